Source: an optimization exercise on an open RTL-to-GDS flow (aim: small area, a short achievable clock period and few clock cycles). Production flows keep margins and buffers that such runs may drop.
At most, simulation tests tie the RTL to the original design; equivalence was not proved.
The runs stand in the order in which they began. Some may have run side by side, so a run need not build on the results above it, and the first need not be the original design.
Some runs may be left out. An edit can pass the tests and still lose a function that they never use.
For runs 2 to 6, 11 to 14, 19, 24, 25, 27, 28 and 31 to 38, only the layout was checked, not whether the RTL still works.

**flow/design.v**
```verilog
module s88_scanner (
    input  wire        clk,
    input  wire        rst,           
    input  wire        cmd_valid,
    input  wire        cmd_enable,
    input  wire [7:0]  cmd_mc,
    output wire        cmd_ready,
    output wire        req_valid,
    output wire        req_start,
    output wire [5:0]  req_want,
    input  wire        bat_valid,
    input  wire [31:0] bat_value,
    input  wire [5:0]  bat_n,
    output reg         ev_valid,
    output reg  [7:0]  ev_addr,
    output reg  [1:0]  ev_state,
    input  wire        ev_ready
);
    localparam MODULE_COUNT_MAX = 16;
    localparam CAP = MODULE_COUNT_MAX * 8;      
    localparam ST_UNKNOWN = 2'd0;
    localparam ST_LOW     = 2'd1;
    localparam ST_HIGH    = 2'd2;
    reg [1:0]  regst [0:CAP-1];                 
    reg        enabled;
    reg [7:0]  input_count;                     
    reg [7:0]  scan_index;                      
    reg        busy;                            
    reg [31:0] bits;                            
    reg [5:0]  take;                            
    reg [5:0]  k;                               
    reg        partial;                         
    wire [7:0] remaining = input_count - scan_index;
    assign req_want  = (remaining > 8'd32) ? 6'd32 : remaining[5:0];
    assign req_start = (scan_index == 8'd0);
    assign req_valid = enabled && !busy && !cmd_valid;    
    assign cmd_ready = !busy;
    wire [5:0] n_clip = (bat_n > 6'd32) ? 6'd32 : bat_n;
    wire [5:0] take_w = (n_clip < req_want) ? n_clip : req_want;
    wire [31:0] justified = (n_clip == 6'd0) ? 32'd0 : (bat_value >> (6'd32 - n_clip));
    wire       slot_free = !ev_valid || ev_ready;
    wire [1:0] new_st    = bits[k[4:0]] ? ST_HIGH : ST_LOW;
    wire [1:0] old_st    = regst[scan_index[6:0]];
    wire       last_bit  = (k + 6'd1 == take);
    wire       cycle_end = partial || (scan_index + 8'd1 >= input_count);
    integer i;
    always @(posedge clk) begin
        if (rst) begin
            enabled     <= 1'b0;
            input_count <= 8'd8;
            scan_index  <= 8'd0;
            busy        <= 1'b0;
            bits        <= 32'd0;
            take        <= 6'd0;
            k           <= 6'd0;
            partial     <= 1'b0;
            ev_valid    <= 1'b0;
            ev_addr     <= 8'd0;
            ev_state    <= ST_UNKNOWN;
        end else begin
            if (ev_valid && ev_ready)
                ev_valid <= 1'b0;
            if (!busy) begin
                if (cmd_valid) begin
                    if (cmd_enable) begin
                        if (!enabled && cmd_mc >= 8'd1 && cmd_mc <= MODULE_COUNT_MAX) begin
                            for (i = 0; i < CAP; i = i + 1)
                                regst[i] <= ST_UNKNOWN;
                            input_count <= {cmd_mc[4:0], 3'b000};
                            scan_index  <= 8'd0;
                            enabled     <= 1'b1;
                        end
                    end else begin
                        enabled <= 1'b0;
                    end
                end else if (req_valid && bat_valid) begin
                    bits    <= justified;
                    take    <= take_w;
                    partial <= (n_clip < 6'd32);
                    k       <= 6'd0;
                    if (take_w == 6'd0) begin
                        scan_index <= 8'd0;
                    end else begin
                        busy <= 1'b1;
                    end
                end
            end else if (slot_free) begin
                if (new_st != old_st) begin
                    regst[scan_index[6:0]] <= new_st;
                    ev_valid <= 1'b1;
                    ev_addr  <= scan_index + 8'd1;
                    ev_state <= new_st;
                end
                k <= k + 6'd1;
                if (last_bit) begin
                    busy <= 1'b0;
                    scan_index <= cycle_end ? 8'd0 : scan_index + 8'd1;
                end else begin
                    scan_index <= scan_index + 8'd1;
                end
            end
        end
    end
endmodule
```
**flow/run.sh**
```bash
#!/bin/bash
# synth_recipe.tcl (not shown) runs the flow's synth.tcl, then flattens the netlist and writes it again
# the make line also repeats each setting of config.mk as NAME=value (left out here)
make -C /OpenROAD-flow-scripts/flow DESIGN_CONFIG=/design/flow/config.mk WORK_HOME=/design/flow/orfs CLKGATE_MAP_FILE= SYNTH_SCRIPT=/design/flow/synth_recipe.tcl finish
```
**flow/config.mk**
```make
export PLATFORM = sky130hd
export DESIGN_NAME = s88_scanner
export DESIGN_NICKNAME = s88_scanner
export VERILOG_FILES = /design/flow/design.v
export SDC_FILE = /design/flow/constraint.sdc
export NUM_CORES = 4
export LEC_CHECK = 0
export CAP_MARGIN = 20
export CORE_MARGIN = 2
export CORE_UTILIZATION = 40
export SLEW_MARGIN = 20
```
**flow/constraint.sdc**
```tcl
create_clock -name core_clock -period 10.0 [get_ports {clk}]
set_input_delay 2.0000 -clock core_clock [delete_from_list [all_inputs] [get_ports {clk}]]
set_output_delay 2.0000 -clock core_clock [all_outputs]
set_load 0.01 [all_outputs]
```
==> results of run 1 <==
[final cells by class]
class | count | area share
Sequential cell | 334 | 0.461
Multi-Input combinational cell | 1128 | 0.391
Clock buffer | 50 | 0.0512
Clock inverter | 17 | 0.0129
Inverter | 22 | 0.00412
Tap cell | 585 | 0.0365
Timing Repair Buffer | 92 | 0.0430
[layer usage]
layer | GRT usage | part of all wire
met1 | 0.262 | 0.42
met4 | 0.0678 | 0.030
met5 | 0 | 0
met2 | 0.348 | 0.49
met3 | 0.0379 | 0.063
[state kept, by name (all words and copies together), names as in the netlist, 2 cells and up, named ones only]
signal	flops
k	6
ev_addr	8
scan_index	8
ev_state	2
input_count	5
regst	256
take	6
bits	32
[kinds of logic (layout without fill, tap and decap cells)]
kind of cell,count (synthesis),in the layout,synth area share
compound gates,324,324,0.110
xor+xnor,21,21,0.0104
fa+ha+maj,19,19,0.0135
buf+inv,152,181,0.0373
flops,334,334,0.525
mux,201,201,0.168
simple gates,563,563,0.135
[metrics by stage]
stage	hold slack (ps)	area, sq um	setup WS (ps)	instances
floorplan	429	17600	5160	1614
global placement	449	18800	4450	2161
detailed placement	450	18800	4360	2161
CTS	457	20100	3890	2228
global route	478	20100	3640	2228
finish	460	20100	3860	2228
[synthesized netlist by cell type (all sizes together), types with 5 or more instances]
library cell	n
o21ai	167
and2	5
a21oi	53
clkbuf	83
nand2	92
o2111ai	9
edfxtp	256
mux2i	123
a31oi	7
a211oi	9
nand2b	7
nand4	12
nand3b	5
inv	22
buf	47
o211ai	11
a21o	5
or3	13
o21a	5
nor3	20
a22oi	29
o22ai	7
xor2	9
nand3	23
nor2	358
nor3b	5
nor2b	12
ha	19
xnor2	12
mux4	74
dfxtp	78
[worst reg2reg max path: stages, from the launching register on]
cell	delay, ps
dfxtp_1	530
inv_1	220
ha_1	470
nor4b_1	360
o31a_1	220
mux2i_1	100
nor3_1	170
o21a_1	280
inv_1	170
nor3_1	440
inv_1	100
ha_1	210
a21o_1	170
a21o_1	190
a21o_1	220
nor3_1	410
a22oi_1	180
a2bb2oi_1	210
o21ai_0	620
a32o_1	260
[worst min-delay path by stage]
stage | slack [ps] | endpoint | depth (start not counted) | startpoint
2_1_floorplan | 430 | bits[2]$_SDFFE_PP0P_ | 2 | bits[2]$_SDFFE_PP0P_
3_3_place_gp | 450 | bits[3]$_SDFFE_PP0P_ | 2 | bits[3]$_SDFFE_PP0P_
3_5_place_dp | 450 | bits[3]$_SDFFE_PP0P_ | 2 | bits[3]$_SDFFE_PP0P_
4_1_cts | 460 | bits[3]$_SDFFE_PP0P_ | 2 | bits[3]$_SDFFE_PP0P_
5_1_grt | 480 | bits[2]$_SDFFE_PP0P_ | 2 | bits[2]$_SDFFE_PP0P_
6_report | 460 | bits[3]$_SDFFE_PP0P_ | 2 | bits[3]$_SDFFE_PP0P_
==> notes.md, run 1 <==
* Max Buffers Root-to-Sink at 3
* RSZ-0062 raised after global routing: no
* Worst EP required at roughly 8000 ps
* Via/cell ratio at around 5.8
* Reg2Reg Launch Point: scan_index[3]$_SDFFE_PP0P_
* IO Count at roughly 70
* Die W at 214 microns
* Multi-input logic area at just under 0.008 sq mm
* Cells on worst reg2reg path at 19
* Row Count at 76
* CP endpoint kind: output port
* CTS tree: built
* Kind of critical path: flip-flop to output port
* Vias in the first global route at 12800
* Commonest non-fill, non-tap cell in the layout: nor2_1
* CTS H-tree lvls at 2
* CP Buf/Inv Count at 3
* Maximum clock rate at roughly 0.16 GHz
* Crit path to: req_want[2]
* Fin crit period at 6140 ps
* Final setup violation count at 0
* Total wire length at 46600 microns
* Antenna-violating nets left at 0
* FF+latch count, synth at around 330
* Synth warn at 1
* Final RePlAce weighted congestion at roughly 0.84
* Slew headroom at 0.244
* Critical path, cell by cell: inv_1 > ha_1 > nor4b_1 > o31a_1 > mux2i_1 > nor3_1 > o21a_1 > inv_1 > nor3_1 > clkdlybuf4s50_1
* Setup slack, reg-to-reg at 4380 ps
* Status: finished clean
* FF+latch area at between 0.009 and 0.01 sq mm
* Area grow syn2layout at 13.9%
* Antenna violations before repair at 0
* Cell Area, Synth at 0.0176 sq mm
* DR iter-0 viols at between 1000 and 1500
* Cts hold-fix bufs at 0
* Netlist cell types at between 60 and 70
* Initial Utilization at 0.407
* CP max stage cell: clkdlybuf4s50_1
* Family with the most delay on the worst path: buffers and inverters
* Slew @ Worst Pin at 1130 ps
* Worst Path Arrival at ~4100 ps
* Leading post-synthesis cells by cell area: edfxtp_1 44%, mux4_2 9.3%, dfxtp_1 8.9%, nor2_1 7.6%, mux2i_1 6.9%
* Layout fillers at a little under 4000
* IO Port Bufs at 71
* Nets at between 1500 and 2000
* Max-Cap Viols at 0
* Slew Limit Fails at 0
* GRT overflow at 0
* Share of cells above drive strength 1 at 0.105
* Clock sink count at approximately 330
* Ant. Diodes at 0
* Pre-Repair DR Iteration Count at 7
* Core area at between 0.04 and 0.05 sq mm
* Critical Path Start Type: flip-flop
* Tcrit/Tclk final at 0.614
* Final Hold Viols at 0
* Crit path launch: scan_index[3]$_SDFFE_PP0P_
* Cell taking the most area after synthesis: edfxtp_1
* Async set-or-reset flop fraction in the synthesized netlist at 0
* CTS root buffer: clkbuf_16
* Cell count after synthesis at 1614
* Die height at between 200 and 250 microns
* Register area share after synthesis at 0.525
* Largest net degree at the start of global routing at roughly 110
* Clk slew on worst S/H paths at roughly 60 ps
* Crit. path cell count at 10
* Synth Area per Inst at 10.9 sq um
* Post-CTS sizing at 0
* Avg WL per Cell at roughly 21 microns
* EDFF count, synth at 256
* Die area at between 0.04 and 0.05 sq mm
* Post-CTS setup buffer count at 0
* Final Core Density at 0.464
* Num CTS Buffers at 37
* Main synth FF type: edfxtp_1
* Worst stage delay on the critical path at 630 ps
* Crit-path max FO at 10
* DRC at 0
* Worst skew pair latency at ~550 ps
* TNS Setup at 0 ps
* Via Count at 12800
* Hold Crit Class: flip-flop to flip-flop
* First-pass GRT wire length at between 70000 and 80000 microns
* Post-route clock skew at about 23 ps
* Top cell type's share of synthesized area at 0.437
* DPL Wire Length at around 31000 microns
* Total track usage at 0.204
* Commonest non-fill, non-tap cells in the layout: 358 x nor2_1, 256 x edfxtp_1, 164 x o21ai_0
Testbench counts, summed over its fixed seeds: cycles 316,621.
Power of run 1 is not shown: the default activity estimate is doubtful for this run.
==> run 2, diff against run 1 <==
==> flow/design.v (replaced) <==
module s88_scanner (
    input  wire        clk,
    input  wire        rst,           
    input  wire        cmd_valid,
    input  wire        cmd_enable,
    input  wire [7:0]  cmd_mc,
    output wire        cmd_ready,
    output wire        req_valid,
    output wire        req_start,
    output wire [5:0]  req_want,
    input  wire        bat_valid,
    input  wire [31:0] bat_value,
    input  wire [5:0]  bat_n,
    output reg         ev_valid,
    output reg  [7:0]  ev_addr,
    output wire [1:0]  ev_state,
    input  wire        ev_ready
);
    reg [31:0] w0, w1, w2, w3;
    reg [1:0]  ph;
    reg [7:0]  hw;                  
    reg        enabled;
    reg [3:0]  mcm;                 
    reg [1:0]  pq;                  
    reg        vld;                 
    reg [31:0] v;                   
    reg [5:0]  take;
    reg [4:0]  sh;                  
    reg        ev_st;               
    assign ev_state = {ev_st, ~ev_st};
    wire [1:0] lastw = mcm[3:2];
    wire       want_full = (pq != lastw);
    wire [5:0] want = want_full ? 6'd32 : {3'd1 + {1'b0, mcm[1:0]}, 3'b000};
    assign req_start = (pq == 2'd0);
    assign req_want  = want;
    wire       work = vld && (sh == 5'd0);
    wire [31:0] x = v ^ w0;
    wire       unk_word = (hw[7:5] == {1'b0, ph});
    reg  [31:0] m;
    integer j;
    always @* begin
        for (j = 0; j < 32; j = j + 1)
            m[j] = work && (j < take) && ((unk_word && (j >= hw[4:0])) || x[j]);
    end
    reg  [31:0] pre;                
    reg  [31:0] lo;
    reg  [4:0]  idx;
    always @* begin
        pre[0] = 1'b0;
        for (j = 1; j < 32; j = j + 1)
            pre[j] = pre[j-1] | m[j-1];
        lo = m & ~pre;
        idx = 5'd0;
        for (j = 0; j < 32; j = j + 1)
            if (lo[j]) idx = idx | j[4:0];
    end
    wire any   = |m;
    wire multi = |(m & pre);
    wire lo_v  = |(lo & v);
    wire lo_unk = unk_word && (idx >= hw[4:0]);
    wire slot  = !ev_valid || ev_ready;
    wire emit  = any && slot;
    wire done  = work && (!any || (!multi && slot));
    wire done_r = work && (!any || (!multi && !ev_valid));
    assign req_valid = enabled && (vld ? (done_r && (ph + 2'd1 == pq)) : (ph == pq));
    assign cmd_ready = !vld;
    wire acc = req_valid && bat_valid;
    wire rot = done || (!vld && (ph != pq));
    wire [31:0] hn = w0 ^ (lo & x & {32{slot}});
    wire [5:0] take_w = (bat_n >= want) ? want : bat_n;
    wire       part_w = !bat_n[5];                  
    wire       ce_w   = part_w || !want_full;
    always @(posedge clk) begin
        if (rot) begin
            w0 <= w1; w1 <= w2; w2 <= w3; w3 <= hn;
        end else begin
            w0 <= hn;
        end
    end
    always @(posedge clk) begin
        if (acc) begin
            v    <= bat_value;
            take <= take_w;
            sh   <= (part_w && bat_n[4:0] != 5'd0) ? (5'd0 - bat_n[4:0]) : 5'd0;
        end else if (vld && sh != 5'd0) begin
            v  <= {1'b0, v[31:1]};
            sh <= sh - 5'd1;
        end
        if (emit) begin
            ev_addr <= {1'b0, ph, idx} + 8'd1;
            ev_st   <= lo_v;
        end
    end
    always @(posedge clk) begin
        if (rst) begin
            enabled  <= 1'b0;
            vld      <= 1'b0;
            ev_valid <= 1'b0;
        end else begin
            if (slot)
                ev_valid <= any;
            if (emit && lo_unk)
                hw <= hw + 8'd1;
            if (rot)
                ph <= ph + 2'd1;
            if (acc) begin
                vld <= 1'b1;
                pq  <= ce_w ? 2'd0 : pq + 2'd1;
            end else if (done) begin
                vld <= 1'b0;
            end
            if (cmd_valid && cmd_ready) begin
                if (cmd_enable) begin
                    if (!enabled && cmd_mc >= 8'd1 && cmd_mc <= 8'd16) begin
                        enabled <= 1'b1;
                        mcm     <= cmd_mc[3:0] - 4'd1;
                        hw      <= 8'd0;
                        pq      <= 2'd0;
                        ph      <= 2'd0;
                    end
                end else begin
                    enabled <= 1'b0;
                end
            end
        end
    end
endmodule
==> run 2 against run 1 <==
Against the previous run: flip-flop and latch count down 135; sequential share of layout area down 1.9 points; non-clock buffer count down 8; register-to-register slack worse by 1400 ps; synthesized cell count down 41%; largest cell class unchanged.
==> notes.md, run 2 <==
* Antenna-violating nets left at 0
* Post-CTS setup buffer count at 0
* Vias in the first global route at about 7900
* Commonest cells in the netlist: 164 x edfxtp_1, 62 x nand2_1, 58 x nor2_1
* Slew headroom at 0.282
* Final setup violation count at 0
* DRC at 0
* Hold Crit Class: flip-flop to flip-flop
* FF+latch count, synth at between 150 and 200
* RSZ-0062 raised after global routing: no
* Clk slew on worst S/H paths at 80 ps
* Synth warn at 1
* Share of cells above drive strength 1 at 0.156
* Status: finished clean
* Cell count after synthesis at between 900 and 1000
* Commonest non-fill, non-tap cell in the layout: edfxtp_1
* Async set-or-reset flop fraction in the synthesized netlist at 0
* CTS H-tree lvls at 4
* Worst Path Arrival at about 5800 ps
* Nets at around 1100
* Leading post-synthesis cells by cell area: edfxtp_1 44%, dfxtp_1 6.3%, mux2_2 5.7%, mux2_4 3.9%, xnor2_1 2.6%
* Synth Area per Inst at between 10 and 15 sq um
* DPL Wire Length at between 20000 and 25000 microns
* Final RePlAce weighted congestion at about 0.94
* Die area at between 0.02 and 0.03 sq mm
* Tcrit/Tclk final at 0.776
* Initial Utilization at 0.409
* Clock sink count at 199
* Commonest non-fill, non-tap cells in the layout: 164 x edfxtp_1, 68 x clkdlybuf4s50_1, 62 x nand2_1
* Worst skew pair latency at 450 ps
* Total track usage at 0.221
* Via Count at between 8000 and 9000
* Netlist cell types at 85
* Via/cell ratio at about 5.8
* IO Port Bufs at just under 70
* Slew Limit Fails at 0
* Area grow syn2layout at 14.6%
* Cell Area, Synth at between 0.01 and 0.015 sq mm
* Final Hold Viols at 0
* Cell taking the most area after synthesis: edfxtp_1
* Critical Path Start Type: flip-flop
* Row Count at 60
* Kind of critical path: flip-flop to output port
* Cts hold-fix bufs at 0
* Num CTS Buffers at 17
* Crit-path max FO at 16
* Fin crit period at slightly below 8000 ps
* Ant. Diodes at 0
* CP endpoint kind: output port
* Main synth FF type: edfxtp_1
* Core area at 0.0271 sq mm
* Pre-Repair DR Iteration Count at 5
* Maximum clock rate at approximately 0.13 GHz
* Die W at ~170 microns
* Max Buffers Root-to-Sink at 2
* Avg WL per Cell at 22.5 microns
* Slew @ Worst Pin at roughly 1100 ps
* Total wire length at ~31000 microns
* GRT overflow at 0
* Largest net degree at the start of global routing at between 50 and 60
* Post-route clock skew at 20.5 ps
* IO Count at just over 70
* CTS tree: built
* Post-CTS sizing at 0
* TNS Setup at 0 ps
* Count leader, synth: edfxtp_1
* DR iter-0 viols at 777
* Worst EP required at roughly 8000 ps
* Die height at about 170 microns
* CTS root buffer: clkbuf_16
* First-pass GRT wire length at roughly 48000 microns
* Register area share after synthesis at 0.507
* Max-Cap Viols at 0
* Top cell type's share of synthesized area at 0.444
* Antenna violations before repair at 0
* EDFF count, synth at around 160
==> run 2: cell count changes in the layout (fill, tap and decap cells not counted), sizes merged, moves of 33 or more <==
cell    previous run  this run
nor2             358        59
o21ai            167        23
mux2i            123         9
edfxtp           256       164
mux2               4        90
mux4              74         0
dfxtp             78        35
clkbuf            50        17
==> run 2: worst max-delay path: stages (launching register included) <==
cell and delay [ps]:
edfxtp_1 660, inv_1 160, ha_1 230, o21bai_1 250, a2bb2oi_1 210, o211ai_1 180
nand4_1 610, nor3_2 840, a21boi_0 180, or4_1 600, nor4_4 560, a21o_1 190
a21o_1 100, clkdlybuf4s50_1 540
==> run 2: per-stage QoR <==
stage	std cells	utilization	setup WS, ps	area [sq um]	hold WS (ps)
after floorplan	959	-	3900	11100	400
after global placement	1363	0.447	2860	12100	401
after detailed placement	1363	0.447	2790	12100	405
after CTS	1395	0.469	2290	12700	411
after global routing	1395	0.469	1810	12700	415
final	1395	0.469	2240	12700	418
==> run 2: worst paths after layout <==
| kind | from | to | slack [ps] | depth (start not counted) |
|---|---|---|---|---|
| setup / recovery | hw[1]$_DFFE_PN_ | req_valid | 2240 | 13 |
| hold / removal | w2[18]$_DFFE_PP_ | w1[18]$_DFFE_PP_ | 420 | 0 |
| setup reg to reg | ph[1]$_DFFE_PN_ | hw[6]$_DFFE_PN_ | 2970 | 19 |
| hold reg to reg | w2[18]$_DFFE_PP_ | w1[18]$_DFFE_PP_ | 420 | 0 |
==> run 2: kinds of logic after synthesis <==
| family | Yosys count | share of synthesized area |
|---|---|---|
| AO/OA/AOI/OAI | 178 | 0.122 |
| XOR/XNOR | 57 | 0.0450 |
| adder cells (fa/ha/maj) | 23 | 0.0257 |
| buffers and inverters | 87 | 0.0371 |
| flip-flops | 199 | 0.507 |
| multiplexers | 99 | 0.109 |
| other | 1 | 0.000338 |
| AND/OR/NAND/NOR | 313 | 0.153 |
==> run 2: final cells by class <==
cell class                      instances  area (sq um)
Timing Repair Buffer                   84           801
Clock buffer                           17           425
Multi-Input combinational cell        673          5090
Fill cell                            2509         14400
Clock inverter                         15           170
Sequential cell                       199          5630
Tap cell                              372           465
Inverter                               35           133
==> run 2: metal layers <==
| metal | vias up | GRT usage | wire (microns) |
|---|---|---|---|
| met5 | - | 0 | 0 |
| met1 | 3890 | 0.307 | 14500 |
| met4 | 0 | 0.0884 | 1050 |
| li1 | 3803 | - | - |
| met2 | 269 | 0.346 | 14300 |
| met3 | 63 | 0.0345 | 1500 |
Power of run 2 is not shown: the default activity estimate is doubtful for this run.
==> run 3, diff against run 2 <==
--- a/flow/design.v
+++ b/flow/design.v
@@ -18,15 +18,20 @@
 );
     reg [31:0] w0, w1, w2, w3;
     reg [1:0]  ph;
-    reg [7:0]  hw;                  
+    reg [2:0]  hw_w;                
+    reg [4:0]  hw_b;
     reg        enabled;
     reg [3:0]  mcm;                 
     reg [1:0]  pq;                  
     reg        vld;                 
     reg [31:0] v;                   
-    reg [5:0]  take;
+    reg [5:0]  take;                
+    reg [5:0]  p;                   
     reg [4:0]  sh;                  
     reg        ev_st;               
+    reg        e1_v;                
+    reg [7:0]  e1_addr;
+    reg        e1_st;
     assign ev_state = {ev_st, ~ev_st};
     wire [1:0] lastw = mcm[3:2];
     wire       want_full = (pq != lastw);
@@ -34,13 +39,14 @@
     assign req_start = (pq == 2'd0);
     assign req_want  = want;
     wire       work = vld && (sh == 5'd0);
+    wire       unk_word = (hw_w == {1'b0, ph});
+    wire [5:0] e = unk_word ? {1'b0, hw_b} : 6'd32;
     wire [31:0] x = v ^ w0;
-    wire       unk_word = (hw[7:5] == {1'b0, ph});
     reg  [31:0] m;
     integer j;
     always @* begin
         for (j = 0; j < 32; j = j + 1)
-            m[j] = work && (j < take) && ((unk_word && (j >= hw[4:0])) || x[j]);
+            m[j] = work && (j >= p) && (j < take) && (x[j] || (j >= e));
     end
     reg  [31:0] pre;                
     reg  [31:0] lo;
@@ -54,27 +60,29 @@
         for (j = 0; j < 32; j = j + 1)
             if (lo[j]) idx = idx | j[4:0];
     end
-    wire any   = |m;
-    wire multi = |(m & pre);
-    wire lo_v  = |(lo & v);
-    wire lo_unk = unk_word && (idx >= hw[4:0]);
-    wire slot  = !ev_valid || ev_ready;
-    wire emit  = any && slot;
-    wire done  = work && (!any || (!multi && slot));
-    wire done_r = work && (!any || (!multi && !ev_valid));
+    wire       any   = |m;
+    wire       multi = |(m & pre);
+    wire       lo_v  = |(lo & v);
+    wire [5:0] idx1  = {1'b0, idx} + 6'd1;
+    wire [7:0] addr  = {1'b0, ph, 5'd0} + {2'd0, idx1};
+    wire slot0 = !ev_valid || ev_ready;
+    wire can   = !e1_v || slot0;
+    wire emit  = any && can;
+    wire done  = work && (!any || (!multi && can));
+    wire done_r = work && (!any || (!multi && !e1_v));
     assign req_valid = enabled && (vld ? (done_r && (ph + 2'd1 == pq)) : (ph == pq));
     assign cmd_ready = !vld;
     wire acc = req_valid && bat_valid;
     wire rot = done || (!vld && (ph != pq));
-    wire [31:0] hn = w0 ^ (lo & x & {32{slot}});
     wire [5:0] take_w = (bat_n >= want) ? want : bat_n;
     wire       part_w = !bat_n[5];                  
     wire       ce_w   = part_w || !want_full;
+    reg  [31:0] tk;
+    always @* for (j = 0; j < 32; j = j + 1) tk[j] = vld && (j < take);
     always @(posedge clk) begin
         if (rot) begin
-            w0 <= w1; w1 <= w2; w2 <= w3; w3 <= hn;
-        end else begin
-            w0 <= hn;
+            w0 <= w1; w1 <= w2; w2 <= w3;
+            w3 <= (v & tk) | (w0 & ~tk);
         end
     end
     always @(posedge clk) begin
@@ -86,9 +94,22 @@
             v  <= {1'b0, v[31:1]};
             sh <= sh - 5'd1;
         end
-        if (emit) begin
-            ev_addr <= {1'b0, ph, idx} + 8'd1;
-            ev_st   <= lo_v;
+        if (acc)
+            p <= 6'd0;
+        else if (emit)
+            p <= idx1;
+        if (slot0) begin
+            if (e1_v) begin
+                ev_addr <= e1_addr;
+                ev_st   <= e1_st;
+            end else if (emit) begin
+                ev_addr <= addr;
+                ev_st   <= lo_v;
+            end
+        end
+        if (emit && (e1_v || !slot0)) begin
+            e1_addr <= addr;
+            e1_st   <= lo_v;
         end
     end
     always @(posedge clk) begin
@@ -96,11 +117,22 @@
             enabled  <= 1'b0;
             vld      <= 1'b0;
             ev_valid <= 1'b0;
+            e1_v     <= 1'b0;
         end else begin
-            if (slot)
-                ev_valid <= any;
-            if (emit && lo_unk)
-                hw <= hw + 8'd1;
+            if (slot0) begin
+                ev_valid <= e1_v || emit;
+                e1_v     <= e1_v && emit;
+            end else if (emit) begin
+                e1_v     <= 1'b1;
+            end
+            if (done && unk_word && take > {1'b0, hw_b}) begin
+                if (take[5]) begin
+                    hw_w <= hw_w + 3'd1;
+                    hw_b <= 5'd0;
+                end else begin
+                    hw_b <= take[4:0];
+                end
+            end
             if (rot)
                 ph <= ph + 2'd1;
             if (acc) begin
@@ -114,7 +146,8 @@
                     if (!enabled && cmd_mc >= 8'd1 && cmd_mc <= 8'd16) begin
                         enabled <= 1'b1;
                         mcm     <= cmd_mc[3:0] - 4'd1;
-                        hw      <= 8'd0;
+                        hw_w    <= 3'd0;
+                        hw_b    <= 5'd0;
                         pq      <= 2'd0;
                         ph      <= 2'd0;
                     end
--- a/flow/config.mk
+++ b/flow/config.mk
@@ -8,4 +8,5 @@
 export CAP_MARGIN = 20
 export CORE_MARGIN = 2
 export CORE_UTILIZATION = 40
+export SETUP_SLACK_MARGIN = 5
 export SLEW_MARGIN = 20
==> run 3 against run 2 <==
Against the previous run: sequential share of layout area decreased by 1.4 points; maximum frequency increased by 30%; largest cell class unchanged; clock-buffer cell count increased by 14; global-route usage increased by 1.9 points; highest routed layer unchanged.
==> notes.md, run 3 <==
* Cell Area, Synth at roughly 0.012 sq mm
* Clock sink count at 215
* Commonest non-fill, non-tap cell in the layout: edfxtp_1
* Antenna violations before repair at 1
* Slew headroom at 0.409
* Clk slew on worst S/H paths at 60 ps
* Row Count at 63
* Worst skew pair latency at between 500 and 600 ps
* Pre-Repair DR Iteration Count at 5
* Die W at 176 microns
* DPL Wire Length at about 25000 microns
* DR WL met2 at ~16000 microns
* Tcrit/Tclk final at 0.597
* CTS H-tree lvls at 1
* Netlist cell types at 95
* Total track usage at 0.240
* Total wire length at around 37000 microns
* Final RePlAce weighted congestion at 1.00
* Die area at a little over 0.03 sq mm
* Largest net degree at the start of global routing at roughly 70
* Final Core Density at 0.504
* Core area at 0.0294 sq mm
* Hold Crit Class: flip-flop to flip-flop
* Synth Area per Inst at between 10 and 15 sq um
* Num CTS Buffers at 23
* WL met3 at 3140 microns
* Final setup violation count at 0
* Slew @ Worst Pin at slightly below 900 ps
* Dpl cells at around 1400
* Cell taking the most area after synthesis: edfxtp_1
* DR iter-0 viols at just over 900
* Maximum clock rate at around 0.17 GHz
* Vias in the first global route at between 9000 and 10000
* Async set-or-reset flop fraction in the synthesized netlist at 0
* Commonest non-fill, non-tap cells in the layout: 205 x edfxtp_1, 91 x buf_4, 82 x nand2_1
* Slew Limit Fails at 0
* Max Buffers Root-to-Sink at 3
* IO Count at ~70
* Count leader, synth: edfxtp_1
* CTS tree: built
* Top sig layer: met4
* CP endpoint kind: output port
* IO Port Bufs at 68
* Synth warn at 1
* Cell count after synthesis at 1033
* GRT overflow at 0
* Critical Path Start Type: flip-flop
* Worst hold path stage count at 0
* EDFF count, synth at roughly 210
* Via/cell ratio at between 5 and 6
* Antenna-violating nets left at 0
* Kind of critical path: flip-flop to output port
* Top cell type's share of synthesized area at 0.519
* Die height at ~180 microns
* TNS Setup at 0 ps
* First-pass GRT wire length at 56400 microns
* Hold slack at ~410 ps
* Worst Path Arrival at about 4000 ps
* Commonest cells in the netlist: 205 x edfxtp_1, 85 x nand2_1, 75 x nor2_1
* DRC at 0
* Share of cells above drive strength 1 at 0.232
* Status: finished clean
* Nets at 1243
* Via Count at a little over 9000
* Avg WL per Cell at about 24 microns
* Crit-path max FO at 5
* Fin cells at roughly 1600
* FF+latch count, synth at between 200 and 250
* Cells on worst reg2reg path at 14
* Post-route clock skew at between 7 and 8 ps
* Cts hold-fix bufs at 0
* Register area share after synthesis at 0.536
* Area grow syn2layout at 25.1%
* CTS root buffer: clkbuf_16
* Main synth FF type: edfxtp_1
* Final Hold Viols at 0
* Met1 WL at between 15000 and 20000 microns
* RSZ-0062 raised after global routing: yes
* Initial Utilization at 0.403
* Fin crit period at 5970 ps
* Worst EP required at around 8000 ps
* Max-Cap Viols at 0
* Leading post-synthesis cells by cell area: edfxtp_1 52%, mux2_2 3.4%, nand2_1 2.7%, mux2_1 2.7%, nor2_1 2.4%
run 3: cell types whose count changed after synthesis, moves of 20 or more:
| cell | previous run | this run |
|---|---|---|
| nand2_1 | 62 | 85 |
| mux2_1 | 5 | 28 |
| a21oi_1 | 20 | 46 |
| mux2_4 | 29 | 0 |
| o21ai_0 | 23 | 48 |
| mux2_2 | 56 | 36 |
| dfxtp_1 | 35 | 10 |
| edfxtp_1 | 164 | 205 |
run 3: critical path, stage by stage, from the launching register on:
cell and delay, ps:
edfxtp_1 480, buf_12 200, buf_4 140, buf_4 150, and3_1 210, a21oi_1 260, nor4_4 90, buf_4 200
nor4_4 280, nor3b_1 360, nand3_1 140, o22ai_1 210, a21oi_2 130, nor4b_4 300, o211a_1 180, buf_2 130
run 3: metrics by stage:
step / worst slack [ps] / instance area, sq um
finish: 4030 / 14800
detailed placement: 3310 / 12900
floorplan: 4980 / 12000
global route: 3820 / 14800
global placement: 3370 / 12900
CTS: 4110 / 14600
run 3: path summary, 6_finish.rpt:
path	startpoint	end	slack (ps)
hold / removal	w2[30]$_DFFE_PN_	w1[30]$_DFFE_PN_	410
setup reg to reg	hw_w[1]$_DFFE_PN_	ph[0]$_DFFE_PN_	5160
setup / recovery	take[4]$_DFFE_PN_	req_valid	4030
hold reg to reg	w2[30]$_DFFE_PN_	w1[30]$_DFFE_PN_	410
run 3: per-layer routing:
layer  up-vias  track usage
li1       4216            -
met2       525        0.362
met3       133       0.0377
met4         0        0.104
met1      4433        0.344
met5         -            0
run 3: timing repair:
item | CTS | global route
setup endpoints to repair | 152 | 62
pin swaps | 25 | 11
cloned | 2 | 1
resized for setup | 67 | 24
setup buffers | 79 | 6
endpoints found under the hold margin | 0 | 0
run 3: area by class of cell:
type	count	area, sq um
fill	2617	14600
sequential	215	6360
multi-input combinational	727	5590
timing repair buffer	169	1550
clock buffer	31	636
tap	390	488
inverter	34	131
clock inverter	6	67.6
antenna	1	2.50
run 3: logic make-up (layout without fill, tap and decap cells):
kind of cell | count (synthesis) | after routing | synth area share
AOI/OAI and AO/OA | 237 | 238 | 0.142
xor gates and xnor gates | 51 | 51 | 0.0402
adders and majority gates | 24 | 24 | 0.0247
buffers and inverters | 94 | 240 | 0.0377
DFF | 215 | 215 | 0.536
muxes | 75 | 75 | 0.0701
other | 1 | 4 | 0.000316
and+or+nand+nor | 336 | 336 | 0.149
Power of run 3 is not shown: the default activity estimate is doubtful for this run.
==> run 4, diff against run 3 <==
--- a/flow/config.mk
+++ b/flow/config.mk
@@ -8,5 +8,4 @@
 export CAP_MARGIN = 20
 export CORE_MARGIN = 2
 export CORE_UTILIZATION = 40
-export SETUP_SLACK_MARGIN = 5
 export SLEW_MARGIN = 20
==> run 4 against run 3 <==
Against the previous run: still clean on timing, DRC and antenna; die area unchanged; critical path depth shrank 4; setup slack worse by 1800 ps; clock skew grew 14 ps; non-clock buffer count down 89; register-to-register slack worse by 1800 ps; global-route usage up 0.23 points; sequential share of layout area up 3.9 points; clock-buffer cell count is 1 higher; area after synthesis stayed put; via count down 6.1%; critical endpoint unchanged; largest cell class unchanged.
==> notes.md, run 4 <==
* Die W at about 180 microns
* Cell Area, Synth at 0.0119 sq mm
* Post-CTS setup buffer count at 0
* TNS Setup at 0 ps
* Top cell type's share of synthesized area at 0.519
* Area grow syn2layout at 14.5%
* Synth Area per Inst at between 10 and 15 sq um
* Total wire length at around 38000 microns
* Fin crit period at about 7800 ps
* Commonest non-fill, non-tap cell in the layout: edfxtp_1
* IO Count at just over 70
* Maximum clock rate at around 0.13 GHz
* Max-Cap Viols at 0
* First-pass GRT wire length at around 56000 microns
* Share of cells above drive strength 1 at 0.117
* Max Buffers Root-to-Sink at 3
* Kind of critical path: flip-flop to output port
* GRT overflow at 0
* Status: finished clean
* Tcrit/Tclk final at 0.779
* Crit-path max FO at 21
* CTS H-tree lvls at 1
* Num CTS Buffers at 24
* Antenna-violating nets left at 0
* Nets at between 1000 and 1500
* Die area at slightly above 0.03 sq mm
* Worst skew pair latency at 540 ps
* Hold Crit Class: flip-flop to flip-flop
* Total track usage at 0.243
* Post-CTS sizing at 0
* Main synth FF type: edfxtp_1
* Register area share after synthesis at 0.536
* Final setup violation count at 0
* Slew @ Worst Pin at ~1100 ps
* Netlist cell types at 95
* Leading post-synthesis cells by cell area: edfxtp_1 52%, mux2_2 3.4%, nand2_1 2.7%, mux2_1 2.7%, nor2_1 2.4%
* Cell count after synthesis at approximately 1000
* Via/cell ratio at ~5.9
* Row Count at 63
* Vias in the first global route at 8526
* Initial Utilization at 0.403
* Commonest non-fill, non-tap cells in the layout: 205 x edfxtp_1, 85 x nand2_1, 75 x nor2_1
* DRC at 0
* CTS tree: built
* Final RePlAce weighted congestion at between 0.9 and 1
* RSZ-0062 raised after global routing: no
* Antenna violations before repair at 0
* Clock sink count at between 200 and 250
* EDFF count, synth at 205
* Final Hold Viols at 0
* Slew headroom at 0.287
* Count leader, synth: edfxtp_1
* Clk slew on worst S/H paths at about 70 ps
* Worst EP required at ~8000 ps
* Die height at ~180 microns
* Critical Path Start Type: flip-flop
* DR iter-0 viols at 981
* Ant. Diodes at 0
* Worst Path Arrival at just under 6000 ps
* CP endpoint kind: output port
* Slew Limit Fails at 0
* Cts hold-fix bufs at 0
* Async set-or-reset flop fraction in the synthesized netlist at 0
* Avg WL per Cell at between 20 and 30 microns
* Largest net degree at the start of global routing at about 70
* Via Count at just under 9000
* FF+latch count, synth at about 220
* Synth warn at 1
* Cell taking the most area after synthesis: edfxtp_1
* DPL Wire Length at 27500 microns
* IO Port Bufs at between 60 and 70
* Commonest cells in the netlist: 205 x edfxtp_1, 85 x nand2_1, 75 x nor2_1
* Pre-Repair DR Iteration Count at 7
* Post-route clock skew at about 21 ps
* CTS root buffer: clkbuf_16
* Core area at 0.0294 sq mm
-- run 4: cell counts after synthesis --
Identical to the previous run, type by type.
-- run 4: logic make-up after synthesis --
family / after synthesis / synth area share
buffers and inverters: 94 / 0.0377
AOI/OAI and AO/OA: 237 / 0.142
xor gates and xnor gates: 51 / 0.0402
and+or+nand+nor: 336 / 0.149
other: 1 / 0.000316
DFF: 215 / 0.536
muxes: 75 / 0.0701
adders and majority gates: 24 / 0.0247
-- run 4: per-stage QoR --
| stage | area, sq um | util | hold WS, ps | instances | worst slack (ps) |
|---|---|---|---|---|---|
| after CTS | 13600 | 0.462 | 414 | 1488 | 2270 |
| after global routing | 13600 | 0.462 | 420 | 1488 | 1930 |
| final | 13600 | 0.462 | 412 | 1488 | 2210 |
| after detailed placement | 12800 | 0.436 | 405 | 1445 | 2860 |
| after floorplan | 11900 | - | 400 | 1035 | 3860 |
| after global placement | 12800 | 0.436 | 400 | 1445 | 3010 |
-- run 4: cell type report --
class                      instances  area, sq um
fill                            2694        15800
sequential                       215         6360
multi-input combinational        726         5080
timing repair buffer              80          771
clock buffer                      32          661
tap                              390          488
inverter                          34          128
clock inverter                    11         95.1
-- run 4: worst max-delay path, stage by stage (launching register included) --
cell	delay, ps
edfxtp_1	710
or4_1	750
o21ai_1	220
a211oi_1	130
nor3_2	300
nand4_1	540
nand4b_2	710
o32ai_2	450
o2111ai_2	250
nor4b_2	410
o211a_1	230
clkdlybuf4s50_1	550
-- run 4: routing by layer --
metal | track usage | vias to the layer above | routed length [microns] | part of all wire
met4 | 0.0702 | 0 | 1200 | 0.032
met2 | 0.383 | 283 | 17000 | 0.45
met1 | 0.351 | 4334 | 17800 | 0.47
met5 | 0 | - | 0 | 0
li1 | - | 4059 | - | -
met3 | 0.0308 | 66 | 1780 | 0.047
-- run 4: final timing paths --
| kind | cells after the start | end | slack, ps | from |
|---|---|---|---|---|
| max | 11 | req_valid | 2210 | take[2]$_SDFFCE_PN0N_ |
| min | 0 | w1[3]$_DFFE_PN_ | 410 | w2[3]$_DFFE_PN_ |
| max reg2reg | 13 | v[28]$_DFFE_PP_ | 3380 | take[2]$_SDFFCE_PN0N_ |
| min reg2reg | 0 | w1[3]$_DFFE_PN_ | 410 | w2[3]$_DFFE_PN_ |
Power of run 4 is not shown: the default activity estimate is doubtful for this run.
==> run 5, diff against run 4 <==
==> flow/design.v (replaced) <==
module s88_scanner (
    input  wire        clk,
    input  wire        rst,           
    input  wire        cmd_valid,
    input  wire        cmd_enable,
    input  wire [7:0]  cmd_mc,
    output wire        cmd_ready,
    output wire        req_valid,
    output wire        req_start,
    output wire [5:0]  req_want,
    input  wire        bat_valid,
    input  wire [31:0] bat_value,
    input  wire [5:0]  bat_n,
    output reg         ev_valid,
    output reg  [7:0]  ev_addr,
    output wire [1:0]  ev_state,
    input  wire        ev_ready
);
    reg [31:0] w0, w1, w2, w3;
    reg [1:0]  ph;
    reg [2:0]  hw_w;                
    reg [4:0]  hw_b;
    reg        enabled;
    reg [3:0]  mcm;                 
    reg [1:0]  pq;                  
    reg        vld;                 
    reg        fast;
    reg        f1;                  
    reg [31:0] v;
    reg [5:0]  take;                
    reg [4:0]  sh;                  
    reg [4:0]  k;                   
    reg        kfin;                
    reg        ev_st;               
    reg        e1_v;                
    reg [7:0]  e1_addr;
    reg        e1_st;
    assign ev_state = {ev_st, ~ev_st};
    wire [1:0] lastw = mcm[3:2];
    wire       want_full = (pq != lastw) || (mcm[1:0] == 2'd3);
    wire [5:0] want = (pq != lastw) ? 6'd32 : {3'd1 + {1'b0, mcm[1:0]}, 3'b000};
    assign req_start = (pq == 2'd0);
    assign req_want  = want;
    wire can = !e1_v;               
    wire [31:0] m = v ^ w0;
    reg  [31:0] pre;                
    reg  [4:0]  idx;
    integer j;
    always @* begin
        pre[0] = 1'b0;
        for (j = 1; j < 32; j = j + 1)
            pre[j] = pre[j-1] | m[j-1];
        idx = 5'd0;
        for (j = 0; j < 32; j = j + 1)
            if (m[j] && !pre[j]) idx = idx | j[4:0];
    end
    wire [31:0] lo    = m & ~pre;
    wire        any   = |m;
    wire        multi = |(m & pre);
    wire        f_act  = vld && fast;
    wire        f_emit = f_act && any && can;
    wire        f_done = f_act && f1 && can;
    wire        s_act  = vld && !fast && (sh == 5'd0) && !kfin;
    wire        s_in   = ({1'b0, k} < take);
    wire        s_unk  = (hw_w == {1'b0, ph}) && (k >= hw_b);
    wire        s_chg  = s_in && (s_unk || (v[0] ^ w0[0]));
    wire        s_step = s_act && (!s_chg || can);
    wire        s_emit = s_act && s_chg && can;
    wire        s_nb   = s_in ? v[0] : w0[0];
    wire        s_done = vld && !fast && kfin;
    wire done = f_done || s_done;
    wire emit = f_emit || s_emit;
    wire [6:0] eidx  = {ph, fast ? idx : k};
    wire [7:0] eaddr = {1'b0, eidx} + 8'd1;
    wire       est   = fast ? |(lo & v) : v[0];
    assign req_valid = enabled && (vld ? (f_act && f1 && can && (ph + 2'd1 == pq))
                                       : (ph == pq));
    assign cmd_ready = !vld;
    wire acc = req_valid && bat_valid;
    wire rot = done || (!vld && (ph != pq));
    wire [5:0] take_w = (bat_n >= want) ? want : bat_n;
    wire       part_w = !bat_n[5];                  
    wire       ce_w   = part_w || (pq == lastw);
    wire       fast_w = !part_w && want_full && (hw_w > {1'b0, pq});
    wire [31:0] dn = bat_value ^ w1;
    reg  [31:0] dpre;
    always @* begin
        dpre[0] = 1'b0;
        for (j = 1; j < 32; j = j + 1)
            dpre[j] = dpre[j-1] | dn[j-1];
    end
    wire dn_le1 = !(|(dn & dpre));
    wire [31:0] hn = w0 ^ (lo & {32{f_emit}});
    always @(posedge clk) begin
        if (rot) begin
            w0 <= w1; w1 <= w2; w2 <= w3; w3 <= hn;
        end else if (s_step) begin
            w0 <= {s_nb, w0[31:1]};
        end else begin
            w0 <= hn;
        end
    end
    always @(posedge clk) begin
        if (acc) begin
            v    <= bat_value;
            take <= take_w;
            fast <= fast_w;
            sh   <= (part_w && bat_n[4:0] != 5'd0) ? (5'd0 - bat_n[4:0]) : 5'd0;
            k    <= 5'd0;
            kfin <= 1'b0;
            f1   <= vld && fast_w && dn_le1;
        end else begin
            if (vld && !fast && sh != 5'd0) begin
                v  <= {v[0], v[31:1]};
                sh <= sh - 5'd1;
            end else if (s_step) begin
                v  <= {v[0], v[31:1]};
                k  <= k + 5'd1;
                if (k == 5'd31)
                    kfin <= 1'b1;
            end
            if (f_act && !multi)
                f1 <= 1'b1;
        end
        if (!ev_valid || ev_ready) begin
            if (e1_v) begin
                ev_addr <= e1_addr;
                ev_st   <= e1_st;
            end else if (emit) begin
                ev_addr <= eaddr;
                ev_st   <= est;
            end
        end
        if (emit && ev_valid && !ev_ready) begin
            e1_addr <= eaddr;
            e1_st   <= est;
        end
    end
    always @(posedge clk) begin
        if (rst) begin
            enabled  <= 1'b0;
            vld      <= 1'b0;
            ev_valid <= 1'b0;
            e1_v     <= 1'b0;
        end else begin
            if (!ev_valid || ev_ready) begin
                ev_valid <= e1_v || emit;
                e1_v     <= 1'b0;
            end else if (emit) begin
                e1_v     <= 1'b1;
            end
            if (s_done && hw_w == {1'b0, ph} && take > {1'b0, hw_b}) begin
                if (take[5]) begin
                    hw_w <= hw_w + 3'd1;
                    hw_b <= 5'd0;
                end else begin
                    hw_b <= take[4:0];
                end
            end
            if (rot)
                ph <= ph + 2'd1;
            if (acc) begin
                vld <= 1'b1;
                pq  <= ce_w ? 2'd0 : pq + 2'd1;
            end else if (done) begin
                vld <= 1'b0;
            end
            if (cmd_valid && cmd_ready) begin
                if (cmd_enable) begin
                    if (!enabled && cmd_mc >= 8'd1 && cmd_mc <= 8'd16) begin
                        enabled <= 1'b1;
                        mcm     <= cmd_mc[3:0] - 4'd1;
                        hw_w    <= 3'd0;
                        hw_b    <= 5'd0;
                        pq      <= 2'd0;
                        ph      <= 2'd0;
                    end
                end else begin
                    enabled <= 1'b0;
                end
            end
        end
    end
endmodule
--- a/flow/config.mk
+++ b/flow/config.mk
@@ -8,4 +8,5 @@
 export CAP_MARGIN = 20
 export CORE_MARGIN = 2
 export CORE_UTILIZATION = 40
+export SETUP_SLACK_MARGIN = 5
 export SLEW_MARGIN = 20
==> run 5 against run 4 <==
Against the previous run: clock-buffer cell count is 3 higher; critical path depth down 7; via count is 4.3% lower; global-route usage decreased by 5.5 points; flip-flop and latch count is 2 higher; maximum frequency increased by 63%; area after synthesis decreased by 0.59%; critical endpoint unchanged; largest cell class unchanged.
==> notes.md, run 5 <==
* Status: finished clean
* Post-CTS setup buffer count at 0
* Commonest non-fill, non-tap cells in the layout: 175 x edfxtp_1, 168 x nand2_1, 68 x clkdlybuf4s50_1
* Max-Cap Viols at 0
* Final Core Density at 0.475
* RSZ-0062 raised after global routing: no
* Layout fillers at 2667
* Slew headroom at 0.251
* Total wire length at roughly 29000 microns
* GRT overflow at 0
* Slew Limit Fails at 0
* Pre-CTS WS at 4790 ps
* Cts hold-fix bufs at 0
* Largest net degree at the start of global routing at a little under 90
* DR iter-0 viols at 549
* Async set-or-reset flop fraction in the synthesized netlist at 0
* CP endpoint kind: output port
* Initial Utilization at 0.408
* Cell Area, Synth at between 0.01 and 0.015 sq mm
* Area grow syn2layout at 16.3%
* Antenna violations before repair at 0
* Worst EP required at about 8000 ps
* Via Count at 8363
* Fin crit period at 4770 ps
* IO Port Bufs at 68
* Cell taking the most area after synthesis: edfxtp_1
* Vias in the first global route at 8162
* Slew @ Worst Pin at about 1100 ps
* TNS Setup at 0 ps
* Total track usage at 0.188
* DRC at 0
* Die area at roughly 0.031 sq mm
* Tcrit/Tclk final at 0.477
* Row Count at 62
* Die height at around 180 microns
* Top cell type's share of synthesized area at 0.446
* Kind of critical path: flip-flop to output port
* Final RePlAce weighted congestion at 0.937
* Via/cell ratio at 5.35
* Maximum clock rate at roughly 0.21 GHz
* Worst skew pair latency at 530 ps
* Commonest non-fill, non-tap cell in the layout: edfxtp_1
* Core area at ~0.029 sq mm
* Cell count after synthesis at between 1000 and 1500
* Synth warn at 1
* FF+latch count, synth at 217
* Main synth FF type: edfxtp_1
* Final Hold Viols at 0
* CTS tree: built
* Synth Area per Inst at around 11 sq um
* Register area share after synthesis at 0.517
* Pre-Repair DR Iteration Count at 5
* Leading post-synthesis cells by cell area: edfxtp_1 45%, dfxtp_1 7.1%, nand2_1 5.4%, xnor2_1 4.2%, xor2_1 3.6%
* Post-CTS sizing at 0
* Netlist cell types at between 70 and 80
* CTS root buffer: clkbuf_16
* Antenna-violating nets left at 0
* Count leader, synth: edfxtp_1
* Avg WL per Cell at about 18 microns
* First-pass GRT wire length at 45700 microns
* Ant. Diodes at 0
* Hold Crit Class: flip-flop to flip-flop
* IO Count at 72
* Clk slew on worst S/H paths at about 60 ps
* Nets at ~1200
* EDFF count, synth at ~180
* Die W at 176 microns
* Fin worst setup slack at around 5200 ps
* Clock sink count at between 200 and 250
* DPL Wire Length at roughly 20000 microns
* Critical Path Start Type: flip-flop
* Num CTS Buffers at 25
* CTS H-tree lvls at 1
* Max Buffers Root-to-Sink at 3
* Crit-path max FO at 17
* Final setup violation count at 0
* Worst Path Arrival at about 2800 ps
* Post-route clock skew at 13.9 ps
* Share of cells above drive strength 1 at 0.0814
* Commonest cells in the netlist: 175 x edfxtp_1, 168 x nand2_1, 61 x nor2_1
run 5: cell count changes after synthesis, sizes merged, moves of 16 or more:
cell,previous run,this run
nand2,85,168
inv,33,55
buf,36,12
mux2i,11,30
xor2,33,49
mux2,64,37
dfxtp,10,42
xnor2,18,58
edfxtp,205,175
run 5: worst paths after layout:
check / startpoint / end / slack (ps) / cells past startpoint
hold / removal: w2[10]$_DFFE_PN_ / w1[10]$_DFFE_PN_ / 420 / 0
setup reg to reg: v[0]$_DFFE_PP_ / ev_addr[6]$_DFFE_PP_ / 5730 / 12
setup / recovery: fast$_DFFE_PP_ / req_valid / 5230 / 4
hold reg to reg: w2[10]$_DFFE_PN_ / w1[10]$_DFFE_PN_ / 420 / 0
run 5: cell type report:
class / instances / area [sq um] / area share
Inverter: 55 / 210 / 0.0153
Timing Repair Buffer: 73 / 738 / 0.0539
Tap cell: 384 / 480 / 0.0351
Clock inverter: 11 / 120 / 0.00877
Multi-Input combinational cell: 789 / 5340 / 0.390
Clock buffer: 35 / 713 / 0.0521
Sequential cell: 217 / 6100 / 0.445
run 5: routing by layer:
metal	wire, microns	track usage	vias up
li1	-	-	4101
met3	1520	0.0284	48
met5	0	0	-
met2	13100	0.303	221
met4	750	0.0548	0
met1	13100	0.263	3993
run 5: logic make-up after synthesis:
kind of cell               after synthesis  synth area share
xor gates and xnor gates               107            0.0802
muxes                                   67            0.0609
AOI/OAI and AO/OA                      201             0.110
adders and majority gates               50            0.0497
other                                    1          0.000318
DFF                                    217             0.517
and+or+nand+nor                        361             0.151
buffers and inverters                   90            0.0311
run 5: critical path, cell delays in order (launching register included):
cell             delay, ps
edfxtp_1               790
nand2_1                320
nor4b_1                360
o21a_1                 210
clkdlybuf4s50_1        560
run 5: through the flow:
| step | area (sq um) | hold WS [ps] | cells |
|---|---|---|---|
| global placement | 12800 | 401 | 1517 |
| floorplan | 11800 | 400 | 1096 |
| CTS | 13700 | 419 | 1563 |
| detailed placement | 12800 | 405 | 1517 |
| finish | 13700 | 418 | 1564 |
| global route | 13700 | 423 | 1564 |
Power of run 5 is not shown: the default activity estimate is doubtful for this run.
==> run 6, diff against run 5 <==
--- a/flow/config.mk
+++ b/flow/config.mk
@@ -8,5 +8,4 @@
 export CAP_MARGIN = 20
 export CORE_MARGIN = 2
 export CORE_UTILIZATION = 40
-export SETUP_SLACK_MARGIN = 5
 export SLEW_MARGIN = 20
==> run 6 against run 5 <==
Against the previous run: clock skew stayed put; area after synthesis unchanged; core utilization stayed put; global-route usage did not move; setup slack is the same; critical endpoint unchanged.
==> notes.md, run 6 <==
* Status: finished clean
* Hold slack at around 420 ps
* TNS Setup at 0 ps
* Nets at roughly 1200
* Slew Limit Fails at 0
* Max Buffers Root-to-Sink at 3
* Final RePlAce weighted congestion at about 0.94
* Slew @ Worst Pin at between 1000 and 1500 ps
* Maximum clock rate at between 0.2 and 0.25 GHz
* Main synth FF type: edfxtp_1
* Dpl cells at 1517
* IO Port Bufs at 68
* Share of cells above drive strength 1 at 0.0814
* Max-Cap Viols at 0
* Netlist cell types at just under 80
* Commonest non-fill, non-tap cells in the layout: 175 x edfxtp_1, 168 x nand2_1, 68 x clkdlybuf4s50_1
* CTS tree: built
* Area grow syn2layout at 16.3%
* Final Hold Viols at 0
* Worst EP required at ~8000 ps
* RSZ-0062 raised after global routing: no
* Worst skew pair latency at around 530 ps
* Total track usage at 0.188
* Cell count after synthesis at ~1100
* IO Count at between 70 and 80
* Async set-or-reset flop fraction in the synthesized netlist at 0
* Final setup violation count at 0
* Synth Area per Inst at between 10 and 15 sq um
* Total wire length at around 29000 microns
* CTS H-tree lvls at 1
* Reg2Reg Launch Point: v[0]$_DFFE_PP_
* Commonest cells in the netlist: 175 x edfxtp_1, 168 x nand2_1, 61 x nor2_1
* Commonest non-fill, non-tap cell in the layout: edfxtp_1
* Pre-Repair DR Iteration Count at 5
* Count leader, synth: edfxtp_1
* Cell Area, Synth at about 0.012 sq mm
* Leading post-synthesis cells by cell area: edfxtp_1 45%, dfxtp_1 7.1%, nand2_1 5.4%, xnor2_1 4.2%, xor2_1 3.6%
* Row Count at 62
* First-pass GRT wire length at about 46000 microns
* Critical path, cell by cell: nand2_1 > nor4b_1 > o21a_1 > clkdlybuf4s50_1
* Worst Path Arrival at ~2800 ps
* CTS root buffer: clkbuf_16
* Die area at 0.0308 sq mm
* Vias in the first global route at about 8200
* Die W at around 180 microns
* Hold Crit Start: w2[10]$_DFFE_PN_
* Fin crit period at 4770 ps
* Crit-path max FO at 17
* Family with the most delay on the worst path: flip-flops
* Worst stage delay on the critical path at 790 ps
* Post-CTS sizing at 0
* DR iter-0 viols at roughly 550
* Initial Utilization at 0.408
* Via/cell ratio at 5.35
* Synth warn at 1
* Cell taking the most area after synthesis: edfxtp_1
* Cts hold-fix bufs at 0
* Hold Crit Class: flip-flop to flip-flop
* Fin cells at roughly 1600
* EDFF count, synth at between 150 and 200
* CP endpoint kind: output port
* Post-route clock skew at between 10 and 15 ps
* Clock sink count at between 200 and 250
* FF+latch count, synth at between 200 and 250
* Antenna violations before repair at 0
* DRC at 0
* Core area at between 0.02 and 0.03 sq mm
* Tcrit/Tclk final at 0.477
* Via Count at ~8400
* Layout fillers at about 2700
* Clk slew on worst S/H paths at around 60 ps
* Post-CTS setup buffer count at 0
* Final Core Density at 0.475
* Die height at roughly 180 microns
* Critical Path Start Type: flip-flop
* Kind of critical path: flip-flop to output port
* Num CTS Buffers at 25
* Slew headroom at 0.251
* Avg WL per Cell at 18.2 microns
* Largest net degree at the start of global routing at roughly 90
* CP Buf/Inv Count at 1
* Ant. Diodes at 0
* CP max stage cell: edfxtp_1
* Top cell type's share of synthesized area at 0.446
* GRT overflow at 0
* DPL Wire Length at just over 20000 microns
* Register area share after synthesis at 0.517
* Crit path launch: fast$_DFFE_PP_
* Antenna-violating nets left at 0
## run 6: cell counts after synthesis
No cell type changed its count.
## run 6: logic make-up (layout without fill, tap and decap cells)
kind of cell	after synthesis	in the layout	synth area share
flip-flops	217	217	0.517
buffers and inverters	90	174	0.0311
adder cells (fa/ha/maj)	50	50	0.0497
AO/OA/AOI/OAI	201	201	0.110
XOR/XNOR	107	107	0.0802
multiplexers	67	67	0.0609
AND/OR/NAND/NOR	361	361	0.151
other	1	3	0.000318
## run 6: layout make-up
type / count / area, sq um / share of cell area
inverters: 55 / 210 / 0.0153
flip-flops and latches: 217 / 6100 / 0.445
clock inverters: 11 / 120 / 0.00877
clock buffers: 35 / 713 / 0.0521
multi-input cells: 789 / 5340 / 0.390
repair buffers: 73 / 738 / 0.0539
well taps: 384 / 480 / 0.0351
## run 6: path summary, 6_finish.rpt
check	endpoint	slack, ps	cells after the start
max	req_valid	5230	4
min	w1[10]$_DFFE_PN_	420	0
max reg2reg	ev_addr[6]$_DFFE_PP_	5730	12
min reg2reg	w1[10]$_DFFE_PN_	420	0
## run 6: metal layers
layer  wire [microns]  vias up  track usage
met2            13100      221        0.303
met1            13100     3993        0.263
li1                 -     4101            -
met3             1520       48       0.0284
met4              750        0       0.0548
met5                0        -            0
## run 6: per-stage QoR
| stage | instance area (sq um) | setup slack [ps] |
|---|---|---|
| after detailed placement | 12800 | 4790 |
| after CTS | 13700 | 5220 |
| final | 13700 | 5230 |
| after floorplan | 11800 | 5350 |
| after global placement | 12800 | 4860 |
| after global routing | 13700 | 5030 |
Power of run 6 is not shown: the default activity estimate is doubtful for this run.
==> run 7, diff against run 6 <==
==> flow/design.v (replaced) <==
module s88_scanner (
    input  wire        clk,
    input  wire        rst,           
    input  wire        cmd_valid,
    input  wire        cmd_enable,
    input  wire [7:0]  cmd_mc,
    output wire        cmd_ready,
    output reg         req_valid,
    output wire        req_start,
    output wire [5:0]  req_want,
    input  wire        bat_valid,
    input  wire [31:0] bat_value,
    input  wire [5:0]  bat_n,
    output reg         ev_valid,
    output reg  [7:0]  ev_addr,
    output wire [1:0]  ev_state,
    input  wire        ev_ready
);
    reg [31:0] w0, w1, w2, w3;
    reg [1:0]  ph;
    reg [2:0]  hw_w;                
    reg [4:0]  hw_b;
    reg        enabled;
    reg [3:0]  mcm;                 
    reg [1:0]  pq;                  
    reg        vld;                 
    reg        fast;
    reg        f1;                  
    reg [31:0] v;
    reg [5:0]  take;                
    reg [4:0]  sh;                  
    reg [4:0]  k;                   
    reg        kfin;                
    reg        ev_st;               
    reg        e1_v;                
    reg [7:0]  e1_addr;
    reg        e1_st;
    integer j;
    assign ev_state  = {ev_st, ~ev_st};
    assign cmd_ready = !vld;
    wire [1:0] lastw = mcm[3:2];
    wire       want_full = (pq != lastw) || (mcm[1:0] == 2'd3);
    wire [5:0] want = (pq != lastw) ? 6'd32 : {3'd1 + {1'b0, mcm[1:0]}, 3'b000};
    assign req_start = (pq == 2'd0);
    assign req_want  = want;
    wire can = !e1_v;               
    wire [31:0] m = v ^ w0;
    reg  [31:0] pre;                
    always @* begin
        pre[0] = 1'b0;
        for (j = 1; j < 32; j = j + 1)
            pre[j] = pre[j-1] | m[j-1];
    end
    wire [31:0] lo    = m & ~pre;
    wire        any   = |m;
    wire        multi = |(m & pre);
    reg  [5:0]  idx1;               
    always @* begin
        idx1 = 6'd0;
        for (j = 0; j < 32; j = j + 1)
            if (lo[j]) idx1 = idx1 | (j + 1);
    end
    wire        f_act  = vld && fast;
    wire        f_emit = f_act && any && can;
    wire        f_done = f_act && f1 && can;
    wire        s_act  = vld && !fast && (sh == 5'd0) && !kfin;
    wire        s_in   = ({1'b0, k} < take);
    wire        s_unk  = (hw_w == {1'b0, ph}) && (k >= hw_b);
    wire        s_chg  = s_in && (s_unk || (v[0] ^ w0[0]));
    wire        s_step = s_act && (!s_chg || can);
    wire        s_emit = s_act && s_chg && can;
    wire        s_nb   = s_in ? v[0] : w0[0];
    wire        s_done = vld && !fast && kfin;
    wire done = f_done || s_done;
    wire emit = f_emit || s_emit;
    wire [5:0] eoff  = fast ? idx1 : ({1'b0, k} + 6'd1);
    wire [7:0] eaddr = {{1'b0, ph} + {2'b00, eoff[5]}, eoff[4:0]};
    wire       est   = fast ? |(lo & v) : v[0];
    wire acc = req_valid && bat_valid;
    wire rot = done || (!vld && (ph != pq));
    wire [5:0] take_w = (bat_n >= want) ? want : bat_n;
    wire       part_w = !bat_n[5];                  
    wire       ce_w   = part_w || (pq == lastw);
    wire       fast_w = !part_w && want_full && (hw_w > {1'b0, pq});
    wire [31:0] dn = bat_value ^ w1;
    reg  [31:0] t_any [0:5];
    reg  [31:0] t_mul [0:5];
    integer l;
    always @* begin
        for (j = 0; j < 32; j = j + 1) begin
            t_any[0][j] = dn[j];
            t_mul[0][j] = 1'b0;
        end
        for (l = 1; l < 6; l = l + 1)
            for (j = 0; j < 32; j = j + 1)
                if (j < (32 >> l)) begin
                    t_any[l][j] = t_any[l-1][2*j] | t_any[l-1][2*j+1];
                    t_mul[l][j] = t_mul[l-1][2*j] | t_mul[l-1][2*j+1]
                                | (t_any[l-1][2*j] & t_any[l-1][2*j+1]);
                end else begin
                    t_any[l][j] = 1'b0;
                    t_mul[l][j] = 1'b0;
                end
    end
    wire dn_le1 = !t_mul[5][0];
    wire       vld_n  = acc || (vld && !done);
    wire       fast_n = acc ? fast_w : fast;
    wire       f1_n   = acc ? (vld && fast_w && dn_le1) : (f1 || (f_act && !multi));
    wire       slot0  = !ev_valid || ev_ready;
    wire       evv_n  = slot0 ? (e1_v || emit) : 1'b1;
    wire       e1v_n  = slot0 ? 1'b0 : (e1_v || emit);
    wire       cmd_t  = cmd_valid && !vld;
    wire       en_cmd = cmd_t && cmd_enable && !enabled && cmd_mc >= 8'd1 && cmd_mc <= 8'd16;
    wire       en_n   = en_cmd || (enabled && !(cmd_t && !cmd_enable));
    wire [1:0] ph_n   = en_cmd ? 2'd0 : (rot ? ph + 2'd1 : ph);
    wire [1:0] pq_n   = en_cmd ? 2'd0 : (acc ? (ce_w ? 2'd0 : pq + 2'd1) : pq);
    wire       rv_n   = en_n && (vld_n ? (fast_n && f1_n && !e1v_n && (ph_n + 2'd1 == pq_n))
                                       : (ph_n == pq_n));
    wire [31:0] hn = w0 ^ (lo & {32{f_emit}});
    always @(posedge clk) begin
        if (rot) begin
            w0 <= w1; w1 <= w2; w2 <= w3; w3 <= hn;
        end else if (s_step) begin
            w0 <= {s_nb, w0[31:1]};
        end else begin
            w0 <= hn;
        end
    end
    always @(posedge clk) begin
        fast <= fast_n;
        f1   <= f1_n;
        ph   <= ph_n;
        pq   <= pq_n;
        if (acc) begin
            v    <= bat_value;
            take <= take_w;
            sh   <= (part_w && bat_n[4:0] != 5'd0) ? (5'd0 - bat_n[4:0]) : 5'd0;
            k    <= 5'd0;
            kfin <= 1'b0;
        end else if (vld && !fast && sh != 5'd0) begin
            v  <= {v[0], v[31:1]};
            sh <= sh - 5'd1;
        end else if (s_step) begin
            v  <= {v[0], v[31:1]};
            k  <= k + 5'd1;
            if (k == 5'd31)
                kfin <= 1'b1;
        end
        if (slot0) begin
            if (e1_v) begin
                ev_addr <= e1_addr;
                ev_st   <= e1_st;
            end else if (emit) begin
                ev_addr <= eaddr;
                ev_st   <= est;
            end
        end
        if (emit && !slot0) begin
            e1_addr <= eaddr;
            e1_st   <= est;
        end
        if (s_done && hw_w == {1'b0, ph} && take > {1'b0, hw_b}) begin
            if (take[5]) begin
                hw_w <= hw_w + 3'd1;
                hw_b <= 5'd0;
            end else begin
                hw_b <= take[4:0];
            end
        end
        if (en_cmd) begin
            mcm  <= cmd_mc[3:0] - 4'd1;
            hw_w <= 3'd0;
            hw_b <= 5'd0;
        end
    end
    always @(posedge clk) begin
        if (rst) begin
            enabled   <= 1'b0;
            vld       <= 1'b0;
            ev_valid  <= 1'b0;
            e1_v      <= 1'b0;
            req_valid <= 1'b0;
        end else begin
            enabled   <= en_n;
            vld       <= vld_n;
            ev_valid  <= evv_n;
            e1_v      <= e1v_n;
            req_valid <= rv_n;
        end
    end
endmodule
==> flow/flow/run.sh (new file) <==
#!/bin/bash
bash standard.sh SETUP_SLACK_MARGIN=6  finish > standard.log 2>&1
==> flow/standard.sh (new file) <==
#!/bin/bash
# synth_recipe.tcl (not shown) runs the flow's synth.tcl, then flattens the netlist and writes it again
# the make line also repeats each setting of config.mk as NAME=value (left out here)
make -C /OpenROAD-flow-scripts/flow DESIGN_CONFIG=/design/flow/config.mk WORK_HOME=/design/flow/orfs CLKGATE_MAP_FILE= SYNTH_SCRIPT=/design/flow/synth_recipe.tcl "${@:-finish}"
removed: flow/run.sh
==> run 7 against run 6 <==
Against the previous run: cell area shrank 1.6%; synthesized cell count shrank 0.37%; sequential share of layout area shrank 0.14 points; clock-buffer cell count down 3; routed wire length up 4.7%; critical path depth is 5 higher; critical path type is now input port to flip-flop; highest routed layer unchanged.
==> notes.md, run 7 <==
* Commonest non-fill, non-tap cell in the layout: edfxtp_1
* Slew Limit Fails at 0
* Critical Path Start Type: input port
* Fin crit period at around 4000 ps
* Commonest cells in the netlist: 161 x edfxtp_1, 158 x nand2_1, 96 x nor2_1
* Maximum clock rate at around 0.25 GHz
* Tcrit/Tclk final at 0.395
* Worst skew pair latency at 530 ps
* Clk slew on worst S/H paths at approximately 70 ps
* FF+latch count, synth at between 200 and 250
* EDFF count, synth at ~160
* Count leader, synth: edfxtp_1
* Top sig layer: met4
* GRT overflow at 0
* DR iter-0 viols at a little over 600
* Synth warn at 3
* Final setup violation count at 0
* First-pass GRT wire length at 47100 microns
* Slew headroom at 0.310
* Total track usage at 0.198
* Vias in the first global route at about 8300
* Post-route clock skew at ~18 ps
* Worst EP required at 10460 ps
* Hold Crit Class: flip-flop to flip-flop
* Final RePlAce weighted congestion at between 0.8 and 0.9
* Layout fillers at 2615
* RSZ-0062 raised after global routing: yes
* Register area share after synthesis at 0.525
* Crit-path max FO at 3
* Synth Area per Inst at 10.4 sq um
* Commonest non-fill, non-tap cells in the layout: 161 x edfxtp_1, 158 x nand2_1, 95 x nor2_1
* Slew @ Worst Pin at 1030 ps
* Nets at 1245
* Total wire length at 29800 microns
* Via Count at 8498
* Fin worst setup slack at 6050 ps
* Initial Utilization at 0.407
* Avg WL per Cell at 19.2 microns
* DR WL met2 at 13300 microns
* Cell Area, Synth at 0.0114 sq mm
* DPL Wire Length at between 20000 and 25000 microns
* Core area at between 0.02 and 0.03 sq mm
* Pre-CTS WS at about 5400 ps
* IO Count at 72
* Via/cell ratio at around 5.5
* Worst Path Arrival at ~4400 ps
* IO Port Bufs at between 60 and 70
* Main synth FF type: edfxtp_1
* WL met3 at roughly 1800 microns
* CTS H-tree lvls at 1
* FF+latch area at between 0.005 and 0.006 sq mm
* Num CTS Buffers at 26
* Ant. Diodes at 0
* Area grow syn2layout at 18.4%
* Cts hold-fix bufs at 0
* TNS Setup at 0 ps
* Largest net degree at the start of global routing at 65
* CP endpoint kind: flip-flop
* Async set-or-reset flop fraction in the synthesized netlist at 0
* DRC at 0
* Kind of critical path: input port to flip-flop
* Antenna violations before repair at 0
* Die height at roughly 170 microns
* Antenna-violating nets left at 0
* Cell count after synthesis at ~1100
* CTS root buffer: clkbuf_16
* Netlist cell types at 78
* Top cell type's share of synthesized area at 0.425
* Status: finished clean
* CTS tree: built
* Die area at around 0.030 sq mm
* Clock sink count at between 200 and 250
* Final Hold Viols at 0
* Cell taking the most area after synthesis: edfxtp_1
* Leading post-synthesis cells by cell area: edfxtp_1 42%, dfxtp_1 10%, nand2_1 5.2%, xor2_1 4.7%, ha_1 3.7%
* Max Buffers Root-to-Sink at 3
* Met1 WL at between 10000 and 15000 microns
* Max-Cap Viols at 0
* Share of cells above drive strength 1 at 0.103
* Pre-Repair DR Iteration Count at 5
* Multi-input logic area at 0.00512 sq mm
* Row Count at slightly above 60
* Die W at between 150 and 200 microns
-- run 7: cell count changes after synthesis, moves of 11 or more --
cell      previous run  this run
edfxtp_1           175       161
o22ai_1              5        23
o21a_1              16         5
xor2_1              49        61
dfxtp_1             42        57
mux2_1              12         0
mux2i_1             30         8
xnor2_1             57        33
nor2_1              61        96
o21ai_1             22         1
-- run 7: stage by stage --
step	hold slack (ps)	util	instance area, sq um	instances
6_report	411	0.482	13500	1557
5_1_grt	422	0.482	13500	1557
4_1_cts	409	0.481	13400	1557
3_5_place_dp	405	0.446	12500	1509
3_3_place_gp	401	0.446	12500	1509
2_1_floorplan	400	-	11400	1092
-- run 7: what timing repair did --
action / in CTS / in global routing
resized for setup: 8 / 10
setup buffers: 0 / 0
setup endpoints to repair: 4 / 4
-- run 7: area by class of cell --
class,instances,share of cell area
Sequential cell,218,0.444
Clock inverter,16,0.0150
Clock buffer,32,0.0545
Tap cell,378,0.0351
Multi-Input combinational cell,781,0.380
Inverter,54,0.0152
Timing Repair Buffer,78,0.0568
-- run 7: kinds of logic (layout without fill, tap and decap cells) --
group | after synthesis | after routing | share of synthesized area
flops | 218 | 218 | 0.525
other cells | 1 | 3 | 0.000329
fa+ha+maj | 52 | 52 | 0.0532
xor+xnor | 94 | 94 | 0.0723
simple gates | 400 | 400 | 0.166
buf+inv | 93 | 180 | 0.0325
mux | 38 | 38 | 0.0370
compound gates | 194 | 194 | 0.113
-- run 7: path summary, 6_finish.rpt --
path,startpoint,endpoint,slack (ps),cells after the start
worst min-delay path,w2[29]$_DFFE_PP_,w1[29]$_DFFE_PP_,410,0
worst min register to register,w2[29]$_DFFE_PP_,w1[29]$_DFFE_PP_,410,0
worst max-delay path,bat_value[20],req_valid$_SDFF_PP0_,6050,9
worst max register to register,v[0]$_DFFE_PP_,ev_addr[0]$_DFFE_PP_,6350,7
-- run 7: routing by layer --
layer,GRT usage,vias up
li1,-,4106
met1,0.293,4094
met2,0.306,251
met3,0.0257,47
met4,0.0533,0
met5,0,-
-- run 7: critical path: stages --
cell             delay (ps)
clkdlybuf4s50_1         450
xor2_1                  220
nor4_1                  440
nand2_1                 170
maj3_1                  370
o32a_1                  180
o31ai_1                 320
a21oi_1                 130
o21ai_1                 140
Testbench counts for the RTL of run 7, summed over its fixed seeds: cycles 11,461.
Power of run 7 is not shown: the default activity estimate is doubtful for this run.
==> run 8, diff against run 7 <==
==> flow/flow/run.sh (replaced) <==
#!/bin/bash
bash standard.sh SETUP_SLACK_MARGIN=7  finish > standard.log 2>&1
==> run 8 against run 7 <==
Against the previous run: still clean on timing, DRC and antenna; clock skew fell by 5.2 ps; routed wire length rose by 9.4%; first-iteration DRC count is 3.1% higher; cell area increased by 15%; cell count increased by 5.1%; critical path depth down 5; via count increased by 5.3%; sequential share of layout area is 5.6 points lower; largest cell class is now multi-input combinational cells; highest routed layer unchanged.
==> notes.md, run 8 <==
* Commonest cells in the netlist: 161 x edfxtp_1, 158 x nand2_1, 96 x nor2_1
* Commonest non-fill, non-tap cell in the layout: edfxtp_1
* IO Port Bufs at 68
* Worst stage delay on the critical path at about 430 ps
* Critical Path Start Type: flip-flop
* Antenna violations before repair at 1
* Area grow syn2layout at 36.0%
* TNS Setup at 0 ps
* Worst EP required at around 8000 ps
* Kind of critical path: flip-flop to output port
* Crit-path max FO at 3
* Max Buffers Root-to-Sink at 3
* Row Count at a little over 60
* Total wire length at approximately 33000 microns
* CP max stage cell: edfxtp_1
* CP endpoint kind: output port
* Max-Cap Viols at 0
* Fin crit period at between 3000 and 4000 ps
* Main combinational cell family by area after synthesis: simple AND/OR/NAND/NOR gates
* Hold Crit Class: flip-flop to flip-flop
* CTS tree: built
* Adder-cell share of the synthesized area at 0.0532
* Tcrit/Tclk final at 0.366
* Largest net degree at the start of global routing at 62
* FF+latch count, synth at between 200 and 250
* Pre-Repair DR Iteration Count at 7
* Avg WL per Cell at between 15 and 20 microns
* Critical path, cell by cell: xnor2_2 > nand2_2 > or2_4 > buf_6
* Layout fillers at 2438
* Register area share after synthesis at 0.525
* Vias in the first global route at roughly 8900
* Nets at 1326
* Antenna-violating nets left at 0
* Setup slack, reg-to-reg at between 6000 and 7000 ps
* Status: finished clean
* Commonest non-fill, non-tap cells in the layout: 161 x edfxtp_1, 153 x nand2_1, 86 x nor2_1
* Final RePlAce weighted congestion at 0.922
* Total track usage at 0.213
* RSZ-0062 raised after global routing: yes
* IO Count at slightly above 70
* Post-synthesis compound-gate area fraction at 0.113
* Synth Area per Inst at 10.4 sq um
* Leading post-synthesis cells by cell area: edfxtp_1 42%, dfxtp_1 10%, nand2_1 5.2%, xor2_1 4.7%, ha_1 3.7%
* Main synth FF type: edfxtp_1
* CTS H-tree lvls at 1
* Worst Path Arrival at between 1500 and 2000 ps
* Clk slew on worst S/H paths at roughly 60 ps
* DPL Wire Length at roughly 22000 microns
* DRC at 0
* DR iter-0 viols at around 640
* Initial Utilization at 0.407
* CTS root buffer: clkbuf_16
* Maximum clock rate at around 0.27 GHz
* Synth warn at 3
* First-pass GRT wire length at about 50000 microns
* XOR/XNOR Fraction of Synth Area at 0.0723
* Ant. Diodes at 0
* Netlist cell types at between 70 and 80
* Cell taking the most area after synthesis: edfxtp_1
* Top cell type's share of synthesized area at 0.425
* Core area at 0.0279 sq mm
* Simple-gate share of the synthesized area at 0.166
* GRT overflow at 0
* Slew @ Worst Pin at roughly 700 ps
* Die height at about 170 microns
* Via Count at roughly 8900
* Worst skew pair latency at 530 ps
* Via/cell ratio at roughly 5.5
* EDFF count, synth at roughly 160
* Clock sink count at 218
* Num CTS Buffers at 24
* Die W at 173 microns
* Final setup violation count at 0
* Slew Limit Fails at 0
* Cell count after synthesis at roughly 1100
* Die area at ~0.030 sq mm
* Slew headroom at 0.528
* Cell Area, Synth at between 0.01 and 0.015 sq mm
* Mux contribution to synthesized area at 0.0370
* Share of cells above drive strength 1 at 0.319
* Async set-or-reset flop fraction in the synthesized netlist at 0
* Post-route clock skew at between 10 and 15 ps
* Final Hold Viols at 0
* Count leader, synth: edfxtp_1
run 8: cell counts after synthesis:
No cell type changed its count.
run 8: worst paths after layout:
path,startpoint,endpoint,depth (start not counted)
setup / recovery,mcm[3]$_DFFE_PP_,req_want[5],4
hold / removal,w3[11]$_DFFE_PP_,w2[11]$_DFFE_PP_,0
setup reg to reg,v[19]$_DFFE_PP_,ev_addr[6]$_DFFE_PP_,10
hold reg to reg,w3[11]$_DFFE_PP_,w2[11]$_DFFE_PP_,0
run 8: layer usage:
metal	wire length [microns]	GRT usage	vias up
met3	1870	0.0361	66
met5	0	0	-
met1	14700	0.296	4343
met2	15000	0.339	270
li1	-	-	4266
met4	1090	0.0703	0
run 8: stage by stage:
stage          worst slack (ps)  hold slack (ps)   util  cell area (sq um)  std cells
2_1_floorplan              6550              400      -              11700       1092
3_3_place_gp               5580              401  0.453              12700       1506
3_5_place_dp               5540              405  0.453              12700       1506
4_1_cts                    6360              419  0.528              14700       1608
5_1_grt                    6310              420  0.554              15500       1636
6_report                   6340              413  0.554              15500       1636
run 8: repair_timing:
item	4_1_cts	5_1_grt
hold buffers	0	0
setup buffers	56	26
gates resized for setup	400	113
cloned	2	2
pin swaps	74	47
endpoints found under the setup margin	315	194
run 8: kinds of logic (layout without fill, tap and decap cells):
kind of cell / count (synthesis) / count (layout)
other: 1 / 3
buffers and inverters: 93 / 256
XOR/XNOR: 94 / 94
AO/OA/AOI/OAI: 194 / 194
adder cells (fa/ha/maj): 52 / 52
multiplexers: 38 / 38
flip-flops: 218 / 218
AND/OR/NAND/NOR: 400 / 403
run 8: worst max-delay path: cells and delay by family, from the launching register on:
kind,cells,cell delay (ps)
AND/OR/NAND/NOR,2,350
flip-flops,1,430
XOR/XNOR,1,230
buffers and inverters,1,120
run 8: cell type report:
class / instances / area [sq um] / area share
clock buffers: 28 / 647 / 0.0418
clock inverters: 16 / 143 / 0.00921
inverters: 54 / 250 / 0.0162
flip-flops and latches: 218 / 5990 / 0.387
repair buffers: 158 / 1300 / 0.0840
multi-input cells: 784 / 6680 / 0.431
well taps: 378 / 473 / 0.0305
Power of run 8 is not shown: the default activity estimate is doubtful for this run.
==> run 9, diff against run 8 <==
==> flow/flow/run.sh (replaced) <==
#!/bin/bash
bash standard.sh SETUP_SLACK_MARGIN=6 "BUFFER_PORTS_ARGS=-buffer_cell sky130_fd_sc_hd__buf_2" finish > standard.log 2>&1
==> run 9 against run 8 <==
Against the previous run: first-iteration DRC count grew 18%; synthesized cell count is the same; maximum frequency shrank 5.2%; highest routed layer unchanged.
==> notes.md, run 9 <==
* Cell Area, Synth at approximately 0.011 sq mm
* Initial Utilization at 0.407
* Die height at ~170 microns
* Post-CTS setup buffer count at 0
* Area grow syn2layout at 13.4%
* Vias in the first global route at between 8000 and 9000
* Commonest cells in the netlist: 161 x edfxtp_1, 158 x nand2_1, 96 x nor2_1
* Met1 Resource Use GR at 0.283
* EDFF count, synth at 161
* Share of cells above drive strength 1 at 0.147
* Dpl cells at between 1500 and 2000
* Setup slack, reg-to-reg at 6210 ps
* Pre-Repair DR Iteration Count at 5
* IO Port Bufs at around 70
* Fin cells at roughly 1600
* Final RePlAce weighted congestion at 0.923
* Slew headroom at 0.301
* Core area at between 0.02 and 0.03 sq mm
* Slew @ Worst Pin at between 1000 and 1500 ps
* Async set-or-reset flop fraction in the synthesized netlist at 0
* IO Count at around 70
* Via Count at 8498
* Commonest non-fill, non-tap cell in the layout: edfxtp_1
* Largest net degree at the start of global routing at a little under 70
* Synth warn at 3
* Register area share after synthesis at 0.525
* FF+latch count, synth at roughly 220
* Busiest grt layer: met2
* Post-CTS sizing at 0
* Nets at approximately 1200
* Num CTS Buffers at 25
* Ant. Diodes at 0
* CTS tree: built
* Synth Area per Inst at ~10 sq um
* Via/cell ratio at between 5 and 6
* GRT overflow at 0
* Critical Path Start Type: flip-flop
* Worst EP required at around 8000 ps
* Crit-path max FO at 7
* Post-route clock skew at roughly 12 ps
* Kind of critical path: flip-flop to output port
* Hold slack at slightly above 400 ps
* Maximum clock rate at 0.259 GHz
* Total track usage at 0.197
* Netlist cell types at approximately 80
* Cts hold-fix bufs at 0
* Dpl cell area at 0.0121 sq mm
* CP endpoint kind: output port
* TNS Setup at 0 ps
* Worst skew pair latency at around 520 ps
* Worst Path Arrival at about 1900 ps
* Commonest non-fill, non-tap cells in the layout: 161 x edfxtp_1, 158 x nand2_1, 96 x nor2_1
* Slew Limit Fails at 0
* Clock sink count at 218
* Total wire length at slightly below 30000 microns
* Final Hold Viols at 0
* First-pass GRT wire length at 46900 microns
* Antenna-violating nets left at 0
* Main synth FF type: edfxtp_1
* Cell taking the most area after synthesis: edfxtp_1
* Leading post-synthesis cells by cell area: edfxtp_1 42%, dfxtp_1 10%, nand2_1 5.2%, xor2_1 4.7%, ha_1 3.7%
* CTS root buffer: clkbuf_16
* Clk slew on worst S/H paths at approximately 60 ps
* Die W at ~170 microns
* Hold Crit Class: flip-flop to flip-flop
* Avg WL per Cell at roughly 19 microns
* Row Count at 61
* Status: finished clean
* DPL Wire Length at between 20000 and 25000 microns
* Die area at roughly 0.030 sq mm
* CTS H-tree lvls at 1
* Top cell type's share of synthesized area at 0.425
* Layout fillers at 2676
* RSZ-0062 raised after global routing: no
* Final setup violation count at 0
* Fin crit period at a little under 4000 ps
* Tcrit/Tclk final at 0.385
* Max-Cap Viols at 0
* Cell count after synthesis at 1090
* Count leader, synth: edfxtp_1
* Met3 Use GR at 0.0352
* DRC at 0
* Max Buffers Root-to-Sink at 3
* Antenna violations before repair at 0
* GR Layer Usage met2 at 0.312
* Design area at between 0.01 and 0.015 sq mm
* DR iter-0 viols at between 700 and 800
[run 9: cell type report]
type                       count  area, sq um  area share
inverter                      54          205      0.0159
multi-input combinational    781         5070       0.393
clock inverter                14          103     0.00795
tap                          378          473      0.0367
timing repair buffer          77          408      0.0316
sequential                   218         5980       0.463
clock buffer                  31          668      0.0518
[run 9: worst max-delay path, stage by stage (launching register included)]
cell	delay [ps]
dfxtp_1	490
xnor2_1	210
nand2_1	130
or2_2	350
buf_2	150
[run 9: path summary, 6_finish.rpt]
path,depth (start not counted),startpoint,endpoint
worst max-delay path,4,pq[0]$_DFF_P_,req_want[5]
worst min register to register,0,w3[9]$_DFFE_PP_,w2[9]$_DFFE_PP_
worst min-delay path,0,w3[9]$_DFFE_PP_,w2[9]$_DFFE_PP_
worst max register to register,7,v[0]$_DFFE_PP_,ev_addr[0]$_DFFE_PP_
[run 9: per-stage QoR]
step | setup WS, ps | utilization
global placement | 5850 | 0.434
CTS | 6130 | 0.461
floorplan | 6280 | -
finish | 6150 | 0.462
detailed placement | 5830 | 0.434
global route | 6060 | 0.462
[run 9: logic make-up after synthesis]
| logic type | Yosys count | synth area share |
|---|---|---|
| simple gates | 400 | 0.166 |
| flops | 218 | 0.525 |
| compound gates | 194 | 0.113 |
| xor+xnor | 94 | 0.0723 |
| buf+inv | 93 | 0.0325 |
| fa+ha+maj | 52 | 0.0532 |
| mux | 38 | 0.0370 |
| other cells | 1 | 0.000329 |
[run 9: routing by layer]
layer / share of wire / routed length, microns
met1: 0.48 / 14200
met2: 0.44 / 13200
met3: 0.057 / 1700
met4: 0.023 / 695
met5: 0 / 0
Power of run 9 is not shown: the default activity estimate is doubtful for this run.
==> run 10, diff against run 9 <==
==> flow/flow/run.sh (replaced) <==
#!/bin/bash
bash standard.sh SETUP_SLACK_MARGIN=6.5 "BUFFER_PORTS_ARGS=-buffer_cell sky130_fd_sc_hd__buf_2" finish > standard.log 2>&1
==> run 10 against run 9 <==
Against the previous run: core utilization rose by 1.5 points; synthesized cell count did not move; sequential share of layout area fell by 1.4 points; routed wire length rose by 0.90%; non-clock buffer count rose by 13; via count rose by 0.49%; worst hold slack improved by 3.1 ps; first-iteration DRC count fell by 20%; clock-buffer cell count fell by 3; flip-flop and latch count did not move; still clean; area after synthesis did not move; critical path type unchanged.
==> notes.md, run 10 <==
* Synth Area per Inst at 10.4 sq um
* Fin crit period at ~3600 ps
* Leading post-synthesis cells by cell area: edfxtp_1 42%, dfxtp_1 10%, nand2_1 5.2%, xor2_1 4.7%, ha_1 3.7%
* Max Buffers Root-to-Sink at 3
* Worst Path Arrival at roughly 1600 ps
* GRT overflow at 0
* Ant. Diodes at 0
* Vias in the first global route at around 8400
* Reg2Reg Launch Point: v[5]$_DFFE_PP_
* Synth warn at 3
* Crit path launch: mcm[3]$_DFFE_PP_
* Design area at about 0.013 sq mm
* DR iter-0 viols at between 600 and 700
* Total wire length at between 30000 and 40000 microns
* Via/cell ratio at 5.45
* Dpl cell area at 0.0121 sq mm
* First-pass GRT wire length at between 40000 and 50000 microns
* Final RePlAce weighted congestion at 1.00
* Final Hold Viols at 0
* Share of cells above drive strength 1 at 0.191
* Final Core Density at 0.477
* IO Port Bufs at 68
* Cell taking the most area after synthesis: edfxtp_1
* Crit path to: req_want[5]
* Die area at ~0.03 sq mm
* Largest net degree at the start of global routing at 65
* Slew @ Worst Pin at just under 900 ps
* CTS root buffer: clkbuf_16
* Via Count at approximately 8500
* Core area at between 0.02 and 0.03 sq mm
* Pre-Repair DR Iteration Count at 5
* Row Count at 61
* Slew headroom at 0.410
* FF+latch count, synth at about 220
* Slew Limit Fails at 0
* Commonest cells in the netlist: 161 x edfxtp_1, 158 x nand2_1, 96 x nor2_1
* Hold slack at 417 ps
* Maximum clock rate at about 0.28 GHz
* Status: finished clean
* Count leader, synth: edfxtp_1
* Post-route clock skew at ~21 ps
* Avg WL per Cell at between 15 and 20 microns
* Register area share after synthesis at 0.525
* Area grow syn2layout at 17.1%
* Initial Utilization at 0.407
* Netlist cell types at around 80
* Main synth FF type: edfxtp_1
* CP endpoint kind: output port
* Antenna-violating nets left at 0
* Top cell type's share of synthesized area at 0.425
* Async set-or-reset flop fraction in the synthesized netlist at 0
* Cell count after synthesis at approximately 1100
* Setup slack, reg-to-reg at roughly 6600 ps
* Hold Crit Class: flip-flop to flip-flop
* Kind of critical path: flip-flop to output port
* TNS Setup at 0 ps
* CTS H-tree lvls at 1
* EDFF count, synth at about 160
* Total track usage at 0.198
* Commonest non-fill, non-tap cell in the layout: edfxtp_1
* Antenna violations before repair at 0
* Crit-path max FO at 3
* Max-Cap Viols at 0
* Nets at 1256
* Worst EP required at about 8000 ps
* DPL Wire Length at 21400 microns
* DRC at 0
* Cells on worst reg2reg path at 9
* Final setup violation count at 0
* Clock sink count at roughly 220
* Clk slew on worst S/H paths at roughly 60 ps
* Num CTS Buffers at 25
* Worst skew pair latency at 530 ps
* Die W at between 150 and 200 microns
* Critical Path Start Type: flip-flop
* Tcrit/Tclk final at 0.363
* Worst r2r dst: ev_addr[4]$_DFFE_PP_
* Commonest non-fill, non-tap cells in the layout: 161 x edfxtp_1, 156 x nand2_1, 94 x nor2_1
* RSZ-0062 raised after global routing: yes
* Cell Area, Synth at 0.0114 sq mm
* Die height at ~170 microns
* CTS tree: built
* IO Count at 72
run 10: cells by family (layout without fill, tap and decap cells):
group / count (synthesis) / after routing / synth area share
compound gates: 194 / 194 / 0.113
xor+xnor: 94 / 94 / 0.0723
fa+ha+maj: 52 / 52 / 0.0532
buf+inv: 93 / 190 / 0.0325
flops: 218 / 218 / 0.525
mux: 38 / 38 / 0.0370
other cells: 1 / 3 / 0.000329
simple gates: 400 / 400 / 0.166
run 10: metal layers:
metal / wire length [microns] / share of wire / global-route usage
met5: 0 / 0 / 0
met4: 633 / 0.021 / 0.0487
met3: 1630 / 0.054 / 0.0303
met2: 13500 / 0.45 / 0.311
met1: 14300 / 0.48 / 0.286
run 10: how the worst min path moves through the flow:
stage | from | end | slack (ps) | depth (start not counted)
CTS | w3[0]$_DFFE_PP_ | w2[0]$_DFFE_PP_ | 420 | 0
global placement | w2[28]$_DFFE_PP_ | w1[28]$_DFFE_PP_ | 400 | 0
floorplan | w2[0]$_DFFE_PP_ | w1[0]$_DFFE_PP_ | 400 | 0
finish | w3[4]$_DFFE_PP_ | w2[4]$_DFFE_PP_ | 420 | 0
detailed placement | w3[25]$_DFFE_PP_ | w2[25]$_DFFE_PP_ | 400 | 0
global route | w3[4]$_DFFE_PP_ | w2[4]$_DFFE_PP_ | 420 | 0
run 10: worst max-delay path: stages, from the launching register on:
cell,delay [ps]
edfxtp_1,410
xnor2_2,180
nand2_2,110
or2_4,290
buf_6,130
run 10: per-stage QoR:
step	setup slack, ps	instances
3_5_place_dp	5600	1506
6_report	6370	1567
4_1_cts	6370	1556
3_3_place_gp	5680	1506
2_1_floorplan	6500	1092
5_1_grt	6320	1567
run 10: area by class of cell:
cell class,instances,area [sq um]
Sequential cell,218,5980
Clock inverter,18,129
Fill cell,2645,14600
Clock buffer,28,667
Tap cell,378,473
Timing Repair Buffer,90,547
Multi-Input combinational cell,781,5320
Inverter,54,213
run 10: repair_timing:
item	CTS	global route
pin swaps	5	5
gates resized for setup	21	30
hold buffers	0	0
setup endpoints to repair	35	41
setup buffers	4	11
endpoints found under the hold margin	0	0
Power of run 10 is not shown: the default activity estimate is doubtful for this run.
==> run 11, diff against run 10 <==
--- a/flow/design.v
+++ b/flow/design.v
@@ -6,8 +6,8 @@
     input  wire [7:0]  cmd_mc,
     output wire        cmd_ready,
     output reg         req_valid,
-    output wire        req_start,
-    output wire [5:0]  req_want,
+    output reg         req_start,
+    output reg  [5:0]  req_want,
     input  wire        bat_valid,
     input  wire [31:0] bat_value,
     input  wire [5:0]  bat_n,
@@ -40,9 +40,7 @@
     assign cmd_ready = !vld;
     wire [1:0] lastw = mcm[3:2];
     wire       want_full = (pq != lastw) || (mcm[1:0] == 2'd3);
-    wire [5:0] want = (pq != lastw) ? 6'd32 : {3'd1 + {1'b0, mcm[1:0]}, 3'b000};
-    assign req_start = (pq == 2'd0);
-    assign req_want  = want;
+    wire [5:0] want = req_want;
     wire can = !e1_v;               
     wire [31:0] m = v ^ w0;
     reg  [31:0] pre;                
@@ -114,6 +112,7 @@
     wire       en_n   = en_cmd || (enabled && !(cmd_t && !cmd_enable));
     wire [1:0] ph_n   = en_cmd ? 2'd0 : (rot ? ph + 2'd1 : ph);
     wire [1:0] pq_n   = en_cmd ? 2'd0 : (acc ? (ce_w ? 2'd0 : pq + 2'd1) : pq);
+    wire [3:0] mcm_n  = en_cmd ? cmd_mc[3:0] - 4'd1 : mcm;
     wire       rv_n   = en_n && (vld_n ? (fast_n && f1_n && !e1v_n && (ph_n + 2'd1 == pq_n))
                                        : (ph_n == pq_n));
     wire [31:0] hn = w0 ^ (lo & {32{f_emit}});
@@ -167,8 +166,10 @@
                 hw_b <= take[4:0];
             end
         end
+        mcm       <= mcm_n;
+        req_start <= (pq_n == 2'd0);
+        req_want  <= (pq_n != mcm_n[3:2]) ? 6'd32 : {3'd1 + {1'b0, mcm_n[1:0]}, 3'b000};
         if (en_cmd) begin
-            mcm  <= cmd_mc[3:0] - 4'd1;
             hw_w <= 3'd0;
             hw_b <= 5'd0;
         end
==> flow/flow/run.sh (replaced) <==
#!/bin/bash
bash standard.sh SETUP_SLACK_MARGIN=6.5 "BUFFER_PORTS_ARGS=-buffer_cell sky130_fd_sc_hd__buf_2" ABC_AREA=1 finish > standard.log 2>&1
==> run 11 against run 10 <==
Against the previous run: still clean; cell count up 20%; synthesized cell count is 25% higher; register-to-register slack better by 20 ps; setup slack gained 250 ps; first-iteration DRC count up 38%.
==> notes.md, run 11 <==
* Worst skew pair latency at about 530 ps
* Via/cell ratio at 5.07
* Share of cells above drive strength 1 at 0.188
* Hold Path Sink: w1[12]$_DFFE_PP_
* IO Count at between 70 and 80
* Slew headroom at 0.375
* Total wire length at 31200 microns
* Vias in the first global route at slightly above 9000
* Final Hold Viols at 0
* Critical Path Start Type: flip-flop
* FF+latch count, synth at 222
* Initial Utilization at 0.405
* CP endpoint kind: flip-flop
* Count leader, synth: nand2_1
* Largest net degree at the start of global routing at between 70 and 80
* Final RePlAce weighted congestion at between 0.9 and 1
* Cts hold-fix bufs at 0
* Max-Cap Viols at 0
* Reg2Reg Launch Point: v[0]$_DFFE_PP_
* Nets at approximately 1600
* Main synth FF type: edfxtp_1
* Total track usage at 0.196
* Status: finished clean
* RSZ-0062 raised after global routing: yes
* DR iter-0 viols at 831
* Fin crit period at roughly 3400 ps
* Worst r2r dst: w0[30]$_DFF_P_
* Leading post-synthesis cells by cell area: edfxtp_1 40%, dfxtp_1 11%, nand2_1 9.4%, o21ai_0 5.5%, inv_1 5.1%
* Clk slew on worst S/H paths at approximately 60 ps
* Slew @ Worst Pin at 933 ps
* IO Port Bufs at 68
* Cell taking the most area after synthesis: edfxtp_1
* Num CTS Buffers at 25
* Worst Path Arrival at 3780 ps
* CTS tree: built
* Clock sink count at between 200 and 250
* Die W at 177 microns
* Crit-path max FO at 5
* EDFF count, synth at between 150 and 200
* Final setup violation count at 0
* Core area at between 0.02 and 0.03 sq mm
* TNS Setup at 0 ps
* Cell count after synthesis at around 1400
* Cells on worst reg2reg path at 23
* Synth warn at 3
* Commonest cells in the netlist: 300 x nand2_1, 163 x inv_1, 157 x edfxtp_1
* First-pass GRT wire length at 48400 microns
* Die height at 177 microns
* Ant. Diodes at 0
* Via Count at roughly 9600
* Worst hold path stage count at 0
* Antenna violations before repair at 0
* DPL Wire Length at approximately 21000 microns
* Synth Area per Inst at a little under 9 sq um
* GRT overflow at 0
* Worst EP required at between 10000 and 15000 ps
* Hold Crit Start: w2[12]$_DFFE_PP_
* Dpl cell area at 0.0127 sq mm
* CTS root buffer: clkbuf_16
* Kind of critical path: flip-flop to flip-flop
* Die area at about 0.031 sq mm
* Setup slack, reg-to-reg at ~6600 ps
* Tcrit/Tclk final at 0.337
* Netlist cell types at 57
* Max Buffers Root-to-Sink at 3
* Register area share after synthesis at 0.504
* Commonest non-fill, non-tap cells in the layout: 294 x nand2_1, 159 x inv_1, 157 x edfxtp_1
* Row Count at 63
* Slew Limit Fails at 0
* Multi-input logic area at around 0.0055 sq mm
* Cell Area, Synth at around 0.012 sq mm
* Top cell type's share of synthesized area at 0.395
* Avg WL per Cell at between 15 and 20 microns
* Commonest non-fill, non-tap cell in the layout: nand2_1
* Design area at ~0.014 sq mm
* Antenna-violating nets left at 0
* Async set-or-reset flop fraction in the synthesized netlist at 0
* DRC at 0
* CTS H-tree lvls at 1
* FF+latch area at between 0.006 and 0.007 sq mm
* Pre-Repair DR Iteration Count at 5
* Hold Crit Class: flip-flop to flip-flop
* Post-route clock skew at between 15 and 20 ps
* Layout fillers at about 2800
* Area grow syn2layout at 19.4%
* Maximum clock rate at a little under 0.3 GHz
run 11: per-layer routing:
layer / wire length [microns] / part of all wire / track usage
met1: 14400 / 0.46 / 0.269
met2: 14200 / 0.45 / 0.316
met3: 1590 / 0.051 / 0.0279
met4: 1040 / 0.033 / 0.0696
met5: 0 / 0 / 0
run 11: kinds of logic (layout without fill, tap and decap cells):
logic type	count (synthesis)	count (layout)	share of synthesized area
simple gates	591	591	0.230
compound gates	242	242	0.116
flops	222	222	0.504
buf+inv	203	341	0.0654
xor+xnor	66	66	0.0497
fa+ha+maj	32	32	0.0336
other cells	1	3	0.000314
mux	1	1	0.000944
run 11: layout make-up:
cell class,instances,area share
sequential,222,0.422
clock inverter,13,0.00843
tap,390,0.0343
timing repair buffer,123,0.0582
timing repair inverter,2,0.000878
clock buffer,32,0.0472
multi-input combinational,935,0.383
inverter,171,0.0456
run 11: worst max path at each step:
stage	start	endpoint	cells past startpoint
2_1_floorplan	bat_valid	req_valid$_SDFF_PP0_	14
3_3_place_gp	bat_valid	req_valid$_SDFF_PP0_	13
3_5_place_dp	bat_valid	req_valid$_SDFF_PP0_	13
4_1_cts	bat_valid	req_valid$_SDFF_PP0_	13
5_1_grt	v[0]$_DFFE_PP_	w0[30]$_DFF_P_	23
6_report	v[0]$_DFFE_PP_	w0[30]$_DFF_P_	23
run 11: critical path: stages (launching register included):
cell and delay (ps):
edfxtp_1 430, ha_4 320, nand3_4 100, nor2_8 110, buf_6 130, nand2_4 60
nor2_4 140, nand2_2 90, nor2_4 100, nand4_4 110, nor2_4 170, nand2_2 90
nor2_4 150, nand4_4 110, nor2_4 180, nand2_2 90, nor2_4 150, nand2_4 90
nor4_4 230, nand2_1 70, nand2_1 80, nand2_2 80, nor2_4 120, o21ai_2 60
run 11: timing repair:
| action | CTS | global route |
|---|---|---|
| gates resized for setup | 11 | 55 |
| setup endpoints to repair | 89 | 56 |
| setup buffers | 18 | 30 |
| gates cloned | 2 | 2 |
| pin swaps | 8 | 23 |
run 11: through the flow:
stage	utilization	hold WS (ps)	cells	setup WS, ps
global route	0.483	422	1888	6390
finish	0.483	416	1888	6630
global placement	0.431	400	1791	5760
floorplan	-	400	1360	6510
CTS	0.465	414	1856	6400
detailed placement	0.431	405	1791	5740
Power of run 11 is not shown: the default activity estimate is doubtful for this run.
==> run 12, diff against run 11 <==
==> flow/flow/run.sh (replaced) <==
#!/bin/bash
bash standard.sh SETUP_SLACK_MARGIN=6.5 "BUFFER_PORTS_ARGS=-buffer_cell sky130_fd_sc_hd__buf_2"  finish > standard.log 2>&1
==> run 12 against run 11 <==
Against the previous run: routed wire length rose by 4.4%; cell count fell by 13%; worst hold slack improved by 2.8 ps; via count fell by 5.7%; critical endpoint is now req_valid$_SDFF_PP0_; clock-buffer cell count fell by 1; flip-flop and latch count did not move; cell area fell by 2.5%; synthesized cell count fell by 15%; register-to-register slack improved by 50 ps; critical path type is now input port to flip-flop; global-route usage rose by 1.3 points.
==> notes.md, run 12 <==
* Status: finished clean
* Ant. Diodes at 0
* Tcrit/Tclk final at 0.359
* Pre-Repair DR Iteration Count at 5
* Worst stage delay on the critical path at between 500 and 600 ps
* Top sig layer: met4
* Nets at about 1300
* Cell taking the most area after synthesis: edfxtp_1
* Async set-or-reset flop fraction in the synthesized netlist at 0
* Num CTS Buffers at 24
* Leading post-synthesis cells by cell area: edfxtp_1 40%, dfxtp_1 11%, xnor2_1 5.3%, nand2_1 5.2%, o21ai_0 4.0%
* Maximum clock rate at ~0.28 GHz
* RSZ-0062 raised after global routing: yes
* Kind of critical path: input port to flip-flop
* Die area at 0.0311 sq mm
* DPL Wire Length at 22900 microns
* Antenna-violating nets left at 0
* Slew Limit Fails at 0
* Main synth FF type: edfxtp_1
* CTS root buffer: clkbuf_16
* Core area at slightly below 0.03 sq mm
* Post-route clock skew at between 10 and 15 ps
* EDFF count, synth at between 150 and 200
* Avg WL per Cell at roughly 20 microns
* Final setup violation count at 0
* CTS H-tree lvls at 1
* Worst EP required at around 10000 ps
* CTS tree: built
* Commonest non-fill, non-tap cell in the layout: nand2_1
* IO Port Bufs at a little under 70
* GRT overflow at 0
* Hold slack at 418 ps
* Initial Utilization at 0.404
* Die W at between 150 and 200 microns
* Hold Crit Class: flip-flop to flip-flop
* TNS Setup at 0 ps
* Critical Path Start Type: input port
* Fin crit period at roughly 3600 ps
* Crit-path max FO at 3
* Worst hold path stage count at 0
* Netlist cell types at 84
* Fin cells at 1640
* Share of cells above drive strength 1 at 0.184
* Via/cell ratio at 5.51
* Total wire length at 32600 microns
* Slew headroom at 0.406
* Cell count after synthesis at approximately 1200
* Worst Path Arrival at 4060 ps
* Vias in the first global route at just under 9000
* CP endpoint kind: flip-flop
* IO Count at 72
* Slew @ Worst Pin at slightly below 900 ps
* Commonest cells in the netlist: 163 x nand2_1, 157 x edfxtp_1, 96 x o21ai_0
* Cells on worst reg2reg path at 8
* Antenna violations before repair at 0
* Die height at approximately 180 microns
* Top cell type's share of synthesized area at 0.397
* Largest net degree at the start of global routing at 73
* Final Hold Viols at 0
* Max Buffers Root-to-Sink at 3
* Dpl cells at roughly 1600
* FF+latch count, synth at ~220
* Final RePlAce weighted congestion at between 0.9 and 1
* Clock sink count at ~220
* DR WL met2 at between 10000 and 15000 microns
* Area grow syn2layout at 16.9%
* Clk slew on worst S/H paths at approximately 60 ps
* Row Count at 63
* Max-Cap Viols at 0
* Synth warn at 3
* Critical path, cell by cell: buf_2 > xnor2_1 > o22ai_1 > or4_1 > a221oi_1 > nand4_1 > a2bb2oi_1 > o21ai_2 > a31o_2
* Met1 WL at ~15000 microns
* Register area share after synthesis at 0.507
* Synth Area per Inst at about 10 sq um
* First-pass GRT wire length at about 50000 microns
* DR iter-0 viols at between 800 and 900
* CP max stage cell: or4_1
* Worst skew pair latency at ~530 ps
* Commonest non-fill, non-tap cells in the layout: 162 x nand2_1, 157 x edfxtp_1, 95 x o21ai_0
* Count leader, synth: nand2_1
* DRC at 0
* Total track usage at 0.209
* Cell Area, Synth at 0.0119 sq mm
* Via Count at roughly 9000
* WL met3 at between 1500 and 2000 microns
## run 12: cell types whose count changed in the layout (fill, tap and decap cells not counted), sizes merged, moves of 9 or more
cell and delta:
xnor2 +30, inv -113, nand2 -149, nor3 +13
mux2i +12, a22oi +12, maj3 +15, nand3 -22
nor2 -83, xor2 +9, mux2 +34, nand2b +18
o21ai -46, buf -30
## run 12: path summary, 6_finish.rpt
| kind | start | end | slack [ps] |
|---|---|---|---|
| min reg2reg | w3[7]$_DFFE_PP_ | w2[7]$_DFFE_PP_ | 420 |
| max reg2reg | v[0]$_DFFE_PP_ | ev_st$_DFFE_PP_ | 6680 |
| max | bat_value[5] | req_valid$_SDFF_PP0_ | 6410 |
| min | w3[7]$_DFFE_PP_ | w2[7]$_DFFE_PP_ | 420 |
## run 12: worst max-delay path: cells and delay by family
family	cells	cell delay, ps
buf+inv	1	120
simple gates	2	700
xor+xnor	1	380
compound gates	5	840
## run 12: logic make-up (layout without fill, tap and decap cells)
family | count (synthesis) | in the layout | share of synthesized area
muxes | 47 | 47 | 0.0452
and+or+nand+nor | 391 | 392 | 0.160
buffers and inverters | 96 | 189 | 0.0331
xor gates and xnor gates | 105 | 105 | 0.0793
other | 1 | 3 | 0.000316
AOI/OAI and AO/OA | 245 | 245 | 0.129
adders and majority gates | 47 | 47 | 0.0464
DFF | 222 | 222 | 0.507
## run 12: timing repair
action | in CTS | in global routing
setup buffers | 11 | 7
cloned | 3 | 0
endpoints found under the setup margin | 40 | 103
hold buffers | 0 | 0
endpoints found under the hold margin | 0 | 0
pin swaps | 8 | 12
resized for setup | 36 | 30
## run 12: per-layer routing
layer  track usage  vias to the layer above
met5             0                        -
met4        0.0751                        0
met3        0.0351                       73
met2         0.323                      273
met1         0.295                     4344
li1              -                     4345
## run 12: area by class of cell
type	instances	area [sq um]
Inverter	54	218
Sequential cell	222	6020
Timing Repair Buffer	93	652
Clock buffer	31	658
Tap cell	390	488
Fill cell	2708	15500
Multi-Input combinational cell	839	5770
Clock inverter	11	81.3
## run 12: through the flow
step           worst slack (ps)  utilization  instance area [sq um]
2_1_floorplan              6020            -                  11900
3_3_place_gp               5140        0.428                  12600
3_5_place_dp               5110        0.428                  12600
4_1_cts                    6360        0.463                  13600
5_1_grt                    6360        0.472                  13900
6_report                   6410        0.472                  13900
Power of run 12 is not shown: the default activity estimate is doubtful for this run.
==> run 13, diff against run 12 <==
==> flow/flow/run.sh (replaced) <==
#!/bin/bash
bash standard.sh SETUP_SLACK_MARGIN=6.5 "BUFFER_PORTS_ARGS=-buffer_cell sky130_fd_sc_hd__buf_2" CTS_BUF_LIST=sky130_fd_sc_hd__clkbuf_8 CTS_CLUSTER_SIZE=30 finish > standard.log 2>&1
==> run 13 against run 12 <==
Against the previous run: critical path type unchanged; highest routed layer unchanged; setup slack got worse by 81 ps; core utilization fell by 0.49 points; register-to-register slack got worse by 30 ps; first-iteration DRC count fell by 7.9%; routed wire length barely moved; sequential share of layout area rose by 0.45 points; via count rose by 0.86%.
==> notes.md, run 13 <==
* IO Port Bufs at 68
* Worst Path Arrival at roughly 4200 ps
* Status: finished clean
* IO Count at 72
* CP Buf/Inv Count at 1
* Max-Cap Viols at 0
* Netlist cell types at 84
* DRC at 0
* Synth warn at 3
* Largest net degree at the start of global routing at 73
* FF+latch count, synth at roughly 220
* Avg WL per Cell at ~20 microns
* Main synth FF type: edfxtp_1
* Cts hold-fix bufs at 0
* Synth Area per Inst at around 10 sq um
* Register area share after synthesis at 0.507
* Post-route clock skew at about 24 ps
* Leading post-synthesis cells by cell area: edfxtp_1 40%, dfxtp_1 11%, xnor2_1 5.3%, nand2_1 5.2%, o21ai_0 4.0%
* Clock sink count at 222
* GRT overflow at 0
* Hold Crit Class: flip-flop to flip-flop
* Commonest cells in the netlist: 163 x nand2_1, 157 x edfxtp_1, 96 x o21ai_0
* CTS root buffer: clkbuf_8
* Total wire length at around 33000 microns
* CTS tree: built
* Kind of critical path: input port to flip-flop
* Cell Area, Synth at approximately 0.012 sq mm
* Cell count after synthesis at between 1000 and 1500
* First-pass GRT wire length at 50700 microns
* Final RePlAce weighted congestion at about 0.94
* Worst skew pair latency at between 500 and 600 ps
* Slew Limit Fails at 0
* Commonest non-fill, non-tap cell in the layout: nand2_1
* Die area at 0.0311 sq mm
* Async set-or-reset flop fraction in the synthesized netlist at 0
* Clk slew on worst S/H paths at around 60 ps
* Initial Utilization at 0.404
* Area grow syn2layout at 15.7%
* CP endpoint kind: flip-flop
* Via Count at slightly above 9000
* Layout fillers at 2748
* Final setup violation count at 0
* Num CTS Buffers at 39
* CP max stage cell: or4b_4
* Worst EP required at 10480 ps
* Pre-Repair DR Iteration Count at 5
* Maximum clock rate at 0.272 GHz
* Family with the most delay on the worst path: simple AND/OR/NAND/NOR gates
* Commonest non-fill, non-tap cells in the layout: 162 x nand2_1, 157 x edfxtp_1, 94 x o21ai_0
* Top cell type's share of synthesized area at 0.397
* Critical Path Start Type: input port
* Worst r2r dst: req_valid$_SDFF_PP0_
* Max Buffers Root-to-Sink at 3
* Antenna-violating nets left at 0
* Via/cell ratio at roughly 5.5
* DPL Wire Length at around 23000 microns
* Reg2Reg Launch Point: fast$_DFF_P_
* Crit path launch: cmd_mc[6]
* CTS H-tree lvls at 2
* Cells on worst reg2reg path at 10
* Slew @ Worst Pin at between 900 and 1000 ps
* Setup slack, reg-to-reg at 6650 ps
* Share of cells above drive strength 1 at 0.184
* Tcrit/Tclk final at 0.367
* Vias in the first global route at around 8900
* Core area at 0.0294 sq mm
* Crit-path max FO at 5
* Hold Path Sink: w1[25]$_DFFE_PP_
* Count leader, synth: nand2_1
* EDFF count, synth at between 150 and 200
* Nets at approximately 1300
* RSZ-0062 raised after global routing: yes
* Worst stage delay on the critical path at about 540 ps
* Hold Crit Start: w2[25]$_DFFE_PP_
* DR iter-0 viols at 785
* Final Hold Viols at 0
* Row Count at 63
* Die height at 176 microns
* Antenna violations before repair at 0
* Ant. Diodes at 0
* Slew headroom at 0.395
* Total track usage at 0.211
* Worst hold path stage count at 0
* Critical path, cell by cell: buf_2 > or4b_4 > nor3_4 > and3_4 > a21oi_1 > or3_1 > mux2_2 > nor4_2 > a31o_2
* Die W at between 150 and 200 microns
* Cell taking the most area after synthesis: edfxtp_1
* Fin crit period at between 3000 and 4000 ps
* TNS Setup at 0 ps
-- run 13: cell counts after synthesis --
No cell type changed its count.
-- run 13: cell type report --
cell class / count / area (sq um) / area share
Sequential cell: 222 / 6020 / 0.438
Multi-Input combinational cell: 839 / 5660 / 0.412
Clock buffer: 47 / 647 / 0.0471
Timing Repair Buffer: 86 / 582 / 0.0423
Tap cell: 390 / 488 / 0.0355
Inverter: 54 / 213 / 0.0155
Clock inverter: 24 / 135 / 0.00983
-- run 13: cell families after synthesis --
logic type	after synthesis	synth area share
buf+inv	96	0.0331
simple gates	391	0.160
other cells	1	0.000316
xor+xnor	105	0.0793
compound gates	245	0.129
flops	222	0.507
mux	47	0.0452
fa+ha+maj	47	0.0464
-- run 13: what timing repair did --
action                     in CTS  in global routing
pin swaps                       3                  7
gates cloned                    3                  0
gates resized for setup        18                 27
setup buffers                   2                  9
setup endpoints to repair      40                129
-- run 13: how the worst max path moves through the flow --
stage | endpoint | slack (ps) | depth (start not counted)
after CTS | req_valid$_SDFF_PP0_ | 6340 | 9
after detailed placement | req_valid$_SDFF_PP0_ | 5110 | 12
after global routing | req_valid$_SDFF_PP0_ | 6280 | 9
after global placement | req_valid$_SDFF_PP0_ | 5140 | 9
final | req_valid$_SDFF_PP0_ | 6330 | 9
after floorplan | req_want[5]$_SDFF_PP1_ | 6020 | 9
-- run 13: metal layers --
layer  GRT usage  routed length, microns  up-vias
li1            -                       -     4375
met1       0.299                   15300     4339
met2       0.323                   14200      316
met3      0.0364                    1910       83
met4      0.0844                    1220        0
met5           0                       0        -
-- run 13: through the flow --
step	std cells	util	worst slack [ps]	area, sq um	hold slack (ps)
2_1_floorplan	1156	-	6020	11900	400
3_3_place_gp	1577	0.428	5140	12600	400
3_5_place_dp	1577	0.428	5110	12600	405
4_1_cts	1653	0.460	6340	13500	412
5_1_grt	1662	0.467	6280	13700	418
6_report	1662	0.467	6330	13700	416
Power of run 13 is not shown: the default activity estimate is doubtful for this run.
==> run 14, diff against run 13 <==
==> flow/flow/run.sh (replaced) <==
#!/bin/bash
bash standard.sh SETUP_SLACK_MARGIN=6.5 "BUFFER_PORTS_ARGS=-buffer_cell sky130_fd_sc_hd__buf_2" CTS_BUF_LIST=sky130_fd_sc_hd__clkbuf_8 CTS_CLUSTER_SIZE=30 CORE_UTILIZATION=60 finish > standard.log 2>&1
==> run 14 against run 13 <==
Against the previous run: still clean; sequential share of layout area rose by 0.56 points; worst hold slack got worse by 4.4 ps; maximum frequency is 0.33% lower; setup slack got worse by 12 ps; flip-flop and latch count did not move; die area shrank 33%; core utilization grew 23 points; critical path type unchanged; highest routed layer unchanged.
==> notes.md, run 14 <==
* Status: finished clean
* Kind of critical path: input port to flip-flop
* Critical path, cell by cell: buf_2 > xnor2_1 > a22oi_1 > or4_1 > nor4_1 > nand4_1 > a2bb2oi_1 > o21ai_2 > a31o_2
* Antenna-violating nets left at 0
* Setup slack, reg-to-reg at between 6000 and 7000 ps
* Fin crit period at around 3700 ps
* Synth Area per Inst at between 10 and 15 sq um
* Pre-Repair DR Iteration Count at 5
* Slew Limit Fails at 0
* Met1 Resource Use GR at 0.418
* Design area at ~0.014 sq mm
* Crit path launch: bat_value[13]
* Family with the most delay on the worst path: simple AND/OR/NAND/NOR gates
* Area grow syn2layout at 14.2%
* CP endpoint kind: flip-flop
* GR Layer Usage met2 at 0.442
* Die area at between 0.02 and 0.025 sq mm
* Final RePlAce weighted congestion at between 1 and 1.5
* CTS H-tree lvls at 2
* Total track usage at 0.293
* RSZ-0062 raised after global routing: yes
* Vias in the first global route at approximately 8500
* Via Count at 9207
* Row Count at around 50
* Post-route clock skew at 18.8 ps
* Dpl cell area at about 0.012 sq mm
* Share of cells above drive strength 1 at 0.179
* IO Count at 72
* CTS root buffer: clkbuf_8
* CP max stage cell: or4_1
* Leading post-synthesis cells by cell area: edfxtp_1 40%, dfxtp_1 11%, xnor2_1 5.3%, nand2_1 5.2%, o21ai_0 4.0%
* Mux contribution to synthesized area at 0.0452
* Final setup violation count at 0
* Slew @ Worst Pin at 818 ps
* Worst EP required at 10480 ps
* Avg WL per Cell at between 15 and 20 microns
* Main synth FF type: edfxtp_1
* Commonest non-fill, non-tap cells in the layout: 162 x nand2_1, 157 x edfxtp_1, 95 x o21ai_0
* Dpl cells at 1455
* Critical Path Start Type: input port
* Cts hold-fix bufs at 0
* Nets at about 1300
* Total wire length at roughly 31000 microns
* IO Port Bufs at 68
* Worst stage delay on the critical path at roughly 500 ps
* DPL Wire Length at approximately 22000 microns
* Simple-gate share of the synthesized area at 0.160
* First-pass GRT wire length at about 46000 microns
* Commonest cells in the netlist: 163 x nand2_1, 157 x edfxtp_1, 96 x o21ai_0
* Num CTS Buffers at 39
* Post-synthesis compound-gate area fraction at 0.129
* Cell taking the most area after synthesis: edfxtp_1
* Die W at between 100 and 150 microns
* Cell count after synthesis at 1154
* Hold Path Sink: w1[12]$_DFFE_PP_
* Clock sink count at roughly 220
* Initial Utilization at 0.610
* DRC at 0
* Count leader, synth: nand2_1
* Final Hold Viols at 0
* Via/cell ratio at 5.99
* Commonest non-fill, non-tap cell in the layout: nand2_1
* Largest net degree at the start of global routing at 68
* Main combinational cell family by area after synthesis: simple AND/OR/NAND/NOR gates
* Die height at around 140 microns
* EDFF count, synth at about 160
* Register area share after synthesis at 0.507
* Adder-cell share of the synthesized area at 0.0464
* Netlist cell types at 84
* XOR/XNOR Fraction of Synth Area at 0.0793
* FF+latch count, synth at between 200 and 250
* FF+latch area at around 0.006 sq mm
* Synth warn at 3
* Final Core Density at 0.697
* Worst r2r dst: ev_st$_DFFE_PP_
* CP Buf/Inv Count at 1
* Slew headroom at 0.449
* Reg2Reg Launch Point: v[13]$_DFFE_PP_
* TNS Setup at 0 ps
* Top cell type's share of synthesized area at 0.397
* Cell Area, Synth at approximately 0.012 sq mm
* Tcrit/Tclk final at 0.369
* DR iter-0 viols at between 800 and 900
* Multi-input logic area at approximately 0.0056 sq mm
* Worst hold path stage count at 0
* Max-Cap Viols at 0
* CTS tree: built
* Layout fillers at 1504
* Async set-or-reset flop fraction in the synthesized netlist at 0
* Busiest grt layer: met2
* Ant. Diodes at 0
* Cells on worst reg2reg path at 8
* Hold Crit Class: flip-flop to flip-flop
* GRT overflow at 0
* Crit-path max FO at 3
* Max Buffers Root-to-Sink at 3
* Worst Path Arrival at about 4200 ps
* Worst skew pair latency at 540 ps
* Maximum clock rate at around 0.27 GHz
* Antenna violations before repair at 0
* Hold Crit Start: w2[12]$_DFFE_PP_
* Fin cells at between 1500 and 2000
* Clk slew on worst S/H paths at 70 ps
* Core area at around 0.019 sq mm
* Met3 Use GR at 0.0589
## run 14: cell counts after synthesis
Identical to the previous run, type by type.
## run 14: layout make-up
cell class,count,share of cell area
sequential,222,0.444
multi-input combinational,839,0.416
clock buffer,47,0.0477
timing repair buffer,85,0.0391
tap,265,0.0244
inverter,54,0.0157
clock inverter,24,0.0138
## run 14: logic make-up after synthesis
kind of cell,Yosys count
simple gates,391
compound gates,245
flops,222
xor+xnor,105
buf+inv,96
fa+ha+maj,47
mux,47
other cells,1
## run 14: worst max-delay path by stage
stage                                         to  cells after the start
after detailed placement    req_valid$_SDFF_PP0_                     11
after global placement      req_valid$_SDFF_PP0_                     11
after floorplan           req_want[5]$_SDFF_PP1_                      9
final                       req_valid$_SDFF_PP0_                      9
after global routing        req_valid$_SDFF_PP0_                     12
after CTS                   req_valid$_SDFF_PP0_                     10
## run 14: worst register-to-register path, cell delays in order (launching register included)
cell	delay [ps]
edfxtp_1	480
xnor2_2	450
nand4_2	340
nor3_4	540
nand4_2	290
or2_2	360
nor3b_1	370
o32a_2	270
mux2_2	170
## run 14: per-stage QoR
step | worst slack, ps | hold slack (ps)
finish | 6310 | 411
global route | 6230 | 417
CTS | 6270 | 412
detailed placement | 4880 | 405
global placement | 4960 | 400
floorplan | 6020 | 400
## run 14: what timing repair did
action                                  4_1_cts  5_1_grt
pin swaps                                     2        6
endpoints found under the setup margin       42       35
setup buffers                                 3        5
gates resized for setup                      19       14
cloned                                        2        0
## run 14: routing by layer
layer	vias to the layer above	wire, microns
met3	74	2270
met5	-	0
met1	4385	14000
met4	0	997
li1	4365	-
met2	383	13300
Power of run 14 is not shown: the default activity estimate is doubtful for this run.
==> run 15, diff against run 14 <==
--- a/flow/design.v
+++ b/flow/design.v
@@ -27,7 +27,7 @@
     reg        fast;
     reg        f1;                  
     reg [31:0] v;
-    reg [5:0]  take;                
+    reg [5:0]  nv;                  
     reg [4:0]  sh;                  
     reg [4:0]  k;                   
     reg        kfin;                
@@ -62,8 +62,8 @@
     wire        f_emit = f_act && any && can;
     wire        f_done = f_act && f1 && can;
     wire        s_act  = vld && !fast && (sh == 5'd0) && !kfin;
-    wire        s_in   = ({1'b0, k} < take);
-    wire        s_unk  = (hw_w == {1'b0, ph}) && (k >= hw_b);
+    wire        s_in   = ({1'b0, k} < nv) && ((ph != lastw) || (k[4:3] <= mcm[1:0]));
+    wire        s_unk  = (hw_w == {1'b0, ph}) && (k == hw_b);
     wire        s_chg  = s_in && (s_unk || (v[0] ^ w0[0]));
     wire        s_step = s_act && (!s_chg || can);
     wire        s_emit = s_act && s_chg && can;
@@ -76,7 +76,6 @@
     wire       est   = fast ? |(lo & v) : v[0];
     wire acc = req_valid && bat_valid;
     wire rot = done || (!vld && (ph != pq));
-    wire [5:0] take_w = (bat_n >= want) ? want : bat_n;
     wire       part_w = !bat_n[5];                  
     wire       ce_w   = part_w || (pq == lastw);
     wire       fast_w = !part_w && want_full && (hw_w > {1'b0, pq});
@@ -132,7 +131,7 @@
         pq   <= pq_n;
         if (acc) begin
             v    <= bat_value;
-            take <= take_w;
+            nv   <= bat_n[5] ? 6'd32 : bat_n;
             sh   <= (part_w && bat_n[4:0] != 5'd0) ? (5'd0 - bat_n[4:0]) : 5'd0;
             k    <= 5'd0;
             kfin <= 1'b0;
@@ -158,14 +157,8 @@
             e1_addr <= eaddr;
             e1_st   <= est;
         end
-        if (s_done && hw_w == {1'b0, ph} && take > {1'b0, hw_b}) begin
-            if (take[5]) begin
-                hw_w <= hw_w + 3'd1;
-                hw_b <= 5'd0;
-            end else begin
-                hw_b <= take[4:0];
-            end
-        end
+        if (s_step && s_in && s_unk)
+            {hw_w, hw_b} <= {hw_w, hw_b} + 8'd1;
         mcm       <= mcm_n;
         req_start <= (pq_n == 2'd0);
         req_want  <= (pq_n != mcm_n[3:2]) ? 6'd32 : {3'd1 + {1'b0, mcm_n[1:0]}, 3'b000};
==> flow/flow/run.sh (replaced) <==
#!/bin/bash
bash standard.sh SETUP_SLACK_MARGIN=7 "BUFFER_PORTS_ARGS=-buffer_cell sky130_fd_sc_hd__buf_2"  finish > standard.log 2>&1
==> run 15 against run 14 <==
Against the previous run: via count shrank 2.3%; routed wire length grew 4.2%; cell area grew 9.7%; synthesized cell count shrank 4.1%; critical path depth is the same; first-iteration DRC count shrank 25%; clock-buffer cell count shrank 8; clock skew shrank 3.6 ps; cell count grew 6.3%; largest cell class is now multi-input combinational cells.
==> notes.md, run 15 <==
* Status: finished clean
* Reg2Reg Launch Point: v[6]$_DFFE_PP_
* Nets at ~1300
* Antenna-violating nets left at 0
* Die height at about 170 microns
* Clock sink count at 222
* GR Layer Usage met2 at 0.326
* Worst r2r dst: w0[22]$_DFF_P_
* Slew Limit Fails at 0
* Synth Area per Inst at about 10 sq um
* Final setup violation count at 0
* Area grow syn2layout at 28.9%
* IO Port Bufs at slightly below 70
* Async set-or-reset flop fraction in the synthesized netlist at 0
* Main combinational cell family by area after synthesis: simple AND/OR/NAND/NOR gates
* First-pass GRT wire length at 48600 microns
* RSZ-0062 raised after global routing: yes
* Crit-path max FO at 3
* Crit path launch: bat_value[8]
* CP endpoint kind: flip-flop
* DPL Wire Length at around 21000 microns
* Fin crit period at about 3200 ps
* Die W at roughly 170 microns
* EDFF count, synth at about 160
* Clk slew on worst S/H paths at about 60 ps
* Hold Path Sink: w1[0]$_DFFE_PP_
* TNS Setup at 0 ps
* Setup slack, reg-to-reg at about 7000 ps
* Post-synthesis compound-gate area fraction at 0.114
* Die area at just over 0.03 sq mm
* Final RePlAce weighted congestion at about 0.95
* Register area share after synthesis at 0.521
* Slew @ Worst Pin at between 800 and 900 ps
* CTS H-tree lvls at 1
* Cells on worst reg2reg path at 8
* Via/cell ratio at 5.51
* IO Count at around 70
* CTS root buffer: clkbuf_16
* Worst hold path stage count at 0
* Share of cells above drive strength 1 at 0.287
* Busiest grt layer: met2
* Mux contribution to synthesized area at 0.0520
* Final Hold Viols at 0
* DRC at 0
* Largest net degree at the start of global routing at between 60 and 70
* Worst Path Arrival at about 3600 ps
* Netlist cell types at 70
* Leading post-synthesis cells by cell area: edfxtp_1 41%, dfxtp_1 11%, xnor2_1 5.3%, nand2_1 4.6%, xor2_1 3.0%
* Avg WL per Cell at a little under 20 microns
* Total track usage at 0.204
* Cell taking the most area after synthesis: edfxtp_1
* Pre-Repair DR Iteration Count at 5
* Vias in the first global route at around 8500
* Adder-cell share of the synthesized area at 0.0349
* Row Count at between 60 and 70
* Initial Utilization at 0.405
* Simple-gate share of the synthesized area at 0.162
* Met3 Use GR at 0.0291
* Hold slack at between 400 and 500 ps
* Antenna violations before repair at 0
* Max Buffers Root-to-Sink at 3
* Slew headroom at 0.450
* XOR/XNOR Fraction of Synth Area at 0.0855
* Worst skew pair latency at between 500 and 600 ps
* Hold Crit Start: w2[0]$_DFFE_PP_
* Worst EP required at 10420 ps
* Kind of critical path: input port to flip-flop
* CTS tree: built
* Maximum clock rate at 0.317 GHz
* Commonest cells in the netlist: 157 x edfxtp_1, 142 x nand2_1, 82 x nor2_1
* Cell Area, Synth at around 0.012 sq mm
* Core area at about 0.029 sq mm
* Commonest non-fill, non-tap cell in the layout: edfxtp_1
* Tcrit/Tclk final at 0.315
* DR iter-0 viols at 631
* Top cell type's share of synthesized area at 0.408
* Ant. Diodes at 0
* Cell count after synthesis at 1107
* Commonest non-fill, non-tap cells in the layout: 157 x edfxtp_1, 138 x nand2_1, 75 x nor2_1
* Critical Path Start Type: input port
* GRT overflow at 0
* Main synth FF type: edfxtp_1
* Synth warn at 3
* Hold Crit Class: flip-flop to flip-flop
* Total wire length at between 30000 and 40000 microns
* Max-Cap Viols at 0
* Count leader, synth: edfxtp_1
* Via Count at 8996
* Num CTS Buffers at 25
* Final Core Density at 0.521
* Met1 Resource Use GR at 0.288
* Post-route clock skew at between 15 and 20 ps
* FF+latch count, synth at 222
==> run 15: worst max-delay path by stage <==
stage                                  end  slack (ps)  cells past startpoint
detailed placement    req_valid$_SDFF_PP0_        4690                      9
finish                req_valid$_SDFF_PP0_        6850                      9
CTS                 req_want[5]$_SDFF_PP1_        6840                      7
floorplan           req_want[5]$_SDFF_PP1_        6480                      8
global placement      req_valid$_SDFF_PP0_        4810                      9
global route          req_valid$_SDFF_PP0_        6740                      9
==> run 15: critical path, cell delays in order <==
cell,delay [ps]
buf_2,130
xnor2_2,150
nand4_1,230
o21ai_0,150
a22oi_1,250
o21ai_0,130
a22oi_1,190
o21ai_2,120
a31o_2,210
==> run 15: layer usage <==
metal,vias to the layer above,share of wire,wire [microns]
met1,4312,0.45,14200
met5,-,0,0
met4,0,0.036,1140
li1,4317,-,-
met3,82,0.061,1950
met2,285,0.46,14600
==> run 15: layout make-up <==
| type | instances | area [sq um] |
|---|---|---|
| inverters | 46 | 250 |
| repair buffers | 133 | 927 |
| clock buffers | 39 | 749 |
| well taps | 384 | 480 |
| multi-input cells | 801 | 6390 |
| flip-flops and latches | 222 | 6030 |
| repair inverters | 2 | 27.5 |
| clock inverters | 6 | 32.5 |
| fillers | 2600 | 13700 |
==> run 15: cells by family after synthesis <==
group / after synthesis
mux: 56
buf+inv: 90
flops: 222
simple gates: 391
other cells: 1
xor+xnor: 111
compound gates: 201
fa+ha+maj: 35
==> run 15: per-stage QoR <==
| step | setup WS, ps | area, sq um | cells |
|---|---|---|---|
| 2_1_floorplan | 6480 | 12200 | 1109 |
| 3_3_place_gp | 4810 | 12800 | 1523 |
| 3_5_place_dp | 4690 | 12800 | 1523 |
| 4_1_cts | 6840 | 14300 | 1607 |
| 5_1_grt | 6740 | 14900 | 1633 |
| 6_report | 6850 | 14900 | 1633 |
==> run 15: timing repair <==
item / 4_1_cts / 5_1_grt
cloned: 4 / 3
hold buffers: 0 / 0
setup endpoints to repair: 255 / 167
pin swaps: 26 / 26
setup buffers: 35 / 23
gates resized for setup: 76 / 68
Testbench counts for the RTL of run 15, summed over its fixed seeds: cycles 11,461.
Power of run 15 is not shown: the default activity estimate is doubtful for this run.
==> run 16, diff against run 15 <==
==> flow/flow/run.sh (replaced) <==
#!/bin/bash
bash standard.sh SETUP_SLACK_MARGIN=6.75 "BUFFER_PORTS_ARGS=-buffer_cell sky130_fd_sc_hd__buf_2"  finish > standard.log 2>&1
==> run 16 against run 15 <==
Against the previous run: routed wire length decreased by 2.7%; critical path depth unchanged; sequential share of layout area increased by 2.1 points; clock skew decreased by 5.2 ps; flip-flop and latch count unchanged; maximum frequency decreased by 3.3%; critical endpoint is now w0[22]$_DFF_P_.
==> notes.md, run 16 <==
* Status: finished clean
* Tcrit/Tclk final at 0.326
* Worst skew pair latency at approximately 540 ps
* IO Port Bufs at 68
* Crit path launch: v[5]$_DFFE_PP_
* Max Buffers Root-to-Sink at 3
* Maximum clock rate at around 0.31 GHz
* XOR/XNOR Fraction of Synth Area at 0.0855
* Main combinational cell family by area after synthesis: simple AND/OR/NAND/NOR gates
* Commonest non-fill, non-tap cells in the layout: 157 x edfxtp_1, 137 x nand2_1, 77 x nor2_1
* Row Count at 62
* Slew Limit Fails at 0
* Area grow syn2layout at 22.5%
* Crit-path max FO at 5
* Count leader, synth: edfxtp_1
* Register area share after synthesis at 0.521
* Setup slack, reg-to-reg at ~6700 ps
* Leading post-synthesis cells by cell area: edfxtp_1 41%, dfxtp_1 11%, xnor2_1 5.3%, nand2_1 4.6%, xor2_1 3.0%
* Worst r2r dst: w0[22]$_DFF_P_
* Hold Crit Class: flip-flop to flip-flop
* Total track usage at 0.199
* Antenna violations before repair at 0
* Commonest cells in the netlist: 157 x edfxtp_1, 142 x nand2_1, 82 x nor2_1
* Post-route clock skew at 9.95 ps
* Clock sink count at 222
* Max-Cap Viols at 0
* FF+latch count, synth at roughly 220
* Final Hold Viols at 0
* GRT overflow at 0
* Slew @ Worst Pin at 736 ps
* Mux contribution to synthesized area at 0.0520
* CTS H-tree lvls at 1
* Final RePlAce weighted congestion at between 0.9 and 1
* Layout fillers at 2668
* Via Count at between 8000 and 9000
* Synth warn at 3
* EDFF count, synth at 157
* Kind of critical path: flip-flop to flip-flop
* Avg WL per Cell at 19.3 microns
* Pre-Repair DR Iteration Count at 5
* Total wire length at about 31000 microns
* Worst EP required at roughly 10000 ps
* Ant. Diodes at 0
* Top cell type's share of synthesized area at 0.408
* Core area at approximately 0.029 sq mm
* Critical Path Start Type: flip-flop
* Synth Area per Inst at ~10 sq um
* Initial Utilization at 0.405
* Slew headroom at 0.509
* Fin crit period at 3260 ps
* First-pass GRT wire length at between 40000 and 50000 microns
* Commonest non-fill, non-tap cell in the layout: edfxtp_1
* Post-synthesis compound-gate area fraction at 0.114
* Vias in the first global route at roughly 8400
* Main synth FF type: edfxtp_1
* Multi-input logic area at between 0.005 and 0.006 sq mm
* Die W at about 170 microns
* Share of cells above drive strength 1 at 0.240
* Via/cell ratio at 5.55
* Cell count after synthesis at 1107
* Simple-gate share of the synthesized area at 0.162
* IO Count at 72
* Crit path to: w0[22]$_DFF_P_
* FF+latch area at 0.00602 sq mm
* CTS tree: built
* Netlist cell types at 70
* CP endpoint kind: flip-flop
* Die area at between 0.03 and 0.04 sq mm
* DR iter-0 viols at between 500 and 600
* Cells on worst reg2reg path at 9
* RSZ-0062 raised after global routing: yes
* Cell taking the most area after synthesis: edfxtp_1
* DRC at 0
* TNS Setup at 0 ps
* Largest net degree at the start of global routing at 58
* Cts hold-fix bufs at 0
* Clk slew on worst S/H paths at around 60 ps
* Num CTS Buffers at 25
* DPL Wire Length at around 21000 microns
* Async set-or-reset flop fraction in the synthesized netlist at 0
* Nets at 1277
* Worst Path Arrival at roughly 3700 ps
* Cell Area, Synth at about 0.012 sq mm
* CTS root buffer: clkbuf_16
* Reg2Reg Launch Point: v[5]$_DFFE_PP_
* Die height at approximately 170 microns
* Final setup violation count at 0
* Antenna-violating nets left at 0
* Adder-cell share of the synthesized area at 0.0349
## run 16: cell count changes in the layout (fill, tap and decap cells not counted), moves of 5 or more
cell | before | now
o21ai_0 | 38 | 43
xnor2_1 | 18 | 27
xnor2_4 | 23 | 6
buf_2 | 61 | 66
buf_4 | 59 | 38
xnor2_2 | 31 | 39
## run 16: timing repair
item / 4_1_cts / 5_1_grt
setup endpoints to repair: 215 / 114
pin swaps: 5 / 13
cloned: 2 / 1
setup buffers: 16 / 17
gates resized for setup: 42 / 68
hold endpoints to repair: 0 / 0
## run 16: logic make-up (layout without fill, tap and decap cells)
family | Yosys count | in the layout
simple gates | 391 | 392
buf+inv | 90 | 203
compound gates | 201 | 201
fa+ha+maj | 35 | 35
other cells | 1 | 3
flops | 222 | 222
xor+xnor | 111 | 111
mux | 56 | 56
## run 16: layout make-up
cell class | instances | area share
flip-flops and latches | 222 | 0.426
multi-input cells | 798 | 0.418
repair buffers | 110 | 0.0504
clock buffers | 36 | 0.0493
well taps | 384 | 0.0340
inverters | 46 | 0.0157
clock inverters | 10 | 0.00628
repair inverters | 1 | 0.000796
## run 16: worst min path at each step
stage	from	to	slack, ps	cells past startpoint
2_1_floorplan	w2[0]$_DFFE_PP_	w1[0]$_DFFE_PP_	400	0
3_3_place_gp	w2[22]$_DFFE_PP_	w1[22]$_DFFE_PP_	400	0
5_1_grt	w2[20]$_DFFE_PP_	w1[20]$_DFFE_PP_	420	0
3_5_place_dp	w2[20]$_DFFE_PP_	w1[20]$_DFFE_PP_	400	0
4_1_cts	w2[13]$_DFFE_PP_	w1[13]$_DFFE_PP_	410	0
6_report	w2[13]$_DFFE_PP_	w1[13]$_DFFE_PP_	410	0
## run 16: routing by layer
| layer | vias to the layer above | track usage | routed length [microns] |
|---|---|---|---|
| met1 | 4317 | 0.274 | 14000 |
| li1 | 4272 | - | - |
| met5 | - | 0 | 0 |
| met3 | 69 | 0.0282 | 1690 |
| met4 | 0 | 0.0658 | 1160 |
| met2 | 264 | 0.323 | 14100 |
## run 16: worst max-delay path, cell delays in order, from the launching register on
cell and delay (ps):
edfxtp_1 480, xnor2_2 220, nand4_1 240, buf_4 210, or4_4 450, or4_4 480
or3b_4 460, nor2_4 140, mux2_4 310, o21a_1 160
## run 16: per-stage QoR
stage                     cell area [sq um]  std cells  hold slack [ps]  worst slack, ps  utilization
final                                 14100       1607              409             6740        0.496
after global routing                  14100       1607              424             6670        0.496
after CTS                             13600       1589              411             6730        0.476
after detailed placement              12400       1525              405             4920        0.435
after global placement                12400       1525              401             5090        0.435
after floorplan                       11700       1109              400             6480            -
Power of run 16 is not shown: the default activity estimate is doubtful for this run.
==> run 17, diff against run 16 <==
==> flow/flow/run.sh (replaced) <==
#!/bin/bash
bash standard.sh SETUP_SLACK_MARGIN=6.75 "BUFFER_PORTS_ARGS=-buffer_cell sky130_fd_sc_hd__buf_2" ABC_AREA=1 finish > standard.log 2>&1
==> run 17 against run 16 <==
Against the previous run: setup slack worse by 430 ps; area after synthesis is 0.24% higher; sequential share of layout area is 2.0 points lower; clock skew is 12 ps higher; highest routed layer unchanged; flip-flop and latch count stayed put; still clean on timing, DRC and antenna; largest cell class unchanged.
==> notes.md, run 17 <==
* Status: finished clean
* Die area at between 0.03 and 0.04 sq mm
* Worst skew pair latency at roughly 530 ps
* Slew Limit Fails at 0
* Via Count at between 9000 and 10000
* EDFF count, synth at between 150 and 200
* Crit-path max FO at 3
* TNS Setup at 0 ps
* Area grow syn2layout at 28.3%
* Final Hold Viols at 0
* Core area at about 0.029 sq mm
* Netlist cell types at 56
* Setup slack, reg-to-reg at roughly 6600 ps
* Cts hold-fix bufs at 0
* Leading post-synthesis cells by cell area: edfxtp_1 41%, dfxtp_1 11%, nand2_1 9.3%, o21ai_0 6.2%, inv_1 5.2%
* Cells on worst reg2reg path at 19
* Max-Cap Viols at 0
* CP max stage cell: o41ai_4
* Main synth FF type: edfxtp_1
* Fin crit period at between 3000 and 4000 ps
* Max Buffers Root-to-Sink at 3
* Critical Path Start Type: input port
* Worst hold path stage count at 0
* Row Count at 62
* DRC at 0
* CTS H-tree lvls at 1
* Layout fillers at 2602
* Total track usage at 0.204
* Commonest cells in the netlist: 288 x nand2_1, 159 x inv_1, 157 x edfxtp_1
* Clock sink count at 222
* Top cell type's share of synthesized area at 0.407
* Hold Crit Start: w3[14]$_DFFE_PP_
* CTS root buffer: clkbuf_16
* Synth warn at 3
* Maximum clock rate at ~0.27 GHz
* Dpl cells at approximately 1700
* Critical path, cell by cell: buf_6 > xnor2_2 > inv_2 > nor4_4 > nand2_1 > buf_6 > buf_6 > buf_6 > o22a_1 > o41ai_4 > nand3_2 > a21oi_2
* Async set-or-reset flop fraction in the synthesized netlist at 0
* Reg2Reg Launch Point: v[0]$_DFFE_PP_
* Worst r2r dst: ev_addr[6]$_DFFE_PP_
* First-pass GRT wire length at between 40000 and 50000 microns
* Slew @ Worst Pin at 755 ps
* GRT overflow at 0
* Crit path top cell by count: buf_6
* Cell count after synthesis at roughly 1300
* Worst EP required at 10450 ps
* Clk slew on worst S/H paths at roughly 60 ps
* CTS tree: built
* Fin cells at ~1900
* Pre-Repair DR Iteration Count at 5
* RSZ-0062 raised after global routing: yes
* Vias in the first global route at ~9400
* Worst stage delay on the critical path at ~460 ps
* Family with the most delay on the worst path: compound AO/OA/AOI/OAI gates
* DPL Wire Length at roughly 21000 microns
* Via/cell ratio at 5.20
* Antenna-violating nets left at 0
* IO Port Bufs at between 60 and 70
* Cell Area, Synth at roughly 0.012 sq mm
* Post-route clock skew at between 20 and 25 ps
* Count leader, synth: nand2_1
* Tcrit/Tclk final at 0.369
* Hold Crit Class: flip-flop to flip-flop
* Synth Area per Inst at about 8.8 sq um
* Die height at about 170 microns
* Share of cells above drive strength 1 at 0.251
* Die W at between 150 and 200 microns
* Commonest non-fill, non-tap cells in the layout: 269 x nand2_1, 157 x edfxtp_1, 141 x inv_1
* CP endpoint kind: flip-flop
* Antenna violations before repair at 0
* Hold Path Sink: w2[14]$_DFFE_PP_
* Ant. Diodes at 0
* FF+latch count, synth at 222
* Avg WL per Cell at approximately 17 microns
* Initial Utilization at 0.404
* Worst Path Arrival at about 4100 ps
* Nets at between 1500 and 2000
* Num CTS Buffers at 25
* Register area share after synthesis at 0.520
* IO Count at 72
* Final setup violation count at 0
* Total wire length at between 30000 and 40000 microns
* Slew headroom at 0.495
* DR iter-0 viols at approximately 750
* Final RePlAce weighted congestion at between 0.9 and 1
* Cell taking the most area after synthesis: edfxtp_1
* Largest net degree at the start of global routing at between 80 and 90
* Commonest non-fill, non-tap cell in the layout: nand2_1
* Kind of critical path: input port to flip-flop
* CP Buf/Inv Count at 5
run 17: cell type report:
type	count	area [sq um]	area share
multi-input cells	898	5660	0.381
inverters	163	648	0.0436
repair inverters	2	12.5	0.000843
flip-flops and latches	222	6020	0.405
clock inverters	9	121	0.00817
well taps	384	480	0.0324
clock buffers	36	707	0.0476
repair buffers	156	1200	0.0806
run 17: worst reg2reg max path, delay by kind of cell (launching register included):
kind / cells / cell delay [ps]
compound gates: 1 / 240
fa+ha+maj: 3 / 680
simple gates: 14 / 1660
buf+inv: 1 / 140
flops: 1 / 430
run 17: routing by layer:
metal | global-route usage | vias up | part of all wire
met5 | 0 | - | 0
met4 | 0.0676 | 0 | 0.031
met3 | 0.0252 | 61 | 0.047
met2 | 0.342 | 277 | 0.47
met1 | 0.275 | 4667 | 0.45
li1 | - | 4716 | -
run 17: timing repair:
action | CTS | global route
endpoints found under the setup margin | 99 | 128
pin swaps | 37 | 67
resized for setup | 112 | 102
cloned | 3 | 2
setup buffers | 60 | 22
run 17: worst max-delay path by stage:
stage | start | end | slack [ps] | cells past startpoint
floorplan | cmd_mc[1] | req_valid$_SDFF_PP0_ | 6300 | 13
global placement | cmd_mc[1] | req_valid$_SDFF_PP0_ | 5680 | 14
detailed placement | cmd_mc[1] | req_valid$_SDFF_PP0_ | 5600 | 14
CTS | bat_value[29] | req_valid$_SDFF_PP0_ | 6440 | 11
global route | bat_value[23] | req_valid$_SDFF_PP0_ | 6280 | 12
finish | bat_value[23] | req_valid$_SDFF_PP0_ | 6310 | 12
run 17: logic make-up after synthesis:
group,Yosys count,share of synthesized area
simple gates,568,0.225
buf+inv,198,0.0655
other cells,1,0.000324
compound gates,227,0.107
fa+ha+maj,21,0.0227
flops,222,0.520
mux,1,0.000865
xor+xnor,76,0.0588
run 17: per-stage QoR:
stage	setup slack, ps	utilization	hold slack [ps]	instance area, sq um
6_report	6310	0.519	416	14800
5_1_grt	6280	0.519	424	14800
4_1_cts	6440	0.499	419	14300
3_5_place_dp	5600	0.435	405	12400
3_3_place_gp	5680	0.435	401	12400
2_1_floorplan	6300	-	400	11700
Power of run 17 is not shown: the default activity estimate is doubtful for this run.
==> run 18, diff against run 17 <==
==> flow/flow/run.sh (replaced) <==
#!/bin/bash
bash standard.sh SETUP_SLACK_MARGIN=6.5 "BUFFER_PORTS_ARGS=-buffer_cell sky130_fd_sc_hd__buf_2"  finish > standard.log 2>&1
==> run 18 against run 17 <==
Against the previous run: still clean; routed wire length is 7.4% lower; die area decreased by 0.24%; sequential share of layout area increased by 4.0 points; setup slack gained 280 ps; register-to-register slack better by 20 ps; clock skew up 1.4 ps; cell area decreased by 9.1%; maximum frequency is 8.1% higher; highest routed layer unchanged.
==> notes.md, run 18 <==
* Nets at about 1300
* Netlist cell types at 70
* Core area at 0.0285 sq mm
* Final setup violation count at 0
* Via Count at ~8600
* Antenna-violating nets left at 0
* First-pass GRT wire length at 45600 microns
* CTS H-tree lvls at 1
* Commonest cells in the netlist: 157 x edfxtp_1, 142 x nand2_1, 82 x nor2_1
* Register area share after synthesis at 0.521
* IO Port Bufs at 68
* DRC at 0
* Die W at ~170 microns
* Cell Area, Synth at ~0.012 sq mm
* Worst Path Arrival at 3880 ps
* Top cell type's share of synthesized area at 0.408
* Pre-Repair DR Iteration Count at 6
* DPL Wire Length at around 21000 microns
* Async set-or-reset flop fraction in the synthesized netlist at 0
* TNS Setup at 0 ps
* Worst EP required at around 10000 ps
* CP endpoint kind: flip-flop
* Synth Area per Inst at between 10 and 15 sq um
* Largest net degree at the start of global routing at between 50 and 60
* Slew @ Worst Pin at about 940 ps
* Post-route clock skew at between 20 and 25 ps
* Crit path launch: bat_valid
* Num CTS Buffers at 25
* Area grow syn2layout at 16.9%
* Worst stage delay on the critical path at between 200 and 300 ps
* Crit path top cell by count: nor3_1
* Crit-path max FO at 29
* FF+latch count, synth at 222
* Critical Path Start Type: input port
* Slew Limit Fails at 0
* Synth warn at 3
* Vias in the first global route at 8104
* Share of cells above drive strength 1 at 0.178
* Layout fillers at about 2800
* RSZ-0062 raised after global routing: yes
* Max-Cap Viols at 0
* Slew headroom at 0.372
* Count leader, synth: edfxtp_1
* Die height at around 170 microns
* XOR/XNOR Fraction of Synth Area at 0.0855
* Crit path to: req_valid$_SDFF_PP0_
* Simple-gate share of the synthesized area at 0.162
* Hold slack at ~420 ps
* Hold Crit Start: w2[2]$_DFFE_PP_
* CTS tree: built
* Final Hold Viols at 0
* Fin crit period at around 3400 ps
* Reg2Reg Launch Point: v[2]$_DFFE_PP_
* CP max stage cell: o21ai_2
* Status: finished clean
* Hold Crit Class: flip-flop to flip-flop
* IO Count at a little over 70
* Mux contribution to synthesized area at 0.0520
* Row Count at 62
* Total track usage at 0.191
* Max Buffers Root-to-Sink at 3
* Commonest non-fill, non-tap cell in the layout: edfxtp_1
* Initial Utilization at 0.405
* Post-synthesis compound-gate area fraction at 0.114
* Main synth FF type: edfxtp_1
* Avg WL per Cell at between 15 and 20 microns
* GRT overflow at 0
* CTS root buffer: clkbuf_16
* Ant. Diodes at 0
* Cells on worst reg2reg path at 8
* Main combinational cell family by area after synthesis: simple AND/OR/NAND/NOR gates
* Commonest non-fill, non-tap cells in the layout: 157 x edfxtp_1, 140 x nand2_1, 81 x nor2_1
* Maximum clock rate at just under 0.3 GHz
* Clk slew on worst S/H paths at roughly 60 ps
* Clock sink count at approximately 220
* Adder-cell share of the synthesized area at 0.0349
* Cell taking the most area after synthesis: edfxtp_1
* Kind of critical path: input port to flip-flop
* Cell count after synthesis at approximately 1100
* Setup slack, reg-to-reg at 6620 ps
* Die area at approximately 0.030 sq mm
* Critical path, cell by cell: buf_2 > nand2_2 > buf_12 > inv_16 > buf_16 > nor3_1 > o211ai_1 > nor3_1 > nand4_1 > o21ai_2 > a31o_2
* DR iter-0 viols at 754
* Worst r2r dst: w0[22]$_DFF_P_
* Leading post-synthesis cells by cell area: edfxtp_1 41%, dfxtp_1 11%, xnor2_1 5.3%, nand2_1 4.6%, xor2_1 3.0%
* Worst skew pair latency at 540 ps
* Total wire length at 29900 microns
* Antenna violations before repair at 0
* Via/cell ratio at around 5.4
* Tcrit/Tclk final at 0.341
* EDFF count, synth at around 160
* Final RePlAce weighted congestion at 0.888
[run 18: cell count changes after synthesis, moves of 16 or more]
cell,before,now
xnor2_1,54,70
inv_1,159,44
o21ai_0,143,44
nor2_1,130,82
xor2_1,20,39
mux2i_1,1,27
nand2_1,288,142
mux2_2,0,28
[run 18: timing repair]
| action | CTS | global route |
|---|---|---|
| setup endpoints to repair | 105 | 94 |
| pin swaps | 5 | 5 |
| gates cloned | 0 | 1 |
| setup buffers | 6 | 5 |
| gates resized for setup | 16 | 27 |
| hold buffers | 0 | 0 |
[run 18: logic make-up (layout without fill, tap and decap cells)]
family,Yosys count,in the layout
compound gates,201,201
xor+xnor,111,111
fa+ha+maj,35,35
buf+inv,90,180
flops,222,222
mux,56,56
other cells,1,3
simple gates,391,391
[run 18: worst min path at each step]
stage	endpoint	slack (ps)	cells past startpoint
after global routing	w1[29]$_DFFE_PP_	420	0
after floorplan	w1[0]$_DFFE_PP_	400	0
final	w1[2]$_DFFE_PP_	420	0
after CTS	w2[26]$_DFFE_PP_	420	0
after detailed placement	w2[26]$_DFFE_PP_	400	0
after global placement	w1[4]$_DFFE_PP_	400	0
[run 18: metrics by stage]
| stage | cell area, sq um | util | setup slack [ps] | std cells |
|---|---|---|---|---|
| floorplan | 11700 | - | 6440 | 1109 |
| global placement | 12400 | 0.433 | 5400 | 1525 |
| detailed placement | 12400 | 0.433 | 5310 | 1525 |
| CTS | 13300 | 0.466 | 6390 | 1577 |
| global route | 13500 | 0.473 | 6470 | 1583 |
| finish | 13500 | 0.473 | 6590 | 1583 |
[run 18: per-layer routing]
| metal | GRT usage | routed length [microns] | vias to the layer above |
|---|---|---|---|
| li1 | - | - | 4189 |
| met1 | 0.269 | 13900 | 4096 |
| met2 | 0.309 | 13600 | 238 |
| met3 | 0.0280 | 1630 | 52 |
| met4 | 0.0490 | 753 | 0 |
| met5 | 0 | 0 | - |
[run 18: area by class of cell]
| cell class | count | area, sq um | share of cell area |
|---|---|---|---|
| clock buffer | 36 | 757 | 0.0561 |
| timing repair buffer | 88 | 544 | 0.0403 |
| inverter | 46 | 196 | 0.0145 |
| tap | 384 | 480 | 0.0356 |
| clock inverter | 10 | 57.6 | 0.00426 |
| sequential | 222 | 6020 | 0.446 |
| multi-input combinational | 797 | 5450 | 0.404 |
[run 18: worst max-delay path, delay by kind of cell]
family	cells	cell delay (ps)
AOI/OAI and AO/OA	3	550
buffers and inverters	4	600
and+or+nand+nor	4	700
Power of run 18 is not shown: the default activity estimate is doubtful for this run.
==> run 19, diff against run 18 <==
--- a/flow/design.v
+++ b/flow/design.v
@@ -49,7 +49,14 @@
         for (j = 1; j < 32; j = j + 1)
             pre[j] = pre[j-1] | m[j-1];
     end
+    reg  [31:0] pre2;               
+    always @* begin
+        pre2[0] = 1'b0;
+        for (j = 1; j < 32; j = j + 1)
+            pre2[j] = pre2[j-1] | (pre[j-1] & m[j-1]);
+    end
     wire [31:0] lo    = m & ~pre;
+    wire        many  = |(m & pre2);
     wire        any   = |m;
     wire        multi = |(m & pre);
     reg  [5:0]  idx1;               
@@ -102,7 +109,7 @@
     wire dn_le1 = !t_mul[5][0];
     wire       vld_n  = acc || (vld && !done);
     wire       fast_n = acc ? fast_w : fast;
-    wire       f1_n   = acc ? (vld && fast_w && dn_le1) : (f1 || (f_act && !multi));
+    wire       f1_n   = acc ? (vld && fast_w && dn_le1) : (f1 || (f_act && (can ? !many : !multi)));
     wire       slot0  = !ev_valid || ev_ready;
     wire       evv_n  = slot0 ? (e1_v || emit) : 1'b1;
     wire       e1v_n  = slot0 ? 1'b0 : (e1_v || emit);
==> run 19 against run 18 <==
Against the previous run: sequential share of layout area decreased by 2.3 points; worst hold slack about the same; setup slack got worse by 180 ps; clock skew decreased by 8.3 ps; register-to-register slack got worse by 60 ps; still clean; area after synthesis increased by 3.3%.
==> notes.md, run 19 <==
* Via Count at 9205
* DR iter-0 viols at 676
* Worst skew pair latency at 520 ps
* Tcrit/Tclk final at 0.359
* TNS Setup at 0 ps
* DRC at 0
* Final setup violation count at 0
* Post-route clock skew at around 15 ps
* Total track usage at 0.206
* Synth Area per Inst at slightly above 10 sq um
* Ant. Diodes at 0
* IO Port Bufs at 68
* Row Count at 63
* Via/cell ratio at about 5.5
* GRT overflow at 0
* Slew headroom at 0.343
* Hold slack at about 420 ps
* Async set-or-reset flop fraction in the synthesized netlist at 0
* Layout fillers at ~2800
* Fin crit period at 3590 ps
* Antenna violations before repair at 0
* Final RePlAce weighted congestion at about 0.88
* CTS root buffer: clkbuf_16
* Multi-input logic area at approximately 0.0061 sq mm
* Kind of critical path: input port to flip-flop
* Crit. path cell count at 11
* Cts hold-fix bufs at 0
* Synth warn at 3
* Pre-Repair DR Iteration Count at 6
* EDFF count, synth at approximately 160
* Setup slack, reg-to-reg at approximately 6600 ps
* Commonest non-fill, non-tap cells in the layout: 189 x nand2_1, 157 x edfxtp_1, 82 x o21ai_0
* Slew Limit Fails at 0
* Cells on worst reg2reg path at 10
* Die height at about 180 microns
* Vias in the first global route at 8798
* Family with the most delay on the worst path: simple AND/OR/NAND/NOR gates
* Max-Cap Viols at 0
* CP endpoint kind: flip-flop
* Antenna-violating nets left at 0
* CTS H-tree lvls at 1
* Worst stage delay on the critical path at approximately 340 ps
* Initial Utilization at 0.405
* Core area at ~0.029 sq mm
* Register area share after synthesis at 0.504
* Top cell type's share of synthesized area at 0.395
* Slew @ Worst Pin at between 900 and 1000 ps
* Final Hold Viols at 0
* Largest net degree at the start of global routing at 91
* Share of cells above drive strength 1 at 0.199
* Cell count after synthesis at roughly 1200
* Cell taking the most area after synthesis: edfxtp_1
* Crit-path max FO at 2
* Hold Crit Class: flip-flop to flip-flop
* FF+latch area at between 0.006 and 0.007 sq mm
* CP Buf/Inv Count at 1
* Count leader, synth: nand2_1
* CP max stage cell: or3_4
* Netlist cell types at 77
* RSZ-0062 raised after global routing: yes
* Commonest non-fill, non-tap cell in the layout: nand2_1
* Maximum clock rate at 0.278 GHz
* Final Core Density at 0.483
* FF+latch count, synth at between 200 and 250
* Die area at 0.0312 sq mm
* Worst hold path stage count at 0
* First-pass GRT wire length at between 50000 and 60000 microns
* Commonest cells in the netlist: 191 x nand2_1, 157 x edfxtp_1, 85 x o21ai_0
* DPL Wire Length at 23400 microns
* Worst EP required at approximately 10000 ps
* Critical path, cell by cell: buf_6 > xor2_2 > or2_4 > or2_4 > or2_4 > or3_4 > o21ai_2 > nand2_1 > o21ai_2 > a41oi_4 > o31ai_2
* Clk slew on worst S/H paths at around 60 ps
* Num CTS Buffers at 25
* Clock sink count at approximately 220
* Main synth FF type: edfxtp_1
* Critical Path Start Type: input port
* Total wire length at about 32000 microns
* IO Count at 72
* Area grow syn2layout at 19.4%
* Leading post-synthesis cells by cell area: edfxtp_1 40%, dfxtp_1 11%, nand2_1 6.0%, xor2_1 4.8%, xnor2_1 3.7%
* Crit path top cell by count: or2_4
* CTS tree: built
* Cell Area, Synth at 0.0119 sq mm
* Worst Path Arrival at between 4000 and 5000 ps
* Nets at ~1300
* Die W at 177 microns
* Max Buffers Root-to-Sink at 3
* Avg WL per Cell at between 15 and 20 microns
* Status: finished clean
==> run 19: changes by cell type in the layout (fill, tap and decap cells not counted), moves of 8 or more <==
cell | previous run | this run
xnor2_4 | 1 | 12
nand2_1 | 140 | 189
a31oi_1 | 16 | 3
xnor2_1 | 59 | 33
nor2b_1 | 15 | 7
nand3_1 | 36 | 15
xor2_1 | 39 | 59
a22oi_1 | 14 | 2
buf_4 | 16 | 29
o21ai_0 | 43 | 82
nand4_1 | 26 | 11
==> run 19: logic make-up (layout without fill, tap and decap cells) <==
group | count (synthesis) | in the layout | synth area share
and+or+nand+nor | 410 | 410 | 0.158
AOI/OAI and AO/OA | 237 | 237 | 0.127
DFF | 222 | 222 | 0.504
xor gates and xnor gates | 122 | 122 | 0.0933
buffers and inverters | 84 | 186 | 0.0285
muxes | 64 | 64 | 0.0569
adders and majority gates | 33 | 33 | 0.0321
other | 1 | 3 | 0.000314
==> run 19: path summary, 6_finish.rpt <==
| kind | to | start |
|---|---|---|
| worst max-delay path | req_valid$_SDFF_PP0_ | bat_value[23] |
| worst min-delay path | w1[6]$_DFFE_PP_ | w2[6]$_DFFE_PP_ |
| worst max register to register | req_valid$_SDFF_PP0_ | v[14]$_DFFE_PP_ |
| worst min register to register | w1[6]$_DFFE_PP_ | w2[6]$_DFFE_PP_ |
==> run 19: area by class of cell <==
type | instances | share of cell area
Inverter | 41 | 0.0108
Tap cell | 390 | 0.0343
Multi-Input combinational cell | 869 | 0.431
Clock buffer | 32 | 0.0516
Sequential cell | 222 | 0.422
Clock inverter | 13 | 0.00676
Timing Repair Buffer | 100 | 0.0433
==> run 19: per-layer routing <==
layer / wire [microns] / share of wire / global-route usage
met3: 1400 / 0.043 / 0.0236
met2: 14700 / 0.46 / 0.330
met1: 15100 / 0.47 / 0.289
met5: 0 / 0 / 0
met4: 1180 / 0.037 / 0.0706
==> run 19: through the flow <==
stage	instance area [sq um]	setup slack, ps	cells
4_1_cts	13900	6380	1652
2_1_floorplan	12000	6200	1175
3_3_place_gp	12700	5400	1601
5_1_grt	14200	6370	1667
6_report	14200	6410	1667
3_5_place_dp	12700	5310	1601
==> run 19: what timing repair did <==
action,CTS,global route
endpoints found under the setup margin,63,35
pin swaps,14,14
setup buffers,6,15
gates resized for setup,43,38
Power of run 19 is not shown: the default activity estimate is doubtful for this run.
==> run 20, diff against run 19 <==
--- a/flow/design.v
+++ b/flow/design.v
@@ -49,14 +49,7 @@
         for (j = 1; j < 32; j = j + 1)
             pre[j] = pre[j-1] | m[j-1];
     end
-    reg  [31:0] pre2;               
-    always @* begin
-        pre2[0] = 1'b0;
-        for (j = 1; j < 32; j = j + 1)
-            pre2[j] = pre2[j-1] | (pre[j-1] & m[j-1]);
-    end
     wire [31:0] lo    = m & ~pre;
-    wire        many  = |(m & pre2);
     wire        any   = |m;
     wire        multi = |(m & pre);
     reg  [5:0]  idx1;               
@@ -109,7 +102,7 @@
     wire dn_le1 = !t_mul[5][0];
     wire       vld_n  = acc || (vld && !done);
     wire       fast_n = acc ? fast_w : fast;
-    wire       f1_n   = acc ? (vld && fast_w && dn_le1) : (f1 || (f_act && (can ? !many : !multi)));
+    wire       f1_n   = acc ? (vld && fast_w && dn_le1) : (f1 || (f_act && !multi));
     wire       slot0  = !ev_valid || ev_ready;
     wire       evv_n  = slot0 ? (e1_v || emit) : 1'b1;
     wire       e1v_n  = slot0 ? 1'b0 : (e1_v || emit);
==> flow/flow/run.sh (replaced) <==
#!/bin/bash
bash standard.sh SETUP_SLACK_MARGIN=6.5 "BUFFER_PORTS_ARGS=-buffer_cell sky130_fd_sc_hd__buf_2" CTS_CLUSTER_SIZE=30 CTS_CLUSTER_DIAMETER=150 finish > standard.log 2>&1
==> run 20 against run 19 <==
Against the previous run: critical path depth increased by 1; clock skew increased by 18 ps; clock-buffer cell count decreased by 16; highest routed layer unchanged; critical path type unchanged; maximum frequency increased by 3.2%; critical endpoint unchanged; routed wire length decreased by 8.5%; via count decreased by 7.9%; area after synthesis decreased by 3.2%; global-route usage decreased by 1.7 points; cell area decreased by 8.6%; register-to-register slack improved by 40 ps; first-iteration DRC count increased by 2.5%.
==> notes.md, run 20 <==
* Die W at roughly 170 microns
* Top cell type's share of synthesized area at 0.408
* Clk slew on worst S/H paths at ~120 ps
* Critical path, cell by cell: buf_2 > nand2_2 > buf_12 > inv_12 > buf_12 > o211ai_1 > nor4_1 > nand4_1 > nor4_1 > a22oi_1 > o21ai_2 > a31o_2
* Kind of critical path: input port to flip-flop
* Die area at 0.0302 sq mm
* Cell count after synthesis at about 1100
* CTS root buffer: clkbuf_16
* Ant. Diodes at 0
* DR iter-0 viols at 693
* Leading post-synthesis cells by cell area: edfxtp_1 41%, dfxtp_1 11%, xnor2_1 5.3%, nand2_1 4.6%, xor2_1 3.0%
* Async set-or-reset flop fraction in the synthesized netlist at 0
* Setup slack, reg-to-reg at ~6600 ps
* Register area share after synthesis at 0.521
* Vias in the first global route at 8003
* Max-Cap Viols at 0
* Via/cell ratio at 5.45
* Design area at roughly 0.013 sq mm
* Worst skew pair latency at ~500 ps
* Tcrit/Tclk final at 0.348
* Core area at between 0.02 and 0.03 sq mm
* Mux contribution to synthesized area at 0.0520
* XOR/XNOR Fraction of Synth Area at 0.0855
* Num CTS Buffers at 11
* DRC at 0
* IO Port Bufs at 68
* Post-route clock skew at ~33 ps
* Dpl cell area at approximately 0.012 sq mm
* Fin worst setup slack at 6520 ps
* Commonest cells in the netlist: 157 x edfxtp_1, 142 x nand2_1, 82 x nor2_1
* Largest net degree at the start of global routing at 59
* Slew Limit Fails at 0
* Die height at approximately 170 microns
* Nets at 1239
* Worst r2r dst: v[9]$_DFFE_PP_
* Final Hold Viols at 0
* Antenna violations before repair at 0
* RSZ-0062 raised after global routing: yes
* Reg2Reg Launch Point: k[1]$_SDFFE_PP0P_
* Clock sink count at about 220
* Area grow syn2layout at 12.7%
* CTS tree: built
* Cell taking the most area after synthesis: edfxtp_1
* Final setup violation count at 0
* Pre-Repair DR Iteration Count at 7
* Synth Area per Inst at approximately 10 sq um
* IO Count at a little over 70
* Main synth FF type: edfxtp_1
* CTS H-tree lvls at 1
* CP max stage cell: nor4_1
* Count leader, synth: edfxtp_1
* Slew @ Worst Pin at about 870 ps
* EDFF count, synth at 157
* Commonest non-fill, non-tap cell in the layout: edfxtp_1
* Dpl cells at 1525
* Critical Path Start Type: input port
* First-pass GRT wire length at between 40000 and 50000 microns
* Hold Path Sink: w2[22]$_DFFE_PP_
* TNS Setup at 0 ps
* Initial Utilization at 0.405
* Netlist cell types at 70
* Pre-CTS WS at roughly 5300 ps
* Total track usage at 0.189
* Final RePlAce weighted congestion at approximately 0.89
* Cts hold-fix bufs at 0
* Post-synthesis compound-gate area fraction at 0.114
* Antenna-violating nets left at 0
* Worst EP required at 10440 ps
* Via Count at around 8500
* Main combinational cell family by area after synthesis: simple AND/OR/NAND/NOR gates
* Share of cells above drive strength 1 at 0.161
* Worst Path Arrival at approximately 3900 ps
* Max Buffers Root-to-Sink at 3
* DPL Wire Length at between 20000 and 25000 microns
* Worst stage delay on the critical path at about 280 ps
* Maximum clock rate at 0.287 GHz
* Layout fillers at approximately 2800
* Cell Area, Synth at 0.0115 sq mm
* Adder-cell share of the synthesized area at 0.0349
* Fin cells at approximately 1600
* Hold Crit Class: flip-flop to flip-flop
* Status: finished clean
* Worst hold path stage count at 0
* Fin crit period at roughly 3500 ps
* Total wire length at between 20000 and 30000 microns
* Row Count at a little over 60
* FF+latch count, synth at around 220
* CP endpoint kind: flip-flop
* Simple-gate share of the synthesized area at 0.162
* GRT overflow at 0
* Crit-path max FO at 29
* Synth warn at 3
* Avg WL per Cell at 19.1 microns
* Cells on worst reg2reg path at 7
* Slew headroom at 0.417
* Hold Crit Start: w3[22]$_DFFE_PP_
* Commonest non-fill, non-tap cells in the layout: 157 x edfxtp_1, 140 x nand2_1, 81 x nor2_1
[run 20: cell count changes after synthesis, sizes merged, moves of 7 or more]
| cell | before | now |
|---|---|---|
| nand2 | 191 | 142 |
| o21ai | 88 | 44 |
| xor2 | 65 | 39 |
| nand3 | 21 | 39 |
| nand4 | 11 | 26 |
| xnor2 | 57 | 72 |
| a31oi | 3 | 16 |
| a22oi | 2 | 14 |
| nor2b | 7 | 15 |
| o31ai | 15 | 7 |
| nor3 | 33 | 26 |
| o22a | 0 | 7 |
| or2 | 10 | 3 |
[run 20: stage by stage]
stage | utilization | hold WS [ps]
after floorplan | - | 400
after CTS | 0.449 | 420
after global routing | 0.456 | 420
after global placement | 0.433 | 400
after detailed placement | 0.433 | 405
final | 0.456 | 408
[run 20: what timing repair did]
action,CTS,global route
setup buffers,6,5
pin swaps,5,6
resized for setup,17,27
hold endpoints to repair,0,0
gates cloned,0,1
setup endpoints to repair,104,103
[run 20: kinds of logic after synthesis]
| family | count (synthesis) |
|---|---|
| AO/OA/AOI/OAI | 201 |
| XOR/XNOR | 111 |
| adder cells (fa/ha/maj) | 35 |
| buffers and inverters | 90 |
| flip-flops | 222 |
| multiplexers | 56 |
| other | 1 |
| AND/OR/NAND/NOR | 391 |
[run 20: worst max-delay path, delay by kind of cell]
kind	cells	cell delay [ps]
compound gates	4	500
buf+inv	4	660
simple gates	4	720
[run 20: area by class of cell]
class / instances / area, sq um / area share
Clock inverter: 1 / 20.0 / 0.00154
Inverter: 46 / 193 / 0.0148
Clock buffer: 16 / 294 / 0.0226
Sequential cell: 222 / 6020 / 0.462
Timing Repair Buffer: 88 / 537 / 0.0412
Multi-Input combinational cell: 797 / 5480 / 0.421
Tap cell: 384 / 480 / 0.0369
[run 20: routing by layer]
metal | vias up | GRT usage | part of all wire
li1 | 4148 | - | -
met1 | 4057 | 0.269 | 0.47
met2 | 239 | 0.312 | 0.46
met3 | 31 | 0.0221 | 0.051
met4 | 0 | 0.0413 | 0.021
met5 | - | 0 | 0
[run 20: how the worst max path moves through the flow]
stage               cells past startpoint  slack, ps  startpoint                endpoint
floorplan                               8       6440   cmd_valid  req_want[5]$_SDFF_PP1_
global placement                       12       5400   bat_valid    req_valid$_SDFF_PP0_
detailed placement                     11       5310   bat_valid    req_valid$_SDFF_PP0_
CTS                                    12       6380   bat_valid    req_valid$_SDFF_PP0_
global route                           12       6400   bat_valid    req_valid$_SDFF_PP0_
finish                                 12       6520   bat_valid    req_valid$_SDFF_PP0_
Testbench counts for the RTL of run 20, summed over its fixed seeds: cycles 11,461.
Power of run 20 is not shown: the default activity estimate is doubtful for this run.
==> run 21, diff against run 20 <==
==> flow/flow/run.sh (replaced) <==
#!/bin/bash
bash standard.sh SETUP_SLACK_MARGIN=6.5 "BUFFER_PORTS_ARGS=-buffer_cell sky130_fd_sc_hd__buf_2" CTS_CLUSTER_SIZE=20 CTS_CLUSTER_DIAMETER=150 finish > standard.log 2>&1
==> run 21 against run 20 <==
Against the previous run: routed wire length rose by 1.7%; register-to-register slack about the same; sequential share of layout area decreased by 0.48 points; flip-flop and latch count did not move; largest cell class unchanged; critical path type unchanged; clock skew fell by 1.8 ps; first-iteration DRC count down 4.3%; critical endpoint unchanged; highest routed layer unchanged.
==> notes.md, run 21 <==
* Critical path, cell by cell: buf_2 > nand2_2 > buf_12 > clkinv_8 > buf_12 > nor3_1 > o211ai_1 > nor3_1 > nand4_1 > o21ai_2 > a31o_2
* Synth warn at 3
* Kind of critical path: input port to flip-flop
* Cts hold-fix bufs at 0
* IO Port Bufs at roughly 70
* Post-route clock skew at slightly above 30 ps
* Status: finished clean
* Antenna-violating nets left at 0
* Avg WL per Cell at about 19 microns
* Commonest non-fill, non-tap cell in the layout: edfxtp_1
* CTS H-tree lvls at 1
* Clock sink count at about 220
* Leading post-synthesis cells by cell area: edfxtp_1 41%, dfxtp_1 11%, xnor2_1 5.3%, nand2_1 4.6%, xor2_1 3.0%
* Total wire length at about 30000 microns
* Top cell type's share of synthesized area at 0.408
* Final Hold Viols at 0
* GRT overflow at 0
* Worst skew pair latency at around 500 ps
* Hold Crit Class: flip-flop to flip-flop
* Commonest non-fill, non-tap cells in the layout: 157 x edfxtp_1, 140 x nand2_1, 81 x nor2_1
* Slew Limit Fails at 0
* Core area at ~0.029 sq mm
* Dpl cell area at 0.0124 sq mm
* Netlist cell types at 70
* Cell Area, Synth at between 0.01 and 0.015 sq mm
* Ant. Diodes at 0
* Count leader, synth: edfxtp_1
* Cell taking the most area after synthesis: edfxtp_1
* Worst Path Arrival at about 3900 ps
* CTS root buffer: clkbuf_16
* Multi-input logic area at between 0.005 and 0.006 sq mm
* Worst stage delay on the critical path at roughly 270 ps
* Register area share after synthesis at 0.521
* CP max stage cell: o21ai_2
* Total track usage at 0.190
* FF+latch count, synth at around 220
* CP Buf/Inv Count at 4
* IO Count at slightly above 70
* Slew headroom at 0.396
* EDFF count, synth at approximately 160
* Async set-or-reset flop fraction in the synthesized netlist at 0
* Max-Cap Viols at 0
* RSZ-0062 raised after global routing: yes
* Row Count at 62
* Family with the most delay on the worst path: simple AND/OR/NAND/NOR gates
* Main synth FF type: edfxtp_1
* DR iter-0 viols at between 600 and 700
* Initial Utilization at 0.405
* First-pass GRT wire length at 45400 microns
* Design area at roughly 0.013 sq mm
* Crit-path max FO at 29
* Layout fillers at 2788
* Worst EP required at 10440 ps
* Slew @ Worst Pin at ~900 ps
* Final RePlAce weighted congestion at 0.888
* Antenna violations before repair at 0
* Final Core Density at 0.461
* Via Count at approximately 8500
* Fin cells at between 1500 and 2000
* Nets at between 1000 and 1500
* FF+latch area at between 0.006 and 0.007 sq mm
* Commonest cells in the netlist: 157 x edfxtp_1, 142 x nand2_1, 82 x nor2_1
* Share of cells above drive strength 1 at 0.165
* Final setup violation count at 0
* DPL Wire Length at 21300 microns
* Area grow syn2layout at 13.9%
* CP endpoint kind: flip-flop
* Vias in the first global route at around 8100
* Die height at between 150 and 200 microns
* Dpl cells at 1525
* Critical Path Start Type: input port
* Clk slew on worst S/H paths at ~100 ps
* Maximum clock rate at between 0.2 and 0.3 GHz
* Num CTS Buffers at 15
* Synth Area per Inst at 10.4 sq um
* Fin crit period at approximately 3400 ps
* Largest net degree at the start of global routing at 59
* Via/cell ratio at approximately 5.5
* TNS Setup at 0 ps
* Cell count after synthesis at about 1100
* DRC at 0
* Pre-Repair DR Iteration Count at 5
* CTS tree: built
* Max Buffers Root-to-Sink at 3
* Die area at 0.0302 sq mm
* Die W at approximately 170 microns
* Tcrit/Tclk final at 0.342
[run 21: cell types whose count changed in the layout (fill, tap and decap cells not counted)]
cell	previous run	this run
clkbuf_16	12	16
clkbuf_1	5	8
buf_4	16	17
clkinv_8	0	1
inv_12	1	0
nand3_4	2	3
[run 21: what timing repair did]
action	4_1_cts	5_1_grt
gates cloned	0	2
endpoints found under the hold margin	0	0
gates resized for setup	16	28
setup buffers	7	5
endpoints found under the setup margin	104	76
pin swaps	5	5
[run 21: layout make-up]
cell class              instances  share of cell area
clock buffers                  23              0.0308
clock inverters                 1             0.00152
inverters                      46              0.0146
multi-input cells             798               0.418
flip-flops and latches        222               0.457
well taps                     384              0.0365
repair buffers                 89              0.0414
[run 21: through the flow]
step	hold WS (ps)	setup WS [ps]
final	407	6580
after global routing	414	6480
after CTS	408	6350
after detailed placement	405	5310
after global placement	400	5400
after floorplan	400	6440
[run 21: metal layers]
layer	part of all wire	track usage
met4	0.032	0.0508
met2	0.45	0.310
met3	0.048	0.0225
met5	0	0
met1	0.47	0.269
[run 21: kinds of logic after synthesis]
| group | after synthesis | share of synthesized area |
|---|---|---|
| compound gates | 201 | 0.114 |
| fa+ha+maj | 35 | 0.0349 |
| other cells | 1 | 0.000325 |
| xor+xnor | 111 | 0.0855 |
| mux | 56 | 0.0520 |
| simple gates | 391 | 0.162 |
| flops | 222 | 0.521 |
| buf+inv | 90 | 0.0308 |
[run 21: final timing paths]
kind	start	to	slack, ps	cells after the start
setup / recovery	bat_valid	req_valid$_SDFF_PP0_	6580	11
setup reg to reg	v[1]$_DFFE_PP_	w0[22]$_DFF_P_	6610	8
hold / removal	w2[23]$_DFFE_PP_	w1[23]$_DFFE_PP_	410	0
hold reg to reg	w2[23]$_DFFE_PP_	w1[23]$_DFFE_PP_	410	0
Power of run 21 is not shown: the default activity estimate is doubtful for this run.
==> run 22, diff against run 21 <==
==> flow/flow/run.sh (replaced) <==
#!/bin/bash
bash standard.sh SETUP_SLACK_MARGIN=6.5 "BUFFER_PORTS_ARGS=-buffer_cell sky130_fd_sc_hd__buf_2" CTS_CLUSTER_SIZE=16 CTS_CLUSTER_DIAMETER=100 finish > standard.log 2>&1
==> run 22 against run 21 <==
Against the previous run: setup slack gained 14 ps; flip-flop and latch count unchanged; routed wire length fell by 0.72%; synthesized cell count did not move; cell count grew 0.38%; via count up 0.39%; critical path type is now flip-flop to flip-flop; largest cell class unchanged; highest routed layer unchanged.
==> notes.md, run 22 <==
* Total wire length at 29900 microns
* Initial Utilization at 0.405
* Row Count at 62
* Main synth FF type: edfxtp_1
* Via/cell ratio at ~5.5
* GR Layer Usage met2 at 0.308
* Met3 Use GR at 0.0252
* CP Buf/Inv Count at 2
* Worst skew pair latency at 510 ps
* Leading post-synthesis cells by cell area: edfxtp_1 41%, dfxtp_1 11%, xnor2_1 5.3%, nand2_1 4.6%, xor2_1 3.0%
* Nets at ~1200
* Maximum clock rate at between 0.2 and 0.3 GHz
* Status: finished clean
* Cell taking the most area after synthesis: edfxtp_1
* Worst stage delay on the critical path at ~800 ps
* Core area at between 0.02 and 0.03 sq mm
* Kind of critical path: flip-flop to flip-flop
* Register area share after synthesis at 0.521
* Critical Path Start Type: flip-flop
* Via Count at roughly 8600
* Commonest cells in the netlist: 157 x edfxtp_1, 142 x nand2_1, 82 x nor2_1
* Async set-or-reset flop fraction in the synthesized netlist at 0
* Slew headroom at 0.373
* Clock sink count at 222
* Total track usage at 0.191
* Final Hold Viols at 0
* Pre-Repair DR Iteration Count at 5
* Critical path, cell by cell: xnor2_2 > nand4_1 > buf_4 > buf_4 > nor4_1 > nand4b_1 > o2111ai_1 > nor4_1 > a21oi_1 > mux2_2
* Synth warn at 3
* Cell Area, Synth at approximately 0.012 sq mm
* Worst Path Arrival at 3780 ps
* Slew Limit Fails at 0
* Commonest non-fill, non-tap cells in the layout: 157 x edfxtp_1, 140 x nand2_1, 81 x nor2_1
* Final setup violation count at 0
* CP endpoint kind: flip-flop
* TNS Setup at 0 ps
* Slew @ Worst Pin at 936 ps
* Hold Crit Class: flip-flop to flip-flop
* CTS H-tree lvls at 1
* Share of cells above drive strength 1 at 0.166
* Commonest non-fill, non-tap cell in the layout: edfxtp_1
* Fin crit period at 3410 ps
* Synth Area per Inst at approximately 10 sq um
* Cell count after synthesis at ~1100
* EDFF count, synth at around 160
* Final RePlAce weighted congestion at 0.888
* Tcrit/Tclk final at 0.341
* Ant. Diodes at 0
* IO Count at 72
* GRT overflow at 0
* CTS root buffer: clkbuf_16
* CP max stage cell: nor4_1
* Worst EP required at a little over 10000 ps
* FF+latch count, synth at around 220
* Max-Cap Viols at 0
* Family with the most delay on the worst path: simple AND/OR/NAND/NOR gates
* CTS tree: built
* Count leader, synth: edfxtp_1
* IO Port Bufs at 68
* Die height at 174 microns
* Antenna-violating nets left at 0
* Crit-path max FO at 5
* First-pass GRT wire length at between 40000 and 50000 microns
* Cts hold-fix bufs at 0
* Largest net degree at the start of global routing at between 50 and 60
* Die area at about 0.030 sq mm
* Avg WL per Cell at 19.1 microns
* Layout fillers at approximately 2800
* Max Buffers Root-to-Sink at 3
* Clk slew on worst S/H paths at 80 ps
* Area grow syn2layout at 14.4%
* Met1 Resource Use GR at 0.272
* Top cell type's share of synthesized area at 0.408
* Die W at about 170 microns
* RSZ-0062 raised after global routing: yes
* Post-route clock skew at around 24 ps
* DR iter-0 viols at about 700
* Vias in the first global route at 8052
* DPL Wire Length at 21300 microns
* Netlist cell types at 70
* Antenna violations before repair at 0
* Num CTS Buffers at 17
* Busiest grt layer: met2
* DRC at 0
[run 22: final timing paths]
path | depth (start not counted) | from | end | slack (ps)
max | 10 | v[3]$_DFFE_PP_ | ev_st$_DFFE_PP_ | 6590
min | 0 | w2[23]$_DFFE_PP_ | w1[23]$_DFFE_PP_ | 400
max reg2reg | 10 | v[3]$_DFFE_PP_ | ev_st$_DFFE_PP_ | 6590
min reg2reg | 0 | w2[23]$_DFFE_PP_ | w1[23]$_DFFE_PP_ | 400
[run 22: per-stage QoR]
step / util / std cells / worst slack, ps / hold WS, ps / area [sq um]
finish: 0.463 / 1569 / 6590 / 400 / 13200
CTS: 0.455 / 1560 / 6370 / 411 / 13000
global route: 0.463 / 1569 / 6490 / 420 / 13200
global placement: 0.433 / 1525 / 5400 / 400 / 12400
detailed placement: 0.433 / 1525 / 5310 / 405 / 12400
floorplan: - / 1109 / 6440 / 400 / 11700
[run 22: layer usage]
| layer | vias to the layer above | routed length [microns] | part of all wire |
|---|---|---|---|
| met5 | - | 0 | 0 |
| met3 | 44 | 1480 | 0.049 |
| met4 | 0 | 740 | 0.025 |
| li1 | 4171 | - | - |
| met1 | 4114 | 14200 | 0.47 |
| met2 | 231 | 13500 | 0.45 |
[run 22: kinds of logic (layout without fill, tap and decap cells)]
logic type,count (synthesis),in the layout,synth area share
XOR/XNOR,111,111,0.0855
buffers and inverters,90,166,0.0308
other,1,3,0.000325
multiplexers,56,56,0.0520
flip-flops,222,222,0.521
AO/OA/AOI/OAI,201,201,0.114
adder cells (fa/ha/maj),35,35,0.0349
AND/OR/NAND/NOR,391,391,0.162
[run 22: area by class of cell]
cell class	instances	area (sq um)	share of cell area
clock buffers	28	477	0.0361
clock inverters	1	8.76	0.000663
inverters	46	193	0.0146
multi-input cells	797	5470	0.414
flip-flops and latches	222	6020	0.456
well taps	384	480	0.0364
repair buffers	91	563	0.0426
[run 22: what timing repair did]
| action | CTS | global route |
|---|---|---|
| pin swaps | 5 | 6 |
| gates resized for setup | 16 | 27 |
| endpoints found under the hold margin | 0 | 0 |
| setup endpoints to repair | 104 | 120 |
| gates cloned | 0 | 1 |
| setup buffers | 6 | 8 |
Power of run 22 is not shown: the default activity estimate is doubtful for this run.
==> run 23, diff against run 22 <==
==> flow/flow/run.sh (replaced) <==
#!/bin/bash
bash standard.sh SETUP_SLACK_MARGIN=6.75 "BUFFER_PORTS_ARGS=-buffer_cell sky130_fd_sc_hd__buf_2" CTS_CLUSTER_SIZE=20 CTS_CLUSTER_DIAMETER=150 finish > standard.log 2>&1
==> run 23 against run 22 <==
Against the previous run: cell area increased by 4.2%; global-route usage rose by 0.63 points; maximum frequency rose by 3.5%; critical path depth did not move; setup slack improved by 120 ps; cell count increased by 1.7%; first-iteration DRC count down 19%; sequential share of layout area fell by 1.8 points; core utilization up 2.0 points; via count rose by 3.4%; clock skew is 6.4 ps higher; critical endpoint is now req_valid$_SDFF_PP0_; largest cell class unchanged; highest routed layer unchanged.
==> notes.md, run 23 <==
* Main synth FF type: edfxtp_1
* Worst EP required at about 10000 ps
* Initial Utilization at 0.405
* First-pass GRT wire length at 47100 microns
* DRC at 0
* EDFF count, synth at about 160
* RSZ-0062 raised after global routing: yes
* Max-Cap Viols at 0
* Ant. Diodes at 0
* Cell Area, Synth at roughly 0.012 sq mm
* Avg WL per Cell at around 19 microns
* Nets at 1276
* Final setup violation count at 0
* CTS root buffer: clkbuf_16
* Clock sink count at ~220
* CTS tree: built
* CP max stage cell: o31ai_2
* Slew headroom at 0.518
* Total track usage at 0.197
* Commonest cells in the netlist: 157 x edfxtp_1, 142 x nand2_1, 82 x nor2_1
* Maximum clock rate at slightly above 0.3 GHz
* Total wire length at between 30000 and 40000 microns
* Die height at approximately 170 microns
* Final RePlAce weighted congestion at just over 0.9
* IO Count at between 70 and 80
* Leading post-synthesis cells by cell area: edfxtp_1 41%, dfxtp_1 11%, xnor2_1 5.3%, nand2_1 4.6%, xor2_1 3.0%
* Post-route clock skew at 30.6 ps
* IO Port Bufs at 68
* Critical Path Start Type: input port
* Tcrit/Tclk final at 0.329
* Synth warn at 3
* Area grow syn2layout at 19.2%
* Via/cell ratio at 5.55
* TNS Setup at 0 ps
* Status: finished clean
* Largest net degree at the start of global routing at 58
* Antenna violations before repair at 0
* Core area at between 0.02 and 0.03 sq mm
* Register area share after synthesis at 0.521
* Netlist cell types at 70
* Hold Crit Class: flip-flop to flip-flop
* DR iter-0 viols at approximately 570
* DPL Wire Length at between 20000 and 25000 microns
* GRT overflow at 0
* Row Count at 62
* Crit-path max FO at 29
* Fin crit period at ~3300 ps
* Cell count after synthesis at 1107
* Final Hold Viols at 0
* Kind of critical path: input port to flip-flop
* CP Buf/Inv Count at 3
* Pre-Repair DR Iteration Count at 5
* Top cell type's share of synthesized area at 0.408
* Slew @ Worst Pin at slightly above 700 ps
* CP endpoint kind: flip-flop
* FF+latch count, synth at approximately 220
* Family with the most delay on the worst path: compound AO/OA/AOI/OAI gates
* Die W at around 170 microns
* Worst Path Arrival at approximately 3700 ps
* Critical path, cell by cell: buf_2 > nand2_2 > buf_12 > clkinv_16 > o211ai_1 > o31ai_2 > xor2_1 > o211a_1 > and3_1 > a31o_2
* Synth Area per Inst at around 10 sq um
* Slew Limit Fails at 0
* Async set-or-reset flop fraction in the synthesized netlist at 0
* Clk slew on worst S/H paths at 80 ps
* Worst stage delay on the critical path at 320 ps
* Die area at a little over 0.03 sq mm
* Num CTS Buffers at 15
* Count leader, synth: edfxtp_1
* Max Buffers Root-to-Sink at 3
* Via Count at 8852
* Vias in the first global route at 8408
* Commonest non-fill, non-tap cell in the layout: edfxtp_1
* Antenna-violating nets left at 0
* Cts hold-fix bufs at 0
* Share of cells above drive strength 1 at 0.225
* Commonest non-fill, non-tap cells in the layout: 157 x edfxtp_1, 136 x nand2_1, 76 x nor2_1
* CTS H-tree lvls at 1
* Worst skew pair latency at approximately 500 ps
* Cell taking the most area after synthesis: edfxtp_1
## run 23: final timing paths
path	startpoint	end	slack [ps]	cells after the start
setup / recovery	bat_valid	req_valid$_SDFF_PP0_	6710	10
hold / removal	w3[10]$_DFFE_PP_	w2[10]$_DFFE_PP_	400	0
setup reg to reg	v[0]$_DFFE_PP_	ev_addr[3]$_DFFE_PP_	6790	9
hold reg to reg	w3[10]$_DFFE_PP_	w2[10]$_DFFE_PP_	400	0
## run 23: layer usage
layer / track usage / wire [microns] / vias to the layer above
met5: 0 / 0 / -
met1: 0.268 / 13700 / 4277
li1: - / - / 4233
met4: 0.0651 / 1040 / 0
met3: 0.0269 / 1670 / 64
met2: 0.325 / 14300 / 278
## run 23: per-stage QoR
| stage | utilization | cell area (sq um) | std cells | setup slack [ps] | hold slack (ps) |
|---|---|---|---|---|---|
| after CTS | 0.463 | 13200 | 1568 | 6600 | 405 |
| after global routing | 0.482 | 13800 | 1595 | 6600 | 421 |
| final | 0.482 | 13800 | 1595 | 6710 | 403 |
| after floorplan | - | 11700 | 1109 | 6480 | 400 |
| after detailed placement | 0.435 | 12400 | 1525 | 4920 | 405 |
| after global placement | 0.435 | 12400 | 1525 | 5090 | 401 |
## run 23: cells by family after synthesis
kind of cell,Yosys count,synth area share
simple gates,391,0.162
flops,222,0.521
mux,56,0.0520
xor+xnor,111,0.0855
compound gates,201,0.114
fa+ha+maj,35,0.0349
other cells,1,0.000325
buf+inv,90,0.0308
## run 23: what timing repair did
action,CTS,global route
setup buffers,16,26
gates cloned,2,1
resized for setup,39,61
endpoints found under the hold margin,0,0
pin swaps,6,20
setup endpoints to repair,215,149
## run 23: layout make-up
| class | instances | area (sq um) |
|---|---|---|
| repair inverters | 1 | 11.3 |
| inverters | 46 | 223 |
| clock inverters | 1 | 20.0 |
| multi-input cells | 798 | 5810 |
| well taps | 384 | 480 |
| repair buffers | 119 | 796 |
| clock buffers | 24 | 409 |
| fillers | 2708 | 14800 |
| flip-flops and latches | 222 | 6020 |
Power of run 23 is not shown: the default activity estimate is doubtful for this run.
==> run 24, diff against run 23 <==
--- a/flow/design.v
+++ b/flow/design.v
@@ -49,7 +49,14 @@
         for (j = 1; j < 32; j = j + 1)
             pre[j] = pre[j-1] | m[j-1];
     end
+    reg  [31:0] pre2;               
+    always @* begin
+        pre2[0] = 1'b0;
+        for (j = 1; j < 32; j = j + 1)
+            pre2[j] = pre2[j-1] | (pre[j-1] & m[j-1]);
+    end
     wire [31:0] lo    = m & ~pre;
+    wire        many  = |(m & pre2);
     wire        any   = |m;
     wire        multi = |(m & pre);
     reg  [5:0]  idx1;               
@@ -102,7 +109,7 @@
     wire dn_le1 = !t_mul[5][0];
     wire       vld_n  = acc || (vld && !done);
     wire       fast_n = acc ? fast_w : fast;
-    wire       f1_n   = acc ? (vld && fast_w && dn_le1) : (f1 || (f_act && !multi));
+    wire       f1_n   = acc ? (vld && fast_w && dn_le1) : (f1 || (f_act && (can ? !many : !multi)));
     wire       slot0  = !ev_valid || ev_ready;
     wire       evv_n  = slot0 ? (e1_v || emit) : 1'b1;
     wire       e1v_n  = slot0 ? 1'b0 : (e1_v || emit);
==> flow/flow/run.sh (replaced) <==
#!/bin/bash
bash standard.sh SETUP_SLACK_MARGIN=6.25 "BUFFER_PORTS_ARGS=-buffer_cell sky130_fd_sc_hd__buf_1" CTS_CLUSTER_SIZE=20 CTS_CLUSTER_DIAMETER=150 finish > standard.log 2>&1
==> run 24 against run 23 <==
Against the previous run: clock skew decreased by 13 ps; maximum frequency shrank 10%; flip-flop and latch count unchanged; die area rose by 3.3%; cell area fell by 2.5%; non-clock buffer count down 32; critical path type unchanged.
==> notes.md, run 24 <==
* Status: finished clean
* Antenna-violating nets left at 0
* Nets at 1310
* Kind of critical path: input port to flip-flop
* Commonest non-fill, non-tap cells in the layout: 189 x nand2_1, 157 x edfxtp_1, 83 x o21ai_0
* Antenna violations before repair at 0
* First-pass GRT wire length at roughly 49000 microns
* Worst Path Arrival at slightly above 4000 ps
* Post-route clock skew at about 17 ps
* Final Hold Viols at 0
* Critical Path Start Type: input port
* Reg2Reg Launch Point: v[14]$_DFFE_PP_
* Worst skew pair latency at 490 ps
* Register area share after synthesis at 0.504
* Share of cells above drive strength 1 at 0.100
* Layout fillers at roughly 2900
* RSZ-0062 raised after global routing: yes
* Fin crit period at about 3700 ps
* Hold Crit Start: w2[6]$_DFFE_PP_
* Slew Limit Fails at 0
* Cells on worst reg2reg path at 10
* DRC at 0
* Slew @ Worst Pin at 982 ps
* Netlist cell types at between 70 and 80
* CTS root buffer: clkbuf_16
* Simple-gate share of the synthesized area at 0.158
* Die W at between 150 and 200 microns
* Cell Area, Synth at 0.0119 sq mm
* Avg WL per Cell at 19.6 microns
* Largest net degree at the start of global routing at 84
* FF+latch count, synth at between 200 and 250
* Count leader, synth: nand2_1
* Maximum clock rate at about 0.27 GHz
* TNS Setup at 0 ps
* Clock sink count at between 200 and 250
* Final RePlAce weighted congestion at between 0.9 and 1
* Crit-path max FO at 2
* Pre-Repair DR Iteration Count at 6
* CTS H-tree lvls at 1
* Worst hold path stage count at 0
* Ant. Diodes at 0
* Top cell type's share of synthesized area at 0.395
* Max-Cap Viols at 0
* Die height at around 180 microns
* Commonest non-fill, non-tap cell in the layout: nand2_1
* Vias in the first global route at 8720
* GRT overflow at 0
* Worst r2r dst: req_valid$_SDFF_PP0_
* XOR/XNOR Fraction of Synth Area at 0.0933
* Max Buffers Root-to-Sink at 3
* Setup slack, reg-to-reg at 6340 ps
* Row Count at 63
* Total wire length at approximately 32000 microns
* DR iter-0 viols at around 840
* Post-synthesis compound-gate area fraction at 0.127
* Hold Path Sink: w1[6]$_DFFE_PP_
* Main combinational cell family by area after synthesis: simple AND/OR/NAND/NOR gates
* Clk slew on worst S/H paths at approximately 90 ps
* EDFF count, synth at 157
* Mux contribution to synthesized area at 0.0569
* Worst EP required at ~10000 ps
* Initial Utilization at 0.405
* Final setup violation count at 0
* Leading post-synthesis cells by cell area: edfxtp_1 40%, dfxtp_1 11%, nand2_1 6.0%, xor2_1 4.8%, xnor2_1 3.7%
* Core area at ~0.03 sq mm
* IO Port Bufs at 68
* Adder-cell share of the synthesized area at 0.0321
* Num CTS Buffers at 15
* CP endpoint kind: flip-flop
* Main synth FF type: edfxtp_1
* DPL Wire Length at between 20000 and 25000 microns
* CTS tree: built
* Hold Crit Class: flip-flop to flip-flop
* Async set-or-reset flop fraction in the synthesized netlist at 0
* Via Count at 9076
* Multi-input logic area at slightly below 0.006 sq mm
* Cell count after synthesis at roughly 1200
* Slew headroom at 0.344
* Total track usage at 0.202
* Tcrit/Tclk final at 0.367
* Die area at roughly 0.031 sq mm
* Via/cell ratio at between 5 and 6
* FF+latch area at roughly 0.006 sq mm
* Cell taking the most area after synthesis: edfxtp_1
* Commonest cells in the netlist: 191 x nand2_1, 157 x edfxtp_1, 85 x o21ai_0
* IO Count at 72
* Area grow syn2layout at 12.5%
* Synth warn at 3
* Synth Area per Inst at between 10 and 15 sq um
[run 24: cell types whose count changed after synthesis, sizes merged, moves of 15 or more]
cell / delta
nand4: -15
xnor2: -15
nand3: -18
nand2: +49
xor2: +26
o21ai: +44
[run 24: metrics by stage]
step	instance area (sq um)	util	hold slack (ps)	cells	setup slack, ps
final	13400	0.455	423	1635	6330
after global placement	12600	0.428	402	1601	5480
after global routing	13400	0.455	432	1635	6170
after CTS	13100	0.446	424	1626	6260
after floorplan	12000	-	400	1175	6190
after detailed placement	12600	0.428	405	1601	5470
[run 24: worst max-delay path: stages]
cell and delay (ps):
buf_1 100, xor2_1 160, or2_4 260, or2_4 250, or2_4 250, maj3_1 320
o21ai_1 130, nand2_1 60, o21ai_1 90, a41oi_2 220, o31ai_2 220
[run 24: worst max path at each step]
stage	cells past startpoint	startpoint	end
4_1_cts	10	v[17]$_DFFE_PP_	ev_addr[6]$_DFFE_PP_
3_3_place_gp	11	v[1]$_DFFE_PP_	req_valid$_SDFF_PP0_
5_1_grt	11	bat_valid	req_valid$_SDFF_PP0_
2_1_floorplan	10	bat_value[17]	req_valid$_SDFF_PP0_
6_report	11	bat_value[22]	req_valid$_SDFF_PP0_
3_5_place_dp	11	v[1]$_DFFE_PP_	req_valid$_SDFF_PP0_
[run 24: kinds of logic after synthesis]
logic type,Yosys count
fa+ha+maj,33
xor+xnor,122
other cells,1
compound gates,237
buf+inv,84
mux,64
simple gates,410
flops,222
[run 24: cell type report]
type | instances | area share
inverter | 41 | 0.0115
sequential | 222 | 0.448
multi-input combinational | 870 | 0.440
tap | 390 | 0.0363
clock buffer | 24 | 0.0305
clock inverter | 1 | 0.00149
timing repair buffer | 87 | 0.0324
[run 24: routing by layer]
metal | track usage | up-vias | share of wire
li1 | - | 4372 | -
met1 | 0.280 | 4340 | 0.46
met2 | 0.325 | 297 | 0.45
met3 | 0.0260 | 67 | 0.053
met4 | 0.0682 | 0 | 0.039
met5 | 0 | - | 0
[run 24: repair_timing]
item                                    in CTS  in global routing
endpoints found under the setup margin      24                 18
setup buffers                                0                  7
gates cloned                                 0                  2
gates resized for setup                     15                 28
hold buffers                                 0                  0
pin swaps                                    0                  4
Power of run 24 is not shown: the default activity estimate is doubtful for this run.
==> run 25, diff against run 24 <==
==> flow/flow/run.sh (replaced) <==
#!/bin/bash
bash standard.sh SETUP_SLACK_MARGIN=6.5 "BUFFER_PORTS_ARGS=-buffer_cell sky130_fd_sc_hd__buf_1" CTS_CLUSTER_SIZE=20 CTS_CLUSTER_DIAMETER=150 finish > standard.log 2>&1
==> run 25 against run 24 <==
Against the previous run: via count down 1.1%; sequential share of layout area down 0.56 points; routed wire length up 0.13%; first-iteration DRC count down 29%; critical path depth unchanged; maximum frequency up 1.6%; area after synthesis unchanged; die area unchanged; worst hold slack worse by 9.1 ps; clock skew up 8.5 ps; core utilization up 0.59 points; cell area up 1.3%.
==> notes.md, run 25 <==
* Cell Area, Synth at around 0.012 sq mm
* Adder-cell share of the synthesized area at 0.0321
* Avg WL per Cell at between 15 and 20 microns
* Status: finished clean
* XOR/XNOR Fraction of Synth Area at 0.0933
* Worst hold path stage count at 0
* Register area share after synthesis at 0.504
* Cell count after synthesis at 1173
* Via Count at around 9000
* GR Layer Usage met2 at 0.328
* CTS H-tree lvls at 1
* Area grow syn2layout at 14.0%
* IO Count at 72
* Largest net degree at the start of global routing at 84
* Main combinational cell family by area after synthesis: simple AND/OR/NAND/NOR gates
* Total wire length at between 30000 and 40000 microns
* Max Buffers Root-to-Sink at 3
* EDFF count, synth at roughly 160
* RSZ-0062 raised after global routing: yes
* Post-synthesis compound-gate area fraction at 0.127
* DRC at 0
* Synth warn at 3
* Final Hold Viols at 0
* Slew @ Worst Pin at between 1000 and 1500 ps
* Hold Crit Start: w3[14]$_DFFE_PP_
* TNS Setup at 0 ps
* FF+latch count, synth at around 220
* GRT overflow at 0
* Netlist cell types at 77
* Busiest grt layer: met2
* Cell taking the most area after synthesis: edfxtp_1
* Worst r2r dst: req_valid$_SDFF_PP0_
* Commonest non-fill, non-tap cells in the layout: 190 x nand2_1, 157 x edfxtp_1, 82 x o21ai_0
* CP endpoint kind: flip-flop
* Antenna-violating nets left at 0
* Synth Area per Inst at ~10 sq um
* First-pass GRT wire length at roughly 50000 microns
* Top cell type's share of synthesized area at 0.395
* Die height at roughly 180 microns
* Final RePlAce weighted congestion at 0.988
* Num CTS Buffers at 15
* Count leader, synth: nand2_1
* Setup slack, reg-to-reg at between 6000 and 7000 ps
* Critical Path Start Type: input port
* Leading post-synthesis cells by cell area: edfxtp_1 40%, dfxtp_1 11%, nand2_1 6.0%, xor2_1 4.8%, xnor2_1 3.7%
* Simple-gate share of the synthesized area at 0.158
* Async set-or-reset flop fraction in the synthesized netlist at 0
* Cts hold-fix bufs at 0
* Total track usage at 0.207
* Hold Path Sink: w2[14]$_DFFE_PP_
* CTS tree: built
* Worst EP required at between 10000 and 15000 ps
* Post-route clock skew at 25.9 ps
* DR iter-0 viols at 595
* Slew headroom at 0.314
* Hold Crit Class: flip-flop to flip-flop
* Mux contribution to synthesized area at 0.0569
* Via/cell ratio at 5.48
* DPL Wire Length at around 23000 microns
* Crit-path max FO at 2
* Die area at between 0.03 and 0.04 sq mm
* Clock sink count at approximately 220
* Commonest non-fill, non-tap cell in the layout: nand2_1
* Initial Utilization at 0.405
* CTS root buffer: clkbuf_16
* Core area at between 0.02 and 0.03 sq mm
* IO Port Bufs at a little under 70
* Worst Path Arrival at just over 4000 ps
* Clk slew on worst S/H paths at approximately 100 ps
* Share of cells above drive strength 1 at 0.123
* Commonest cells in the netlist: 191 x nand2_1, 157 x edfxtp_1, 85 x o21ai_0
* Antenna violations before repair at 0
* Die W at between 150 and 200 microns
* Vias in the first global route at slightly below 9000
* Ant. Diodes at 0
* Nets at roughly 1300
* Final setup violation count at 0
* Maximum clock rate at roughly 0.28 GHz
* Met1 Resource Use GR at 0.293
* Tcrit/Tclk final at 0.361
* Reg2Reg Launch Point: v[0]$_DFFE_PP_
* Fin crit period at approximately 3600 ps
* Kind of critical path: input port to flip-flop
* Worst skew pair latency at approximately 500 ps
* Main synth FF type: edfxtp_1
* Met3 Use GR at 0.0210
* Slew Limit Fails at 0
* Cells on worst reg2reg path at 10
* Max-Cap Viols at 0
* Pre-Repair DR Iteration Count at 7
* Row Count at 63
run 25: logic make-up after synthesis:
kind of cell | Yosys count
AO/OA/AOI/OAI | 237
adder cells (fa/ha/maj) | 33
XOR/XNOR | 122
AND/OR/NAND/NOR | 410
other | 1
multiplexers | 64
flip-flops | 222
buffers and inverters | 84
run 25: timing repair:
action,in CTS,in global routing
pin swaps,5,19
gates cloned,1,0
resized for setup,37,44
setup buffers,7,3
endpoints found under the setup margin,125,64
run 25: metrics by stage:
stage,util,setup WS (ps),std cells,hold WS (ps),area (sq um)
after floorplan,-,6200,1175,400,12000
final,0.461,6390,1636,414,13600
after detailed placement,0.429,5320,1601,405,12600
after global placement,0.429,5490,1601,401,12600
after CTS,0.453,6390,1633,417,13400
after global routing,0.461,6310,1636,418,13600
run 25: critical path, cell delays in order:
cell and delay, ps:
buf_8 100, xor2_2 170, or2_4 280, or2_4 260, or2_4 230, maj3_2 310, o21ai_2 100, nand2_1 50
o21ai_1 90, a41oi_2 210, o31ai_2 230
run 25: layout make-up:
class / instances / area (sq um)
clock buffers: 23 / 405
clock inverters: 1 / 20.0
fillers: 2847 / 15900
inverters: 41 / 154
multi-input cells: 870 / 6050
flip-flops and latches: 222 / 6020
well taps: 390 / 488
repair buffers: 89 / 464
run 25: worst max path at each step:
stage                         startpoint              endpoint  slack [ps]  cells past startpoint
after CTS                  bat_value[22]  req_valid$_SDFF_PP0_        6390                     11
final                      bat_value[23]  req_valid$_SDFF_PP0_        6390                     11
after floorplan            bat_value[22]  req_valid$_SDFF_PP0_        6200                     10
after detailed placement  v[1]$_DFFE_PP_  req_valid$_SDFF_PP0_        5320                     10
after global placement    v[1]$_DFFE_PP_  req_valid$_SDFF_PP0_        5490                     10
after global routing           bat_valid  req_valid$_SDFF_PP0_        6310                     11
run 25: metal layers:
metal / up-vias / part of all wire
li1: 4377 / -
met1: 4306 / 0.47
met2: 236 / 0.45
met3: 53 / 0.043
met4: 0 / 0.035
met5: - / 0
Power of run 25 is not shown: the default activity estimate is doubtful for this run.
==> run 26, diff against run 25 <==
--- a/flow/design.v
+++ b/flow/design.v
@@ -49,14 +49,7 @@
         for (j = 1; j < 32; j = j + 1)
             pre[j] = pre[j-1] | m[j-1];
     end
-    reg  [31:0] pre2;               
-    always @* begin
-        pre2[0] = 1'b0;
-        for (j = 1; j < 32; j = j + 1)
-            pre2[j] = pre2[j-1] | (pre[j-1] & m[j-1]);
-    end
     wire [31:0] lo    = m & ~pre;
-    wire        many  = |(m & pre2);
     wire        any   = |m;
     wire        multi = |(m & pre);
     reg  [5:0]  idx1;               
@@ -109,7 +102,7 @@
     wire dn_le1 = !t_mul[5][0];
     wire       vld_n  = acc || (vld && !done);
     wire       fast_n = acc ? fast_w : fast;
-    wire       f1_n   = acc ? (vld && fast_w && dn_le1) : (f1 || (f_act && (can ? !many : !multi)));
+    wire       f1_n   = acc ? (vld && fast_w && dn_le1) : (f1 || (f_act && !multi));
     wire       slot0  = !ev_valid || ev_ready;
     wire       evv_n  = slot0 ? (e1_v || emit) : 1'b1;
     wire       e1v_n  = slot0 ? 1'b0 : (e1_v || emit);
==> run 26 against run 25 <==
Against the previous run: clock skew down 7.9 ps; core utilization down 0.12 points; die area down 3.2%; cell area down 3.4%; cell count down 4.1%; flip-flop and latch count unchanged; clock-buffer cell count up 1; non-clock buffer count up 5.
==> notes.md, run 26 <==
* Status: finished clean
* CTS tree: built
* Reg2Reg Launch Point: v[23]$_DFFE_PP_
* Max Buffers Root-to-Sink at 3
* Crit-path max FO at 7
* Commonest non-fill, non-tap cells in the layout: 157 x edfxtp_1, 138 x nand2_1, 81 x nor2_1
* Antenna violations before repair at 0
* Kind of critical path: flip-flop to output port
* Share of cells above drive strength 1 at 0.114
* Antenna-violating nets left at 0
* RSZ-0062 raised after global routing: no
* Via Count at just under 9000
* Async set-or-reset flop fraction in the synthesized netlist at 0
* FF+latch count, synth at around 220
* Top cell type's share of synthesized area at 0.408
* Cell taking the most area after synthesis: edfxtp_1
* Tcrit/Tclk final at 0.345
* Core area at about 0.029 sq mm
* Cts hold-fix bufs at 0
* IO Count at 72
* Num CTS Buffers at 15
* Synth warn at 3
* Initial Utilization at 0.405
* Cell Area, Synth at 0.0115 sq mm
* Hold Crit Class: flip-flop to flip-flop
* DPL Wire Length at approximately 21000 microns
* Critical Path Start Type: flip-flop
* Busiest grt layer: met2
* CTS H-tree lvls at 1
* First-pass GRT wire length at 45600 microns
* Hold Crit Start: w3[8]$_DFFE_PP_
* Hold Path Sink: w2[8]$_DFFE_PP_
* Cells on worst reg2reg path at 9
* Die height at approximately 170 microns
* Main synth FF type: edfxtp_1
* GRT overflow at 0
* Commonest non-fill, non-tap cell in the layout: edfxtp_1
* Commonest cells in the netlist: 157 x edfxtp_1, 142 x nand2_1, 82 x nor2_1
* Worst EP required at 8000 ps
* Final Hold Viols at 0
* Total wire length at ~31000 microns
* IO Port Bufs at 68
* Area grow syn2layout at 13.7%
* Total track usage at 0.191
* GR Layer Usage met2 at 0.309
* Count leader, synth: edfxtp_1
* Slew Limit Fails at 0
* TNS Setup at 0 ps
* Leading post-synthesis cells by cell area: edfxtp_1 41%, dfxtp_1 11%, xnor2_1 5.3%, nand2_1 4.6%, xor2_1 3.0%
* Die W at approximately 170 microns
* DR iter-0 viols at between 600 and 700
* DRC at 0
* Row Count at a little over 60
* Avg WL per Cell at between 15 and 20 microns
* Setup slack, reg-to-reg at 6620 ps
* Slew headroom at 0.439
* Final RePlAce weighted congestion at 0.917
* Clk slew on worst S/H paths at ~80 ps
* FF+latch area at about 0.006 sq mm
* Worst r2r dst: w0[2]$_DFF_P_
* Layout fillers at 2782
* CTS root buffer: clkbuf_16
* Nets at around 1300
* Ant. Diodes at 0
* Post-route clock skew at approximately 18 ps
* Multi-input logic area at between 0.005 and 0.006 sq mm
* EDFF count, synth at roughly 160
* Worst hold path stage count at 0
* Clock sink count at between 200 and 250
* Die area at about 0.03 sq mm
* Vias in the first global route at roughly 8200
* Netlist cell types at 70
* Final setup violation count at 0
* Largest net degree at the start of global routing at between 60 and 70
* Pre-Repair DR Iteration Count at 5
* CP endpoint kind: output port
* Met3 Use GR at 0.0247
* Max-Cap Viols at 0
* Worst Path Arrival at about 1500 ps
* Met1 Resource Use GR at 0.264
* Synth Area per Inst at approximately 10 sq um
* Worst skew pair latency at 480 ps
* Fin crit period at approximately 3500 ps
* Via/cell ratio at approximately 5.5
* Cell count after synthesis at ~1100
* Register area share after synthesis at 0.521
* Maximum clock rate at 0.290 GHz
* Slew @ Worst Pin at 840 ps
run 26: cell count changes in the layout (fill, tap and decap cells not counted), moves of 7 or more:
cell / before / now
nand2_1: 190 / 138
xnor2_4: 8 / 1
o22a_1: 0 / 7
o31ai_1: 12 / 5
a31oi_1: 3 / 15
a22oi_1: 2 / 14
xnor2_1: 36 / 60
nand3_1: 15 / 35
nor2b_1: 7 / 15
nand4_1: 11 / 26
xor2_1: 60 / 39
o21ai_0: 82 / 43
run 26: per-layer routing:
metal	wire (microns)	share of wire
met5	0	0
met4	1170	0.038
met3	1700	0.056
met2	13600	0.44
met1	14100	0.46
run 26: through the flow:
step / hold WS [ps] / cell area (sq um) / util / setup WS [ps] / instances
6_report: 423 / 13100 / 0.460 / 6550 / 1569
5_1_grt: 431 / 13100 / 0.460 / 6500 / 1569
4_1_cts: 423 / 12800 / 0.449 / 6470 / 1556
3_5_place_dp: 405 / 12300 / 0.430 / 5520 / 1525
3_3_place_gp: 401 / 12300 / 0.430 / 5560 / 1525
2_1_floorplan: 400 / 11700 / - / 6440 / 1109
run 26: area by class of cell:
cell class / instances / share of cell area
clock buffer: 24 / 0.0311
timing repair buffer: 94 / 0.0409
multi-input combinational: 798 / 0.418
tap: 384 / 0.0366
clock inverter: 1 / 0.00152
inverter: 46 / 0.0141
sequential: 222 / 0.458
run 26: cells by family after synthesis:
group	after synthesis	share of synthesized area
compound gates	201	0.114
mux	56	0.0520
xor+xnor	111	0.0855
flops	222	0.521
buf+inv	90	0.0308
fa+ha+maj	35	0.0349
other cells	1	0.000325
simple gates	391	0.162
run 26: how the worst max path moves through the flow:
| stage | endpoint | cells past startpoint | slack, ps | from |
|---|---|---|---|---|
| after detailed placement | req_valid$_SDFF_PP0_ | 11 | 5520 | bat_valid |
| after CTS | req_valid$_SDFF_PP0_ | 11 | 6470 | bat_valid |
| after global placement | req_valid$_SDFF_PP0_ | 11 | 5560 | bat_valid |
| after floorplan | req_want[5]$_SDFF_PP1_ | 8 | 6440 | cmd_valid |
| after global routing | w0[2]$_DFF_P_ | 9 | 6500 | v[20]$_DFFE_PP_ |
| final | cmd_ready | 2 | 6550 | vld$_SDFF_PP0_ |
run 26: what timing repair did:
| item | CTS | global route |
|---|---|---|
| setup buffers | 6 | 9 |
| resized for setup | 14 | 31 |
| setup endpoints to repair | 99 | 104 |
| cloned | 0 | 4 |
| pin swaps | 3 | 6 |
run 26: critical path, stage by stage, from the launching register on:
cell	delay [ps]
dfxtp_1	600
inv_1	200
buf_1	170
Testbench counts for the RTL of run 26, summed over its fixed seeds: cycles 11,461.
Power of run 26 is not shown: the default activity estimate is doubtful for this run.
==> run 27, diff against run 26 <==
--- a/flow/design.v
+++ b/flow/design.v
@@ -112,7 +112,9 @@
     wire [1:0] ph_n   = en_cmd ? 2'd0 : (rot ? ph + 2'd1 : ph);
     wire [1:0] pq_n   = en_cmd ? 2'd0 : (acc ? (ce_w ? 2'd0 : pq + 2'd1) : pq);
     wire [3:0] mcm_n  = en_cmd ? cmd_mc[3:0] - 4'd1 : mcm;
-    wire       rv_n   = en_n && (vld_n ? (fast_n && f1_n && !e1v_n && (ph_n + 2'd1 == pq_n))
+    wire       kfin_n = !acc && (kfin || (s_step && k == 5'd31));
+    wire       rv_n   = en_n && (vld_n ? (((fast_n && f1_n && !e1v_n) || (!fast_n && kfin_n))
+                                          && (ph_n + 2'd1 == pq_n))
                                        : (ph_n == pq_n));
     wire [31:0] hn = w0 ^ (lo & {32{f_emit}});
     always @(posedge clk) begin
@@ -129,20 +131,18 @@
         f1   <= f1_n;
         ph   <= ph_n;
         pq   <= pq_n;
+        kfin <= kfin_n;
         if (acc) begin
             v    <= bat_value;
             nv   <= bat_n[5] ? 6'd32 : bat_n;
             sh   <= (part_w && bat_n[4:0] != 5'd0) ? (5'd0 - bat_n[4:0]) : 5'd0;
             k    <= 5'd0;
-            kfin <= 1'b0;
         end else if (vld && !fast && sh != 5'd0) begin
             v  <= {v[0], v[31:1]};
             sh <= sh - 5'd1;
         end else if (s_step) begin
             v  <= {v[0], v[31:1]};
             k  <= k + 5'd1;
-            if (k == 5'd31)
-                kfin <= 1'b1;
         end
         if (slot0) begin
             if (e1_v) begin
==> run 27 against run 26 <==
Against the previous run: core utilization is 1.9 points higher; synthesized cell count is 0.72% higher; routed wire length is 7.4% lower; via count is 2.6% lower; clock-buffer cell count stayed put; clock skew is 17 ps higher; die area hardly changed; highest routed layer unchanged.
==> notes.md, run 27 <==
* Kind of critical path: input port to flip-flop
* Reg2Reg Launch Point: v[1]$_DFFE_PP_
* Die W at approximately 170 microns
* CP max stage cell: or4b_4
* Largest net degree at the start of global routing at 86
* Commonest non-fill, non-tap cell in the layout: nand2_1
* IO Count at 72
* Final Hold Viols at 0
* Ant. Diodes at 0
* CTS tree: built
* Via/cell ratio at about 5.3
* Clk slew on worst S/H paths at around 90 ps
* RSZ-0062 raised after global routing: yes
* CP endpoint kind: flip-flop
* Crit path launch: bat_value[8]
* Top cell type's share of synthesized area at 0.408
* DR iter-0 viols at between 600 and 700
* Pre-Repair DR Iteration Count at 5
* Row Count at 62
* Synth warn at 3
* Slew Limit Fails at 0
* Status: finished clean
* Avg WL per Cell at 17.9 microns
* Antenna-violating nets left at 0
* Count leader, synth: nand2_1
* EDFF count, synth at 157
* Dpl cells at 1533
* Hold Crit Class: flip-flop to flip-flop
* Cell count after synthesis at around 1100
* Nets at 1262
* Die height at between 150 and 200 microns
* Worst EP required at between 10000 and 15000 ps
* Clock sink count at 222
* Crit path to: req_valid$_SDFF_PP0_
* Share of cells above drive strength 1 at 0.162
* CTS root buffer: clkbuf_16
* Crit-path max FO at 3
* Top sig layer: met4
* Max Buffers Root-to-Sink at 3
* DPL Wire Length at just under 20000 microns
* Netlist cell types at about 70
* FF+latch count, synth at 222
* Async set-or-reset flop fraction in the synthesized netlist at 0
* DRC at 0
* DR WL met2 at ~13000 microns
* Commonest non-fill, non-tap cells in the layout: 172 x nand2_1, 157 x edfxtp_1, 82 x nor2_1
* Post-route clock skew at around 35 ps
* CTS H-tree lvls at 1
* Worst Path Arrival at 4100 ps
* Critical path, cell by cell: clkbuf_2 > xnor2_4 > nand2_2 > a2111oi_4 > o2111ai_2 > nor3_2 > a31oi_4 > or4b_4 > a21boi_1
* Slew headroom at 0.293
* Maximum clock rate at between 0.2 and 0.3 GHz
* Hold slack at 413 ps
* Via Count at ~8400
* Slew @ Worst Pin at between 1000 and 1500 ps
* Critical Path Start Type: input port
* Tcrit/Tclk final at 0.366
* Leading post-synthesis cells by cell area: edfxtp_1 41%, dfxtp_1 11%, nand2_1 5.7%, xnor2_1 5.2%, mux2_2 3.2%
* Total wire length at roughly 28000 microns
* Max-Cap Viols at 0
* Worst stage delay on the critical path at around 530 ps
* Synth Area per Inst at slightly above 10 sq um
* Vias in the first global route at 7891
* Antenna violations before repair at 0
* Num CTS Buffers at 15
* Core area at 0.0285 sq mm
* Cts hold-fix bufs at 0
* First-pass GRT wire length at between 40000 and 50000 microns
* Total track usage at 0.184
* Die area at 0.0303 sq mm
* Commonest cells in the netlist: 175 x nand2_1, 157 x edfxtp_1, 84 x nor2_1
* IO Port Bufs at 68
* Setup slack, reg-to-reg at 6650 ps
* Final RePlAce weighted congestion at 0.912
* Area grow syn2layout at 18.2%
* Cells on worst reg2reg path at 10
* Final setup violation count at 0
* Main synth FF type: edfxtp_1
* Cell Area, Synth at approximately 0.012 sq mm
* Register area share after synthesis at 0.520
* Worst skew pair latency at ~500 ps
* Initial Utilization at 0.405
* Met1 WL at approximately 13000 microns
* GRT overflow at 0
* TNS Setup at 0 ps
* Fin cells at between 1500 and 2000
* Worst r2r dst: req_valid$_SDFF_PP0_
* WL met3 at approximately 1600 microns
* Fin crit period at about 3700 ps
* Cell taking the most area after synthesis: edfxtp_1
## run 27: kinds of logic (layout without fill, tap and decap cells)
kind of cell / Yosys count / in the layout / share of synthesized area
compound gates: 189 / 189 / 0.101
xor+xnor: 113 / 113 / 0.0895
fa+ha+maj: 33 / 33 / 0.0331
buf+inv: 93 / 172 / 0.0332
flops: 222 / 222 / 0.520
mux: 65 / 65 / 0.0601
other cells: 1 / 3 / 0.000324
simple gates: 399 / 400 / 0.162
## run 27: how the worst min path moves through the flow
| stage | from | to | slack, ps | depth (start not counted) |
|---|---|---|---|---|
| after floorplan | w2[0]$_DFFE_PP_ | w1[0]$_DFFE_PP_ | 400 | 0 |
| after global placement | w3[5]$_DFFE_PP_ | w2[5]$_DFFE_PP_ | 400 | 0 |
| after detailed placement | w3[3]$_DFFE_PP_ | w2[3]$_DFFE_PP_ | 410 | 0 |
| after CTS | w2[9]$_DFFE_PP_ | w1[9]$_DFFE_PP_ | 420 | 0 |
| after global routing | w2[9]$_DFFE_PP_ | w1[9]$_DFFE_PP_ | 420 | 0 |
| final | w2[9]$_DFFE_PP_ | w1[9]$_DFFE_PP_ | 410 | 0 |
## run 27: layer usage
metal	global-route usage	vias up
met5	0	-
met4	0.0392	0
met3	0.0295	31
met2	0.291	191
met1	0.265	4070
li1	-	4153
## run 27: area by class of cell
cell class / instances / area, sq um
multi-input cells: 803 / 5950
clock inverters: 1 / 20.0
flip-flops and latches: 222 / 6020
fillers: 2708 / 14900
well taps: 384 / 480
clock buffers: 24 / 409
inverters: 50 / 188
repair buffers: 97 / 602
## run 27: repair_timing
action	4_1_cts	5_1_grt
gates resized for setup	67	83
setup buffers	11	9
gates cloned	3	0
endpoints found under the setup margin	26	19
pin swaps	20	39
## run 27: stage by stage
| step | utilization | setup slack, ps | instance area, sq um |
|---|---|---|---|
| after detailed placement | 0.429 | 4920 | 12200 |
| after CTS | 0.461 | 6390 | 13200 |
| after global placement | 0.429 | 5090 | 12200 |
| after floorplan | - | 6020 | 11600 |
| final | 0.479 | 6340 | 13700 |
| after global routing | 0.479 | 6240 | 13700 |
## run 27: critical path, delay by kind of cell
| family | cells | cell delay (ps) |
|---|---|---|
| AOI/OAI and AO/OA | 4 | 830 |
| xor gates and xnor gates | 1 | 230 |
| buffers and inverters | 1 | 130 |
| and+or+nand+nor | 3 | 900 |
Power of run 27 is not shown: the default activity estimate is doubtful for this run.
==> run 28, diff against run 27 <==
==> flow/flow/run.sh (replaced) <==
#!/bin/bash
bash standard.sh SETUP_SLACK_MARGIN=6.6 "BUFFER_PORTS_ARGS=-buffer_cell sky130_fd_sc_hd__buf_1" CTS_CLUSTER_SIZE=20 CTS_CLUSTER_DIAMETER=150 finish > standard.log 2>&1
==> run 28 against run 27 <==
Against the previous run: area after synthesis unchanged; via count up 0.27%; synthesized cell count unchanged; flip-flop and latch count unchanged; worst hold slack better by 5.0 ps; cell area down 0.78%; sequential share of layout area up 0.35 points; register-to-register slack about the same; critical path type unchanged; largest cell class unchanged.
==> notes.md, run 28 <==
* Status: finished clean
* GRT overflow at 0
* Post-route clock skew at approximately 22 ps
* Synth warn at 3
* First-pass GRT wire length at between 40000 and 50000 microns
* Max-Cap Viols at 0
* Largest net degree at the start of global routing at 90
* Cell count after synthesis at 1115
* Cell Area, Synth at 0.0116 sq mm
* Share of cells above drive strength 1 at 0.156
* CTS root buffer: clkbuf_16
* CTS tree: built
* Die area at 0.0303 sq mm
* Via Count at between 8000 and 9000
* IO Port Bufs at between 60 and 70
* Via/cell ratio at 5.34
* Commonest non-fill, non-tap cells in the layout: 174 x nand2_1, 157 x edfxtp_1, 82 x nor2_1
* Synth Area per Inst at ~10 sq um
* Final setup violation count at 0
* DRC at 0
* Clk slew on worst S/H paths at ~90 ps
* Worst skew pair latency at between 400 and 500 ps
* CP endpoint kind: flip-flop
* Die height at 174 microns
* Final Hold Viols at 0
* Ant. Diodes at 0
* Netlist cell types at around 70
* Hold Crit Class: flip-flop to flip-flop
* Kind of critical path: input port to flip-flop
* Avg WL per Cell at about 18 microns
* Crit-path max FO at 3
* Fin crit period at roughly 3600 ps
* Commonest non-fill, non-tap cell in the layout: nand2_1
* Clock sink count at between 200 and 250
* FF+latch count, synth at about 220
* Tcrit/Tclk final at 0.360
* Count leader, synth: nand2_1
* Layout fillers at 2706
* Slew headroom at 0.293
* Core area at 0.0285 sq mm
* Antenna-violating nets left at 0
* Area grow syn2layout at 17.3%
* EDFF count, synth at 157
* Total wire length at 29200 microns
* RSZ-0062 raised after global routing: yes
* Worst EP required at 10420 ps
* Final RePlAce weighted congestion at roughly 0.93
* DR iter-0 viols at about 630
* Worst Path Arrival at approximately 4000 ps
* DPL Wire Length at about 20000 microns
* Leading post-synthesis cells by cell area: edfxtp_1 41%, dfxtp_1 11%, nand2_1 5.7%, xnor2_1 5.2%, mux2_2 3.2%
* Slew @ Worst Pin at 1050 ps
* Antenna violations before repair at 0
* Pre-Repair DR Iteration Count at 5
* Initial Utilization at 0.405
* Main synth FF type: edfxtp_1
* Critical Path Start Type: input port
* Nets at 1266
* Top cell type's share of synthesized area at 0.408
* Commonest cells in the netlist: 175 x nand2_1, 157 x edfxtp_1, 84 x nor2_1
* CTS H-tree lvls at 1
* Num CTS Buffers at 15
* Total track usage at 0.192
* Register area share after synthesis at 0.520
* Vias in the first global route at about 8300
* Async set-or-reset flop fraction in the synthesized netlist at 0
* Max Buffers Root-to-Sink at 3
* Cell taking the most area after synthesis: edfxtp_1
* Row Count at slightly above 60
* IO Count at 72
* Slew Limit Fails at 0
* TNS Setup at 0 ps
* Maximum clock rate at 0.278 GHz
* Die W at about 170 microns
==> run 28: changes by cell type in the layout (fill, tap and decap cells not counted), moves of 3 or more <==
cell      before  now
clkbuf_2       7    0
buf_4         22   25
buf_1         48   56
xnor2_2       24   36
inv_2          3    0
o22ai_2        3    0
inv_4          0    3
xnor2_4       16    5
o22ai_1        9   13
buf_2          6    9
==> run 28: logic make-up after synthesis <==
group,share of synthesized area
flip-flops,0.520
AO/OA/AOI/OAI,0.101
XOR/XNOR,0.0895
adder cells (fa/ha/maj),0.0331
buffers and inverters,0.0332
multiplexers,0.0601
other,0.000324
AND/OR/NAND/NOR,0.162
==> run 28: area by class of cell <==
| cell class | count | area, sq um | area share |
|---|---|---|---|
| inverters | 50 | 195 | 0.0144 |
| clock inverters | 1 | 20.0 | 0.00148 |
| well taps | 384 | 480 | 0.0354 |
| flip-flops and latches | 222 | 6020 | 0.444 |
| clock buffers | 24 | 409 | 0.0302 |
| multi-input cells | 802 | 5780 | 0.426 |
| repair buffers | 102 | 659 | 0.0486 |
==> run 28: repair_timing <==
action | 4_1_cts | 5_1_grt
pin swaps | 23 | 3
setup endpoints to repair | 51 | 34
setup buffers | 19 | 2
gates resized for setup | 85 | 30
hold buffers | 0 | 0
cloned | 4 | 0
==> run 28: metal layers <==
metal | vias up | GRT usage | part of all wire
met4 | 0 | 0.0557 | 0.029
met3 | 49 | 0.0232 | 0.047
met1 | 4039 | 0.273 | 0.47
met5 | - | 0 | 0
met2 | 239 | 0.307 | 0.45
li1 | 4141 | - | -
==> run 28: metrics by stage <==
step | area, sq um | hold slack, ps | cells | worst slack [ps] | util
after detailed placement | 12300 | 405 | 1535 | 5340 | 0.430
final | 13600 | 418 | 1585 | 6400 | 0.475
after global placement | 12300 | 400 | 1535 | 5400 | 0.430
after CTS | 13400 | 421 | 1583 | 6470 | 0.468
after floorplan | 11600 | 400 | 1117 | 6020 | -
after global routing | 13600 | 431 | 1585 | 6350 | 0.475
==> run 28: path summary, 6_finish.rpt <==
path	start	end	slack [ps]	cells past startpoint
worst max-delay path	bat_value[31]	req_valid$_SDFF_PP0_	6400	9
worst min register to register	w2[11]$_DFFE_PP_	w1[11]$_DFFE_PP_	420	0
worst max register to register	v[14]$_DFFE_PP_	req_valid$_SDFF_PP0_	6660	10
worst min-delay path	w2[11]$_DFFE_PP_	w1[11]$_DFFE_PP_	420	0
==> run 28: critical path, cell delays in order <==
cell and delay [ps]:
buf_1 220, xnor2_2 180, a22oi_1 150, a2111oi_2 310, o2111ai_1 200, nor3_2 200, a31oi_4 140, or4b_1 480
a21boi_1 130
Power of run 28 is not shown: the default activity estimate is doubtful for this run.
==> run 29, diff against run 28 <==
--- a/flow/design.v
+++ b/flow/design.v
@@ -112,9 +112,7 @@
     wire [1:0] ph_n   = en_cmd ? 2'd0 : (rot ? ph + 2'd1 : ph);
     wire [1:0] pq_n   = en_cmd ? 2'd0 : (acc ? (ce_w ? 2'd0 : pq + 2'd1) : pq);
     wire [3:0] mcm_n  = en_cmd ? cmd_mc[3:0] - 4'd1 : mcm;
-    wire       kfin_n = !acc && (kfin || (s_step && k == 5'd31));
-    wire       rv_n   = en_n && (vld_n ? (((fast_n && f1_n && !e1v_n) || (!fast_n && kfin_n))
-                                          && (ph_n + 2'd1 == pq_n))
+    wire       rv_n   = en_n && (vld_n ? (fast_n && f1_n && !e1v_n && (ph_n + 2'd1 == pq_n))
                                        : (ph_n == pq_n));
     wire [31:0] hn = w0 ^ (lo & {32{f_emit}});
     always @(posedge clk) begin
@@ -131,18 +129,20 @@
         f1   <= f1_n;
         ph   <= ph_n;
         pq   <= pq_n;
-        kfin <= kfin_n;
         if (acc) begin
             v    <= bat_value;
             nv   <= bat_n[5] ? 6'd32 : bat_n;
             sh   <= (part_w && bat_n[4:0] != 5'd0) ? (5'd0 - bat_n[4:0]) : 5'd0;
             k    <= 5'd0;
+            kfin <= 1'b0;
         end else if (vld && !fast && sh != 5'd0) begin
             v  <= {v[0], v[31:1]};
             sh <= sh - 5'd1;
         end else if (s_step) begin
             v  <= {v[0], v[31:1]};
             k  <= k + 5'd1;
+            if (k == 5'd31)
+                kfin <= 1'b1;
         end
         if (slot0) begin
             if (e1_v) begin
==> flow/flow/run.sh (replaced) <==
#!/bin/bash
bash standard.sh SETUP_SLACK_MARGIN=6.5 "BUFFER_PORTS_ARGS=-buffer_cell sky130_fd_sc_hd__buf_1" CTS_CLUSTER_SIZE=20 CTS_CLUSTER_DIAMETER=150 MATCH_CELL_FOOTPRINT=0 finish > standard.log 2>&1
==> run 29 against run 28 <==
Against the previous run: clock skew is 1.9 ps lower; cell area is 4.1% lower; area after synthesis hardly changed; sequential share of layout area is 1.9 points higher; register-to-register slack worse by 40 ps; clock-buffer cell count stayed put; flip-flop and latch count stayed put; die area hardly changed; non-clock buffer count is 16 lower; maximum frequency is 4.0% higher; critical path type is now flip-flop to output port; critical endpoint is now cmd_ready; largest cell class unchanged; highest routed layer unchanged.
==> notes.md, run 29 <==
* Status: finished clean
* Final Hold Viols at 0
* First-pass GRT wire length at between 40000 and 50000 microns
* Ant. Diodes at 0
* CTS tree: built
* Initial Utilization at 0.405
* Main synth FF type: edfxtp_1
* EDFF count, synth at about 160
* Kind of critical path: flip-flop to output port
* IO Count at 72
* Fin crit period at ~3500 ps
* Setup slack, reg-to-reg at about 6600 ps
* Top cell type's share of synthesized area at 0.408
* CP endpoint kind: output port
* Async set-or-reset flop fraction in the synthesized netlist at 0
* Worst EP required at about 8000 ps
* DPL Wire Length at between 20000 and 25000 microns
* Fin cells at approximately 1600
* Avg WL per Cell at roughly 19 microns
* DR iter-0 viols at 674
* Row Count at 62
* Antenna violations before repair at 0
* Total track usage at 0.188
* Commonest cells in the netlist: 157 x edfxtp_1, 142 x nand2_1, 82 x nor2_1
* CTS root buffer: clkbuf_16
* Worst r2r dst: w0[22]$_DFF_P_
* Cell Area, Synth at 0.0115 sq mm
* Largest net degree at the start of global routing at 59
* Via Count at between 8000 and 9000
* Synth warn at 3
* Dpl cell area at 0.0123 sq mm
* CTS H-tree lvls at 1
* Hold Crit Class: flip-flop to flip-flop
* Register area share after synthesis at 0.521
* Hold Path Sink: w1[7]$_DFFE_PP_
* Total wire length at ~29000 microns
* Die height at roughly 170 microns
* Vias in the first global route at 8052
* Dpl cells at 1525
* Maximum clock rate at roughly 0.29 GHz
* Cells on worst reg2reg path at 8
* Max-Cap Viols at 0
* Nets at ~1200
* Crit-path max FO at 7
* Via/cell ratio at 5.50
* Die W at between 150 and 200 microns
* Hold Crit Start: w2[7]$_DFFE_PP_
* Commonest non-fill, non-tap cells in the layout: 157 x edfxtp_1, 140 x nand2_1, 81 x nor2_1
* Slew headroom at 0.391
* Synth Area per Inst at ~10 sq um
* Design area at about 0.013 sq mm
* Netlist cell types at 70
* Count leader, synth: edfxtp_1
* Cell taking the most area after synthesis: edfxtp_1
* Die area at about 0.030 sq mm
* Commonest non-fill, non-tap cell in the layout: edfxtp_1
* Slew Limit Fails at 0
* Worst Path Arrival at approximately 1500 ps
* Clock sink count at 222
* IO Port Bufs at slightly below 70
* Antenna-violating nets left at 0
* Clk slew on worst S/H paths at roughly 80 ps
* Reg2Reg Launch Point: v[3]$_DFFE_PP_
* Slew @ Worst Pin at 905 ps
* Share of cells above drive strength 1 at 0.101
* Area grow syn2layout at 12.6%
* Post-route clock skew at roughly 20 ps
* Num CTS Buffers at 15
* Pre-Repair DR Iteration Count at 5
* Worst skew pair latency at 490 ps
* GRT overflow at 0
* Tcrit/Tclk final at 0.346
* TNS Setup at 0 ps
* RSZ-0062 raised after global routing: yes
* Final setup violation count at 0
* FF+latch count, synth at approximately 220
* Worst hold path stage count at 0
* Leading post-synthesis cells by cell area: edfxtp_1 41%, dfxtp_1 11%, xnor2_1 5.3%, nand2_1 4.6%, xor2_1 3.0%
* Hold slack at approximately 400 ps
* DRC at 0
* Max Buffers Root-to-Sink at 3
* Core area at 0.0285 sq mm
* Final RePlAce weighted congestion at about 0.97
* Cell count after synthesis at about 1100
* Critical Path Start Type: flip-flop
==> run 29: changes by cell type after synthesis, sizes merged, moves of 8 or more <==
| cell | delta |
|---|---|
| a22oi | +9 |
| a31oi | +10 |
| nand2 | -33 |
| nand3 | +12 |
| nand4 | +8 |
| o21ai | -20 |
==> run 29: critical path, stage by stage (launching register included) <==
cell     delay, ps
dfxtp_1        610
inv_1          200
buf_1          170
==> run 29: logic make-up (layout without fill, tap and decap cells) <==
family | count (synthesis) | in the layout | synth area share
multiplexers | 56 | 56 | 0.0520
AO/OA/AOI/OAI | 201 | 201 | 0.114
other | 1 | 3 | 0.000325
flip-flops | 222 | 222 | 0.521
AND/OR/NAND/NOR | 391 | 391 | 0.162
XOR/XNOR | 111 | 111 | 0.0855
adder cells (fa/ha/maj) | 35 | 35 | 0.0349
buffers and inverters | 90 | 157 | 0.0308
==> run 29: layout make-up <==
type	instances	area (sq um)
Clock buffer	24	409
Clock inverter	1	20.0
Fill cell	2747	15500
Inverter	46	206
Multi-Input combinational cell	797	5430
Sequential cell	222	6020
Tap cell	384	480
Timing Repair Buffer	86	440
==> run 29: routing by layer <==
metal	global-route usage	vias up	wire (microns)
met5	0	-	0
met4	0.0574	0	913
met3	0.0236	51	1420
met2	0.304	279	13100
met1	0.264	4099	13600
li1	-	4154	-
==> run 29: per-stage QoR <==
stage           util  worst slack, ps
2_1_floorplan      -             6470
3_3_place_gp   0.430             5350
3_5_place_dp   0.430             5320
4_1_cts        0.450             6450
5_1_grt        0.455             6420
6_report       0.455             6540
==> run 29: what timing repair did <==
| item | in CTS | in global routing |
|---|---|---|
| resized for setup | 16 | 25 |
| hold buffers | 0 | 0 |
| pin swaps | 3 | 4 |
| gates cloned | 0 | 1 |
| endpoints found under the setup margin | 61 | 84 |
| setup buffers | 9 | 0 |
==> run 29: worst max-delay path by stage <==
stage,from,endpoint,cells past startpoint
finish,vld$_SDFF_PP0_,cmd_ready,2
detailed placement,bat_valid,req_valid$_SDFF_PP0_,11
global placement,bat_valid,req_valid$_SDFF_PP0_,11
CTS,bat_valid,req_valid$_SDFF_PP0_,11
global route,bat_valid,req_valid$_SDFF_PP0_,11
floorplan,cmd_valid,req_want[5]$_SDFF_PP1_,8
Testbench counts for the RTL of run 29, summed over its fixed seeds: cycles 11,461.
Power of run 29 is not shown: the default activity estimate is doubtful for this run.
==> run 30, diff against run 29 <==
==> flow/flow/run.sh (replaced) <==
#!/bin/bash
bash standard.sh SETUP_SLACK_MARGIN=6.5 "BUFFER_PORTS_ARGS=-buffer_cell sky130_fd_sc_hd__buf_1" CTS_CLUSTER_SIZE=20 CTS_CLUSTER_DIAMETER=150 CORE_UTILIZATION=50 finish > standard.log 2>&1
==> run 30 against run 29 <==
Against the previous run: critical endpoint unchanged; cell area about the same; register-to-register slack about the same; first-iteration DRC count up 22%; cell count down 5.7%.
==> notes.md, run 30 <==
* RSZ-0062 raised after global routing: yes
* Core area at roughly 0.023 sq mm
* Crit path launch: vld$_SDFF_PP0_
* Top cell type's share of synthesized area at 0.408
* IO Port Bufs at 68
* Maximum clock rate at between 0.2 and 0.3 GHz
* GRT overflow at 0
* Commonest non-fill, non-tap cells in the layout: 157 x edfxtp_1, 141 x nand2_1, 81 x nor2_1
* CP max stage cell: dfxtp_1
* CP endpoint kind: output port
* Count leader, synth: edfxtp_1
* DPL Wire Length at just over 20000 microns
* TNS Setup at 0 ps
* Fin worst setup slack at 6580 ps
* Area grow syn2layout at 12.6%
* Commonest non-fill, non-tap cell in the layout: edfxtp_1
* Share of cells above drive strength 1 at 0.113
* Num CTS Buffers at 15
* Total track usage at 0.243
* Crit path to: cmd_ready
* Worst EP required at around 8000 ps
* Synth warn at 3
* Vias in the first global route at ~8000
* Main synth FF type: edfxtp_1
* Critical Path Start Type: flip-flop
* Register area share after synthesis at 0.521
* Final Hold Viols at 0
* Commonest cells in the netlist: 157 x edfxtp_1, 142 x nand2_1, 82 x nor2_1
* Reg2Reg Launch Point: v[5]$_DFFE_PP_
* Pre-Repair DR Iteration Count at 5
* Via Count at just under 9000
* Status: finished clean
* Cell taking the most area after synthesis: edfxtp_1
* Die height at ~160 microns
* Dpl cell area at approximately 0.012 sq mm
* Synth Area per Inst at 10.4 sq um
* Fin crit period at around 3400 ps
* Critical path, cell by cell: inv_1 > buf_1
* EDFF count, synth at 157
* Max Buffers Root-to-Sink at 3
* Leading post-synthesis cells by cell area: edfxtp_1 41%, dfxtp_1 11%, xnor2_1 5.3%, nand2_1 4.6%, xor2_1 3.0%
* Worst stage delay on the critical path at around 600 ps
* First-pass GRT wire length at 45700 microns
* Clock sink count at approximately 220
* Die area at about 0.024 sq mm
* Die W at 156 microns
* Async set-or-reset flop fraction in the synthesized netlist at 0
* Largest net degree at the start of global routing at 63
* Nets at around 1300
* DR iter-0 viols at a little over 800
* Slew @ Worst Pin at 910 ps
* Final RePlAce weighted congestion at 0.989
* Worst Path Arrival at 1420 ps
* Cells on worst reg2reg path at 9
* CTS root buffer: clkbuf_16
* Row Count at 55
* Cts hold-fix bufs at 0
* Max-Cap Viols at 0
* Antenna-violating nets left at 0
* Worst r2r dst: ev_addr[2]$_DFFE_PP_
* Initial Utilization at 0.510
* FF+latch count, synth at around 220
* Total wire length at 30100 microns
* IO Count at 72
* Setup slack, reg-to-reg at approximately 6600 ps
* Cell Area, Synth at 0.0115 sq mm
* Antenna violations before repair at 0
* Ant. Diodes at 0
* Via/cell ratio at about 6
* Kind of critical path: flip-flop to output port
* Worst skew pair latency at ~490 ps
* Netlist cell types at 70
* Final Core Density at 0.574
* Pre-CTS WS at roughly 5500 ps
* Clk slew on worst S/H paths at ~80 ps
* Design area at about 0.013 sq mm
* Avg WL per Cell at roughly 20 microns
* Slew Limit Fails at 0
* Final setup violation count at 0
* Hold Crit Class: flip-flop to flip-flop
* CTS H-tree lvls at 1
* Cell count after synthesis at ~1100
* Tcrit/Tclk final at 0.342
* Slew headroom at 0.388
* Post-route clock skew at 23.5 ps
* DRC at 0
* Crit-path max FO at 7
* CTS tree: built
## run 30: cell counts after synthesis
Identical to the previous run, type by type.
## run 30: worst max-delay path, delay by kind of cell (launching register included)
family	cells	cell delay (ps)
flip-flops	1	600
buffers and inverters	2	330
## run 30: how the worst min path moves through the flow
stage,from,endpoint,slack [ps],cells after the start
floorplan,w2[0]$_DFFE_PP_,w1[0]$_DFFE_PP_,400,0
global placement,w3[31]$_DFFE_PP_,w2[31]$_DFFE_PP_,400,0
detailed placement,w2[21]$_DFFE_PP_,w1[21]$_DFFE_PP_,400,0
CTS,w2[5]$_DFFE_PP_,w1[5]$_DFFE_PP_,420,0
global route,w3[6]$_DFFE_PP_,w2[6]$_DFFE_PP_,430,0
finish,w2[24]$_DFFE_PP_,w1[24]$_DFFE_PP_,420,0
## run 30: layout make-up
| cell class | instances | area (sq um) |
|---|---|---|
| multi-input cells | 798 | 5480 |
| well taps | 285 | 357 |
| fillers | 1979 | 9640 |
| repair buffers | 96 | 538 |
| inverters | 46 | 183 |
| clock inverters | 1 | 20.0 |
| clock buffers | 23 | 405 |
| flip-flops and latches | 222 | 6020 |
## run 30: timing repair
item | in CTS | in global routing
pin swaps | 6 | 2
resized for setup | 15 | 25
setup buffers | 16 | 3
cloned | 2 | 1
endpoints found under the setup margin | 104 | 115
## run 30: metrics by stage
step	std cells	hold slack, ps
floorplan	1109	400
global placement	1425	400
detailed placement	1425	405
CTS	1467	425
global route	1471	430
finish	1471	424
## run 30: logic make-up (layout without fill, tap and decap cells)
family | after synthesis | after routing | synth area share
AOI/OAI and AO/OA | 201 | 201 | 0.114
adders and majority gates | 35 | 35 | 0.0349
other | 1 | 3 | 0.000325
and+or+nand+nor | 391 | 392 | 0.162
xor gates and xnor gates | 111 | 111 | 0.0855
muxes | 56 | 56 | 0.0520
buffers and inverters | 90 | 166 | 0.0308
DFF | 222 | 222 | 0.521
## run 30: routing by layer
metal | share of wire | vias up | GRT usage
met5 | 0 | - | 0
met1 | 0.46 | 4185 | 0.340
met2 | 0.44 | 289 | 0.384
met3 | 0.052 | 69 | 0.0319
met4 | 0.045 | 0 | 0.0983
li1 | - | 4187 | -
Power of run 30 is not shown: the default activity estimate is doubtful for this run.
==> run 31, diff against run 30 <==
==> flow/design.v (replaced) <==
module s88_scanner (
    input  wire        clk,
    input  wire        rst,           
    input  wire        cmd_valid,
    input  wire        cmd_enable,
    input  wire [7:0]  cmd_mc,
    output wire        cmd_ready,
    output reg         req_valid,
    output reg         req_start,
    output reg  [5:0]  req_want,
    input  wire        bat_valid,
    input  wire [31:0] bat_value,
    input  wire [5:0]  bat_n,
    output reg         ev_valid,
    output reg  [7:0]  ev_addr,
    output wire [1:0]  ev_state,
    input  wire        ev_ready
);
    reg [31:0] w0, w1, w2, w3;
    reg [1:0]  ph;
    reg [2:0]  hw_w;                
    reg [4:0]  hw_b;
    reg        enabled;
    reg [3:0]  mcm;                 
    reg [1:0]  pq;                  
    reg        vld;                 
    reg        vfast;
    reg [1:0]  vw;                  
    reg [31:0] v;
    reg [5:0]  nv;                  
    reg [4:0]  sh;                  
    reg [4:0]  k;                   
    reg        kfin;                
    reg        mact;                
    reg [31:0] mc;
    reg        f1;                  
    reg        ev_st;               
    reg        e1_v;                
    reg [7:0]  e1_addr;
    reg        e1_st;
    integer j;
    assign ev_state  = {ev_st, ~ev_st};
    assign cmd_ready = !vld && !mact;
    wire [1:0] lastw = mcm[3:2];
    wire       want_full = (pq != lastw) || (mcm[1:0] == 2'd3);
    wire [5:0] want = req_want;
    wire can = !e1_v;               
    reg  [31:0] pre;                
    always @* begin
        pre[0] = 1'b0;
        for (j = 1; j < 32; j = j + 1)
            pre[j] = pre[j-1] | mc[j-1];
    end
    wire [31:0] lo    = mc & ~pre;
    wire        any   = |mc;
    wire        multi = |(mc & pre);
    reg  [5:0]  idx1;               
    always @* begin
        idx1 = 6'd0;
        for (j = 0; j < 32; j = j + 1)
            if (lo[j]) idx1 = idx1 | (j + 1);
    end
    wire        f_emit = mact && any && can;
    wire        f_done = mact && f1 && can;
    wire        s_act  = vld && !vfast && !mact && (vw == ph) && (sh == 5'd0) && !kfin;
    wire        s_in   = ({1'b0, k} < nv) && ((ph != lastw) || (k[4:3] <= mcm[1:0]));
    wire        s_unk  = (hw_w == {1'b0, ph}) && (k == hw_b);
    wire        s_chg  = s_in && (s_unk || (v[0] ^ w0[0]));
    wire        s_step = s_act && (!s_chg || can);
    wire        s_emit = s_act && s_chg && can;
    wire        s_nb   = s_in ? v[0] : w0[0];
    wire        s_done = vld && !vfast && kfin;
    wire emit = f_emit || s_emit;
    wire [5:0] eoff  = mact ? idx1 : ({1'b0, k} + 6'd1);
    wire [7:0] eaddr = {{1'b0, ph} + {2'b00, eoff[5]}, eoff[4:0]};
    wire       est   = mact ? |(lo & w0) : v[0];
    wire [1:0] tw   = vld ? vw : pq;
    wire       rot  = f_done || s_done ||
                      (!mact && !(vld && !vfast && vw == ph) && (ph != tw));
    wire       load = vld && vfast && (mact ? (f_done && vw == ph + 2'd1) : (vw == ph));
    wire [31:0] hs  = rot ? w1 : w0;             
    wire acc = req_valid && bat_valid;
    wire       part_w = !bat_n[5];                  
    wire       ce_w   = part_w || (pq == lastw);
    wire       fast_w = !part_w && want_full && (hw_w > {1'b0, pq});
    wire [31:0] dn = v ^ hs;
    reg  [31:0] t_any [0:5];
    reg  [31:0] t_mul [0:5];
    integer l;
    always @* begin
        for (j = 0; j < 32; j = j + 1) begin
            t_any[0][j] = dn[j];
            t_mul[0][j] = 1'b0;
        end
        for (l = 1; l < 6; l = l + 1)
            for (j = 0; j < 32; j = j + 1)
                if (j < (32 >> l)) begin
                    t_any[l][j] = t_any[l-1][2*j] | t_any[l-1][2*j+1];
                    t_mul[l][j] = t_mul[l-1][2*j] | t_mul[l-1][2*j+1]
                                | (t_any[l-1][2*j] & t_any[l-1][2*j+1]);
                end else begin
                    t_any[l][j] = 1'b0;
                    t_mul[l][j] = 1'b0;
                end
    end
    wire dn_le1 = !t_mul[5][0];
    wire       vfree  = !vld || load || s_done;
    wire       vld_n  = acc || !vfree;
    wire       vfast_n = acc ? fast_w : vfast;
    wire [1:0] vw_n   = acc ? pq : vw;
    wire       mact_n = load || (mact && !f_done);
    wire       f1_n   = load ? dn_le1 : (f1 || (mact && !multi));
    wire       kfin_n = !acc && (kfin || (s_step && k == 5'd31));
    wire       slot0  = !ev_valid || ev_ready;
    wire       evv_n  = slot0 ? (e1_v || emit) : 1'b1;
    wire       e1v_n  = slot0 ? 1'b0 : (e1_v || emit);
    wire       cmd_t  = cmd_valid && !vld && !mact;
    wire       en_cmd = cmd_t && cmd_enable && !enabled && cmd_mc >= 8'd1 && cmd_mc <= 8'd16;
    wire       en_n   = en_cmd || (enabled && !(cmd_t && !cmd_enable));
    wire [1:0] ph_n   = en_cmd ? 2'd0 : (rot ? ph + 2'd1 : ph);
    wire [1:0] pq_n   = en_cmd ? 2'd0 : (acc ? (ce_w ? 2'd0 : pq + 2'd1) : pq);
    wire [3:0] mcm_n  = en_cmd ? cmd_mc[3:0] - 4'd1 : mcm;
    wire       vgo_n  = vfast_n ? (mact_n ? (f1_n && !e1v_n && vw_n == ph_n + 2'd1)
                                          : (vw_n == ph_n))
                                : kfin_n;
    wire       rv_n   = en_n && (!vld_n || vgo_n);
    wire [31:0] mfl = mc & ~(lo & {32{f_emit}});
    always @(posedge clk) begin
        mc <= load ? dn : mfl;
        if (rot) begin
            w1 <= w2; w2 <= w3; w3 <= w0;
        end
        if (load)
            w0 <= v;
        else if (rot)
            w0 <= w1;
        else if (s_step)
            w0 <= {s_nb, w0[31:1]};
    end
    always @(posedge clk) begin
        vfast     <= vfast_n;
        vw        <= vw_n;
        f1        <= f1_n;
        kfin      <= kfin_n;
        ph        <= ph_n;
        pq        <= pq_n;
        mcm       <= mcm_n;
        req_start <= (pq_n == 2'd0);
        req_want  <= (pq_n != mcm_n[3:2]) ? 6'd32 : {3'd1 + {1'b0, mcm_n[1:0]}, 3'b000};
        if (acc) begin
            v    <= bat_value;
            nv   <= bat_n[5] ? 6'd32 : bat_n;
            sh   <= (part_w && bat_n[4:0] != 5'd0) ? (5'd0 - bat_n[4:0]) : 5'd0;
            k    <= 5'd0;
        end else if (vld && !vfast && sh != 5'd0) begin
            v  <= {v[0], v[31:1]};
            sh <= sh - 5'd1;
        end else if (s_step) begin
            v  <= {v[0], v[31:1]};
            k  <= k + 5'd1;
        end
        if (slot0) begin
            if (e1_v) begin
                ev_addr <= e1_addr;
                ev_st   <= e1_st;
            end else if (emit) begin
                ev_addr <= eaddr;
                ev_st   <= est;
            end
        end
        if (emit && !slot0) begin
            e1_addr <= eaddr;
            e1_st   <= est;
        end
        if (s_step && s_in && s_unk)
            {hw_w, hw_b} <= {hw_w, hw_b} + 8'd1;
        if (en_cmd) begin
            hw_w <= 3'd0;
            hw_b <= 5'd0;
        end
    end
    always @(posedge clk) begin
        if (rst) begin
            enabled   <= 1'b0;
            vld       <= 1'b0;
            mact      <= 1'b0;
            ev_valid  <= 1'b0;
            e1_v      <= 1'b0;
            req_valid <= 1'b0;
        end else begin
            enabled   <= en_n;
            vld       <= vld_n;
            mact      <= mact_n;
            ev_valid  <= evv_n;
            e1_v      <= e1v_n;
            req_valid <= rv_n;
        end
    end
endmodule
==> flow/flow/run.sh (replaced) <==
#!/bin/bash
bash standard.sh SETUP_SLACK_MARGIN=6.75 "BUFFER_PORTS_ARGS=-buffer_cell sky130_fd_sc_hd__buf_1" CTS_CLUSTER_SIZE=20 CTS_CLUSTER_DIAMETER=150 finish > standard.log 2>&1
==> run 31 against run 30 <==
Against the previous run: global-route usage fell by 3.9 points; non-clock buffer count rose by 29; register-to-register slack improved by 160 ps; setup slack better by 170 ps; first-iteration DRC count increased by 12%; cell count rose by 27%; sequential share of layout area is 0.35 points lower; critical path type is now input port to flip-flop; largest cell class unchanged.
==> notes.md, run 31 <==
* Hold Crit Start: w2[21]$_DFFE_PN_
* Final RePlAce weighted congestion at just over 0.9
* FF+latch count, synth at 257
* Die area at between 0.03 and 0.04 sq mm
* Commonest non-fill, non-tap cells in the layout: 238 x nand2_1, 189 x edfxtp_1, 104 x nor2_1
* Cts hold-fix bufs at 0
* Nets at roughly 1500
* Post-route clock skew at approximately 24 ps
* Antenna-violating nets left at 0
* Design area at roughly 0.015 sq mm
* Vias in the first global route at 9943
* Post-synthesis compound-gate area fraction at 0.152
* Register area share after synthesis at 0.529
* Clock sink count at roughly 260
* Worst skew pair latency at between 500 and 600 ps
* Final Hold Viols at 0
* Netlist cell types at 82
* Hold Crit Class: flip-flop to flip-flop
* CTS H-tree lvls at 1
* Num CTS Buffers at 16
* Worst Path Arrival at between 3000 and 4000 ps
* Ant. Diodes at 0
* Share of cells above drive strength 1 at 0.127
* Cell taking the most area after synthesis: edfxtp_1
* Via Count at between 10000 and 15000
* Slew Limit Fails at 0
* Core area at ~0.033 sq mm
* DPL Wire Length at 22800 microns
* Mux contribution to synthesized area at 0.0174
* Commonest cells in the netlist: 241 x nand2_1, 189 x edfxtp_1, 111 x nor2_1
* Row Count at 66
* DR iter-0 viols at approximately 920
* CP max stage cell: mux2i_1
* Fin crit period at 3250 ps
* Antenna violations before repair at 0
* Die height at between 150 and 200 microns
* Largest net degree at the start of global routing at 73
* Synth warn at 3
* Setup slack, reg-to-reg at roughly 6800 ps
* Pre-Repair DR Iteration Count at 5
* CTS root buffer: clkbuf_16
* Crit-path max FO at 3
* Critical path, cell by cell: buf_12 > clkinv_8 > ha_4 > a32oi_2 > and4_4 > nor2_4 > xor2_2 > mux2i_1 > o211a_1 > nand4_1 > nand2_1
* Async set-or-reset flop fraction in the synthesized netlist at 0
* Simple-gate share of the synthesized area at 0.214
* Status: finished clean
* Clk slew on worst S/H paths at 90 ps
* DRC at 0
* CTS tree: built
* Count leader, synth: nand2_1
* IO Port Bufs at roughly 70
* Max-Cap Viols at 0
* Main combinational cell family by area after synthesis: simple AND/OR/NAND/NOR gates
* Family with the most delay on the worst path: simple AND/OR/NAND/NOR gates
* Max Buffers Root-to-Sink at 3
* Total track usage at 0.204
* Reg2Reg Launch Point: ph[0]$_DFF_P_
* Main synth FF type: edfxtp_1
* Tcrit/Tclk final at 0.325
* Leading post-synthesis cells by cell area: edfxtp_1 43%, dfxtp_1 10%, nand2_1 6.8%, nand2b_1 3.2%, nor2_1 3.1%
* Adder-cell share of the synthesized area at 0.0228
* Worst stage delay on the critical path at about 290 ps
* TNS Setup at 0 ps
* Final setup violation count at 0
* Dpl cell area at 0.0140 sq mm
* IO Count at between 70 and 80
* Avg WL per Cell at between 15 and 20 microns
* Critical Path Start Type: input port
* Maximum clock rate at 0.307 GHz
* RSZ-0062 raised after global routing: yes
* First-pass GRT wire length at between 50000 and 60000 microns
* Synth Area per Inst at between 9 and 10 sq um
* Slew @ Worst Pin at around 770 ps
* CP endpoint kind: flip-flop
* Cell count after synthesis at between 1000 and 1500
* Top cell type's share of synthesized area at 0.427
* Total wire length at between 30000 and 40000 microns
* CP Buf/Inv Count at 2
* EDFF count, synth at ~190
* Initial Utilization at 0.408
* Area grow syn2layout at 15.7%
* Via/cell ratio at between 5 and 6
* Slew headroom at 0.488
* Die W at between 150 and 200 microns
* Cell Area, Synth at roughly 0.013 sq mm
* Kind of critical path: input port to flip-flop
* Crit path launch: cmd_mc[0]
* Layout fillers at 3024
* Commonest non-fill, non-tap cell in the layout: nand2_1
* GRT overflow at 0
* Worst EP required at roughly 10000 ps
* XOR/XNOR Fraction of Synth Area at 0.0270
[run 31: final cells by class]
| class | instances | area, sq um | share of cell area |
|---|---|---|---|
| flip-flops and latches | 257 | 7070 | 0.459 |
| multi-input cells | 976 | 6240 | 0.405 |
| repair buffers | 125 | 875 | 0.0568 |
| well taps | 442 | 553 | 0.0359 |
| clock buffers | 27 | 463 | 0.0301 |
| inverters | 34 | 183 | 0.0119 |
| repair inverters | 1 | 8.76 | 0.000569 |
| clock inverters | 1 | 5.00 | 0.000325 |
[run 31: path summary, 6_finish.rpt]
kind	end	cells after the start
max	req_valid$_SDFF_PP0_	11
min	w1[21]$_DFFE_PN_	0
max reg2reg	req_valid$_SDFF_PP0_	11
min reg2reg	w1[21]$_DFFE_PN_	0
[run 31: through the flow]
step	setup WS, ps	utilization	instances	hold slack, ps
finish	6750	0.472	1863	422
CTS	6720	0.461	1845	414
floorplan	6490	-	1348	400
detailed placement	5510	0.428	1786	405
global placement	5560	0.428	1786	401
global route	6650	0.472	1863	428
[run 31: metal layers]
metal  part of all wire  up-vias  global-route usage
li1                   -     5030                   -
met2               0.44      326               0.322
met5                  0        -                   0
met4              0.032        0              0.0569
met3              0.060       70              0.0273
met1               0.47     5096               0.294
[run 31: repair_timing]
action | CTS | global route
setup endpoints to repair | 188 | 52
setup buffers | 26 | 16
cloned | 5 | 2
resized for setup | 77 | 51
pin swaps | 18 | 27
[run 31: logic make-up after synthesis]
group                      count (synthesis)
and+or+nand+nor                          594
AOI/OAI and AO/OA                        288
DFF                                      257
buffers and inverters                    118
xor gates and xnor gates                  41
adders and majority gates                 25
muxes                                     22
other                                      1
Power of run 31 is not shown: the default activity estimate is doubtful for this run.
==> run 32, diff against run 31 <==
==> flow/flow/run.sh (replaced) <==
#!/bin/bash
bash standard.sh SETUP_SLACK_MARGIN=7 "BUFFER_PORTS_ARGS=-buffer_cell sky130_fd_sc_hd__buf_1" CTS_CLUSTER_SIZE=20 CTS_CLUSTER_DIAMETER=150 finish > standard.log 2>&1
==> run 32 against run 31 <==
Against the previous run: clock-buffer cell count is the same; setup slack lost 21 ps; clock skew grew 9.1 ps; synthesized cell count is the same; critical path depth grew 1; cell area grew 5.7%; die area is the same; cell count grew 2.6%; maximum frequency shrank 0.64%; core utilization grew 2.7 points; worst hold slack lost 20 ps.
==> notes.md, run 32 <==
* Final Hold Viols at 0
* Post-route clock skew at approximately 33 ps
* Hold slack at a little over 400 ps
* DR iter-0 viols at just under 900
* TNS Setup at 0 ps
* Clk slew on worst S/H paths at ~100 ps
* Worst EP required at about 10000 ps
* Commonest cells in the netlist: 241 x nand2_1, 189 x edfxtp_1, 111 x nor2_1
* First-pass GRT wire length at between 60000 and 70000 microns
* Netlist cell types at slightly above 80
* Maximum clock rate at 0.305 GHz
* Fin crit period at between 3000 and 4000 ps
* Via/cell ratio at between 5 and 6
* Share of cells above drive strength 1 at 0.197
* Via Count at between 10000 and 15000
* DRC at 0
* Total wire length at just under 40000 microns
* Synth Area per Inst at slightly below 10 sq um
* Die height at ~190 microns
* Dpl cell area at roughly 0.014 sq mm
* Area grow syn2layout at 22.4%
* Cell taking the most area after synthesis: edfxtp_1
* Total track usage at 0.219
* Worst Path Arrival at 3720 ps
* Commonest non-fill, non-tap cells in the layout: 238 x nand2_1, 189 x edfxtp_1, 93 x nor2_1
* Met3 Use GR at 0.0333
* IO Port Bufs at approximately 70
* Status: finished clean
* Max-Cap Viols at 0
* Hold Crit Class: flip-flop to flip-flop
* CP endpoint kind: flip-flop
* Antenna violations before repair at 1
* Final Core Density at 0.499
* Antenna-violating nets left at 0
* Met1 Resource Use GR at 0.310
* Num CTS Buffers at 16
* Max Buffers Root-to-Sink at 3
* Count leader, synth: nand2_1
* Pre-Repair DR Iteration Count at 6
* Final setup violation count at 0
* FF+latch count, synth at between 200 and 300
* Design area at about 0.016 sq mm
* Synth warn at 3
* EDFF count, synth at ~190
* IO Count at about 70
* Core area at between 0.03 and 0.04 sq mm
* GRT overflow at 0
* Row Count at between 60 and 70
* Slew Limit Fails at 0
* Clock sink count at around 260
* Register area share after synthesis at 0.529
* CTS H-tree lvls at 1
* Die W at around 190 microns
* Worst skew pair latency at 520 ps
* Slew headroom at 0.434
* Avg WL per Cell at 20.7 microns
* Final RePlAce weighted congestion at approximately 0.92
* RSZ-0062 raised after global routing: yes
* Kind of critical path: input port to flip-flop
* CTS root buffer: clkbuf_16
* Ant. Diodes at 0
* Cell count after synthesis at about 1300
* Slew @ Worst Pin at between 800 and 900 ps
* Tcrit/Tclk final at 0.328
* CTS tree: built
* Initial Utilization at 0.408
* Crit-path max FO at 4
* Nets at ~1500
* Main synth FF type: edfxtp_1
* Commonest non-fill, non-tap cell in the layout: nand2_1
* Setup slack, reg-to-reg at 6790 ps
* Leading post-synthesis cells by cell area: edfxtp_1 43%, dfxtp_1 10%, nand2_1 6.8%, nand2b_1 3.2%, nor2_1 3.1%
* Layout fillers at ~2900
* Top cell type's share of synthesized area at 0.427
* Largest net degree at the start of global routing at 69
* Vias in the first global route at approximately 10000
* Die area at 0.0347 sq mm
* Critical Path Start Type: input port
* Busiest grt layer: met2
* DPL Wire Length at roughly 24000 microns
* GR Layer Usage met2 at 0.341
* Cell Area, Synth at ~0.013 sq mm
* Async set-or-reset flop fraction in the synthesized netlist at 0
==> run 32: changes by cell type in the layout (fill, tap and decap cells not counted), moves of 9 or more <==
cell	delta
clkbuf_2	+15
nor2_2	+10
dfxtp_1	-9
buf_1	-16
nor2_1	-11
buf_4	+33
==> run 32: layer usage <==
layer  up-vias  routed length [microns]
met5         -                       11
met4         2                     1530
met2       378                    17500
met3        84                     2710
li1       5123                        -
met1      5325                    17800
==> run 32: metrics by stage <==
step | setup slack (ps) | instances
after floorplan | 6490 | 1348
after global placement | 5490 | 1788
after detailed placement | 5430 | 1788
after CTS | 6710 | 1889
after global routing | 6670 | 1911
final | 6720 | 1911
==> run 32: kinds of logic after synthesis <==
group / share of synthesized area
xor+xnor: 0.0270
mux: 0.0174
compound gates: 0.152
flops: 0.529
other cells: 0.000282
fa+ha+maj: 0.0228
simple gates: 0.214
buf+inv: 0.0373
==> run 32: final cells by class <==
type	count	area [sq um]	area share
flip-flops and latches	257	7080	0.435
multi-input cells	975	6530	0.401
repair buffers	173	1420	0.0870
well taps	442	553	0.0340
clock buffers	27	463	0.0284
inverters	34	214	0.0131
repair inverters	2	17.5	0.00108
clock inverters	1	5.00	0.000307
==> run 32: critical path, stage by stage <==
cell and delay [ps]:
buf_12 110, inv_8 50, ha_4 130, nand2_2 40
a32oi_2 170, and4_4 300, nor2_4 50, xor2_2 200
mux2i_2 290, o2111a_1 220, o41ai_2 60, nand2_1 80
==> run 32: what timing repair did <==
action / in CTS / in global routing
hold buffers: 0 / 0
resized for setup: 148 / 68
gates cloned: 8 / 3
setup buffers: 65 / 19
endpoints found under the setup margin: 228 / 94
pin swaps: 38 / 28
==> run 32: final timing paths <==
| kind | startpoint | end | cells after the start |
|---|---|---|---|
| worst max-delay path | cmd_mc[0] | req_valid$_SDFF_PP0_ | 12 |
| worst min-delay path | w3[21]$_DFFE_PN_ | w2[21]$_DFFE_PN_ | 0 |
| worst max register to register | mc[0]$_DFF_P_ | ev_addr[2]$_DFFE_PP_ | 10 |
| worst min register to register | w3[21]$_DFFE_PN_ | w2[21]$_DFFE_PN_ | 0 |
Power of run 32 is not shown: the default activity estimate is doubtful for this run.
==> run 33, diff against run 32 <==
==> flow/design.v (replaced) <==
module s88_scanner (
    input  wire        clk,
    input  wire        rst,           
    input  wire        cmd_valid,
    input  wire        cmd_enable,
    input  wire [7:0]  cmd_mc,
    output wire        cmd_ready,
    output reg         req_valid,
    output reg         req_start,
    output reg  [5:0]  req_want,
    input  wire        bat_valid,
    input  wire [31:0] bat_value,
    input  wire [5:0]  bat_n,
    output reg         ev_valid,
    output reg  [7:0]  ev_addr,
    output wire [1:0]  ev_state,
    input  wire        ev_ready
);
    reg [31:0] w0, w1, w2, w3;
    reg [1:0]  ph;
    reg [2:0]  hw_w;                
    reg [4:0]  hw_b;
    reg        enabled;
    reg [3:0]  mcm;                 
    reg [1:0]  pq;                  
    reg        vld;                 
    reg        fast;
    reg        f1;                  
    reg        f2;                  
    reg [31:0] v;
    reg [5:0]  nv;                  
    reg [4:0]  sh;                  
    reg [4:0]  k;                   
    reg        kfin;                
    reg        ev_st;               
    reg        e1_v;                
    reg [7:0]  e1_addr;
    reg        e1_st;
    integer j;
    assign ev_state  = {ev_st, ~ev_st};
    assign cmd_ready = !vld;
    wire [1:0] lastw = mcm[3:2];
    wire       want_full = (pq != lastw) || (mcm[1:0] == 2'd3);
    wire [5:0] want = req_want;
    wire can = !e1_v;               
    wire [31:0] m = v ^ w0;
    reg  [31:0] pre;                
    always @* begin
        pre[0] = 1'b0;
        for (j = 1; j < 32; j = j + 1)
            pre[j] = pre[j-1] | m[j-1];
    end
    wire [31:0] lo    = m & ~pre;
    wire        any   = |m;
    wire        multi = |(m & pre);
    reg  [5:0]  idx1;               
    always @* begin
        idx1 = 6'd0;
        for (j = 0; j < 32; j = j + 1)
            if (lo[j]) idx1 = idx1 | (j + 1);
    end
    wire        f_act  = vld && fast;
    wire        f_emit = f_act && any && can;
    wire        f_done = f_act && f1 && can;
    wire        s_act  = vld && !fast && (sh == 5'd0) && !kfin;
    wire        s_in   = ({1'b0, k} < nv) && ((ph != lastw) || (k[4:3] <= mcm[1:0]));
    wire        s_unk  = (hw_w == {1'b0, ph}) && (k == hw_b);
    wire        s_chg  = s_in && (s_unk || (v[0] ^ w0[0]));
    wire        s_step = s_act && (!s_chg || can);
    wire        s_emit = s_act && s_chg && can;
    wire        s_nb   = s_in ? v[0] : w0[0];
    wire        s_done = vld && !fast && kfin;
    wire done = f_done || s_done;
    wire emit = f_emit || s_emit;
    wire [5:0] eoff  = fast ? idx1 : ({1'b0, k} + 6'd1);
    wire [7:0] eaddr = {{1'b0, ph} + {2'b00, eoff[5]}, eoff[4:0]};
    wire       est   = fast ? |(lo & v) : v[0];
    wire acc = req_valid && bat_valid;
    wire rot = done || (!vld && (ph != pq));
    wire       part_w = !bat_n[5];                  
    wire       ce_w   = part_w || (pq == lastw);
    wire       fast_w = !part_w && want_full && (hw_w > {1'b0, pq});
    wire [31:0] dn = bat_value ^ w1;
    reg  [31:0] t_any [0:5];
    reg  [31:0] t_mul [0:5];
    reg  [31:0] t_m3  [0:5];
    integer l;
    always @* begin
        for (j = 0; j < 32; j = j + 1) begin
            t_any[0][j] = dn[j];
            t_mul[0][j] = 1'b0;
            t_m3[0][j]  = 1'b0;
        end
        for (l = 1; l < 6; l = l + 1)
            for (j = 0; j < 32; j = j + 1)
                if (j < (32 >> l)) begin
                    t_any[l][j] = t_any[l-1][2*j] | t_any[l-1][2*j+1];
                    t_mul[l][j] = t_mul[l-1][2*j] | t_mul[l-1][2*j+1]
                                | (t_any[l-1][2*j] & t_any[l-1][2*j+1]);
                    t_m3[l][j]  = t_m3[l-1][2*j] | t_m3[l-1][2*j+1]
                                | (t_mul[l-1][2*j] & t_any[l-1][2*j+1])
                                | (t_any[l-1][2*j] & t_mul[l-1][2*j+1]);
                end else begin
                    t_any[l][j] = 1'b0;
                    t_mul[l][j] = 1'b0;
                    t_m3[l][j]  = 1'b0;
                end
    end
    wire dn_le1 = !t_mul[5][0];
    wire dn_le2 = !t_m3[5][0];
    wire       vld_n  = acc || (vld && !done);
    wire       fast_n = acc ? fast_w : fast;
    wire       f1_n   = acc ? (vld && fast_w && dn_le1) : (f1 || (f_act && (!multi || (f2 && f_emit))));
    wire       slot0  = !ev_valid || ev_ready;
    wire       evv_n  = slot0 ? (e1_v || emit) : 1'b1;
    wire       e1v_n  = slot0 ? 1'b0 : (e1_v || emit);
    wire       cmd_t  = cmd_valid && !vld;
    wire       en_cmd = cmd_t && cmd_enable && !enabled && cmd_mc >= 8'd1 && cmd_mc <= 8'd16;
    wire       en_n   = en_cmd || (enabled && !(cmd_t && !cmd_enable));
    wire [1:0] ph_n   = en_cmd ? 2'd0 : (rot ? ph + 2'd1 : ph);
    wire [1:0] pq_n   = en_cmd ? 2'd0 : (acc ? (ce_w ? 2'd0 : pq + 2'd1) : pq);
    wire [3:0] mcm_n  = en_cmd ? cmd_mc[3:0] - 4'd1 : mcm;
    wire       rv_n   = en_n && (vld_n ? (fast_n && f1_n && !e1v_n && (ph_n + 2'd1 == pq_n))
                                       : (ph_n == pq_n));
    wire [31:0] hn = w0 ^ (lo & {32{f_emit}});
    always @(posedge clk) begin
        if (rot) begin
            w0 <= w1; w1 <= w2; w2 <= w3; w3 <= hn;
        end else if (s_step) begin
            w0 <= {s_nb, w0[31:1]};
        end else begin
            w0 <= hn;
        end
    end
    always @(posedge clk) begin
        fast <= fast_n;
        f1   <= f1_n;
        if (acc)
            f2 <= vld && fast_w && dn_le2;
        ph   <= ph_n;
        pq   <= pq_n;
        if (acc) begin
            v    <= bat_value;
            nv   <= bat_n[5] ? 6'd32 : bat_n;
            sh   <= (part_w && bat_n[4:0] != 5'd0) ? (5'd0 - bat_n[4:0]) : 5'd0;
            k    <= 5'd0;
            kfin <= 1'b0;
        end else if (vld && !fast && sh != 5'd0) begin
            v  <= {v[0], v[31:1]};
            sh <= sh - 5'd1;
        end else if (s_step) begin
            v  <= {v[0], v[31:1]};
            k  <= k + 5'd1;
            if (k == 5'd31)
                kfin <= 1'b1;
        end
        if (slot0) begin
            if (e1_v) begin
                ev_addr <= e1_addr;
                ev_st   <= e1_st;
            end else if (emit) begin
                ev_addr <= eaddr;
                ev_st   <= est;
            end
        end
        if (emit && !slot0) begin
            e1_addr <= eaddr;
            e1_st   <= est;
        end
        if (s_step && s_in && s_unk)
            {hw_w, hw_b} <= {hw_w, hw_b} + 8'd1;
        mcm       <= mcm_n;
        req_start <= (pq_n == 2'd0);
        req_want  <= (pq_n != mcm_n[3:2]) ? 6'd32 : {3'd1 + {1'b0, mcm_n[1:0]}, 3'b000};
        if (en_cmd) begin
            hw_w <= 3'd0;
            hw_b <= 5'd0;
        end
    end
    always @(posedge clk) begin
        if (rst) begin
            enabled   <= 1'b0;
            vld       <= 1'b0;
            ev_valid  <= 1'b0;
            e1_v      <= 1'b0;
            req_valid <= 1'b0;
        end else begin
            enabled   <= en_n;
            vld       <= vld_n;
            ev_valid  <= evv_n;
            e1_v      <= e1v_n;
            req_valid <= rv_n;
        end
    end
endmodule
==> flow/flow/run.sh (replaced) <==
#!/bin/bash
bash standard.sh SETUP_SLACK_MARGIN=6.5 "BUFFER_PORTS_ARGS=-buffer_cell sky130_fd_sc_hd__buf_1" CTS_CLUSTER_SIZE=20 CTS_CLUSTER_DIAMETER=150 finish > standard.log 2>&1
==> run 33 against run 32 <==
Against the previous run: still clean; first-iteration DRC count decreased by 37%; worst hold slack gained 5.2 ps; via count decreased by 18%; global-route usage down 1.6 points; maximum frequency decreased by 9.2%; critical endpoint is now f2$_DFFE_PP_.
==> notes.md, run 33 <==
* Status: finished clean
* Largest net degree at the start of global routing at 84
* Crit-path max FO at 3
* Final RePlAce weighted congestion at slightly below 1
* Commonest non-fill, non-tap cell in the layout: nand2_1
* First-pass GRT wire length at ~50000 microns
* Worst stage delay on the critical path at 360 ps
* Area grow syn2layout at 15.2%
* Die area at approximately 0.031 sq mm
* IO Count at approximately 70
* Ant. Diodes at 0
* Fin worst setup slack at between 6000 and 7000 ps
* Final Hold Viols at 0
* Netlist cell types at just under 80
* Maximum clock rate at between 0.2 and 0.3 GHz
* Share of cells above drive strength 1 at 0.150
* Worst Path Arrival at ~3900 ps
* Antenna-violating nets left at 0
* Num CTS Buffers at 15
* CTS H-tree lvls at 1
* Final setup violation count at 0
* Fin crit period at 3610 ps
* Synth warn at 4
* Max Buffers Root-to-Sink at 3
* Post-route clock skew at 29.3 ps
* Cell count after synthesis at approximately 1200
* Via Count at slightly below 9000
* FF+latch count, synth at between 200 and 250
* DRC at 0
* Synth Area per Inst at roughly 10 sq um
* Max-Cap Viols at 0
* Pre-Repair DR Iteration Count at 5
* Cell Area, Synth at around 0.012 sq mm
* Row Count at 63
* Leading post-synthesis cells by cell area: edfxtp_1 40%, dfxtp_1 11%, nand2_1 5.7%, xor2_1 5.6%, xnor2_1 3.2%
* Critical Path Start Type: input port
* Nets at between 1000 and 1500
* Core area at around 0.03 sq mm
* Slew Limit Fails at 0
* Count leader, synth: nand2_1
* Commonest cells in the netlist: 182 x nand2_1, 158 x edfxtp_1, 76 x xor2_1
* Total wire length at around 32000 microns
* Total track usage at 0.203
* Clk slew on worst S/H paths at roughly 100 ps
* RSZ-0062 raised after global routing: yes
* Critical path, cell by cell: buf_1 > xor2_1 > o21ai_1 > o21ai_2 > o21ai_1 > o211ai_1 > nor3b_4 > o21ai_2 > a2111oi_4
* Antenna violations before repair at 0
* Initial Utilization at 0.404
* CP endpoint kind: flip-flop
* CP max stage cell: a2111oi_4
* Hold Crit Class: flip-flop to flip-flop
* DR iter-0 viols at ~560
* Commonest non-fill, non-tap cells in the layout: 181 x nand2_1, 158 x edfxtp_1, 65 x dfxtp_1
* Async set-or-reset flop fraction in the synthesized netlist at 0
* Vias in the first global route at 8553
* Die height at about 180 microns
* CP Buf/Inv Count at 1
* Pre-CTS WS at 5520 ps
* Slew headroom at 0.324
* Tcrit/Tclk final at 0.361
* Die W at 177 microns
* IO Port Bufs at approximately 70
* Hold slack at 408 ps
* CTS tree: built
* Clock sink count at 223
* Slew @ Worst Pin at 1010 ps
* Main synth FF type: edfxtp_1
* Register area share after synthesis at 0.506
* Worst EP required at between 10000 and 15000 ps
* Cts hold-fix bufs at 0
* Kind of critical path: input port to flip-flop
* GRT overflow at 0
* Avg WL per Cell at ~20 microns
* TNS Setup at 0 ps
* Worst skew pair latency at 500 ps
* EDFF count, synth at 158
* Top cell type's share of synthesized area at 0.397
* Via/cell ratio at between 5 and 6
* CTS root buffer: clkbuf_16
* Cell taking the most area after synthesis: edfxtp_1
* DPL Wire Length at roughly 23000 microns
* Family with the most delay on the worst path: compound AO/OA/AOI/OAI gates
## run 33: cell count changes in the layout (fill, tap and decap cells not counted), sizes merged, moves of 24 or more
cell,previous run,this run
edfxtp,189,158
mux2,9,33
a31oi,32,8
nor2b,63,13
nor2,112,65
buf,151,93
xnor2,15,43
xor2,26,76
nand2b,68,10
nand2,241,182
## run 33: repair_timing
action,4_1_cts,5_1_grt
setup endpoints to repair,127,51
cloned,3,0
setup buffers,10,10
gates resized for setup,42,63
pin swaps,5,20
## run 33: stage by stage
stage | instance area, sq um | cells | utilization
2_1_floorplan | 12100 | 1154 | -
3_3_place_gp | 12700 | 1578 | 0.429
3_5_place_dp | 12700 | 1578 | 0.429
4_1_cts | 13400 | 1616 | 0.453
5_1_grt | 13800 | 1626 | 0.466
6_report | 13800 | 1626 | 0.466
## run 33: cell families (layout without fill, tap and decap cells)
| logic type | after synthesis | in the layout | share of synthesized area |
|---|---|---|---|
| xor gates and xnor gates | 119 | 119 | 0.0872 |
| buffers and inverters | 82 | 161 | 0.0293 |
| adders and majority gates | 39 | 39 | 0.0371 |
| AOI/OAI and AO/OA | 203 | 203 | 0.110 |
| other | 1 | 3 | 0.000314 |
| DFF | 223 | 223 | 0.506 |
| muxes | 65 | 65 | 0.0579 |
| and+or+nand+nor | 420 | 423 | 0.172 |
## run 33: cell type report
| type | instances | area (sq um) |
|---|---|---|
| multi-input cells | 852 | 6130 |
| repair buffers | 95 | 502 |
| flip-flops and latches | 223 | 6050 |
| clock buffers | 24 | 409 |
| clock inverters | 1 | 20.0 |
| fillers | 2823 | 15800 |
| well taps | 390 | 488 |
| inverters | 41 | 170 |
## run 33: path summary, 6_finish.rpt
path | from | end | slack, ps | depth (start not counted)
setup / recovery | bat_value[16] | f2$_DFFE_PP_ | 6390 | 9
setup reg to reg | v[0]$_DFFE_PP_ | req_valid$_SDFF_PP0_ | 6610 | 10
hold reg to reg | w2[8]$_DFFE_PP_ | w1[8]$_DFFE_PP_ | 410 | 0
hold / removal | w2[8]$_DFFE_PP_ | w1[8]$_DFFE_PP_ | 410 | 0
## run 33: per-layer routing
layer	track usage	up-vias	wire, microns
li1	-	4334	-
met1	0.288	4286	15100
met2	0.326	236	14500
met3	0.0223	56	1280
met4	0.0644	0	1030
met5	0	-	0
Power of run 33 is not shown: the default activity estimate is doubtful for this run.
==> run 34, diff against run 33 <==
==> flow/flow/run.sh (replaced) <==
#!/bin/bash
bash standard.sh SETUP_SLACK_MARGIN=6.75 "BUFFER_PORTS_ARGS=-buffer_cell sky130_fd_sc_hd__buf_1" CTS_CLUSTER_SIZE=20 CTS_CLUSTER_DIAMETER=150 finish > standard.log 2>&1
==> run 34 against run 33 <==
Against the previous run: still clean on timing, DRC and antenna; maximum frequency fell by 0.45%; worst hold slack improved by 7.3 ps; via count fell by 0.18%; setup slack got worse by 16 ps.
==> notes.md, run 34 <==
* Status: finished clean
* Hold slack at 415 ps
* Clk slew on worst S/H paths at 90 ps
* CTS tree: built
* Design area at ~0.014 sq mm
* Final Hold Viols at 0
* First-pass GRT wire length at between 40000 and 50000 microns
* Top cell type's share of synthesized area at 0.397
* Max-Cap Viols at 0
* Cell taking the most area after synthesis: edfxtp_1
* Dpl cell area at between 0.01 and 0.015 sq mm
* Crit path to: f2$_DFFE_PP_
* Via Count at slightly below 9000
* CP endpoint kind: flip-flop
* Crit path launch: bat_value[8]
* Die W at 177 microns
* Ant. Diodes at 0
* IO Port Bufs at slightly below 70
* Reg2Reg Launch Point: w0[0]$_DFF_P_
* Tcrit/Tclk final at 0.362
* Worst skew pair latency at about 500 ps
* Dpl cells at ~1600
* Worst r2r dst: req_valid$_SDFF_PP0_
* DPL Wire Length at 22400 microns
* Fin cells at about 1600
* Worst hold path stage count at 0
* Total wire length at around 31000 microns
* Slew headroom at 0.393
* Main combinational cell family by area after synthesis: simple AND/OR/NAND/NOR gates
* IO Count at around 70
* Netlist cell types at between 70 and 80
* CTS root buffer: clkbuf_16
* GRT overflow at 0
* Row Count at 63
* Setup slack, reg-to-reg at roughly 6800 ps
* EDFF count, synth at 158
* Commonest non-fill, non-tap cells in the layout: 181 x nand2_1, 158 x edfxtp_1, 64 x dfxtp_1
* Share of cells above drive strength 1 at 0.160
* Cell Area, Synth at ~0.012 sq mm
* Area grow syn2layout at 16.5%
* XOR/XNOR Fraction of Synth Area at 0.0872
* Leading post-synthesis cells by cell area: edfxtp_1 40%, dfxtp_1 11%, nand2_1 5.7%, xor2_1 5.6%, xnor2_1 3.2%
* Simple-gate share of the synthesized area at 0.172
* Kind of critical path: input port to flip-flop
* Cell count after synthesis at between 1000 and 1500
* Via/cell ratio at 5.47
* Pre-Repair DR Iteration Count at 5
* Final RePlAce weighted congestion at approximately 0.93
* Synth warn at 4
* Worst EP required at 10310 ps
* Adder-cell share of the synthesized area at 0.0371
* Die height at about 180 microns
* Num CTS Buffers at 15
* Commonest non-fill, non-tap cell in the layout: nand2_1
* Nets at between 1000 and 1500
* DR iter-0 viols at approximately 650
* Mux contribution to synthesized area at 0.0579
* Hold Crit Class: flip-flop to flip-flop
* Clock sink count at roughly 220
* Fin crit period at approximately 3600 ps
* Cells on worst reg2reg path at 10
* RSZ-0062 raised after global routing: yes
* Total track usage at 0.200
* Synth Area per Inst at around 10 sq um
* Post-synthesis compound-gate area fraction at 0.110
* Crit-path max FO at 4
* Antenna-violating nets left at 0
* Slew Limit Fails at 0
* Async set-or-reset flop fraction in the synthesized netlist at 0
* Vias in the first global route at approximately 8400
* Maximum clock rate at 0.276 GHz
* Initial Utilization at 0.404
* FF+latch count, synth at around 220
* DRC at 0
* Commonest cells in the netlist: 182 x nand2_1, 158 x edfxtp_1, 76 x xor2_1
* Largest net degree at the start of global routing at 84
* Worst Path Arrival at roughly 4000 ps
* Main synth FF type: edfxtp_1
* Final setup violation count at 0
* Core area at 0.0296 sq mm
* Avg WL per Cell at between 15 and 20 microns
* Register area share after synthesis at 0.506
* Antenna violations before repair at 0
* Post-route clock skew at 21.4 ps
* Die area at roughly 0.031 sq mm
* TNS Setup at 0 ps
* Critical Path Start Type: input port
* Count leader, synth: nand2_1
* CTS H-tree lvls at 1
* Max Buffers Root-to-Sink at 3
* Slew @ Worst Pin at just over 900 ps
==> run 34: cell counts after synthesis <==
Identical to the previous run, type by type.
==> run 34: per-stage QoR <==
step           worst slack (ps)  utilization
6_report                   6380        0.471
5_1_grt                    6280        0.471
4_1_cts                    6380        0.458
3_5_place_dp               5450        0.430
3_3_place_gp               5520        0.430
2_1_floorplan              6090            -
==> run 34: repair_timing <==
action | CTS | global route
setup buffers | 13 | 7
setup endpoints to repair | 157 | 108
hold buffers | 0 | 0
gates resized for setup | 65 | 58
cloned | 3 | 0
pin swaps | 8 | 19
==> run 34: cells by family (layout without fill, tap and decap cells) <==
logic type	count (synthesis)	in the layout
AOI/OAI and AO/OA	203	203
adders and majority gates	39	39
and+or+nand+nor	420	423
xor gates and xnor gates	119	119
muxes	65	65
other	1	3
buffers and inverters	82	161
DFF	223	223
==> run 34: worst min-delay path by stage <==
stage,start,to,slack [ps]
final,w2[24]$_DFFE_PP_,w1[24]$_DFFE_PP_,420
after floorplan,w2[0]$_DFFE_PP_,w1[0]$_DFFE_PP_,400
after global routing,w2[24]$_DFFE_PP_,w1[24]$_DFFE_PP_,420
after global placement,w3[5]$_DFFE_PP_,w2[5]$_DFFE_PP_,400
after detailed placement,w2[10]$_DFFE_PP_,w1[10]$_DFFE_PP_,400
after CTS,w2[24]$_DFFE_PP_,w1[24]$_DFFE_PP_,410
==> run 34: layout make-up <==
cell class / count / area (sq um)
Clock inverter: 1 / 20.0
Sequential cell: 223 / 6050
Clock buffer: 24 / 409
Multi-Input combinational cell: 852 / 6240
Fill cell: 2764 / 15600
Inverter: 41 / 175
Timing Repair Buffer: 95 / 539
Tap cell: 390 / 488
==> run 34: metal layers <==
metal,up-vias,share of wire,GRT usage
met5,-,0,0
met4,0,0.027,0.0610
met3,48,0.050,0.0305
met2,232,0.46,0.318
met1,4297,0.46,0.282
li1,4319,-,-
==> run 34: critical path, stage by stage <==
cell	delay (ps)
buf_8	100
xor2_4	160
or3_1	390
or2_4	240
maj3_2	300
and3b_2	250
a22oi_2	60
a2bb2oi_2	160
a2111oi_2	260
Power of run 34 is not shown: the default activity estimate is doubtful for this run.
==> run 35, diff against run 34 <==
--- a/flow/design.v
+++ b/flow/design.v
@@ -83,13 +83,11 @@
     wire [31:0] dn = bat_value ^ w1;
     reg  [31:0] t_any [0:5];
     reg  [31:0] t_mul [0:5];
-    reg  [31:0] t_m3  [0:5];
     integer l;
     always @* begin
         for (j = 0; j < 32; j = j + 1) begin
             t_any[0][j] = dn[j];
             t_mul[0][j] = 1'b0;
-            t_m3[0][j]  = 1'b0;
         end
         for (l = 1; l < 6; l = l + 1)
             for (j = 0; j < 32; j = j + 1)
@@ -97,17 +95,13 @@
                     t_any[l][j] = t_any[l-1][2*j] | t_any[l-1][2*j+1];
                     t_mul[l][j] = t_mul[l-1][2*j] | t_mul[l-1][2*j+1]
                                 | (t_any[l-1][2*j] & t_any[l-1][2*j+1]);
-                    t_m3[l][j]  = t_m3[l-1][2*j] | t_m3[l-1][2*j+1]
-                                | (t_mul[l-1][2*j] & t_any[l-1][2*j+1])
-                                | (t_any[l-1][2*j] & t_mul[l-1][2*j+1]);
                 end else begin
                     t_any[l][j] = 1'b0;
                     t_mul[l][j] = 1'b0;
-                    t_m3[l][j]  = 1'b0;
                 end
     end
     wire dn_le1 = !t_mul[5][0];
-    wire dn_le2 = !t_m3[5][0];
+    wire dn_le2 = !t_mul[4][0] && !t_mul[4][1];
     wire       vld_n  = acc || (vld && !done);
     wire       fast_n = acc ? fast_w : fast;
     wire       f1_n   = acc ? (vld && fast_w && dn_le1) : (f1 || (f_act && (!multi || (f2 && f_emit))));
@@ -120,7 +114,9 @@
     wire [1:0] ph_n   = en_cmd ? 2'd0 : (rot ? ph + 2'd1 : ph);
     wire [1:0] pq_n   = en_cmd ? 2'd0 : (acc ? (ce_w ? 2'd0 : pq + 2'd1) : pq);
     wire [3:0] mcm_n  = en_cmd ? cmd_mc[3:0] - 4'd1 : mcm;
-    wire       rv_n   = en_n && (vld_n ? (fast_n && f1_n && !e1v_n && (ph_n + 2'd1 == pq_n))
+    wire       kfin_n = !acc && (kfin || (s_step && k == 5'd31));
+    wire       rv_n   = en_n && (vld_n ? (((fast_n && f1_n && !e1v_n) || (!fast_n && kfin_n))
+                                          && (ph_n + 2'd1 == pq_n))
                                        : (ph_n == pq_n));
     wire [31:0] hn = w0 ^ (lo & {32{f_emit}});
     always @(posedge clk) begin
@@ -139,20 +135,18 @@
             f2 <= vld && fast_w && dn_le2;
         ph   <= ph_n;
         pq   <= pq_n;
+        kfin <= kfin_n;
         if (acc) begin
             v    <= bat_value;
             nv   <= bat_n[5] ? 6'd32 : bat_n;
             sh   <= (part_w && bat_n[4:0] != 5'd0) ? (5'd0 - bat_n[4:0]) : 5'd0;
             k    <= 5'd0;
-            kfin <= 1'b0;
         end else if (vld && !fast && sh != 5'd0) begin
             v  <= {v[0], v[31:1]};
             sh <= sh - 5'd1;
         end else if (s_step) begin
             v  <= {v[0], v[31:1]};
             k  <= k + 5'd1;
-            if (k == 5'd31)
-                kfin <= 1'b1;
         end
         if (slot0) begin
             if (e1_v) begin
==> flow/flow/run.sh (replaced) <==
#!/bin/bash
bash standard.sh SETUP_SLACK_MARGIN=6.5 "BUFFER_PORTS_ARGS=-buffer_cell sky130_fd_sc_hd__buf_1" CTS_CLUSTER_SIZE=20 CTS_CLUSTER_DIAMETER=150 finish > standard.log 2>&1
==> run 35 against run 34 <==
Against the previous run: synthesized cell count is 4.3% lower; cell area is 3.1% lower; register-to-register slack worse by 200 ps; cell count is 3.4% lower; critical path type unchanged.
==> notes.md, run 35 <==
* Status: finished clean
* Via/cell ratio at 5.53
* IO Count at 72
* Num CTS Buffers at 15
* Commonest non-fill, non-tap cell in the layout: edfxtp_1
* Main combinational cell family by area after synthesis: simple AND/OR/NAND/NOR gates
* Mux contribution to synthesized area at 0.0438
* Critical path, cell by cell: buf_2 > inv_8 > ha_4 > inv_2 > a31o_4 > a21oi_4 > a21oi_4 > or3_4 > a2111oi_4 > o211ai_1 > o211ai_1
* CTS H-tree lvls at 1
* Final Core Density at 0.468
* Critical Path Start Type: input port
* Count leader, synth: edfxtp_1
* Core area at approximately 0.029 sq mm
* Max Buffers Root-to-Sink at 3
* Register area share after synthesis at 0.516
* CP Buf/Inv Count at 3
* Hold slack at between 400 and 500 ps
* Slew Limit Fails at 0
* FF+latch count, synth at ~220
* First-pass GRT wire length at between 40000 and 50000 microns
* Design area at around 0.013 sq mm
* Multi-input logic area at 0.00584 sq mm
* Simple-gate share of the synthesized area at 0.165
* Kind of critical path: input port to flip-flop
* Area grow syn2layout at 15.1%
* FF+latch area at between 0.006 and 0.007 sq mm
* CTS root buffer: clkbuf_16
* Fin crit period at 3470 ps
* Worst Path Arrival at 3900 ps
* Cell Area, Synth at 0.0117 sq mm
* Worst skew pair latency at a little over 500 ps
* Max-Cap Viols at 0
* Layout fillers at ~2700
* Cell count after synthesis at 1102
* CP max stage cell: or3_4
* Row Count at between 60 and 70
* Initial Utilization at 0.407
* Die area at between 0.03 and 0.04 sq mm
* Final RePlAce weighted congestion at approximately 0.97
* TNS Setup at 0 ps
* Slew @ Worst Pin at 785 ps
* Tcrit/Tclk final at 0.347
* DR iter-0 viols at approximately 760
* Worst stage delay on the critical path at between 300 and 400 ps
* Final setup violation count at 0
* Worst EP required at approximately 10000 ps
* Post-route clock skew at 33.1 ps
* Dpl cell area at roughly 0.012 sq mm
* Cell taking the most area after synthesis: edfxtp_1
* Commonest cells in the netlist: 158 x edfxtp_1, 141 x nand2_1, 83 x nor2_1
* Commonest non-fill, non-tap cells in the layout: 158 x edfxtp_1, 140 x nand2_1, 80 x nor2_1
* EDFF count, synth at roughly 160
* Die height at roughly 180 microns
* DPL Wire Length at 22500 microns
* Family with the most delay on the worst path: compound AO/OA/AOI/OAI gates
* Avg WL per Cell at between 20 and 25 microns
* Leading post-synthesis cells by cell area: edfxtp_1 41%, dfxtp_1 11%, xnor2_1 5.3%, nand2_1 4.5%, xor2_1 3.0%
* Crit-path max FO at 6
* Pre-Repair DR Iteration Count at 8
* Die W at around 180 microns
* Synth warn at 3
* Post-synthesis compound-gate area fraction at 0.123
* Maximum clock rate at 0.288 GHz
* Top cell type's share of synthesized area at 0.405
* CP endpoint kind: flip-flop
* Synth Area per Inst at around 11 sq um
* RSZ-0062 raised after global routing: yes
* Vias in the first global route at 8381
* Slew headroom at 0.470
* Adder-cell share of the synthesized area at 0.0344
* Antenna violations before repair at 0
* IO Port Bufs at 68
* Nets at between 1000 and 1500
* Total wire length at around 32000 microns
* Main synth FF type: edfxtp_1
* Hold Crit Class: flip-flop to flip-flop
* Final Hold Viols at 0
* CTS tree: built
* Ant. Diodes at 0
* Largest net degree at the start of global routing at 68
* Share of cells above drive strength 1 at 0.157
* Netlist cell types at 84
* GRT overflow at 0
* Clock sink count at roughly 220
* Clk slew on worst S/H paths at 80 ps
* Antenna-violating nets left at 0
* DRC at 0
* XOR/XNOR Fraction of Synth Area at 0.0872
* Async set-or-reset flop fraction in the synthesized netlist at 0
* Via Count at between 8000 and 9000
* Total track usage at 0.204
run 35: kinds of logic after synthesis:
group | after synthesis
muxes | 46
xor gates and xnor gates | 114
buffers and inverters | 85
AOI/OAI and AO/OA | 210
DFF | 223
and+or+nand+nor | 388
other | 1
adders and majority gates | 35
run 35: timing repair:
item | 4_1_cts | 5_1_grt
pin swaps | 2 | 25
setup buffers | 5 | 13
hold buffers | 0 | 0
endpoints found under the hold margin | 0 | 0
cloned | 2 | 0
endpoints found under the setup margin | 50 | 54
gates resized for setup | 7 | 79
run 35: worst paths after layout:
| kind | startpoint | end | slack (ps) | cells after the start |
|---|---|---|---|---|
| worst min register to register | w3[10]$_DFFE_PP_ | w2[10]$_DFFE_PP_ | 420 | 0 |
| worst max register to register | v[0]$_DFFE_PP_ | ev_st$_DFFE_PP_ | 6590 | 8 |
| worst max-delay path | cmd_mc[1] | req_valid$_SDFF_PP0_ | 6530 | 11 |
| worst min-delay path | w3[10]$_DFFE_PP_ | w2[10]$_DFFE_PP_ | 420 | 0 |
run 35: final cells by class:
type	instances	share of cell area
inverters	44	0.0132
flip-flops and latches	223	0.448
repair buffers	96	0.0376
clock buffers	24	0.0303
clock inverters	1	0.00148
well taps	384	0.0356
multi-input cells	798	0.433
run 35: per-stage QoR:
step	cells	setup slack, ps
after detailed placement	1525	5470
final	1570	6530
after global placement	1525	5570
after global routing	1570	6410
after floorplan	1104	6360
after CTS	1557	6380
run 35: per-layer routing:
metal	vias up	share of wire	global-route usage
met5	-	0	0
met4	0	0.022	0.0569
met3	45	0.053	0.0270
met2	255	0.46	0.320
met1	4198	0.47	0.297
li1	4181	-	-
Power of run 35 is not shown: the default activity estimate is doubtful for this run.
==> run 36, diff against run 35 <==
--- a/flow/design.v
+++ b/flow/design.v
@@ -101,7 +101,10 @@
                 end
     end
     wire dn_le1 = !t_mul[5][0];
-    wire dn_le2 = !t_mul[4][0] && !t_mul[4][1];
+    wire [3:0] qa = t_any[3][3:0];
+    wire [3:0] qm = t_mul[3][3:0];
+    wire q_ge3 = (qa[0] & qa[1] & (qa[2] | qa[3])) | (qa[2] & qa[3] & (qa[0] | qa[1]));
+    wire dn_le2 = (!t_mul[4][0] && !t_mul[4][1]) || (qm == 4'd0 && !q_ge3);
     wire       vld_n  = acc || (vld && !done);
     wire       fast_n = acc ? fast_w : fast;
     wire       f1_n   = acc ? (vld && fast_w && dn_le1) : (f1 || (f_act && (!multi || (f2 && f_emit))));
==> run 36 against run 35 <==
Against the previous run: still clean on timing, DRC and antenna; sequential share of layout area increased by 0.56 points; clock-buffer cell count unchanged; core utilization shrank 1.7 points; non-clock buffer count down 13; critical path depth down 4; first-iteration DRC count is 5.2% lower; global-route usage rose by 0.24 points; routed wire length rose by 2.6%; cell area decreased by 1.2%; synthesized cell count rose by 4.3%; clock skew fell by 9.9 ps; critical endpoint is now f2$_DFFE_PP_; highest routed layer is now met5.
==> notes.md, run 36 <==
* Total wire length at between 30000 and 40000 microns
* Largest net degree at the start of global routing at 67
* Setup slack, reg-to-reg at around 6600 ps
* Crit-path max FO at 4
* Synth warn at 3
* Nets at 1276
* Async set-or-reset flop fraction in the synthesized netlist at 0
* Slew headroom at 0.453
* Initial Utilization at 0.403
* CTS H-tree lvls at 1
* CP endpoint kind: flip-flop
* Commonest non-fill, non-tap cells in the layout: 158 x edfxtp_1, 150 x nand2_1, 67 x nor2_1
* Row Count at 63
* Hold Crit Start: w2[24]$_DFFE_PP_
* Leading post-synthesis cells by cell area: edfxtp_1 40%, dfxtp_1 11%, nand2_1 4.8%, xor2_1 4.5%, xnor2_1 2.9%
* Dpl cell area at approximately 0.013 sq mm
* Hold slack at 402 ps
* IO Port Bufs at just under 70
* GRT overflow at 0
* Crit path to: f2$_DFFE_PP_
* Via Count at roughly 9000
* Worst skew pair latency at approximately 500 ps
* Clk slew on worst S/H paths at ~90 ps
* Count leader, synth: edfxtp_1
* Via/cell ratio at ~5.6
* DR iter-0 viols at 724
* Share of cells above drive strength 1 at 0.111
* Antenna violations before repair at 1
* Worst EP required at roughly 10000 ps
* Maximum clock rate at 0.287 GHz
* Multi-input logic area at around 0.0057 sq mm
* CTS tree: built
* Num CTS Buffers at 15
* Final Hold Viols at 0
* Cell Area, Synth at ~0.012 sq mm
* Worst r2r dst: ev_addr[3]$_DFFE_PP_
* Reg2Reg Launch Point: v[27]$_DFFE_PP_
* Tcrit/Tclk final at 0.348
* Area grow syn2layout at 12.0%
* Max Buffers Root-to-Sink at 3
* Design area at 0.0133 sq mm
* Final RePlAce weighted congestion at about 1
* Netlist cell types at 83
* First-pass GRT wire length at 49900 microns
* TNS Setup at 0 ps
* Synth Area per Inst at 10.3 sq um
* Avg WL per Cell at 20.2 microns
* Register area share after synthesis at 0.509
* Top cell type's share of synthesized area at 0.399
* Die area at just over 0.03 sq mm
* Pre-Repair DR Iteration Count at 5
* Clock sink count at approximately 220
* Die height at 176 microns
* Crit path launch: bat_value[21]
* DR WL met2 at about 14000 microns
* Total track usage at 0.207
* Antenna-violating nets left at 0
* Post-route clock skew at 23.2 ps
* CTS root buffer: clkbuf_16
* DRC at 0
* Vias in the first global route at between 8000 and 9000
* Max-Cap Viols at 0
* Critical Path Start Type: input port
* Kind of critical path: input port to flip-flop
* Final setup violation count at 0
* Commonest non-fill, non-tap cell in the layout: edfxtp_1
* Ant. Diodes at 0
* Layout fillers at ~2800
* FF+latch count, synth at approximately 220
* Main synth FF type: edfxtp_1
* Die W at 176 microns
* Cells on worst reg2reg path at 8
* IO Count at 72
* FF+latch area at between 0.006 and 0.007 sq mm
* Status: finished clean
* Worst Path Arrival at around 3800 ps
* WL met3 at 1710 microns
* EDFF count, synth at ~160
* Slew Limit Fails at 0
* Commonest cells in the netlist: 158 x edfxtp_1, 151 x nand2_1, 68 x nor2_1
* Slew @ Worst Pin at approximately 810 ps
* Cell count after synthesis at about 1100
* Hold Crit Class: flip-flop to flip-flop
* Core area at just under 0.03 sq mm
* Fin crit period at ~3500 ps
* Top sig layer: met5
* Met1 WL at around 15000 microns
* RSZ-0062 raised after global routing: yes
* Cell taking the most area after synthesis: edfxtp_1
* DPL Wire Length at 23100 microns
[run 36: cell types whose count changed in the layout (fill, tap and decap cells not counted), moves of 11 or more]
| cell | delta |
|---|---|
| buf_1 | +11 |
| o21ai_1 | +21 |
| xor2_1 | +21 |
| nor2_1 | -13 |
| xnor2_2 | -16 |
| buf_4 | -14 |
[run 36: metal layers]
layer / up-vias / GRT usage
met1: 4365 / 0.295
li1: 4332 / -
met3: 50 / 0.0345
met5: - / 0
met2: 252 / 0.325
met4: 2 / 0.0582
[run 36: worst min path at each step]
stage	to	slack, ps	cells past startpoint
after floorplan	w1[0]$_DFFE_PP_	400	0
after global placement	w1[25]$_DFFE_PP_	400	0
after detailed placement	w1[18]$_DFFE_PP_	410	0
after CTS	w1[24]$_DFFE_PP_	400	0
after global routing	w2[25]$_DFFE_PP_	420	0
final	w1[24]$_DFFE_PP_	400	0
[run 36: cell families after synthesis]
kind of cell,after synthesis,synth area share
adders and majority gates,34,0.0331
other,1,0.000316
muxes,38,0.0355
and+or+nand+nor,402,0.169
xor gates and xnor gates,111,0.0881
buffers and inverters,102,0.0355
AOI/OAI and AO/OA,238,0.130
DFF,223,0.509
[run 36: cell type report]
cell class,count,area share
Sequential cell,223,0.454
Timing Repair Buffer,83,0.0308
Clock buffer,24,0.0307
Inverter,53,0.0171
Clock inverter,2,0.00216
Tap cell,390,0.0366
Multi-Input combinational cell,827,0.428
[run 36: worst max-delay path, cell delays in order]
cell and delay [ps]:
buf_1 110, xor2_1 220, nor4_2 530, and3_1 250, nand2_1 110, maj3_1 370, a211oi_1 220
[run 36: repair_timing]
action                                 CTS  global route
pin swaps                                5             8
resized for setup                       27            24
hold buffers                             0             0
endpoints found under the hold margin    0             0
setup endpoints to repair              131            26
cloned                                   1             0
setup buffers                            7             0
[run 36: metrics by stage]
step / std cells / utilization / worst slack, ps
floorplan: 1151 / - / 6230
global placement: 1568 / 0.426 / 5430
detailed placement: 1568 / 0.426 / 5370
CTS: 1602 / 0.448 / 6500
global route: 1602 / 0.452 / 6450
finish: 1602 / 0.452 / 6520
Power of run 36 is not shown: the default activity estimate is doubtful for this run.
==> run 37, diff against run 36 <==
--- a/flow/design.v
+++ b/flow/design.v
@@ -117,9 +117,7 @@
     wire [1:0] ph_n   = en_cmd ? 2'd0 : (rot ? ph + 2'd1 : ph);
     wire [1:0] pq_n   = en_cmd ? 2'd0 : (acc ? (ce_w ? 2'd0 : pq + 2'd1) : pq);
     wire [3:0] mcm_n  = en_cmd ? cmd_mc[3:0] - 4'd1 : mcm;
-    wire       kfin_n = !acc && (kfin || (s_step && k == 5'd31));
-    wire       rv_n   = en_n && (vld_n ? (((fast_n && f1_n && !e1v_n) || (!fast_n && kfin_n))
-                                          && (ph_n + 2'd1 == pq_n))
+    wire       rv_n   = en_n && (vld_n ? (fast_n && f1_n && !e1v_n && (ph_n + 2'd1 == pq_n))
                                        : (ph_n == pq_n));
     wire [31:0] hn = w0 ^ (lo & {32{f_emit}});
     always @(posedge clk) begin
@@ -138,18 +136,20 @@
             f2 <= vld && fast_w && dn_le2;
         ph   <= ph_n;
         pq   <= pq_n;
-        kfin <= kfin_n;
         if (acc) begin
             v    <= bat_value;
             nv   <= bat_n[5] ? 6'd32 : bat_n;
             sh   <= (part_w && bat_n[4:0] != 5'd0) ? (5'd0 - bat_n[4:0]) : 5'd0;
             k    <= 5'd0;
+            kfin <= 1'b0;
         end else if (vld && !fast && sh != 5'd0) begin
             v  <= {v[0], v[31:1]};
             sh <= sh - 5'd1;
         end else if (s_step) begin
             v  <= {v[0], v[31:1]};
             k  <= k + 5'd1;
+            if (k == 5'd31)
+                kfin <= 1'b1;
         end
         if (slot0) begin
             if (e1_v) begin
==> run 37 against run 36 <==
Against the previous run: still clean on timing, DRC and antenna; area after synthesis shrank 2.4%; cell area shrank 0.37%; core utilization grew 1.2 points; clock-buffer cell count is the same; register-to-register slack gained 20 ps; non-clock buffer count is the same; sequential share of layout area grew 0.17 points; critical path depth grew 2; first-iteration DRC count grew 16%; largest cell class unchanged; highest routed layer is now met4.
==> notes.md, run 37 <==
* Hold Path Sink: w1[13]$_DFFE_PP_
* RSZ-0062 raised after global routing: yes
* Reg2Reg Launch Point: v[20]$_DFFE_PP_
* CP Buf/Inv Count at 1
* Leading post-synthesis cells by cell area: edfxtp_1 41%, dfxtp_1 11%, xor2_1 5.6%, nand2_1 4.9%, mux2_2 3.0%
* Die W at 174 microns
* Row Count at 62
* DRC at 0
* Max Buffers Root-to-Sink at 3
* Pre-Repair DR Iteration Count at 9
* Via Count at approximately 8800
* Antenna violations before repair at 0
* Synth Area per Inst at between 10 and 15 sq um
* Share of cells above drive strength 1 at 0.134
* Met1 WL at approximately 14000 microns
* Register area share after synthesis at 0.521
* Async set-or-reset flop fraction in the synthesized netlist at 0
* Via/cell ratio at 5.68
* First-pass GRT wire length at around 49000 microns
* Commonest cells in the netlist: 158 x edfxtp_1, 150 x nand2_1, 74 x nor2_1, 74 x xor2_1, 65 x dfxtp_1
* Hold slack at ~420 ps
* Dpl cell area at 0.0123 sq mm
* Top cell type's share of synthesized area at 0.409
* Commonest non-fill, non-tap cell in the layout: edfxtp_1
* Avg WL per Cell at roughly 21 microns
* Total track usage at 0.207
* Commonest non-fill, non-tap cells in the layout: 158 x edfxtp_1, 150 x nand2_1, 73 x nor2_1
* Cell Area, Synth at about 0.012 sq mm
* TNS Setup at 0 ps
* Design area at about 0.013 sq mm
* Crit-path max FO at 3
* Hold Crit Class: flip-flop to flip-flop
* DR iter-0 viols at 842
* Family with the most delay on the worst path: compound AO/OA/AOI/OAI gates
* EDFF count, synth at approximately 160
* Kind of critical path: input port to flip-flop
* Slew Limit Fails at 0
* Slew headroom at 0.382
* Die height at 174 microns
* Setup slack, reg-to-reg at approximately 6600 ps
* Final RePlAce weighted congestion at between 1 and 1.5
* Main synth FF type: edfxtp_1
* Fin crit period at approximately 3600 ps
* Worst stage delay on the critical path at about 600 ps
* IO Count at slightly above 70
* Cell taking the most area after synthesis: edfxtp_1
* Worst Path Arrival at between 3000 and 4000 ps
* Nets at approximately 1200
* Worst r2r dst: ev_addr[1]$_DFFE_PP_
* Synth warn at 3
* IO Port Bufs at approximately 70
* Tcrit/Tclk final at 0.356
* Clk slew on worst S/H paths at about 100 ps
* Top sig layer: met4
* Largest net degree at the start of global routing at 67
* Max-Cap Viols at 0
* FF+latch count, synth at around 220
* CTS tree: built
* Slew @ Worst Pin at about 930 ps
* Vias in the first global route at ~8500
* Area grow syn2layout at 14.4%
* Netlist cell types at 78
* Crit. path cell count at 9
* Final Core Density at 0.464
* Count leader, synth: edfxtp_1
* Cell count after synthesis at between 1000 and 1500
* CP endpoint kind: flip-flop
* Total wire length at roughly 32000 microns
* Core area at around 0.029 sq mm
* Initial Utilization at 0.405
* Worst skew pair latency at around 500 ps
* DPL Wire Length at roughly 23000 microns
* Hold Crit Start: w2[13]$_DFFE_PP_
* Critical path, cell by cell: buf_1 > xor2_2 > a22o_2 > a221oi_2 > nand4_1 > or4_4 > o21ai_4 > o21ai_2 > o31ai_2
* Critical Path Start Type: input port
* Final Hold Viols at 0
* DR WL met2 at approximately 15000 microns
* CTS H-tree lvls at 1
* Status: finished clean
* Num CTS Buffers at 15
* Post-route clock skew at ~36 ps
* Cts hold-fix bufs at 0
* Final setup violation count at 0
* Worst EP required at 10430 ps
* Cells on worst reg2reg path at 7
* CTS root buffer: clkbuf_16
* CP max stage cell: or4_4
* Clock sink count at ~220
* WL met3 at between 2000 and 2500 microns
* Worst hold path stage count at 0
* GRT overflow at 0
* Maximum clock rate at 0.281 GHz
* Ant. Diodes at 0
* Die area at approximately 0.030 sq mm
* Antenna-violating nets left at 0
-- run 37: cell types whose count changed in the layout (fill, tap and decap cells not counted), moves of 8 or more --
cell and delta:
o21ai_1 -17, inv_1 -10, xor2_2 +12, o22ai_1 -8
nand4_1 -11, buf_1 -12, nand3_1 -11, xnor2_1 -14
-- run 37: worst max path at each step --
stage                        from  slack, ps                    to
floorplan           bat_value[11]       6230  req_valid$_SDFF_PP0_
CTS                  bat_value[8]       6370  req_valid$_SDFF_PP0_
finish              bat_value[18]       6440  req_valid$_SDFF_PP0_
global route            bat_valid       6310  req_valid$_SDFF_PP0_
global placement        cmd_mc[1]       5580  req_valid$_SDFF_PP0_
detailed placement      cmd_mc[0]       5520  req_valid$_SDFF_PP0_
-- run 37: cells by family after synthesis --
kind of cell,count (synthesis),synth area share
mux,38,0.0362
other cells,1,0.000323
flops,223,0.521
buf+inv,87,0.0306
xor+xnor,103,0.0803
fa+ha+maj,38,0.0373
simple gates,395,0.168
compound gates,216,0.126
-- run 37: timing repair --
action / CTS / global route
setup endpoints to repair: 32 / 74
gates resized for setup: 22 / 74
setup buffers: 3 / 4
cloned: 1 / 0
pin swaps: 7 / 12
-- run 37: area by class of cell --
cell class | instances | area [sq um]
clock inverter | 1 | 20.0
timing repair buffer | 83 | 442
multi-input combinational | 794 | 5690
inverter | 44 | 178
fill | 2678 | 15400
clock buffer | 24 | 409
tap | 384 | 480
sequential | 223 | 6050
-- run 37: through the flow --
stage / setup slack [ps] / std cells
6_report: 6440 / 1553
4_1_cts: 6370 / 1549
3_3_place_gp: 5580 / 1520
5_1_grt: 6310 / 1553
3_5_place_dp: 5520 / 1520
2_1_floorplan: 6230 / 1103
-- run 37: metal layers --
| metal | global-route usage | up-vias |
|---|---|---|
| li1 | - | 4138 |
| met1 | 0.277 | 4265 |
| met2 | 0.334 | 341 |
| met3 | 0.0359 | 80 |
| met4 | 0.0833 | 0 |
| met5 | 0 | - |
Power of run 37 is not shown: the default activity estimate is doubtful for this run.
==> run 38, diff against run 37 <==
==> flow/flow/run.sh (replaced) <==
#!/bin/bash
bash standard.sh SETUP_SLACK_MARGIN=6.6 "BUFFER_PORTS_ARGS=-buffer_cell sky130_fd_sc_hd__buf_1" CTS_CLUSTER_SIZE=20 CTS_CLUSTER_DIAMETER=150 finish > standard.log 2>&1
==> run 38 against run 37 <==
Against the previous run: cell area up 0.25%; routed wire length fell by 0.26%; critical path depth unchanged; die area unchanged; clock-buffer cell count stayed put; register-to-register slack better by 110 ps.
==> notes.md, run 38 <==
* Status: finished clean
* IO Port Bufs at between 60 and 70
* Core area at roughly 0.029 sq mm
* Num CTS Buffers at 15
* Critical Path Start Type: input port
* Ant. Diodes at 0
* Total track usage at 0.209
* Mux contribution to synthesized area at 0.0362
* FF+latch count, synth at around 220
* Netlist cell types at 78
* CP endpoint kind: flip-flop
* CTS root buffer: clkbuf_16
* Initial Utilization at 0.405
* IO Count at 72
* Antenna-violating nets left at 0
* Main synth FF type: edfxtp_1
* Via/cell ratio at 5.60
* Slew Limit Fails at 0
* Row Count at between 60 and 70
* Hold Crit Class: flip-flop to flip-flop
* Tcrit/Tclk final at 0.361
* Worst Path Arrival at 4030 ps
* Largest net degree at the start of global routing at 77
* Clock sink count at 223
* Cell Area, Synth at roughly 0.012 sq mm
* XOR/XNOR Fraction of Synth Area at 0.0803
* Final setup violation count at 0
* GRT overflow at 0
* Pre-CTS WS at about 5400 ps
* Worst skew pair latency at 510 ps
* Synth Area per Inst at around 11 sq um
* Top cell type's share of synthesized area at 0.409
* Vias in the first global route at approximately 8500
* Slew headroom at 0.388
* Met1 Resource Use GR at 0.284
* Post-route clock skew at 25.4 ps
* Fin crit period at 3610 ps
* Synth warn at 3
* Register area share after synthesis at 0.521
* Max-Cap Viols at 0
* Commonest non-fill, non-tap cells in the layout: 158 x edfxtp_1, 147 x nand2_1, 71 x nor2_1
* Die height at approximately 170 microns
* Main combinational cell family by area after synthesis: simple AND/OR/NAND/NOR gates
* TNS Setup at 0 ps
* GR Layer Usage met2 at 0.339
* Total wire length at roughly 32000 microns
* DPL Wire Length at ~23000 microns
* Post-synthesis compound-gate area fraction at 0.126
* Slew @ Worst Pin at just over 900 ps
* Area grow syn2layout at 14.7%
* Worst EP required at 10420 ps
* CTS H-tree lvls at 1
* Cell count after synthesis at ~1100
* First-pass GRT wire length at between 40000 and 50000 microns
* Cell taking the most area after synthesis: edfxtp_1
* Busiest grt layer: met2
* Via Count at 8727
* DRC at 0
* Simple-gate share of the synthesized area at 0.168
* Nets at 1238
* Share of cells above drive strength 1 at 0.141
* Fin worst setup slack at 6390 ps
* Final RePlAce weighted congestion at slightly below 1
* Commonest cells in the netlist: 158 x edfxtp_1, 150 x nand2_1, 74 x nor2_1, 74 x xor2_1, 65 x dfxtp_1
* RSZ-0062 raised after global routing: yes
* CTS tree: built
* Final Hold Viols at 0
* Die area at about 0.03 sq mm
* Die W at around 170 microns
* Antenna violations before repair at 0
* Adder-cell share of the synthesized area at 0.0373
* Clk slew on worst S/H paths at 90 ps
* Met3 Use GR at 0.0346
* Commonest non-fill, non-tap cell in the layout: edfxtp_1
* Maximum clock rate at between 0.2 and 0.3 GHz
* Count leader, synth: edfxtp_1
* Pre-Repair DR Iteration Count at 6
* Async set-or-reset flop fraction in the synthesized netlist at 0
* EDFF count, synth at 158
* Crit-path max FO at 3
* Kind of critical path: input port to flip-flop
* Max Buffers Root-to-Sink at 3
* DR iter-0 viols at roughly 770
* Leading post-synthesis cells by cell area: edfxtp_1 41%, dfxtp_1 11%, xor2_1 5.6%, nand2_1 4.9%, mux2_2 3.0%
* Avg WL per Cell at 20.5 microns
[run 38: cell counts after synthesis]
No cell type changed its count.
[run 38: logic make-up (layout without fill, tap and decap cells)]
| group | after synthesis | after routing |
|---|---|---|
| buffers and inverters | 87 | 156 |
| adders and majority gates | 38 | 38 |
| other | 1 | 3 |
| AOI/OAI and AO/OA | 216 | 217 |
| xor gates and xnor gates | 103 | 103 |
| DFF | 223 | 223 |
| and+or+nand+nor | 395 | 396 |
| muxes | 38 | 38 |
[run 38: cell type report]
class | instances | area [sq um]
Sequential cell | 223 | 6050
Multi-Input combinational cell | 795 | 5710
Clock buffer | 24 | 409
Clock inverter | 2 | 28.8
Timing Repair Buffer | 86 | 439
Inverter | 44 | 184
Tap cell | 384 | 480
Fill cell | 2733 | 15300
[run 38: critical path, cell delays in order]
cell and delay (ps):
buf_1 110, xor2_2 190, buf_4 160, nor4_4 430
o22ai_1 150, or4_4 560, o21ai_4 150, o21ai_2 90
o31ai_2 180
[run 38: final timing paths]
| check | from | end | cells past startpoint | slack (ps) |
|---|---|---|---|---|
| setup reg to reg | v[0]$_DFFE_PP_ | ev_addr[4]$_DFFE_PP_ | 9 | 6710 |
| setup / recovery | bat_value[18] | req_valid$_SDFF_PP0_ | 9 | 6390 |
| hold / removal | w2[22]$_DFFE_PP_ | w1[22]$_DFFE_PP_ | 0 | 420 |
| hold reg to reg | w2[22]$_DFFE_PP_ | w1[22]$_DFFE_PP_ | 0 | 420 |
[run 38: repair_timing]
item	in CTS	in global routing
hold buffers	0	0
pin swaps	6	14
endpoints found under the setup margin	92	88
cloned	2	0
setup buffers	4	6
gates resized for setup	29	54
[run 38: per-layer routing]
layer	vias to the layer above	share of wire
met2	292	0.47
met4	0	0.029
li1	4156	-
met5	-	0
met1	4229	0.44
met3	50	0.060
[run 38: metrics by stage]
step,instance area (sq um),instances,hold slack [ps],util
after floorplan,11800,1103,400,-
after global placement,12400,1520,401,0.431
after detailed placement,12400,1520,405,0.431
after CTS,13000,1552,419,0.453
after global routing,13300,1558,409,0.465
final,13300,1558,415,0.465
Power of run 38 is not shown: the default activity estimate is doubtful for this run.
==> run 39, diff against run 38 <==
--- a/flow/design.v
+++ b/flow/design.v
@@ -26,7 +26,6 @@
     reg        vld;                 
     reg        fast;
     reg        f1;                  
-    reg        f2;                  
     reg [31:0] v;
     reg [5:0]  nv;                  
     reg [4:0]  sh;                  
@@ -101,13 +100,9 @@
                 end
     end
     wire dn_le1 = !t_mul[5][0];
-    wire [3:0] qa = t_any[3][3:0];
-    wire [3:0] qm = t_mul[3][3:0];
-    wire q_ge3 = (qa[0] & qa[1] & (qa[2] | qa[3])) | (qa[2] & qa[3] & (qa[0] | qa[1]));
-    wire dn_le2 = (!t_mul[4][0] && !t_mul[4][1]) || (qm == 4'd0 && !q_ge3);
     wire       vld_n  = acc || (vld && !done);
     wire       fast_n = acc ? fast_w : fast;
-    wire       f1_n   = acc ? (vld && fast_w && dn_le1) : (f1 || (f_act && (!multi || (f2 && f_emit))));
+    wire       f1_n   = acc ? (vld && fast_w && dn_le1) : (f1 || (f_act && !multi));
     wire       slot0  = !ev_valid || ev_ready;
     wire       evv_n  = slot0 ? (e1_v || emit) : 1'b1;
     wire       e1v_n  = slot0 ? 1'b0 : (e1_v || emit);
@@ -132,8 +127,6 @@
     always @(posedge clk) begin
         fast <= fast_n;
         f1   <= f1_n;
-        if (acc)
-            f2 <= vld && fast_w && dn_le2;
         ph   <= ph_n;
         pq   <= pq_n;
         if (acc) begin
==> flow/run.sh (new file) <==
#!/bin/bash
# synth_recipe.tcl (not shown) runs the flow's synth.tcl, then flattens the netlist and writes it again
# the make line also repeats each setting of config.mk as NAME=value (left out here)
make -C /OpenROAD-flow-scripts/flow DESIGN_CONFIG=/design/flow/config.mk WORK_HOME=/design/flow/orfs CLKGATE_MAP_FILE= SYNTH_SCRIPT=/design/flow/synth_recipe.tcl finish
--- a/flow/config.mk
+++ b/flow/config.mk
@@ -8,4 +8,7 @@
 export CAP_MARGIN = 20
 export CORE_MARGIN = 2
 export CORE_UTILIZATION = 40
+export CTS_CLUSTER_DIAMETER = 150
+export CTS_CLUSTER_SIZE = 20
+export SETUP_SLACK_MARGIN = 5
 export SLEW_MARGIN = 20
removed: flow/flow/run.sh
removed: flow/standard.sh
==> run 39 against run 38 <==
Against the previous run: via count fell by 2.0%; setup slack got worse by 970 ps; sequential share of layout area grew 0.57 points; highest routed layer unchanged; largest cell class unchanged; cell area is 1.8% lower.
==> notes.md, run 39 <==
* Antenna-violating nets left at 0
* Antenna violations before repair at 0
* Met1 Resource Use GR at 0.263
* Commonest non-fill, non-tap cells in the layout: 157 x edfxtp_1, 142 x nand2_1, 82 x nor2_1
* CP max stage cell: inv_2
* EDFF count, synth at about 160
* Status: finished clean
* Num CTS Buffers at 15
* Cts hold-fix bufs at 0
* DRC at 0
* Synth warn at 3
* Register area share after synthesis at 0.521
* IO Port Bufs at 68
* Worst stage delay on the critical path at 490 ps
* Cell taking the most area after synthesis: edfxtp_1
* Initial Utilization at 0.405
* IO Count at 72
* Critical Path Start Type: input port
* Hold Crit Class: flip-flop to flip-flop
* Avg WL per Cell at about 19 microns
* CTS H-tree lvls at 1
* Synth Area per Inst at between 10 and 15 sq um
* Crit-path max FO at 38
* Leading post-synthesis cells by cell area: edfxtp_1 41%, dfxtp_1 11%, xnor2_1 5.3%, nand2_1 4.6%, xor2_1 3.0%
* GR Layer Usage met2 at 0.305
* Count leader, synth: edfxtp_1
* Critical path, cell by cell: clkdlybuf4s50_1 > nand2_1 > buf_4 > inv_2 > buf_4 > o211ai_1 > nor4_1 > nand4_1 > nor4_1 > a22oi_1 > o21ai_0 > a31o_2
* Post-route clock skew at approximately 25 ps
* DPL Wire Length at ~21000 microns
* Cell count after synthesis at 1107
* Final Hold Viols at 0
* Met3 Use GR at 0.0280
* Clk slew on worst S/H paths at 80 ps
* Async set-or-reset flop fraction in the synthesized netlist at 0
* FF+latch count, synth at ~220
* DR iter-0 viols at 617
* Maximum clock rate at around 0.22 GHz
* Dpl cell area at around 0.013 sq mm
* Dpl cells at around 1500
* Ant. Diodes at 0
* Commonest non-fill, non-tap cell in the layout: edfxtp_1
* TNS Setup at 0 ps
* Worst skew pair latency at approximately 500 ps
* Slew @ Worst Pin at 963 ps
* Total track usage at 0.189
* First-pass GRT wire length at 45400 microns
* Commonest cells in the netlist: 157 x edfxtp_1, 142 x nand2_1, 82 x nor2_1
* Row Count at 62
* Largest net degree at the start of global routing at 66
* Fin cells at between 1500 and 2000
* Layout fillers at roughly 2700
* Post-CTS sizing at 0
* Cells on worst reg2reg path at 10
* CTS tree: built
* Worst hold path stage count at 0
* Die W at ~170 microns
* Fin crit period at about 4600 ps
* GRT overflow at 0
* Crit. path cell count at 12
* Via Count at around 8600
* Tcrit/Tclk final at 0.458
* Pre-Repair DR Iteration Count at 7
* Cell Area, Synth at roughly 0.012 sq mm
* Nets at 1233
* Netlist cell types at 70
* Die area at between 0.03 and 0.04 sq mm
* Kind of critical path: input port to flip-flop
* Design area at between 0.01 and 0.015 sq mm
* Worst EP required at between 10000 and 15000 ps
* Max-Cap Viols at 0
* Clock sink count at approximately 220
* CP endpoint kind: flip-flop
* Post-CTS setup buffer count at 0
* Total wire length at ~29000 microns
* Family with the most delay on the worst path: buffers and inverters
* Final setup violation count at 0
* Worst Path Arrival at ~5000 ps
* Final RePlAce weighted congestion at a little over 0.9
* Die height at ~170 microns
* Main synth FF type: edfxtp_1
* Core area at approximately 0.029 sq mm
* CP Buf/Inv Count at 4
* CTS root buffer: clkbuf_16
* Slew headroom at 0.355
* RSZ-0062 raised after global routing: no
* Share of cells above drive strength 1 at 0.0693
* Vias in the first global route at approximately 8100
* Busiest grt layer: met2
* Slew Limit Fails at 0
* Max Buffers Root-to-Sink at 3
* Via/cell ratio at around 5.5
* Top cell type's share of synthesized area at 0.408
* Area grow syn2layout at 13.2%
## run 39: cell types whose count changed in the layout (fill, tap and decap cells not counted), moves of 12 or more
cell             change
xnor2_1             +45
buf_1               -59
clkdlybuf4s50_1     +68
a21oi_1             +20
nand3_1             +17
xor2_1              -20
xor2_2              -12
nand4_1             +12
mux2i_1             +21
## run 39: cells by family (layout without fill, tap and decap cells)
logic type / Yosys count / after routing / share of synthesized area
AO/OA/AOI/OAI: 201 / 201 / 0.114
XOR/XNOR: 111 / 111 / 0.0855
adder cells (fa/ha/maj): 35 / 35 / 0.0349
buffers and inverters: 90 / 150 / 0.0308
flip-flops: 222 / 222 / 0.521
multiplexers: 56 / 56 / 0.0520
other: 1 / 3 / 0.000325
AND/OR/NAND/NOR: 391 / 391 / 0.162
## run 39: routing by layer
| layer | wire [microns] | vias up | share of wire |
|---|---|---|---|
| li1 | - | 4141 | - |
| met1 | 13900 | 4103 | 0.48 |
| met2 | 13100 | 247 | 0.45 |
| met3 | 1410 | 63 | 0.048 |
| met4 | 866 | 0 | 0.030 |
| met5 | 0 | - | 0 |
## run 39: area by class of cell
type | count | area (sq um) | area share
Sequential cell | 222 | 6020 | 0.460
Inverter | 46 | 175 | 0.0134
Clock buffer | 24 | 409 | 0.0313
Clock inverter | 2 | 28.8 | 0.00220
Multi-Input combinational cell | 797 | 5200 | 0.398
Timing Repair Buffer | 78 | 756 | 0.0578
Tap cell | 384 | 480 | 0.0368
## run 39: path summary, 6_finish.rpt
| path | start | endpoint | slack [ps] |
|---|---|---|---|
| worst max-delay path | bat_valid | req_valid$_SDFF_PP0_ | 5420 |
| worst min-delay path | w3[7]$_DFFE_PP_ | w2[7]$_DFFE_PP_ | 410 |
| worst max register to register | v[4]$_DFFE_PP_ | ev_addr[6]$_DFFE_PP_ | 5730 |
| worst min register to register | w3[7]$_DFFE_PP_ | w2[7]$_DFFE_PP_ | 410 |
## run 39: per-stage QoR
step | worst slack (ps) | hold WS [ps] | utilization
global placement | 5050 | 401 | 0.442
detailed placement | 4990 | 405 | 0.442
finish | 5420 | 406 | 0.458
global route | 5110 | 401 | 0.458
CTS | 5500 | 401 | 0.458
floorplan | 5370 | 400 | -
Testbench counts for the RTL of run 39, summed over its fixed seeds: cycles 11,461.
Power of run 39 is not shown: the default activity estimate is doubtful for this run.
==> run 40, diff against run 39 <==
==> flow/flow/run.sh (new file) <==
#!/bin/bash
bash standard.sh SETUP_SLACK_MARGIN=7 "BUFFER_PORTS_ARGS=-buffer_cell sky130_fd_sc_hd__buf_1" CTS_CLUSTER_SIZE=20 CTS_CLUSTER_DIAMETER=150 MATCH_CELL_FOOTPRINT=0 finish > standard.log 2>&1
==> flow/standard.sh (new file) <==
#!/bin/bash
# synth_recipe.tcl (not shown) runs the flow's synth.tcl, then flattens the netlist and writes it again
# the make line also repeats each setting of config.mk as NAME=value (left out here)
make -C /OpenROAD-flow-scripts/flow DESIGN_CONFIG=/design/flow/config.mk WORK_HOME=/design/flow/orfs CLKGATE_MAP_FILE= SYNTH_SCRIPT=/design/flow/synth_recipe.tcl "${@:-finish}"
--- a/flow/config.mk
+++ b/flow/config.mk
@@ -8,7 +8,4 @@
 export CAP_MARGIN = 20
 export CORE_MARGIN = 2
 export CORE_UTILIZATION = 40
-export CTS_CLUSTER_DIAMETER = 150
-export CTS_CLUSTER_SIZE = 20
-export SETUP_SLACK_MARGIN = 5
 export SLEW_MARGIN = 20
removed: flow/run.sh
==> run 40 against run 39 <==
Against the previous run: still clean on timing, DRC and antenna; via count is 8.3% higher; worst hold slack got worse by 7.2 ps; cell area rose by 15%; clock skew grew 17 ps; setup slack gained 1300 ps; first-iteration DRC count grew 18%; cell count grew 5.8%; core utilization increased by 6.9 points; critical path depth stayed put; critical path type unchanged; highest routed layer unchanged.
==> notes.md, run 40 <==
* Status: finished clean
* Area grow syn2layout at 30.3%
* Row Count at between 60 and 70
* Clock sink count at about 220
* IO Count at 72
* Slew headroom at 0.544
* Share of cells above drive strength 1 at 0.284
* Antenna violations before repair at 0
* FF+latch count, synth at around 220
* Kind of critical path: input port to flip-flop
* CP endpoint kind: flip-flop
* Initial Utilization at 0.405
* Clk slew on worst S/H paths at about 90 ps
* Fin worst setup slack at around 6800 ps
* Slew @ Worst Pin at between 600 and 700 ps
* Worst Path Arrival at roughly 3600 ps
* CTS root buffer: clkbuf_16
* Main synth FF type: edfxtp_1
* RSZ-0062 raised after global routing: yes
* Critical Path Start Type: input port
* CTS H-tree lvls at 1
* Die height at 174 microns
* Die area at just over 0.03 sq mm
* Hold Crit Class: flip-flop to flip-flop
* Antenna-violating nets left at 0
* Async set-or-reset flop fraction in the synthesized netlist at 0
* Slew Limit Fails at 0
* Layout fillers at ~2500
* Cell Area, Synth at around 0.012 sq mm
* Commonest non-fill, non-tap cell in the layout: edfxtp_1
* Crit-path max FO at 4
* DR iter-0 viols at about 730
* Pre-Repair DR Iteration Count at 6
* DRC at 0
* Final Hold Viols at 0
* Pre-CTS WS at about 5200 ps
* Post-route clock skew at ~42 ps
* Total track usage at 0.210
* Worst stage delay on the critical path at 240 ps
* Max-Cap Viols at 0
* First-pass GRT wire length at approximately 50000 microns
* CTS tree: built
* Register area share after synthesis at 0.521
* Count leader, synth: edfxtp_1
* Worst skew pair latency at just over 500 ps
* Tcrit/Tclk final at 0.323
* Nets at around 1300
* TNS Setup at 0 ps
* Max Buffers Root-to-Sink at 3
* Via Count at a little over 9000
* DPL Wire Length at ~22000 microns
* Largest net degree at the start of global routing at a little over 60
* CP max stage cell: o211a_1
* Top cell type's share of synthesized area at 0.408
* Die W at about 170 microns
* IO Port Bufs at 68
* Core area at between 0.02 and 0.03 sq mm
* Leading post-synthesis cells by cell area: edfxtp_1 41%, dfxtp_1 11%, xnor2_1 5.3%, nand2_1 4.6%, xor2_1 3.0%
* Ant. Diodes at 0
* Total wire length at 33100 microns
* Avg WL per Cell at 20.2 microns
* Cell count after synthesis at 1107
* CP Buf/Inv Count at 5
* Via/cell ratio at 5.64
* Cell taking the most area after synthesis: edfxtp_1
* Vias in the first global route at 8799
* GRT overflow at 0
* EDFF count, synth at about 160
* Netlist cell types at 70
* Commonest non-fill, non-tap cells in the layout: 157 x edfxtp_1, 137 x nand2_1, 83 x buf_4
* Family with the most delay on the worst path: compound AO/OA/AOI/OAI gates
* Num CTS Buffers at 15
* Synth warn at 3
* Maximum clock rate at 0.310 GHz
* Worst EP required at about 10000 ps
* Synth Area per Inst at 10.4 sq um
* Fin crit period at between 3000 and 4000 ps
* Final RePlAce weighted congestion at just under 1
* Critical path, cell by cell: buf_6 > nand2_4 > buf_12 > clkinv_16 > buf_16 > buf_4 > a21o_1 > o31ai_2 > xor2_1 > o211a_1 > and3_1 > a31o_2
* Final setup violation count at 0
* Commonest cells in the netlist: 157 x edfxtp_1, 142 x nand2_1, 82 x nor2_1
[run 40: logic make-up (layout without fill, tap and decap cells)]
family          count (synthesis)  count (layout)  synth area share
fa+ha+maj                      35              35            0.0349
other cells                     1               3          0.000325
buf+inv                        90             238            0.0308
simple gates                  391             393             0.162
mux                            56              56            0.0520
compound gates                201             201             0.114
xor+xnor                      111             111            0.0855
flops                         222             222             0.521
[run 40: layer usage]
layer / up-vias / track usage / part of all wire
met1: 4460 / 0.288 / 0.44
met5: - / 0 / 0
li1: 4347 / - / -
met4: 0 / 0.0840 / 0.040
met3: 94 / 0.0269 / 0.060
met2: 361 / 0.338 / 0.47
[run 40: path summary, 6_finish.rpt]
kind                    startpoint                   end  slack (ps)  cells past startpoint
setup / recovery         bat_valid  req_valid$_SDFF_PP0_        6770                     12
hold / removal    w2[21]$_DFFE_PP_      w1[21]$_DFFE_PP_         400                      0
setup reg to reg    v[4]$_DFFE_PP_  req_valid$_SDFF_PP0_        6830                     11
hold reg to reg   w2[21]$_DFFE_PP_      w1[21]$_DFFE_PP_         400                      0
[run 40: layout make-up]
cell class,count,area (sq um),share of cell area
timing repair buffer,165,1310,0.0872
clock inverter,2,28.8,0.00191
tap,384,480,0.0319
sequential,222,6020,0.400
clock buffer,24,409,0.0272
inverter,46,263,0.0175
timing repair inverter,1,11.3,0.000749
multi-input combinational,799,6520,0.433
[run 40: repair_timing]
action | CTS | global route
setup buffers | 48 | 37
hold buffers | 0 | 0
pin swaps | 33 | 53
endpoints found under the setup margin | 249 | 188
gates cloned | 5 | 2
resized for setup | 115 | 144
[run 40: stage by stage]
step            util  cell area (sq um)  hold slack [ps]  instances
2_1_floorplan      -              12200              400       1109
4_1_cts        0.495              14100              398       1604
3_3_place_gp   0.449              12800              401       1525
5_1_grt        0.527              15000              404       1643
6_report       0.527              15000              399       1643
3_5_place_dp   0.449              12800              405       1525
Power of run 40 is not shown: the default activity estimate is doubtful for this run.
==> run 41, diff against run 40 <==
==> flow/flow/run.sh (replaced) <==
#!/bin/bash
bash standard.sh SETUP_SLACK_MARGIN=6.75 "BUFFER_PORTS_ARGS=-buffer_cell sky130_fd_sc_hd__buf_1" CTS_CLUSTER_SIZE=20 CTS_CLUSTER_DIAMETER=150 MATCH_CELL_FOOTPRINT=0 finish > standard.log 2>&1
==> run 41 against run 40 <==
Against the previous run: still clean; cell count shrank 1.9%; register-to-register slack hardly changed; flip-flop and latch count unchanged; synthesized cell count did not move; cell area fell by 6.7%; critical path type unchanged.
==> notes.md, run 41 <==
* Status: finished clean
* Worst EP required at between 10000 and 15000 ps
* Final setup violation count at 0
* Clock sink count at ~220
* DR iter-0 viols at just over 800
* Critical Path Start Type: input port
* Initial Utilization at 0.405
* Num CTS Buffers at 15
* Main synth FF type: edfxtp_1
* Crit-path max FO at 3
* GRT overflow at 0
* Worst stage delay on the critical path at approximately 300 ps
* Synth Area per Inst at approximately 10 sq um
* Count leader, synth: edfxtp_1
* Worst skew pair latency at about 520 ps
* Via/cell ratio at ~5.6
* CP endpoint kind: flip-flop
* Maximum clock rate at roughly 0.31 GHz
* Slew Limit Fails at 0
* Vias in the first global route at 8397
* Post-route clock skew at ~33 ps
* TNS Setup at 0 ps
* Cell count after synthesis at 1107
* Async set-or-reset flop fraction in the synthesized netlist at 0
* Commonest non-fill, non-tap cells in the layout: 157 x edfxtp_1, 138 x nand2_1, 76 x nor2_1
* Share of cells above drive strength 1 at 0.204
* RSZ-0062 raised after global routing: yes
* Commonest non-fill, non-tap cell in the layout: edfxtp_1
* Area grow syn2layout at 21.6%
* EDFF count, synth at approximately 160
* IO Port Bufs at 68
* Final RePlAce weighted congestion at ~0.91
* Max-Cap Viols at 0
* CTS root buffer: clkbuf_16
* Slew @ Worst Pin at 821 ps
* Total wire length at 32300 microns
* Cell Area, Synth at 0.0115 sq mm
* Core area at 0.0285 sq mm
* Top cell type's share of synthesized area at 0.408
* WL met3 at between 2000 and 2500 microns
* Hold Crit Start: w2[5]$_DFFE_PP_
* IO Count at 72
* Cell taking the most area after synthesis: edfxtp_1
* Via Count at around 9000
* Clk slew on worst S/H paths at 90 ps
* Row Count at 62
* Pre-Repair DR Iteration Count at 6
* Hold slack at 420 ps
* Worst Path Arrival at 3660 ps
* Antenna violations before repair at 0
* Crit path launch: bat_value[19]
* Antenna-violating nets left at 0
* Commonest cells in the netlist: 157 x edfxtp_1, 142 x nand2_1, 82 x nor2_1
* Register area share after synthesis at 0.521
* Critical path, cell by cell: buf_1 > xnor2_2 > nand4_1 > a22oi_1 > nand4_1 > nor4_2 > a22oi_1 > o21ai_2 > a31o_2
* Ant. Diodes at 0
* DPL Wire Length at around 21000 microns
* Max Buffers Root-to-Sink at 3
* Hold Crit Class: flip-flop to flip-flop
* CTS tree: built
* Nets at 1292
* Slew headroom at 0.447
* Leading post-synthesis cells by cell area: edfxtp_1 41%, dfxtp_1 11%, xnor2_1 5.3%, nand2_1 4.6%, xor2_1 3.0%
* Synth warn at 3
* Top sig layer: met4
* Kind of critical path: input port to flip-flop
* Final Hold Viols at 0
* Fin crit period at 3220 ps
* FF+latch count, synth at between 200 and 250
* Tcrit/Tclk final at 0.322
* Netlist cell types at 70
* CTS H-tree lvls at 1
* Largest net degree at the start of global routing at 68
* DR WL met2 at 14700 microns
* Avg WL per Cell at 20.0 microns
* First-pass GRT wire length at about 49000 microns
* Die W at 174 microns
* Die height at ~170 microns
* CP max stage cell: nand4_1
* Met1 WL at 14300 microns
* Reg2Reg Launch Point: v[10]$_DFFE_PP_
* Die area at 0.0302 sq mm
* Total track usage at 0.207
* DRC at 0
-- run 41: cell counts after synthesis --
No cell type changed its count.
-- run 41: metal layers --
metal,up-vias,track usage
met5,-,0
met4,0,0.0749
met3,69,0.0258
met2,353,0.329
met1,4330,0.290
li1,4275,-
-- run 41: layout make-up --
cell class,instances,area [sq um]
Clock buffer,24,409
Multi-Input combinational cell,798,5970
Tap cell,384,480
Timing Repair Buffer,136,905
Sequential cell,222,6020
Fill cell,2675,14500
Inverter,46,226
Clock inverter,2,28.8
-- run 41: what timing repair did --
action                     4_1_cts  5_1_grt
setup buffers                   22       35
hold buffers                     0        0
pin swaps                        8       42
resized for setup               53       86
setup endpoints to repair      163      137
cloned                           4        0
-- run 41: cells by family (layout without fill, tap and decap cells) --
logic type / count (synthesis) / after routing / synth area share
flops: 222 / 222 / 0.521
xor+xnor: 111 / 111 / 0.0855
other cells: 1 / 3 / 0.000325
simple gates: 391 / 392 / 0.162
buf+inv: 90 / 208 / 0.0308
compound gates: 201 / 201 / 0.114
fa+ha+maj: 35 / 35 / 0.0349
mux: 56 / 56 / 0.0520
-- run 41: path summary, 6_finish.rpt --
check | to | slack, ps | cells after the start
worst max-delay path | req_valid$_SDFF_PP0_ | 6780 | 9
worst min-delay path | w1[5]$_DFFE_PP_ | 420 | 0
worst max register to register | w0[23]$_DFF_P_ | 6830 | 8
worst min register to register | w1[5]$_DFFE_PP_ | 420 | 0
-- run 41: critical path, delay by kind of cell --
kind            cells  cell delay, ps
buf+inv             1             120
compound gates      4             680
simple gates        3             610
xor+xnor            1             240
-- run 41: stage by stage --
step,setup slack (ps),util,instances,instance area (sq um)
after global routing,6730,0.492,1612,14000
final,6780,0.492,1612,14000
after floorplan,6500,-,1109,11700
after detailed placement,5550,0.433,1525,12400
after CTS,6610,0.467,1577,13300
after global placement,5580,0.433,1525,12400
Power of run 41 is not shown: the default activity estimate is doubtful for this run.

[afterwards: timing with drivers on the ports]
The flow's constraints put no driver on any port. The routed layouts listed below were extracted and timed again, unchanged, in two steps. Step 1: set_driving_cell puts a clkbuf_16 on clk and a buf_2 on each other input, an assumption about the parent block. Step 2 also shifts input and output timing later by t, the mid clock arrival at the registers, as if the neighbouring blocks saw the same clock. Three values: ideal, step 1, step 2; two values: the first two.
run | t (ns) | setup slack, ns | latest minus earliest clock arrival (ns) | worst register clock-pin slew, ns
run 1 | 0.591 | 3.860 / 3.806 / 4.244 | 0.023 / 0.023 | 0.06 / 0.06
run 2 | 0.486 | 2.238 / 2.190 / 2.676 | 0.021 / 0.020 | 0.08 / 0.08
run 3 | 0.573 | 4.029 / 3.979 / 4.552 | 0.008 / 0.008 | 0.06 / 0.06
run 4 | 0.580 | 2.209 / 2.157 / 2.737 | 0.022 / 0.022 | 0.07 / 0.07
run 5 | 0.573 | 5.234 / 5.186 / 4.739 | 0.014 / 0.014 | 0.06 / 0.06
run 6 | 0.573 | 5.234 / 5.186 / 4.739 | 0.014 / 0.014 | 0.06 / 0.06
run 7 | 0.573 | 6.049 / 6.075 / 5.502 | 0.018 / 0.019 | 0.07 / 0.07
run 8 | 0.573 | 6.345 / 6.294 / 6.152 | 0.014 / 0.013 | 0.07 / 0.07
run 9 | 0.565 | 6.146 / 6.096 / 5.743 | 0.013 / 0.012 | 0.06 / 0.06
run 10 | 0.569 | 6.374 / 6.325 / 5.959 | 0.021 / 0.021 | 0.06 / 0.06
run 11 | 0.568 | 6.627 / 6.627 / 6.100 | 0.016 / 0.016 | 0.07 / 0.07
run 12 | 0.569 | 6.407 / 6.428 / 5.859 | 0.013 / 0.013 | 0.07 / 0.07
run 13 | 0.582 | 6.326 / 6.351 / 5.769 | 0.024 / 0.024 | 0.07 / 0.07
run 14 | 0.569 | 6.314 / 6.334 / 5.765 | 0.019 / 0.018 | 0.07 / 0.07
run 15 | 0.569 | 6.848 / 6.872 / 6.304 | 0.015 / 0.015 | 0.06 / 0.06
run 16 | 0.585 | 6.740 / 6.740 / 6.232 | 0.010 / 0.011 | 0.06 / 0.06
run 17 | 0.568 | 6.313 / 6.325 / 5.757 | 0.022 / 0.022 | 0.06 / 0.06
run 18 | 0.575 | 6.590 / 6.616 / 6.040 | 0.023 / 0.023 | 0.06 / 0.06
run 19 | 0.564 | 6.406 / 6.423 / 5.859 | 0.015 / 0.015 | 0.06 / 0.06
run 20 | 0.526 | 6.517 / 6.545 / 6.019 | 0.032 / 0.032 | 0.12 / 0.12
run 21 | 0.536 | 6.579 / 6.607 / 6.071 | 0.031 / 0.032 | 0.10 / 0.10
run 22 | 0.544 | 6.593 / 6.593 / 6.093 | 0.024 / 0.024 | 0.08 / 0.08
run 23 | 0.530 | 6.709 / 6.726 / 6.196 | 0.030 / 0.031 | 0.09 / 0.09
run 24 | 0.526 | 6.330 / 6.336 / 5.818 | 0.018 / 0.018 | 0.09 / 0.09
run 25 | 0.537 | 6.387 / 6.401 / 5.864 | 0.026 / 0.026 | 0.10 / 0.10
run 26 | 0.524 | 6.549 / 6.500 / 6.081 | 0.018 / 0.019 | 0.09 / 0.09
run 27 | 0.528 | 6.336 / 6.363 / 5.835 | 0.035 / 0.035 | 0.09 / 0.09
run 28 | 0.532 | 6.401 / 6.430 / 5.898 | 0.027 / 0.027 | 0.09 / 0.09
run 29 | 0.532 | 6.541 / 6.489 / 6.052 | 0.026 / 0.026 | 0.09 / 0.09
run 30 | 0.526 | 6.580 / 6.532 / 6.110 | 0.023 / 0.023 | 0.09 / 0.09
run 31 | 0.555 | 6.745 / 6.726 / 6.171 | 0.026 / 0.026 | 0.09 / 0.09
run 32 | 0.552 | 6.724 / 6.708 / 6.156 | 0.034 / 0.034 | 0.10 / 0.10
run 33 | 0.532 | 6.392 / 6.404 / 5.873 | 0.031 / 0.031 | 0.10 / 0.10
run 34 | 0.534 | 6.376 / 6.389 / 5.854 | 0.022 / 0.021 | 0.09 / 0.09
run 35 | 0.540 | 6.526 / 6.554 / 6.013 | 0.033 / 0.033 | 0.09 / 0.09
run 36 | 0.544 | 6.515 / 6.518 / 5.996 | 0.023 / 0.023 | 0.09 / 0.09
run 37 | 0.528 | 6.442 / 6.469 / 5.940 | 0.035 / 0.035 | 0.10 / 0.10
run 38 | 0.548 | 6.387 / 6.404 / 5.856 | 0.026 / 0.026 | 0.09 / 0.09
run 39 | 0.534 | 5.421 / 5.435 / 4.901 | 0.025 / 0.024 | 0.09 / 0.09
run 40 | 0.540 | 6.770 / 6.783 / 6.243 | 0.042 / 0.042 | 0.10 / 0.10
run 41 | 0.546 | 6.784 / 6.749 / 6.239 | 0.033 / 0.033 | 0.09 / 0.09
After both steps every run listed still meets setup and hold. For run 31, which loses most, drivers alone change the setup slack by -0.019 ns; drivers and shift together by -0.574 ns.
